Background: an optimization exercise with open tools, aiming at small area, a short achievable clock period and few clock cycles per item. Do not read the settings as production practice. At most, simulation tests tie the RTL to the original design; equivalence was not proved. Runs are listed by start time; runs that overlapped did not see each other's results, and the first one shown may already differ from the original design. Some runs may be left out. An edit can pass the tests and still lose a function that they never use. For runs 1 to 8, 15, 16, 24 and 33, only the layout was checked, not whether the RTL still works. Power and IR drop assume default switching activity.

<file path="run.sh">
#!/bin/bash
# synth_recipe.tcl (not shown) runs the flow's synth.tcl, then flattens the netlist and writes it again
# the make line also repeats each setting of config.mk as NAME=value (left out here)
make -C /OpenROAD-flow-scripts/flow DESIGN_CONFIG=/design/flow/config.mk WORK_HOME=/design/flow/orfs CLKGATE_MAP_FILE= SYNTH_SCRIPT=/design/flow/synth_recipe.tcl finish
</file>
<file path="config.mk">
export PLATFORM = sky130hd
export DESIGN_NAME = ptouch_rast
export DESIGN_NICKNAME = ptouch_rast
export VERILOG_FILES = /design/flow/design.v
export SDC_FILE = /design/flow/constraint.sdc
export NUM_CORES = 4
export LEC_CHECK = 0
export CAP_MARGIN = 20
export CORE_MARGIN = 2
export CORE_UTILIZATION = 40
export SLEW_MARGIN = 20
</file>
<file path="constraint.sdc">
create_clock -name core_clock -period 28.0 [get_ports {clk}]
set_input_delay 5.6000 -clock core_clock [delete_from_list [all_inputs] [get_ports {clk}]]
set_output_delay 5.6000 -clock core_clock [all_outputs]
set_load 0.01 [all_outputs]
</file>
<file path="design.v">
module ptouch_rast (
    input  wire        clk,
    input  wire        rst,         
    input  wire [1:0]  cfg_fmt,     
    input  wire [9:0]  cfg_wd,      
    input  wire [9:0]  cfg_pd,      
    input  wire [9:0]  cfg_tp,      
    input  wire [9:0]  cfg_rm,      
    input  wire        in_valid,
    output wire        in_ready,
    input  wire [31:0] in_pix,      
    output wire        out_valid,
    input  wire        out_ready,
    output wire [7:0]  out_data,
    output wire        out_last
);
    localparam integer DEPTH = 6;           
    localparam integer CAP   = DEPTH;       
    reg fgray, frgba, pd_nz;
    always @(posedge clk) begin
        fgray <= (cfg_fmt == 2'd0);
        frgba <= (cfg_fmt == 2'd2);
        pd_nz <= (cfg_pd != 10'd0);
    end
    reg        in_ready_r;
    reg  [9:0] A, B;
    reg  [8:0] C;
    reg  [2:0] iph;       
    reg        fb;        
    reg        cs;        
    wire fire = in_valid && in_ready_r;
    wire [10:0] ab   = {1'b0, A} - {1'b0, B} - 11'd2;
    wire row_pre     = !ab[10];
    wire row_band    = !row_pre && (B != 10'd0);
    wire row_last    = !row_pre && ((C == 9'd0 && A == 10'd1) || (C == 9'd1 && A == 10'd0));
    wire row_lb      = row_band && (B == 10'd1);
    wire row_sb      = row_band && (fb || iph == 3'd0);    
    always @(posedge clk) begin
        if (rst || (fire && row_last)) begin
            A   <= cfg_wd;
            B   <= cfg_pd;
            C   <= 9'd0;
            iph <= cfg_rm[2:0];
            fb  <= 1'b1;
        end else if (fire) begin
            if (row_pre) begin
                A <= A - 10'd2;
                C <= C + 9'd1;
            end else if (row_band) begin
                A   <= A - 10'd1;
                B   <= B - 10'd1;
                iph <= iph + 3'd1;
                fb  <= 1'b0;
            end else if (C != 9'd0) begin
                C <= C - 9'd1;
            end else begin
                A <= A - 10'd1;
            end
        end
    end
    always @(posedge clk) begin
        if (rst) cs <= 1'b1;
        else if (fire) cs <= row_last;
    end
    reg [31:0] p0;
    reg        v0, lb0;
    always @(posedge clk) begin
        p0  <= in_pix;
        v0  <= !rst && fire && row_band;
        lb0 <= row_lb;
    end
    wire [7:0] pr = p0[31:24];
    wire [7:0] pg = p0[23:16];
    wire [7:0] pb = p0[15:8];
    wire [7:0] pa = frgba ? p0[7:0] : 8'd255;
    wire [15:0] xr = pr * pa;
    wire [15:0] xg = pg * pa;
    wire [15:0] xb = pb * pa;
    wire [7:0]  fr = xr[15:8] + {7'd0, ({1'b0, xr[15:8]} + {1'b0, xr[7:0]} >= 9'd255)};
    wire [7:0]  fg = xg[15:8] + {7'd0, ({1'b0, xg[15:8]} + {1'b0, xg[7:0]} >= 9'd255)};
    wire [7:0]  fb_ = xb[15:8] + {7'd0, ({1'b0, xb[15:8]} + {1'b0, xb[7:0]} >= 9'd255)};
    wire [10:0] fsum = {3'd0, fr} + {3'd0, fg} + {3'd0, fb_};
    wire [10:0] lim  = {3'd0, pa} + {2'd0, pa, 1'b0};         
    wire        bit_rgb  = (fsum + 11'd384 < lim);
    wire        bit_gray = (pr < 8'd127);
    wire        pbit     = fgray ? bit_gray : bit_rgb;
    reg  [2:0] ph;        
    reg  [7:0] sh;
    reg        pushq, pushl;
    wire [7:0] bitv = {7'd0, pbit} << (3'd7 - ph);
    always @(posedge clk) begin
        if (rst) begin
            ph    <= cfg_rm[2:0];
            sh    <= 8'd0;
            pushq <= 1'b0;
            pushl <= 1'b0;
        end else begin
            pushq <= 1'b0;
            if (v0) begin
                sh    <= pushq ? bitv : (sh | bitv);
                pushq <= (ph == 3'd7) || lb0;
                pushl <= lb0;
                ph    <= lb0 ? cfg_rm[2:0] : ph + 3'd1;
            end else if (pushq) begin
                sh <= 8'd0;
            end
        end
    end
    reg [8:0] fm [0:DEPTH-1];
    reg [2:0] wp, rp;
    reg [3:0] fcnt;
    wire      fne  = (fcnt != 4'd0);
    wire [8:0] head = fm[rp];
    always @(posedge clk) begin
        if (pushq) fm[wp] <= {pushl, sh};
    end
    reg       ov, ol;
    reg [7:0] ob;
    reg [6:0] L, T;       
    reg       bdone;      
    reg [1:0] pend;       
    reg [3:0] nb;         
    assign out_valid = ov;
    assign out_data  = ob;
    assign out_last  = ol;
    assign in_ready  = in_ready_r;
    wire can_load  = !ov || out_ready;
    wire emit_zero = (L != 7'd0) || !pd_nz || bdone;
    wire go        = (pend != 2'd0) && can_load && (emit_zero || fne);
    wire pop       = go && !emit_zero;
    wire line_end  = go && (T == 7'd1);
    wire col_start = fire && cs;
    wire [1:0] pend_n = pend + {1'b0, col_start} - {1'b0, line_end};
    wire [3:0] nb_n   = nb + {3'd0, fire && row_sb} - {3'd0, pop};
    wire cs_n         = fire ? row_last : cs;
    always @(posedge clk) begin
        if (rst) begin
            ov    <= 1'b0;
            ol    <= 1'b0;
            ob    <= 8'd0;
            L     <= cfg_rm[9:3];
            T     <= cfg_tp[9:3];
            bdone <= 1'b0;
            pend  <= 2'd0;
            nb    <= 4'd0;
            wp    <= 3'd0;
            rp    <= 3'd0;
            fcnt  <= 4'd0;
            in_ready_r <= 1'b1;
        end else begin
            if (ov && out_ready) ov <= 1'b0;
            if (go) begin
                ov <= 1'b1;
                ob <= emit_zero ? 8'd0 : head[7:0];
                ol <= (T == 7'd1);
                if (L != 7'd0) L <= L - 7'd1;
                if (pop && head[8]) bdone <= 1'b1;
                if (T == 7'd1) begin
                    L     <= cfg_rm[9:3];
                    T     <= cfg_tp[9:3];
                    bdone <= 1'b0;
                end else begin
                    T <= T - 7'd1;
                end
            end
            if (pushq) wp <= (wp == DEPTH - 1) ? 3'd0 : wp + 3'd1;
            if (pop)   rp <= (rp == DEPTH - 1) ? 3'd0 : rp + 3'd1;
            fcnt <= fcnt + {3'd0, pushq} - {3'd0, pop};
            pend <= pend_n;
            nb   <= nb_n;
            in_ready_r <= (nb_n < CAP) && !(cs_n && pend_n == 2'd2);
        end
    end
endmodule
</file>
==> results_tabular.tex, run 1 <==
\begin{tabular}{lr}
\hline
Metric & Value \\
\hline
\multicolumn{2}{l}{\textbf{Run status}} \\
\quad Result of the run & complete, no violations \\
\multicolumn{2}{l}{\textbf{Die}} \\
\quad Die W & 210 µm \\
\quad Core footprint & 41900 µm² \\
\quad Initial cell density of the core & 40.6\% \\
\quad Placement row count & 75 \\
\quad Boundary Pins & 89 \\
\quad Vertical die dimension & 210 µm \\
\quad DIE AREA & 44200 µm² \\
\multicolumn{2}{l}{\textbf{STA}} \\
\quad Clock Skews & 0.0143 ns \\
\quad Total negative slack for setup checks & 0 ns \\
\quad Transition time at the pin with the least slew margin & 0.947 ns \\
\quad Worst slew margin relative to its limit & 36.7\% \\
\quad Tightest hold margin & 0.456 ns \\
\quad Post-layout min period & 11.55 ns \\
\quad Maximum operating frequency & 86.6 MHz \\
\quad Period utilization & 41.2\% \\
\quad Slew Viols, Final & 0 \\
\quad Final count of negative-setup-slack endpoints & 0 \\
\quad RSZ-0062 raised after global routing & false \\
\quad Final Hold Violating Endpoints & 0 \\
\multicolumn{2}{l}{\textbf{Flow run}} \\
\quad Max Cap Violations & 0 \\
\multicolumn{2}{l}{\textbf{Global route}} \\
\quad Global route total overflow & 0 \\
\quad GRT Total Usage & 17.3\% \\
\quad Pin count of the biggest net entering global routing & 50 \\
\quad Wire length of the first global-routing pass & 61600 µm \\
\quad Vias in the first global route & 12500 \\
\quad Antenna violations before repair & 1 \\
\multicolumn{2}{l}{\textbf{Layout}} \\
\quad Most common cell after layout, fill and taps aside & inv\_1 \\
\quad Filler Cell Count & 3958 \\
\quad Share of layout cells above drive strength 1 & 4.84\% \\
\quad Highest-count cells in the layout ignoring fill and taps & inv\_1, ha\_1, and2\_1 \\
\quad NumNets Final & 2263 \\
\quad End-of-flow core utilization & 45.4\% \\
\quad Area growth syn-to-layout & 11.9\% \\
\multicolumn{2}{l}{\textbf{Worst setup path}} \\
\quad Endpoint of the worst register-to-register path & sh[6]\$\_SDFFE\_PP0P\_ \\
\quad Sort of element at the start of the critical path & flip-flop \\
\quad Highest-delay cell along the critical path & a41oi\_1 \\
\quad Register-to-Register Setup Slack & 16.45 ns \\
\quad Slowest cell delay on critical path & 0.69 ns \\
\quad Cell depth of the worst flop-to-flop path & 40 \\
\quad Crit Path Max Fanout & 16 \\
\quad Critical path destination & sh[6]\$\_SDFFE\_PP0P\_ \\
\quad Worst EP required & 28.30 ns \\
\quad Launch point of the worst path & frgba\$\_DFF\_P\_ \\
\quad Worst reg2reg startpoint & frgba\$\_DFF\_P\_ \\
\quad WP data arrival & 11.85 ns \\
\quad Endpoint type of the worst setup path & flip-flop \\
\quad Crit path kind & reg2reg \\
\quad Critical Path Most Common Cell & ha\_1 \\
\multicolumn{2}{l}{\textbf{Synth}} \\
\quad \#FFs+latches synth & 183 \\
\quad Share of synthesized flip-flops with an asynchronous set or reset & 0\% \\
\quad Sequential share of the synthesized area & 27.0\% \\
\quad Commonest register cell after synthesis & edfxtp\_1 \\
\quad Post-synthesis cell type count & 92 \\
\quad Number of flops mapped to enable cells by yosys & 94 \\
\quad Warnings, synthesis & 1 \\
\quad Post-synthesis instance area & 17000 µm² \\
\quad Post-Synthesis Cells & 1776 \\
\quad Post-Syn Nets & 2192 \\
\quad Average footprint of a synthesized cell & 9.59 µm² \\
\multicolumn{2}{l}{\textbf{Clocking}} \\
\quad Max Root-Sink Buffers & 2 \\
\quad Clock insertion delay at the later pin of the skew report & 0.46 ns \\
\quad Number of buffers inserted during clock tree synthesis & 17 \\
\quad Number of instances resized during post-cts repair & 0 \\
\quad Worst-path clk slew & 0.08 ns \\
\quad Root buf cell & clkbuf\_16 \\
\quad Number of setup buffers added after CTS & 0 \\
\quad TritonCTS clock tree & built \\
\quad Hold buffer count at CTS & 0 \\
\quad \# H-tree levels & 4 \\
\quad Clock Sinks & 183 \\
\multicolumn{2}{l}{\textbf{Route}} \\
\quad DRC violations left & 0 \\
\quad Number of DRC markers after the initial detailed-route iteration & 667 \\
\quad Routed length per instance & 15.1 µm \\
\quad Total via count after detailed routing & 12300 \\
\quad Vias per cell & 5.14 \\
\quad Wirelength, routed & 36300 µm \\
\quad Number of iterations in the first detailed-routing pass & 5 \\
\quad Count of antenna-violating nets left after detailed routing & 0 \\
\multicolumn{2}{l}{\textbf{Placement}} \\
\quad Routability-driven placement congestion ratio & 0.850 \\
\quad Final HPWL from detailed placement & 27800 µm \\
\quad Number of buffers added on ports & 85 \\
\multicolumn{2}{l}{\textbf{Hold path}} \\
\quad Hold Crit Class & reg2reg \\
\hline
\end{tabular}
worst min-delay path by stage:
stage	start	to	slack [ns]	cells after the start
after floorplan	fb$_SDFFE_PP1P_	fb$_SDFFE_PP1P_	0.43	1
after global placement	fb$_SDFFE_PP1P_	fb$_SDFFE_PP1P_	0.44	1
after detailed placement	fb$_SDFFE_PP1P_	fb$_SDFFE_PP1P_	0.44	1
after CTS	fb$_SDFFE_PP1P_	fb$_SDFFE_PP1P_	0.46	1
after global routing	cs$_SDFF_PP1_	cs$_SDFF_PP1_	0.47	2
final	ob[5]$_SDFFE_PP0P_	ob[5]$_SDFFE_PP0P_	0.46	2
synthesized netlist by cell type, types with 8 or more instances:
cell / number / share of area, %
nor4_1: 9 / 0.33
and3_1: 11 / 0.40
mux4_2: 9 / 1.2
dfxtp_1: 89 / 10
o21a_1: 11 / 0.48
a21o_1: 24 / 1.1
mux2i_1: 13 / 0.76
fa_1: 123 / 14
or3_1: 9 / 0.33
o21bai_1: 8 / 0.35
clkbuf_1: 29 / 0.64
nand3_1: 27 / 0.79
o31ai_1: 10 / 0.44
inv_1: 237 / 5.2
a21oi_1: 69 / 2.0
xnor2_1: 70 / 3.6
nand2b_1: 29 / 1.1
ha_1: 215 / 16
nor3_1: 22 / 0.65
nand4_1: 10 / 0.37
nor2b_1: 22 / 0.81
and2_1: 167 / 6.1
a31oi_1: 8 / 0.29
edfxtp_1: 94 / 17
xor2_1: 38 / 2.0
nand2_1: 146 / 3.2
o2111ai_1: 9 / 0.46
nor2_1: 83 / 1.8
o21ai_0: 59 / 1.7
stage by stage:
| step | instances | setup WS (ns) | cell area [µm²] |
|---|---|---|---|
| 2_1_floorplan | 1776 | 17.86 | 17000 |
| 3_3_place_gp | 2367 | 16.65 | 18500 |
| 3_5_place_dp | 2367 | 16.52 | 18500 |
| 4_1_cts | 2399 | 16.46 | 19000 |
| 5_1_grt | 2400 | 15.75 | 19000 |
| 6_report | 2400 | 16.45 | 19000 |
per-layer routing:
metal	GRT usage, %	vias to the layer above	wire (µm)
li1	-	6133	-
met5	0	-	0
met2	30.0	169	17800
met1	22.3	6005	16800
met4	5.50	0	763
met3	2.28	39	966
final cells by class:
type / instances / area (µm²) / area share (%)
Antenna cell: 1 / 2.50 / 0.0131
Clock buffer: 18 / 429 / 2.25
Clock inverter: 14 / 159 / 0.834
Inverter: 238 / 893 / 4.69
Multi-Input combinational cell: 1312 / 11400 / 59.6
Sequential cell: 183 / 4600 / 24.2
Tap cell: 539 / 674 / 3.54
Timing Repair Buffer: 95 / 926 / 4.86
logic make-up after synthesis:
| kind of cell | share of synthesized area, % |
|---|---|
| flops | 27.0 |
| xor+xnor | 5.78 |
| simple gates | 18.1 |
| fa+ha+maj | 30.3 |
| buf+inv | 6.40 |
| compound gates | 10.2 |
| mux | 2.22 |
registers in the layout, summed over array words and instances, names as in the netlist, 7 cells and up, named ones only:
register and cells:
ob 8, C 9, A 10, L 7
B 10, fm 54, T 7, p0 32
sh 8
critical path: cells and delay by family, from the launching register on:
kind / cells / cell delay, ns
buf+inv: 3 / 0.43
xor+xnor: 4 / 0.78
fa+ha+maj: 13 / 4.88
compound gates: 12 / 3.02
flops: 1 / 0.52
simple gates: 8 / 1.72
Power of run 1 is left out: the tool's default activity adds up to more than one toggle a clock period on the data nets, which glitch-free logic cannot reach.
==> inputs of run 2 (changes only) <==
--- a/design.v
+++ b/design.v
@@ -17,8 +17,7 @@
     localparam integer DEPTH = 6;           
     localparam integer CAP   = DEPTH;       
-    reg fgray, frgba, pd_nz;
+    reg fgray, pd_nz;
     always @(posedge clk) begin
         fgray <= (cfg_fmt == 2'd0);
-        frgba <= (cfg_fmt == 2'd2);
         pd_nz <= (cfg_pd != 10'd0);
     end
@@ -63,26 +62,38 @@
         else if (fire) cs <= row_last;
     end
-    reg [31:0] p0;
+    wire [6:0] a6_in = (cfg_fmt != 2'd2) ? 7'h7f : (in_pix[7] ? in_pix[6:0] : 7'd0);
+    reg [23:0] p0;        
+    reg [6:0]  a60;       
+    reg [8:0]  t30;       
     reg        v0, lb0;
     always @(posedge clk) begin
-        p0  <= in_pix;
+        p0  <= in_pix[31:8];
+        a60 <= a6_in;
+        t30 <= {2'd0, a6_in} + {1'd0, a6_in, 1'b0};
         v0  <= !rst && fire && row_band;
         lb0 <= row_lb;
     end
-    wire [7:0] pr = p0[31:24];
-    wire [7:0] pg = p0[23:16];
-    wire [7:0] pb = p0[15:8];
-    wire [7:0] pa = frgba ? p0[7:0] : 8'd255;
-    wire [15:0] xr = pr * pa;
-    wire [15:0] xg = pg * pa;
-    wire [15:0] xb = pb * pa;
-    wire [7:0]  fr = xr[15:8] + {7'd0, ({1'b0, xr[15:8]} + {1'b0, xr[7:0]} >= 9'd255)};
-    wire [7:0]  fg = xg[15:8] + {7'd0, ({1'b0, xg[15:8]} + {1'b0, xg[7:0]} >= 9'd255)};
-    wire [7:0]  fb_ = xb[15:8] + {7'd0, ({1'b0, xb[15:8]} + {1'b0, xb[7:0]} >= 9'd255)};
-    wire [10:0] fsum = {3'd0, fr} + {3'd0, fg} + {3'd0, fb_};
-    wire [10:0] lim  = {3'd0, pa} + {2'd0, pa, 1'b0};         
-    wire        bit_rgb  = (fsum + 11'd384 < lim);
-    wire        bit_gray = (pr < 8'd127);
-    wire        pbit     = fgray ? bit_gray : bit_rgb;
+    wire [9:0] m1 = {3'b001, a60};
+    wire [9:0] m2 = {2'b01, a60, 1'b0};
+    wire [9:0] m3 = {1'b0, t30} + 10'd384;
+    function [9:0] msel(input [1:0] d);
+        msel = (d == 2'd0) ? 10'd0 : (d == 2'd1) ? m1 : (d == 2'd2) ? m2 : m3;
+    endfunction
+    function [15:0] mul(input [7:0] c);
+        mul = {6'd0, msel(c[1:0])} + {4'd0, msel(c[3:2]), 2'd0}
+            + {2'd0, msel(c[5:4]), 4'd0} + {msel(c[7:6]), 6'd0};
+    endfunction
+    wire [15:0] xr = mul(p0[23:16]);
+    wire [15:0] xg = mul(p0[15:8]);
+    wire [15:0] xb = mul(p0[7:0]);
+    wire [8:0] er  = {1'b0, xr[15:8]} + {1'b0, xr[7:0]} + 9'd1;
+    wire [8:0] eg  = {1'b0, xg[15:8]} + {1'b0, xg[7:0]} + 9'd1;
+    wire [8:0] eb  = {1'b0, xb[15:8]} + {1'b0, xb[7:0]} + 9'd1;
+    wire [10:0] d  = {3'd0, xr[15:8]} + {3'd0, xg[15:8]} + {3'd0, xb[15:8]}
+                   + {10'd0, er[8]} + {10'd0, eg[8]} + {10'd0, eb[8]}
+                   + {2'b11, ~t30} + 11'd1;
+    wire       pbit = fgray ? (p0[23:16] < 8'd127) : d[10];
+    wire       v1   = v0;
+    wire       lb1  = lb0;
     reg  [2:0] ph;        
     reg  [7:0] sh;
@@ -97,9 +108,9 @@
         end else begin
             pushq <= 1'b0;
-            if (v0) begin
+            if (v1) begin
                 sh    <= pushq ? bitv : (sh | bitv);
-                pushq <= (ph == 3'd7) || lb0;
-                pushl <= lb0;
-                ph    <= lb0 ? cfg_rm[2:0] : ph + 3'd1;
+                pushq <= (ph == 3'd7) || lb1;
+                pushl <= lb1;
+                ph    <= lb1 ? cfg_rm[2:0] : ph + 3'd1;
             end else if (pushq) begin
                 sh <= 8'd0;
==> results_tabular.tex, run 2 <==
\begin{tabular}{lr}
\hline
Metric & Value \\
\hline
\multicolumn{2}{l}{\textbf{Worst setup path}} \\
\quad Highest-delay cell along the critical path & ha\_1 \\
\quad Crit Path Max Fanout & 12 (-4) \\
\quad Crit path kind & reg2reg \\
\quad Sort of element at the start of the critical path & flip-flop \\
\quad Critical Path Most Common Cell & inv\_1 \\
\quad Endpoint type of the worst setup path & flip-flop \\
\quad Buffering stage count on the worst path with inverters included & 6 (+3) \\
\quad Worst EP required & 28.38 ns (+0.08 ns) \\
\quad WP data arrival & 8.52 ns (-3.33 ns) \\
\quad Category of cells accounting for the largest share of critical-path delay & adder cells \\
\quad Slowest cell delay on critical path & 0.75 ns (+0.06 ns) \\
\multicolumn{2}{l}{\textbf{Power and ir drop}} \\
\quad PwrDens & 112 nW/µm² \\
\quad Worst supply voltage drop on vdd & 130 µV \\
\quad Total leakage power & 6.74 nW \\
\multicolumn{2}{l}{\textbf{Layout}} \\
\quad FF/Latch Area & 4720 µm² (+2.6\%) \\
\quad Share of layout cells above drive strength 1 & 9.56\% (+4.7 points) \\
\quad Area used by multi-input combinational logic & 9020 µm² (-21\%) \\
\quad Most flops, register & fm \\
\quad Antenna cells & 0 (-1) \\
\quad Final standard cell count with taps included and fillers excluded & 2009 (-16\%) \\
\quad Leading registers by flop count & fm x54, p0 x24 \\
\quad Number of flip-flops under the largest register name & 54 (unchanged) \\
\quad Area growth syn-to-layout & 13.1\% \\
\quad Highest-count cells in the layout ignoring fill and taps & ha\_1, inv\_1, nand2\_1 \\
\quad Filler Cell Count & 3411 (-14\%) \\
\quad NumNets Final & 1833 (-19\%) \\
\quad Most common cell after layout, fill and taps aside & ha\_1 \\
\multicolumn{2}{l}{\textbf{Clocking}} \\
\quad Worst-path clk slew & 0.08 ns (about the same) \\
\quad TritonCTS clock tree & built \\
\quad Number of setup buffers added after CTS & 0 (unchanged) \\
\quad Clock insertion delay at the later pin of the skew report & 0.45 ns (about the same) \\
\quad Root buf cell & clkbuf\_16 \\
\quad Hold buffer count at CTS & 0 (unchanged) \\
\quad \# H-tree levels & 4 (unchanged) \\
\quad Number of instances resized during post-cts repair & 0 (unchanged) \\
\quad Number of buffers inserted during clock tree synthesis & 17 (unchanged) \\
\quad Clock Sinks & 189 (+3.3\%) \\
\quad Max Root-Sink Buffers & 2 (unchanged) \\
\multicolumn{2}{l}{\textbf{Synth}} \\
\quad Area share of xor/xnor cells in the synthesized design & 4.59\% (-1.2 points) \\
\quad Average footprint of a synthesized cell & 9.78 µm² (+2.0\%) \\
\quad Share of synthesized flip-flops with an asynchronous set or reset & 0\% (unchanged) \\
\quad Share of Yosys cell area claimed by the top area cell type & 19.5\% (+2.9 points) \\
\quad Most used standard cell by instance count after synthesis & ha\_1 \\
\quad Warnings, synthesis & 1 (unchanged) \\
\quad Post-synthesis cell type count & 61 (-34\%) \\
\quad Arithmetic-cell share of the synthesized area counting full adders, half adders and majority gates & 22.1\% (-8.2 points) \\
\quad Post-synthesis instance area & 14500 µm² (-15\%) \\
\quad Post-Synthesis Cells & 1483 (-16\%) \\
\quad Number of flops mapped to enable cells by yosys & 94 (unchanged) \\
\quad Commonest register cell after synthesis & dfxtp\_1 \\
\quad Simple-gate share of the synthesized area & 12.7\% (-5.4 points) \\
\quad Compound-cell area share of the yosys netlist & 14.0\% (+3.8 points) \\
\quad Post-Syn Nets & 1781 (-19\%) \\
\quad Top cells by area, synth & edfxtp\_1, ha\_1, dfxtp\_1, fa\_1, mux2\_2 \\
\quad \#FFs+latches synth & 189 (+3.3\%) \\
\quad Portion of netlist area occupied by mux cells & 8.60\% (+6.4 points) \\
\quad Combinational family with the most area after synthesis & adder cells \\
\quad Top cells by count, synth & ha\_1, inv\_1, nand2\_1 \\
\quad Largest area contributor in the synthesized netlist & edfxtp\_1 \\
\quad Sequential share of the synthesized area & 32.6\% (+5.5 points) \\
\multicolumn{2}{l}{\textbf{STA}} \\
\quad Period utilization & 29.0\% (-12 points) \\
\quad Total negative slack for setup checks & 0 ns (unchanged) \\
\quad Final count of negative-setup-slack endpoints & 0 (unchanged) \\
\quad RSZ-0062 raised after global routing & false \\
\quad Worst slew margin relative to its limit & 30.2\% (-6.5 points) \\
\quad Transition time at the pin with the least slew margin & 1.04 ns (+0.0976 ns) \\
\quad Maximum operating frequency & 123 MHz (+42\%) \\
\quad Clock Skews & 0.0173 ns (+0.00298 ns) \\
\quad Slew Viols, Final & 0 (unchanged) \\
\quad Post-layout min period & 8.13 ns (-3.42 ns) \\
\quad Final Hold Violating Endpoints & 0 (unchanged) \\
\multicolumn{2}{l}{\textbf{Route}} \\
\quad Total via count after detailed routing & 10700 (-13\%) \\
\quad Vias per cell & 5.35 (+4.0\%) \\
\quad Wirelength, routed & 33700 µm (-7.1\%) \\
\quad Number of DRC markers after the initial detailed-route iteration & 564 (-15\%) \\
\quad Number of iterations in the first detailed-routing pass & 22 (+17) \\
\quad Routed length per instance & 16.8 µm (+11\%) \\
\quad Count of antenna-violating nets left after detailed routing & 0 (unchanged) \\
\quad DRC violations left & 0 (unchanged) \\
\multicolumn{2}{l}{\textbf{Die}} \\
\quad Initial cell density of the core & 40.7\% (+0.074 points) \\
\quad Boundary Pins & 89 (unchanged) \\
\quad Core footprint & 35700 µm² (-15\%) \\
\quad DIE AREA & 37800 µm² (-15\%) \\
\quad Die W & 194 µm (-7.6\%) \\
\quad Vertical die dimension & 194 µm (-7.6\%) \\
\quad Placement row count & 69 (-8.0\%) \\
\multicolumn{2}{l}{\textbf{Run status}} \\
\quad Result of the run & complete, no violations \\
\multicolumn{2}{l}{\textbf{Global route}} \\
\quad Global route total overflow & 0 (unchanged) \\
\quad Pin count of the biggest net entering global routing & 31 (-38\%) \\
\quad Vias in the first global route & 10600 (-15\%) \\
\quad GRT Total Usage & 18.1\% (+0.90 points) \\
\quad Wire length of the first global-routing pass & 55000 µm (-11\%) \\
\quad Antenna violations before repair & 1 (unchanged) \\
\multicolumn{2}{l}{\textbf{Placement}} \\
\quad Number of buffers added on ports & 85 (unchanged) \\
\quad Number of instances in the placed design & 1977 (-16\%) \\
\quad Final HPWL from detailed placement & 25000 µm (-10\%) \\
\quad Routability-driven placement congestion ratio & 0.859 (+1.1\%) \\
\multicolumn{2}{l}{\textbf{Flow run}} \\
\quad Max Cap Violations & 0 (unchanged) \\
\multicolumn{2}{l}{\textbf{Hold path}} \\
\quad Hold Crit Class & reg2reg \\
\hline
\end{tabular}
## run 2: cell types whose count changed after synthesis, sizes merged, moves of 14 or more
cell	delta
mux2	+71
fa	-65
nand2	-14
ha	-53
a21oi	-14
xnor2	-16
clkbuf	+20
a22oi	+23
xor2	-17
nand2b	-20
o21ai	+17
and2	-156
a22o	+49
inv	-98
## run 2: worst register-to-register path: cells and delay by family (launching register included)
family,cells,cell delay [ns]
xor gates and xnor gates,1,0.35
and+or+nand+nor,6,0.69
buffers and inverters,6,0.63
AOI/OAI and AO/OA,7,1.87
DFF,1,0.31
muxes,1,0.34
adders and majority gates,9,3.90
## run 2: layer usage
metal,track usage [%],wire length (µm)
met1,24.6,16200
met4,4.44,476
met3,2.72,1190
met5,0,0
met2,30.5,15900
## run 2: final cells by class
type,instances,area share (%)
timing repair buffer,100,5.88
clock buffer,20,2.79
multi-input combinational,1087,55.0
inverter,140,3.21
tap,461,3.52
clock inverter,12,0.748
sequential,189,28.8
## run 2: worst paths after layout
path	start	endpoint	depth (start not counted)	slack, ns
max	t30[7]$_DFF_P_	sh[6]$_SDFFE_PP0P_	30	19.87
min	ob[4]$_SDFFE_PP0P_	ob[4]$_SDFFE_PP0P_	2	0.46
max reg2reg	t30[7]$_DFF_P_	sh[6]$_SDFFE_PP0P_	30	19.87
min reg2reg	ob[4]$_SDFFE_PP0P_	ob[4]$_SDFFE_PP0P_	2	0.46
## run 2: power breakdown
| group | switching [mW] | internal [mW] | total (mW) | leakage (nW) |
|---|---|---|---|---|
| Combinational | 0.661 | 0.562 | 1.22 | 4.78 |
| Clock | 0.121 | 0.123 | 0.245 | 0.282 |
| Sequential | 0.0428 | 0.328 | 0.371 | 1.68 |
## run 2: stage by stage
step	power (mW)	setup WS (ns)	utilization (%)	cell area, µm²	hold WS (ns)
final	1.84	19.87	46.0	16400	0.459
after global routing	2.04	19.39	46.0	16400	0.488
after CTS	1.85	19.80	46.0	16400	0.465
after detailed placement	1.59	19.67	44.4	15800	0.446
after global placement	1.54	19.70	44.4	15800	0.440
after floorplan	1.29	20.49	-	14500	0.427
## run 2: kinds of logic (layout without fill, tap and decap cells)
kind of cell	count (synthesis)	after routing
adder cells (fa/ha/maj)	221	221
flip-flops	189	189
AO/OA/AOI/OAI	304	304
multiplexers	104	104
AND/OR/NAND/NOR	382	382
XOR/XNOR	76	76
buffers and inverters	207	272
==> inputs of run 3 (changes only) <==
--- a/design.v
+++ b/design.v
@@ -16,5 +16,4 @@
 );
     localparam integer DEPTH = 6;           
-    localparam integer CAP   = DEPTH;       
     reg fgray, pd_nz;
     always @(posedge clk) begin
@@ -35,32 +34,35 @@
     wire row_lb      = row_band && (B == 10'd1);
     wire row_sb      = row_band && (fb || iph == 3'd0);    
-    always @(posedge clk) begin
-        if (rst || (fire && row_last)) begin
-            A   <= cfg_wd;
-            B   <= cfg_pd;
-            C   <= 9'd0;
-            iph <= cfg_rm[2:0];
-            fb  <= 1'b1;
+    reg  [9:0] A_n, B_n;
+    reg  [8:0] C_n;
+    reg  [2:0] iph_n;
+    reg        fb_n;
+    always @(*) begin
+        A_n = A; B_n = B; C_n = C; iph_n = iph; fb_n = fb;
+        if (row_last) begin
+            A_n = cfg_wd; B_n = cfg_pd; C_n = 9'd0; iph_n = cfg_rm[2:0]; fb_n = 1'b1;
+        end else if (row_pre) begin
+            A_n = A - 10'd2; C_n = C + 9'd1;
+        end else if (row_band) begin
+            A_n = A - 10'd1; B_n = B - 10'd1; iph_n = iph + 3'd1; fb_n = 1'b0;
+        end else if (C != 9'd0) begin
+            C_n = C - 9'd1;
+        end else begin
+            A_n = A - 10'd1;
+        end
+    end
+    always @(posedge clk) begin
+        if (rst) begin
+            A <= cfg_wd; B <= cfg_pd; C <= 9'd0; iph <= cfg_rm[2:0]; fb <= 1'b1;
+            cs <= 1'b1;
         end else if (fire) begin
-            if (row_pre) begin
-                A <= A - 10'd2;
-                C <= C + 9'd1;
-            end else if (row_band) begin
-                A   <= A - 10'd1;
-                B   <= B - 10'd1;
-                iph <= iph + 3'd1;
-                fb  <= 1'b0;
-            end else if (C != 9'd0) begin
-                C <= C - 9'd1;
-            end else begin
-                A <= A - 10'd1;
-            end
-        end
-    end
-    always @(posedge clk) begin
-        if (rst) cs <= 1'b1;
-        else if (fire) cs <= row_last;
-    end
-    wire [6:0] a6_in = (cfg_fmt != 2'd2) ? 7'h7f : (in_pix[7] ? in_pix[6:0] : 7'd0);
+            A <= A_n; B <= B_n; C <= C_n; iph <= iph_n; fb <= fb_n;
+            cs <= row_last;
+        end
+    end
+    wire       a_one = (cfg_fmt != 2'd2);
+    wire       a_lo  = !in_pix[7];
+    wire [6:0] a6_in = a_one ? 7'h7f : (a_lo ? 7'd0 : in_pix[6:0]);
+    wire [8:0] a3_in = {2'd0, in_pix[6:0]} + {1'd0, in_pix[6:0], 1'b0};
     reg [23:0] p0;        
     reg [6:0]  a60;       
@@ -70,5 +72,5 @@
         p0  <= in_pix[31:8];
         a60 <= a6_in;
-        t30 <= {2'd0, a6_in} + {1'd0, a6_in, 1'b0};
+        t30 <= a_one ? 9'd381 : (a_lo ? 9'd0 : a3_in);
         v0  <= !rst && fire && row_band;
         lb0 <= row_lb;
@@ -90,10 +92,22 @@
     wire [8:0] eg  = {1'b0, xg[15:8]} + {1'b0, xg[7:0]} + 9'd1;
     wire [8:0] eb  = {1'b0, xb[15:8]} + {1'b0, xb[7:0]} + 9'd1;
-    wire [10:0] d  = {3'd0, xr[15:8]} + {3'd0, xg[15:8]} + {3'd0, xb[15:8]}
-                   + {10'd0, er[8]} + {10'd0, eg[8]} + {10'd0, eb[8]}
-                   + {2'b11, ~t30} + 11'd1;
-    wire       pbit = fgray ? (p0[23:16] < 8'd127) : d[10];
-    wire       v1   = v0;
-    wire       lb1  = lb0;
+    reg  [7:0] hr1, hg1, hb1;
+    reg  [2:0] e1;
+    reg  [8:0] t31;
+    reg        gb1, v1, lb1;
+    always @(posedge clk) begin
+        hr1 <= xr[15:8];
+        hg1 <= xg[15:8];
+        hb1 <= xb[15:8];
+        e1  <= {er[8], eg[8], eb[8]};
+        t31 <= t30;
+        gb1 <= (p0[23:16] < 8'd127);
+        v1  <= !rst && v0;
+        lb1 <= lb0;
+    end
+    wire [10:0] d  = {3'd0, hr1} + {3'd0, hg1} + {3'd0, hb1}
+                   + {10'd0, e1[2]} + {10'd0, e1[1]} + {10'd0, e1[0]}
+                   + {2'b11, ~t31} + 11'd1;
+    wire       pbit = fgray ? gb1 : d[10];
     reg  [2:0] ph;        
     reg  [7:0] sh;
@@ -120,6 +134,6 @@
     reg [8:0] fm [0:DEPTH-1];
     reg [2:0] wp, rp;
-    reg [3:0] fcnt;
-    wire      fne  = (fcnt != 4'd0);
+    reg [2:0] fcnt;
+    wire      fne  = (fcnt != 3'd0);
     wire [8:0] head = fm[rp];
     always @(posedge clk) begin
@@ -131,18 +145,43 @@
     reg       bdone;      
     reg [1:0] pend;       
-    reg [3:0] nb;         
+    reg [2:0] nb;         
     assign out_valid = ov;
     assign out_data  = ob;
     assign out_last  = ol;
     assign in_ready  = in_ready_r;
-    wire can_load  = !ov || out_ready;
     wire emit_zero = (L != 7'd0) || !pd_nz || bdone;
-    wire go        = (pend != 2'd0) && can_load && (emit_zero || fne);
+    wire go0       = (pend != 2'd0) && (emit_zero || fne);    
+    wire ld        = !ov || out_ready;                         
+    wire go        = go0 && ld;
     wire pop       = go && !emit_zero;
     wire line_end  = go && (T == 7'd1);
-    wire col_start = fire && cs;
-    wire [1:0] pend_n = pend + {1'b0, col_start} - {1'b0, line_end};
-    wire [3:0] nb_n   = nb + {3'd0, fire && row_sb} - {3'd0, pop};
-    wire cs_n         = fire ? row_last : cs;
+    function irdy(input f, input l);
+        reg [2:0] nbx;
+        reg [1:0] pdx;
+        reg       csx;
+        begin
+            nbx  = nb + {2'd0, f && row_sb} - {2'd0, l && go0 && !emit_zero};
+            pdx  = pend + {1'b0, f && cs} - {1'b0, l && go0 && (T == 7'd1)};
+            csx  = f ? row_last : cs;
+            irdy = (nbx != DEPTH) && !(csx && pdx == 2'd2);
+        end
+    endfunction
+    wire ir00 = irdy(1'b0, 1'b0);
+    wire ir01 = irdy(1'b0, 1'b1);
+    wire ir10 = irdy(1'b1, 1'b0);
+    wire ir11 = irdy(1'b1, 1'b1);
+    wire pop1  = go0 && !emit_zero;              
+    wire lend1 = go0 && (T == 7'd1);             
+    wire [2:0] fcnt_0 = fcnt + {2'd0, pushq};
+    wire [2:0] fcnt_1 = fcnt + {2'd0, pushq} - {2'd0, pop1};
+    wire [1:0] pend_00 = pend;
+    wire [1:0] pend_01 = pend - {1'b0, lend1};
+    wire [1:0] pend_10 = pend + {1'b0, cs};
+    wire [1:0] pend_11 = pend + {1'b0, cs} - {1'b0, lend1};
+    wire [2:0] nb_00 = nb;
+    wire [2:0] nb_01 = nb - {2'd0, pop1};
+    wire [2:0] nb_10 = nb + {2'd0, row_sb};
+    wire [2:0] nb_11 = nb + {2'd0, row_sb} - {2'd0, pop1};
+    wire ir_n = fire ? (ld ? ir11 : ir10) : (ld ? ir01 : ir00);
     always @(posedge clk) begin
         if (rst) begin
@@ -154,8 +193,8 @@
             bdone <= 1'b0;
             pend  <= 2'd0;
-            nb    <= 4'd0;
+            nb    <= 3'd0;
             wp    <= 3'd0;
             rp    <= 3'd0;
-            fcnt  <= 4'd0;
+            fcnt  <= 3'd0;
             in_ready_r <= 1'b1;
         end else begin
@@ -177,8 +216,8 @@
             if (pushq) wp <= (wp == DEPTH - 1) ? 3'd0 : wp + 3'd1;
             if (pop)   rp <= (rp == DEPTH - 1) ? 3'd0 : rp + 3'd1;
-            fcnt <= fcnt + {3'd0, pushq} - {3'd0, pop};
-            pend <= pend_n;
-            nb   <= nb_n;
-            in_ready_r <= (nb_n < CAP) && !(cs_n && pend_n == 2'd2);
+            fcnt <= ld ? fcnt_1 : fcnt_0;
+            pend <= fire ? (ld ? pend_11 : pend_10) : (ld ? pend_01 : pend_00);
+            nb   <= fire ? (ld ? nb_11 : nb_10) : (ld ? nb_01 : nb_00);
+            in_ready_r <= ir_n;
         end
     end
==> results_tabular.tex, run 3 <==
\begin{tabular}{lr}
\hline
Metric & Value \\
\hline
\multicolumn{2}{l}{\textbf{Synth}} \\
\quad Warnings, synthesis & 1 (unchanged) \\
\quad Most used standard cell by instance count after synthesis & ha\_1 \\
\quad Share of synthesized flip-flops with an asynchronous set or reset & 0\% (unchanged) \\
\quad Average footprint of a synthesized cell & 10.0 µm² (+2.5\%) \\
\quad Post-Syn Nets & 1848 (+3.8\%) \\
\quad Commonest register cell after synthesis & dfxtp\_1 \\
\quad Post-Synthesis Cells & 1550 (+4.5\%) \\
\quad Sequential share of the synthesized area & 35.2\% (+2.6 points) \\
\quad Post-synthesis instance area & 15500 µm² (+7.2\%) \\
\quad Number of flops mapped to enable cells by yosys & 94 (unchanged) \\
\quad Post-synthesis cell type count & 70 (+15\%) \\
\quad Largest area contributor in the synthesized netlist & edfxtp\_1 \\
\quad Top cells by count, synth & ha\_1, inv\_1, nand2\_1 \\
\quad Share of Yosys cell area claimed by the top area cell type & 18.2\% (-1.3 points) \\
\quad Top cells by area, synth & edfxtp\_1, dfxtp\_1, ha\_1, fa\_1, mux2\_2 \\
\quad \#FFs+latches synth & 226 (+20\%) \\
\multicolumn{2}{l}{\textbf{Die}} \\
\quad Boundary Pins & 89 (unchanged) \\
\quad Core footprint & 38500 µm² (+7.9\%) \\
\quad Placement row count & 72 (+4.3\%) \\
\quad Initial cell density of the core & 40.4\% (-0.27 points) \\
\quad Vertical die dimension & 201 µm (+3.4\%) \\
\quad DIE AREA & 40400 µm² (+7.0\%) \\
\quad Die W & 201 µm (+3.4\%) \\
\multicolumn{2}{l}{\textbf{Clocking}} \\
\quad Hold buffer count at CTS & 0 (unchanged) \\
\quad TritonCTS clock tree & built \\
\quad Number of buffers inserted during clock tree synthesis & 27 (+10) \\
\quad Max Root-Sink Buffers & 3 (+1) \\
\quad Number of instances resized during post-cts repair & 0 (unchanged) \\
\quad Number of setup buffers added after CTS & 0 (unchanged) \\
\quad \# H-tree levels & 1 (-3) \\
\quad Root buf cell & clkbuf\_16 \\
\quad Clock insertion delay at the later pin of the skew report & 0.57 ns (+0.12 ns) \\
\quad Worst-path clk slew & 0.06 ns (-0.02 ns) \\
\quad Clock Sinks & 226 (+20\%) \\
\multicolumn{2}{l}{\textbf{STA}} \\
\quad Slew Viols, Final & 0 (unchanged) \\
\quad Period utilization & 27.9\% (-1.2 points) \\
\quad Final Hold Violating Endpoints & 0 (unchanged) \\
\quad Clock Skews & 0.0117 ns (-0.00562 ns) \\
\quad Worst slew margin relative to its limit & 33.4\% (+3.2 points) \\
\quad Post-layout min period & 7.81 ns (-0.328 ns) \\
\quad Transition time at the pin with the least slew margin & 0.997 ns (-0.0474 ns) \\
\quad Final count of negative-setup-slack endpoints & 0 (unchanged) \\
\quad RSZ-0062 raised after global routing & false \\
\quad Maximum operating frequency & 128 MHz (+4.2\%) \\
\quad Total negative slack for setup checks & 0 ns (unchanged) \\
\multicolumn{2}{l}{\textbf{Layout}} \\
\quad Highest-count cells in the layout ignoring fill and taps & ha\_1, inv\_1, nand2\_1 \\
\quad Share of layout cells above drive strength 1 & 10.1\% (+0.59 points) \\
\quad Area growth syn-to-layout & 13.7\% \\
\quad Area used by multi-input combinational logic & 9240 µm² (+2.4\%) \\
\quad Number of flip-flops under the largest register name & 54 (unchanged) \\
\quad Final standard cell count with taps included and fillers excluded & 2134 (+6.2\%) \\
\quad End-of-flow core utilization & 45.9\% (-0.059 points) \\
\quad Antenna cells & 0 (unchanged) \\
\quad FF/Latch Area & 5470 µm² (+16\%) \\
\quad Leading registers by flop count & fm x54, p0 x24 \\
\quad NumNets Final & 1893 (+3.3\%) \\
\quad Most flops, register & fm \\
\quad Most common cell after layout, fill and taps aside & ha\_1 \\
\quad Filler Cell Count & 3713 (+8.9\%) \\
\multicolumn{2}{l}{\textbf{Global route}} \\
\quad Vias in the first global route & 11500 (+7.9\%) \\
\quad Global route total overflow & 0 (unchanged) \\
\quad Antenna violations before repair & 0 (-1) \\
\quad Wire length of the first global-routing pass & 58300 µm (+6.0\%) \\
\quad Pin count of the biggest net entering global routing & 50 (+61\%) \\
\quad GRT Total Usage & 17.4\% (-0.70 points) \\
\multicolumn{2}{l}{\textbf{Route}} \\
\quad Routed length per instance & 16.4 µm (-2.4\%) \\
\quad Vias per cell & 5.26 (-1.7\%) \\
\quad Number of DRC markers after the initial detailed-route iteration & 632 (+12\%) \\
\quad Total via count after detailed routing & 11200 (+4.4\%) \\
\quad Count of antenna-violating nets left after detailed routing & 0 (unchanged) \\
\quad Number of iterations in the first detailed-routing pass & 5 (-77\%) \\
\quad Wirelength, routed & 35000 µm (+3.7\%) \\
\quad DRC violations left & 0 (unchanged) \\
\multicolumn{2}{l}{\textbf{Hold path}} \\
\quad Hold Crit Class & reg2reg \\
\multicolumn{2}{l}{\textbf{Worst setup path}} \\
\quad Slowest cell delay on critical path & 0.71 ns (-0.04 ns) \\
\quad Highest-delay cell along the critical path & nor2b\_1 \\
\quad Crit path kind & in2reg \\
\quad Worst EP required & 28.48 ns (+0.10 ns) \\
\quad WP data arrival & 8.29 ns (-0.23 ns) \\
\quad Sort of element at the start of the critical path & input pin \\
\quad Ordered list of cells on the worst path & clkdlybuf4s50\_1 > nand2b\_1 > nor2b\_1 > nand3\_1 > or3b\_2 > a21oi\_1 \\
\quad Category of cells accounting for the largest share of critical-path delay & simple AND/OR/NAND/NOR gates \\
\quad Endpoint type of the worst setup path & flip-flop \\
\quad Crit Path Max Fanout & 20 (+8) \\
\quad Buffering stage count on the worst path with inverters included & 1 (-5) \\
\multicolumn{2}{l}{\textbf{Power and ir drop}} \\
\quad PwrDens & 89.4 nW/µm² (-20\%) \\
\quad Total leakage power & 7.34 nW (+9.0\%) \\
\quad Worst supply voltage drop on vdd & 58.5 µV (-55\%) \\
\multicolumn{2}{l}{\textbf{Placement}} \\
\quad Number of buffers added on ports & 85 (unchanged) \\
\quad Routability-driven placement congestion ratio & 0.819 (-4.7\%) \\
\quad Number of instances in the placed design & 2084 (+5.4\%) \\
\quad Final HPWL from detailed placement & 25400 µm (+1.7\%) \\
\multicolumn{2}{l}{\textbf{Flow run}} \\
\quad Max Cap Violations & 0 (unchanged) \\
\multicolumn{2}{l}{\textbf{Run status}} \\
\quad Result of the run & complete, no violations \\
\hline
\end{tabular}
[run 3: per-layer routing]
metal / GRT usage, % / share of wire (%) / vias up
met5: 0 / 0 / -
met1: 22.8 / 46 / 5357
met3: 2.59 / 4.2 / 58
li1: - / - / 5581
met4: 5.34 / 2.3 / 0
met2: 29.8 / 47 / 228
[run 3: metrics by stage]
step	worst slack, ns	power [mW]	cell area [µm²]	hold slack, ns
3_5_place_dp	19.62	1.25	16800	0.320
5_1_grt	20.02	1.74	17700	0.344
4_1_cts	20.22	1.60	17700	0.335
2_1_floorplan	20.71	1.07	15500	0.310
6_report	20.19	1.58	17700	0.333
3_3_place_gp	19.66	1.24	16800	0.311
[run 3: cell families after synthesis]
kind of cell	share of synthesized area (%)
buf+inv	5.60
mux	8.41
compound gates	14.0
fa+ha+maj	20.5
flops	35.2
simple gates	12.1
xor+xnor	4.21
[run 3: cell type report]
type	count	area share, %
Tap cell	518	3.67
Clock buffer	36	4.14
Clock inverter	14	0.602
Sequential cell	226	30.9
Multi-Input combinational cell	1098	52.3
Timing Repair Buffer	96	5.26
Inverter	146	3.10
[run 3: final timing paths]
| check | from | endpoint | slack, ns | cells past startpoint |
|---|---|---|---|---|
| setup reg to reg | t30[7]$_SDFF_PP0_ | e1[0]$_DFF_P_ | 22.30 | 20 |
| setup / recovery | out_ready | rp[2]$_SDFFE_PP0P_ | 20.19 | 6 |
| hold / removal | lb0$_DFF_P_ | lb1$_DFF_P_ | 0.33 | 0 |
| hold reg to reg | lb0$_DFF_P_ | lb1$_DFF_P_ | 0.33 | 0 |
[run 3: power breakdown]
| group | switching (mW) | internal [mW] | total (mW) | leakage (nW) |
|---|---|---|---|---|
| logic | 0.435 | 0.354 | 0.790 | 4.91 |
| clock network | 0.145 | 0.186 | 0.331 | 0.404 |
| registers | 0.0505 | 0.407 | 0.458 | 2.03 |
==> inputs of run 4 (changes only) <==
--- a/design.v
+++ b/design.v
@@ -64,13 +64,10 @@
     wire       a_lo  = !in_pix[7];
     wire [6:0] a6_in = a_one ? 7'h7f : (a_lo ? 7'd0 : in_pix[6:0]);
-    wire [8:0] a3_in = {2'd0, in_pix[6:0]} + {1'd0, in_pix[6:0], 1'b0};
     reg [23:0] p0;        
     reg [6:0]  a60;       
-    reg [8:0]  t30;       
     reg        v0, lb0;
     always @(posedge clk) begin
         p0  <= in_pix[31:8];
         a60 <= a6_in;
-        t30 <= a_one ? 9'd381 : (a_lo ? 9'd0 : a3_in);
         v0  <= !rst && fire && row_band;
         lb0 <= row_lb;
@@ -78,4 +75,5 @@
     wire [9:0] m1 = {3'b001, a60};
     wire [9:0] m2 = {2'b01, a60, 1'b0};
+    wire [8:0] t30 = {2'd0, a60} + {1'd0, a60, 1'b0};     
     wire [9:0] m3 = {1'b0, t30} + 10'd384;
     function [9:0] msel(input [1:0] d);
==> results_tabular.tex, run 4 <==
\begin{tabular}{lr}
\hline
Metric & Value \\
\hline
\multicolumn{2}{l}{\textbf{Run status}} \\
\quad Result of the run & complete, no violations \\
\multicolumn{2}{l}{\textbf{STA}} \\
\quad Clock Skews & 0.0163 ns (+0.00467 ns) \\
\quad Worst slew margin relative to its limit & 37.6\% (+4.2 points) \\
\quad Slew Viols, Final & 0 (unchanged) \\
\quad Period utilization & 26.0\% (-1.9 points) \\
\quad Final Hold Violating Endpoints & 0 (unchanged) \\
\quad Post-layout min period & 7.27 ns (-0.537 ns) \\
\quad Total negative slack for setup checks & 0 ns (unchanged) \\
\quad Maximum operating frequency & 138 MHz (+7.4\%) \\
\quad Final count of negative-setup-slack endpoints & 0 (unchanged) \\
\quad Transition time at the pin with the least slew margin & 0.932 ns (-0.0660 ns) \\
\quad RSZ-0062 raised after global routing & false \\
\quad Final worst-path setup slack & 20.73 ns (+0.537 ns) \\
\multicolumn{2}{l}{\textbf{Synth}} \\
\quad Number of flops mapped to enable cells by yosys & 94 (unchanged) \\
\quad Top cells by area, synth & edfxtp\_1, dfxtp\_1, ha\_1, fa\_1, nand2\_1 \\
\quad Most used standard cell by instance count after synthesis & ha\_1 \\
\quad Post-synthesis cell type count & 77 (+10\%) \\
\quad Top cells by count, synth & ha\_1, nand2\_1, inv\_1 \\
\quad Warnings, synthesis & 1 (unchanged) \\
\quad Largest area contributor in the synthesized netlist & edfxtp\_1 \\
\quad Post-synthesis instance area & 15300 µm² (-1.7\%) \\
\quad Post-Syn Nets & 1846 (-0.11\%) \\
\quad \#FFs+latches synth & 218 (-3.5\%) \\
\quad Share of synthesized flip-flops with an asynchronous set or reset & 0\% (unchanged) \\
\quad Commonest register cell after synthesis & dfxtp\_1 \\
\quad Post-Synthesis Cells & 1547 (-0.19\%) \\
\quad Share of Yosys cell area claimed by the top area cell type & 18.5\% (+0.31 points) \\
\quad Sequential share of the synthesized area & 34.7\% (-0.45 points) \\
\quad Average footprint of a synthesized cell & 9.88 µm² (-1.5\%) \\
\multicolumn{2}{l}{\textbf{Route}} \\
\quad Wirelength, routed & 34200 µm (-2.2\%) \\
\quad Count of antenna-violating nets left after detailed routing & 0 (unchanged) \\
\quad Routed length per instance & 16.0 µm (-2.1\%) \\
\quad DRC violations left & 0 (unchanged) \\
\quad Number of iterations in the first detailed-routing pass & 5 (unchanged) \\
\quad Number of DRC markers after the initial detailed-route iteration & 518 (-18\%) \\
\quad Total via count after detailed routing & 11200 (-0.053\%) \\
\quad Vias per cell & 5.26 (about the same) \\
\multicolumn{2}{l}{\textbf{Worst setup path}} \\
\quad Ordered list of cells on the worst path & clkdlybuf4s50\_1 > buf\_4 > inv\_1 > o21ai\_2 > buf\_4 > nor4b\_1 > a211o\_1 \\
\quad Endpoint of the worst register-to-register path & e1[2]\$\_DFF\_P\_ \\
\quad Category of cells accounting for the largest share of critical-path delay & buffers and inverters \\
\quad Sort of element at the start of the critical path & input pin \\
\quad WP data arrival & 7.56 ns (-0.73 ns) \\
\quad Critical path destination & A[8]\$\_DFFE\_PP\_ \\
\quad Buffering stage count on the worst path with inverters included & 4 (+3) \\
\quad Highest-delay cell along the critical path & clkdlybuf4s50\_1 \\
\quad Critical Path Most Common Cell & buf\_4 \\
\quad Crit path kind & in2reg \\
\quad Register-to-Register Setup Slack & 20.93 ns (-1.37 ns) \\
\quad Launch point of the worst path & rst \\
\quad Slowest cell delay on critical path & 0.46 ns (-0.25 ns) \\
\quad Worst EP required & 28.30 ns (-0.18 ns) \\
\quad Crit Path Max Fanout & 38 (+90\%) \\
\quad Instance count on the critical path & 7 (+1) \\
\quad Worst reg2reg startpoint & a60[0]\$\_SDFF\_PP1\_ \\
\quad Cell depth of the worst flop-to-flop path & 28 (+40\%) \\
\quad Endpoint type of the worst setup path & flip-flop \\
\multicolumn{2}{l}{\textbf{Clocking}} \\
\quad Number of buffers inserted during clock tree synthesis & 25 (-7.4\%) \\
\quad Number of setup buffers added after CTS & 0 (unchanged) \\
\quad Clock Sinks & 218 (-3.5\%) \\
\quad Max Root-Sink Buffers & 3 (unchanged) \\
\quad Hold buffer count at CTS & 0 (unchanged) \\
\quad Number of instances resized during post-cts repair & 0 (unchanged) \\
\quad Clock insertion delay at the later pin of the skew report & 0.55 ns (-0.02 ns) \\
\quad \# H-tree levels & 1 (unchanged) \\
\quad Root buf cell & clkbuf\_16 \\
\quad TritonCTS clock tree & built \\
\quad Worst-path clk slew & 0.06 ns (about the same) \\
\multicolumn{2}{l}{\textbf{Power and ir drop}} \\
\quad Power Total & 1.66 mW (+4.9\%) \\
\quad Combinational Power Share & 51.7\% (+1.7 points) \\
\quad Total leakage power & 7.31 nW (-0.40\%) \\
\quad Internal Pwr Total & 1.00 mW (+5.7\%) \\
\quad PwrDens & 94.5 nW/µm² (+5.7\%) \\
\quad Switching power summed over all nets & 0.655 mW (+3.8\%) \\
\quad Worst supply voltage drop on vdd & 55.1 µV (-5.8\%) \\
\quad Switching Fraction & 39.5\% (-0.44 points) \\
\quad Proportion of power drawn by flip-flops and latches & 27.0\% (-2.0 points) \\
\quad Clock share of power & 21.3\% (+0.3 points) \\
\multicolumn{2}{l}{\textbf{Die}} \\
\quad Core footprint & 37700 µm² (-2.1\%) \\
\quad Vertical die dimension & 199 µm (-0.83\%) \\
\quad Boundary Pins & 89 (unchanged) \\
\quad Die W & 199 µm (-0.83\%) \\
\quad Initial cell density of the core & 40.6\% (+0.16 points) \\
\quad Placement row count & 71 (-1.4\%) \\
\quad DIE AREA & 39800 µm² (-1.6\%) \\
\multicolumn{2}{l}{\textbf{Layout}} \\
\quad Highest-count cells in the layout ignoring fill and taps & ha\_1, nand2\_1, inv\_1 \\
\quad Share of layout cells above drive strength 1 & 8.76\% (-1.4 points) \\
\quad Number of flip-flops under the largest register name & 54 (unchanged) \\
\quad Antenna cells & 0 (unchanged) \\
\quad Leading registers by flop count & fm x54, p0 x24 \\
\quad NumNets Final & 1902 (+0.48\%) \\
\quad Most flops, register & fm \\
\quad Fin area & 17500 µm² (-0.73\%) \\
\quad Most common cell after layout, fill and taps aside & ha\_1 \\
\quad Area growth syn-to-layout & 14.8\% \\
\quad Filler Cell Count & 3561 (-4.1\%) \\
\quad End-of-flow core utilization & 46.6\% (+0.63 points) \\
\multicolumn{2}{l}{\textbf{Global route}} \\
\quad Global route total overflow & 0 (unchanged) \\
\quad Vias in the first global route & 11200 (-2.6\%) \\
\quad Pin count of the biggest net entering global routing & 39 (-22\%) \\
\quad GRT Total Usage & 17.5\% (+0.044 points) \\
\quad Antenna violations before repair & 0 (unchanged) \\
\quad Wire length of the first global-routing pass & 56500 µm (-3.1\%) \\
\multicolumn{2}{l}{\textbf{Hold path}} \\
\quad Hold Crit Class & reg2reg \\
\quad Hold\_sp & lb0\$\_DFF\_P\_ \\
\multicolumn{2}{l}{\textbf{Placement}} \\
\quad Worst slack after detailed placement & 20.15 ns (+0.526 ns) \\
\quad Final HPWL from detailed placement & 25000 µm (-1.3\%) \\
\quad Routability-driven placement congestion ratio & 0.852 (+4.0\%) \\
\quad Placement Cell Area & 16600 µm² (-1.1\%) \\
\quad Number of buffers added on ports & 85 (unchanged) \\
\multicolumn{2}{l}{\textbf{Flow run}} \\
\quad Max Cap Violations & 0 (unchanged) \\
\hline
\end{tabular}
## run 4: cell types whose count changed after synthesis, sizes merged, moves of 9 or more
cell,before,now
nor2,78,90
a21oi,67,79
o21ai,60,72
inv,146,137
mux2,76,44
nor3,18,27
## run 4: worst min-delay path by stage
| stage | end | cells past startpoint | slack, ns |
|---|---|---|---|
| after floorplan | lb1$_DFF_P_ | 0 | 0.31 |
| after global placement | lb1$_DFF_P_ | 0 | 0.31 |
| after detailed placement | lb1$_DFF_P_ | 0 | 0.31 |
| after CTS | lb1$_DFF_P_ | 0 | 0.35 |
| after global routing | lb1$_DFF_P_ | 0 | 0.35 |
| final | lb1$_DFF_P_ | 0 | 0.34 |
## run 4: per-layer routing
layer	vias to the layer above	global-route usage [%]	part of all wire [%]
met3	52	2.50	4.2
met2	218	29.9	47
met1	5321	23.1	47
met4	0	4.86	2.3
li1	5627	-	-
met5	-	0	0
## run 4: per-stage QoR
stage,hold slack [ns],instances
floorplan,0.310,1547
global placement,0.313,2087
detailed placement,0.314,2087
CTS,0.346,2132
global route,0.346,2132
finish,0.339,2132
## run 4: kinds of logic (layout without fill, tap and decap cells)
| logic type | after synthesis | count (layout) | share of synthesized area (%) |
|---|---|---|---|
| AO/OA/AOI/OAI | 344 | 344 | 15.3 |
| XOR/XNOR | 71 | 71 | 4.07 |
| adder cells (fa/ha/maj) | 221 | 221 | 20.9 |
| buffers and inverters | 214 | 288 | 5.54 |
| flip-flops | 218 | 218 | 34.7 |
| multiplexers | 78 | 78 | 6.45 |
| AND/OR/NAND/NOR | 401 | 401 | 13.0 |
## run 4: area by class of cell
class | instances | area (µm²) | share of cell area (%)
Clock buffer | 30 | 676 | 3.85
Clock inverter | 15 | 221 | 1.26
Inverter | 138 | 518 | 2.95
Multi-Input combinational cell | 1115 | 9180 | 52.3
Sequential cell | 218 | 5310 | 30.3
Tap cell | 511 | 639 | 3.65
Timing Repair Buffer | 105 | 1000 | 5.71
## run 4: power groups by stage
stage / clock (mW) / sequential [mW] / combinational (mW)
floorplan: 0 / 0.432 / 0.677
global route: 0.374 / 0.454 / 0.989
finish: 0.354 / 0.447 / 0.857
detailed placement: 0 / 0.454 / 0.855
CTS: 0.363 / 0.448 / 0.865
global placement: 0 / 0.453 / 0.832
==> inputs of run 5 (changes only) <==
--- a/design.v
+++ b/design.v
@@ -21,4 +21,6 @@
         pd_nz <= (cfg_pd != 10'd0);
     end
+    reg        rst_q;
+    always @(posedge clk) rst_q <= rst;
     reg        in_ready_r;
     reg  [9:0] A, B;
@@ -53,5 +55,5 @@
     end
     always @(posedge clk) begin
-        if (rst) begin
+        if (rst_q) begin
             A <= cfg_wd; B <= cfg_pd; C <= 9'd0; iph <= cfg_rm[2:0]; fb <= 1'b1;
             cs <= 1'b1;
@@ -70,5 +72,5 @@
         p0  <= in_pix[31:8];
         a60 <= a6_in;
-        v0  <= !rst && fire && row_band;
+        v0  <= !rst_q && fire && row_band;
         lb0 <= row_lb;
     end
@@ -101,5 +103,5 @@
         t31 <= t30;
         gb1 <= (p0[23:16] < 8'd127);
-        v1  <= !rst && v0;
+        v1  <= !rst_q && v0;
         lb1 <= lb0;
     end
@@ -113,5 +115,5 @@
     wire [7:0] bitv = {7'd0, pbit} << (3'd7 - ph);
     always @(posedge clk) begin
-        if (rst) begin
+        if (rst_q) begin
             ph    <= cfg_rm[2:0];
             sh    <= 8'd0;
@@ -183,6 +185,5 @@
     wire ir_n = fire ? (ld ? ir11 : ir10) : (ld ? ir01 : ir00);
     always @(posedge clk) begin
-        if (rst) begin
-            ov    <= 1'b0;
+        if (rst_q) begin
             ol    <= 1'b0;
             ob    <= 8'd0;
@@ -195,9 +196,6 @@
             rp    <= 3'd0;
             fcnt  <= 3'd0;
-            in_ready_r <= 1'b1;
-        end else begin
-            if (ov && out_ready) ov <= 1'b0;
+        end else begin
             if (go) begin
-                ov <= 1'b1;
                 ob <= emit_zero ? 8'd0 : head[7:0];
                 ol <= (T == 7'd1);
@@ -217,4 +215,13 @@
             pend <= fire ? (ld ? pend_11 : pend_10) : (ld ? pend_01 : pend_00);
             nb   <= fire ? (ld ? nb_11 : nb_10) : (ld ? nb_01 : nb_00);
+        end
+    end
+    always @(posedge clk) begin
+        if (rst || rst_q) begin
+            ov         <= 1'b0;
+            in_ready_r <= !rst;
+        end else begin
+            if (ov && out_ready) ov <= 1'b0;
+            if (go) ov <= 1'b1;
             in_ready_r <= ir_n;
         end
==> results_tabular.tex, run 5 <==
\begin{tabular}{lr}
\hline
Metric & Value \\
\hline
\multicolumn{2}{l}{\textbf{Power and ir drop}} \\
\quad Proportion of power drawn by flip-flops and latches & 28.3\% (+1.3 points) \\
\quad Total leakage power & 7.33 nW (+0.18\%) \\
\quad Internal Pwr Total & 0.904 mW (-9.8\%) \\
\quad Switching Fraction & 37.5\% (-2.0 points) \\
\quad Worst supply voltage drop on vdd & 55.0 µV (-0.11\%) \\
\quad Switching power summed over all nets & 0.543 mW (-17\%) \\
\quad PwrDens & 83.1 nW/µm² (-12\%) \\
\quad Clock share of power & 23.4\% (+2.1 points) \\
\quad Combinational Power Share & 48.4\% (-3.3 points) \\
\multicolumn{2}{l}{\textbf{Worst setup path}} \\
\quad WP data arrival & 8.15 ns (+0.59 ns) \\
\quad Endpoint type of the worst setup path & flip-flop \\
\quad Crit Path Max Fanout & 26 (-32\%) \\
\quad Slowest cell delay on critical path & 1.10 ns (+0.64 ns) \\
\quad Sort of element at the start of the critical path & flip-flop \\
\quad Highest-delay cell along the critical path & dfxtp\_1 \\
\quad Critical Path Most Common Cell & inv\_1 \\
\quad Worst EP required & 28.44 ns (+0.14 ns) \\
\quad Crit path kind & reg2reg \\
\multicolumn{2}{l}{\textbf{Route}} \\
\quad Number of iterations in the first detailed-routing pass & 5 (unchanged) \\
\quad Total via count after detailed routing & 11200 (-0.38\%) \\
\quad Wirelength, routed & 33600 µm (-1.8\%) \\
\quad Routed length per instance & 15.7 µm (-2.3\%) \\
\quad Number of DRC markers after the initial detailed-route iteration & 661 (+28\%) \\
\quad Count of antenna-violating nets left after detailed routing & 0 (unchanged) \\
\quad Vias per cell & 5.21 (-0.89\%) \\
\quad DRC violations left & 0 (unchanged) \\
\multicolumn{2}{l}{\textbf{Layout}} \\
\quad Share of layout cells above drive strength 1 & 8.27\% (-0.49 points) \\
\quad Fin area & 17400 µm² (-0.73\%) \\
\quad Number of flip-flops under the largest register name & 54 (unchanged) \\
\quad Filler Cell Count & 3565 (+0.11\%) \\
\quad End-of-flow core utilization & 46.3\% (-0.23 points) \\
\quad Leading registers by flop count & fm x54, p0 x24 \\
\quad Highest-count cells in the layout ignoring fill and taps & ha\_1, nand2\_1, inv\_1 \\
\quad Most flops, register & fm \\
\quad Area growth syn-to-layout & 14.5\% \\
\quad NumNets Final & 1912 (+0.53\%) \\
\quad Most common cell after layout, fill and taps aside & ha\_1 \\
\quad Antenna cells & 0 (unchanged) \\
\multicolumn{2}{l}{\textbf{Clocking}} \\
\quad Max Root-Sink Buffers & 3 (unchanged) \\
\quad Number of buffers inserted during clock tree synthesis & 26 (+4.0\%) \\
\quad Clock insertion delay at the later pin of the skew report & 0.55 ns (about the same) \\
\quad Number of setup buffers added after CTS & 0 (unchanged) \\
\quad Clock Sinks & 219 (+0.46\%) \\
\quad Number of instances resized during post-cts repair & 0 (unchanged) \\
\quad Worst-path clk slew & 0.06 ns (about the same) \\
\quad Hold buffer count at CTS & 0 (unchanged) \\
\quad TritonCTS clock tree & built \\
\quad \# H-tree levels & 1 (unchanged) \\
\quad Root buf cell & clkbuf\_16 \\
\multicolumn{2}{l}{\textbf{Global route}} \\
\quad Most congested layer reported by global routing & met2 \\
\quad GRT Total Usage & 17.3\% (-0.22 points) \\
\quad Met1 capacity usage during global routing & 23.5\% (+0.42 points) \\
\quad Global route total overflow & 0 (unchanged) \\
\quad Antenna violations before repair & 0 (unchanged) \\
\quad Vias in the first global route & 10800 (-3.0\%) \\
\quad Met3 track demand over resource in global routing & 2.49\% (-0.0055 points) \\
\quad Wire length of the first global-routing pass & 55400 µm (-1.9\%) \\
\quad Pin count of the biggest net entering global routing & 53 (+36\%) \\
\quad Met2 usage in global routing & 28.7\% (-1.2 points) \\
\multicolumn{2}{l}{\textbf{Synth}} \\
\quad Post-Synthesis Cells & 1561 (+0.90\%) \\
\quad Warnings, synthesis & 1 (unchanged) \\
\quad Number of flops mapped to enable cells by yosys & 94 (unchanged) \\
\quad Commonest register cell after synthesis & dfxtp\_1 \\
\quad Most used standard cell by instance count after synthesis & ha\_1 \\
\quad Largest area contributor in the synthesized netlist & edfxtp\_1 \\
\quad Share of synthesized flip-flops with an asynchronous set or reset & 0\% (unchanged) \\
\quad Post-synthesis cell type count & 65 (-16\%) \\
\quad Share of Yosys cell area claimed by the top area cell type & 18.6\% (+0.085 points) \\
\quad Post-Syn Nets & 1860 (+0.76\%) \\
\quad Post-synthesis instance area & 15200 µm² (-0.46\%) \\
\quad \#FFs+latches synth & 219 (+0.46\%) \\
\quad Sequential share of the synthesized area & 35.0\% (+0.29 points) \\
\quad Top cells by count, synth & ha\_1, nand2\_1, inv\_1 \\
\quad Average footprint of a synthesized cell & 9.74 µm² (-1.4\%) \\
\quad Top cells by area, synth & edfxtp\_1, dfxtp\_1, ha\_1, fa\_1, nand2\_1 \\
\multicolumn{2}{l}{\textbf{STA}} \\
\quad Transition time at the pin with the least slew margin & 1.18 ns (+0.247 ns) \\
\quad Final Hold Violating Endpoints & 0 (unchanged) \\
\quad Worst slew margin relative to its limit & 21.4\% (-16 points) \\
\quad Period utilization & 27.6\% (+1.6 points) \\
\quad Maximum operating frequency & 130 MHz (-5.8\%) \\
\quad Clock Skews & 0.00848 ns (-0.00784 ns) \\
\quad Tightest hold margin & 0.329 ns (-0.0101 ns) \\
\quad Final worst-path setup slack & 20.28 ns (-0.446 ns) \\
\quad Total negative slack for setup checks & 0 ns (unchanged) \\
\quad Post-layout min period & 7.72 ns (+0.446 ns) \\
\quad Final count of negative-setup-slack endpoints & 0 (unchanged) \\
\quad Slew Viols, Final & 0 (unchanged) \\
\quad RSZ-0062 raised after global routing & false \\
\multicolumn{2}{l}{\textbf{Die}} \\
\quad Initial cell density of the core & 40.5\% (-0.091 points) \\
\quad Die W & 199 µm (-0.23\%) \\
\quad Vertical die dimension & 199 µm (-0.23\%) \\
\quad Boundary Pins & 89 (unchanged) \\
\quad DIE AREA & 39600 µm² (-0.45\%) \\
\quad Placement row count & 71 (unchanged) \\
\quad Core footprint & 37600 µm² (-0.24\%) \\
\multicolumn{2}{l}{\textbf{Hold path}} \\
\quad Hold Crit Class & reg2reg \\
\multicolumn{2}{l}{\textbf{Run status}} \\
\quad Result of the run & complete, no violations \\
\multicolumn{2}{l}{\textbf{Placement}} \\
\quad Worst slack after detailed placement & 20.28 ns (+0.128 ns) \\
\quad Final HPWL from detailed placement & 24600 µm (-1.7\%) \\
\quad Number of buffers added on ports & 85 (unchanged) \\
\quad Routability-driven placement congestion ratio & 0.824 (-3.3\%) \\
\quad Placement Cell Area & 16600 µm² (-0.53\%) \\
\multicolumn{2}{l}{\textbf{Flow run}} \\
\quad Max Cap Violations & 0 (unchanged) \\
\hline
\end{tabular}
[run 5: metrics by stage]
| stage | cells | power (mW) |
|---|---|---|
| finish | 2143 | 1.45 |
| detailed placement | 2096 | 1.12 |
| CTS | 2143 | 1.47 |
| global placement | 2096 | 1.10 |
| floorplan | 1561 | 0.950 |
| global route | 2143 | 1.59 |
[run 5: metal layers]
metal	up-vias	part of all wire [%]	wire length [µm]
met2	226	45	15100
met4	0	2.4	809
met5	-	0	0
met1	5235	48	16200
li1	5653	-	-
met3	61	4.4	1460
[run 5: power by group through the flow]
stage	clock network, mW	logic, mW	registers, mW
global placement	0	0.685	0.416
floorplan	0	0.549	0.400
CTS	0.347	0.711	0.410
global route	0.359	0.820	0.415
detailed placement	0	0.702	0.417
finish	0.338	0.700	0.409
[run 5: path summary, 6_finish.rpt]
path	start	end	slack (ns)	depth (start not counted)
setup reg to reg	a60[3]$_SDFF_PP1_	e1[2]$_DFF_P_	20.28	27
setup / recovery	a60[3]$_SDFF_PP1_	e1[2]$_DFF_P_	20.28	27
hold / removal	lb0$_DFF_P_	lb1$_DFF_P_	0.33	0
hold reg to reg	lb0$_DFF_P_	lb1$_DFF_P_	0.33	0
[run 5: critical path: cells and delay by family (launching register included)]
| kind | cells | cell delay, ns |
|---|---|---|
| AO/OA/AOI/OAI | 11 | 2.33 |
| buffers and inverters | 6 | 0.57 |
| XOR/XNOR | 1 | 0.13 |
| adder cells (fa/ha/maj) | 6 | 2.85 |
| AND/OR/NAND/NOR | 3 | 0.62 |
| flip-flops | 1 | 1.10 |
[run 5: cell type report]
class / count / area [µm²] / area share, %
Multi-Input combinational cell: 1133 / 9130 / 52.4
Sequential cell: 219 / 5330 / 30.6
Inverter: 134 / 503 / 2.89
Timing Repair Buffer: 99 / 956 / 5.49
Tap cell: 511 / 639 / 3.67
Clock buffer: 37 / 712 / 4.09
Clock inverter: 10 / 144 / 0.827
[run 5: cells by family after synthesis]
family / share of synthesized area (%)
AO/OA/AOI/OAI: 15.8
XOR/XNOR: 3.80
adder cells (fa/ha/maj): 21.0
buffers and inverters: 5.19
flip-flops: 35.0
multiplexers: 6.37
AND/OR/NAND/NOR: 12.8
==> inputs of run 6 (changes only) <==
==> flow/run.sh (new file) <==
#!/bin/bash
# The standard layout, with plain buffers (buf_2) on the ports instead of
# the delay cells buffer_ports picks by default.
set -euo pipefail
export BUFFER_PORTS_ARGS="-buffer_cell sky130_fd_sc_hd__buf_2"
bash standard.sh > standard.log 2>&1
==> standard.sh (new file) <==
#!/bin/bash
# synth_recipe.tcl (not shown) runs the flow's synth.tcl, then flattens the netlist and writes it again
# the make line also repeats each setting of config.mk as NAME=value (left out here)
make -C /OpenROAD-flow-scripts/flow DESIGN_CONFIG=/design/flow/config.mk WORK_HOME=/design/flow/orfs CLKGATE_MAP_FILE= SYNTH_SCRIPT=/design/flow/synth_recipe.tcl "${@:-finish}"
removed: run.sh
==> results_tabular.tex, run 6 <==
\begin{tabular}{lr}
\hline
Metric & Value \\
\hline
\multicolumn{2}{l}{\textbf{Synth}} \\
\quad Warnings, synthesis & 1 (unchanged) \\
\quad Post-Syn Nets & 1860 (unchanged) \\
\quad Post-synthesis cell type count & 65 (unchanged) \\
\quad Top cells by area, synth & edfxtp\_1, dfxtp\_1, ha\_1, fa\_1, nand2\_1 \\
\quad Top cells by count, synth & ha\_1, nand2\_1, inv\_1 \\
\quad Post-Synthesis Cells & 1561 (unchanged) \\
\quad Simple-gate share of the synthesized area & 12.8\% (unchanged) \\
\quad Commonest register cell after synthesis & dfxtp\_1 \\
\quad Most used standard cell by instance count after synthesis & ha\_1 \\
\quad \#FFs+latches synth & 219 (unchanged) \\
\quad Portion of netlist area occupied by mux cells & 6.37\% (unchanged) \\
\quad Compound-cell area share of the yosys netlist & 15.8\% (unchanged) \\
\quad Sequential share of the synthesized area & 35.0\% (unchanged) \\
\quad Share of synthesized flip-flops with an asynchronous set or reset & 0\% (unchanged) \\
\quad Combinational family with the most area after synthesis & adder cells \\
\quad Post-synthesis instance area & 15200 µm² (unchanged) \\
\quad Largest area contributor in the synthesized netlist & edfxtp\_1 \\
\quad Share of Yosys cell area claimed by the top area cell type & 18.6\% (unchanged) \\
\quad Number of flops mapped to enable cells by yosys & 94 (unchanged) \\
\quad Average footprint of a synthesized cell & 9.74 µm² (unchanged) \\
\quad Area share of xor/xnor cells in the synthesized design & 3.80\% (unchanged) \\
\quad Arithmetic-cell share of the synthesized area counting full adders, half adders and majority gates & 21.0\% (unchanged) \\
\multicolumn{2}{l}{\textbf{Clocking}} \\
\quad Clock Sinks & 219 (unchanged) \\
\quad TritonCTS clock tree & built \\
\quad Number of setup buffers added after CTS & 0 (unchanged) \\
\quad Max Root-Sink Buffers & 3 (unchanged) \\
\quad Hold buffer count at CTS & 0 (unchanged) \\
\quad Root buf cell & clkbuf\_16 \\
\quad Number of buffers inserted during clock tree synthesis & 26 (unchanged) \\
\quad Worst-path clk slew & 0.06 ns (about the same) \\
\quad \# H-tree levels & 1 (unchanged) \\
\quad Clock insertion delay at the later pin of the skew report & 0.55 ns (about the same) \\
\quad Number of instances resized during post-cts repair & 0 (unchanged) \\
\multicolumn{2}{l}{\textbf{Worst setup path}} \\
\quad Slowest cell delay on critical path & 0.65 ns (-0.45 ns) \\
\quad Crit path kind & reg2reg \\
\quad Worst reg2reg startpoint & a60[1]\$\_SDFF\_PP1\_ \\
\quad Worst EP required & 28.44 ns (about the same) \\
\quad Register-to-Register Setup Slack & 20.64 ns (+0.36 ns) \\
\quad Critical Path Most Common Cell & inv\_1 \\
\quad Crit Path Max Fanout & 27 (+3.8\%) \\
\quad Endpoint of the worst register-to-register path & e1[2]\$\_DFF\_P\_ \\
\quad Highest-delay cell along the critical path & dfxtp\_1 \\
\quad Endpoint type of the worst setup path & flip-flop \\
\quad WP data arrival & 7.80 ns (-0.35 ns) \\
\quad Buffering stage count on the worst path with inverters included & 5 (-1) \\
\quad Category of cells accounting for the largest share of critical-path delay & adder cells \\
\quad Sort of element at the start of the critical path & flip-flop \\
\quad Launch point of the worst path & a60[1]\$\_SDFF\_PP1\_ \\
\quad Cell depth of the worst flop-to-flop path & 27 (unchanged) \\
\multicolumn{2}{l}{\textbf{Hold path}} \\
\quad Hold\_sp & lb0\$\_DFF\_P\_ \\
\quad Hold Crit Class & reg2reg \\
\quad Worst hold stages & 0 (unchanged) \\
\quad Endpoint, Worst Hold & lb1\$\_DFF\_P\_ \\
\multicolumn{2}{l}{\textbf{STA}} \\
\quad Period utilization & 26.3\% (-1.3 points) \\
\quad RSZ-0062 raised after global routing & false \\
\quad Final Hold Violating Endpoints & 0 (unchanged) \\
\quad Clock Skews & 0.0107 ns (+0.00219 ns) \\
\quad Slew Viols, Final & 0 (unchanged) \\
\quad Post-layout min period & 7.36 ns (-0.355 ns) \\
\quad Final count of negative-setup-slack endpoints & 0 (unchanged) \\
\quad Total negative slack for setup checks & 0 ns (unchanged) \\
\quad Final worst-path setup slack & 20.64 ns (+0.355 ns) \\
\quad Transition time at the pin with the least slew margin & 1.05 ns (-0.131 ns) \\
\quad Worst slew margin relative to its limit & 30.1\% (+8.7 points) \\
\quad Maximum operating frequency & 136 MHz (+4.8\%) \\
\multicolumn{2}{l}{\textbf{Layout}} \\
\quad Number of flip-flops under the largest register name & 54 (unchanged) \\
\quad Most common cell after layout, fill and taps aside & ha\_1 \\
\quad Leading registers by flop count & fm x54, p0 x24 \\
\quad Share of layout cells above drive strength 1 & 13.6\% (+5.3 points) \\
\quad Highest-count cells in the layout ignoring fill and taps & ha\_1, nand2\_1, inv\_1 \\
\quad Area growth syn-to-layout & 11.8\% \\
\quad Antenna cells & 0 (unchanged) \\
\quad NumNets Final & 1914 (+0.10\%) \\
\quad Most flops, register & fm \\
\multicolumn{2}{l}{\textbf{Power and ir drop}} \\
\quad Clock share of power & 23.4\% (about the same) \\
\quad Worst supply voltage drop on vdd & 55.6 µV (+1.1\%) \\
\quad Total leakage power & 7.36 nW (+0.41\%) \\
\quad Switching power summed over all nets & 0.549 mW (+1.0\%) \\
\quad Switching Fraction & 37.9\% (+0.39 points) \\
\quad Combinational Power Share & 48.4\% (about the same) \\
\quad Proportion of power drawn by flip-flops and latches & 28.2\% (about the same) \\
\quad Internal Pwr Total & 0.898 mW (-0.65\%) \\
\quad PwrDens & 85.1 nW/µm² (+2.4\%) \\
\multicolumn{2}{l}{\textbf{Route}} \\
\quad Routed length per instance & 15.7 µm (+0.35\%) \\
\quad Total via count after detailed routing & 11200 (+0.53\%) \\
\quad Number of DRC markers after the initial detailed-route iteration & 635 (-3.9\%) \\
\quad Wirelength, routed & 33800 µm (+0.49\%) \\
\quad DRC violations left & 0 (unchanged) \\
\quad Vias per cell & 5.23 (+0.39\%) \\
\quad Count of antenna-violating nets left after detailed routing & 0 (unchanged) \\
\quad Number of iterations in the first detailed-routing pass & 5 (unchanged) \\
\multicolumn{2}{l}{\textbf{Run status}} \\
\quad Result of the run & complete, no violations \\
\multicolumn{2}{l}{\textbf{Global route}} \\
\quad Global route total overflow & 0 (unchanged) \\
\quad Wire length of the first global-routing pass & 55700 µm (+0.51\%) \\
\quad Antenna violations before repair & 0 (unchanged) \\
\quad Pin count of the biggest net entering global routing & 53 (unchanged) \\
\quad Vias in the first global route & 10900 (+0.50\%) \\
\quad GRT Total Usage & 17.3\% (+0.047 points) \\
\multicolumn{2}{l}{\textbf{Placement}} \\
\quad Final HPWL from detailed placement & 24800 µm (+0.84\%) \\
\quad Worst slack after detailed placement & 20.64 ns (+0.362 ns) \\
\quad Number of buffers added on ports & 85 (unchanged) \\
\quad Routability-driven placement congestion ratio & 0.860 (+4.4\%) \\
\multicolumn{2}{l}{\textbf{Flow run}} \\
\quad Max Cap Violations & 0 (unchanged) \\
\multicolumn{2}{l}{\textbf{Die}} \\
\quad Die W & 199 µm (unchanged) \\
\quad DIE AREA & 39600 µm² (unchanged) \\
\quad Initial cell density of the core & 40.5\% (unchanged) \\
\quad Core footprint & 37600 µm² (unchanged) \\
\quad Vertical die dimension & 199 µm (unchanged) \\
\quad Placement row count & 71 (unchanged) \\
\quad Boundary Pins & 89 (unchanged) \\
\hline
\end{tabular}
run 6: layout make-up:
type                    count  area, µm²
fillers                  3599      20600
flip-flops and latches    219       5330
clock buffers              35        694
inverters                 134        503
well taps                 511        639
clock inverters            13        165
repair buffers            101        546
multi-input cells        1133       9130
run 6: kinds of logic (layout without fill, tap and decap cells):
logic type      Yosys count  after routing
xor+xnor                 66             66
mux                      76             76
fa+ha+maj               221            221
simple gates            399            399
compound gates          371            371
flops                   219            219
buf+inv                 209            283
run 6: metrics by stage:
step	util [%]	instances	total power [mW]	cell area, µm²	hold slack [ns]
2_1_floorplan	-	1561	0.950	15200	0.310
3_3_place_gp	43.0	2098	1.09	16100	0.317
3_5_place_dp	43.0	2098	1.12	16100	0.315
4_1_cts	45.2	2146	1.47	17000	0.330
5_1_grt	45.2	2146	1.59	17000	0.335
6_report	45.2	2146	1.45	17000	0.327
run 6: worst max-delay path by stage:
stage	endpoint	slack (ns)	cells past startpoint
floorplan	B[0]$_DFFE_PP_	20.77	4
global placement	T[0]$_DFFE_PP_	20.64	4
detailed placement	T[0]$_DFFE_PP_	20.64	4
CTS	e1[2]$_DFF_P_	20.64	27
global route	e1[2]$_DFF_P_	20.01	27
finish	e1[2]$_DFF_P_	20.64	27
run 6: power by group through the flow:
stage          combinational [mW]  sequential (mW)  clock [mW]
2_1_floorplan               0.549            0.400           0
3_3_place_gp                0.680            0.415           0
6_report                    0.701            0.408       0.338
4_1_cts                     0.711            0.409       0.349
5_1_grt                     0.821            0.413       0.360
3_5_place_dp                0.701            0.416           0
run 6: metal layers:
metal  global-route usage [%]  share of wire [%]
met2                     28.5                 45
met4                     6.14                3.4
met5                        0                  0
met3                     2.78                4.8
met1                     23.1                 47
run 6: worst reg2reg max path: cells and delay by family (launching register included):
family	cells	cell delay (ns)
AOI/OAI and AO/OA	11	2.25
buffers and inverters	5	0.30
DFF	1	0.65
xor gates and xnor gates	1	0.17
adders and majority gates	7	3.24
and+or+nand+nor	3	0.63
==> inputs of run 7 (changes only) <==
--- a/design.v
+++ b/design.v
@@ -15,5 +15,6 @@
     output wire        out_last
 );
-    localparam integer DEPTH = 6;           
+    localparam integer DEPTH = 5;           
+    localparam integer CAP   = DEPTH + 1;   
     reg fgray, pd_nz;
     always @(posedge clk) begin
@@ -66,10 +67,13 @@
     wire       a_lo  = !in_pix[7];
     wire [6:0] a6_in = a_one ? 7'h7f : (a_lo ? 7'd0 : in_pix[6:0]);
+    wire [8:0] a3_in = {2'd0, in_pix[6:0]} + {1'd0, in_pix[6:0], 1'b0};
     reg [23:0] p0;        
     reg [6:0]  a60;       
+    reg [8:0]  t30;       
     reg        v0, lb0;
     always @(posedge clk) begin
         p0  <= in_pix[31:8];
         a60 <= a6_in;
+        t30 <= a_one ? 9'd381 : (a_lo ? 9'd0 : a3_in);
         v0  <= !rst_q && fire && row_band;
         lb0 <= row_lb;
@@ -77,5 +81,4 @@
     wire [9:0] m1 = {3'b001, a60};
     wire [9:0] m2 = {2'b01, a60, 1'b0};
-    wire [8:0] t30 = {2'd0, a60} + {1'd0, a60, 1'b0};     
     wire [9:0] m3 = {1'b0, t30} + 10'd384;
     function [9:0] msel(input [1:0] d);
@@ -94,5 +97,5 @@
     reg  [7:0] hr1, hg1, hb1;
     reg  [2:0] e1;
-    reg  [8:0] t31;
+    reg  [6:0] a61;
     reg        gb1, v1, lb1;
     always @(posedge clk) begin
@@ -101,5 +104,5 @@
         hb1 <= xb[15:8];
         e1  <= {er[8], eg[8], eb[8]};
-        t31 <= t30;
+        a61 <= a60;
         gb1 <= (p0[23:16] < 8'd127);
         v1  <= !rst_q && v0;
@@ -108,9 +111,10 @@
     wire [10:0] d  = {3'd0, hr1} + {3'd0, hg1} + {3'd0, hb1}
                    + {10'd0, e1[2]} + {10'd0, e1[1]} + {10'd0, e1[0]}
-                   + {2'b11, ~t31} + 11'd1;
+                   - {4'd0, a61} - {3'd0, a61, 1'b0};
     wire       pbit = fgray ? gb1 : d[10];
     reg  [2:0] ph;        
     reg  [7:0] sh;
-    reg        pushq, pushl;
+    reg        pushq, pushl;    
+    wire       push;
     wire [7:0] bitv = {7'd0, pbit} << (3'd7 - ph);
     always @(posedge clk) begin
@@ -121,5 +125,5 @@
             pushl <= 1'b0;
         end else begin
-            pushq <= 1'b0;
+            if (push) pushq <= 1'b0;
             if (v1) begin
                 sh    <= pushq ? bitv : (sh | bitv);
@@ -127,5 +131,5 @@
                 pushl <= lb1;
                 ph    <= lb1 ? cfg_rm[2:0] : ph + 3'd1;
-            end else if (pushq) begin
+            end else if (push) begin
                 sh <= 8'd0;
             end
@@ -136,7 +140,8 @@
     reg [2:0] fcnt;
     wire      fne  = (fcnt != 3'd0);
+    assign    push = pushq && (fcnt != DEPTH);
     wire [8:0] head = fm[rp];
     always @(posedge clk) begin
-        if (pushq) fm[wp] <= {pushl, sh};
+        if (push) fm[wp] <= {pushl, sh};
     end
     reg       ov, ol;
@@ -164,5 +169,5 @@
             pdx  = pend + {1'b0, f && cs} - {1'b0, l && go0 && (T == 7'd1)};
             csx  = f ? row_last : cs;
-            irdy = (nbx != DEPTH) && !(csx && pdx == 2'd2);
+            irdy = (nbx != CAP) && !(csx && pdx == 2'd2);
         end
     endfunction
@@ -173,6 +178,6 @@
     wire pop1  = go0 && !emit_zero;              
     wire lend1 = go0 && (T == 7'd1);             
-    wire [2:0] fcnt_0 = fcnt + {2'd0, pushq};
-    wire [2:0] fcnt_1 = fcnt + {2'd0, pushq} - {2'd0, pop1};
+    wire [2:0] fcnt_0 = fcnt + {2'd0, push};
+    wire [2:0] fcnt_1 = fcnt + {2'd0, push} - {2'd0, pop1};
     wire [1:0] pend_00 = pend;
     wire [1:0] pend_01 = pend - {1'b0, lend1};
@@ -210,5 +215,5 @@
                 end
             end
-            if (pushq) wp <= (wp == DEPTH - 1) ? 3'd0 : wp + 3'd1;
+            if (push) wp <= (wp == DEPTH - 1) ? 3'd0 : wp + 3'd1;
             if (pop)   rp <= (rp == DEPTH - 1) ? 3'd0 : rp + 3'd1;
             fcnt <= ld ? fcnt_1 : fcnt_0;
==> results_tabular.tex, run 7 <==
\begin{tabular}{lr}
\hline
Metric & Value \\
\hline
\multicolumn{2}{l}{\textbf{Synth}} \\
\quad Top cells by count, synth & inv\_1, ha\_1, dfxtp\_1 \\
\quad Sequential share of the synthesized area & 33.7\% (-1.3 points) \\
\quad Post-synthesis cell type count & 73 (+12\%) \\
\quad Post-synthesis instance area & 15400 µm² (+1.0\%) \\
\quad Number of flops mapped to enable cells by yosys & 85 (-9.6\%) \\
\quad \#FFs+latches synth & 216 (-1.4\%) \\
\quad Largest area contributor in the synthesized netlist & dfxtp\_1 \\
\quad Commonest register cell after synthesis & dfxtp\_1 \\
\quad Post-Synthesis Cells & 1539 (-1.4\%) \\
\quad Share of Yosys cell area claimed by the top area cell type & 17.1\% (-1.5 points) \\
\quad Share of synthesized flip-flops with an asynchronous set or reset & 0\% (unchanged) \\
\quad Post-Syn Nets & 1844 (-0.86\%) \\
\quad Most used standard cell by instance count after synthesis & inv\_1 \\
\quad Top cells by area, synth & dfxtp\_1, edfxtp\_1, ha\_1, fa\_1, mux2\_2 \\
\quad Warnings, synthesis & 1 (unchanged) \\
\quad Average footprint of a synthesized cell & 9.98 µm² (+2.5\%) \\
\multicolumn{2}{l}{\textbf{Route}} \\
\quad Vias per cell & 5.28 (+0.82\%) \\
\quad Count of antenna-violating nets left after detailed routing & 0 (unchanged) \\
\quad Number of iterations in the first detailed-routing pass & 4 (-1) \\
\quad Wirelength, routed & 33600 µm (-0.41\%) \\
\quad Number of DRC markers after the initial detailed-route iteration & 539 (-15\%) \\
\quad Total via count after detailed routing & 11200 (-0.50\%) \\
\quad DRC violations left & 0 (unchanged) \\
\quad Routed length per instance & 15.9 µm (+0.90\%) \\
\multicolumn{2}{l}{\textbf{Clocking}} \\
\quad Number of instances resized during post-cts repair & 0 (unchanged) \\
\quad TritonCTS clock tree & built \\
\quad Clock Sinks & 216 (-1.4\%) \\
\quad \# H-tree levels & 1 (unchanged) \\
\quad Hold buffer count at CTS & 0 (unchanged) \\
\quad Worst-path clk slew & 0.06 ns (about the same) \\
\quad Max Root-Sink Buffers & 3 (unchanged) \\
\quad Clock insertion delay at the later pin of the skew report & 0.59 ns (+0.04 ns) \\
\quad Number of setup buffers added after CTS & 0 (unchanged) \\
\quad Root buf cell & clkbuf\_16 \\
\quad Number of buffers inserted during clock tree synthesis & 28 (+7.7\%) \\
\multicolumn{2}{l}{\textbf{STA}} \\
\quad Clock Skews & 0.0538 ns (+0.0431 ns) \\
\quad RSZ-0062 raised after global routing & false \\
\quad Total negative slack for setup checks & 0 ns (unchanged) \\
\quad Final count of negative-setup-slack endpoints & 0 (unchanged) \\
\quad Final Hold Violating Endpoints & 0 (unchanged) \\
\quad Post-layout min period & 7.31 ns (-0.0459 ns) \\
\quad Period utilization & 26.1\% (-0.16 points) \\
\quad Slew Viols, Final & 0 (unchanged) \\
\quad Maximum operating frequency & 137 MHz (+0.63\%) \\
\quad Transition time at the pin with the least slew margin & 1.06 ns (+0.0158 ns) \\
\quad Worst slew margin relative to its limit & 29.0\% (-1.1 points) \\
\quad Tightest hold margin & 0.363 ns (+0.0359 ns) \\
\multicolumn{2}{l}{\textbf{Layout}} \\
\quad Filler Cell Count & 3588 (-0.31\%) \\
\quad Final standard cell count with taps included and fillers excluded & 2118 (-1.3\%) \\
\quad Highest-count cells in the layout ignoring fill and taps & inv\_1, ha\_1, dfxtp\_1 \\
\quad Most flops, register & fm \\
\quad Area growth syn-to-layout & 12.3\% \\
\quad Share of layout cells above drive strength 1 & 15.2\% (+1.7 points) \\
\quad Leading registers by flop count & fm x45, p0 x24 \\
\quad Antenna cells & 0 (unchanged) \\
\quad NumNets Final & 1891 (-1.2\%) \\
\quad Number of flip-flops under the largest register name & 45 (-17\%) \\
\quad Most common cell after layout, fill and taps aside & inv\_1 \\
\multicolumn{2}{l}{\textbf{Worst setup path}} \\
\quad Crit Path Max Fanout & 19 (-30\%) \\
\quad Worst reg2reg startpoint & t30[7]\$\_SDFF\_PP0\_ \\
\quad Worst EP required & 28.20 ns (-0.24 ns) \\
\quad Sort of element at the start of the critical path & input pin \\
\quad Launch point of the worst path & out\_ready \\
\quad WP data arrival & 7.51 ns (-0.29 ns) \\
\quad Crit path kind & in2reg \\
\quad Endpoint type of the worst setup path & flip-flop \\
\multicolumn{2}{l}{\textbf{Power and ir drop}} \\
\quad Internal Pwr Total & 0.901 mW (+0.28\%) \\
\quad Switching Fraction & 36.9\% (-0.99 points) \\
\quad PwrDens & 82.8 nW/µm² (-2.8\%) \\
\quad Proportion of power drawn by flip-flops and latches & 28.5\% (+0.3 points) \\
\quad Clock share of power & 27.8\% (+4.4 points) \\
\quad Combinational Power Share & 43.7\% (-4.7 points) \\
\quad Switching power summed over all nets & 0.527 mW (-3.9\%) \\
\quad Worst supply voltage drop on vdd & 53.0 µV (-4.8\%) \\
\quad Total leakage power & 7.29 nW (-0.84\%) \\
\multicolumn{2}{l}{\textbf{Placement}} \\
\quad Final HPWL from detailed placement & 24700 µm (-0.57\%) \\
\quad Number of buffers added on ports & 85 (unchanged) \\
\quad Number of instances in the placed design & 2067 (-1.5\%) \\
\quad Routability-driven placement congestion ratio & 0.833 (-3.1\%) \\
\multicolumn{2}{l}{\textbf{Global route}} \\
\quad Wire length of the first global-routing pass & 55600 µm (-0.15\%) \\
\quad Pin count of the biggest net entering global routing & 43 (-19\%) \\
\quad Vias in the first global route & 11100 (+2.1\%) \\
\quad Global route total overflow & 0 (unchanged) \\
\quad Antenna violations before repair & 1 (+1) \\
\quad GRT Total Usage & 17.1\% (-0.24 points) \\
\multicolumn{2}{l}{\textbf{Die}} \\
\quad Placement row count & 71 (unchanged) \\
\quad DIE AREA & 40000 µm² (+1.0\%) \\
\quad Initial cell density of the core & 40.7\% (+0.22 points) \\
\quad Boundary Pins & 89 (unchanged) \\
\quad Vertical die dimension & 200 µm (+0.50\%) \\
\quad Core footprint & 37800 µm² (+0.47\%) \\
\quad Die W & 200 µm (+0.50\%) \\
\multicolumn{2}{l}{\textbf{Run status}} \\
\quad Result of the run & complete, no violations \\
\multicolumn{2}{l}{\textbf{Flow run}} \\
\quad Max Cap Violations & 0 (unchanged) \\
\multicolumn{2}{l}{\textbf{Hold path}} \\
\quad Hold\_sp & lb0\$\_DFF\_P\_ \\
\quad Hold Crit Class & reg2reg \\
\hline
\end{tabular}
==> run 7: changes by cell type after synthesis, moves of 15 or more <==
cell and change:
a21o_1 -15, nor2_1 -20, a21oi_1 -26, inv_1 +32, nand2_1 -26, mux2_2 +29
==> run 7: cell type report <==
cell class | instances | area (µm²) | area share, %
clock buffer | 36 | 825 | 4.78
tap | 511 | 639 | 3.70
timing repair buffer | 92 | 478 | 2.77
sequential | 216 | 5170 | 30.0
clock inverter | 15 | 234 | 1.36
inverter | 166 | 623 | 3.61
multi-input combinational | 1082 | 9290 | 53.8
==> run 7: logic make-up (layout without fill, tap and decap cells) <==
logic type	after synthesis	in the layout	share of synthesized area, %
simple gates	347	347	11.4
mux	105	105	8.43
flops	216	216	33.7
buf+inv	241	309	6.00
xor+xnor	60	60	3.54
compound gates	343	343	15.4
fa+ha+maj	227	227	21.6
==> run 7: layer usage <==
metal / vias up / part of all wire (%) / track usage [%]
met5: - / 0 / 0
met1: 5348 / 48 / 23.1
met2: 201 / 47 / 28.8
li1: 5574 / - / -
met4: 0 / 2.0 / 4.47
met3: 55 / 3.7 / 2.35
==> run 7: power groups by stage <==
stage / sequential, mW / clock (mW) / combinational [mW]
6_report: 0.408 / 0.397 / 0.624
5_1_grt: 0.413 / 0.419 / 0.734
4_1_cts: 0.408 / 0.407 / 0.633
3_5_place_dp: 0.414 / 0 / 0.628
3_3_place_gp: 0.413 / 0 / 0.611
2_1_floorplan: 0.393 / 0 / 0.496
==> run 7: final timing paths <==
| check | end | slack, ns | cells past startpoint |
|---|---|---|---|
| worst max-delay path | L[0]$_DFFE_PP_ | 20.69 | 6 |
| worst min-delay path | lb1$_DFF_P_ | 0.36 | 0 |
| worst max register to register | e1[2]$_DFF_P_ | 22.81 | 18 |
| worst min register to register | lb1$_DFF_P_ | 0.36 | 0 |
==> run 7: critical path: stages <==
cell	delay (ns)
buf_2	0.07
nand2b_1	0.55
o21a_1	0.24
and2_1	0.21
nor2_2	0.13
o21ai_0	0.72
==> run 7: per-stage QoR <==
step	power [mW]	utilization (%)	instance area, µm²	setup slack [ns]
floorplan	0.889	-	15400	20.63
global placement	1.02	42.9	16200	20.08
detailed placement	1.04	42.9	16200	20.08
CTS	1.45	45.7	17300	20.68
global route	1.57	45.7	17300	20.41
finish	1.43	45.7	17300	20.69
==> inputs of run 8 (changes only) <==
--- a/config.mk
+++ b/config.mk
@@ -8,4 +8,5 @@
 export CAP_MARGIN = 20
 export CORE_MARGIN = 2
-export CORE_UTILIZATION = 40
+export CORE_UTILIZATION = 55
+export CTS_BUF_LIST = sky130_fd_sc_hd__clkbuf_4 sky130_fd_sc_hd__clkbuf_8
 export SLEW_MARGIN = 20
==> results_tabular.tex, run 8 <==
\begin{tabular}{lr}
\hline
Metric & Value \\
\hline
\multicolumn{2}{l}{\textbf{Layout}} \\
\quad Area used by multi-input combinational logic & 9290 µm² (about the same) \\
\quad Leading registers by flop count & fm x45, p0 x24 \\
\quad Antenna cells & 0 (unchanged) \\
\quad Most common cell after layout, fill and taps aside & inv\_1 \\
\quad FF/Latch Area & 5180 µm² (about the same) \\
\quad Highest-count cells in the layout ignoring fill and taps & inv\_1, ha\_1, dfxtp\_1 \\
\quad Most flops, register & fm \\
\quad Share of layout cells above drive strength 1 & 16.2\% (+1.0 points) \\
\quad NumNets Final & 1901 (+0.53\%) \\
\quad Filler Cell Count & 2420 (-33\%) \\
\quad Number of flip-flops under the largest register name & 45 (unchanged) \\
\quad Area growth syn-to-layout & 9.93\% \\
\multicolumn{2}{l}{\textbf{Route}} \\
\quad Number of iterations in the first detailed-routing pass & 5 (+1) \\
\quad Total via count after detailed routing & 11200 (+0.018\%) \\
\quad Number of DRC markers after the initial detailed-route iteration & 598 (+11\%) \\
\quad Vias per cell & 5.58 (+5.8\%) \\
\quad Wirelength, routed & 33800 µm (+0.63\%) \\
\quad Count of antenna-violating nets left after detailed routing & 0 (unchanged) \\
\quad Routed length per instance & 16.9 µm (+6.4\%) \\
\quad DRC violations left & 0 (unchanged) \\
\multicolumn{2}{l}{\textbf{Die}} \\
\quad Core footprint & 27600 µm² (-27\%) \\
\quad Boundary Pins & 89 (unchanged) \\
\quad Die W & 171 µm (-14\%) \\
\quad Initial cell density of the core & 55.6\% (+15 points) \\
\quad Placement row count & 61 (-14\%) \\
\quad Vertical die dimension & 171 µm (-14\%) \\
\quad DIE AREA & 29300 µm² (-27\%) \\
\multicolumn{2}{l}{\textbf{Clocking}} \\
\quad Root buf cell & clkbuf\_8 \\
\quad Worst-path clk slew & 0.06 ns (about the same) \\
\quad Hold buffer count at CTS & 0 (unchanged) \\
\quad Number of buffers inserted during clock tree synthesis & 39 (+39\%) \\
\quad Number of setup buffers added after CTS & 0 (unchanged) \\
\quad Clock insertion delay at the later pin of the skew report & 0.56 ns (-0.03 ns) \\
\quad TritonCTS clock tree & built \\
\quad \# H-tree levels & 2 (+1) \\
\quad Max Root-Sink Buffers & 3 (unchanged) \\
\quad Clock Sinks & 216 (unchanged) \\
\quad Number of instances resized during post-cts repair & 0 (unchanged) \\
\multicolumn{2}{l}{\textbf{Global route}} \\
\quad Met1 capacity usage during global routing & 32.6\% (+9.5 points) \\
\quad GRT Total Usage & 23.5\% (+6.4 points) \\
\quad Antenna violations before repair & 2 (+1) \\
\quad Most congested layer reported by global routing & met2 \\
\quad Met2 usage in global routing & 37.6\% (+8.8 points) \\
\quad Met3 track demand over resource in global routing & 4.05\% (+1.7 points) \\
\quad Wire length of the first global-routing pass & 55000 µm (-1.0\%) \\
\quad Vias in the first global route & 10900 (-1.6\%) \\
\quad Pin count of the biggest net entering global routing & 43 (unchanged) \\
\quad Global route total overflow & 0 (unchanged) \\
\multicolumn{2}{l}{\textbf{Run status}} \\
\quad Result of the run & complete, no violations \\
\multicolumn{2}{l}{\textbf{STA}} \\
\quad Final count of negative-setup-slack endpoints & 0 (unchanged) \\
\quad Maximum operating frequency & 133 MHz (-2.8\%) \\
\quad Total negative slack for setup checks & 0 ns (unchanged) \\
\quad Worst slew margin relative to its limit & 25.1\% (-3.9 points) \\
\quad Period utilization & 26.9\% (+0.75 points) \\
\quad Tightest hold margin & 0.335 ns (-0.0277 ns) \\
\quad Final Hold Violating Endpoints & 0 (unchanged) \\
\quad Post-layout min period & 7.52 ns (+0.209 ns) \\
\quad Clock Skews & 0.0385 ns (-0.0153 ns) \\
\quad Slew Viols, Final & 0 (unchanged) \\
\quad Transition time at the pin with the least slew margin & 1.12 ns (+0.0584 ns) \\
\quad RSZ-0062 raised after global routing & false \\
\multicolumn{2}{l}{\textbf{Synth}} \\
\quad Post-Synthesis Cells & 1539 (unchanged) \\
\quad Warnings, synthesis & 1 (unchanged) \\
\quad Post-synthesis instance area & 15400 µm² (unchanged) \\
\quad Share of Yosys cell area claimed by the top area cell type & 17.1\% (unchanged) \\
\quad Post-synthesis cell type count & 73 (unchanged) \\
\quad Average footprint of a synthesized cell & 9.98 µm² (unchanged) \\
\quad Most used standard cell by instance count after synthesis & inv\_1 \\
\quad Top cells by area, synth & dfxtp\_1, edfxtp\_1, ha\_1, fa\_1, mux2\_2 \\
\quad Largest area contributor in the synthesized netlist & dfxtp\_1 \\
\quad Sequential share of the synthesized area & 33.7\% (unchanged) \\
\quad Share of synthesized flip-flops with an asynchronous set or reset & 0\% (unchanged) \\
\quad \#FFs+latches synth & 216 (unchanged) \\
\quad Top cells by count, synth & inv\_1, ha\_1, dfxtp\_1 \\
\quad Post-Syn Nets & 1844 (unchanged) \\
\quad Number of flops mapped to enable cells by yosys & 85 (unchanged) \\
\quad Commonest register cell after synthesis & dfxtp\_1 \\
\multicolumn{2}{l}{\textbf{Hold path}} \\
\quad Hold Crit Class & reg2reg \\
\multicolumn{2}{l}{\textbf{Worst setup path}} \\
\quad Sort of element at the start of the critical path & input pin \\
\quad Endpoint type of the worst setup path & flip-flop \\
\quad WP data arrival & 7.69 ns (+0.18 ns) \\
\quad Crit path kind & in2reg \\
\quad Crit Path Max Fanout & 19 (unchanged) \\
\quad Worst EP required & 28.16 ns (-0.04 ns) \\
\multicolumn{2}{l}{\textbf{Flow run}} \\
\quad Max Cap Violations & 0 (unchanged) \\
\multicolumn{2}{l}{\textbf{Placement}} \\
\quad Final HPWL from detailed placement & 25000 µm (+1.3\%) \\
\quad Routability-driven placement congestion ratio & 0.845 (+1.3\%) \\
\quad Number of buffers added on ports & 85 (unchanged) \\
\multicolumn{2}{l}{\textbf{Power and ir drop}} \\
\quad Worst supply voltage drop on vdd & 44.4 µV (-16\%) \\
\quad PwrDens & 80.4 nW/µm² (-2.9\%) \\
\quad Total leakage power & 7.23 nW (-0.87\%) \\
\hline
\end{tabular}
==> run 8: changes by cell type in the layout (fill, tap and decap cells not counted), sizes merged <==
| cell | change |
|---|---|
| clkinv | +2 |
| bufinv | -2 |
| clkbuf | +20 |
| buf | -1 |
| clkinvlp | -1 |
==> run 8: stage by stage <==
stage          cells  setup slack, ns  cell area [µm²]  util [%]  power [mW]
2_1_floorplan   1539            20.63            15400         -       0.889
3_5_place_dp    1933            19.90            16000      58.0        1.04
3_3_place_gp    1933            19.93            16000      58.0        1.02
6_report        2003            20.48            16900      61.1        1.36
5_1_grt         2003            20.30            16900      61.1        1.49
4_1_cts         2003            20.47            16900      61.1        1.37
==> run 8: final timing paths <==
path,from,to,slack (ns),cells after the start
worst max-delay path,out_ready,L[0]$_DFFE_PP_,20.48,6
worst min-delay path,lb0$_DFF_P_,lb1$_DFF_P_,0.34,0
worst max register to register,a60[2]$_SDFF_PP1_,e1[0]$_DFF_P_,22.98,18
worst min register to register,lb0$_DFF_P_,lb1$_DFF_P_,0.34,0
==> run 8: cell families after synthesis <==
logic type | count (synthesis) | synth area share (%)
compound gates | 343 | 15.4
xor+xnor | 60 | 3.54
fa+ha+maj | 227 | 21.6
buf+inv | 241 | 6.00
flops | 216 | 33.7
mux | 105 | 8.43
simple gates | 347 | 11.4
==> run 8: final cells by class <==
| cell class | instances | area share (%) |
|---|---|---|
| multi-input combinational | 1082 | 55.0 |
| sequential | 216 | 30.6 |
| clock buffer | 56 | 4.16 |
| inverter | 166 | 3.69 |
| tap | 378 | 2.80 |
| timing repair buffer | 91 | 2.79 |
| clock inverter | 14 | 0.948 |
==> run 8: routing by layer <==
layer  up-vias  share of wire, %
met1      5261                49
met5         -                 0
met3        62               4.7
li1       5599                 -
met2       258                44
met4         0               2.3
==> run 8: power by group <==
group	leakage (nW)	total [mW]	internal (mW)	switching, mW
Combinational	4.97	0.627	0.277	0.349
Clock	0.446	0.324	0.190	0.134
Sequential	1.81	0.407	0.370	0.0372
==> run 8: critical path, cell delays in order <==
cell	delay [ns]
buf_2	0.07
nand2b_1	0.55
o21a_1	0.24
and2_1	0.22
nor2_2	0.14
o21ai_0	0.84
==> inputs of run 9 (changes only) <==
--- a/design.v
+++ b/design.v
@@ -37,22 +37,12 @@
     wire row_lb      = row_band && (B == 10'd1);
     wire row_sb      = row_band && (fb || iph == 3'd0);    
-    reg  [9:0] A_n, B_n;
-    reg  [8:0] C_n;
-    reg  [2:0] iph_n;
-    reg        fb_n;
-    always @(*) begin
-        A_n = A; B_n = B; C_n = C; iph_n = iph; fb_n = fb;
-        if (row_last) begin
-            A_n = cfg_wd; B_n = cfg_pd; C_n = 9'd0; iph_n = cfg_rm[2:0]; fb_n = 1'b1;
-        end else if (row_pre) begin
-            A_n = A - 10'd2; C_n = C + 9'd1;
-        end else if (row_band) begin
-            A_n = A - 10'd1; B_n = B - 10'd1; iph_n = iph + 3'd1; fb_n = 1'b0;
-        end else if (C != 9'd0) begin
-            C_n = C - 9'd1;
-        end else begin
-            A_n = A - 10'd1;
-        end
-    end
+    wire       row_postc = !row_pre && !row_band && (C != 9'd0);
+    wire [1:0] a_dec     = row_pre ? 2'd2 : {1'b0, !row_postc};
+    wire [8:0] c_inc     = row_pre ? 9'd1 : {9{row_postc}};
+    wire [9:0] A_n   = row_last ? cfg_wd      : A - {8'd0, a_dec};
+    wire [9:0] B_n   = row_last ? cfg_pd      : B - {9'd0, row_band};
+    wire [8:0] C_n   = row_last ? 9'd0        : C + c_inc;
+    wire [2:0] iph_n = row_last ? cfg_rm[2:0] : iph + {2'd0, row_band};
+    wire       fb_n  = row_last || (fb && !row_band);
     always @(posedge clk) begin
         if (rst_q) begin
@@ -155,5 +145,7 @@
     assign out_last  = ol;
     assign in_ready  = in_ready_r;
-    wire emit_zero = (L != 7'd0) || !pd_nz || bdone;
+    wire l_nz      = (L != 7'd0);
+    wire t_one     = (T == 7'd1);
+    wire emit_zero = l_nz || !pd_nz || bdone;
     wire go0       = (pend != 2'd0) && (emit_zero || fne);    
     wire ld        = !ov || out_ready;                         
@@ -203,15 +195,9 @@
         end else begin
             if (go) begin
-                ob <= emit_zero ? 8'd0 : head[7:0];
-                ol <= (T == 7'd1);
-                if (L != 7'd0) L <= L - 7'd1;
-                if (pop && head[8]) bdone <= 1'b1;
-                if (T == 7'd1) begin
-                    L     <= cfg_rm[9:3];
-                    T     <= cfg_tp[9:3];
-                    bdone <= 1'b0;
-                end else begin
-                    T <= T - 7'd1;
-                end
+                ob    <= emit_zero ? 8'd0 : head[7:0];
+                ol    <= t_one;
+                L     <= t_one ? cfg_rm[9:3] : L - {6'd0, l_nz};
+                T     <= t_one ? cfg_tp[9:3] : T - 7'd1;
+                bdone <= !t_one && (bdone || (!emit_zero && head[8]));
             end
             if (push) wp <= (wp == DEPTH - 1) ? 3'd0 : wp + 3'd1;
==> flow/run.sh (replaced) <==
#!/bin/bash
# The standard layout, with plain buffers (buf_2) on the ports instead of
# the delay cells buffer_ports picks by default, and a clock tree built from
# larger sink clusters without dummy loads.
set -euo pipefail
export BUFFER_PORTS_ARGS="-buffer_cell sky130_fd_sc_hd__buf_2"
export CTS_ARGS="-sink_clustering_enable -repair_clock_nets -dont_use_dummy_load -sink_clustering_size 30"
bash standard.sh > standard.log 2>&1
--- a/config.mk
+++ b/config.mk
@@ -8,5 +8,4 @@
 export CAP_MARGIN = 20
 export CORE_MARGIN = 2
-export CORE_UTILIZATION = 55
-export CTS_BUF_LIST = sky130_fd_sc_hd__clkbuf_4 sky130_fd_sc_hd__clkbuf_8
+export CORE_UTILIZATION = 40
 export SLEW_MARGIN = 20
==> results_tabular.tex, run 9 <==
\begin{tabular}{lr}
\hline
Metric & Value \\
\hline
\multicolumn{2}{l}{\textbf{Flow run}} \\
\quad Max Cap Violations & 0 (unchanged) \\
\multicolumn{2}{l}{\textbf{Die}} \\
\quad Vertical die dimension & 200 µm (+17\%) \\
\quad DIE AREA & 39800 µm² (+36\%) \\
\quad Core footprint & 37700 µm² (+36\%) \\
\quad Boundary Pins & 89 (unchanged) \\
\quad Placement row count & 71 (+16\%) \\
\quad Die W & 200 µm (+17\%) \\
\quad Initial cell density of the core & 40.6\% (-15 points) \\
\multicolumn{2}{l}{\textbf{Clocking}} \\
\quad \# H-tree levels & 1 (-1) \\
\quad TritonCTS clock tree & built \\
\quad Max Root-Sink Buffers & 3 (unchanged) \\
\quad Root buf cell & clkbuf\_16 \\
\quad Worst-path clk slew & 0.06 ns (about the same) \\
\quad Clock insertion delay at the later pin of the skew report & 0.53 ns (-0.03 ns) \\
\quad Number of setup buffers added after CTS & 0 (unchanged) \\
\quad Number of buffers inserted during clock tree synthesis & 25 (-36\%) \\
\quad Clock Sinks & 216 (unchanged) \\
\quad Hold buffer count at CTS & 0 (unchanged) \\
\quad Number of instances resized during post-cts repair & 0 (unchanged) \\
\multicolumn{2}{l}{\textbf{Power and ir drop}} \\
\quad Total leakage power & 7.11 nW (-1.7\%) \\
\quad Worst supply voltage drop on vdd & 44.5 µV (+0.21\%) \\
\quad PwrDens & 75.9 nW/µm² (-5.6\%) \\
\multicolumn{2}{l}{\textbf{Route}} \\
\quad Number of DRC markers after the initial detailed-route iteration & 507 (-15\%) \\
\quad Total via count after detailed routing & 11000 (-1.8\%) \\
\quad DRC violations left & 0 (unchanged) \\
\quad Number of iterations in the first detailed-routing pass & 5 (unchanged) \\
\quad Wirelength, routed & 33000 µm (-2.6\%) \\
\quad Vias per cell & 5.27 (-5.6\%) \\
\quad Routed length per instance & 15.8 µm (-6.4\%) \\
\quad Count of antenna-violating nets left after detailed routing & 0 (unchanged) \\
\multicolumn{2}{l}{\textbf{Global route}} \\
\quad Antenna violations before repair & 0 (-2) \\
\quad Vias in the first global route & 11100 (+1.1\%) \\
\quad Global route total overflow & 0 (unchanged) \\
\quad Wire length of the first global-routing pass & 54800 µm (-0.49\%) \\
\quad Pin count of the biggest net entering global routing & 41 (-4.7\%) \\
\quad GRT Total Usage & 16.9\% (-6.5 points) \\
\multicolumn{2}{l}{\textbf{STA}} \\
\quad Maximum operating frequency & 136 MHz (+2.7\%) \\
\quad Period utilization & 26.2\% (-0.70 points) \\
\quad Worst slew margin relative to its limit & 30.9\% (+5.8 points) \\
\quad Final Hold Violating Endpoints & 0 (unchanged) \\
\quad Transition time at the pin with the least slew margin & 1.04 ns (-0.0862 ns) \\
\quad Clock Skews & 0.0454 ns (+0.00692 ns) \\
\quad RSZ-0062 raised after global routing & false \\
\quad Post-layout min period & 7.33 ns (-0.195 ns) \\
\quad Total negative slack for setup checks & 0 ns (unchanged) \\
\quad Final count of negative-setup-slack endpoints & 0 (unchanged) \\
\quad Slew Viols, Final & 0 (unchanged) \\
\multicolumn{2}{l}{\textbf{Worst setup path}} \\
\quad Category of cells accounting for the largest share of critical-path delay & simple AND/OR/NAND/NOR gates \\
\quad Highest-delay cell along the critical path & nor2\_1 \\
\quad Buffering stage count on the worst path with inverters included & 2 (+1) \\
\quad Ordered list of cells on the worst path & buf\_2 > and2\_1 > nor2\_1 > inv\_1 \\
\quad Slowest cell delay on critical path & 0.71 ns (-0.13 ns) \\
\quad WP data arrival & 7.40 ns (-0.29 ns) \\
\quad Crit Path Max Fanout & 24 (+5) \\
\quad Crit path kind & in2reg \\
\quad Sort of element at the start of the critical path & input pin \\
\quad Endpoint type of the worst setup path & flip-flop \\
\quad Instance count on the critical path & 4 (-2) \\
\quad Cell depth of the worst flop-to-flop path & 20 (+2) \\
\quad Worst EP required & 28.07 ns (-0.09 ns) \\
\multicolumn{2}{l}{\textbf{Layout}} \\
\quad Share of layout cells above drive strength 1 & 14.2\% (-2.0 points) \\
\quad NumNets Final & 1887 (-0.74\%) \\
\quad Number of flip-flops under the largest register name & 45 (unchanged) \\
\quad Most flops, register & fm \\
\quad Leading registers by flop count & fm x45, p0 x24 \\
\quad Area growth syn-to-layout & 9.73\% \\
\quad Antenna cells & 0 (unchanged) \\
\quad Most common cell after layout, fill and taps aside & ha\_1 \\
\quad Highest-count cells in the layout ignoring fill and taps & ha\_1, inv\_1, dfxtp\_1 \\
\quad End-of-flow core utilization & 44.6\% (-17 points) \\
\multicolumn{2}{l}{\textbf{Run status}} \\
\quad Result of the run & complete, no violations \\
\multicolumn{2}{l}{\textbf{Synth}} \\
\quad Post-synthesis instance area & 15300 µm² (-0.39\%) \\
\quad Most used standard cell by instance count after synthesis & ha\_1 \\
\quad Average footprint of a synthesized cell & 10.0 µm² (+0.13\%) \\
\quad \#FFs+latches synth & 216 (unchanged) \\
\quad Largest area contributor in the synthesized netlist & dfxtp\_1 \\
\quad Sequential share of the synthesized area & 33.8\% (+0.13 points) \\
\quad Post-Synthesis Cells & 1531 (-0.52\%) \\
\quad Top cells by area, synth & dfxtp\_1, edfxtp\_1, ha\_1, fa\_1, mux2\_2 \\
\quad Number of flops mapped to enable cells by yosys & 85 (unchanged) \\
\quad Share of Yosys cell area claimed by the top area cell type & 17.1\% (+0.067 points) \\
\quad Commonest register cell after synthesis & dfxtp\_1 \\
\quad Top cells by count, synth & ha\_1, inv\_1, dfxtp\_1 \\
\quad Share of synthesized flip-flops with an asynchronous set or reset & 0\% (unchanged) \\
\quad Post-Syn Nets & 1842 (-0.11\%) \\
\quad Post-synthesis cell type count & 68 (-6.8\%) \\
\quad Warnings, synthesis & 1 (unchanged) \\
\multicolumn{2}{l}{\textbf{Placement}} \\
\quad Number of buffers added on ports & 85 (unchanged) \\
\quad Final HPWL from detailed placement & 24200 µm (-3.0\%) \\
\quad Routability-driven placement congestion ratio & 0.815 (-3.5\%) \\
\multicolumn{2}{l}{\textbf{Hold path}} \\
\quad Hold Crit Class & reg2reg \\
\quad Worst hold stages & 0 (unchanged) \\
\hline
\end{tabular}
==> run 9: report_power, final <==
part | switching, mW | total [mW] | internal (mW)
Combinational | 0.333 | 0.603 | 0.270
Sequential | 0.0319 | 0.400 | 0.368
Clock | 0.115 | 0.271 | 0.155
==> run 9: final cells by class <==
| cell class | instances | area, µm² |
|---|---|---|
| Sequential cell | 216 | 5170 |
| Multi-Input combinational cell | 1077 | 9260 |
| Inverter | 163 | 612 |
| Fill cell | 3661 | 20900 |
| Clock buffer | 25 | 626 |
| Timing Repair Buffer | 93 | 485 |
| Tap cell | 511 | 639 |
==> run 9: kinds of logic (layout without fill, tap and decap cells) <==
logic type / count (synthesis) / after routing / share of synthesized area [%]
flip-flops: 216 / 216 / 33.8
XOR/XNOR: 73 / 73 / 4.18
AO/OA/AOI/OAI: 307 / 307 / 13.8
AND/OR/NAND/NOR: 357 / 357 / 11.5
adder cells (fa/ha/maj): 233 / 233 / 22.2
multiplexers: 107 / 107 / 8.60
buffers and inverters: 238 / 281 / 5.85
==> run 9: metal layers <==
metal / share of wire [%] / track usage [%] / vias up
met5: 0 / 0 / -
met4: 2.1 / 4.31 / 0
met3: 4.1 / 2.58 / 49
met2: 47 / 28.9 / 202
met1: 47 / 22.3 / 5246
li1: - / - / 5487
==> run 9: worst paths after layout <==
check / to / slack [ns] / from
hold / removal: lb1$_DFF_P_ / 0.32 / lb0$_DFF_P_
setup reg to reg: e1[0]$_DFF_P_ / 22.25 / t30[7]$_SDFF_PP0_
setup / recovery: B[7]$_DFFE_PP_ / 20.67 / in_valid
hold reg to reg: lb1$_DFF_P_ / 0.32 / lb0$_DFF_P_
==> run 9: per-stage QoR <==
| step | cell area (µm²) | setup slack [ns] | instances | hold slack [ns] | power [mW] |
|---|---|---|---|---|---|
| final | 16800 | 20.67 | 2085 | 0.320 | 1.27 |
| after global routing | 16800 | 20.45 | 2085 | 0.318 | 1.40 |
| after CTS | 16800 | 20.63 | 2085 | 0.318 | 1.29 |
| after detailed placement | 16200 | 20.08 | 2060 | 0.313 | 1.01 |
| after global placement | 16200 | 20.14 | 2060 | 0.313 | 1.00 |
| after floorplan | 15300 | 20.83 | 1531 | 0.310 | 0.864 |
Testbench counts for the RTL of run 9, summed over its fixed seeds: cycles 306,604, items 303,778.
==> inputs of run 10 (changes only) <==
--- a/config.mk
+++ b/config.mk
@@ -9,3 +9,3 @@
 export CORE_MARGIN = 2
 export CORE_UTILIZATION = 40
-export SLEW_MARGIN = 20
+export SLEW_MARGIN = 60
==> results_tabular.tex, run 10 <==
\begin{tabular}{lr}
\hline
Metric & Value \\
\hline
\multicolumn{2}{l}{\textbf{Hold path}} \\
\quad Hold\_sp & lb0\$\_DFF\_P\_ \\
\quad Worst hold stages & 0 (unchanged) \\
\quad Hold Crit Class & reg2reg \\
\quad Endpoint, Worst Hold & lb1\$\_DFF\_P\_ \\
\multicolumn{2}{l}{\textbf{Route}} \\
\quad Count of antenna-violating nets left after detailed routing & 0 (unchanged) \\
\quad Number of DRC markers after the initial detailed-route iteration & 479 (-5.5\%) \\
\quad DRC violations left & 0 (unchanged) \\
\quad Routed length per instance & 15.8 µm (-0.13\%) \\
\quad Wirelength, routed & 33000 µm (about the same) \\
\quad Total via count after detailed routing & 11000 (+0.58\%) \\
\quad Vias per cell & 5.29 (+0.44\%) \\
\quad Number of iterations in the first detailed-routing pass & 5 (unchanged) \\
\multicolumn{2}{l}{\textbf{Synth}} \\
\quad \#FFs+latches synth & 216 (unchanged) \\
\quad Top cells by area, synth & dfxtp\_1, edfxtp\_1, ha\_1, fa\_1, mux2\_2 \\
\quad Share of synthesized flip-flops with an asynchronous set or reset & 0\% (unchanged) \\
\quad Warnings, synthesis & 1 (unchanged) \\
\quad Post-synthesis instance area & 15300 µm² (unchanged) \\
\quad Post-Synthesis Cells & 1531 (unchanged) \\
\quad Most used standard cell by instance count after synthesis & ha\_1 \\
\quad Post-synthesis cell type count & 68 (unchanged) \\
\quad Number of flops mapped to enable cells by yosys & 85 (unchanged) \\
\quad Average footprint of a synthesized cell & 10.0 µm² (unchanged) \\
\quad Sequential share of the synthesized area & 33.8\% (unchanged) \\
\quad Top cells by count, synth & ha\_1, inv\_1, dfxtp\_1 \\
\quad Share of Yosys cell area claimed by the top area cell type & 17.1\% (unchanged) \\
\quad Commonest register cell after synthesis & dfxtp\_1 \\
\quad Largest area contributor in the synthesized netlist & dfxtp\_1 \\
\quad Post-Syn Nets & 1842 (unchanged) \\
\multicolumn{2}{l}{\textbf{Layout}} \\
\quad Share of layout cells above drive strength 1 & 16.0\% (+1.7 points) \\
\quad Most common cell after layout, fill and taps aside & ha\_1 \\
\quad Area growth syn-to-layout & 10.3\% \\
\quad Fin area & 16900 µm² (+0.52\%) \\
\quad Area used by multi-input combinational logic & 9310 µm² (+0.54\%) \\
\quad Filler Cell Count & 3656 (-0.14\%) \\
\quad Most flops, register & fm \\
\quad Highest-count cells in the layout ignoring fill and taps & ha\_1, inv\_1, dfxtp\_1 \\
\quad Number of flip-flops under the largest register name & 45 (unchanged) \\
\quad FF/Latch Area & 5190 µm² (+0.27\%) \\
\quad NumNets Final & 1890 (+0.16\%) \\
\quad Antenna cells & 0 (unchanged) \\
\quad Leading registers by flop count & fm x45, p0 x24 \\
\multicolumn{2}{l}{\textbf{Clocking}} \\
\quad Clock insertion delay at the later pin of the skew report & 0.53 ns (about the same) \\
\quad Number of buffers inserted during clock tree synthesis & 25 (unchanged) \\
\quad Root buf cell & clkbuf\_16 \\
\quad \# H-tree levels & 1 (unchanged) \\
\quad Max Root-Sink Buffers & 3 (unchanged) \\
\quad TritonCTS clock tree & built \\
\quad Clock Sinks & 216 (unchanged) \\
\quad Hold buffer count at CTS & 0 (unchanged) \\
\quad Worst-path clk slew & 0.06 ns (about the same) \\
\quad Number of setup buffers added after CTS & 0 (unchanged) \\
\quad Number of instances resized during post-cts repair & 0 (unchanged) \\
\multicolumn{2}{l}{\textbf{Power and ir drop}} \\
\quad Worst supply voltage drop on vdd & 44.6 µV (+0.20\%) \\
\quad Power Total & 1.27 mW (-0.11\%) \\
\quad Total leakage power & 7.13 nW (+0.28\%) \\
\quad PwrDens & 75.4 nW/µm² (-0.63\%) \\
\multicolumn{2}{l}{\textbf{Worst setup path}} \\
\quad Crit Path Max Fanout & 14 (-42\%) \\
\quad Sort of element at the start of the critical path & input pin \\
\quad Launch point of the worst path & out\_ready \\
\quad Crit path kind & in2reg \\
\quad WP data arrival & 7.13 ns (-0.27 ns) \\
\quad Worst EP required & 28.10 ns (+0.03 ns) \\
\quad Worst reg2reg startpoint & t30[7]\$\_SDFF\_PP0\_ \\
\quad Endpoint of the worst register-to-register path & e1[1]\$\_DFF\_P\_ \\
\quad Cell depth of the worst flop-to-flop path & 19 (-5.0\%) \\
\quad Endpoint type of the worst setup path & flip-flop \\
\quad Register-to-Register Setup Slack & 22.76 ns (+0.51 ns) \\
\multicolumn{2}{l}{\textbf{STA}} \\
\quad RSZ-0062 raised after global routing & false \\
\quad Post-layout min period & 7.03 ns (-0.303 ns) \\
\quad Worst slew margin relative to its limit & 61.6\% (+31 points) \\
\quad Transition time at the pin with the least slew margin & 0.575 ns (-0.460 ns) \\
\quad Maximum operating frequency & 142 MHz (+4.3\%) \\
\quad Slew Viols, Final & 0 (unchanged) \\
\quad Clock Skews & 0.0439 ns (-0.00149 ns) \\
\quad Final Hold Violating Endpoints & 0 (unchanged) \\
\quad Total negative slack for setup checks & 0 ns (unchanged) \\
\quad Period utilization & 25.1\% (-1.1 points) \\
\quad Final count of negative-setup-slack endpoints & 0 (unchanged) \\
\multicolumn{2}{l}{\textbf{Die}} \\
\quad Initial cell density of the core & 40.6\% (unchanged) \\
\quad DIE AREA & 39800 µm² (unchanged) \\
\quad Vertical die dimension & 200 µm (unchanged) \\
\quad Core footprint & 37700 µm² (unchanged) \\
\quad Die W & 200 µm (unchanged) \\
\quad Placement row count & 71 (unchanged) \\
\quad Boundary Pins & 89 (unchanged) \\
\multicolumn{2}{l}{\textbf{Global route}} \\
\quad Pin count of the biggest net entering global routing & 41 (unchanged) \\
\quad GRT Total Usage & 16.7\% (-0.21 points) \\
\quad Wire length of the first global-routing pass & 54200 µm (-1.0\%) \\
\quad Global route total overflow & 0 (unchanged) \\
\quad Antenna violations before repair & 0 (unchanged) \\
\quad Vias in the first global route & 11000 (-0.46\%) \\
\multicolumn{2}{l}{\textbf{Flow run}} \\
\quad Max Cap Violations & 0 (unchanged) \\
\multicolumn{2}{l}{\textbf{Placement}} \\
\quad Placement Cell Area & 16200 µm² (+0.40\%) \\
\quad Number of buffers added on ports & 85 (unchanged) \\
\quad Routability-driven placement congestion ratio & 0.815 (unchanged) \\
\quad Final HPWL from detailed placement & 24300 µm (+0.27\%) \\
\multicolumn{2}{l}{\textbf{Run status}} \\
\quad Result of the run & complete, no violations \\
\hline
\end{tabular}
-- run 10: layout make-up --
type,instances,area share (%)
multi-input combinational,1077,55.1
inverter,163,3.62
timing repair buffer,96,3.02
sequential,216,30.7
clock buffer,25,3.71
tap,511,3.79
-- run 10: worst max-delay path, stage by stage --
cell and delay [ns]:
buf_2 0.10, nor2b_1 0.33, nor2_1 0.15, nor2_2 0.38, clkinv_1 0.56
-- run 10: worst max-delay path by stage --
stage | endpoint | slack [ns] | cells after the start
5_1_grt | L[6]$_DFFE_PP_ | 20.80 | 5
6_report | L[6]$_DFFE_PP_ | 20.97 | 5
3_5_place_dp | t30[7]$_SDFF_PP0_ | 20.57 | 10
4_1_cts | t30[7]$_SDFF_PP0_ | 21.11 | 10
3_3_place_gp | cs$_SDFFE_PP1P_ | 20.14 | 6
2_1_floorplan | t30[7]$_SDFF_PP0_ | 20.83 | 9
-- run 10: metrics by stage --
stage,hold WS (ns),instances,worst slack (ns),utilization (%)
after floorplan,0.310,1531,20.83,-
after global placement,0.313,2060,20.14,42.9
after detailed placement,0.314,2063,20.57,43.1
after CTS,0.323,2088,21.11,44.7
after global routing,0.330,2088,20.80,44.8
final,0.324,2088,20.97,44.8
-- run 10: power by group --
| group | internal [mW] | switching [mW] | total, mW | leakage [nW] |
|---|---|---|---|---|
| clock | 0.155 | 0.113 | 0.268 | 0.308 |
| sequential | 0.368 | 0.0325 | 0.401 | 1.84 |
| combinational | 0.271 | 0.333 | 0.604 | 4.98 |
-- run 10: kinds of logic (layout without fill, tap and decap cells) --
family          after synthesis  in the layout  synth area share [%]
simple gates                357            357                  11.5
compound gates              307            307                  13.8
buf+inv                     238            284                  5.85
fa+ha+maj                   233            233                  22.2
flops                       216            216                  33.8
mux                         107            107                  8.60
xor+xnor                     73             73                  4.18
-- run 10: routing by layer --
layer	routed length, µm	global-route usage (%)	up-vias
li1	-	-	5501
met1	15400	21.8	5300
met2	15500	28.9	204
met3	1390	2.63	43
met4	603	4.03	0
met5	0	0	-
==> inputs of run 11 (changes only) <==
--- a/flow/run.sh
+++ b/flow/run.sh
@@ -5,4 +5,4 @@
 set -euo pipefail
 export BUFFER_PORTS_ARGS="-buffer_cell sky130_fd_sc_hd__buf_2"
-export CTS_ARGS="-sink_clustering_enable -repair_clock_nets -dont_use_dummy_load -sink_clustering_size 30"
+export CTS_ARGS="-sink_clustering_enable -repair_clock_nets -dont_use_dummy_load -sink_clustering_size 30 -sink_clustering_max_diameter 150"
 bash standard.sh > standard.log 2>&1
--- a/config.mk
+++ b/config.mk
@@ -9,3 +9,3 @@
 export CORE_MARGIN = 2
 export CORE_UTILIZATION = 40
-export SLEW_MARGIN = 60
+export SLEW_MARGIN = 80
==> results_tabular.tex, run 11 <==
\begin{tabular}{lr}
\hline
Metric & Value \\
\hline
\multicolumn{2}{l}{\textbf{Synth}} \\
\quad Average footprint of a synthesized cell & 10.0 µm² (unchanged) \\
\quad Post-Syn Nets & 1842 (unchanged) \\
\quad Most used standard cell by instance count after synthesis & ha\_1 \\
\quad Share of Yosys cell area claimed by the top area cell type & 17.1\% (unchanged) \\
\quad Post-synthesis instance area & 15300 µm² (unchanged) \\
\quad Warnings, synthesis & 1 (unchanged) \\
\quad Post-synthesis cell type count & 68 (unchanged) \\
\quad Top cells by count, synth & ha\_1, inv\_1, dfxtp\_1 \\
\quad Top cells by area, synth & dfxtp\_1, edfxtp\_1, ha\_1, fa\_1, mux2\_2 \\
\quad Sequential share of the synthesized area & 33.8\% (unchanged) \\
\quad Post-Synthesis Cells & 1531 (unchanged) \\
\quad Largest area contributor in the synthesized netlist & dfxtp\_1 \\
\quad Number of flops mapped to enable cells by yosys & 85 (unchanged) \\
\quad Commonest register cell after synthesis & dfxtp\_1 \\
\quad Share of synthesized flip-flops with an asynchronous set or reset & 0\% (unchanged) \\
\quad \#FFs+latches synth & 216 (unchanged) \\
\multicolumn{2}{l}{\textbf{Flow run}} \\
\quad Max Cap Violations & 0 (unchanged) \\
\multicolumn{2}{l}{\textbf{Run status}} \\
\quad Result of the run & complete, no violations \\
\multicolumn{2}{l}{\textbf{Power and ir drop}} \\
\quad Combinational Power Share & 54.1\% (+6.7 points) \\
\quad Worst supply voltage drop on vdd & 43.0 µV (-3.5\%) \\
\quad Proportion of power drawn by flip-flops and latches & 32.3\% (+0.8 points) \\
\quad Internal Pwr Total & 0.748 mW (-5.8\%) \\
\quad Switching Fraction & 39.5\% (+1.9 points) \\
\quad Switching power summed over all nets & 0.488 mW (+1.9\%) \\
\quad Power Total & 1.24 mW (-2.9\%) \\
\quad Clock share of power & 13.6\% (-7.5 points) \\
\quad PwrDens & 71.0 nW/µm² (-5.8\%) \\
\quad Total leakage power & 7.32 nW (+2.7\%) \\
\multicolumn{2}{l}{\textbf{STA}} \\
\quad Total negative slack for setup checks & 0 ns (unchanged) \\
\quad Worst slew margin relative to its limit & 79.5\% (+18 points) \\
\quad Clock Skews & 0.0286 ns (-0.0153 ns) \\
\quad Final count of negative-setup-slack endpoints & 0 (unchanged) \\
\quad Final Hold Violating Endpoints & 0 (unchanged) \\
\quad Maximum operating frequency & 145 MHz (+1.7\%) \\
\quad Transition time at the pin with the least slew margin & 0.307 ns (-0.268 ns) \\
\quad Slew Viols, Final & 0 (unchanged) \\
\quad RSZ-0062 raised after global routing & false \\
\quad Period utilization & 24.7\% (-0.41 points) \\
\quad Post-layout min period & 6.91 ns (-0.115 ns) \\
\multicolumn{2}{l}{\textbf{Worst setup path}} \\
\quad Worst EP required & 28.37 ns (+0.27 ns) \\
\quad Crit Path Max Fanout & 4 (-10) \\
\quad Sort of element at the start of the critical path & input pin \\
\quad Endpoint type of the worst setup path & flip-flop \\
\quad Crit path kind & in2reg \\
\quad WP data arrival & 7.28 ns (+0.15 ns) \\
\quad Register-to-Register Setup Slack & 22.29 ns (-0.47 ns) \\
\multicolumn{2}{l}{\textbf{Route}} \\
\quad Number of iterations in the first detailed-routing pass & 5 (unchanged) \\
\quad Routed length per instance & 15.8 µm (-0.14\%) \\
\quad DRC violations left & 0 (unchanged) \\
\quad Total via count after detailed routing & 11000 (-0.15\%) \\
\quad Number of DRC markers after the initial detailed-route iteration & 468 (-2.3\%) \\
\quad Count of antenna-violating nets left after detailed routing & 0 (unchanged) \\
\quad Vias per cell & 5.23 (-1.1\%) \\
\quad Wirelength, routed & 33300 µm (+0.86\%) \\
\multicolumn{2}{l}{\textbf{Layout}} \\
\quad Number of flip-flops under the largest register name & 45 (unchanged) \\
\quad Most flops, register & fm \\
\quad Share of layout cells above drive strength 1 & 22.3\% (+6.4 points) \\
\quad NumNets Final & 1911 (+1.1\%) \\
\quad Area growth syn-to-layout & 13.7\% \\
\quad Antenna cells & 0 (unchanged) \\
\quad Highest-count cells in the layout ignoring fill and taps & ha\_1, inv\_1, nor2\_1 \\
\quad Most common cell after layout, fill and taps aside & ha\_1 \\
\quad Leading registers by flop count & fm x45, p0 x24 \\
\multicolumn{2}{l}{\textbf{Die}} \\
\quad Vertical die dimension & 200 µm (unchanged) \\
\quad Initial cell density of the core & 40.6\% (unchanged) \\
\quad Boundary Pins & 89 (unchanged) \\
\quad Placement row count & 71 (unchanged) \\
\quad Die W & 200 µm (unchanged) \\
\quad DIE AREA & 39800 µm² (unchanged) \\
\quad Core footprint & 37700 µm² (unchanged) \\
\multicolumn{2}{l}{\textbf{Placement}} \\
\quad Number of buffers added on ports & 85 (unchanged) \\
\quad Final HPWL from detailed placement & 24800 µm (+2.0\%) \\
\quad Routability-driven placement congestion ratio & 0.815 (unchanged) \\
\multicolumn{2}{l}{\textbf{Global route}} \\
\quad Pin count of the biggest net entering global routing & 41 (unchanged) \\
\quad GRT Total Usage & 16.8\% (+0.071 points) \\
\quad Global route total overflow & 0 (unchanged) \\
\quad Vias in the first global route & 11100 (+0.62\%) \\
\quad Antenna violations before repair & 0 (unchanged) \\
\quad Wire length of the first global-routing pass & 54500 µm (+0.48\%) \\
\multicolumn{2}{l}{\textbf{Clocking}} \\
\quad Clock Sinks & 216 (unchanged) \\
\quad Number of instances resized during post-cts repair & 0 (unchanged) \\
\quad Hold buffer count at CTS & 0 (unchanged) \\
\quad Clock insertion delay at the later pin of the skew report & 0.47 ns (-0.06 ns) \\
\quad Max Root-Sink Buffers & 3 (unchanged) \\
\quad Number of setup buffers added after CTS & 0 (unchanged) \\
\quad Worst-path clk slew & 0.11 ns (+0.05 ns) \\
\quad Number of buffers inserted during clock tree synthesis & 11 (-56\%) \\
\quad Root buf cell & clkbuf\_16 \\
\quad \# H-tree levels & 1 (unchanged) \\
\quad TritonCTS clock tree & built \\
\multicolumn{2}{l}{\textbf{Hold path}} \\
\quad Hold Crit Class & reg2reg \\
\hline
\end{tabular}
[run 11: cell type report]
class                           count  area (µm²)
Fill cell                        3582       20300
Tap cell                          511         639
Inverter                          163         619
Sequential cell                   216        5270
Timing Repair Buffer              131         791
Multi-Input combinational cell   1077        9810
Clock buffer                       11         275
[run 11: metal layers]
layer | up-vias | GRT usage, % | part of all wire, %
li1 | 5531 | - | -
met3 | 41 | 1.82 | 3.5
met4 | 0 | 4.09 | 1.8
met5 | - | 0 | 0
met2 | 180 | 28.9 | 47
met1 | 5279 | 22.5 | 48
[run 11: power groups by stage]
stage	Combinational, mW	Sequential [mW]	Clock [mW]
6_report	0.668	0.399	0.169
2_1_floorplan	0.475	0.389	0
5_1_grt	0.770	0.404	0.186
3_3_place_gp	0.594	0.406	0
3_5_place_dp	0.661	0.407	0
4_1_cts	0.666	0.400	0.176
[run 11: final timing paths]
| path | start | end | depth (start not counted) |
|---|---|---|---|
| worst max-delay path | in_pix[1] | t30[7]$_SDFF_PP0_ | 10 |
| worst min-delay path | lb0$_DFF_P_ | lb1$_DFF_P_ | 0 |
| worst max register to register | A[2]$_DFFE_PP_ | in_ready_r$_DFF_P_ | 24 |
| worst min register to register | lb0$_DFF_P_ | lb1$_DFF_P_ | 0 |
[run 11: per-stage QoR]
step	area [µm²]	hold slack, ns	util (%)	cells	setup WS (ns)
5_1_grt	17400	0.347	46.2	2109	20.97
6_report	17400	0.341	46.2	2109	21.09
3_3_place_gp	16200	0.313	42.9	2060	20.14
4_1_cts	17200	0.347	45.6	2100	21.09
3_5_place_dp	16900	0.319	44.9	2089	20.58
2_1_floorplan	15300	0.310	-	1531	20.83
[run 11: cell families (layout without fill, tap and decap cells)]
logic type / count (synthesis) / count (layout) / synth area share, %
xor gates and xnor gates: 73 / 73 / 4.18
AOI/OAI and AO/OA: 307 / 307 / 13.8
muxes: 107 / 107 / 8.60
and+or+nand+nor: 357 / 357 / 11.5
adders and majority gates: 233 / 233 / 22.2
DFF: 216 / 216 / 33.8
buffers and inverters: 238 / 305 / 5.85
[run 11: worst max-delay path, stage by stage]
cell	delay, ns
buf_2	0.13
ha_1	0.21
fa_1	0.40
a21o_1	0.17
a21oi_1	0.21
nor2b_1	0.07
nor2_1	0.10
o21bai_1	0.08
xor2_1	0.14
and3_1	0.17
==> inputs of run 12 (changes only) <==
==> flow/run.sh (replaced) <==
#!/bin/bash
# The standard layout (bash standard.sh, standard synthesis unchanged) with
# two placement/CTS choices passed through ORFS's own variables:
#  - port buffers: plain buf_2 cells instead of the delay cells that
#    buffer_ports picks by default;
#  - clock tree: larger sink clusters and no dummy loads.
# make's full output goes to standard.log; ORFS's per-step logs stay under orfs/logs.
set -euo pipefail
export BUFFER_PORTS_ARGS="-buffer_cell sky130_fd_sc_hd__buf_2"
export CTS_ARGS="-sink_clustering_enable -repair_clock_nets -dont_use_dummy_load -sink_clustering_size 20 -sink_clustering_max_diameter 120"
bash standard.sh > standard.log 2>&1
--- a/config.mk
+++ b/config.mk
@@ -9,3 +9,3 @@
 export CORE_MARGIN = 2
 export CORE_UTILIZATION = 40
-export SLEW_MARGIN = 80
+export SLEW_MARGIN = 60
==> results_tabular.tex, run 12 <==
\begin{tabular}{lr}
\hline
Metric & Value \\
\hline
\multicolumn{2}{l}{\textbf{Die}} \\
\quad Boundary Pins & 89 (unchanged) \\
\quad Vertical die dimension & 200 µm (unchanged) \\
\quad Die W & 200 µm (unchanged) \\
\quad DIE AREA & 39800 µm² (unchanged) \\
\quad Placement row count & 71 (unchanged) \\
\quad Core footprint & 37700 µm² (unchanged) \\
\quad Initial cell density of the core & 40.6\% (unchanged) \\
\multicolumn{2}{l}{\textbf{Worst setup path}} \\
\quad Sort of element at the start of the critical path & input pin \\
\quad Endpoint type of the worst setup path & flip-flop \\
\quad Crit Path Max Fanout & 14 (+10) \\
\quad Worst EP required & 28.09 ns (-0.28 ns) \\
\quad Crit path kind & in2reg \\
\quad WP data arrival & 7.15 ns (-0.13 ns) \\
\multicolumn{2}{l}{\textbf{Run status}} \\
\quad Result of the run & complete, no violations \\
\multicolumn{2}{l}{\textbf{Placement}} \\
\quad Placement Cell Area & 16200 µm² (-4.0\%) \\
\quad Routability-driven placement congestion ratio & 0.815 (unchanged) \\
\quad Number of buffers added on ports & 85 (unchanged) \\
\quad Worst slack after detailed placement & 20.57 ns (-0.0149 ns) \\
\quad Final HPWL from detailed placement & 24300 µm (-2.0\%) \\
\multicolumn{2}{l}{\textbf{STA}} \\
\quad RSZ-0062 raised after global routing & false \\
\quad Final worst-path setup slack & 20.94 ns (-0.149 ns) \\
\quad Clock Skews & 0.0537 ns (+0.0251 ns) \\
\quad Post-layout min period & 7.06 ns (+0.149 ns) \\
\quad Final count of negative-setup-slack endpoints & 0 (unchanged) \\
\quad Final Hold Violating Endpoints & 0 (unchanged) \\
\quad Maximum operating frequency & 142 MHz (-2.1\%) \\
\quad Transition time at the pin with the least slew margin & 0.597 ns (+0.290 ns) \\
\quad Period utilization & 25.2\% (+0.53 points) \\
\quad Slew Viols, Final & 0 (unchanged) \\
\quad Tightest hold margin & 0.334 ns (-0.00697 ns) \\
\quad Worst slew margin relative to its limit & 60.2\% (-19 points) \\
\quad Total negative slack for setup checks & 0 ns (unchanged) \\
\multicolumn{2}{l}{\textbf{Synth}} \\
\quad Top cells by count, synth & ha\_1, inv\_1, dfxtp\_1 \\
\quad Largest area contributor in the synthesized netlist & dfxtp\_1 \\
\quad Share of synthesized flip-flops with an asynchronous set or reset & 0\% (unchanged) \\
\quad \#FFs+latches synth & 216 (unchanged) \\
\quad Commonest register cell after synthesis & dfxtp\_1 \\
\quad Share of Yosys cell area claimed by the top area cell type & 17.1\% (unchanged) \\
\quad Post-Syn Nets & 1842 (unchanged) \\
\quad Sequential share of the synthesized area & 33.8\% (unchanged) \\
\quad Number of flops mapped to enable cells by yosys & 85 (unchanged) \\
\quad Post-synthesis instance area & 15300 µm² (unchanged) \\
\quad Average footprint of a synthesized cell & 10.0 µm² (unchanged) \\
\quad Top cells by area, synth & dfxtp\_1, edfxtp\_1, ha\_1, fa\_1, mux2\_2 \\
\quad Warnings, synthesis & 1 (unchanged) \\
\quad Post-synthesis cell type count & 68 (unchanged) \\
\quad Post-Synthesis Cells & 1531 (unchanged) \\
\quad Most used standard cell by instance count after synthesis & ha\_1 \\
\multicolumn{2}{l}{\textbf{Route}} \\
\quad Wirelength, routed & 32900 µm (-0.97\%) \\
\quad Vias per cell & 5.27 (+0.73\%) \\
\quad Count of antenna-violating nets left after detailed routing & 0 (unchanged) \\
\quad DRC violations left & 0 (unchanged) \\
\quad Total via count after detailed routing & 11000 (-0.71\%) \\
\quad Routed length per instance & 15.8 µm (+0.45\%) \\
\quad Number of iterations in the first detailed-routing pass & 4 (-1) \\
\quad Number of DRC markers after the initial detailed-route iteration & 519 (+11\%) \\
\multicolumn{2}{l}{\textbf{Layout}} \\
\quad Most flops, register & fm \\
\quad Most common cell after layout, fill and taps aside & ha\_1 \\
\quad NumNets Final & 1881 (-1.6\%) \\
\quad Area growth syn-to-layout & 8.90\% \\
\quad Antenna cells & 0 (unchanged) \\
\quad Highest-count cells in the layout ignoring fill and taps & ha\_1, inv\_1, dfxtp\_1 \\
\quad Fin area & 16700 µm² (-4.2\%) \\
\quad Number of flip-flops under the largest register name & 45 (unchanged) \\
\quad Share of layout cells above drive strength 1 & 15.6\% (-6.8 points) \\
\quad Leading registers by flop count & fm x45, p0 x24 \\
\multicolumn{2}{l}{\textbf{Clocking}} \\
\quad Root buf cell & clkbuf\_16 \\
\quad TritonCTS clock tree & built \\
\quad Worst-path clk slew & 0.08 ns (-0.03 ns) \\
\quad Number of setup buffers added after CTS & 0 (unchanged) \\
\quad \# H-tree levels & 1 (unchanged) \\
\quad Clock Sinks & 216 (unchanged) \\
\quad Hold buffer count at CTS & 0 (unchanged) \\
\quad Max Root-Sink Buffers & 3 (unchanged) \\
\quad Number of buffers inserted during clock tree synthesis & 16 (+5) \\
\quad Clock insertion delay at the later pin of the skew report & 0.51 ns (+0.04 ns) \\
\quad Number of instances resized during post-cts repair & 0 (unchanged) \\
\multicolumn{2}{l}{\textbf{Power and ir drop}} \\
\quad Total leakage power & 7.02 nW (-4.2\%) \\
\quad Worst supply voltage drop on vdd & 42.3 µV (-1.7\%) \\
\quad PwrDens & 72.4 nW/µm² (+2.0\%) \\
\multicolumn{2}{l}{\textbf{Global route}} \\
\quad Vias in the first global route & 10900 (-1.5\%) \\
\quad Pin count of the biggest net entering global routing & 41 (unchanged) \\
\quad Wire length of the first global-routing pass & 54100 µm (-0.72\%) \\
\quad Global route total overflow & 0 (unchanged) \\
\quad GRT Total Usage & 16.7\% (-0.078 points) \\
\quad Antenna violations before repair & 0 (unchanged) \\
\multicolumn{2}{l}{\textbf{Hold path}} \\
\quad Hold Crit Class & reg2reg \\
\multicolumn{2}{l}{\textbf{Flow run}} \\
\quad Max Cap Violations & 0 (unchanged) \\
\hline
\end{tabular}
[run 12: cell counts after synthesis]
No cell type changed its count.
[run 12: final cells by class]
type / instances / area [µm²]
fill: 3671 / 21000
clock buffer: 16 / 400
tap: 511 / 639
timing repair buffer: 96 / 509
sequential: 216 / 5190
multi-input combinational: 1077 / 9320
inverter: 163 / 612
[run 12: routing by layer]
layer	global-route usage, %	vias up	wire length (µm)
met1	21.9	5237	15500
met3	2.43	39	1310
li1	-	5478	-
met5	0	-	0
met4	4.03	0	618
met2	28.9	199	15500
[run 12: logic make-up (layout without fill, tap and decap cells)]
| group | count (synthesis) | in the layout | synth area share, % |
|---|---|---|---|
| AND/OR/NAND/NOR | 357 | 357 | 11.5 |
| flip-flops | 216 | 216 | 33.8 |
| buffers and inverters | 238 | 275 | 5.85 |
| XOR/XNOR | 73 | 73 | 4.18 |
| AO/OA/AOI/OAI | 307 | 307 | 13.8 |
| adder cells (fa/ha/maj) | 233 | 233 | 22.2 |
| multiplexers | 107 | 107 | 8.60 |
[run 12: critical path, stage by stage]
cell      delay, ns
buf_2          0.10
nor2b_1        0.34
nor2_1         0.16
nor2_2         0.38
clkinv_1       0.56
[run 12: worst paths after layout]
| kind | endpoint | depth (start not counted) | slack [ns] | from |
|---|---|---|---|---|
| worst min-delay path | lb1$_DFF_P_ | 0 | 0.33 | lb0$_DFF_P_ |
| worst min register to register | lb1$_DFF_P_ | 0 | 0.33 | lb0$_DFF_P_ |
| worst max register to register | e1[1]$_DFF_P_ | 19 | 22.74 | t30[7]$_SDFF_PP0_ |
| worst max-delay path | T[5]$_DFFE_PP_ | 5 | 20.94 | out_ready |
[run 12: through the flow]
stage / utilization (%) / instances / total power, mW
final: 44.3 / 2079 / 1.21
after global routing: 44.3 / 2079 / 1.34
after CTS: 44.2 / 2079 / 1.23
after detailed placement: 43.1 / 2063 / 1.01
after global placement: 42.9 / 2060 / 1.00
after floorplan: - / 1531 / 0.864
[run 12: power breakdown]
group	internal (mW)	total [mW]	switching, mW
sequential	0.368	0.400	0.0325
combinational	0.270	0.602	0.332
clock	0.101	0.205	0.104
==> inputs of run 13 (changes only) <==
==> flow/run.sh (replaced) <==
#!/bin/bash
# The standard layout (bash standard.sh, standard synthesis unchanged) with
# placement/CTS choices passed through ORFS's own variables:
#  - port buffers: plain buf_2 cells instead of the delay cells that
#    buffer_ports picks by default;
#  - a fanout limit for the placement resizer (flow/fanout.tcl);
#  - clock tree: larger sink clusters and no dummy loads.
# make's full output goes to standard.log; ORFS's per-step logs stay under orfs/logs.
set -euo pipefail
export BUFFER_PORTS_ARGS="-buffer_cell sky130_fd_sc_hd__buf_2"
export PRE_RESIZE_TCL="$PWD/flow/fanout.tcl"
export CTS_ARGS="-sink_clustering_enable -repair_clock_nets -dont_use_dummy_load -sink_clustering_size 20 -sink_clustering_max_diameter 120"
bash standard.sh > standard.log 2>&1
==> flow/fanout.tcl (new file) <==
# Before the placement resizer: limit fanout, so repair_design splits the
# few high-fanout control nets with buffers.
set_max_fanout 10 [current_design]
--- a/config.mk
+++ b/config.mk
@@ -9,3 +9,3 @@
 export CORE_MARGIN = 2
 export CORE_UTILIZATION = 40
-export SLEW_MARGIN = 60
+export SLEW_MARGIN = 20
==> results_tabular.tex, run 13 <==
\begin{tabular}{lr}
\hline
Metric & Value \\
\hline
\multicolumn{2}{l}{\textbf{Synth}} \\
\quad Average footprint of a synthesized cell & 10.0 µm² (unchanged) \\
\quad Warnings, synthesis & 1 (unchanged) \\
\quad Post-Syn Nets & 1842 (unchanged) \\
\quad Commonest register cell after synthesis & dfxtp\_1 \\
\quad Top cells by area, synth & dfxtp\_1, edfxtp\_1, ha\_1, fa\_1, mux2\_2 \\
\quad Largest area contributor in the synthesized netlist & dfxtp\_1 \\
\quad Post-Synthesis Cells & 1531 (unchanged) \\
\quad Most used standard cell by instance count after synthesis & ha\_1 \\
\quad Post-synthesis instance area & 15300 µm² (unchanged) \\
\quad \#FFs+latches synth & 216 (unchanged) \\
\quad Post-synthesis cell type count & 68 (unchanged) \\
\quad Share of synthesized flip-flops with an asynchronous set or reset & 0\% (unchanged) \\
\quad Number of flops mapped to enable cells by yosys & 85 (unchanged) \\
\quad Sequential share of the synthesized area & 33.8\% (unchanged) \\
\quad Share of Yosys cell area claimed by the top area cell type & 17.1\% (unchanged) \\
\quad Top cells by count, synth & ha\_1, inv\_1, dfxtp\_1 \\
\multicolumn{2}{l}{\textbf{Global route}} \\
\quad Pin count of the biggest net entering global routing & 21 (-49\%) \\
\quad Vias in the first global route & 11400 (+4.8\%) \\
\quad Wire length of the first global-routing pass & 58200 µm (+7.6\%) \\
\quad Antenna violations before repair & 0 (unchanged) \\
\quad Global route total overflow & 0 (unchanged) \\
\quad GRT Total Usage & 18.2\% (+1.5 points) \\
\multicolumn{2}{l}{\textbf{Hold path}} \\
\quad Hold Crit Class & reg2reg \\
\quad Worst hold stages & 0 (unchanged) \\
\quad Hold\_sp & lb0\$\_DFF\_P\_ \\
\quad Endpoint, Worst Hold & lb1\$\_DFF\_P\_ \\
\multicolumn{2}{l}{\textbf{Worst setup path}} \\
\quad Sort of element at the start of the critical path & input pin \\
\quad Endpoint type of the worst setup path & flip-flop \\
\quad Cell depth of the worst flop-to-flop path & 21 (+2) \\
\quad Worst EP required & 28.36 ns (+0.27 ns) \\
\quad WP data arrival & 8.53 ns (+1.38 ns) \\
\quad Crit Path Max Fanout & 10 (-4) \\
\quad Register-to-Register Setup Slack & 21.71 ns (-1.03 ns) \\
\quad Worst reg2reg startpoint & a60[4]\$\_SDFF\_PP1\_ \\
\quad Crit path kind & in2reg \\
\quad Endpoint of the worst register-to-register path & e1[1]\$\_DFF\_P\_ \\
\multicolumn{2}{l}{\textbf{Clocking}} \\
\quad TritonCTS clock tree & built \\
\quad Hold buffer count at CTS & 0 (unchanged) \\
\quad Max Root-Sink Buffers & 3 (unchanged) \\
\quad Worst-path clk slew & 0.08 ns (about the same) \\
\quad Root buf cell & clkbuf\_16 \\
\quad \# H-tree levels & 1 (unchanged) \\
\quad Number of setup buffers added after CTS & 0 (unchanged) \\
\quad Number of instances resized during post-cts repair & 0 (unchanged) \\
\quad Clock insertion delay at the later pin of the skew report & 0.51 ns (about the same) \\
\quad Number of buffers inserted during clock tree synthesis & 16 (unchanged) \\
\quad Clock Sinks & 216 (unchanged) \\
\multicolumn{2}{l}{\textbf{Power and ir drop}} \\
\quad PwrDens & 70.6 nW/µm² (-2.5\%) \\
\quad Worst supply voltage drop on vdd & 46.0 µV (+8.8\%) \\
\quad Total leakage power & 7.31 nW (+4.2\%) \\
\quad Power Total & 1.23 mW (+1.5\%) \\
\multicolumn{2}{l}{\textbf{Layout}} \\
\quad Antenna cells & 0 (unchanged) \\
\quad Filler Cell Count & 3565 (-2.9\%) \\
\quad FF/Latch Area & 5170 µm² (-0.27\%) \\
\quad Most common cell after layout, fill and taps aside & ha\_1 \\
\quad Share of layout cells above drive strength 1 & 13.1\% (-2.5 points) \\
\quad Area growth syn-to-layout & 13.4\% \\
\quad Most flops, register & fm \\
\quad Area used by multi-input combinational logic & 9260 µm² (-0.66\%) \\
\quad Highest-count cells in the layout ignoring fill and taps & ha\_1, inv\_1, dfxtp\_1 \\
\quad NumNets Final & 1956 (+4.0\%) \\
\quad Number of flip-flops under the largest register name & 45 (unchanged) \\
\quad Leading registers by flop count & fm x45, p0 x24 \\
\multicolumn{2}{l}{\textbf{Placement}} \\
\quad Routability-driven placement congestion ratio & 0.815 (unchanged) \\
\quad Final HPWL from detailed placement & 27600 µm (+14\%) \\
\quad Number of buffers added on ports & 85 (unchanged) \\
\multicolumn{2}{l}{\textbf{Flow run}} \\
\quad Max Cap Violations & 0 (unchanged) \\
\multicolumn{2}{l}{\textbf{STA}} \\
\quad Total negative slack for setup checks & 0 ns (unchanged) \\
\quad Final Hold Violating Endpoints & 0 (unchanged) \\
\quad Slew Viols, Final & 0 (unchanged) \\
\quad Maximum operating frequency & 122 MHz (-14\%) \\
\quad Final count of negative-setup-slack endpoints & 0 (unchanged) \\
\quad Tightest hold margin & 0.331 ns (-0.00316 ns) \\
\quad Period utilization & 29.2\% (+4.0 points) \\
\quad Transition time at the pin with the least slew margin & 0.920 ns (+0.323 ns) \\
\quad Worst slew margin relative to its limit & 38.5\% (-22 points) \\
\quad Clock Skews & 0.0480 ns (-0.00565 ns) \\
\quad Post-layout min period & 8.17 ns (+1.11 ns) \\
\quad RSZ-0062 raised after global routing & false \\
\multicolumn{2}{l}{\textbf{Route}} \\
\quad Number of iterations in the first detailed-routing pass & 5 (+1) \\
\quad Number of DRC markers after the initial detailed-route iteration & 631 (+22\%) \\
\quad Routed length per instance & 16.6 µm (+4.5\%) \\
\quad Wirelength, routed & 35700 µm (+8.3\%) \\
\quad Vias per cell & 5.29 (+0.47\%) \\
\quad DRC violations left & 0 (unchanged) \\
\quad Count of antenna-violating nets left after detailed routing & 0 (unchanged) \\
\quad Total via count after detailed routing & 11400 (+4.1\%) \\
\multicolumn{2}{l}{\textbf{Die}} \\
\quad Die W & 200 µm (unchanged) \\
\quad Vertical die dimension & 200 µm (unchanged) \\
\quad Boundary Pins & 89 (unchanged) \\
\quad Initial cell density of the core & 40.6\% (unchanged) \\
\quad Core footprint & 37700 µm² (unchanged) \\
\quad Placement row count & 71 (unchanged) \\
\quad DIE AREA & 39800 µm² (unchanged) \\
\multicolumn{2}{l}{\textbf{Run status}} \\
\quad Result of the run & complete, no violations \\
\hline
\end{tabular}
==> run 13: cell counts after synthesis <==
No cell type changed its count.
==> run 13: worst max-delay path by stage <==
stage / from / to / slack [ns] / cells after the start
after floorplan: in_pix[0] / t30[7]$_SDFF_PP0_ / 20.83 / 9
after global placement: in_valid / cs$_SDFFE_PP1P_ / 20.14 / 6
after CTS: in_valid / cs$_SDFFE_PP1P_ / 19.81 / 8
after detailed placement: in_valid / cs$_SDFFE_PP1P_ / 19.26 / 8
final: in_valid / cs$_SDFFE_PP1P_ / 19.83 / 8
after global routing: in_valid / cs$_SDFFE_PP1P_ / 19.68 / 8
==> run 13: kinds of logic after synthesis <==
kind of cell / Yosys count / synth area share (%)
flip-flops: 216 / 33.8
AND/OR/NAND/NOR: 357 / 11.5
multiplexers: 107 / 8.60
XOR/XNOR: 73 / 4.18
buffers and inverters: 238 / 5.85
AO/OA/AOI/OAI: 307 / 13.8
adder cells (fa/ha/maj): 233 / 22.2
==> run 13: power by group <==
| group | switching, mW | internal (mW) | total, mW | leakage [nW] |
|---|---|---|---|---|
| registers | 0.0241 | 0.367 | 0.392 | 1.83 |
| logic | 0.346 | 0.281 | 0.627 | 5.28 |
| clock network | 0.105 | 0.101 | 0.206 | 0.197 |
==> run 13: cell type report <==
type	count	share of cell area, %
multi-input combinational	1077	53.4
sequential	216	29.8
timing repair buffer	171	7.30
tap	511	3.69
inverter	163	3.53
clock buffer	16	2.31
==> run 13: critical path, cell delays in order <==
cell,delay [ns]
buf_2,0.10
and2_1,0.26
nor2_1,0.74
inv_1,0.11
clkdlybuf4s50_1,0.67
clkdlybuf4s50_1,0.79
nor2_1,0.20
nor2_1,0.05
==> run 13: metrics by stage <==
stage | util (%) | area [µm²] | cells | worst slack [ns]
2_1_floorplan | - | 15300 | 1531 | 20.83
5_1_grt | 46.1 | 17400 | 2154 | 19.68
6_report | 46.1 | 17400 | 2154 | 19.83
3_3_place_gp | 42.9 | 16200 | 2060 | 20.14
3_5_place_dp | 45.0 | 16900 | 2138 | 19.26
4_1_cts | 46.1 | 17300 | 2154 | 19.81
==> run 13: metal layers <==
| metal | routed length, µm | GRT usage [%] |
|---|---|---|
| met1 | 16400 | 24.4 |
| met2 | 16800 | 31.0 |
| met3 | 1750 | 2.51 |
| met4 | 722 | 4.53 |
| met5 | 0 | 0 |
==> inputs of run 14 (changes only) <==
==> flow/fanout.tcl (replaced) <==
# Before the placement resizer: limit fanout, so repair_design splits the
# few high-fanout control nets with buffers, and keep the delay cells out
# of its buffer choice.
set_dont_use [get_lib_cells {sky130_fd_sc_hd__clkdlybuf4s*}]
set_max_fanout 10 [current_design]
==> results_tabular.tex, run 14 <==
\begin{tabular}{lr}
\hline
Metric & Value \\
\hline
\multicolumn{2}{l}{\textbf{Clocking}} \\
\quad Worst-path clk slew & 0.08 ns (about the same) \\
\quad Number of setup buffers added after CTS & 0 (unchanged) \\
\quad Hold buffer count at CTS & 0 (unchanged) \\
\quad Max Root-Sink Buffers & 3 (unchanged) \\
\quad Root buf cell & clkbuf\_16 \\
\quad TritonCTS clock tree & built \\
\quad Clock Sinks & 216 (unchanged) \\
\quad \# H-tree levels & 1 (unchanged) \\
\quad Clock insertion delay at the later pin of the skew report & 0.51 ns (about the same) \\
\quad Number of buffers inserted during clock tree synthesis & 15 (-1) \\
\quad Number of instances resized during post-cts repair & 0 (unchanged) \\
\multicolumn{2}{l}{\textbf{Worst setup path}} \\
\quad Launch point of the worst path & in\_valid \\
\quad Crit path kind & in2reg \\
\quad Critical path destination & A[6]\$\_DFFE\_PP\_ \\
\quad Cell depth of the worst flop-to-flop path & 20 (-4.8\%) \\
\quad Worst reg2reg startpoint & t30[7]\$\_SDFF\_PP0\_ \\
\quad Endpoint type of the worst setup path & flip-flop \\
\quad Endpoint of the worst register-to-register path & e1[1]\$\_DFF\_P\_ \\
\quad Sort of element at the start of the critical path & input pin \\
\quad WP data arrival & 7.35 ns (-1.18 ns) \\
\quad Register-to-Register Setup Slack & 22.30 ns (+0.59 ns) \\
\quad Worst EP required & 28.13 ns (-0.23 ns) \\
\quad Crit Path Max Fanout & 10 (unchanged) \\
\multicolumn{2}{l}{\textbf{STA}} \\
\quad Transition time at the pin with the least slew margin & 0.897 ns (-0.0228 ns) \\
\quad Period utilization & 25.8\% (-3.4 points) \\
\quad RSZ-0062 raised after global routing & false \\
\quad Total negative slack for setup checks & 0 ns (unchanged) \\
\quad Clock Skews & 0.0541 ns (+0.00602 ns) \\
\quad Final Hold Violating Endpoints & 0 (unchanged) \\
\quad Final count of negative-setup-slack endpoints & 0 (unchanged) \\
\quad Final worst-path setup slack & 20.78 ns (+0.953 ns) \\
\quad Worst slew margin relative to its limit & 40.0\% (+1.5 points) \\
\quad Post-layout min period & 7.22 ns (-0.953 ns) \\
\quad Slew Viols, Final & 0 (unchanged) \\
\quad Maximum operating frequency & 139 MHz (+13\%) \\
\multicolumn{2}{l}{\textbf{Synth}} \\
\quad Most used standard cell by instance count after synthesis & ha\_1 \\
\quad Top cells by count, synth & ha\_1, inv\_1, dfxtp\_1 \\
\quad Share of synthesized flip-flops with an asynchronous set or reset & 0\% (unchanged) \\
\quad \#FFs+latches synth & 216 (unchanged) \\
\quad Commonest register cell after synthesis & dfxtp\_1 \\
\quad Number of flops mapped to enable cells by yosys & 85 (unchanged) \\
\quad Sequential share of the synthesized area & 33.8\% (unchanged) \\
\quad Post-synthesis cell type count & 68 (unchanged) \\
\quad Post-Syn Nets & 1842 (unchanged) \\
\quad Post-synthesis instance area & 15300 µm² (unchanged) \\
\quad Warnings, synthesis & 1 (unchanged) \\
\quad Share of Yosys cell area claimed by the top area cell type & 17.1\% (unchanged) \\
\quad Top cells by area, synth & dfxtp\_1, edfxtp\_1, ha\_1, fa\_1, mux2\_2 \\
\quad Average footprint of a synthesized cell & 10.0 µm² (unchanged) \\
\quad Largest area contributor in the synthesized netlist & dfxtp\_1 \\
\quad Post-Synthesis Cells & 1531 (unchanged) \\
\multicolumn{2}{l}{\textbf{Hold path}} \\
\quad Worst hold stages & 0 (unchanged) \\
\quad Hold Crit Class & reg2reg \\
\multicolumn{2}{l}{\textbf{Die}} \\
\quad Vertical die dimension & 200 µm (unchanged) \\
\quad DIE AREA & 39800 µm² (unchanged) \\
\quad Core footprint & 37700 µm² (unchanged) \\
\quad Placement row count & 71 (unchanged) \\
\quad Boundary Pins & 89 (unchanged) \\
\quad Initial cell density of the core & 40.6\% (unchanged) \\
\quad Die W & 200 µm (unchanged) \\
\multicolumn{2}{l}{\textbf{Route}} \\
\quad Number of DRC markers after the initial detailed-route iteration & 660 (+4.6\%) \\
\quad Count of antenna-violating nets left after detailed routing & 0 (unchanged) \\
\quad Routed length per instance & 16.4 µm (-0.99\%) \\
\quad Number of iterations in the first detailed-routing pass & 5 (unchanged) \\
\quad DRC violations left & 0 (unchanged) \\
\quad Vias per cell & 5.31 (+0.37\%) \\
\quad Wirelength, routed & 35300 µm (-1.0\%) \\
\quad Total via count after detailed routing & 11400 (+0.32\%) \\
\multicolumn{2}{l}{\textbf{Layout}} \\
\quad Area growth syn-to-layout & 10.0\% \\
\quad Leading registers by flop count & fm x45, p0 x24 \\
\quad NumNets Final & 1955 (-0.051\%) \\
\quad Share of layout cells above drive strength 1 & 13.0\% (-0.053 points) \\
\quad Highest-count cells in the layout ignoring fill and taps & ha\_1, inv\_1, dfxtp\_1 \\
\quad Most common cell after layout, fill and taps aside & ha\_1 \\
\quad Antenna cells & 0 (unchanged) \\
\quad Most flops, register & fm \\
\quad Number of flip-flops under the largest register name & 45 (unchanged) \\
\multicolumn{2}{l}{\textbf{Global route}} \\
\quad Wire length of the first global-routing pass & 57700 µm (-0.84\%) \\
\quad Pin count of the biggest net entering global routing & 21 (unchanged) \\
\quad GRT Total Usage & 18.0\% (-0.22 points) \\
\quad Global route total overflow & 0 (unchanged) \\
\quad Antenna violations before repair & 0 (unchanged) \\
\quad Vias in the first global route & 11500 (+0.28\%) \\
\multicolumn{2}{l}{\textbf{Placement}} \\
\quad Number of buffers added on ports & 85 (unchanged) \\
\quad Final HPWL from detailed placement & 27300 µm (-0.92\%) \\
\quad Routability-driven placement congestion ratio & 0.815 (unchanged) \\
\quad Worst slack after detailed placement & 20.20 ns (+0.936 ns) \\
\multicolumn{2}{l}{\textbf{Flow run}} \\
\quad Max Cap Violations & 0 (unchanged) \\
\multicolumn{2}{l}{\textbf{Power and ir drop}} \\
\quad Total leakage power & 7.08 nW (-3.2\%) \\
\quad Worst supply voltage drop on vdd & 46.5 µV (+0.97\%) \\
\quad PwrDens & 71.7 nW/µm² (+1.5\%) \\
\multicolumn{2}{l}{\textbf{Run status}} \\
\quad Result of the run & complete, no violations \\
\hline
\end{tabular}
[run 14: cell counts after synthesis]
No cell type changed its count.
[run 14: critical path: stages]
cell	delay, ns
buf_2	0.10
and2_1	0.26
nor2_1	0.70
inv_1	0.08
buf_1	0.25
buf_1	0.34
[run 14: cells by family after synthesis]
kind of cell	Yosys count	share of synthesized area, %
muxes	107	8.60
DFF	216	33.8
AOI/OAI and AO/OA	307	13.8
and+or+nand+nor	357	11.5
buffers and inverters	238	5.85
adders and majority gates	233	22.2
xor gates and xnor gates	73	4.18
[run 14: power breakdown]
group | leakage [nW] | internal, mW | switching (mW)
clock | 0.185 | 0.0955 | 0.105
combinational | 5.06 | 0.272 | 0.344
sequential | 1.83 | 0.367 | 0.0237
[run 14: layer usage]
layer	up-vias	routed length, µm	track usage (%)
li1	5619	-	-
met1	5516	16600	24.2
met2	245	16200	30.1
met3	59	1540	2.18
met4	0	952	5.65
met5	-	0	0
[run 14: per-stage QoR]
stage / instance area (µm²) / hold WS [ns] / std cells / utilization, % / power (mW)
detailed placement: 16500 / 0.319 / 2138 / 43.7 / 1.02
CTS: 16800 / 0.338 / 2153 / 44.7 / 1.22
floorplan: 15300 / 0.310 / 1531 / - / 0.864
global route: 16800 / 0.340 / 2153 / 44.7 / 1.33
global placement: 16200 / 0.313 / 2060 / 42.9 / 1.00
finish: 16800 / 0.336 / 2153 / 44.7 / 1.21
[run 14: area by class of cell]
type | instances | area, µm²
Sequential cell | 216 | 5170
Clock buffer | 15 | 375
Tap cell | 511 | 639
Inverter | 163 | 612
Timing Repair Buffer | 171 | 778
Multi-Input combinational cell | 1077 | 9260
Fill cell | 3633 | 20800
[run 14: how the worst min path moves through the flow]
| stage | slack (ns) | to | start |
|---|---|---|---|
| floorplan | 0.31 | lb1$_DFF_P_ | lb0$_DFF_P_ |
| global placement | 0.31 | lb1$_DFF_P_ | lb0$_DFF_P_ |
| detailed placement | 0.32 | lb1$_DFF_P_ | lb0$_DFF_P_ |
| CTS | 0.34 | lb1$_DFF_P_ | lb0$_DFF_P_ |
| global route | 0.34 | lb1$_DFF_P_ | lb0$_DFF_P_ |
| finish | 0.34 | lb1$_DFF_P_ | lb0$_DFF_P_ |
==> inputs of run 15 (changes only) <==
--- a/design.v
+++ b/design.v
@@ -153,19 +153,4 @@
     wire pop       = go && !emit_zero;
     wire line_end  = go && (T == 7'd1);
-    function irdy(input f, input l);
-        reg [2:0] nbx;
-        reg [1:0] pdx;
-        reg       csx;
-        begin
-            nbx  = nb + {2'd0, f && row_sb} - {2'd0, l && go0 && !emit_zero};
-            pdx  = pend + {1'b0, f && cs} - {1'b0, l && go0 && (T == 7'd1)};
-            csx  = f ? row_last : cs;
-            irdy = (nbx != CAP) && !(csx && pdx == 2'd2);
-        end
-    endfunction
-    wire ir00 = irdy(1'b0, 1'b0);
-    wire ir01 = irdy(1'b0, 1'b1);
-    wire ir10 = irdy(1'b1, 1'b0);
-    wire ir11 = irdy(1'b1, 1'b1);
     wire pop1  = go0 && !emit_zero;              
     wire lend1 = go0 && (T == 7'd1);             
@@ -180,10 +165,11 @@
     wire [2:0] nb_10 = nb + {2'd0, row_sb};
     wire [2:0] nb_11 = nb + {2'd0, row_sb} - {2'd0, pop1};
-    wire ir_n = fire ? (ld ? ir11 : ir10) : (ld ? ir01 : ir00);
+    wire [2:0] nb_n   = fire ? (ld ? nb_11 : nb_10) : (ld ? nb_01 : nb_00);
+    wire [1:0] pend_n = fire ? (ld ? pend_11 : pend_10) : (ld ? pend_01 : pend_00);
+    wire       cs_n   = fire ? row_last : cs;
+    wire ir_n = (nb_n != CAP) && !(cs_n && pend_n == 2'd2);
     always @(posedge clk) begin
         if (rst_q) begin
-            ol    <= 1'b0;
-            ob    <= 8'd0;
-            L     <= cfg_rm[9:3];
+ L     <= cfg_rm[9:3];
             T     <= cfg_tp[9:3];
             bdone <= 1'b0;
@@ -195,6 +181,4 @@
         end else begin
             if (go) begin
-                ob    <= emit_zero ? 8'd0 : head[7:0];
-                ol    <= t_one;
                 L     <= t_one ? cfg_rm[9:3] : L - {6'd0, l_nz};
                 T     <= t_one ? cfg_tp[9:3] : T - 7'd1;
@@ -204,9 +188,13 @@
             if (pop)   rp <= (rp == DEPTH - 1) ? 3'd0 : rp + 3'd1;
             fcnt <= ld ? fcnt_1 : fcnt_0;
-            pend <= fire ? (ld ? pend_11 : pend_10) : (ld ? pend_01 : pend_00);
-            nb   <= fire ? (ld ? nb_11 : nb_10) : (ld ? nb_01 : nb_00);
-        end
-    end
-    always @(posedge clk) begin
+            pend <= pend_n;
+            nb   <= nb_n;
+        end
+    end
+    always @(posedge clk) begin
+        if (ld) begin
+            ob <= emit_zero ? 8'd0 : head[7:0];
+            ol <= t_one;
+        end
         if (rst || rst_q) begin
             ov         <= 1'b0;
==> flow/run.sh (replaced) <==
#!/bin/bash
# The standard layout (bash standard.sh, standard synthesis unchanged) with
# placement/CTS choices passed through ORFS's own variables:
#  - port buffers: plain buf_2 cells instead of the delay cells that
#    buffer_ports picks by default;
#  - before the placement resizer, flow/upsize.tcl gives the drivers of
#    high-fanout nets a stronger cell of the same function;
#  - clock tree: larger sink clusters and no dummy loads.
# make's full output goes to standard.log; ORFS's per-step logs stay under orfs/logs.
set -euo pipefail
export BUFFER_PORTS_ARGS="-buffer_cell sky130_fd_sc_hd__buf_2"
export PRE_RESIZE_TCL="$PWD/flow/upsize.tcl"
export CTS_ARGS="-sink_clustering_enable -repair_clock_nets -dont_use_dummy_load -sink_clustering_size 20 -sink_clustering_max_diameter 120"
bash standard.sh > standard.log 2>&1
==> flow/upsize.tcl (new file) <==
# Before the placement resizer: give the drivers of high-fanout nets a
# stronger cell of the same function (nothing else changes), and keep the
# delay cells out of the resizer's buffer choice.
set_dont_use [get_lib_cells {sky130_fd_sc_hd__clkdlybuf4s*}]
set n_up 0
foreach net [get_nets *] {
  set loads [get_pins -quiet -of_objects $net -filter "direction==input"]
  if {[llength $loads] < 6} { continue }
  set drv [get_pins -quiet -of_objects $net -filter "direction==output"]
  if {[llength $drv] != 1} { continue }
  set inst [get_cells -of_objects $drv]
  set master [get_property $inst ref_name]
  if {![regexp {^(sky130_fd_sc_hd__[a-z0-9]+)_(0|1)$} $master -> base sz]} { continue }
  if {[string match "*df*" $base] || [string match "*dl*" $base]} { continue }
  set want [expr {[llength $loads] >= 12 ? 4 : 2}]
  foreach s [list $want 2] {
    set cand [get_lib_cells -quiet ${base}_$s]
    if {[llength $cand] == 1 && ![get_property $cand dont_use]} {
      replace_cell $inst $cand
      incr n_up
      break
    }
  }
}
puts "upsize.tcl: upsized $n_up drivers of high-fanout nets"
removed: flow/fanout.tcl
==> results_tabular.tex, run 15 <==
\begin{tabular}{lr}
\hline
Metric & Value \\
\hline
\multicolumn{2}{l}{\textbf{Route}} \\
\quad Vias per cell & 5.24 (-1.5\%) \\
\quad Number of iterations in the first detailed-routing pass & 5 (unchanged) \\
\quad DRC violations left & 0 (unchanged) \\
\quad Wirelength, routed & 32800 µm (-7.0\%) \\
\quad Number of DRC markers after the initial detailed-route iteration & 622 (-5.8\%) \\
\quad Total via count after detailed routing & 10700 (-6.4\%) \\
\quad Routed length per instance & 16.1 µm (-2.1\%) \\
\quad Count of antenna-violating nets left after detailed routing & 0 (unchanged) \\
\multicolumn{2}{l}{\textbf{Hold path}} \\
\quad Worst hold stages & 0 (unchanged) \\
\quad Hold Crit Class & reg2reg \\
\multicolumn{2}{l}{\textbf{STA}} \\
\quad Transition time at the pin with the least slew margin & 1.04 ns (+0.141 ns) \\
\quad RSZ-0062 raised after global routing & false \\
\quad Worst slew margin relative to its limit & 30.2\% (-9.8 points) \\
\quad Total negative slack for setup checks & 0 ns (unchanged) \\
\quad Final count of negative-setup-slack endpoints & 0 (unchanged) \\
\quad Slew Viols, Final & 0 (unchanged) \\
\quad Final Hold Violating Endpoints & 0 (unchanged) \\
\quad Period utilization & 24.7\% (-1.0 points) \\
\quad Maximum operating frequency & 144 MHz (+4.2\%) \\
\quad Tightest hold margin & 0.343 ns (+0.00699 ns) \\
\quad Clock Skews & 0.0521 ns (-0.00193 ns) \\
\quad Post-layout min period & 6.93 ns (-0.291 ns) \\
\multicolumn{2}{l}{\textbf{Placement}} \\
\quad Number of buffers added on ports & 85 (unchanged) \\
\quad Final HPWL from detailed placement & 24400 µm (-11\%) \\
\quad Routability-driven placement congestion ratio & 0.818 (+0.43\%) \\
\multicolumn{2}{l}{\textbf{Worst setup path}} \\
\quad Sort of element at the start of the critical path & input pin \\
\quad WP data arrival & 7.28 ns (-0.07 ns) \\
\quad Cell depth of the worst flop-to-flop path & 18 (-10\%) \\
\quad Worst EP required & 28.36 ns (+0.23 ns) \\
\quad Endpoint type of the worst setup path & flip-flop \\
\quad Crit path kind & in2reg \\
\quad Crit Path Max Fanout & 4 (-6) \\
\multicolumn{2}{l}{\textbf{Layout}} \\
\quad NumNets Final & 1847 (-5.5\%) \\
\quad Highest-count cells in the layout ignoring fill and taps & inv\_1, ha\_1, dfxtp\_1 \\
\quad Antenna cells & 0 (unchanged) \\
\quad Leading registers by flop count & fm x45, p0 x24 \\
\quad Number of flip-flops under the largest register name & 45 (unchanged) \\
\quad Area growth syn-to-layout & 8.95\% \\
\quad Share of layout cells above drive strength 1 & 15.9\% (+2.9 points) \\
\quad Most flops, register & fm \\
\multicolumn{2}{l}{\textbf{Synth}} \\
\quad Share of synthesized flip-flops with an asynchronous set or reset & 0\% (unchanged) \\
\quad Top cells by count, synth & ha\_1, inv\_1, dfxtp\_1 \\
\quad Portion of netlist area occupied by mux cells & 8.11\% (-0.49 points) \\
\quad Average footprint of a synthesized cell & 10.2 µm² (+1.6\%) \\
\quad Number of flops mapped to enable cells by yosys & 94 (+11\%) \\
\quad Post-synthesis instance area & 15200 µm² (-0.77\%) \\
\quad Post-Syn Nets & 1807 (-1.9\%) \\
\quad Compound-cell area share of the yosys netlist & 14.4\% (+0.63 points) \\
\quad Commonest register cell after synthesis & dfxtp\_1 \\
\quad \#FFs+latches synth & 216 (unchanged) \\
\quad Share of Yosys cell area claimed by the top area cell type & 18.6\% (+1.5 points) \\
\quad Combinational family with the most area after synthesis & adder cells \\
\quad Most used standard cell by instance count after synthesis & ha\_1 \\
\quad Largest area contributor in the synthesized netlist & edfxtp\_1 \\
\quad Top cells by area, synth & edfxtp\_1, dfxtp\_1, ha\_1, fa\_1, mux2\_2 \\
\quad Post-synthesis cell type count & 66 (-2.9\%) \\
\quad Warnings, synthesis & 1 (unchanged) \\
\quad Simple-gate share of the synthesized area & 10.6\% (-0.88 points) \\
\quad Arithmetic-cell share of the synthesized area counting full adders, half adders and majority gates & 22.4\% (+0.17 points) \\
\quad Sequential share of the synthesized area & 34.7\% (+0.85 points) \\
\quad Post-Synthesis Cells & 1496 (-2.3\%) \\
\quad Area share of xor/xnor cells in the synthesized design & 3.91\% (-0.26 points) \\
\multicolumn{2}{l}{\textbf{Power and ir drop}} \\
\quad Internal Pwr Total & 0.742 mW (+0.96\%) \\
\quad PwrDens & 73.2 nW/µm² (+2.2\%) \\
\quad Worst supply voltage drop on vdd & 33.6 µV (-28\%) \\
\quad Proportion of power drawn by flip-flops and latches & 33.6\% (+1.2 points) \\
\quad Switching power summed over all nets & 0.470 mW (-0.48\%) \\
\quad Combinational Power Share & 50.0\% (-1.0 points) \\
\quad Clock share of power & 16.4\% (-0.2 points) \\
\quad Total leakage power & 7.29 nW (+3.0\%) \\
\quad Switching Fraction & 38.8\% (-0.34 points) \\
\multicolumn{2}{l}{\textbf{Die}} \\
\quad DIE AREA & 39500 µm² (-0.75\%) \\
\quad Vertical die dimension & 199 µm (-0.38\%) \\
\quad Initial cell density of the core & 40.5\% (-0.12 points) \\
\quad Boundary Pins & 89 (unchanged) \\
\quad Core footprint & 37500 µm² (-0.47\%) \\
\quad Placement row count & 71 (unchanged) \\
\quad Die W & 199 µm (-0.38\%) \\
\multicolumn{2}{l}{\textbf{Clocking}} \\
\quad \# H-tree levels & 1 (unchanged) \\
\quad Number of instances resized during post-cts repair & 0 (unchanged) \\
\quad Number of setup buffers added after CTS & 0 (unchanged) \\
\quad TritonCTS clock tree & built \\
\quad Hold buffer count at CTS & 0 (unchanged) \\
\quad Worst-path clk slew & 0.08 ns (about the same) \\
\quad Root buf cell & clkbuf\_16 \\
\quad Clock insertion delay at the later pin of the skew report & 0.49 ns (-0.02 ns) \\
\quad Max Root-Sink Buffers & 3 (unchanged) \\
\quad Clock Sinks & 216 (unchanged) \\
\quad Number of buffers inserted during clock tree synthesis & 15 (unchanged) \\
\multicolumn{2}{l}{\textbf{Global route}} \\
\quad Pin count of the biggest net entering global routing & 42 (+100\%) \\
\quad GRT Total Usage & 16.7\% (-1.3 points) \\
\quad Global route total overflow & 0 (unchanged) \\
\quad Vias in the first global route & 10500 (-8.7\%) \\
\quad Wire length of the first global-routing pass & 53200 µm (-7.7\%) \\
\quad Antenna violations before repair & 0 (unchanged) \\
\multicolumn{2}{l}{\textbf{Flow run}} \\
\quad Max Cap Violations & 0 (unchanged) \\
\multicolumn{2}{l}{\textbf{Run status}} \\
\quad Result of the run & complete, no violations \\
\hline
\end{tabular}
[run 15: cell count changes after synthesis, moves of 10 or more]
cell,previous run,this run
nor3_1,33,16
nor2_1,113,82
a21oi_1,72,54
o21ai_0,43,70
nand2_1,77,108
a21o_1,10,20
[run 15: cell type report]
class                      instances  area (µm²)
sequential                       216        5270
fill                            3619       20900
timing repair buffer              93         485
clock buffer                      15         375
multi-input combinational       1045        9160
tap                              511         639
inverter                         165         624
[run 15: through the flow]
stage	cell area [µm²]	power [mW]	cells	worst slack, ns	utilization (%)
2_1_floorplan	15200	0.870	1496	20.83	-
3_3_place_gp	16100	1.01	2030	20.22	42.8
3_5_place_dp	16200	1.02	2030	20.59	43.1
4_1_cts	16500	1.23	2045	21.08	44.1
5_1_grt	16500	1.34	2045	20.99	44.1
6_report	16500	1.21	2045	21.07	44.1
[run 15: cell families (layout without fill, tap and decap cells)]
kind of cell | Yosys count | after routing
AO/OA/AOI/OAI | 318 | 318
adder cells (fa/ha/maj) | 233 | 233
XOR/XNOR | 67 | 67
buffers and inverters | 235 | 273
AND/OR/NAND/NOR | 327 | 327
flip-flops | 216 | 216
multiplexers | 100 | 100
[run 15: power groups by stage]
stage	clock (mW)	sequential (mW)	combinational, mW
2_1_floorplan	0	0.395	0.476
3_3_place_gp	0	0.414	0.593
4_1_cts	0.207	0.408	0.616
5_1_grt	0.216	0.412	0.710
3_5_place_dp	0	0.415	0.610
6_report	0.199	0.407	0.605
[run 15: final timing paths]
path / start / to / slack, ns
hold reg to reg: lb0$_DFF_P_ / lb1$_DFF_P_ / 0.34
setup / recovery: in_pix[1] / t30[7]$_SDFF_PP0_ / 21.07
hold / removal: lb0$_DFF_P_ / lb1$_DFF_P_ / 0.34
setup reg to reg: t30[7]$_SDFF_PP0_ / e1[2]$_DFF_P_ / 21.96
[run 15: metal layers]
metal / GRT usage [%] / part of all wire (%) / vias to the layer above
li1: - / - / 5337
met4: 4.01 / 1.8 / 0
met5: 0 / 0 / -
met1: 22.8 / 47 / 5139
met3: 2.09 / 3.6 / 36
met2: 28.0 / 47 / 194
[run 15: critical path, cell delays in order]
cell,delay (ns)
buf_2,0.13
ha_1,0.20
fa_1,0.40
a21o_1,0.18
a21oi_1,0.21
nor2b_1,0.07
nor2_1,0.10
o21bai_1,0.08
xor2_1,0.14
and3_1,0.17
==> inputs of run 16 (changes only) <==
==> flow/run.sh (replaced) <==
#!/bin/bash
# The standard layout (bash standard.sh, standard synthesis unchanged) with
# two placement/CTS choices passed through ORFS's own variables:
#  - port buffers: plain buf_2 cells instead of the delay cells that
#    buffer_ports picks by default;
#  - clock tree: larger sink clusters and no dummy loads.
# make's full output goes to standard.log; ORFS's per-step logs stay under orfs/logs.
set -euo pipefail
export BUFFER_PORTS_ARGS="-buffer_cell sky130_fd_sc_hd__buf_2"
export CTS_ARGS="-sink_clustering_enable -repair_clock_nets -dont_use_dummy_load -sink_clustering_size 20 -sink_clustering_max_diameter 120"
bash standard.sh > standard.log 2>&1
--- a/config.mk
+++ b/config.mk
@@ -9,3 +9,3 @@
 export CORE_MARGIN = 2
 export CORE_UTILIZATION = 40
-export SLEW_MARGIN = 20
+export SLEW_MARGIN = 60
removed: flow/upsize.tcl
==> results_tabular.tex, run 16 <==
\begin{tabular}{lr}
\hline
Metric & Value \\
\hline
\multicolumn{2}{l}{\textbf{Synth}} \\
\quad Number of flops mapped to enable cells by yosys & 94 (unchanged) \\
\quad Post-Syn Nets & 1807 (unchanged) \\
\quad Share of synthesized flip-flops with an asynchronous set or reset & 0\% (unchanged) \\
\quad Largest area contributor in the synthesized netlist & edfxtp\_1 \\
\quad Top cells by area, synth & edfxtp\_1, dfxtp\_1, ha\_1, fa\_1, mux2\_2 \\
\quad \#FFs+latches synth & 216 (unchanged) \\
\quad Sequential share of the synthesized area & 34.7\% (unchanged) \\
\quad Post-Synthesis Cells & 1496 (unchanged) \\
\quad Most used standard cell by instance count after synthesis & ha\_1 \\
\quad Post-synthesis instance area & 15200 µm² (unchanged) \\
\quad Share of Yosys cell area claimed by the top area cell type & 18.6\% (unchanged) \\
\quad Top cells by count, synth & ha\_1, inv\_1, dfxtp\_1 \\
\quad Commonest register cell after synthesis & dfxtp\_1 \\
\quad Average footprint of a synthesized cell & 10.2 µm² (unchanged) \\
\quad Post-synthesis cell type count & 66 (unchanged) \\
\quad Warnings, synthesis & 1 (unchanged) \\
\multicolumn{2}{l}{\textbf{Clocking}} \\
\quad Clock insertion delay at the later pin of the skew report & 0.49 ns (about the same) \\
\quad Number of buffers inserted during clock tree synthesis & 15 (unchanged) \\
\quad Number of instances resized during post-cts repair & 0 (unchanged) \\
\quad Max Root-Sink Buffers & 3 (unchanged) \\
\quad Hold buffer count at CTS & 0 (unchanged) \\
\quad Root buf cell & clkbuf\_16 \\
\quad Clock Sinks & 216 (unchanged) \\
\quad Number of setup buffers added after CTS & 0 (unchanged) \\
\quad Worst-path clk slew & 0.08 ns (about the same) \\
\quad TritonCTS clock tree & built \\
\quad \# H-tree levels & 1 (unchanged) \\
\multicolumn{2}{l}{\textbf{Worst setup path}} \\
\quad Buffering stage count on the worst path with inverters included & 1 (unchanged) \\
\quad Ordered list of cells on the worst path & buf\_2 > ha\_1 > fa\_1 > a21o\_1 > a21oi\_1 > nor2b\_1 > nor2\_1 > o21bai\_1 > xor2\_1 > and3\_1 \\
\quad Crit Path Max Fanout & 4 (unchanged) \\
\quad Crit path kind & in2reg \\
\quad Register-to-Register Setup Slack & 22.54 ns (+0.58 ns) \\
\quad Worst reg2reg startpoint & t30[7]\$\_SDFF\_PP0\_ \\
\quad Category of cells accounting for the largest share of critical-path delay & adder cells \\
\quad Worst EP required & 28.35 ns (about the same) \\
\quad Slowest cell delay on critical path & 0.40 ns (about the same) \\
\quad Highest-delay cell along the critical path & fa\_1 \\
\quad Cell depth of the worst flop-to-flop path & 19 (+1) \\
\quad WP data arrival & 7.27 ns (about the same) \\
\quad Endpoint of the worst register-to-register path & e1[2]\$\_DFF\_P\_ \\
\quad Endpoint type of the worst setup path & flip-flop \\
\quad Sort of element at the start of the critical path & input pin \\
\multicolumn{2}{l}{\textbf{Layout}} \\
\quad Leading registers by flop count & fm x45, p0 x24 \\
\quad Share of layout cells above drive strength 1 & 15.5\% (-0.36 points) \\
\quad Most common cell after layout, fill and taps aside & ha\_1 \\
\quad Highest-count cells in the layout ignoring fill and taps & ha\_1, inv\_1, dfxtp\_1 \\
\quad Number of flip-flops under the largest register name & 45 (unchanged) \\
\quad Final standard cell count with taps included and fillers excluded & 2048 (+0.15\%) \\
\quad Area growth syn-to-layout & 8.79\% \\
\quad Filler Cell Count & 3587 (-0.88\%) \\
\quad Antenna cells & 0 (unchanged) \\
\quad NumNets Final & 1850 (+0.16\%) \\
\quad Most flops, register & fm \\
\multicolumn{2}{l}{\textbf{Hold path}} \\
\quad Worst hold stages & 0 (unchanged) \\
\quad Endpoint, Worst Hold & lb1\$\_DFF\_P\_ \\
\quad Hold\_sp & lb0\$\_DFF\_P\_ \\
\quad Hold Crit Class & reg2reg \\
\multicolumn{2}{l}{\textbf{STA}} \\
\quad Clock Skews & 0.0492 ns (-0.00291 ns) \\
\quad Tightest hold margin & 0.346 ns (+0.00223 ns) \\
\quad Post-layout min period & 6.92 ns (-0.0105 ns) \\
\quad Period utilization & 24.7\% (-0.038 points) \\
\quad Final worst-path setup slack & 21.08 ns (+0.0105 ns) \\
\quad Maximum operating frequency & 145 MHz (+0.15\%) \\
\quad Total negative slack for setup checks & 0 ns (unchanged) \\
\quad Final Hold Violating Endpoints & 0 (unchanged) \\
\quad Final count of negative-setup-slack endpoints & 0 (unchanged) \\
\quad Slew Viols, Final & 0 (unchanged) \\
\quad RSZ-0062 raised after global routing & false \\
\quad Transition time at the pin with the least slew margin & 0.616 ns (-0.422 ns) \\
\quad Worst slew margin relative to its limit & 58.9\% (+29 points) \\
\multicolumn{2}{l}{\textbf{Placement}} \\
\quad Number of buffers added on ports & 85 (unchanged) \\
\quad Worst slack after detailed placement & 20.59 ns (+0.00690 ns) \\
\quad Number of instances in the placed design & 2032 (+0.099\%) \\
\quad Routability-driven placement congestion ratio & 0.818 (unchanged) \\
\quad Final HPWL from detailed placement & 24300 µm (-0.53\%) \\
\multicolumn{2}{l}{\textbf{Power and ir drop}} \\
\quad Power Total & 1.21 mW (-0.30\%) \\
\quad Clock share of power & 16.4\% (about the same) \\
\quad PwrDens & 73.1 nW/µm² (-0.15\%) \\
\quad Combinational Power Share & 49.8\% (-0.2 points) \\
\quad Worst supply voltage drop on vdd & 33.9 µV (+1.2\%) \\
\quad Switching Fraction & 38.7\% (-0.077 points) \\
\quad Total leakage power & 7.25 nW (-0.49\%) \\
\quad Switching power summed over all nets & 0.468 mW (-0.50\%) \\
\quad Internal Pwr Total & 0.740 mW (-0.17\%) \\
\quad Proportion of power drawn by flip-flops and latches & 33.7\% (about the same) \\
\multicolumn{2}{l}{\textbf{Global route}} \\
\quad Global route total overflow & 0 (unchanged) \\
\quad GRT Total Usage & 16.6\% (about the same) \\
\quad Antenna violations before repair & 0 (unchanged) \\
\quad Vias in the first global route & 10600 (+1.2\%) \\
\quad Wire length of the first global-routing pass & 53200 µm (about the same) \\
\quad Pin count of the biggest net entering global routing & 42 (unchanged) \\
\multicolumn{2}{l}{\textbf{Flow run}} \\
\quad Max Cap Violations & 0 (unchanged) \\
\multicolumn{2}{l}{\textbf{Route}} \\
\quad Vias per cell & 5.24 (+0.11\%) \\
\quad DRC violations left & 0 (unchanged) \\
\quad Routed length per instance & 15.9 µm (-0.68\%) \\
\quad Wirelength, routed & 32700 µm (-0.54\%) \\
\quad Number of DRC markers after the initial detailed-route iteration & 601 (-3.4\%) \\
\quad Number of iterations in the first detailed-routing pass & 7 (+2) \\
\quad Count of antenna-violating nets left after detailed routing & 0 (unchanged) \\
\quad Total via count after detailed routing & 10700 (+0.26\%) \\
\multicolumn{2}{l}{\textbf{Run status}} \\
\quad Result of the run & complete, no violations \\
\multicolumn{2}{l}{\textbf{Die}} \\
\quad DIE AREA & 39500 µm² (unchanged) \\
\quad Die W & 199 µm (unchanged) \\
\quad Boundary Pins & 89 (unchanged) \\
\quad Vertical die dimension & 199 µm (unchanged) \\
\quad Initial cell density of the core & 40.5\% (unchanged) \\
\quad Placement row count & 71 (unchanged) \\
\quad Core footprint & 37500 µm² (unchanged) \\
\hline
\end{tabular}
[run 16: changes by cell type in the layout (fill, tap and decap cells not counted), sizes merged]
cell / delta
inv: -1
clkinv: +1
buf: +2
clkbuf: +1
[run 16: how the worst max path moves through the flow]
stage                    from                 end  slack [ns]  cells after the start
floorplan           in_pix[0]   t30[7]$_SDFF_PP0_       20.83                      9
global placement    out_ready  in_ready_r$_DFF_P_       20.22                      8
detailed placement  in_pix[1]   t30[7]$_SDFF_PP0_       20.59                     10
CTS                 in_pix[1]   t30[7]$_SDFF_PP0_       21.08                     10
global route         in_valid     fb$_SDFFE_PP1P_       20.94                      6
finish              in_pix[1]   t30[7]$_SDFF_PP0_       21.08                     10
[run 16: metrics by stage]
stage	utilization, %	area (µm²)
floorplan	-	15200
global placement	42.8	16100
finish	44.1	16500
global route	44.1	16500
detailed placement	43.0	16100
CTS	44.0	16500
[run 16: power by group through the flow]
stage,logic [mW],clock network (mW),registers [mW]
2_1_floorplan,0.476,0,0.395
3_3_place_gp,0.593,0,0.414
3_5_place_dp,0.607,0,0.415
4_1_cts,0.613,0.206,0.408
5_1_grt,0.708,0.216,0.412
6_report,0.602,0.199,0.407
[run 16: logic make-up after synthesis]
kind of cell               count (synthesis)  share of synthesized area (%)
and+or+nand+nor                          327                           10.6
DFF                                      216                           34.7
muxes                                    100                           8.11
AOI/OAI and AO/OA                        318                           14.4
adders and majority gates                233                           22.4
xor gates and xnor gates                  67                           3.91
buffers and inverters                    235                           5.84
[run 16: final cells by class]
| class | instances | area (µm²) | share of cell area [%] |
|---|---|---|---|
| multi-input cells | 1045 | 9110 | 55.1 |
| flip-flops and latches | 216 | 5280 | 32.0 |
| well taps | 511 | 639 | 3.87 |
| inverters | 165 | 621 | 3.76 |
| repair buffers | 96 | 500 | 3.03 |
| clock buffers | 15 | 375 | 2.27 |
[run 16: layer usage]
| metal | wire length (µm) | track usage, % |
|---|---|---|
| met4 | 662 | 3.98 |
| met5 | 0 | 0 |
| met1 | 15400 | 22.3 |
| met3 | 1250 | 2.24 |
| met2 | 15400 | 28.4 |
==> inputs of run 17 (changes only) <==
--- a/design.v
+++ b/design.v
@@ -57,13 +57,10 @@
     wire       a_lo  = !in_pix[7];
     wire [6:0] a6_in = a_one ? 7'h7f : (a_lo ? 7'd0 : in_pix[6:0]);
-    wire [8:0] a3_in = {2'd0, in_pix[6:0]} + {1'd0, in_pix[6:0], 1'b0};
     reg [23:0] p0;        
     reg [6:0]  a60;       
-    reg [8:0]  t30;       
     reg        v0, lb0;
     always @(posedge clk) begin
         p0  <= in_pix[31:8];
         a60 <= a6_in;
-        t30 <= a_one ? 9'd381 : (a_lo ? 9'd0 : a3_in);
         v0  <= !rst_q && fire && row_band;
         lb0 <= row_lb;
@@ -71,4 +68,5 @@
     wire [9:0] m1 = {3'b001, a60};
     wire [9:0] m2 = {2'b01, a60, 1'b0};
+    wire [8:0] t30 = {2'd0, a60} + {1'd0, a60, 1'b0};     
     wire [9:0] m3 = {1'b0, t30} + 10'd384;
     function [9:0] msel(input [1:0] d);
==> flow/run.sh (replaced) <==
#!/bin/bash
# The standard layout (bash standard.sh, standard synthesis unchanged) with
# placement/CTS choices passed through ORFS's own variables:
#  - port buffers: plain buf_2 cells instead of the delay cells that
#    buffer_ports picks by default;
#  - before the placement resizer, flow/upsize.tcl gives the drivers of
#    high-fanout nets a stronger cell of the same function;
#  - clock tree: larger sink clusters and no dummy loads.
# make's full output goes to standard.log; ORFS's per-step logs stay under orfs/logs.
set -euo pipefail
export BUFFER_PORTS_ARGS="-buffer_cell sky130_fd_sc_hd__buf_2"
export PRE_RESIZE_TCL="$PWD/flow/upsize.tcl"
export CTS_ARGS="-sink_clustering_enable -repair_clock_nets -dont_use_dummy_load -sink_clustering_size 20 -sink_clustering_max_diameter 120"
bash standard.sh > standard.log 2>&1
==> flow/upsize.tcl (new file) <==
# Before the placement resizer: give the drivers of high-fanout nets a
# stronger cell of the same function (nothing else changes), and keep the
# delay cells out of the resizer's buffer choice.
set_dont_use [get_lib_cells {sky130_fd_sc_hd__clkdlybuf4s*}]
set n_up 0
foreach net [get_nets *] {
  set loads [get_pins -quiet -of_objects $net -filter "direction==input"]
  if {[llength $loads] < 6} { continue }
  set drv [get_pins -quiet -of_objects $net -filter "direction==output"]
  if {[llength $drv] != 1} { continue }
  set inst [get_cells -of_objects $drv]
  set master [get_property $inst ref_name]
  if {![regexp {^(sky130_fd_sc_hd__[a-z0-9]+)_(0|1)$} $master -> base sz]} { continue }
  if {[string match "*df*" $base] || [string match "*dl*" $base]} { continue }
  set want [expr {[llength $loads] >= 12 ? 4 : 2}]
  foreach s [list $want 2] {
    set cand [get_lib_cells -quiet ${base}_$s]
    if {[llength $cand] == 1 && ![get_property $cand dont_use]} {
      replace_cell $inst $cand
      incr n_up
      break
    }
  }
}
puts "upsize.tcl: upsized $n_up drivers of high-fanout nets"
--- a/config.mk
+++ b/config.mk
@@ -9,3 +9,3 @@
 export CORE_MARGIN = 2
 export CORE_UTILIZATION = 40
-export SLEW_MARGIN = 60
+export SLEW_MARGIN = 20
==> results_tabular.tex, run 17 <==
\begin{tabular}{lr}
\hline
Metric & Value \\
\hline
\multicolumn{2}{l}{\textbf{Run status}} \\
\quad Result of the run & complete, no violations \\
\multicolumn{2}{l}{\textbf{Hold path}} \\
\quad Endpoint, Worst Hold & lb1\$\_DFF\_P\_ \\
\quad Worst hold stages & 0 (unchanged) \\
\quad Hold Crit Class & reg2reg \\
\quad Hold\_sp & lb0\$\_DFF\_P\_ \\
\multicolumn{2}{l}{\textbf{Flow run}} \\
\quad Max Cap Violations & 0 (unchanged) \\
\multicolumn{2}{l}{\textbf{Global route}} \\
\quad GRT Total Usage & 17.4\% (+0.72 points) \\
\quad Wire length of the first global-routing pass & 54300 µm (+2.1\%) \\
\quad Pin count of the biggest net entering global routing & 37 (-12\%) \\
\quad Vias in the first global route & 10800 (+1.8\%) \\
\quad Antenna violations before repair & 0 (unchanged) \\
\quad Global route total overflow & 0 (unchanged) \\
\multicolumn{2}{l}{\textbf{STA}} \\
\quad Post-layout min period & 6.96 ns (+0.0420 ns) \\
\quad Total negative slack for setup checks & 0 ns (unchanged) \\
\quad Slew Viols, Final & 0 (unchanged) \\
\quad Period utilization & 24.9\% (+0.15 points) \\
\quad Final Hold Violating Endpoints & 0 (unchanged) \\
\quad RSZ-0062 raised after global routing & false \\
\quad Maximum operating frequency & 144 MHz (-0.60\%) \\
\quad Transition time at the pin with the least slew margin & 0.680 ns (+0.0646 ns) \\
\quad Tightest hold margin & 0.335 ns (-0.0105 ns) \\
\quad Final worst-path setup slack & 21.04 ns (-0.0420 ns) \\
\quad Final count of negative-setup-slack endpoints & 0 (unchanged) \\
\quad Worst slew margin relative to its limit & 54.4\% (-4.4 points) \\
\quad Clock Skews & 0.0481 ns (-0.00113 ns) \\
\multicolumn{2}{l}{\textbf{Route}} \\
\quad Vias per cell & 5.32 (+1.5\%) \\
\quad Routed length per instance & 16.6 µm (+4.2\%) \\
\quad Wirelength, routed & 33000 µm (+0.95\%) \\
\quad Number of DRC markers after the initial detailed-route iteration & 469 (-22\%) \\
\quad Total via count after detailed routing & 10600 (-1.6\%) \\
\quad Number of iterations in the first detailed-routing pass & 5 (-2) \\
\quad DRC violations left & 0 (unchanged) \\
\quad Count of antenna-violating nets left after detailed routing & 0 (unchanged) \\
\multicolumn{2}{l}{\textbf{Worst setup path}} \\
\quad Crit path kind & in2reg \\
\quad Endpoint of the worst register-to-register path & e1[1]\$\_DFF\_P\_ \\
\quad Sort of element at the start of the critical path & input pin \\
\quad Register-to-Register Setup Slack & 21.76 ns (-0.78 ns) \\
\quad WP data arrival & 7.37 ns (+0.10 ns) \\
\quad Crit Path Max Fanout & 24 (+20) \\
\quad Worst reg2reg startpoint & a60[1]\$\_SDFF\_PP1\_ \\
\quad Worst EP required & 28.41 ns (+0.06 ns) \\
\quad Endpoint type of the worst setup path & flip-flop \\
\quad Cell depth of the worst flop-to-flop path & 24 (+5) \\
\multicolumn{2}{l}{\textbf{Synth}} \\
\quad Post-synthesis instance area & 14700 µm² (-3.3\%) \\
\quad \#FFs+latches synth & 208 (-3.7\%) \\
\quad Top cells by area, synth & edfxtp\_1, dfxtp\_1, ha\_1, fa\_1, mux2\_2 \\
\quad Share of synthesized flip-flops with an asynchronous set or reset & 0\% (unchanged) \\
\quad Sequential share of the synthesized area & 34.8\% (+0.097 points) \\
\quad Post-Syn Nets & 1784 (-1.3\%) \\
\quad Post-synthesis cell type count & 71 (+7.6\%) \\
\quad Number of flops mapped to enable cells by yosys & 94 (unchanged) \\
\quad Average footprint of a synthesized cell & 9.96 µm² (-1.9\%) \\
\quad Warnings, synthesis & 1 (unchanged) \\
\quad Share of Yosys cell area claimed by the top area cell type & 19.2\% (+0.64 points) \\
\quad Top cells by count, synth & ha\_1, nand2\_1, inv\_1 \\
\quad Largest area contributor in the synthesized netlist & edfxtp\_1 \\
\quad Most used standard cell by instance count after synthesis & ha\_1 \\
\quad Post-Synthesis Cells & 1474 (-1.5\%) \\
\quad Commonest register cell after synthesis & dfxtp\_1 \\
\multicolumn{2}{l}{\textbf{Layout}} \\
\quad Antenna cells & 0 (unchanged) \\
\quad Fin area & 16000 µm² (-2.9\%) \\
\quad Share of layout cells above drive strength 1 & 15.2\% (-0.39 points) \\
\quad Final standard cell count with taps included and fillers excluded & 1985 (-3.1\%) \\
\quad Filler Cell Count & 3455 (-3.7\%) \\
\quad Area used by multi-input combinational logic & 8950 µm² (-1.7\%) \\
\quad FF/Latch Area & 5100 µm² (-3.3\%) \\
\quad Number of flip-flops under the largest register name & 45 (unchanged) \\
\quad Highest-count cells in the layout ignoring fill and taps & ha\_1, nand2\_1, inv\_1 \\
\quad Area growth syn-to-layout & 9.25\% \\
\quad Leading registers by flop count & fm x45, p0 x24 \\
\quad End-of-flow core utilization & 44.1\% (+0.065 points) \\
\quad Most flops, register & fm \\
\quad NumNets Final & 1829 (-1.1\%) \\
\quad Most common cell after layout, fill and taps aside & ha\_1 \\
\multicolumn{2}{l}{\textbf{Clocking}} \\
\quad Number of buffers inserted during clock tree synthesis & 15 (unchanged) \\
\quad Clock Sinks & 208 (-3.7\%) \\
\quad \# H-tree levels & 1 (unchanged) \\
\quad Number of setup buffers added after CTS & 0 (unchanged) \\
\quad Clock insertion delay at the later pin of the skew report & 0.50 ns (about the same) \\
\quad Number of instances resized during post-cts repair & 0 (unchanged) \\
\quad Max Root-Sink Buffers & 3 (unchanged) \\
\quad Root buf cell & clkbuf\_16 \\
\quad Worst-path clk slew & 0.08 ns (about the same) \\
\quad Hold buffer count at CTS & 0 (unchanged) \\
\quad TritonCTS clock tree & built \\
\multicolumn{2}{l}{\textbf{Power and ir drop}} \\
\quad PwrDens & 76.1 nW/µm² (+4.1\%) \\
\quad Internal Pwr Total & 0.743 mW (+0.42\%) \\
\quad Switching power summed over all nets & 0.478 mW (+2.1\%) \\
\quad Total leakage power & 6.99 nW (-3.6\%) \\
\quad Proportion of power drawn by flip-flops and latches & 32.0\% (-1.7 points) \\
\quad Combinational Power Share & 52.0\% (+2.2 points) \\
\quad Worst supply voltage drop on vdd & 40.3 µV (+19\%) \\
\quad Clock share of power & 16.0\% (-0.4 points) \\
\quad Power Total & 1.22 mW (+1.1\%) \\
\quad Switching Fraction & 39.1\% (+0.40 points) \\
\multicolumn{2}{l}{\textbf{Placement}} \\
\quad Placement Cell Area & 15700 µm² (-2.9\%) \\
\quad Final HPWL from detailed placement & 24500 µm (+1.2\%) \\
\quad Number of buffers added on ports & 85 (unchanged) \\
\quad Routability-driven placement congestion ratio & 0.846 (+3.3\%) \\
\quad Number of instances in the placed design & 1970 (-3.1\%) \\
\quad Worst slack after detailed placement & 20.51 ns (-0.0876 ns) \\
\multicolumn{2}{l}{\textbf{Die}} \\
\quad Vertical die dimension & 196 µm (-1.6\%) \\
\quad Initial cell density of the core & 40.4\% (-0.11 points) \\
\quad Placement row count & 70 (-1.4\%) \\
\quad DIE AREA & 38300 µm² (-3.2\%) \\
\quad Boundary Pins & 89 (unchanged) \\
\quad Core footprint & 36300 µm² (-3.0\%) \\
\quad Die W & 196 µm (-1.6\%) \\
\hline
\end{tabular}
[run 17: how the worst max path moves through the flow]
stage / startpoint / end / slack (ns) / cells after the start
floorplan: out_ready / flip-flop / 20.63 / 7
CTS: out_ready / flip-flop / 21.05 / 6
finish: out_ready / flip-flop / 21.04 / 6
detailed placement: out_ready / flip-flop / 20.51 / 6
global route: out_ready / flip-flop / 20.94 / 6
global placement: out_ready / flip-flop / 20.02 / 6
[run 17: per-layer routing]
layer  track usage [%]  vias up  part of all wire [%]
li1                  -     5297                     -
met1              23.1     5029                    47
met2              29.7      185                    47
met3              1.97       48                   3.4
met4              5.17        0                   2.2
met5                 0        -                     0
[run 17: power groups by stage]
| stage | Combinational (mW) | Clock [mW] | Sequential (mW) |
|---|---|---|---|
| after floorplan | 0.490 | 0 | 0.383 |
| after global placement | 0.621 | 0 | 0.398 |
| after detailed placement | 0.635 | 0 | 0.399 |
| after CTS | 0.643 | 0.204 | 0.392 |
| after global routing | 0.738 | 0.211 | 0.396 |
| final | 0.635 | 0.195 | 0.391 |
[run 17: logic make-up after synthesis]
| family | after synthesis | synth area share [%] |
|---|---|---|
| AOI/OAI and AO/OA | 323 | 14.7 |
| xor gates and xnor gates | 70 | 4.17 |
| adders and majority gates | 232 | 23.1 |
| buffers and inverters | 199 | 5.18 |
| DFF | 208 | 34.8 |
| muxes | 74 | 6.47 |
| and+or+nand+nor | 368 | 11.6 |
[run 17: layout make-up]
type | count | share of cell area [%]
Multi-Input combinational cell | 1067 | 55.8
Sequential cell | 208 | 31.8
Tap cell | 468 | 3.65
Timing Repair Buffer | 103 | 3.49
Inverter | 124 | 2.92
Clock buffer | 15 | 2.34
[run 17: worst max-delay path: stages]
cell and delay, ns:
buf_2 0.08, nand2b_4 0.30, o21a_1 0.19, or3b_2 0.52
or3b_2 0.48, a21oi_1 0.19
Testbench counts for the RTL of run 17, summed over its fixed seeds: cycles 306,604, items 303,778.
==> inputs of run 18 (changes only) <==
==> flow/run.sh (replaced) <==
#!/bin/bash
# The standard layout (bash standard.sh, standard synthesis unchanged) with
# two placement/CTS choices passed through ORFS's own variables:
#  - port buffers: plain buf_2 cells instead of the delay cells that
#    buffer_ports picks by default;
#  - clock tree: larger sink clusters and no dummy loads.
# make's full output goes to standard.log; ORFS's per-step logs stay under orfs/logs.
set -euo pipefail
export BUFFER_PORTS_ARGS="-buffer_cell sky130_fd_sc_hd__buf_2"
export CTS_ARGS="-sink_clustering_enable -repair_clock_nets -dont_use_dummy_load -sink_clustering_size 20 -sink_clustering_max_diameter 120"
bash standard.sh > standard.log 2>&1
--- a/config.mk
+++ b/config.mk
@@ -9,3 +9,3 @@
 export CORE_MARGIN = 2
 export CORE_UTILIZATION = 40
-export SLEW_MARGIN = 20
+export SLEW_MARGIN = 60
removed: flow/upsize.tcl
==> results_tabular.tex, run 18 <==
\begin{tabular}{lr}
\hline
Metric & Value \\
\hline
\multicolumn{2}{l}{\textbf{Run status}} \\
\quad Result of the run & complete, no violations \\
\multicolumn{2}{l}{\textbf{Clocking}} \\
\quad Number of instances resized during post-cts repair & 0 (unchanged) \\
\quad Clock Sinks & 208 (unchanged) \\
\quad Worst-path clk slew & 0.08 ns (about the same) \\
\quad \# H-tree levels & 1 (unchanged) \\
\quad Number of buffers inserted during clock tree synthesis & 15 (unchanged) \\
\quad Clock insertion delay at the later pin of the skew report & 0.49 ns (about the same) \\
\quad Root buf cell & clkbuf\_16 \\
\quad TritonCTS clock tree & built \\
\quad Hold buffer count at CTS & 0 (unchanged) \\
\quad Number of setup buffers added after CTS & 0 (unchanged) \\
\quad Max Root-Sink Buffers & 3 (unchanged) \\
\multicolumn{2}{l}{\textbf{Global route}} \\
\quad Global route total overflow & 0 (unchanged) \\
\quad Wire length of the first global-routing pass & 54600 µm (+0.52\%) \\
\quad Vias in the first global route & 10800 (+0.18\%) \\
\quad Antenna violations before repair & 0 (unchanged) \\
\quad GRT Total Usage & 17.4\% (+0.078 points) \\
\quad Pin count of the biggest net entering global routing & 37 (unchanged) \\
\multicolumn{2}{l}{\textbf{Layout}} \\
\quad Share of layout cells above drive strength 1 & 14.7\% (-0.42 points) \\
\quad FF/Latch Area & 5110 µm² (about the same) \\
\quad Filler Cell Count & 3462 (+0.20\%) \\
\quad Highest-count cells in the layout ignoring fill and taps & ha\_1, nand2\_1, inv\_1 \\
\quad Area growth syn-to-layout & 9.30\% (about the same) \\
\quad Area used by multi-input combinational logic & 8930 µm² (-0.24\%) \\
\quad Most flops, register & fm \\
\quad Leading registers by flop count & fm x45, p0 x24 \\
\quad NumNets Final & 1832 (+0.16\%) \\
\quad Most common cell after layout, fill and taps aside & ha\_1 \\
\quad Number of flip-flops under the largest register name & 45 (unchanged) \\
\multicolumn{2}{l}{\textbf{Worst setup path}} \\
\quad WP data arrival & 7.35 ns (-0.02 ns) \\
\quad Register-to-Register Setup Slack & 21.75 ns (about the same) \\
\quad Crit Path Max Fanout & 24 (unchanged) \\
\quad Crit path kind & in2reg \\
\quad Endpoint type of the worst setup path & flip-flop \\
\quad Worst EP required & 28.41 ns (about the same) \\
\quad Sort of element at the start of the critical path & input pin \\
\multicolumn{2}{l}{\textbf{Flow run}} \\
\quad Max Cap Violations & 0 (unchanged) \\
\multicolumn{2}{l}{\textbf{Power and ir drop}} \\
\quad PwrDens & 76.4 nW/µm² (+0.37\%) \\
\quad Worst supply voltage drop on vdd & 36.8 µV (-8.6\%) \\
\quad Total leakage power & 6.99 nW (about the same) \\
\multicolumn{2}{l}{\textbf{Die}} \\
\quad Die W & 196 µm (unchanged) \\
\quad Placement row count & 70 (unchanged) \\
\quad Boundary Pins & 89 (unchanged) \\
\quad Core footprint & 36300 µm² (unchanged) \\
\quad DIE AREA & 38300 µm² (unchanged) \\
\quad Vertical die dimension & 196 µm (unchanged) \\
\quad Initial cell density of the core & 40.4\% (unchanged) \\
\multicolumn{2}{l}{\textbf{Synth}} \\
\quad Number of flops mapped to enable cells by yosys & 94 (unchanged) \\
\quad Post-Syn Nets & 1784 (unchanged) \\
\quad Warnings, synthesis & 1 (unchanged) \\
\quad Post-synthesis cell type count & 71 (unchanged) \\
\quad Top cells by area, synth & edfxtp\_1, dfxtp\_1, ha\_1, fa\_1, mux2\_2 \\
\quad Largest area contributor in the synthesized netlist & edfxtp\_1 \\
\quad Commonest register cell after synthesis & dfxtp\_1 \\
\quad Share of synthesized flip-flops with an asynchronous set or reset & 0\% (unchanged) \\
\quad \#FFs+latches synth & 208 (unchanged) \\
\quad Share of Yosys cell area claimed by the top area cell type & 19.2\% (unchanged) \\
\quad Post-synthesis instance area & 14700 µm² (unchanged) \\
\quad Sequential share of the synthesized area & 34.8\% (unchanged) \\
\quad Most used standard cell by instance count after synthesis & ha\_1 \\
\quad Top cells by count, synth & ha\_1, nand2\_1, inv\_1 \\
\quad Post-Synthesis Cells & 1474 (unchanged) \\
\quad Average footprint of a synthesized cell & 9.96 µm² (unchanged) \\
\multicolumn{2}{l}{\textbf{STA}} \\
\quad Slew Viols, Final & 0 (unchanged) \\
\quad Final worst-path setup slack & 21.06 ns (+0.0214 ns) \\
\quad Transition time at the pin with the least slew margin & 0.606 ns (-0.0744 ns) \\
\quad Total negative slack for setup checks & 0 ns (unchanged) \\
\quad Period utilization & 24.8\% (-0.076 points) \\
\quad Worst slew margin relative to its limit & 59.4\% (+5.0 points) \\
\quad Post-layout min period & 6.94 ns (-0.0214 ns) \\
\quad Final count of negative-setup-slack endpoints & 0 (unchanged) \\
\quad Maximum operating frequency & 144 MHz (+0.31\%) \\
\quad RSZ-0062 raised after global routing & false \\
\quad Final Hold Violating Endpoints & 0 (unchanged) \\
\quad Clock Skews & 0.0452 ns (-0.00290 ns) \\
\multicolumn{2}{l}{\textbf{Route}} \\
\quad Number of DRC markers after the initial detailed-route iteration & 539 (+15\%) \\
\quad Count of antenna-violating nets left after detailed routing & 0 (unchanged) \\
\quad Number of iterations in the first detailed-routing pass & 5 (unchanged) \\
\quad DRC violations left & 0 (unchanged) \\
\quad Routed length per instance & 16.6 µm (-0.16\%) \\
\quad Vias per cell & 5.32 (about the same) \\
\quad Total via count after detailed routing & 10600 (+0.29\%) \\
\quad Wirelength, routed & 33000 µm (about the same) \\
\multicolumn{2}{l}{\textbf{Placement}} \\
\quad Final HPWL from detailed placement & 24600 µm (+0.21\%) \\
\quad Routability-driven placement congestion ratio & 0.846 (unchanged) \\
\quad Worst slack after detailed placement & 20.34 ns (-0.162 ns) \\
\quad Number of buffers added on ports & 85 (unchanged) \\
\multicolumn{2}{l}{\textbf{Hold path}} \\
\quad Hold Crit Class & reg2reg \\
\hline
\end{tabular}
-- run 18: cells by family (layout without fill, tap and decap cells) --
logic type               Yosys count  after routing  synth area share, %
AO/OA/AOI/OAI                    323            323                 14.7
XOR/XNOR                          70             70                 4.17
adder cells (fa/ha/maj)          232            232                 23.1
buffers and inverters            199            245                 5.18
flip-flops                       208            208                 34.8
multiplexers                      74             74                 6.47
other                              0              1                    0
AND/OR/NAND/NOR                  368            368                 11.6
-- run 18: layer usage --
layer,up-vias,track usage [%],part of all wire (%)
li1,5304,-,-
met1,5069,23.1,47
met2,186,30.6,48
met3,31,2.06,3.6
met4,0,3.82,1.5
met5,-,0,0
-- run 18: final cells by class --
class	instances	share of cell area, %
diodes	1	0.0156
clock buffers	15	2.34
inverters	124	2.91
multi-input cells	1067	55.6
flip-flops and latches	208	31.8
well taps	468	3.65
repair buffers	106	3.63
-- run 18: where the power goes --
group	internal (mW)	switching, mW
Sequential	0.359	0.0319
Clock	0.0953	0.0995
Combinational	0.291	0.349
-- run 18: worst max-delay path: stages --
cell      delay [ns]
buf_2           0.08
nand2b_4        0.30
o21a_1          0.19
or3b_2          0.52
or3b_2          0.48
a21oi_1         0.18
-- run 18: stage by stage --
step	std cells	hold slack [ns]	area [µm²]	util [%]	power [mW]
floorplan	1474	0.310	14700	-	0.873
global placement	1970	0.318	15500	42.8	1.02
detailed placement	1971	0.324	15600	42.9	1.03
CTS	1986	0.338	16000	44.0	1.24
global route	1988	0.350	16000	44.2	1.35
finish	1989	0.333	16100	44.2	1.23
-- run 18: final timing paths --
kind                                         from             to  depth (start not counted)
worst max-delay path                    out_ready      flip-flop                          6
worst max register to register  a60[1]$_SDFF_PP1_  e1[1]$_DFF_P_                         23
worst min register to register        lb0$_DFF_P_    lb1$_DFF_P_                          0
worst min-delay path                  lb0$_DFF_P_    lb1$_DFF_P_                          0
==> inputs of run 19 (changes only) <==
--- a/flow/run.sh
+++ b/flow/run.sh
@@ -8,4 +8,4 @@
 set -euo pipefail
 export BUFFER_PORTS_ARGS="-buffer_cell sky130_fd_sc_hd__buf_2"
-export CTS_ARGS="-sink_clustering_enable -repair_clock_nets -dont_use_dummy_load -sink_clustering_size 20 -sink_clustering_max_diameter 120"
+export CTS_ARGS="-sink_clustering_enable -repair_clock_nets -dont_use_dummy_load -sink_clustering_size 14 -sink_clustering_max_diameter 100 -buf_list sky130_fd_sc_hd__clkbuf_8"
 bash standard.sh > standard.log 2>&1
==> results_tabular.tex, run 19 <==
\begin{tabular}{lr}
\hline
Metric & Value \\
\hline
\multicolumn{2}{l}{\textbf{STA}} \\
\quad Total negative slack for setup checks & 0 ns (unchanged) \\
\quad Post-layout min period & 6.91 ns (-0.0301 ns) \\
\quad Final count of negative-setup-slack endpoints & 0 (unchanged) \\
\quad Final Hold Violating Endpoints & 0 (unchanged) \\
\quad Period utilization & 24.7\% (-0.11 points) \\
\quad Tightest hold margin & 0.336 ns (+0.00244 ns) \\
\quad Transition time at the pin with the least slew margin & 0.597 ns (-0.00910 ns) \\
\quad Maximum operating frequency & 145 MHz (+0.44\%) \\
\quad Slew Viols, Final & 0 (unchanged) \\
\quad Worst slew margin relative to its limit & 60.0\% (+0.61 points) \\
\quad Clock Skews & 0.0394 ns (-0.00584 ns) \\
\quad RSZ-0062 raised after global routing & false \\
\multicolumn{2}{l}{\textbf{Die}} \\
\quad Initial cell density of the core & 40.4\% (unchanged) \\
\quad Placement row count & 70 (unchanged) \\
\quad DIE AREA & 38300 µm² (unchanged) \\
\quad Vertical die dimension & 196 µm (unchanged) \\
\quad Core footprint & 36300 µm² (unchanged) \\
\quad Die W & 196 µm (unchanged) \\
\quad Boundary Pins & 89 (unchanged) \\
\multicolumn{2}{l}{\textbf{Route}} \\
\quad Count of antenna-violating nets left after detailed routing & 0 (unchanged) \\
\quad Met3 wire len & 1140 µm (-4.5\%) \\
\quad Met2 wire length & 15900 µm (about the same) \\
\quad Number of DRC markers after the initial detailed-route iteration & 540 (+0.19\%) \\
\quad Highest metal layer used by the detailed router & met4 \\
\quad Number of iterations in the first detailed-routing pass & 5 (unchanged) \\
\quad WL met1 & 15300 µm (-0.73\%) \\
\quad DRC violations left & 0 (unchanged) \\
\quad Wirelength, routed & 32900 µm (-0.13\%) \\
\quad Vias per cell & 5.32 (-0.13\%) \\
\quad Routed length per instance & 16.5 µm (-0.33\%) \\
\quad Total via count after detailed routing & 10600 (+0.066\%) \\
\multicolumn{2}{l}{\textbf{Clocking}} \\
\quad Clock insertion delay at the later pin of the skew report & 0.54 ns (+0.05 ns) \\
\quad Root buf cell & clkbuf\_8 \\
\quad Number of instances resized during post-cts repair & 0 (unchanged) \\
\quad Clock Sinks & 208 (unchanged) \\
\quad Max Root-Sink Buffers & 3 (unchanged) \\
\quad Hold buffer count at CTS & 0 (unchanged) \\
\quad Number of setup buffers added after CTS & 0 (unchanged) \\
\quad Number of buffers inserted during clock tree synthesis & 19 (+4) \\
\quad \# H-tree levels & 1 (unchanged) \\
\quad Worst-path clk slew & 0.09 ns (about the same) \\
\quad TritonCTS clock tree & built \\
\multicolumn{2}{l}{\textbf{Power and ir drop}} \\
\quad PwrDens & 74.3 nW/µm² (-2.7\%) \\
\quad Power Total & 1.18 mW (-3.4\%) \\
\quad Total leakage power & 6.94 nW (-0.69\%) \\
\quad Worst supply voltage drop on vdd & 36.9 µV (+0.25\%) \\
\multicolumn{2}{l}{\textbf{Worst setup path}} \\
\quad Endpoint type of the worst setup path & flip-flop \\
\quad Critical Path Most Common Cell & or3b\_2 \\
\quad Slowest cell delay on critical path & 0.52 ns (about the same) \\
\quad Crit path kind & in2reg \\
\quad Worst EP required & 28.44 ns (+0.03 ns) \\
\quad Crit Path Max Fanout & 24 (unchanged) \\
\quad Ordered list of cells on the worst path & buf\_2 > nand2b\_4 > o21a\_1 > or3b\_2 > or3b\_2 > a21oi\_1 \\
\quad Highest-delay cell along the critical path & or3b\_2 \\
\quad Register-to-Register Setup Slack & 21.78 ns (+0.03 ns) \\
\quad WP data arrival & 7.35 ns (about the same) \\
\quad Sort of element at the start of the critical path & input pin \\
\multicolumn{2}{l}{\textbf{Synth}} \\
\quad Average footprint of a synthesized cell & 9.96 µm² (unchanged) \\
\quad Arithmetic-cell share of the synthesized area counting full adders, half adders and majority gates & 23.1\% (unchanged) \\
\quad Number of flops mapped to enable cells by yosys & 94 (unchanged) \\
\quad Share of Yosys cell area claimed by the top area cell type & 19.2\% (unchanged) \\
\quad Portion of netlist area occupied by mux cells & 6.47\% (unchanged) \\
\quad Most used standard cell by instance count after synthesis & ha\_1 \\
\quad Largest area contributor in the synthesized netlist & edfxtp\_1 \\
\quad Share of synthesized flip-flops with an asynchronous set or reset & 0\% (unchanged) \\
\quad Sequential share of the synthesized area & 34.8\% (unchanged) \\
\quad \#FFs+latches synth & 208 (unchanged) \\
\quad Commonest register cell after synthesis & dfxtp\_1 \\
\quad Post-synthesis cell type count & 71 (unchanged) \\
\quad Post-synthesis instance area & 14700 µm² (unchanged) \\
\quad Warnings, synthesis & 1 (unchanged) \\
\quad Post-Syn Nets & 1784 (unchanged) \\
\quad Simple-gate share of the synthesized area & 11.6\% (unchanged) \\
\quad Compound-cell area share of the yosys netlist & 14.7\% (unchanged) \\
\quad Post-Synthesis Cells & 1474 (unchanged) \\
\quad Top cells by area, synth & edfxtp\_1, dfxtp\_1, ha\_1, fa\_1, mux2\_2 \\
\quad Area share of xor/xnor cells in the synthesized design & 4.17\% (unchanged) \\
\quad Combinational family with the most area after synthesis & adder cells \\
\quad Top cells by count, synth & ha\_1, nand2\_1, inv\_1 \\
\multicolumn{2}{l}{\textbf{Global route}} \\
\quad Wire length of the first global-routing pass & 54800 µm (+0.32\%) \\
\quad Vias in the first global route & 10800 (+0.40\%) \\
\quad GRT Total Usage & 17.5\% (+0.072 points) \\
\quad Antenna violations before repair & 0 (unchanged) \\
\quad Global route total overflow & 0 (unchanged) \\
\quad Pin count of the biggest net entering global routing & 37 (unchanged) \\
\multicolumn{2}{l}{\textbf{Placement}} \\
\quad Final HPWL from detailed placement & 24600 µm (unchanged) \\
\quad Number of buffers added on ports & 85 (unchanged) \\
\quad Routability-driven placement congestion ratio & 0.846 (unchanged) \\
\multicolumn{2}{l}{\textbf{Layout}} \\
\quad Leading registers by flop count & fm x45, p0 x24 \\
\quad Number of flip-flops under the largest register name & 45 (unchanged) \\
\quad Share of layout cells above drive strength 1 & 15.0\% (+0.22 points) \\
\quad Highest-count cells in the layout ignoring fill and taps & ha\_1, nand2\_1, inv\_1 \\
\quad Most flops, register & fm \\
\quad Area growth syn-to-layout & 8.53\% \\
\quad NumNets Final & 1836 (+0.22\%) \\
\quad Most common cell after layout, fill and taps aside & ha\_1 \\
\multicolumn{2}{l}{\textbf{Hold path}} \\
\quad Hold Crit Class & reg2reg \\
\multicolumn{2}{l}{\textbf{Run status}} \\
\quad Result of the run & complete, no violations \\
\multicolumn{2}{l}{\textbf{Flow run}} \\
\quad Max Cap Violations & 0 (unchanged) \\
\hline
\end{tabular}
run 19: per-layer routing:
metal / global-route usage [%] / vias up
met3: 2.42 / 42
li1: - / 5304
met4: 3.85 / 0
met1: 23.0 / 5066
met5: 0 / -
met2: 30.7 / 185
run 19: per-stage QoR:
stage	utilization, %	setup slack (ns)	cells	area (µm²)
2_1_floorplan	-	20.63	1474	14700
3_3_place_gp	42.8	20.02	1970	15500
3_5_place_dp	42.9	20.34	1971	15600
4_1_cts	43.7	20.93	1990	15900
5_1_grt	43.8	21.02	1992	15900
6_report	43.8	21.09	1993	15900
run 19: layout make-up:
cell class | count | area (µm²)
inverter | 124 | 467
multi-input combinational | 1067 | 8930
fill | 3480 | 20400
clock buffer | 19 | 262
tap | 468 | 586
sequential | 208 | 5110
timing repair buffer | 106 | 583
antenna | 1 | 2.50
run 19: final timing paths:
check / depth (start not counted) / start / end
min reg2reg: 0 / lb0$_DFF_P_ / lb1$_DFF_P_
max: 6 / out_ready / flip-flop
min: 0 / lb0$_DFF_P_ / lb1$_DFF_P_
max reg2reg: 23 / a60[1]$_SDFF_PP1_ / e1[1]$_DFF_P_
run 19: kinds of logic (layout without fill, tap and decap cells):
group	after synthesis	in the layout
AOI/OAI and AO/OA	323	323
other	0	1
DFF	208	208
xor gates and xnor gates	70	70
muxes	74	74
buffers and inverters	199	249
adders and majority gates	232	232
and+or+nand+nor	368	368
run 19: report_power, final:
group / internal [mW] / switching [mW] / total [mW] / leakage, nW
Sequential: 0.359 / 0.0317 / 0.391 / 1.89
Combinational: 0.290 / 0.346 / 0.636 / 4.91
Clock: 0.0610 / 0.0966 / 0.158 / 0.137
run 19: critical path: cells and delay by family:
kind,cells,cell delay [ns]
buffers and inverters,1,0.08
AO/OA/AOI/OAI,2,0.37
AND/OR/NAND/NOR,3,1.30
==> inputs of run 20 (changes only) <==
--- a/design.v
+++ b/design.v
@@ -133,5 +133,7 @@
         if (push) fm[wp] <= {pushl, sh};
     end
-    reg       ov, ol;
+    reg       ov, ol;     
+    reg       sv, sl;     
+    reg [7:0] sb;
     reg [7:0] ob;
     reg [6:0] L, T;       
@@ -147,6 +149,8 @@
     wire emit_zero = l_nz || !pd_nz || bdone;
     wire go0       = (pend != 2'd0) && (emit_zero || fne);    
-    wire ld        = !ov || out_ready;                         
+    wire ld        = !sv;                                      
     wire go        = go0 && ld;
+    wire hold      = ov && !out_ready;                         
+    wire [7:0] nbyte = emit_zero ? 8'd0 : head[7:0];
     wire pop       = go && !emit_zero;
     wire line_end  = go && (T == 7'd1);
@@ -191,16 +195,21 @@
     end
     always @(posedge clk) begin
-        if (ld) begin
-            ob <= emit_zero ? 8'd0 : head[7:0];
-            ol <= t_one;
-        end
         if (rst || rst_q) begin
             ov         <= 1'b0;
+            sv         <= 1'b0;
             in_ready_r <= !rst;
         end else begin
-            if (ov && out_ready) ov <= 1'b0;
-            if (go) ov <= 1'b1;
+            ov         <= hold || sv || go;
+            sv         <= sv ? hold : (go && hold);
             in_ready_r <= ir_n;
         end
+        if (!hold) begin
+            ob <= sv ? sb : nbyte;
+            ol <= sv ? sl : t_one;
+        end
+        if (!sv) begin
+            sb <= nbyte;
+            sl <= t_one;
+        end
     end
 endmodule
==> flow/run.sh (replaced) <==
#!/bin/bash
# The standard layout (bash standard.sh, standard synthesis unchanged) with
# placement/CTS choices passed through ORFS's own variables:
#  - port buffers: plain buf_2 cells instead of the delay cells that
#    buffer_ports picks by default;
#  - before the placement resizer, flow/upsize.tcl gives the drivers of
#    high-fanout nets a stronger cell of the same function;
#  - clock tree: larger sink clusters and no dummy loads.
# make's full output goes to standard.log; ORFS's per-step logs stay under orfs/logs.
set -euo pipefail
export BUFFER_PORTS_ARGS="-buffer_cell sky130_fd_sc_hd__buf_2"
export PRE_RESIZE_TCL="$PWD/flow/upsize.tcl"
export CTS_ARGS="-sink_clustering_enable -repair_clock_nets -dont_use_dummy_load -sink_clustering_size 20 -sink_clustering_max_diameter 120"
bash standard.sh > standard.log 2>&1
==> flow/upsize.tcl (new file) <==
# Before the placement resizer: give the drivers of high-fanout nets a
# stronger cell of the same function (nothing else changes), and keep the
# delay cells out of the resizer's buffer choice.
set_dont_use [get_lib_cells {sky130_fd_sc_hd__clkdlybuf4s*}]
set n_up 0
foreach net [get_nets *] {
  set loads [get_pins -quiet -of_objects $net -filter "direction==input"]
  if {[llength $loads] < 6} { continue }
  set drv [get_pins -quiet -of_objects $net -filter "direction==output"]
  if {[llength $drv] != 1} { continue }
  set inst [get_cells -of_objects $drv]
  set master [get_property $inst ref_name]
  if {![regexp {^(sky130_fd_sc_hd__[a-z0-9]+)_(0|1)$} $master -> base sz]} { continue }
  if {[string match "*df*" $base] || [string match "*dl*" $base]} { continue }
  set want [expr {[llength $loads] >= 12 ? 4 : 2}]
  foreach s [list $want 2] {
    set cand [get_lib_cells -quiet ${base}_$s]
    if {[llength $cand] == 1 && ![get_property $cand dont_use]} {
      replace_cell $inst $cand
      incr n_up
      break
    }
  }
}
puts "upsize.tcl: upsized $n_up drivers of high-fanout nets"
--- a/config.mk
+++ b/config.mk
@@ -9,3 +9,3 @@
 export CORE_MARGIN = 2
 export CORE_UTILIZATION = 40
-export SLEW_MARGIN = 60
+export SLEW_MARGIN = 20
==> results_tabular.tex, run 20 <==
\begin{tabular}{lr}
\hline
Metric & Value \\
\hline
\multicolumn{2}{l}{\textbf{Clocking}} \\
\quad \# H-tree levels & 1 (unchanged) \\
\quad Number of instances resized during post-cts repair & 0 (unchanged) \\
\quad TritonCTS clock tree & built \\
\quad Root buf cell & clkbuf\_16 \\
\quad Number of buffers inserted during clock tree synthesis & 15 (-4) \\
\quad Clock insertion delay at the later pin of the skew report & 0.50 ns (-0.04 ns) \\
\quad Number of setup buffers added after CTS & 0 (unchanged) \\
\quad Worst-path clk slew & 0.09 ns (about the same) \\
\quad Max Root-Sink Buffers & 3 (unchanged) \\
\quad Clock Sinks & 218 (+4.8\%) \\
\quad Hold buffer count at CTS & 0 (unchanged) \\
\multicolumn{2}{l}{\textbf{Layout}} \\
\quad Most flops, register & fm \\
\quad Fin area & 16200 µm² (+1.7\%) \\
\quad Number of flip-flops under the largest register name & 45 (unchanged) \\
\quad Leading registers by flop count & fm x45, p0 x24 \\
\quad Most common cell after layout, fill and taps aside & ha\_1 \\
\quad Share of layout cells above drive strength 1 & 14.6\% (-0.33 points) \\
\quad FF/Latch Area & 5310 µm² (+3.8\%) \\
\quad Area growth syn-to-layout & 9.09\% \\
\quad Area used by multi-input combinational logic & 8910 µm² (-0.17\%) \\
\quad Filler Cell Count & 3495 (+0.43\%) \\
\quad Highest-count cells in the layout ignoring fill and taps & ha\_1, dfxtp\_1, inv\_1 \\
\quad Antenna cells & 0 (-1) \\
\quad NumNets Final & 1829 (-0.38\%) \\
\multicolumn{2}{l}{\textbf{Die}} \\
\quad Initial cell density of the core & 40.6\% (+0.19 points) \\
\quad Die W & 197 µm (+0.59\%) \\
\quad Boundary Pins & 89 (unchanged) \\
\quad Vertical die dimension & 197 µm (+0.59\%) \\
\quad DIE AREA & 38700 µm² (+1.2\%) \\
\quad Placement row count & 70 (unchanged) \\
\quad Core footprint & 36600 µm² (+0.72\%) \\
\multicolumn{2}{l}{\textbf{Synth}} \\
\quad Share of Yosys cell area claimed by the top area cell type & 19.0\% (-0.23 points) \\
\quad Share of synthesized flip-flops with an asynchronous set or reset & 0\% (unchanged) \\
\quad Number of flops mapped to enable cells by yosys & 94 (unchanged) \\
\quad Warnings, synthesis & 1 (unchanged) \\
\quad Average footprint of a synthesized cell & 10.1 µm² (+1.6\%) \\
\quad Largest area contributor in the synthesized netlist & edfxtp\_1 \\
\quad Sequential share of the synthesized area & 35.7\% (+0.93 points) \\
\quad Post-Synthesis Cells & 1468 (-0.41\%) \\
\quad \#FFs+latches synth & 218 (+4.8\%) \\
\quad Top cells by count, synth & ha\_1, dfxtp\_1, inv\_1 \\
\quad Post-synthesis cell type count & 67 (-5.6\%) \\
\quad Commonest register cell after synthesis & dfxtp\_1 \\
\quad Top cells by area, synth & edfxtp\_1, dfxtp\_1, ha\_1, fa\_1, mux2\_2 \\
\quad Most used standard cell by instance count after synthesis & ha\_1 \\
\quad Post-synthesis instance area & 14900 µm² (+1.2\%) \\
\quad Post-Syn Nets & 1778 (-0.34\%) \\
\multicolumn{2}{l}{\textbf{Hold path}} \\
\quad Endpoint, Worst Hold & lb1\$\_DFF\_P\_ \\
\quad Worst hold stages & 0 (unchanged) \\
\quad Hold\_sp & lb0\$\_DFF\_P\_ \\
\quad Hold Crit Class & reg2reg \\
\multicolumn{2}{l}{\textbf{Global route}} \\
\quad GRT Total Usage & 17.0\% (-0.48 points) \\
\quad Antenna violations before repair & 0 (unchanged) \\
\quad Pin count of the biggest net entering global routing & 35 (-5.4\%) \\
\quad Global route total overflow & 0 (unchanged) \\
\quad Wire length of the first global-routing pass & 54100 µm (-1.3\%) \\
\quad Vias in the first global route & 10700 (-1.1\%) \\
\multicolumn{2}{l}{\textbf{STA}} \\
\quad Slew Viols, Final & 0 (unchanged) \\
\quad Maximum operating frequency & 147 MHz (+1.6\%) \\
\quad Worst slew margin relative to its limit & 37.1\% (-23 points) \\
\quad Total negative slack for setup checks & 0 ns (unchanged) \\
\quad Tightest hold margin & 0.340 ns (+0.00409 ns) \\
\quad RSZ-0062 raised after global routing & false \\
\quad Transition time at the pin with the least slew margin & 0.942 ns (+0.345 ns) \\
\quad Final Hold Violating Endpoints & 0 (unchanged) \\
\quad Final count of negative-setup-slack endpoints & 0 (unchanged) \\
\quad Clock Skews & 0.0497 ns (+0.0103 ns) \\
\quad Final worst-path setup slack & 21.20 ns (+0.105 ns) \\
\quad Post-layout min period & 6.80 ns (-0.105 ns) \\
\quad Period utilization & 24.3\% (-0.38 points) \\
\multicolumn{2}{l}{\textbf{Placement}} \\
\quad Number of buffers added on ports & 85 (unchanged) \\
\quad Final HPWL from detailed placement & 23700 µm (-3.7\%) \\
\quad Routability-driven placement congestion ratio & 0.859 (+1.6\%) \\
\quad Placement Cell Area & 15800 µm² (+1.5\%) \\
\quad Worst slack after detailed placement & 20.99 ns (+0.651 ns) \\
\multicolumn{2}{l}{\textbf{Worst setup path}} \\
\quad Crit path kind & reg2out \\
\quad Buffering stage count on the worst path with inverters included & 1 (unchanged) \\
\quad Category of cells accounting for the largest share of critical-path delay & flip-flops \\
\quad Endpoint type of the worst setup path & output pin \\
\quad Sort of element at the start of the critical path & flip-flop \\
\quad Slowest cell delay on critical path & 0.51 ns (about the same) \\
\quad Register-to-Register Setup Slack & 21.66 ns (-0.12 ns) \\
\quad Highest-delay cell along the critical path & dfxtp\_1 \\
\quad Worst reg2reg startpoint & a60[2]\$\_SDFF\_PP1\_ \\
\quad WP data arrival & 1.20 ns (-6.15 ns) \\
\quad Cell depth of the worst flop-to-flop path & 22 (-4.3\%) \\
\quad Ordered list of cells on the worst path & buf\_2 \\
\quad Endpoint of the worst register-to-register path & e1[2]\$\_DFF\_P\_ \\
\quad Worst EP required & 22.40 ns (-6.04 ns) \\
\quad Crit Path Max Fanout & 5 (-79\%) \\
\multicolumn{2}{l}{\textbf{Route}} \\
\quad Number of DRC markers after the initial detailed-route iteration & 610 (+13\%) \\
\quad WL met1 & 15300 µm (+0.21\%) \\
\quad Met3 wire len & 1150 µm (+0.70\%) \\
\quad Routed length per instance & 16.5 µm (-0.32\%) \\
\quad Met2 wire length & 15300 µm (-3.5\%) \\
\quad Highest metal layer used by the detailed router & met4 \\
\quad Count of antenna-violating nets left after detailed routing & 0 (unchanged) \\
\quad Vias per cell & 5.37 (+1.1\%) \\
\quad DRC violations left & 0 (unchanged) \\
\quad Number of iterations in the first detailed-routing pass & 5 (unchanged) \\
\quad Wirelength, routed & 32700 µm (-0.72\%) \\
\quad Total via count after detailed routing & 10700 (+0.67\%) \\
\multicolumn{2}{l}{\textbf{Run status}} \\
\quad Result of the run & complete, no violations \\
\multicolumn{2}{l}{\textbf{Flow run}} \\
\quad Max Cap Violations & 0 (unchanged) \\
\multicolumn{2}{l}{\textbf{Power and ir drop}} \\
\quad Total leakage power & 6.91 nW (-0.45\%) \\
\quad Worst supply voltage drop on vdd & 41.9 µV (+14\%) \\
\quad PwrDens & 75.0 nW/µm² (+0.91\%) \\
\hline
\end{tabular}
run 20: cell types whose count changed after synthesis, sizes merged, moves of 10 or more:
| cell | previous run | this run |
|---|---|---|
| nor2 | 113 | 84 |
| a22o | 57 | 39 |
| a21oi | 78 | 100 |
| dfxtp | 114 | 124 |
| nand2 | 136 | 110 |
| a31oi | 5 | 18 |
| o21ai | 76 | 86 |
run 20: layout make-up:
type	instances	share of cell area (%)
Multi-Input combinational cell	1059	55.0
Sequential cell	218	32.7
Tap cell	468	3.61
Timing Repair Buffer	106	3.60
Inverter	119	2.78
Clock buffer	15	2.32
run 20: stage by stage:
stage          instances  total power [mW]  utilization, %
3_3_place_gp        1970              1.00            43.0
4_1_cts             1985              1.23            44.3
5_1_grt             1985              1.34            44.3
6_report            1985              1.22            44.3
2_1_floorplan       1468             0.869               -
3_5_place_dp        1970              1.02            43.3
run 20: cells by family after synthesis:
group	after synthesis	synth area share, %
compound gates	349	14.9
simple gates	331	10.8
fa+ha+maj	232	22.8
flops	218	35.7
buf+inv	191	5.01
mux	76	6.58
xor+xnor	71	4.18
run 20: how the worst max path moves through the flow:
stage	from	to	slack [ns]	depth (start not counted)
floorplan	in_valid	in_ready_r$_DFF_P_	21.19	8
finish	in_ready_r$_DFF_P_	in_ready	21.20	1
global route	in_ready_r$_DFF_P_	in_ready	21.14	1
global placement	in_valid	in_ready_r$_DFF_P_	20.65	5
CTS	in_ready_r$_DFF_P_	in_ready	21.17	1
detailed placement	in_valid	in_ready_r$_DFF_P_	20.99	5
run 20: report_power, final:
part | leakage (nW) | total (mW) | internal (mW) | switching [mW]
Sequential | 1.96 | 0.401 | 0.371 | 0.0298
Combinational | 4.76 | 0.613 | 0.278 | 0.334
Clock | 0.185 | 0.202 | 0.0957 | 0.107
run 20: layer usage:
layer	track usage [%]	vias to the layer above
met2	28.9	234
li1	-	5322
met1	22.8	5061
met4	5.18	0
met5	0	-
met3	2.04	51
run 20: worst reg2reg max path, stage by stage, from the launching register on:
cell	delay (ns)
dfxtp_1	0.31
buf_4	0.34
ha_1	0.32
a21o_1	0.17
a21oi_1	0.22
o21bai_1	0.11
a21oi_1	0.22
xnor2_1	0.14
buf_4	0.25
a21oi_1	0.10
a21o_1	0.20
fa_1	0.51
fa_1	0.50
ha_1	0.35
a21o_1	0.17
a21oi_1	0.23
o21bai_1	0.11
a21oi_1	0.25
o21ai_0	0.22
o311ai_0	0.78
ha_1	0.38
a211oi_1	0.23
a21oi_1	0.09
Testbench counts for the RTL of run 20, summed over its fixed seeds: cycles 306,604, items 303,778.
==> inputs of run 21 (changes only) <==
--- a/flow/run.sh
+++ b/flow/run.sh
@@ -11,4 +11,4 @@
 export BUFFER_PORTS_ARGS="-buffer_cell sky130_fd_sc_hd__buf_2"
 export PRE_RESIZE_TCL="$PWD/flow/upsize.tcl"
-export CTS_ARGS="-sink_clustering_enable -repair_clock_nets -dont_use_dummy_load -sink_clustering_size 20 -sink_clustering_max_diameter 120"
+export CTS_ARGS="-sink_clustering_enable -repair_clock_nets -dont_use_dummy_load -sink_clustering_size 14 -sink_clustering_max_diameter 100 -buf_list sky130_fd_sc_hd__clkbuf_8"
 bash standard.sh > standard.log 2>&1
==> flow/upsize.tcl (replaced) <==
# Before the placement resizer: give the drivers of high-fanout nets (gates
# with 6 or more loads, flip-flops with 4 or more) a stronger cell of the
# same function (nothing else changes), and keep the delay cells out of
# the resizer's buffer choice.
set_dont_use [get_lib_cells {sky130_fd_sc_hd__clkdlybuf4s*}]
set n_up 0
foreach net [get_nets *] {
  set loads [get_pins -quiet -of_objects $net -filter "direction==input"]
  if {[llength $loads] < 4} { continue }
  set drv [get_pins -quiet -of_objects $net -filter "direction==output"]
  if {[llength $drv] != 1} { continue }
  set inst [get_cells -of_objects $drv]
  set master [get_property $inst ref_name]
  if {![regexp {^(sky130_fd_sc_hd__[a-z0-9]+)_(0|1)$} $master -> base sz]} { continue }
  if {[string match "*dl*" $base]} { continue }
  set nl [llength $loads]
  if {$nl < 6 && ![string match "*df*" $base]} { continue }
  set want [expr {$nl >= 12 ? 4 : 2}]
  foreach s [list $want 2] {
    set cand [get_lib_cells -quiet ${base}_$s]
    if {[llength $cand] == 1 && ![get_property $cand dont_use]} {
      replace_cell $inst $cand
      incr n_up
      break
    }
  }
}
puts "upsize.tcl: upsized $n_up drivers of high-fanout nets"
==> results_tabular.tex, run 21 <==
\begin{tabular}{lr}
\hline
Metric & Value \\
\hline
\multicolumn{2}{l}{\textbf{Run status}} \\
\quad Result of the run & complete, no violations \\
\multicolumn{2}{l}{\textbf{Worst setup path}} \\
\quad Highest-delay cell along the critical path & dfxtp\_2 \\
\quad Crit path kind & reg2out \\
\quad Register-to-Register Setup Slack & 21.75 ns (+0.09 ns) \\
\quad WP data arrival & 1.14 ns (-0.06 ns) \\
\quad Cell depth of the worst flop-to-flop path & 22 (unchanged) \\
\quad Instance count on the critical path & 1 (unchanged) \\
\quad Endpoint of the worst register-to-register path & e1[1]\$\_DFF\_P\_ \\
\quad Worst EP required & 22.40 ns (about the same) \\
\quad Sort of element at the start of the critical path & flip-flop \\
\quad Slowest cell delay on critical path & 0.43 ns (-0.08 ns) \\
\quad Ordered list of cells on the worst path & buf\_2 \\
\quad Category of cells accounting for the largest share of critical-path delay & flip-flops \\
\quad Buffering stage count on the worst path with inverters included & 1 (unchanged) \\
\quad Worst reg2reg startpoint & a60[2]\$\_SDFF\_PP1\_ \\
\quad Crit Path Max Fanout & 5 (unchanged) \\
\quad Endpoint type of the worst setup path & output pin \\
\multicolumn{2}{l}{\textbf{Synth}} \\
\quad Arithmetic-cell share of the synthesized area counting full adders, half adders and majority gates & 22.8\% (unchanged) \\
\quad Most used standard cell by instance count after synthesis & ha\_1 \\
\quad \#FFs+latches synth & 218 (unchanged) \\
\quad Top cells by count, synth & ha\_1, dfxtp\_1, inv\_1 \\
\quad Portion of netlist area occupied by mux cells & 6.58\% (unchanged) \\
\quad Post-synthesis instance area & 14900 µm² (unchanged) \\
\quad Commonest register cell after synthesis & dfxtp\_1 \\
\quad Sequential share of the synthesized area & 35.7\% (unchanged) \\
\quad Share of synthesized flip-flops with an asynchronous set or reset & 0\% (unchanged) \\
\quad Simple-gate share of the synthesized area & 10.8\% (unchanged) \\
\quad Post-Synthesis Cells & 1468 (unchanged) \\
\quad Post-synthesis cell type count & 67 (unchanged) \\
\quad Warnings, synthesis & 1 (unchanged) \\
\quad Combinational family with the most area after synthesis & adder cells \\
\quad Post-Syn Nets & 1778 (unchanged) \\
\quad Share of Yosys cell area claimed by the top area cell type & 19.0\% (unchanged) \\
\quad Top cells by area, synth & edfxtp\_1, dfxtp\_1, ha\_1, fa\_1, mux2\_2 \\
\quad Average footprint of a synthesized cell & 10.1 µm² (unchanged) \\
\quad Number of flops mapped to enable cells by yosys & 94 (unchanged) \\
\quad Largest area contributor in the synthesized netlist & edfxtp\_1 \\
\quad Area share of xor/xnor cells in the synthesized design & 4.18\% (unchanged) \\
\quad Compound-cell area share of the yosys netlist & 14.9\% (unchanged) \\
\multicolumn{2}{l}{\textbf{Power and ir drop}} \\
\quad Total leakage power & 6.89 nW (-0.22\%) \\
\quad Combinational Power Share & 51.7\% (+1.3 points) \\
\quad Switching Fraction & 39.4\% (+0.69 points) \\
\quad Internal Pwr Total & 0.715 mW (-4.1\%) \\
\quad Clock share of power & 14.4\% (-2.2 points) \\
\quad Proportion of power drawn by flip-flops and latches & 33.9\% (+0.9 points) \\
\quad PwrDens & 72.6 nW/µm² (-3.1\%) \\
\quad Worst supply voltage drop on vdd & 43.1 µV (+2.7\%) \\
\quad Power Total & 1.18 mW (-3.0\%) \\
\quad Switching power summed over all nets & 0.465 mW (-1.2\%) \\
\multicolumn{2}{l}{\textbf{STA}} \\
\quad Clock Skews & 0.0564 ns (+0.00677 ns) \\
\quad Period utilization & 24.1\% (-0.24 points) \\
\quad Final Hold Violating Endpoints & 0 (unchanged) \\
\quad RSZ-0062 raised after global routing & false \\
\quad Total negative slack for setup checks & 0 ns (unchanged) \\
\quad Transition time at the pin with the least slew margin & 0.918 ns (-0.0236 ns) \\
\quad Post-layout min period & 6.74 ns (-0.0659 ns) \\
\quad Final count of negative-setup-slack endpoints & 0 (unchanged) \\
\quad Worst slew margin relative to its limit & 38.2\% (+1.1 points) \\
\quad Slew Viols, Final & 0 (unchanged) \\
\quad Maximum operating frequency & 148 MHz (+0.98\%) \\
\multicolumn{2}{l}{\textbf{Die}} \\
\quad Boundary Pins & 89 (unchanged) \\
\quad Core footprint & 36600 µm² (unchanged) \\
\quad Die W & 197 µm (unchanged) \\
\quad Initial cell density of the core & 40.6\% (unchanged) \\
\quad Vertical die dimension & 197 µm (unchanged) \\
\quad DIE AREA & 38700 µm² (unchanged) \\
\quad Placement row count & 70 (unchanged) \\
\multicolumn{2}{l}{\textbf{Flow run}} \\
\quad Max Cap Violations & 0 (unchanged) \\
\multicolumn{2}{l}{\textbf{Global route}} \\
\quad Vias in the first global route & 10500 (-1.9\%) \\
\quad Global route total overflow & 0 (unchanged) \\
\quad GRT Total Usage & 16.9\% (-0.11 points) \\
\quad Antenna violations before repair & 0 (unchanged) \\
\quad Wire length of the first global-routing pass & 53600 µm (-0.82\%) \\
\quad Pin count of the biggest net entering global routing & 35 (unchanged) \\
\multicolumn{2}{l}{\textbf{Layout}} \\
\quad Most common cell after layout, fill and taps aside & ha\_1 \\
\quad Final standard cell count with taps included and fillers excluded & 1991 (+0.30\%) \\
\quad Highest-count cells in the layout ignoring fill and taps & ha\_1, inv\_1, nand2\_1 \\
\quad Leading registers by flop count & fm x45, p0 x24 \\
\quad FF/Latch Area & 5420 µm² (+2.2\%) \\
\quad Number of flip-flops under the largest register name & 45 (unchanged) \\
\quad Antenna cells & 0 (unchanged) \\
\quad Share of layout cells above drive strength 1 & 18.1\% (+3.5 points) \\
\quad Most flops, register & fm \\
\quad Area growth syn-to-layout & 9.29\% \\
\quad Filler Cell Count & 3520 (+0.72\%) \\
\quad NumNets Final & 1835 (+0.33\%) \\
\quad Area used by multi-input combinational logic & 8910 µm² (unchanged) \\
\multicolumn{2}{l}{\textbf{Clocking}} \\
\quad TritonCTS clock tree & built \\
\quad \# H-tree levels & 1 (unchanged) \\
\quad Clock Sinks & 218 (unchanged) \\
\quad Worst-path clk slew & 0.09 ns (about the same) \\
\quad Number of instances resized during post-cts repair & 0 (unchanged) \\
\quad Hold buffer count at CTS & 0 (unchanged) \\
\quad Clock insertion delay at the later pin of the skew report & 0.55 ns (+0.05 ns) \\
\quad Max Root-Sink Buffers & 3 (unchanged) \\
\quad Number of setup buffers added after CTS & 0 (unchanged) \\
\quad Number of buffers inserted during clock tree synthesis & 21 (+6) \\
\quad Root buf cell & clkbuf\_8 \\
\multicolumn{2}{l}{\textbf{Placement}} \\
\quad Routability-driven placement congestion ratio & 0.859 (unchanged) \\
\quad Number of instances in the placed design & 1970 (unchanged) \\
\quad Final HPWL from detailed placement & 23700 µm (-0.13\%) \\
\quad Number of buffers added on ports & 85 (unchanged) \\
\multicolumn{2}{l}{\textbf{Route}} \\
\quad Routed length per instance & 16.3 µm (-0.80\%) \\
\quad Number of iterations in the first detailed-routing pass & 5 (unchanged) \\
\quad Vias per cell & 5.31 (-1.1\%) \\
\quad Wirelength, routed & 32500 µm (-0.50\%) \\
\quad DRC violations left & 0 (unchanged) \\
\quad Total via count after detailed routing & 10600 (-0.83\%) \\
\quad Number of DRC markers after the initial detailed-route iteration & 543 (-11\%) \\
\quad Count of antenna-violating nets left after detailed routing & 0 (unchanged) \\
\multicolumn{2}{l}{\textbf{Hold path}} \\
\quad Hold\_sp & lb0\$\_DFF\_P\_ \\
\quad Worst hold stages & 0 (unchanged) \\
\quad Hold Crit Class & reg2reg \\
\quad Endpoint, Worst Hold & lb1\$\_DFF\_P\_ \\
\hline
\end{tabular}
-- run 21: cell counts after synthesis --
Identical to the previous run, type by type.
-- run 21: routing by layer --
layer | GRT usage [%] | routed length [µm] | up-vias
met3 | 2.38 | 1370 | 37
met2 | 29.3 | 15500 | 220
met4 | 3.29 | 560 | 0
met5 | 0 | 0 | -
met1 | 22.7 | 15100 | 4980
li1 | - | - | 5342
-- run 21: worst register-to-register path, cell delays in order (launching register included) --
cell and delay (ns):
dfxtp_1 0.31, buf_4 0.36, ha_1 0.32, a21o_1 0.17
a21oi_1 0.22, o21bai_1 0.09, a21oi_1 0.22, xnor2_1 0.14
buf_4 0.25, a21oi_1 0.10, a21o_1 0.18, fa_1 0.52
fa_1 0.50, ha_1 0.35, a21o_1 0.17, a21oi_1 0.22
o21bai_1 0.09, a21oi_1 0.23, o21ai_0 0.22, o311ai_0 0.76
ha_1 0.38, a211oi_1 0.23, a21oi_1 0.12
-- run 21: kinds of logic (layout without fill, tap and decap cells) --
| logic type | count (synthesis) | count (layout) |
|---|---|---|
| muxes | 76 | 76 |
| AOI/OAI and AO/OA | 349 | 349 |
| and+or+nand+nor | 331 | 331 |
| buffers and inverters | 191 | 246 |
| DFF | 218 | 218 |
| xor gates and xnor gates | 71 | 71 |
| adders and majority gates | 232 | 232 |
-- run 21: worst max path at each step --
stage / slack (ns) / to / startpoint
floorplan: 21.19 / in_ready_r$_DFF_P_ / in_valid
global placement: 20.65 / in_ready_r$_DFF_P_ / in_valid
detailed placement: 21.00 / in_ready_r$_DFF_P_ / in_valid
CTS: 21.21 / in_ready / in_ready_r$_DFF_P_
global route: 21.19 / in_ready / in_ready_r$_DFF_P_
finish: 21.26 / in_ready / in_ready_r$_DFF_P_
-- run 21: layout make-up --
class,count,share of cell area (%)
Sequential cell,218,33.4
Clock buffer,21,1.78
Tap cell,468,3.61
Inverter,119,2.77
Multi-Input combinational cell,1059,54.9
Timing Repair Buffer,106,3.59
-- run 21: through the flow --
step	cell area [µm²]	worst slack [ns]	utilization, %	hold slack [ns]
2_1_floorplan	14900	21.19	-	0.310
3_3_place_gp	15700	20.65	43.0	0.313
3_5_place_dp	16000	21.00	43.6	0.312
4_1_cts	16200	21.21	44.4	0.332
5_1_grt	16200	21.19	44.4	0.353
6_report	16200	21.26	44.4	0.331
-- run 21: power groups by stage --
| stage | combinational [mW] | sequential [mW] | clock, mW |
|---|---|---|---|
| final | 0.610 | 0.400 | 0.170 |
| after global routing | 0.711 | 0.405 | 0.189 |
| after CTS | 0.618 | 0.402 | 0.179 |
| after detailed placement | 0.613 | 0.409 | 0 |
| after global placement | 0.597 | 0.408 | 0 |
| after floorplan | 0.474 | 0.395 | 0 |
==> inputs of run 22 (changes only) <==
==> flow/run.sh (replaced) <==
#!/bin/bash
# The standard layout (bash standard.sh, standard synthesis unchanged) with
# two placement/CTS choices passed through ORFS's own variables:
#  - port buffers: plain buf_2 cells instead of the delay cells that
#    buffer_ports picks by default;
#  - clock tree: larger sink clusters and no dummy loads.
# make's full output goes to standard.log; ORFS's per-step logs stay under orfs/logs.
set -euo pipefail
export BUFFER_PORTS_ARGS="-buffer_cell sky130_fd_sc_hd__buf_2"
export CTS_ARGS="-sink_clustering_enable -repair_clock_nets -dont_use_dummy_load -sink_clustering_size 14 -sink_clustering_max_diameter 100 -buf_list sky130_fd_sc_hd__clkbuf_8"
bash standard.sh > standard.log 2>&1
--- a/config.mk
+++ b/config.mk
@@ -9,3 +9,3 @@
 export CORE_MARGIN = 2
 export CORE_UTILIZATION = 40
-export SLEW_MARGIN = 20
+export SLEW_MARGIN = 60
removed: flow/upsize.tcl
==> results_tabular.tex, run 22 <==
\begin{tabular}{lr}
\hline
Metric & Value \\
\hline
\multicolumn{2}{l}{\textbf{Run status}} \\
\quad Result of the run & complete, no violations \\
\multicolumn{2}{l}{\textbf{STA}} \\
\quad Post-layout min period & 6.81 ns (+0.0740 ns) \\
\quad Transition time at the pin with the least slew margin & 0.587 ns (-0.331 ns) \\
\quad Worst slew margin relative to its limit & 60.8\% (+23 points) \\
\quad Total negative slack for setup checks & 0 ns (unchanged) \\
\quad Final worst-path setup slack & 21.19 ns (-0.0740 ns) \\
\quad Slew Viols, Final & 0 (unchanged) \\
\quad Period utilization & 24.3\% (+0.26 points) \\
\quad Tightest hold margin & 0.291 ns (-0.0404 ns) \\
\quad Clock Skews & 0.0486 ns (-0.00780 ns) \\
\quad RSZ-0062 raised after global routing & false \\
\quad Final count of negative-setup-slack endpoints & 0 (unchanged) \\
\quad Maximum operating frequency & 147 MHz (-1.1\%) \\
\quad Final Hold Violating Endpoints & 0 (unchanged) \\
\multicolumn{2}{l}{\textbf{Worst setup path}} \\
\quad Instance count on the critical path & 1 (unchanged) \\
\quad Cell depth of the worst flop-to-flop path & 22 (unchanged) \\
\quad Highest-delay cell along the critical path & dfxtp\_1 \\
\quad Slowest cell delay on critical path & 0.47 ns (+0.04 ns) \\
\quad Register-to-Register Setup Slack & 21.97 ns (+0.22 ns) \\
\quad Buffering stage count on the worst path with inverters included & 1 (unchanged) \\
\quad Crit path kind & reg2out \\
\quad Worst EP required & 22.40 ns (about the same) \\
\quad WP data arrival & 1.21 ns (+0.07 ns) \\
\quad Crit Path Max Fanout & 5 (unchanged) \\
\quad Category of cells accounting for the largest share of critical-path delay & flip-flops \\
\quad Ordered list of cells on the worst path & buf\_2 \\
\quad Sort of element at the start of the critical path & flip-flop \\
\quad Endpoint type of the worst setup path & output pin \\
\quad Endpoint of the worst register-to-register path & e1[1]\$\_DFF\_P\_ \\
\quad Worst reg2reg startpoint & a60[2]\$\_SDFF\_PP1\_ \\
\multicolumn{2}{l}{\textbf{Placement}} \\
\quad Placement Cell Area & 15800 µm² (-1.1\%) \\
\quad Number of buffers added on ports & 85 (unchanged) \\
\quad Final HPWL from detailed placement & 23700 µm (+0.19\%) \\
\quad Number of instances in the placed design & 1970 (unchanged) \\
\quad Routability-driven placement congestion ratio & 0.859 (unchanged) \\
\quad Worst slack after detailed placement & 20.87 ns (-0.128 ns) \\
\multicolumn{2}{l}{\textbf{Route}} \\
\quad Routed length per instance & 16.2 µm (-0.75\%) \\
\quad Number of DRC markers after the initial detailed-route iteration & 657 (+21\%) \\
\quad Total via count after detailed routing & 10600 (+0.19\%) \\
\quad DRC violations left & 0 (unchanged) \\
\quad Vias per cell & 5.33 (+0.24\%) \\
\quad Number of iterations in the first detailed-routing pass & 5 (unchanged) \\
\quad Wirelength, routed & 32300 µm (-0.80\%) \\
\quad Count of antenna-violating nets left after detailed routing & 0 (unchanged) \\
\multicolumn{2}{l}{\textbf{Flow run}} \\
\quad Max Cap Violations & 0 (unchanged) \\
\multicolumn{2}{l}{\textbf{Synth}} \\
\quad Share of synthesized flip-flops with an asynchronous set or reset & 0\% (unchanged) \\
\quad Commonest register cell after synthesis & dfxtp\_1 \\
\quad Most used standard cell by instance count after synthesis & ha\_1 \\
\quad Number of flops mapped to enable cells by yosys & 94 (unchanged) \\
\quad Warnings, synthesis & 1 (unchanged) \\
\quad Sequential share of the synthesized area & 35.7\% (unchanged) \\
\quad Average footprint of a synthesized cell & 10.1 µm² (unchanged) \\
\quad Compound-cell area share of the yosys netlist & 14.9\% (unchanged) \\
\quad Post-Syn Nets & 1778 (unchanged) \\
\quad Top cells by area, synth & edfxtp\_1, dfxtp\_1, ha\_1, fa\_1, mux2\_2 \\
\quad Area share of xor/xnor cells in the synthesized design & 4.18\% (unchanged) \\
\quad Arithmetic-cell share of the synthesized area counting full adders, half adders and majority gates & 22.8\% (unchanged) \\
\quad Portion of netlist area occupied by mux cells & 6.58\% (unchanged) \\
\quad Share of Yosys cell area claimed by the top area cell type & 19.0\% (unchanged) \\
\quad Post-synthesis cell type count & 67 (unchanged) \\
\quad Simple-gate share of the synthesized area & 10.8\% (unchanged) \\
\quad Post-Synthesis Cells & 1468 (unchanged) \\
\quad Post-synthesis instance area & 14900 µm² (unchanged) \\
\quad \#FFs+latches synth & 218 (unchanged) \\
\quad Top cells by count, synth & ha\_1, dfxtp\_1, inv\_1 \\
\quad Largest area contributor in the synthesized netlist & edfxtp\_1 \\
\quad Combinational family with the most area after synthesis & adder cells \\
\multicolumn{2}{l}{\textbf{Hold path}} \\
\quad Endpoint, Worst Hold & lb1\$\_DFF\_P\_ \\
\quad Worst hold stages & 0 (unchanged) \\
\quad Hold\_sp & lb0\$\_DFF\_P\_ \\
\quad Hold Crit Class & reg2reg \\
\multicolumn{2}{l}{\textbf{Clocking}} \\
\quad Max Root-Sink Buffers & 3 (unchanged) \\
\quad Number of buffers inserted during clock tree synthesis & 20 (-4.8\%) \\
\quad Clock insertion delay at the later pin of the skew report & 0.56 ns (about the same) \\
\quad Number of setup buffers added after CTS & 0 (unchanged) \\
\quad Worst-path clk slew & 0.10 ns (about the same) \\
\quad Hold buffer count at CTS & 0 (unchanged) \\
\quad TritonCTS clock tree & built \\
\quad Number of instances resized during post-cts repair & 0 (unchanged) \\
\quad Clock Sinks & 218 (unchanged) \\
\quad \# H-tree levels & 1 (unchanged) \\
\quad Root buf cell & clkbuf\_8 \\
\multicolumn{2}{l}{\textbf{Layout}} \\
\quad Final standard cell count with taps included and fillers excluded & 1990 (-0.050\%) \\
\quad Antenna cells & 0 (unchanged) \\
\quad Most common cell after layout, fill and taps aside & ha\_1 \\
\quad Leading registers by flop count & fm x45, p0 x24 \\
\quad Area growth syn-to-layout & 8.20\% \\
\quad Share of layout cells above drive strength 1 & 14.5\% (-3.6 points) \\
\quad NumNets Final & 1834 (-0.054\%) \\
\quad Fin area & 16100 µm² (-0.99\%) \\
\quad Most flops, register & fm \\
\quad Highest-count cells in the layout ignoring fill and taps & ha\_1, inv\_1, dfxtp\_1 \\
\quad Number of flip-flops under the largest register name & 45 (unchanged) \\
\multicolumn{2}{l}{\textbf{Global route}} \\
\quad Pin count of the biggest net entering global routing & 35 (unchanged) \\
\quad Antenna violations before repair & 0 (unchanged) \\
\quad Wire length of the first global-routing pass & 53600 µm (unchanged) \\
\quad GRT Total Usage & 17.0\% (+0.037 points) \\
\quad Vias in the first global route & 10600 (+1.2\%) \\
\quad Global route total overflow & 0 (unchanged) \\
\multicolumn{2}{l}{\textbf{Power and ir drop}} \\
\quad PwrDens & 73.2 nW/µm² (+0.72\%) \\
\quad Proportion of power drawn by flip-flops and latches & 34.1\% (+0.2 points) \\
\quad Switching Fraction & 39.4\% (about the same) \\
\quad Combinational Power Share & 51.9\% (+0.2 points) \\
\quad Switching power summed over all nets & 0.464 mW (-0.35\%) \\
\quad Internal Pwr Total & 0.713 mW (-0.24\%) \\
\quad Clock share of power & 14.0\% (-0.4 points) \\
\quad Worst supply voltage drop on vdd & 44.3 µV (+3.0\%) \\
\quad Total leakage power & 6.85 nW (-0.66\%) \\
\multicolumn{2}{l}{\textbf{Die}} \\
\quad Vertical die dimension & 197 µm (unchanged) \\
\quad Initial cell density of the core & 40.6\% (unchanged) \\
\quad Placement row count & 70 (unchanged) \\
\quad Die W & 197 µm (unchanged) \\
\quad Boundary Pins & 89 (unchanged) \\
\quad Core footprint & 36600 µm² (unchanged) \\
\quad DIE AREA & 38700 µm² (unchanged) \\
\hline
\end{tabular}
## run 22: cell counts after synthesis
Identical to the previous run, type by type.
## run 22: logic make-up after synthesis
group           Yosys count
simple gates            331
mux                      76
buf+inv                 191
xor+xnor                 71
compound gates          349
flops                   218
fa+ha+maj               232
## run 22: layout make-up
type | instances | area [µm²]
fill | 3570 | 20500
multi-input combinational | 1059 | 8870
sequential | 218 | 5320
tap | 468 | 586
timing repair buffer | 106 | 583
inverter | 119 | 448
clock buffer | 20 | 275
## run 22: how the worst max path moves through the flow
stage,startpoint,endpoint,slack (ns)
5_1_grt,in_ready_r$_DFF_P_,in_ready,21.10
4_1_cts,in_ready_r$_DFF_P_,in_ready,21.14
2_1_floorplan,in_valid,in_ready_r$_DFF_P_,21.19
3_3_place_gp,in_valid,in_ready_r$_DFF_P_,20.65
6_report,in_ready_r$_DFF_P_,in_ready,21.19
3_5_place_dp,in_valid,in_ready_r$_DFF_P_,20.87
## run 22: worst register-to-register path: stages, from the launching register on
cell	delay (ns)
dfxtp_1	0.31
buf_4	0.34
ha_1	0.32
a21o_1	0.17
a21oi_1	0.22
o21bai_1	0.10
a21oi_1	0.23
xnor2_1	0.14
buf_4	0.25
a21oi_1	0.11
a21o_1	0.18
fa_1	0.52
fa_1	0.50
ha_1	0.35
a21o_1	0.17
a21oi_1	0.22
o21bai_1	0.09
a21oi_1	0.23
o21ai_0	0.22
o311ai_1	0.56
ha_1	0.35
a211oi_1	0.23
a21oi_1	0.12
## run 22: layer usage
layer | track usage (%) | share of wire, % | vias to the layer above
met5 | 0 | 0 | -
met4 | 3.45 | 1.8 | 0
met3 | 2.41 | 4.3 | 38
met2 | 29.5 | 47 | 211
met1 | 22.6 | 47 | 5015
li1 | - | - | 5335
## run 22: power by group through the flow
stage                     logic (mW)  clock network [mW]  registers, mW
final                          0.611               0.165          0.401
after detailed placement       0.614                   0          0.409
after global routing           0.711               0.187          0.405
after CTS                      0.619               0.175          0.402
after global placement         0.597                   0          0.408
after floorplan                0.474                   0          0.395
## run 22: through the flow
step / power (mW) / utilization (%)
floorplan: 0.869 / -
global placement: 1.00 / 43.0
detailed placement: 1.02 / 43.1
CTS: 1.20 / 43.9
global route: 1.30 / 43.9
finish: 1.18 / 43.9
==> inputs of run 23 (changes only) <==
==> flow/run.sh (replaced) <==
#!/bin/bash
# The standard layout (bash standard.sh, standard synthesis unchanged) with
# two placement/CTS choices passed through ORFS's own variables:
#  - port buffers: plain buf_1 cells instead of the delay cells that
#    buffer_ports picks by default;
#  - clock tree: larger sink clusters and no dummy loads.
# make's full output goes to standard.log; ORFS's per-step logs stay under orfs/logs.
set -euo pipefail
export BUFFER_PORTS_ARGS="-buffer_cell sky130_fd_sc_hd__buf_1"
export CTS_ARGS="-sink_clustering_enable -repair_clock_nets -dont_use_dummy_load -sink_clustering_size 14 -sink_clustering_max_diameter 100 -buf_list sky130_fd_sc_hd__clkbuf_8"
bash standard.sh > standard.log 2>&1
==> results_tabular.tex, run 23 <==
\begin{tabular}{lr}
\hline
Metric & Value \\
\hline
\multicolumn{2}{l}{\textbf{STA}} \\
\quad Post-layout min period & 6.80 ns (-0.00890 ns) \\
\quad RSZ-0062 raised after global routing & false \\
\quad Maximum operating frequency & 147 MHz (+0.13\%) \\
\quad Final worst-path setup slack & 21.20 ns (+0.00890 ns) \\
\quad Period utilization & 24.3\% (-0.032 points) \\
\quad Transition time at the pin with the least slew margin & 0.574 ns (-0.0127 ns) \\
\quad Final Hold Violating Endpoints & 0 (unchanged) \\
\quad Final count of negative-setup-slack endpoints & 0 (unchanged) \\
\quad Worst slew margin relative to its limit & 61.7\% (+0.86 points) \\
\quad Tightest hold margin & 0.334 ns (+0.0429 ns) \\
\quad Total negative slack for setup checks & 0 ns (unchanged) \\
\quad Clock Skews & 0.0495 ns (+0.000885 ns) \\
\quad Slew Viols, Final & 0 (unchanged) \\
\multicolumn{2}{l}{\textbf{Placement}} \\
\quad Number of buffers added on ports & 85 (unchanged) \\
\quad Worst slack after detailed placement & 20.80 ns (-0.0677 ns) \\
\quad Routability-driven placement congestion ratio & 0.851 (-0.88\%) \\
\quad Number of instances in the placed design & 1970 (unchanged) \\
\quad Final HPWL from detailed placement & 23700 µm (-0.17\%) \\
\quad Placement Cell Area & 15700 µm² (-0.58\%) \\
\multicolumn{2}{l}{\textbf{Layout}} \\
\quad Area growth syn-to-layout & 7.82\% \\
\quad Most common cell after layout, fill and taps aside & ha\_1 \\
\quad Leading registers by flop count & fm x45, p0 x24 \\
\quad Highest-count cells in the layout ignoring fill and taps & ha\_1, dfxtp\_1, inv\_1 \\
\quad NumNets Final & 1835 (+0.055\%) \\
\quad Filler Cell Count & 3516 (-1.5\%) \\
\quad Final standard cell count with taps included and fillers excluded & 1991 (+0.050\%) \\
\quad End-of-flow core utilization & 43.8\% (-0.15 points) \\
\quad Area used by multi-input combinational logic & 8910 µm² (+0.39\%) \\
\quad Share of layout cells above drive strength 1 & 9.13\% (-5.4 points) \\
\quad Number of flip-flops under the largest register name & 45 (unchanged) \\
\quad FF/Latch Area & 5320 µm² (about the same) \\
\quad Antenna cells & 0 (unchanged) \\
\quad Most flops, register & fm \\
\quad Fin area & 16000 µm² (-0.35\%) \\
\multicolumn{2}{l}{\textbf{Global route}} \\
\quad Global route total overflow & 0 (unchanged) \\
\quad Vias in the first global route & 10500 (-1.1\%) \\
\quad GRT Total Usage & 17.1\% (+0.12 points) \\
\quad Antenna violations before repair & 0 (unchanged) \\
\quad Pin count of the biggest net entering global routing & 35 (unchanged) \\
\quad Wire length of the first global-routing pass & 53800 µm (+0.40\%) \\
\multicolumn{2}{l}{\textbf{Worst setup path}} \\
\quad Slowest cell delay on critical path & 0.47 ns (about the same) \\
\quad Crit path kind & reg2out \\
\quad Sort of element at the start of the critical path & flip-flop \\
\quad WP data arrival & 1.20 ns (about the same) \\
\quad Instance count on the critical path & 1 (unchanged) \\
\quad Endpoint type of the worst setup path & output pin \\
\quad Highest-delay cell along the critical path & dfxtp\_1 \\
\quad Endpoint of the worst register-to-register path & e1[2]\$\_DFF\_P\_ \\
\quad Cell depth of the worst flop-to-flop path & 22 (unchanged) \\
\quad Worst EP required & 22.40 ns (about the same) \\
\quad Worst reg2reg startpoint & a60[2]\$\_SDFF\_PP1\_ \\
\quad Buffering stage count on the worst path with inverters included & 1 (unchanged) \\
\quad Crit Path Max Fanout & 5 (unchanged) \\
\quad Register-to-Register Setup Slack & 21.97 ns (about the same) \\
\quad Category of cells accounting for the largest share of critical-path delay & flip-flops \\
\quad Ordered list of cells on the worst path & buf\_1 \\
\multicolumn{2}{l}{\textbf{Route}} \\
\quad Routed length per instance & 16.3 µm (+0.66\%) \\
\quad Number of DRC markers after the initial detailed-route iteration & 540 (-18\%) \\
\quad DRC violations left & 0 (unchanged) \\
\quad Wirelength, routed & 32500 µm (+0.71\%) \\
\quad Number of iterations in the first detailed-routing pass & 5 (unchanged) \\
\quad Vias per cell & 5.31 (-0.26\%) \\
\quad Count of antenna-violating nets left after detailed routing & 0 (unchanged) \\
\quad Total via count after detailed routing & 10600 (-0.21\%) \\
\multicolumn{2}{l}{\textbf{Die}} \\
\quad DIE AREA & 38700 µm² (unchanged) \\
\quad Core footprint & 36600 µm² (unchanged) \\
\quad Die W & 197 µm (unchanged) \\
\quad Placement row count & 70 (unchanged) \\
\quad Initial cell density of the core & 40.6\% (unchanged) \\
\quad Boundary Pins & 89 (unchanged) \\
\quad Vertical die dimension & 197 µm (unchanged) \\
\multicolumn{2}{l}{\textbf{Clocking}} \\
\quad Root buf cell & clkbuf\_8 \\
\quad \# H-tree levels & 1 (unchanged) \\
\quad Hold buffer count at CTS & 0 (unchanged) \\
\quad TritonCTS clock tree & built \\
\quad Number of setup buffers added after CTS & 0 (unchanged) \\
\quad Clock Sinks & 218 (unchanged) \\
\quad Worst-path clk slew & 0.09 ns (about the same) \\
\quad Number of instances resized during post-cts repair & 0 (unchanged) \\
\quad Max Root-Sink Buffers & 3 (unchanged) \\
\quad Number of buffers inserted during clock tree synthesis & 21 (+5.0\%) \\
\quad Clock insertion delay at the later pin of the skew report & 0.55 ns (about the same) \\
\multicolumn{2}{l}{\textbf{Power and ir drop}} \\
\quad Worst supply voltage drop on vdd & 39.8 µV (-10\%) \\
\quad Internal Pwr Total & 0.718 mW (+0.67\%) \\
\quad Combinational Power Share & 52.0\% (about the same) \\
\quad Switching Fraction & 39.4\% (about the same) \\
\quad Total leakage power & 6.61 nW (-3.4\%) \\
\quad PwrDens & 74.0 nW/µm² (+1.1\%) \\
\quad Clock share of power & 14.2\% (+0.2 points) \\
\quad Switching power summed over all nets & 0.467 mW (+0.79\%) \\
\quad Proportion of power drawn by flip-flops and latches & 33.8\% (-0.3 points) \\
\quad Power Total & 1.19 mW (+0.71\%) \\
\multicolumn{2}{l}{\textbf{Run status}} \\
\quad Result of the run & complete, no violations \\
\multicolumn{2}{l}{\textbf{Synth}} \\
\quad Average footprint of a synthesized cell & 10.1 µm² (unchanged) \\
\quad Sequential share of the synthesized area & 35.7\% (unchanged) \\
\quad Top cells by count, synth & ha\_1, dfxtp\_1, inv\_1 \\
\quad Post-Syn Nets & 1778 (unchanged) \\
\quad Commonest register cell after synthesis & dfxtp\_1 \\
\quad Warnings, synthesis & 1 (unchanged) \\
\quad Post-synthesis instance area & 14900 µm² (unchanged) \\
\quad \#FFs+latches synth & 218 (unchanged) \\
\quad Share of Yosys cell area claimed by the top area cell type & 19.0\% (unchanged) \\
\quad Top cells by area, synth & edfxtp\_1, dfxtp\_1, ha\_1, fa\_1, mux2\_2 \\
\quad Largest area contributor in the synthesized netlist & edfxtp\_1 \\
\quad Number of flops mapped to enable cells by yosys & 94 (unchanged) \\
\quad Share of synthesized flip-flops with an asynchronous set or reset & 0\% (unchanged) \\
\quad Post-synthesis cell type count & 67 (unchanged) \\
\quad Post-Synthesis Cells & 1468 (unchanged) \\
\quad Most used standard cell by instance count after synthesis & ha\_1 \\
\multicolumn{2}{l}{\textbf{Flow run}} \\
\quad Max Cap Violations & 0 (unchanged) \\
\multicolumn{2}{l}{\textbf{Hold path}} \\
\quad Hold Crit Class & reg2reg \\
\quad Worst hold stages & 0 (unchanged) \\
\quad Hold\_sp & lb0\$\_DFF\_P\_ \\
\quad Endpoint, Worst Hold & lb1\$\_DFF\_P\_ \\
\hline
\end{tabular}
run 23: cell families after synthesis:
logic type	synth area share (%)
XOR/XNOR	4.18
AND/OR/NAND/NOR	10.8
AO/OA/AOI/OAI	14.9
multiplexers	6.58
flip-flops	35.7
buffers and inverters	5.01
adder cells (fa/ha/maj)	22.8
run 23: final cells by class:
type,instances,area share [%]
Multi-Input combinational cell,1059,55.6
Sequential cell,218,33.2
Tap cell,468,3.65
Timing Repair Buffer,106,2.97
Inverter,119,2.80
Clock buffer,21,1.80
run 23: worst max path at each step:
stage                     slack [ns]            endpoint          startpoint
final                          21.20            in_ready  in_ready_r$_DFF_P_
after floorplan                21.19  in_ready_r$_DFF_P_            in_valid
after global placement         20.63  in_ready_r$_DFF_P_            in_valid
after detailed placement       20.80  in_ready_r$_DFF_P_            in_valid
after CTS                      21.14            in_ready  in_ready_r$_DFF_P_
after global routing           21.11            in_ready  in_ready_r$_DFF_P_
run 23: power by group through the flow:
stage | logic [mW] | registers [mW] | clock network (mW)
after floorplan | 0.474 | 0.395 | 0
final | 0.617 | 0.400 | 0.168
after CTS | 0.622 | 0.401 | 0.177
after detailed placement | 0.617 | 0.408 | 0
after global placement | 0.593 | 0.408 | 0
after global routing | 0.716 | 0.406 | 0.186
run 23: per-layer routing:
layer,vias to the layer above,routed length (µm),track usage (%),part of all wire (%)
met5,-,0,0,0
met4,0,678,4.34,2.1
met3,42,1280,2.22,3.9
met2,214,15400,29.1,47
met1,4989,15200,23.0,47
li1,5332,-,-,-
==> inputs of run 24 (changes only) <==
--- a/design.v
+++ b/design.v
@@ -15,5 +15,5 @@
     output wire        out_last
 );
-    localparam integer DEPTH = 5;           
+    localparam integer DEPTH = 4;           
     localparam integer CAP   = DEPTH + 1;   
     reg fgray, pd_nz;
@@ -125,5 +125,5 @@
     end
     reg [8:0] fm [0:DEPTH-1];
-    reg [2:0] wp, rp;
+    reg [1:0] wp, rp;
     reg [2:0] fcnt;
     wire      fne  = (fcnt != 3'd0);
@@ -170,5 +170,6 @@
     wire [1:0] pend_n = fire ? (ld ? pend_11 : pend_10) : (ld ? pend_01 : pend_00);
     wire       cs_n   = fire ? row_last : cs;
-    wire ir_n = (nb_n != CAP) && !(cs_n && pend_n == 2'd2);
+    wire       sb_n   = fire ? (iph_n == 3'd0 || fb_n) : (iph == 3'd0 || fb);
+    wire ir_n = !(nb_n == CAP && sb_n) && !(cs_n && pend_n == 2'd2);
     always @(posedge clk) begin
         if (rst_q) begin
@@ -178,6 +179,6 @@
             pend  <= 2'd0;
             nb    <= 3'd0;
-            wp    <= 3'd0;
-            rp    <= 3'd0;
+            wp    <= 2'd0;
+            rp    <= 2'd0;
             fcnt  <= 3'd0;
         end else begin
@@ -187,6 +188,6 @@
                 bdone <= !t_one && (bdone || (!emit_zero && head[8]));
             end
-            if (push) wp <= (wp == DEPTH - 1) ? 3'd0 : wp + 3'd1;
-            if (pop)   rp <= (rp == DEPTH - 1) ? 3'd0 : rp + 3'd1;
+            if (push) wp <= wp + 2'd1;
+            if (pop)  rp <= rp + 2'd1;
             fcnt <= ld ? fcnt_1 : fcnt_0;
             pend <= pend_n;
==> results_tabular.tex, run 24 <==
\begin{tabular}{lr}
\hline
Metric & Value \\
\hline
\multicolumn{2}{l}{\textbf{Synth}} \\
\quad Largest area contributor in the synthesized netlist & edfxtp\_1 \\
\quad Post-Synthesis Cells & 1462 (-0.41\%) \\
\quad Top cells by count, synth & ha\_1, inv\_1, dfxtp\_1 \\
\quad Share of Yosys cell area claimed by the top area cell type & 17.5\% (-1.5 points) \\
\quad Average footprint of a synthesized cell & 9.98 µm² (-1.4\%) \\
\quad Sequential share of the synthesized area & 34.1\% (-1.6 points) \\
\quad Post-synthesis instance area & 14600 µm² (-1.8\%) \\
\quad Post-synthesis cell type count & 66 (-1.5\%) \\
\quad Number of flops mapped to enable cells by yosys & 85 (-9.6\%) \\
\quad \#FFs+latches synth & 206 (-5.5\%) \\
\quad Top cells by area, synth & edfxtp\_1, dfxtp\_1, ha\_1, fa\_1, mux2\_2 \\
\quad Share of synthesized flip-flops with an asynchronous set or reset & 0\% (unchanged) \\
\quad Post-Syn Nets & 1772 (-0.34\%) \\
\quad Commonest register cell after synthesis & dfxtp\_1 \\
\quad Warnings, synthesis & 1 (unchanged) \\
\quad Most used standard cell by instance count after synthesis & ha\_1 \\
\multicolumn{2}{l}{\textbf{Layout}} \\
\quad Fin area & 15700 µm² (-2.0\%) \\
\quad NumNets Final & 1820 (-0.82\%) \\
\quad Filler Cell Count & 3420 (-2.7\%) \\
\quad Most flops, register & fm \\
\quad Antenna cells & 0 (unchanged) \\
\quad Highest-count cells in the layout ignoring fill and taps & ha\_1, inv\_1, dfxtp\_1 \\
\quad Area growth syn-to-layout & 7.64\% \\
\quad Area used by multi-input combinational logic & 8980 µm² (+0.77\%) \\
\quad FF/Latch Area & 4980 µm² (-6.3\%) \\
\quad Most common cell after layout, fill and taps aside & ha\_1 \\
\quad Number of flip-flops under the largest register name & 36 (-20\%) \\
\quad Leading registers by flop count & fm x36, p0 x24 \\
\quad Share of layout cells above drive strength 1 & 8.62\% (-0.51 points) \\
\multicolumn{2}{l}{\textbf{Worst setup path}} \\
\quad Endpoint type of the worst setup path & flip-flop \\
\quad Instance count on the critical path & 8 (+7) \\
\quad WP data arrival & 7.26 ns (+6.06 ns) \\
\quad Worst EP required & 28.43 ns (+6.03 ns) \\
\quad Category of cells accounting for the largest share of critical-path delay & compound AO/OA/AOI/OAI gates \\
\quad Buffering stage count on the worst path with inverters included & 1 (unchanged) \\
\quad Crit path kind & in2reg \\
\quad Ordered list of cells on the worst path & buf\_1 > nand2\_1 > nor3\_1 > a21oi\_1 > o22ai\_1 > xnor2\_1 > o41ai\_1 > o22ai\_1 \\
\quad Launch point of the worst path & in\_valid \\
\quad Register-to-Register Setup Slack & 21.70 ns (-0.27 ns) \\
\quad Cell depth of the worst flop-to-flop path & 24 (+9.1\%) \\
\quad Crit Path Max Fanout & 14 (+9) \\
\quad Critical path destination & in\_ready\_r\$\_DFF\_P\_ \\
\quad Sort of element at the start of the critical path & input pin \\
\quad Worst reg2reg startpoint & a60[2]\$\_SDFF\_PP1\_ \\
\quad Slowest cell delay on critical path & 0.37 ns (-0.10 ns) \\
\quad Endpoint of the worst register-to-register path & e1[2]\$\_DFF\_P\_ \\
\quad Critical Path Most Common Cell & o22ai\_1 \\
\quad Highest-delay cell along the critical path & nand2\_1 \\
\multicolumn{2}{l}{\textbf{STA}} \\
\quad Final count of negative-setup-slack endpoints & 0 (unchanged) \\
\quad Final Hold Violating Endpoints & 0 (unchanged) \\
\quad Post-layout min period & 6.82 ns (+0.0227 ns) \\
\quad Slew Viols, Final & 0 (unchanged) \\
\quad Period utilization & 24.4\% (+0.081 points) \\
\quad Transition time at the pin with the least slew margin & 0.563 ns (-0.0115 ns) \\
\quad Final worst-path setup slack & 21.18 ns (-0.0227 ns) \\
\quad Clock Skews & 0.0286 ns (-0.0210 ns) \\
\quad RSZ-0062 raised after global routing & false \\
\quad Maximum operating frequency & 147 MHz (-0.33\%) \\
\quad Worst slew margin relative to its limit & 62.4\% (+0.76 points) \\
\quad Total negative slack for setup checks & 0 ns (unchanged) \\
\multicolumn{2}{l}{\textbf{Route}} \\
\quad Count of antenna-violating nets left after detailed routing & 0 (unchanged) \\
\quad Total via count after detailed routing & 10500 (-1.2\%) \\
\quad Routed length per instance & 16.4 µm (+0.57\%) \\
\quad DRC violations left & 0 (unchanged) \\
\quad Vias per cell & 5.31 (about the same) \\
\quad Number of iterations in the first detailed-routing pass & 5 (unchanged) \\
\quad Wirelength, routed & 32300 µm (-0.54\%) \\
\quad Number of DRC markers after the initial detailed-route iteration & 607 (+12\%) \\
\multicolumn{2}{l}{\textbf{Run status}} \\
\quad Result of the run & complete, no violations \\
\multicolumn{2}{l}{\textbf{Power and ir drop}} \\
\quad Worst supply voltage drop on vdd & 44.9 µV (+13\%) \\
\quad Total leakage power & 6.66 nW (+0.74\%) \\
\quad PwrDens & 78.0 nW/µm² (+5.4\%) \\
\multicolumn{2}{l}{\textbf{Clocking}} \\
\quad Clock Sinks & 206 (-5.5\%) \\
\quad Number of instances resized during post-cts repair & 0 (unchanged) \\
\quad Number of setup buffers added after CTS & 0 (unchanged) \\
\quad Number of buffers inserted during clock tree synthesis & 19 (-9.5\%) \\
\quad Worst-path clk slew & 0.10 ns (about the same) \\
\quad \# H-tree levels & 1 (unchanged) \\
\quad Clock insertion delay at the later pin of the skew report & 0.54 ns (about the same) \\
\quad Root buf cell & clkbuf\_8 \\
\quad TritonCTS clock tree & built \\
\quad Hold buffer count at CTS & 0 (unchanged) \\
\quad Max Root-Sink Buffers & 3 (unchanged) \\
\multicolumn{2}{l}{\textbf{Global route}} \\
\quad Wire length of the first global-routing pass & 53100 µm (-1.4\%) \\
\quad Antenna violations before repair & 0 (unchanged) \\
\quad Vias in the first global route & 10500 (-0.62\%) \\
\quad GRT Total Usage & 17.0\% (-0.062 points) \\
\quad Global route total overflow & 0 (unchanged) \\
\quad Pin count of the biggest net entering global routing & 41 (+17\%) \\
\multicolumn{2}{l}{\textbf{Die}} \\
\quad Core footprint & 35700 µm² (-2.4\%) \\
\quad Initial cell density of the core & 40.8\% (+0.24 points) \\
\quad Die W & 195 µm (-0.88\%) \\
\quad DIE AREA & 38000 µm² (-1.8\%) \\
\quad Vertical die dimension & 195 µm (-0.88\%) \\
\quad Placement row count & 69 (-1.4\%) \\
\quad Boundary Pins & 89 (unchanged) \\
\multicolumn{2}{l}{\textbf{Placement}} \\
\quad Final HPWL from detailed placement & 24000 µm (+1.3\%) \\
\quad Routability-driven placement congestion ratio & 0.827 (-2.9\%) \\
\quad Worst slack after detailed placement & 20.60 ns (-0.201 ns) \\
\quad Number of buffers added on ports & 85 (unchanged) \\
\quad Placement Cell Area & 15400 µm² (-1.8\%) \\
\multicolumn{2}{l}{\textbf{Flow run}} \\
\quad Max Cap Violations & 0 (unchanged) \\
\multicolumn{2}{l}{\textbf{Hold path}} \\
\quad Hold Crit Class & reg2reg \\
\hline
\end{tabular}
run 24: changes by cell type after synthesis, moves of 8 or more:
cell / before / now
a31oi_1: 18 / 7
a21oi_1: 100 / 89
o21ai_0: 86 / 71
a22o_1: 39 / 50
edfxtp_1: 94 / 85
nand2b_1: 11 / 19
run 24: worst min path at each step:
stage | end | from | cells past startpoint | slack, ns
final | lb1$_DFF_P_ | lb0$_DFF_P_ | 0 | 0.33
after global routing | lb1$_DFF_P_ | lb0$_DFF_P_ | 0 | 0.35
after CTS | lb1$_DFF_P_ | lb0$_DFF_P_ | 0 | 0.33
after detailed placement | lb1$_DFF_P_ | lb0$_DFF_P_ | 0 | 0.32
after global placement | lb1$_DFF_P_ | lb0$_DFF_P_ | 0 | 0.31
after floorplan | lb1$_DFF_P_ | lb0$_DFF_P_ | 0 | 0.31
run 24: cells by family after synthesis:
| family | synth area share (%) |
|---|---|
| AO/OA/AOI/OAI | 15.4 |
| XOR/XNOR | 4.49 |
| adder cells (fa/ha/maj) | 23.2 |
| buffers and inverters | 5.15 |
| flip-flops | 34.1 |
| multiplexers | 6.32 |
| AND/OR/NAND/NOR | 11.4 |
run 24: stage by stage:
step / util, % / hold WS [ns] / std cells / power, mW
2_1_floorplan: - / 0.310 / 1462 / 0.906
6_report: 44.0 / 0.327 / 1969 / 1.22
3_5_place_dp: 43.1 / 0.316 / 1950 / 1.08
5_1_grt: 44.0 / 0.347 / 1969 / 1.36
4_1_cts: 43.8 / 0.327 / 1969 / 1.24
3_3_place_gp: 42.9 / 0.312 / 1950 / 1.06
run 24: metal layers:
layer	global-route usage (%)	share of wire, %
met1	22.8	47
met2	29.2	47
met3	2.23	3.7
met4	4.10	1.9
met5	0	0
run 24: area by class of cell:
type	instances	share of cell area, %
timing repair buffer	102	2.84
clock buffer	19	1.66
tap	461	3.67
inverter	124	2.97
sequential	206	31.7
multi-input combinational	1057	57.1
run 24: worst reg2reg max path, stage by stage (launching register included):
cell,delay [ns]
dfxtp_1,0.32
buf_4,0.32
ha_1,0.31
a21o_1,0.18
a21oi_1,0.23
o21bai_1,0.11
a21oi_1,0.38
xnor2_4,0.30
a21oi_1,0.14
a21o_1,0.19
fa_1,0.51
fa_1,0.49
ha_1,0.35
nor2b_1,0.14
o21ai_0,0.18
a21boi_0,0.17
o21ai_0,0.21
nand2b_1,0.14
a31oi_1,0.27
xnor2_1,0.20
ha_1,0.29
and2_1,0.16
o21ai_0,0.12
o21ai_0,0.10
o41a_1,0.35
run 24: report_power, final:
group          internal, mW  leakage, nW  total, mW  switching [mW]
sequential            0.358         1.84      0.391          0.0331
combinational         0.306         4.69      0.675           0.369
clock                0.0610        0.137      0.159          0.0976
==> inputs of run 25 (changes only) <==
--- a/design.v
+++ b/design.v
@@ -167,12 +167,14 @@
     wire [2:0] nb_10 = nb + {2'd0, row_sb};
     wire [2:0] nb_11 = nb + {2'd0, row_sb} - {2'd0, pop1};
-    wire [2:0] nb_n   = fire ? (ld ? nb_11 : nb_10) : (ld ? nb_01 : nb_00);
-    wire [1:0] pend_n = fire ? (ld ? pend_11 : pend_10) : (ld ? pend_01 : pend_00);
-    wire       cs_n   = fire ? row_last : cs;
-    wire       sb_n   = fire ? (iph_n == 3'd0 || fb_n) : (iph == 3'd0 || fb);
-    wire ir_n = !(nb_n == CAP && sb_n) && !(cs_n && pend_n == 2'd2);
+    wire [2:0] nb_f1   = ld ? nb_11 : nb_10;
+    wire [2:0] nb_f0   = ld ? nb_01 : nb_00;
+    wire [1:0] pend_f1 = ld ? pend_11 : pend_10;
+    wire [1:0] pend_f0 = ld ? pend_01 : pend_00;
+    wire ir_f1 = !(nb_f1 == CAP && (iph_n == 3'd0 || fb_n)) && !(row_last && pend_f1 == 2'd2);
+    wire ir_f0 = !(nb_f0 == CAP && (iph == 3'd0 || fb))     && !(cs && pend_f0 == 2'd2);
+    wire ir_n  = fire ? ir_f1 : ir_f0;
     always @(posedge clk) begin
         if (rst_q) begin
- L     <= cfg_rm[9:3];
+            L     <= cfg_rm[9:3];
             T     <= cfg_tp[9:3];
             bdone <= 1'b0;
@@ -191,6 +193,6 @@
             if (pop)  rp <= rp + 2'd1;
             fcnt <= ld ? fcnt_1 : fcnt_0;
-            pend <= pend_n;
-            nb   <= nb_n;
+            pend <= fire ? pend_f1 : pend_f0;
+            nb   <= fire ? nb_f1 : nb_f0;
         end
     end
--- a/config.mk
+++ b/config.mk
@@ -9,3 +9,3 @@
 export CORE_MARGIN = 2
 export CORE_UTILIZATION = 40
-export SLEW_MARGIN = 60
+export SLEW_MARGIN = 20
==> results_tabular.tex, run 25 <==
\begin{tabular}{lr}
\hline
Metric & Value \\
\hline
\multicolumn{2}{l}{\textbf{Run status}} \\
\quad Result of the run & complete, no violations \\
\multicolumn{2}{l}{\textbf{Layout}} \\
\quad Most common cell after layout, fill and taps aside & ha\_1 \\
\quad Number of flip-flops under the largest register name & 36 (unchanged) \\
\quad Leading registers by flop count & fm x36, p0 x24 \\
\quad Filler Cell Count & 3543 (+3.6\%) \\
\quad Most flops, register & fm \\
\quad Final standard cell count with taps included and fillers excluded & 1982 (+0.66\%) \\
\quad NumNets Final & 1826 (+0.33\%) \\
\quad Highest-count cells in the layout ignoring fill and taps & ha\_1, nand2\_1, dfxtp\_1 \\
\quad Antenna cells & 0 (unchanged) \\
\quad Share of layout cells above drive strength 1 & 6.87\% (-1.8 points) \\
\quad Fin area & 15700 µm² (-0.35\%) \\
\quad Area growth syn-to-layout & 6.72\% \\
\multicolumn{2}{l}{\textbf{Clocking}} \\
\quad TritonCTS clock tree & built \\
\quad Max Root-Sink Buffers & 3 (unchanged) \\
\quad Clock Sinks & 206 (unchanged) \\
\quad Root buf cell & clkbuf\_8 \\
\quad Number of buffers inserted during clock tree synthesis & 19 (unchanged) \\
\quad Clock insertion delay at the later pin of the skew report & 0.55 ns (about the same) \\
\quad Hold buffer count at CTS & 0 (unchanged) \\
\quad Number of instances resized during post-cts repair & 0 (unchanged) \\
\quad Number of setup buffers added after CTS & 0 (unchanged) \\
\quad \# H-tree levels & 1 (unchanged) \\
\quad Worst-path clk slew & 0.09 ns (about the same) \\
\multicolumn{2}{l}{\textbf{Route}} \\
\quad Number of iterations in the first detailed-routing pass & 5 (unchanged) \\
\quad Total via count after detailed routing & 10700 (+2.2\%) \\
\quad Vias per cell & 5.39 (+1.5\%) \\
\quad Routed length per instance & 16.2 µm (-1.3\%) \\
\quad Number of DRC markers after the initial detailed-route iteration & 622 (+2.5\%) \\
\quad Count of antenna-violating nets left after detailed routing & 0 (unchanged) \\
\quad Wirelength, routed & 32100 µm (-0.67\%) \\
\quad DRC violations left & 0 (unchanged) \\
\multicolumn{2}{l}{\textbf{Flow run}} \\
\quad Max Cap Violations & 0 (unchanged) \\
\multicolumn{2}{l}{\textbf{Placement}} \\
\quad Placement Cell Area & 15400 µm² (-0.17\%) \\
\quad Number of instances in the placed design & 1962 (+0.62\%) \\
\quad Final HPWL from detailed placement & 23800 µm (-0.85\%) \\
\quad Routability-driven placement congestion ratio & 0.830 (+0.41\%) \\
\quad Number of buffers added on ports & 85 (unchanged) \\
\multicolumn{2}{l}{\textbf{Global route}} \\
\quad Global route total overflow & 0 (unchanged) \\
\quad Antenna violations before repair & 1 (+1) \\
\quad Pin count of the biggest net entering global routing & 32 (-22\%) \\
\quad Vias in the first global route & 10600 (+1.9\%) \\
\quad Wire length of the first global-routing pass & 53400 µm (+0.56\%) \\
\quad GRT Total Usage & 17.1\% (+0.036 points) \\
\multicolumn{2}{l}{\textbf{Die}} \\
\quad Core footprint & 36300 µm² (+1.7\%) \\
\quad Die W & 196 µm (+0.25\%) \\
\quad Vertical die dimension & 196 µm (+0.25\%) \\
\quad Initial cell density of the core & 40.4\% (-0.48 points) \\
\quad DIE AREA & 38200 µm² (+0.49\%) \\
\quad Boundary Pins & 89 (unchanged) \\
\quad Placement row count & 70 (+1.4\%) \\
\multicolumn{2}{l}{\textbf{Hold path}} \\
\quad Hold\_sp & lb0\$\_DFF\_P\_ \\
\quad Hold Crit Class & reg2reg \\
\multicolumn{2}{l}{\textbf{Worst setup path}} \\
\quad Category of cells accounting for the largest share of critical-path delay & buffers and inverters \\
\quad Crit Path Max Fanout & 25 (+11) \\
\quad Ordered list of cells on the worst path & buf\_1 > and2\_1 > nor2\_1 > inv\_1 > o21ai\_1 > a22oi\_1 \\
\quad WP data arrival & 7.35 ns (+0.09 ns) \\
\quad Slowest cell delay on critical path & 0.76 ns (+0.39 ns) \\
\quad Buffering stage count on the worst path with inverters included & 2 (+1) \\
\quad Worst reg2reg startpoint & a60[1]\$\_SDFF\_PP1\_ \\
\quad Crit path kind & in2reg \\
\quad Worst EP required & 28.47 ns (+0.04 ns) \\
\quad Highest-delay cell along the critical path & inv\_1 \\
\quad Sort of element at the start of the critical path & input pin \\
\quad Endpoint type of the worst setup path & flip-flop \\
\quad Launch point of the worst path & in\_valid \\
\multicolumn{2}{l}{\textbf{Power and ir drop}} \\
\quad Total leakage power & 6.68 nW (+0.25\%) \\
\quad PwrDens & 77.9 nW/µm² (about the same) \\
\quad Worst supply voltage drop on vdd & 41.8 µV (-6.8\%) \\
\multicolumn{2}{l}{\textbf{STA}} \\
\quad Total negative slack for setup checks & 0 ns (unchanged) \\
\quad Post-layout min period & 6.88 ns (+0.0551 ns) \\
\quad Period utilization & 24.6\% (+0.20 points) \\
\quad Transition time at the pin with the least slew margin & 0.996 ns (+0.434 ns) \\
\quad Final Hold Violating Endpoints & 0 (unchanged) \\
\quad RSZ-0062 raised after global routing & false \\
\quad Slew Viols, Final & 0 (unchanged) \\
\quad Worst slew margin relative to its limit & 33.5\% (-29 points) \\
\quad Clock Skews & 0.0471 ns (+0.0185 ns) \\
\quad Maximum operating frequency & 145 MHz (-0.80\%) \\
\quad Final count of negative-setup-slack endpoints & 0 (unchanged) \\
\multicolumn{2}{l}{\textbf{Synth}} \\
\quad Average footprint of a synthesized cell & 9.97 µm² (-0.11\%) \\
\quad Post-synthesis instance area & 14700 µm² (+0.51\%) \\
\quad Share of Yosys cell area claimed by the top area cell type & 17.4\% (-0.088 points) \\
\quad Top cells by area, synth & edfxtp\_1, dfxtp\_1, ha\_1, fa\_1, mux2\_2 \\
\quad Commonest register cell after synthesis & dfxtp\_1 \\
\quad Largest area contributor in the synthesized netlist & edfxtp\_1 \\
\quad Top cells by count, synth & ha\_1, nand2\_1, dfxtp\_1 \\
\quad Share of synthesized flip-flops with an asynchronous set or reset & 0\% (unchanged) \\
\quad Warnings, synthesis & 1 (unchanged) \\
\quad Sequential share of the synthesized area & 33.9\% (-0.17 points) \\
\quad Post-synthesis cell type count & 67 (+1.5\%) \\
\quad Post-Syn Nets & 1781 (+0.51\%) \\
\quad Most used standard cell by instance count after synthesis & ha\_1 \\
\quad Post-Synthesis Cells & 1471 (+0.62\%) \\
\quad \#FFs+latches synth & 206 (unchanged) \\
\quad Number of flops mapped to enable cells by yosys & 85 (unchanged) \\
\hline
\end{tabular}
run 25: changes by cell type after synthesis, moves of 7 or more:
cell | previous run | this run
inv_1 | 123 | 112
nand4_1 | 3 | 10
nor2_1 | 91 | 75
xor2_1 | 24 | 33
nand2_1 | 103 | 129
nand2b_1 | 19 | 11
a311oi_1 | 0 | 11
o21ai_1 | 0 | 18
run 25: worst paths after layout:
path                     endpoint  slack, ns  cells after the start
setup / recovery  fb$_SDFFE_PP1P_      21.12                      6
hold / removal        lb1$_DFF_P_       0.36                      0
setup reg to reg    e1[0]$_DFF_P_      21.44                     26
hold reg to reg       lb1$_DFF_P_       0.36                      0
run 25: where the power goes:
part / total (mW) / switching [mW] / internal (mW)
Sequential: 0.389 / 0.0324 / 0.356
Clock: 0.157 / 0.0958 / 0.0607
Combinational: 0.674 / 0.377 / 0.297
Total: 1.22 / 0.505 / 0.714
run 25: cell type report:
class | instances | area, µm² | area share, %
clock buffer | 19 | 262 | 1.67
inverter | 112 | 420 | 2.69
sequential | 206 | 4970 | 31.8
timing repair buffer | 103 | 460 | 2.94
multi-input combinational | 1074 | 8950 | 57.2
tap | 468 | 586 | 3.74
run 25: logic make-up after synthesis:
| kind of cell | synth area share (%) |
|---|---|
| multiplexers | 6.01 |
| buffers and inverters | 5.06 |
| flip-flops | 33.9 |
| AO/OA/AOI/OAI | 15.9 |
| XOR/XNOR | 4.90 |
| AND/OR/NAND/NOR | 11.1 |
| adder cells (fa/ha/maj) | 23.1 |
run 25: through the flow:
stage | hold slack, ns | worst slack [ns] | power, mW | util [%]
finish | 0.357 | 21.12 | 1.22 | 43.1
global placement | 0.346 | 20.50 | 1.06 | 42.3
CTS | 0.355 | 21.08 | 1.24 | 43.0
detailed placement | 0.337 | 20.47 | 1.07 | 42.3
floorplan | 0.310 | 21.05 | 0.902 | -
global route | 0.352 | 20.85 | 1.35 | 43.1
run 25: layer usage:
| metal | vias to the layer above | share of wire [%] | GRT usage, % |
|---|---|---|---|
| li1 | 5332 | - | - |
| met1 | 5089 | 46 | 22.1 |
| met2 | 212 | 48 | 29.8 |
| met3 | 42 | 4.1 | 2.35 |
| met4 | 2 | 2.2 | 4.50 |
| met5 | - | 0.040 | 0 |
Testbench counts for the RTL of run 25, summed over its fixed seeds: cycles 307,095, items 303,778.
==> inputs of run 26 (changes only) <==
--- a/config.mk
+++ b/config.mk
@@ -9,3 +9,3 @@
 export CORE_MARGIN = 2
 export CORE_UTILIZATION = 40
-export SLEW_MARGIN = 20
+export SLEW_MARGIN = 60
==> results_tabular.tex, run 26 <==
\begin{tabular}{lr}
\hline
Metric & Value \\
\hline
\multicolumn{2}{l}{\textbf{Run status}} \\
\quad Result of the run & complete, no violations \\
\multicolumn{2}{l}{\textbf{Die}} \\
\quad Placement row count & 70 (unchanged) \\
\quad Core footprint & 36300 µm² (unchanged) \\
\quad Initial cell density of the core & 40.4\% (unchanged) \\
\quad Vertical die dimension & 196 µm (unchanged) \\
\quad DIE AREA & 38200 µm² (unchanged) \\
\quad Boundary Pins & 89 (unchanged) \\
\quad Die W & 196 µm (unchanged) \\
\multicolumn{2}{l}{\textbf{STA}} \\
\quad Tightest hold margin & 0.365 ns (+0.00759 ns) \\
\quad Worst slew margin relative to its limit & 61.8\% (+28 points) \\
\quad Maximum operating frequency & 149 MHz (+2.2\%) \\
\quad Period utilization & 24.0\% (-0.53 points) \\
\quad Post-layout min period & 6.73 ns (-0.147 ns) \\
\quad Final Hold Violating Endpoints & 0 (unchanged) \\
\quad Total negative slack for setup checks & 0 ns (unchanged) \\
\quad RSZ-0062 raised after global routing & false \\
\quad Final count of negative-setup-slack endpoints & 0 (unchanged) \\
\quad Slew Viols, Final & 0 (unchanged) \\
\quad Clock Skews & 0.0421 ns (-0.00500 ns) \\
\quad Transition time at the pin with the least slew margin & 0.572 ns (-0.425 ns) \\
\multicolumn{2}{l}{\textbf{Route}} \\
\quad Vias per cell & 5.42 (+0.66\%) \\
\quad Number of DRC markers after the initial detailed-route iteration & 627 (+0.80\%) \\
\quad Routed length per instance & 16.2 µm (+0.18\%) \\
\quad Count of antenna-violating nets left after detailed routing & 0 (unchanged) \\
\quad DRC violations left & 0 (unchanged) \\
\quad Total via count after detailed routing & 10800 (+0.81\%) \\
\quad Number of iterations in the first detailed-routing pass & 5 (unchanged) \\
\quad Wirelength, routed & 32200 µm (+0.34\%) \\
\multicolumn{2}{l}{\textbf{Worst setup path}} \\
\quad Buffering stage count on the worst path with inverters included & 1 (-1) \\
\quad Ordered list of cells on the worst path & buf\_1 \\
\quad Endpoint of the worst register-to-register path & e1[1]\$\_DFF\_P\_ \\
\quad Crit Path Max Fanout & 3 (-88\%) \\
\quad Cell depth of the worst flop-to-flop path & 25 (-3.8\%) \\
\quad Endpoint type of the worst setup path & output pin \\
\quad Sort of element at the start of the critical path & flip-flop \\
\quad Crit path kind & reg2out \\
\quad Slowest cell delay on critical path & 0.38 ns (-0.38 ns) \\
\quad Worst reg2reg startpoint & a60[0]\$\_SDFF\_PP1\_ \\
\quad WP data arrival & 1.13 ns (-6.22 ns) \\
\quad Category of cells accounting for the largest share of critical-path delay & flip-flops \\
\quad Register-to-Register Setup Slack & 21.57 ns (+0.13 ns) \\
\quad Worst EP required & 22.40 ns (-6.07 ns) \\
\quad Highest-delay cell along the critical path & dfxtp\_1 \\
\multicolumn{2}{l}{\textbf{Synth}} \\
\quad Commonest register cell after synthesis & dfxtp\_1 \\
\quad Post-synthesis cell type count & 67 (unchanged) \\
\quad Most used standard cell by instance count after synthesis & ha\_1 \\
\quad Post-synthesis instance area & 14700 µm² (unchanged) \\
\quad Warnings, synthesis & 1 (unchanged) \\
\quad \#FFs+latches synth & 206 (unchanged) \\
\quad Top cells by area, synth & edfxtp\_1, dfxtp\_1, ha\_1, fa\_1, mux2\_2 \\
\quad Number of flops mapped to enable cells by yosys & 85 (unchanged) \\
\quad Share of Yosys cell area claimed by the top area cell type & 17.4\% (unchanged) \\
\quad Sequential share of the synthesized area & 33.9\% (unchanged) \\
\quad Largest area contributor in the synthesized netlist & edfxtp\_1 \\
\quad Average footprint of a synthesized cell & 9.97 µm² (unchanged) \\
\quad Post-Syn Nets & 1781 (unchanged) \\
\quad Share of synthesized flip-flops with an asynchronous set or reset & 0\% (unchanged) \\
\quad Post-Synthesis Cells & 1471 (unchanged) \\
\quad Top cells by count, synth & ha\_1, nand2\_1, dfxtp\_1 \\
\multicolumn{2}{l}{\textbf{Layout}} \\
\quad Leading registers by flop count & fm x36, p0 x24 \\
\quad Most common cell after layout, fill and taps aside & ha\_1 \\
\quad NumNets Final & 1829 (+0.16\%) \\
\quad Number of flip-flops under the largest register name & 36 (unchanged) \\
\quad Highest-count cells in the layout ignoring fill and taps & ha\_1, nand2\_1, dfxtp\_1 \\
\quad Antenna cells & 0 (unchanged) \\
\quad Most flops, register & fm \\
\quad Area growth syn-to-layout & 7.22\% \\
\quad Share of layout cells above drive strength 1 & 8.50\% (+1.6 points) \\
\quad Final standard cell count with taps included and fillers excluded & 1985 (+0.15\%) \\
\multicolumn{2}{l}{\textbf{Clocking}} \\
\quad Max Root-Sink Buffers & 3 (unchanged) \\
\quad Worst-path clk slew & 0.09 ns (about the same) \\
\quad \# H-tree levels & 1 (unchanged) \\
\quad Number of instances resized during post-cts repair & 0 (unchanged) \\
\quad Hold buffer count at CTS & 0 (unchanged) \\
\quad Number of setup buffers added after CTS & 0 (unchanged) \\
\quad Root buf cell & clkbuf\_8 \\
\quad TritonCTS clock tree & built \\
\quad Number of buffers inserted during clock tree synthesis & 19 (unchanged) \\
\quad Clock insertion delay at the later pin of the skew report & 0.54 ns (about the same) \\
\quad Clock Sinks & 206 (unchanged) \\
\multicolumn{2}{l}{\textbf{Global route}} \\
\quad Vias in the first global route & 10600 (-0.28\%) \\
\quad Wire length of the first global-routing pass & 53300 µm (-0.10\%) \\
\quad Global route total overflow & 0 (unchanged) \\
\quad Pin count of the biggest net entering global routing & 32 (unchanged) \\
\quad Antenna violations before repair & 0 (-1) \\
\quad GRT Total Usage & 17.1\% (about the same) \\
\multicolumn{2}{l}{\textbf{Power and ir drop}} \\
\quad PwrDens & 78.0 nW/µm² (about the same) \\
\quad Total leakage power & 6.70 nW (+0.36\%) \\
\quad Worst supply voltage drop on vdd & 42.8 µV (+2.3\%) \\
\multicolumn{2}{l}{\textbf{Hold path}} \\
\quad Endpoint, Worst Hold & lb1\$\_DFF\_P\_ \\
\quad Hold Crit Class & reg2reg \\
\quad Worst hold stages & 0 (unchanged) \\
\quad Hold\_sp & lb0\$\_DFF\_P\_ \\
\multicolumn{2}{l}{\textbf{Placement}} \\
\quad Number of buffers added on ports & 85 (unchanged) \\
\quad Routability-driven placement congestion ratio & 0.830 (unchanged) \\
\quad Final HPWL from detailed placement & 23800 µm (+0.25\%) \\
\quad Number of instances in the placed design & 1965 (+0.15\%) \\
\multicolumn{2}{l}{\textbf{Flow run}} \\
\quad Max Cap Violations & 0 (unchanged) \\
\hline
\end{tabular}
-- run 26: cell counts after synthesis --
Identical to the previous run, type by type.
-- run 26: worst max path at each step --
stage	from	endpoint	slack [ns]	depth (start not counted)
2_1_floorplan	in_valid	A[0]$_DFFE_PP_	21.05	4
3_3_place_gp	in_valid	A[5]$_DFFE_PP_	20.50	4
3_5_place_dp	in_valid	fb$_SDFFE_PP1P_	20.92	6
4_1_cts	in_ready_r$_DFF_P_	in_ready	21.22	1
5_1_grt	a60[1]$_SDFF_PP1_	e1[0]$_DFF_P_	21.12	26
6_report	in_ready_r$_DFF_P_	in_ready	21.27	1
-- run 26: per-stage QoR --
| step | utilization, % | power (mW) | setup slack [ns] | area [µm²] |
|---|---|---|---|---|
| after floorplan | - | 0.902 | 21.05 | 14700 |
| after global routing | 43.3 | 1.35 | 21.12 | 15700 |
| final | 43.3 | 1.23 | 21.27 | 15700 |
| after global placement | 42.3 | 1.06 | 20.50 | 15400 |
| after detailed placement | 42.5 | 1.08 | 20.92 | 15400 |
| after CTS | 43.2 | 1.24 | 21.22 | 15700 |
-- run 26: cell type report --
cell class | instances | area (µm²)
well taps | 468 | 586
clock buffers | 19 | 262
repair buffers | 106 | 467
inverters | 112 | 423
fillers | 3504 | 20600
flip-flops and latches | 206 | 4980
multi-input cells | 1074 | 9010
-- run 26: kinds of logic (layout without fill, tap and decap cells) --
kind of cell | count (synthesis) | in the layout | share of synthesized area, %
muxes | 67 | 67 | 6.01
xor gates and xnor gates | 80 | 80 | 4.90
AOI/OAI and AO/OA | 352 | 352 | 15.9
and+or+nand+nor | 343 | 343 | 11.1
adders and majority gates | 232 | 232 | 23.1
DFF | 206 | 206 | 33.9
buffers and inverters | 191 | 237 | 5.06
-- run 26: where the power goes --
group / internal [mW] / switching, mW / total (mW) / leakage, nW
logic: 0.302 / 0.380 / 0.681 / 4.72
clock network: 0.0608 / 0.0955 / 0.156 / 0.137
registers: 0.356 / 0.0327 / 0.389 / 1.85
-- run 26: metal layers --
metal / vias to the layer above / wire length, µm / GRT usage, %
met5: - / 0 / 0
met4: 0 / 778 / 4.81
met3: 49 / 1230 / 2.21
met2: 200 / 15400 / 29.6
met1: 5168 / 14800 / 22.3
li1: 5347 / - / -
==> inputs of run 27 (changes only) <==
--- a/flow/run.sh
+++ b/flow/run.sh
@@ -4,8 +4,11 @@
 #  - port buffers: plain buf_1 cells instead of the delay cells that
 #    buffer_ports picks by default;
+#  - before the placement resizer, flow/outdrive.tcl gives the flip-flops
+#    that drive output ports the next drive strength;
 #  - clock tree: larger sink clusters and no dummy loads.
 # make's full output goes to standard.log; ORFS's per-step logs stay under orfs/logs.
 set -euo pipefail
 export BUFFER_PORTS_ARGS="-buffer_cell sky130_fd_sc_hd__buf_1"
+export PRE_RESIZE_TCL="$PWD/flow/outdrive.tcl"
 export CTS_ARGS="-sink_clustering_enable -repair_clock_nets -dont_use_dummy_load -sink_clustering_size 14 -sink_clustering_max_diameter 100 -buf_list sky130_fd_sc_hd__clkbuf_8"
 bash standard.sh > standard.log 2>&1
==> flow/outdrive.tcl (new file) <==
# Before the placement resizer: the flip-flops that drive output ports (through
# their port buffers) get the next drive strength of the same cell.
set n_up 0
foreach port [all_outputs] {
  set pnet [get_nets -quiet [get_full_name $port]]
  if {[llength $pnet] != 1} { continue }
  foreach bpin [get_pins -quiet -of_objects $pnet -filter "direction==output"] {
    set buf [get_cells -of_objects $bpin]
    foreach ipin [get_pins -quiet -of_objects $buf -filter "direction==input"] {
      set inet [get_nets -quiet -of_objects $ipin]
      foreach dpin [get_pins -quiet -of_objects $inet -filter "direction==output"] {
        set inst [get_cells -of_objects $dpin]
        set master [get_property $inst ref_name]
        if {[regexp {^(sky130_fd_sc_hd__dfxtp)_1$} $master -> base]} {
          replace_cell $inst [get_lib_cells ${base}_2]
          incr n_up
        }
      }
    }
  }
}
puts "outdrive.tcl: upsized $n_up output flip-flops"
==> results_tabular.tex, run 27 <==
\begin{tabular}{lr}
\hline
Metric & Value \\
\hline
\multicolumn{2}{l}{\textbf{Global route}} \\
\quad Wire length of the first global-routing pass & 53600 µm (+0.43\%) \\
\quad Global route total overflow & 0 (unchanged) \\
\quad Pin count of the biggest net entering global routing & 32 (unchanged) \\
\quad Antenna violations before repair & 0 (unchanged) \\
\quad Vias in the first global route & 10700 (+1.2\%) \\
\quad GRT Total Usage & 17.1\% (+0.018 points) \\
\multicolumn{2}{l}{\textbf{Worst setup path}} \\
\quad Ordered list of cells on the worst path & buf\_1 \\
\quad Endpoint type of the worst setup path & output pin \\
\quad Worst EP required & 22.40 ns (about the same) \\
\quad WP data arrival & 1.09 ns (-0.04 ns) \\
\quad Crit Path Max Fanout & 3 (unchanged) \\
\quad Category of cells accounting for the largest share of critical-path delay & flip-flops \\
\quad Buffering stage count on the worst path with inverters included & 1 (unchanged) \\
\quad Slowest cell delay on critical path & 0.36 ns (-0.02 ns) \\
\quad Sort of element at the start of the critical path & flip-flop \\
\quad Highest-delay cell along the critical path & dfxtp\_2 \\
\quad Crit path kind & reg2out \\
\multicolumn{2}{l}{\textbf{Layout}} \\
\quad Most flops, register & fm \\
\quad Leading registers by flop count & fm x36, p0 x24 \\
\quad Share of layout cells above drive strength 1 & 8.64\% (+0.13 points) \\
\quad Highest-count cells in the layout ignoring fill and taps & ha\_1, nand2\_1, dfxtp\_1 \\
\quad NumNets Final & 1829 (unchanged) \\
\quad Area growth syn-to-layout & 7.27\% (about the same) \\
\quad Most common cell after layout, fill and taps aside & ha\_1 \\
\quad Number of flip-flops under the largest register name & 36 (unchanged) \\
\quad Final standard cell count with taps included and fillers excluded & 1985 (unchanged) \\
\quad Antenna cells & 0 (unchanged) \\
\multicolumn{2}{l}{\textbf{Route}} \\
\quad Count of antenna-violating nets left after detailed routing & 0 (unchanged) \\
\quad Wirelength, routed & 32200 µm (about the same) \\
\quad Routed length per instance & 16.2 µm (about the same) \\
\quad Number of DRC markers after the initial detailed-route iteration & 545 (-13\%) \\
\quad Number of iterations in the first detailed-routing pass & 5 (unchanged) \\
\quad Total via count after detailed routing & 10800 (+0.12\%) \\
\quad Vias per cell & 5.43 (+0.12\%) \\
\quad DRC violations left & 0 (unchanged) \\
\multicolumn{2}{l}{\textbf{Synth}} \\
\quad Share of synthesized flip-flops with an asynchronous set or reset & 0\% (unchanged) \\
\quad Post-Syn Nets & 1781 (unchanged) \\
\quad Most used standard cell by instance count after synthesis & ha\_1 \\
\quad Post-synthesis instance area & 14700 µm² (unchanged) \\
\quad Average footprint of a synthesized cell & 9.97 µm² (unchanged) \\
\quad Share of Yosys cell area claimed by the top area cell type & 17.4\% (unchanged) \\
\quad Top cells by count, synth & ha\_1, nand2\_1, dfxtp\_1 \\
\quad Largest area contributor in the synthesized netlist & edfxtp\_1 \\
\quad Top cells by area, synth & edfxtp\_1, dfxtp\_1, ha\_1, fa\_1, mux2\_2 \\
\quad Post-Synthesis Cells & 1471 (unchanged) \\
\quad Commonest register cell after synthesis & dfxtp\_1 \\
\quad Sequential share of the synthesized area & 33.9\% (unchanged) \\
\quad Number of flops mapped to enable cells by yosys & 85 (unchanged) \\
\quad Post-synthesis cell type count & 67 (unchanged) \\
\quad \#FFs+latches synth & 206 (unchanged) \\
\quad Warnings, synthesis & 1 (unchanged) \\
\multicolumn{2}{l}{\textbf{STA}} \\
\quad Period utilization & 23.9\% (-0.14 points) \\
\quad Total negative slack for setup checks & 0 ns (unchanged) \\
\quad Maximum operating frequency & 149 MHz (+0.58\%) \\
\quad Slew Viols, Final & 0 (unchanged) \\
\quad Transition time at the pin with the least slew margin & 0.599 ns (+0.0271 ns) \\
\quad Final Hold Violating Endpoints & 0 (unchanged) \\
\quad Clock Skews & 0.0492 ns (+0.00719 ns) \\
\quad Final count of negative-setup-slack endpoints & 0 (unchanged) \\
\quad RSZ-0062 raised after global routing & false \\
\quad Post-layout min period & 6.69 ns (-0.0392 ns) \\
\quad Worst slew margin relative to its limit & 60.0\% (-1.8 points) \\
\multicolumn{2}{l}{\textbf{Placement}} \\
\quad Routability-driven placement congestion ratio & 0.830 (unchanged) \\
\quad Number of buffers added on ports & 85 (unchanged) \\
\quad Final HPWL from detailed placement & 23800 µm (about the same) \\
\quad Number of instances in the placed design & 1965 (unchanged) \\
\multicolumn{2}{l}{\textbf{Die}} \\
\quad Core footprint & 36300 µm² (unchanged) \\
\quad DIE AREA & 38200 µm² (unchanged) \\
\quad Boundary Pins & 89 (unchanged) \\
\quad Initial cell density of the core & 40.4\% (unchanged) \\
\quad Die W & 196 µm (unchanged) \\
\quad Vertical die dimension & 196 µm (unchanged) \\
\quad Placement row count & 70 (unchanged) \\
\multicolumn{2}{l}{\textbf{Clocking}} \\
\quad Number of buffers inserted during clock tree synthesis & 19 (unchanged) \\
\quad \# H-tree levels & 1 (unchanged) \\
\quad Clock Sinks & 206 (unchanged) \\
\quad Clock insertion delay at the later pin of the skew report & 0.55 ns (about the same) \\
\quad Root buf cell & clkbuf\_8 \\
\quad Max Root-Sink Buffers & 3 (unchanged) \\
\quad Hold buffer count at CTS & 0 (unchanged) \\
\quad TritonCTS clock tree & built \\
\quad Number of instances resized during post-cts repair & 0 (unchanged) \\
\quad Number of setup buffers added after CTS & 0 (unchanged) \\
\quad Worst-path clk slew & 0.10 ns (about the same) \\
\multicolumn{2}{l}{\textbf{Hold path}} \\
\quad Hold Crit Class & reg2reg \\
\multicolumn{2}{l}{\textbf{Power and ir drop}} \\
\quad PwrDens & 77.9 nW/µm² (about the same) \\
\quad Total leakage power & 6.71 nW (about the same) \\
\quad Worst supply voltage drop on vdd & 37.5 µV (-12\%) \\
\multicolumn{2}{l}{\textbf{Run status}} \\
\quad Result of the run & complete, no violations \\
\multicolumn{2}{l}{\textbf{Flow run}} \\
\quad Max Cap Violations & 0 (unchanged) \\
\hline
\end{tabular}
==> run 27: path summary, 6_finish.rpt <==
kind / from / end / slack [ns] / depth (start not counted)
max: in_ready_r$_DFF_P_ / in_ready / 21.31 / 1
min: lb0$_DFF_P_ / lb1$_DFF_P_ / 0.37 / 0
max reg2reg: a60[1]$_SDFF_PP1_ / e1[1]$_DFF_P_ / 21.56 / 25
min reg2reg: lb0$_DFF_P_ / lb1$_DFF_P_ / 0.37 / 0
==> run 27: layer usage <==
layer	global-route usage [%]	wire length [µm]	up-vias
met3	2.31	1170	51
met1	22.3	15000	5203
met5	0	0	-
met4	4.66	735	0
li1	-	-	5337
met2	29.7	15400	186
==> run 27: cell families after synthesis <==
group / count (synthesis) / share of synthesized area, %
mux: 67 / 6.01
fa+ha+maj: 232 / 23.1
xor+xnor: 80 / 4.90
buf+inv: 191 / 5.06
compound gates: 352 / 15.9
flops: 206 / 33.9
simple gates: 343 / 11.1
==> run 27: stage by stage <==
stage	setup WS, ns	hold slack [ns]	instance area (µm²)	total power, mW	utilization [%]
floorplan	21.05	0.310	14700	0.902	-
global placement	20.50	0.346	15400	1.06	42.3
detailed placement	20.92	0.349	15400	1.07	42.5
CTS	21.26	0.368	15700	1.24	43.2
global route	21.09	0.373	15700	1.36	43.3
finish	21.31	0.367	15700	1.23	43.3
==> run 27: where the power goes <==
part	total (mW)	leakage [nW]	switching (mW)	internal (mW)
Sequential	0.389	1.85	0.0330	0.356
Combinational	0.680	4.72	0.379	0.301
Clock	0.157	0.137	0.0958	0.0608
==> run 27: area by class of cell <==
| class | instances | area (µm²) |
|---|---|---|
| Multi-Input combinational cell | 1074 | 9010 |
| Tap cell | 468 | 586 |
| Sequential cell | 206 | 4980 |
| Fill cell | 3511 | 20600 |
| Clock buffer | 19 | 262 |
| Inverter | 112 | 423 |
| Timing Repair Buffer | 106 | 467 |
==> inputs of run 28 (changes only) <==
--- a/flow/run.sh
+++ b/flow/run.sh
@@ -4,6 +4,6 @@
 #  - port buffers: plain buf_1 cells instead of the delay cells that
 #    buffer_ports picks by default;
-#  - before the placement resizer, flow/outdrive.tcl gives the flip-flops
-#    that drive output ports the next drive strength;
+#  - before the placement resizer, flow/outdrive.tcl gives the output
+#    ports' buffers and the flip-flops that drive them the next drive strength;
 #  - clock tree: larger sink clusters and no dummy loads.
 # make's full output goes to standard.log; ORFS's per-step logs stay under orfs/logs.
--- a/flow/outdrive.tcl
+++ b/flow/outdrive.tcl
@@ -1,4 +1,4 @@
-# Before the placement resizer: the flip-flops that drive output ports (through
-# their port buffers) get the next drive strength of the same cell.
+# Before the placement resizer: the output ports' buffers and the flip-flops
+# that drive them get the next drive strength of the same cell.
 set n_up 0
 foreach port [all_outputs] {
@@ -7,4 +7,7 @@
   foreach bpin [get_pins -quiet -of_objects $pnet -filter "direction==output"] {
     set buf [get_cells -of_objects $bpin]
+    if {[get_property $buf ref_name] eq "sky130_fd_sc_hd__buf_1"} {
+      replace_cell $buf [get_lib_cells sky130_fd_sc_hd__buf_2]
+    }
     foreach ipin [get_pins -quiet -of_objects $buf -filter "direction==input"] {
       set inet [get_nets -quiet -of_objects $ipin]
==> results_tabular.tex, run 28 <==
\begin{tabular}{lr}
\hline
Metric & Value \\
\hline
\multicolumn{2}{l}{\textbf{STA}} \\
\quad Maximum operating frequency & 150 MHz (+0.53\%) \\
\quad Slew Viols, Final & 0 (unchanged) \\
\quad Tightest hold margin & 0.363 ns (-0.00346 ns) \\
\quad RSZ-0062 raised after global routing & false \\
\quad Period utilization & 23.8\% (-0.13 points) \\
\quad Transition time at the pin with the least slew margin & 0.553 ns (-0.0454 ns) \\
\quad Final count of negative-setup-slack endpoints & 0 (unchanged) \\
\quad Final Hold Violating Endpoints & 0 (unchanged) \\
\quad Clock Skews & 0.0474 ns (-0.00184 ns) \\
\quad Total negative slack for setup checks & 0 ns (unchanged) \\
\quad Post-layout min period & 6.66 ns (-0.0351 ns) \\
\quad Worst slew margin relative to its limit & 63.0\% (+3.0 points) \\
\multicolumn{2}{l}{\textbf{Clocking}} \\
\quad Hold buffer count at CTS & 0 (unchanged) \\
\quad Max Root-Sink Buffers & 3 (unchanged) \\
\quad Clock Sinks & 206 (unchanged) \\
\quad Number of instances resized during post-cts repair & 0 (unchanged) \\
\quad Root buf cell & clkbuf\_8 \\
\quad Number of buffers inserted during clock tree synthesis & 19 (unchanged) \\
\quad Number of setup buffers added after CTS & 0 (unchanged) \\
\quad Worst-path clk slew & 0.09 ns (about the same) \\
\quad TritonCTS clock tree & built \\
\quad Clock insertion delay at the later pin of the skew report & 0.55 ns (about the same) \\
\quad \# H-tree levels & 1 (unchanged) \\
\multicolumn{2}{l}{\textbf{Synth}} \\
\quad Share of Yosys cell area claimed by the top area cell type & 17.4\% (unchanged) \\
\quad Top cells by area, synth & edfxtp\_1, dfxtp\_1, ha\_1, fa\_1, mux2\_2 \\
\quad Warnings, synthesis & 1 (unchanged) \\
\quad Post-synthesis instance area & 14700 µm² (unchanged) \\
\quad Post-synthesis cell type count & 67 (unchanged) \\
\quad Number of flops mapped to enable cells by yosys & 85 (unchanged) \\
\quad Commonest register cell after synthesis & dfxtp\_1 \\
\quad Post-Synthesis Cells & 1471 (unchanged) \\
\quad Sequential share of the synthesized area & 33.9\% (unchanged) \\
\quad \#FFs+latches synth & 206 (unchanged) \\
\quad Largest area contributor in the synthesized netlist & edfxtp\_1 \\
\quad Average footprint of a synthesized cell & 9.97 µm² (unchanged) \\
\quad Top cells by count, synth & ha\_1, nand2\_1, dfxtp\_1 \\
\quad Share of synthesized flip-flops with an asynchronous set or reset & 0\% (unchanged) \\
\quad Post-Syn Nets & 1781 (unchanged) \\
\quad Most used standard cell by instance count after synthesis & ha\_1 \\
\multicolumn{2}{l}{\textbf{Global route}} \\
\quad Global route total overflow & 0 (unchanged) \\
\quad Wire length of the first global-routing pass & 53500 µm (about the same) \\
\quad GRT Total Usage & 17.1\% (+0.054 points) \\
\quad Vias in the first global route & 10700 (-0.70\%) \\
\quad Pin count of the biggest net entering global routing & 32 (unchanged) \\
\quad Antenna violations before repair & 1 (+1) \\
\multicolumn{2}{l}{\textbf{Worst setup path}} \\
\quad WP data arrival & 1.06 ns (-0.03 ns) \\
\quad Endpoint type of the worst setup path & output pin \\
\quad Crit path kind & reg2out \\
\quad Highest-delay cell along the critical path & edfxtp\_1 \\
\quad Worst EP required & 22.40 ns (about the same) \\
\quad Slowest cell delay on critical path & 0.37 ns (about the same) \\
\quad Crit Path Max Fanout & 1 (-2) \\
\quad Category of cells accounting for the largest share of critical-path delay & flip-flops \\
\quad Ordered list of cells on the worst path & buf\_2 \\
\quad Sort of element at the start of the critical path & flip-flop \\
\quad Buffering stage count on the worst path with inverters included & 1 (unchanged) \\
\multicolumn{2}{l}{\textbf{Layout}} \\
\quad Highest-count cells in the layout ignoring fill and taps & ha\_1, nand2\_1, dfxtp\_1 \\
\quad Most flops, register & fm \\
\quad Area growth syn-to-layout & 7.33\% (about the same) \\
\quad End-of-flow core utilization & 43.3\% (about the same) \\
\quad Most common cell after layout, fill and taps aside & ha\_1 \\
\quad NumNets Final & 1829 (unchanged) \\
\quad Filler Cell Count & 3510 (-0.028\%) \\
\quad Number of flip-flops under the largest register name & 36 (unchanged) \\
\quad Leading registers by flop count & fm x36, p0 x24 \\
\quad Share of layout cells above drive strength 1 & 9.29\% (+0.66 points) \\
\multicolumn{2}{l}{\textbf{Die}} \\
\quad Initial cell density of the core & 40.4\% (unchanged) \\
\quad Vertical die dimension & 196 µm (unchanged) \\
\quad Placement row count & 70 (unchanged) \\
\quad Boundary Pins & 89 (unchanged) \\
\quad Die W & 196 µm (unchanged) \\
\quad DIE AREA & 38200 µm² (unchanged) \\
\quad Core footprint & 36300 µm² (unchanged) \\
\multicolumn{2}{l}{\textbf{Placement}} \\
\quad Final HPWL from detailed placement & 23800 µm (about the same) \\
\quad Number of buffers added on ports & 85 (unchanged) \\
\quad Routability-driven placement congestion ratio & 0.830 (unchanged) \\
\multicolumn{2}{l}{\textbf{Route}} \\
\quad Routed length per instance & 16.2 µm (about the same) \\
\quad Number of DRC markers after the initial detailed-route iteration & 540 (-0.92\%) \\
\quad DRC violations left & 0 (unchanged) \\
\quad Total via count after detailed routing & 10700 (-0.30\%) \\
\quad Count of antenna-violating nets left after detailed routing & 0 (unchanged) \\
\quad Wirelength, routed & 32200 µm (about the same) \\
\quad Vias per cell & 5.41 (-0.35\%) \\
\quad Number of iterations in the first detailed-routing pass & 6 (+1) \\
\multicolumn{2}{l}{\textbf{Power and ir drop}} \\
\quad Worst supply voltage drop on vdd & 39.7 µV (+5.7\%) \\
\quad Total leakage power & 6.75 nW (+0.65\%) \\
\quad PwrDens & 78.0 nW/µm² (about the same) \\
\multicolumn{2}{l}{\textbf{Hold path}} \\
\quad Hold Crit Class & reg2reg \\
\multicolumn{2}{l}{\textbf{Run status}} \\
\quad Result of the run & complete, no violations \\
\multicolumn{2}{l}{\textbf{Flow run}} \\
\quad Max Cap Violations & 0 (unchanged) \\
\hline
\end{tabular}
## run 28: path summary, 6_finish.rpt
| kind | from | endpoint | slack, ns | cells past startpoint |
|---|---|---|---|---|
| worst min-delay path | lb0$_DFF_P_ | lb1$_DFF_P_ | 0.36 | 0 |
| worst max register to register | a60[1]$_SDFF_PP1_ | e1[1]$_DFF_P_ | 21.55 | 25 |
| worst min register to register | lb0$_DFF_P_ | lb1$_DFF_P_ | 0.36 | 0 |
| worst max-delay path | ob[5]$_DFFE_PN_ | out_data[5] | 21.34 | 1 |
## run 28: layout make-up
class | instances | area, µm² | area share (%)
diodes | 1 | 2.50 | 0.0159
clock buffers | 19 | 262 | 1.66
inverters | 112 | 423 | 2.69
multi-input cells | 1074 | 9010 | 57.2
flip-flops and latches | 206 | 4980 | 31.7
well taps | 468 | 586 | 3.72
repair buffers | 106 | 480 | 3.05
## run 28: cells by family (layout without fill, tap and decap cells)
logic type	after synthesis	in the layout	synth area share, %
AOI/OAI and AO/OA	352	352	15.9
xor gates and xnor gates	80	80	4.90
adders and majority gates	232	232	23.1
buffers and inverters	191	237	5.06
DFF	206	206	33.9
muxes	67	67	6.01
other	0	1	0
and+or+nand+nor	343	343	11.1
## run 28: power by group
group | internal (mW) | switching, mW
registers | 0.356 | 0.0331
logic | 0.301 | 0.379
clock network | 0.0608 | 0.0964
## run 28: per-stage QoR
step | total power [mW] | worst slack, ns | cells | area [µm²]
2_1_floorplan | 0.902 | 21.05 | 1471 | 14700
3_3_place_gp | 1.06 | 20.50 | 1962 | 15400
3_5_place_dp | 1.07 | 20.91 | 1965 | 15500
4_1_cts | 1.24 | 21.30 | 1984 | 15700
5_1_grt | 1.36 | 21.06 | 1986 | 15700
6_report | 1.23 | 21.34 | 1986 | 15700
## run 28: per-layer routing
metal	up-vias	global-route usage (%)	share of wire, %
li1	5340	-	-
met3	51	2.18	3.6
met2	196	29.7	48
met5	-	0	0
met4	0	4.75	2.5
met1	5158	22.5	46
==> inputs of run 29 (changes only) <==
--- a/config.mk
+++ b/config.mk
@@ -9,3 +9,3 @@
 export CORE_MARGIN = 2
 export CORE_UTILIZATION = 40
-export SLEW_MARGIN = 60
+export SLEW_MARGIN = 45
==> results_tabular.tex, run 29 <==
\begin{tabular}{lr}
\hline
Metric & Value \\
\hline
\multicolumn{2}{l}{\textbf{Worst setup path}} \\
\quad Ordered list of cells on the worst path & buf\_2 \\
\quad Sort of element at the start of the critical path & flip-flop \\
\quad WP data arrival & 1.06 ns (about the same) \\
\quad Endpoint type of the worst setup path & output pin \\
\quad Slowest cell delay on critical path & 0.37 ns (about the same) \\
\quad Category of cells accounting for the largest share of critical-path delay & flip-flops \\
\quad Crit path kind & reg2out \\
\quad Worst EP required & 22.40 ns (about the same) \\
\quad Crit Path Max Fanout & 1 (unchanged) \\
\quad Buffering stage count on the worst path with inverters included & 1 (unchanged) \\
\quad Highest-delay cell along the critical path & edfxtp\_1 \\
\multicolumn{2}{l}{\textbf{STA}} \\
\quad RSZ-0062 raised after global routing & false \\
\quad Clock Skews & 0.0530 ns (+0.00557 ns) \\
\quad Period utilization & 23.8\% (about the same) \\
\quad Worst slew margin relative to its limit & 49.5\% (-14 points) \\
\quad Total negative slack for setup checks & 0 ns (unchanged) \\
\quad Post-layout min period & 6.66 ns (+0.00280 ns) \\
\quad Slew Viols, Final & 0 (unchanged) \\
\quad Final Hold Violating Endpoints & 0 (unchanged) \\
\quad Final worst-path setup slack & 21.34 ns (-0.00280 ns) \\
\quad Transition time at the pin with the least slew margin & 0.756 ns (+0.203 ns) \\
\quad Final count of negative-setup-slack endpoints & 0 (unchanged) \\
\quad Maximum operating frequency & 150 MHz (about the same) \\
\multicolumn{2}{l}{\textbf{Layout}} \\
\quad Share of layout cells above drive strength 1 & 7.92\% (-1.4 points) \\
\quad Most common cell after layout, fill and taps aside & ha\_1 \\
\quad Antenna cells & 0 (-1) \\
\quad NumNets Final & 1827 (-0.11\%) \\
\quad Number of flip-flops under the largest register name & 36 (unchanged) \\
\quad Leading registers by flop count & fm x36, p0 x24 \\
\quad Most flops, register & fm \\
\quad Area growth syn-to-layout & 6.86\% \\
\quad Highest-count cells in the layout ignoring fill and taps & ha\_1, nand2\_1, dfxtp\_1 \\
\multicolumn{2}{l}{\textbf{Synth}} \\
\quad Warnings, synthesis & 1 (unchanged) \\
\quad \#FFs+latches synth & 206 (unchanged) \\
\quad Share of Yosys cell area claimed by the top area cell type & 17.4\% (unchanged) \\
\quad Commonest register cell after synthesis & dfxtp\_1 \\
\quad Number of flops mapped to enable cells by yosys & 85 (unchanged) \\
\quad Most used standard cell by instance count after synthesis & ha\_1 \\
\quad Post-synthesis cell type count & 67 (unchanged) \\
\quad Top cells by area, synth & edfxtp\_1, dfxtp\_1, ha\_1, fa\_1, mux2\_2 \\
\quad Post-Synthesis Cells & 1471 (unchanged) \\
\quad Post-synthesis instance area & 14700 µm² (unchanged) \\
\quad Average footprint of a synthesized cell & 9.97 µm² (unchanged) \\
\quad Share of synthesized flip-flops with an asynchronous set or reset & 0\% (unchanged) \\
\quad Post-Syn Nets & 1781 (unchanged) \\
\quad Largest area contributor in the synthesized netlist & edfxtp\_1 \\
\quad Top cells by count, synth & ha\_1, nand2\_1, dfxtp\_1 \\
\quad Sequential share of the synthesized area & 33.9\% (unchanged) \\
\multicolumn{2}{l}{\textbf{Die}} \\
\quad Vertical die dimension & 196 µm (unchanged) \\
\quad DIE AREA & 38200 µm² (unchanged) \\
\quad Boundary Pins & 89 (unchanged) \\
\quad Initial cell density of the core & 40.4\% (unchanged) \\
\quad Core footprint & 36300 µm² (unchanged) \\
\quad Placement row count & 70 (unchanged) \\
\quad Die W & 196 µm (unchanged) \\
\multicolumn{2}{l}{\textbf{Clocking}} \\
\quad Number of instances resized during post-cts repair & 0 (unchanged) \\
\quad Clock insertion delay at the later pin of the skew report & 0.55 ns (about the same) \\
\quad Max Root-Sink Buffers & 3 (unchanged) \\
\quad Number of buffers inserted during clock tree synthesis & 19 (unchanged) \\
\quad \# H-tree levels & 1 (unchanged) \\
\quad Clock Sinks & 206 (unchanged) \\
\quad Hold buffer count at CTS & 0 (unchanged) \\
\quad TritonCTS clock tree & built \\
\quad Worst-path clk slew & 0.10 ns (about the same) \\
\quad Number of setup buffers added after CTS & 0 (unchanged) \\
\quad Root buf cell & clkbuf\_8 \\
\multicolumn{2}{l}{\textbf{Route}} \\
\quad Vias per cell & 5.40 (-0.15\%) \\
\quad Wirelength, routed & 32300 µm (+0.11\%) \\
\quad Total via count after detailed routing & 10700 (-0.30\%) \\
\quad Number of iterations in the first detailed-routing pass & 5 (-1) \\
\quad Count of antenna-violating nets left after detailed routing & 0 (unchanged) \\
\quad Routed length per instance & 16.3 µm (+0.27\%) \\
\quad Number of DRC markers after the initial detailed-route iteration & 627 (+16\%) \\
\quad DRC violations left & 0 (unchanged) \\
\multicolumn{2}{l}{\textbf{Placement}} \\
\quad Final HPWL from detailed placement & 23700 µm (-0.47\%) \\
\quad Number of buffers added on ports & 85 (unchanged) \\
\quad Worst slack after detailed placement & 20.84 ns (-0.0785 ns) \\
\quad Routability-driven placement congestion ratio & 0.830 (unchanged) \\
\multicolumn{2}{l}{\textbf{Global route}} \\
\quad Antenna violations before repair & 0 (-1) \\
\quad Pin count of the biggest net entering global routing & 32 (unchanged) \\
\quad Wire length of the first global-routing pass & 53500 µm (-0.12\%) \\
\quad GRT Total Usage & 17.1\% (-0.068 points) \\
\quad Global route total overflow & 0 (unchanged) \\
\quad Vias in the first global route & 10600 (-0.76\%) \\
\multicolumn{2}{l}{\textbf{Hold path}} \\
\quad Hold Crit Class & reg2reg \\
\multicolumn{2}{l}{\textbf{Power and ir drop}} \\
\quad Power Total & 1.22 mW (-0.31\%) \\
\quad Worst supply voltage drop on vdd & 38.6 µV (-2.7\%) \\
\quad Total leakage power & 6.73 nW (-0.33\%) \\
\quad PwrDens & 78.1 nW/µm² (+0.13\%) \\
\multicolumn{2}{l}{\textbf{Flow run}} \\
\quad Max Cap Violations & 0 (unchanged) \\
\multicolumn{2}{l}{\textbf{Run status}} \\
\quad Result of the run & complete, no violations \\
\hline
\end{tabular}
==> run 29: where the power goes <==
group          switching, mW  internal, mW  total [mW]  leakage (nW)
sequential            0.0324         0.356       0.389          1.85
combinational          0.379         0.297       0.676          4.74
clock                 0.0983        0.0608       0.159         0.137
==> run 29: area by class of cell <==
cell class,count,area [µm²]
fillers,3518,20700
multi-input cells,1074,8950
flip-flops and latches,206,4980
well taps,468,586
repair buffers,104,475
inverters,112,420
clock buffers,19,262
==> run 29: worst paths after layout <==
path / start / to / slack [ns] / cells past startpoint
max reg2reg: a60[1]$_SDFF_PP1_ / e1[1]$_DFF_P_ / 21.47 / 25
min: lb0$_DFF_P_ / lb1$_DFF_P_ / 0.37 / 0
max: ob[5]$_DFFE_PN_ / out_data[5] / 21.34 / 1
min reg2reg: lb0$_DFF_P_ / lb1$_DFF_P_ / 0.37 / 0
==> run 29: cells by family (layout without fill, tap and decap cells) <==
kind of cell | Yosys count | in the layout | share of synthesized area, %
xor+xnor | 80 | 80 | 4.90
flops | 206 | 206 | 33.9
mux | 67 | 67 | 6.01
compound gates | 352 | 352 | 15.9
fa+ha+maj | 232 | 232 | 23.1
buf+inv | 191 | 235 | 5.06
simple gates | 343 | 343 | 11.1
==> run 29: metrics by stage <==
step	cell area [µm²]	std cells	hold slack [ns]	util (%)
global placement	15400	1962	0.346	42.3
global route	15700	1983	0.362	43.1
finish	15700	1983	0.373	43.1
floorplan	14700	1471	0.310	-
CTS	15700	1983	0.361	43.1
detailed placement	15400	1964	0.349	42.4
==> run 29: layer usage <==
metal  routed length, µm  vias to the layer above  global-route usage, %
met2               15500                      241                   30.0
met5                   0                        -                      0
met3                1580                       33                   2.59
li1                    -                     5329                      -
met1               14700                     5110                   22.3
met4                 483                        0                   3.31
==> inputs of run 30 (changes only) <==
--- a/config.mk
+++ b/config.mk
@@ -9,3 +9,3 @@
 export CORE_MARGIN = 2
 export CORE_UTILIZATION = 40
-export SLEW_MARGIN = 45
+export SLEW_MARGIN = 75
==> results_tabular.tex, run 30 <==
\begin{tabular}{lr}
\hline
Metric & Value \\
\hline
\multicolumn{2}{l}{\textbf{STA}} \\
\quad RSZ-0062 raised after global routing & false \\
\quad Final worst-path setup slack & 21.33 ns (-0.00640 ns) \\
\quad Total negative slack for setup checks & 0 ns (unchanged) \\
\quad Period utilization & 23.8\% (about the same) \\
\quad Post-layout min period & 6.67 ns (+0.00640 ns) \\
\quad Final count of negative-setup-slack endpoints & 0 (unchanged) \\
\quad Final Hold Violating Endpoints & 0 (unchanged) \\
\quad Transition time at the pin with the least slew margin & 0.344 ns (-0.412 ns) \\
\quad Maximum operating frequency & 150 MHz (about the same) \\
\quad Slew Viols, Final & 0 (unchanged) \\
\quad Clock Skews & 0.0429 ns (-0.0101 ns) \\
\quad Worst slew margin relative to its limit & 76.5\% (+27 points) \\
\multicolumn{2}{l}{\textbf{Worst setup path}} \\
\quad Worst EP required & 22.40 ns (about the same) \\
\quad Highest-delay cell along the critical path & dfxtp\_2 \\
\quad Worst reg2reg startpoint & a60[2]\$\_SDFF\_PP1\_ \\
\quad WP data arrival & 1.07 ns (about the same) \\
\quad Slowest cell delay on critical path & 0.37 ns (about the same) \\
\quad Buffering stage count on the worst path with inverters included & 1 (unchanged) \\
\quad Category of cells accounting for the largest share of critical-path delay & flip-flops \\
\quad Ordered list of cells on the worst path & buf\_2 \\
\quad Sort of element at the start of the critical path & flip-flop \\
\quad Crit Path Max Fanout & 3 (+2) \\
\quad Crit path kind & reg2out \\
\quad Launch point of the worst path & in\_ready\_r\$\_DFF\_P\_ \\
\quad Endpoint type of the worst setup path & output pin \\
\quad Register-to-Register Setup Slack & 21.62 ns (+0.15 ns) \\
\multicolumn{2}{l}{\textbf{Synth}} \\
\quad Most used standard cell by instance count after synthesis & ha\_1 \\
\quad Sequential share of the synthesized area & 33.9\% (unchanged) \\
\quad Number of flops mapped to enable cells by yosys & 85 (unchanged) \\
\quad Largest area contributor in the synthesized netlist & edfxtp\_1 \\
\quad Average footprint of a synthesized cell & 9.97 µm² (unchanged) \\
\quad Post-synthesis cell type count & 67 (unchanged) \\
\quad \#FFs+latches synth & 206 (unchanged) \\
\quad Commonest register cell after synthesis & dfxtp\_1 \\
\quad Share of Yosys cell area claimed by the top area cell type & 17.4\% (unchanged) \\
\quad Top cells by area, synth & edfxtp\_1, dfxtp\_1, ha\_1, fa\_1, mux2\_2 \\
\quad Top cells by count, synth & ha\_1, nand2\_1, dfxtp\_1 \\
\quad Post-Syn Nets & 1781 (unchanged) \\
\quad Post-synthesis instance area & 14700 µm² (unchanged) \\
\quad Share of synthesized flip-flops with an asynchronous set or reset & 0\% (unchanged) \\
\quad Warnings, synthesis & 1 (unchanged) \\
\quad Post-Synthesis Cells & 1471 (unchanged) \\
\multicolumn{2}{l}{\textbf{Die}} \\
\quad Boundary Pins & 89 (unchanged) \\
\quad Core footprint & 36300 µm² (unchanged) \\
\quad Placement row count & 70 (unchanged) \\
\quad Die W & 196 µm (unchanged) \\
\quad DIE AREA & 38200 µm² (unchanged) \\
\quad Initial cell density of the core & 40.4\% (unchanged) \\
\quad Vertical die dimension & 196 µm (unchanged) \\
\multicolumn{2}{l}{\textbf{Route}} \\
\quad DRC violations left & 0 (unchanged) \\
\quad Number of iterations in the first detailed-routing pass & 5 (unchanged) \\
\quad Routed length per instance & 16.1 µm (-0.84\%) \\
\quad Highest metal layer used by the detailed router & met4 \\
\quad WL met1 & 14800 µm (+0.57\%) \\
\quad Total via count after detailed routing & 10800 (+0.51\%) \\
\quad Met3 wire len & 1330 µm (-16\%) \\
\quad Vias per cell & 5.40 (about the same) \\
\quad Number of DRC markers after the initial detailed-route iteration & 525 (-16\%) \\
\quad Count of antenna-violating nets left after detailed routing & 0 (unchanged) \\
\quad Met2 wire length & 15500 µm (-0.15\%) \\
\quad Wirelength, routed & 32200 µm (-0.24\%) \\
\multicolumn{2}{l}{\textbf{Placement}} \\
\quad Number of buffers added on ports & 85 (unchanged) \\
\quad Worst slack after detailed placement & 21.05 ns (+0.213 ns) \\
\quad Final HPWL from detailed placement & 23900 µm (+0.73\%) \\
\quad Routability-driven placement congestion ratio & 0.830 (unchanged) \\
\multicolumn{2}{l}{\textbf{Layout}} \\
\quad Area growth syn-to-layout & 9.37\% \\
\quad Number of flip-flops under the largest register name & 36 (unchanged) \\
\quad Most flops, register & fm \\
\quad Highest-count cells in the layout ignoring fill and taps & ha\_1, nand2\_1, inv\_1 \\
\quad Share of layout cells above drive strength 1 & 13.4\% (+5.5 points) \\
\quad Antenna cells & 0 (unchanged) \\
\quad Leading registers by flop count & fm x36, p0 x24 \\
\quad Most common cell after layout, fill and taps aside & ha\_1 \\
\quad NumNets Final & 1839 (+0.66\%) \\
\multicolumn{2}{l}{\textbf{Clocking}} \\
\quad Number of instances resized during post-cts repair & 0 (unchanged) \\
\quad Hold buffer count at CTS & 0 (unchanged) \\
\quad TritonCTS clock tree & built \\
\quad Worst-path clk slew & 0.09 ns (about the same) \\
\quad Clock Sinks & 206 (unchanged) \\
\quad Clock insertion delay at the later pin of the skew report & 0.56 ns (about the same) \\
\quad Number of setup buffers added after CTS & 0 (unchanged) \\
\quad \# H-tree levels & 1 (unchanged) \\
\quad Number of buffers inserted during clock tree synthesis & 19 (unchanged) \\
\quad Max Root-Sink Buffers & 3 (unchanged) \\
\quad Root buf cell & clkbuf\_8 \\
\multicolumn{2}{l}{\textbf{Power and ir drop}} \\
\quad Total leakage power & 6.85 nW (+1.7\%) \\
\quad PwrDens & 78.0 nW/µm² (about the same) \\
\quad Worst supply voltage drop on vdd & 37.7 µV (-2.4\%) \\
\quad Power Total & 1.25 mW (+2.3\%) \\
\multicolumn{2}{l}{\textbf{Global route}} \\
\quad Antenna violations before repair & 0 (unchanged) \\
\quad Pin count of the biggest net entering global routing & 32 (unchanged) \\
\quad Global route total overflow & 0 (unchanged) \\
\quad Vias in the first global route & 10700 (+1.1\%) \\
\quad Wire length of the first global-routing pass & 53400 µm (-0.17\%) \\
\quad GRT Total Usage & 17.0\% (-0.037 points) \\
\multicolumn{2}{l}{\textbf{Hold path}} \\
\quad Hold Crit Class & reg2reg \\
\quad Hold\_sp & lb0\$\_DFF\_P\_ \\
\multicolumn{2}{l}{\textbf{Flow run}} \\
\quad Max Cap Violations & 0 (unchanged) \\
\multicolumn{2}{l}{\textbf{Run status}} \\
\quad Result of the run & complete, no violations \\
\hline
\end{tabular}
-- run 30: changes by cell type in the layout (fill, tap and decap cells not counted), sizes merged --
| cell | delta |
|---|---|
| clkbuf | +2 |
| buf | +10 |
-- run 30: worst paths after layout --
| kind | depth (start not counted) | to |
|---|---|---|
| min | 0 | lb1$_DFF_P_ |
| max reg2reg | 25 | e1[1]$_DFF_P_ |
| max | 1 | in_ready |
| min reg2reg | 0 | lb1$_DFF_P_ |
-- run 30: report_power, final --
group	total (mW)	internal (mW)	switching, mW	leakage [nW]
clock network	0.156	0.0608	0.0955	0.137
logic	0.705	0.314	0.391	4.86
registers	0.390	0.356	0.0337	1.85
-- run 30: area by class of cell --
type / instances / area, µm²
clock buffers: 19 / 262
fillers: 3471 / 20300
inverters: 112 / 423
multi-input cells: 1074 / 9230
flip-flops and latches: 206 / 5020
well taps: 468 / 586
repair buffers: 116 / 523
-- run 30: cells by family (layout without fill, tap and decap cells) --
family	count (synthesis)	after routing	share of synthesized area (%)
fa+ha+maj	232	232	23.1
simple gates	343	343	11.1
buf+inv	191	247	5.06
xor+xnor	80	80	4.90
compound gates	352	352	15.9
flops	206	206	33.9
mux	67	67	6.01
-- run 30: per-layer routing --
layer / track usage, % / vias up
li1: - / 5354
met1: 22.2 / 5179
met2: 29.8 / 194
met3: 2.38 / 41
met4: 4.13 / 0
met5: 0 / -
-- run 30: per-stage QoR --
| stage | hold slack, ns | std cells | util (%) | cell area (µm²) |
|---|---|---|---|---|
| final | 0.351 | 1995 | 44.1 | 16000 |
| after global routing | 0.354 | 1995 | 44.1 | 16000 |
| after CTS | 0.359 | 1993 | 43.8 | 15900 |
| after detailed placement | 0.348 | 1974 | 43.1 | 15700 |
| after global placement | 0.346 | 1962 | 42.3 | 15400 |
| after floorplan | 0.310 | 1471 | - | 14700 |
==> inputs of run 31 (changes only) <==
--- a/config.mk
+++ b/config.mk
@@ -9,3 +9,4 @@
 export CORE_MARGIN = 2
 export CORE_UTILIZATION = 40
-export SLEW_MARGIN = 75
+export GPL_TIMING_DRIVEN = 0
+export SLEW_MARGIN = 60
==> results_tabular.tex, run 31 <==
\begin{tabular}{lr}
\hline
Metric & Value \\
\hline
\multicolumn{2}{l}{\textbf{Run status}} \\
\quad Result of the run & complete, no violations \\
\multicolumn{2}{l}{\textbf{Clocking}} \\
\quad Number of setup buffers added after CTS & 0 (unchanged) \\
\quad Clock insertion delay at the later pin of the skew report & 0.56 ns (about the same) \\
\quad \# H-tree levels & 1 (unchanged) \\
\quad Number of instances resized during post-cts repair & 0 (unchanged) \\
\quad Root buf cell & clkbuf\_8 \\
\quad Number of buffers inserted during clock tree synthesis & 20 (+1) \\
\quad TritonCTS clock tree & built \\
\quad Hold buffer count at CTS & 0 (unchanged) \\
\quad Clock Sinks & 206 (unchanged) \\
\quad Worst-path clk slew & 0.09 ns (about the same) \\
\quad Max Root-Sink Buffers & 3 (unchanged) \\
\multicolumn{2}{l}{\textbf{Worst setup path}} \\
\quad Endpoint of the worst register-to-register path & e1[1]\$\_DFF\_P\_ \\
\quad Sort of element at the start of the critical path & flip-flop \\
\quad Highest-delay cell along the critical path & fa\_1 \\
\quad Endpoint type of the worst setup path & flip-flop \\
\quad Crit Path Max Fanout & 10 (+7) \\
\quad Slowest cell delay on critical path & 0.54 ns (+0.17 ns) \\
\quad Worst EP required & 28.43 ns (+6.03 ns) \\
\quad Cell depth of the worst flop-to-flop path & 24 (-4.0\%) \\
\quad Worst reg2reg startpoint & a60[6]\$\_SDFF\_PP1\_ \\
\quad Crit path kind & reg2reg \\
\quad Ordered list of cells on the worst path & clkbuf\_1 > clkbuf\_1 > inv\_1 > ha\_1 > o21ai\_1 > clkbuf\_1 > nand2\_1 > a32o\_1 > fa\_1 > inv\_1 > fa\_1 > inv\_1 > ha\_1 > a21oi\_1 > o21bai\_1 > a21oi\_1 > o21ai\_0 > or4\_1 > nand3\_1 > ha\_1 > a21oi\_1 > inv\_1 > a211o\_1 > a31o\_2 \\
\quad Register-to-Register Setup Slack & 20.55 ns (-1.07 ns) \\
\quad Critical Path Most Common Cell & inv\_1 \\
\quad WP data arrival & 7.88 ns (+6.81 ns) \\
\multicolumn{2}{l}{\textbf{Route}} \\
\quad Number of DRC markers after the initial detailed-route iteration & 660 (+26\%) \\
\quad Wirelength, routed & 35400 µm (+10\%) \\
\quad DRC violations left & 0 (unchanged) \\
\quad Number of iterations in the first detailed-routing pass & 5 (unchanged) \\
\quad Vias per cell & 5.47 (+1.3\%) \\
\quad Routed length per instance & 17.3 µm (+7.2\%) \\
\quad Count of antenna-violating nets left after detailed routing & 0 (unchanged) \\
\quad Total via count after detailed routing & 11200 (+3.9\%) \\
\multicolumn{2}{l}{\textbf{Synth}} \\
\quad \#FFs+latches synth & 206 (unchanged) \\
\quad Share of Yosys cell area claimed by the top area cell type & 17.4\% (unchanged) \\
\quad Sequential share of the synthesized area & 33.9\% (unchanged) \\
\quad Top cells by area, synth & edfxtp\_1, dfxtp\_1, ha\_1, fa\_1, mux2\_2 \\
\quad Post-Syn Nets & 1781 (unchanged) \\
\quad Average footprint of a synthesized cell & 9.97 µm² (unchanged) \\
\quad Arithmetic-cell share of the synthesized area counting full adders, half adders and majority gates & 23.1\% (unchanged) \\
\quad Combinational family with the most area after synthesis & adder cells \\
\quad Post-synthesis cell type count & 67 (unchanged) \\
\quad Share of synthesized flip-flops with an asynchronous set or reset & 0\% (unchanged) \\
\quad Post-synthesis instance area & 14700 µm² (unchanged) \\
\quad Simple-gate share of the synthesized area & 11.1\% (unchanged) \\
\quad Portion of netlist area occupied by mux cells & 6.01\% (unchanged) \\
\quad Compound-cell area share of the yosys netlist & 15.9\% (unchanged) \\
\quad Commonest register cell after synthesis & dfxtp\_1 \\
\quad Most used standard cell by instance count after synthesis & ha\_1 \\
\quad Largest area contributor in the synthesized netlist & edfxtp\_1 \\
\quad Top cells by count, synth & ha\_1, nand2\_1, dfxtp\_1 \\
\quad Number of flops mapped to enable cells by yosys & 85 (unchanged) \\
\quad Warnings, synthesis & 1 (unchanged) \\
\quad Post-Synthesis Cells & 1471 (unchanged) \\
\quad Area share of xor/xnor cells in the synthesized design & 4.90\% (unchanged) \\
\multicolumn{2}{l}{\textbf{Die}} \\
\quad Vertical die dimension & 196 µm (unchanged) \\
\quad Placement row count & 70 (unchanged) \\
\quad Core footprint & 36300 µm² (unchanged) \\
\quad Boundary Pins & 89 (unchanged) \\
\quad Die W & 196 µm (unchanged) \\
\quad Initial cell density of the core & 40.4\% (unchanged) \\
\quad DIE AREA & 38200 µm² (unchanged) \\
\multicolumn{2}{l}{\textbf{Layout}} \\
\quad NumNets Final & 1890 (+2.8\%) \\
\quad Most common cell after layout, fill and taps aside & ha\_1 \\
\quad Share of layout cells above drive strength 1 & 8.30\% (-5.1 points) \\
\quad Area used by multi-input combinational logic & 8990 µm² (-2.7\%) \\
\quad Number of flip-flops under the largest register name & 36 (unchanged) \\
\quad Filler Cell Count & 3518 (+1.4\%) \\
\quad FF/Latch Area & 4980 µm² (-0.80\%) \\
\quad Antenna cells & 0 (unchanged) \\
\quad Most flops, register & fm \\
\quad Area growth syn-to-layout & 8.65\% \\
\quad Leading registers by flop count & fm x36, p0 x24 \\
\quad Highest-count cells in the layout ignoring fill and taps & ha\_1, nand2\_1, dfxtp\_1 \\
\multicolumn{2}{l}{\textbf{Hold path}} \\
\quad Hold Crit Class & reg2reg \\
\quad Endpoint, Worst Hold & lb1\$\_DFF\_P\_ \\
\quad Hold\_sp & lb0\$\_DFF\_P\_ \\
\quad Worst hold stages & 0 (unchanged) \\
\multicolumn{2}{l}{\textbf{STA}} \\
\quad RSZ-0062 raised after global routing & false \\
\quad Final count of negative-setup-slack endpoints & 0 (unchanged) \\
\quad Maximum operating frequency & 134 MHz (-11\%) \\
\quad Slew Viols, Final & 0 (unchanged) \\
\quad Clock Skews & 0.0569 ns (+0.0140 ns) \\
\quad Worst slew margin relative to its limit & 60.8\% (-16 points) \\
\quad Total negative slack for setup checks & 0 ns (unchanged) \\
\quad Final worst-path setup slack & 20.55 ns (-0.784 ns) \\
\quad Tightest hold margin & 0.336 ns (-0.0149 ns) \\
\quad Post-layout min period & 7.45 ns (+0.784 ns) \\
\quad Transition time at the pin with the least slew margin & 0.588 ns (+0.244 ns) \\
\quad Final Hold Violating Endpoints & 0 (unchanged) \\
\quad Period utilization & 26.6\% (+2.8 points) \\
\multicolumn{2}{l}{\textbf{Power and ir drop}} \\
\quad PwrDens & 77.8 nW/µm² (-0.29\%) \\
\quad Worst supply voltage drop on vdd & 34.6 µV (-8.0\%) \\
\quad Total leakage power & 6.82 nW (-0.38\%) \\
\multicolumn{2}{l}{\textbf{Global route}} \\
\quad Global route total overflow & 0 (unchanged) \\
\quad Antenna violations before repair & 1 (+1) \\
\quad Pin count of the biggest net entering global routing & 26 (-19\%) \\
\quad GRT Total Usage & 18.6\% (+1.6 points) \\
\quad Wire length of the first global-routing pass & 57100 µm (+7.0\%) \\
\quad Vias in the first global route & 11000 (+2.7\%) \\
\multicolumn{2}{l}{\textbf{Placement}} \\
\quad Final HPWL from detailed placement & 27300 µm (+14\%) \\
\quad Worst slack after detailed placement & 20.62 ns (-0.429 ns) \\
\quad Routability-driven placement congestion ratio & 0.895 (+7.8\%) \\
\quad Number of buffers added on ports & 85 (unchanged) \\
\multicolumn{2}{l}{\textbf{Flow run}} \\
\quad Max Cap Violations & 0 (unchanged) \\
\hline
\end{tabular}
[run 31: cell counts after synthesis]
Identical to the previous run, type by type.
[run 31: stage by stage]
| stage | std cells | utilization (%) | instance area [µm²] | total power, mW |
|---|---|---|---|---|
| final | 2046 | 43.8 | 15900 | 1.24 |
| after global routing | 2046 | 43.8 | 15900 | 1.37 |
| after CTS | 2046 | 43.8 | 15900 | 1.25 |
| after detailed placement | 2026 | 43.0 | 15600 | 1.08 |
| after global placement | 2024 | 42.8 | 15600 | 1.06 |
| after floorplan | 1471 | - | 14700 | 0.902 |
[run 31: power breakdown]
group          total, mW  internal (mW)  switching [mW]
Clock              0.164         0.0638           0.100
Sequential         0.387          0.356          0.0306
Combinational      0.689          0.301           0.387
[run 31: worst max-delay path by stage]
stage	startpoint	to	cells past startpoint
3_3_place_gp	a60[6]$_SDFF_PP1_	e1[1]$_DFF_P_	24
3_5_place_dp	a60[6]$_SDFF_PP1_	e1[1]$_DFF_P_	24
6_report	a60[6]$_SDFF_PP1_	e1[1]$_DFF_P_	24
4_1_cts	a60[6]$_SDFF_PP1_	e1[1]$_DFF_P_	24
2_1_floorplan	in_valid	A[0]$_DFFE_PP_	4
5_1_grt	a60[6]$_SDFF_PP1_	e1[1]$_DFF_P_	24
[run 31: final cells by class]
class | instances | share of cell area [%]
Multi-Input combinational cell | 1074 | 56.4
Timing Repair Buffer | 87 | 2.19
Inverter | 112 | 2.65
Tap cell | 468 | 3.67
Clock buffer | 20 | 1.73
Sequential cell | 206 | 31.2
Buffer | 79 | 2.14
[run 31: cell families (layout without fill, tap and decap cells)]
| logic type | count (synthesis) | count (layout) |
|---|---|---|
| AOI/OAI and AO/OA | 352 | 352 |
| and+or+nand+nor | 343 | 343 |
| adders and majority gates | 232 | 232 |
| DFF | 206 | 206 |
| buffers and inverters | 191 | 298 |
| xor gates and xnor gates | 80 | 80 |
| muxes | 67 | 67 |
[run 31: routing by layer]
metal | global-route usage, % | up-vias | routed length (µm)
met3 | 2.57 | 60 | 1830
met5 | 0 | - | 13
met2 | 31.5 | 322 | 16500
met4 | 6.14 | 2 | 1090
li1 | - | 5453 | -
met1 | 24.4 | 5349 | 15900
[run 31: critical path, delay by kind of cell, from the launching register on]
| kind | cells | cell delay [ns] |
|---|---|---|
| and+or+nand+nor | 3 | 0.69 |
| buffers and inverters | 7 | 1.95 |
| adders and majority gates | 5 | 2.10 |
| DFF | 1 | 0.49 |
| AOI/OAI and AO/OA | 9 | 2.10 |
==> inputs of run 32 (changes only) <==
--- a/config.mk
+++ b/config.mk
@@ -9,4 +9,4 @@
 export CORE_MARGIN = 2
 export CORE_UTILIZATION = 40
-export GPL_TIMING_DRIVEN = 0
+export PLACE_DENSITY = 0.75
 export SLEW_MARGIN = 60
==> results_tabular.tex, run 32 <==
\begin{tabular}{lr}
\hline
Metric & Value \\
\hline
\multicolumn{2}{l}{\textbf{Run status}} \\
\quad Result of the run & complete, no violations \\
\multicolumn{2}{l}{\textbf{Placement}} \\
\quad Number of buffers added on ports & 85 (unchanged) \\
\quad Final HPWL from detailed placement & 23700 µm (-13\%) \\
\quad Routability-driven placement congestion ratio & 0.904 (+0.95\%) \\
\quad Worst slack after detailed placement & 20.87 ns (+0.251 ns) \\
\multicolumn{2}{l}{\textbf{STA}} \\
\quad Maximum operating frequency & 147 MHz (+9.8\%) \\
\quad Total negative slack for setup checks & 0 ns (unchanged) \\
\quad Slew Viols, Final & 0 (unchanged) \\
\quad Clock Skews & 0.0307 ns (-0.0262 ns) \\
\quad RSZ-0062 raised after global routing & false \\
\quad Transition time at the pin with the least slew margin & 0.563 ns (-0.0249 ns) \\
\quad Post-layout min period & 6.78 ns (-0.666 ns) \\
\quad Final worst-path setup slack & 21.22 ns (+0.666 ns) \\
\quad Worst slew margin relative to its limit & 62.3\% (+1.5 points) \\
\quad Final count of negative-setup-slack endpoints & 0 (unchanged) \\
\quad Period utilization & 24.2\% (-2.4 points) \\
\quad Tightest hold margin & 0.334 ns (-0.00197 ns) \\
\quad Final Hold Violating Endpoints & 0 (unchanged) \\
\multicolumn{2}{l}{\textbf{Power and ir drop}} \\
\quad PwrDens & 77.3 nW/µm² (-0.60\%) \\
\quad Total leakage power & 6.74 nW (-1.2\%) \\
\quad Worst supply voltage drop on vdd & 40.6 µV (+17\%) \\
\quad Power Total & 1.21 mW (-2.0\%) \\
\multicolumn{2}{l}{\textbf{Synth}} \\
\quad Post-synthesis cell type count & 67 (unchanged) \\
\quad Post-Syn Nets & 1781 (unchanged) \\
\quad Combinational family with the most area after synthesis & adder cells \\
\quad Share of synthesized flip-flops with an asynchronous set or reset & 0\% (unchanged) \\
\quad Number of flops mapped to enable cells by yosys & 85 (unchanged) \\
\quad Arithmetic-cell share of the synthesized area counting full adders, half adders and majority gates & 23.1\% (unchanged) \\
\quad Largest area contributor in the synthesized netlist & edfxtp\_1 \\
\quad Top cells by area, synth & edfxtp\_1, dfxtp\_1, ha\_1, fa\_1, mux2\_2 \\
\quad Portion of netlist area occupied by mux cells & 6.01\% (unchanged) \\
\quad Post-Synthesis Cells & 1471 (unchanged) \\
\quad Warnings, synthesis & 1 (unchanged) \\
\quad Sequential share of the synthesized area & 33.9\% (unchanged) \\
\quad Area share of xor/xnor cells in the synthesized design & 4.90\% (unchanged) \\
\quad Commonest register cell after synthesis & dfxtp\_1 \\
\quad Post-synthesis instance area & 14700 µm² (unchanged) \\
\quad Compound-cell area share of the yosys netlist & 15.9\% (unchanged) \\
\quad Average footprint of a synthesized cell & 9.97 µm² (unchanged) \\
\quad Share of Yosys cell area claimed by the top area cell type & 17.4\% (unchanged) \\
\quad Most used standard cell by instance count after synthesis & ha\_1 \\
\quad \#FFs+latches synth & 206 (unchanged) \\
\quad Simple-gate share of the synthesized area & 11.1\% (unchanged) \\
\quad Top cells by count, synth & ha\_1, nand2\_1, dfxtp\_1 \\
\multicolumn{2}{l}{\textbf{Worst setup path}} \\
\quad Critical path destination & A[7]\$\_DFFE\_PP\_ \\
\quad Launch point of the worst path & in\_valid \\
\quad Sort of element at the start of the critical path & input pin \\
\quad Register-to-Register Setup Slack & 21.64 ns (+1.09 ns) \\
\quad Crit Path Max Fanout & 25 (+15) \\
\quad Crit path kind & in2reg \\
\quad Worst EP required & 28.13 ns (-0.30 ns) \\
\quad WP data arrival & 6.91 ns (-0.97 ns) \\
\quad Worst reg2reg startpoint & a60[2]\$\_SDFF\_PP1\_ \\
\quad Cell depth of the worst flop-to-flop path & 25 (+4.2\%) \\
\quad Endpoint type of the worst setup path & flip-flop \\
\quad Endpoint of the worst register-to-register path & e1[1]\$\_DFF\_P\_ \\
\multicolumn{2}{l}{\textbf{Clocking}} \\
\quad Number of instances resized during post-cts repair & 0 (unchanged) \\
\quad \# H-tree levels & 1 (unchanged) \\
\quad Number of setup buffers added after CTS & 0 (unchanged) \\
\quad Hold buffer count at CTS & 0 (unchanged) \\
\quad Number of buffers inserted during clock tree synthesis & 19 (-5.0\%) \\
\quad Clock Sinks & 206 (unchanged) \\
\quad TritonCTS clock tree & built \\
\quad Clock insertion delay at the later pin of the skew report & 0.55 ns (about the same) \\
\quad Max Root-Sink Buffers & 3 (unchanged) \\
\quad Worst-path clk slew & 0.09 ns (about the same) \\
\quad Root buf cell & clkbuf\_8 \\
\multicolumn{2}{l}{\textbf{Route}} \\
\quad Number of DRC markers after the initial detailed-route iteration & 721 (+9.2\%) \\
\quad Routed length per instance & 16.2 µm (-6.6\%) \\
\quad Vias per cell & 5.45 (-0.29\%) \\
\quad Total via count after detailed routing & 10800 (-3.3\%) \\
\quad Count of antenna-violating nets left after detailed routing & 0 (unchanged) \\
\quad DRC violations left & 0 (unchanged) \\
\quad Wirelength, routed & 32100 µm (-9.4\%) \\
\quad Number of iterations in the first detailed-routing pass & 5 (unchanged) \\
\multicolumn{2}{l}{\textbf{Flow run}} \\
\quad Max Cap Violations & 0 (unchanged) \\
\multicolumn{2}{l}{\textbf{Layout}} \\
\quad Leading registers by flop count & fm x36, p0 x24 \\
\quad Share of layout cells above drive strength 1 & 8.91\% (+0.60 points) \\
\quad Highest-count cells in the layout ignoring fill and taps & ha\_1, nand2\_1, dfxtp\_1 \\
\quad Most flops, register & fm \\
\quad NumNets Final & 1828 (-3.3\%) \\
\quad Number of flip-flops under the largest register name & 36 (unchanged) \\
\quad Antenna cells & 0 (unchanged) \\
\quad Area growth syn-to-layout & 7.12\% \\
\quad Most common cell after layout, fill and taps aside & ha\_1 \\
\multicolumn{2}{l}{\textbf{Global route}} \\
\quad Vias in the first global route & 11000 (+0.14\%) \\
\quad GRT Total Usage & 17.0\% (-1.6 points) \\
\quad Pin count of the biggest net entering global routing & 33 (+27\%) \\
\quad Antenna violations before repair & 0 (-1) \\
\quad Wire length of the first global-routing pass & 53900 µm (-5.7\%) \\
\quad Global route total overflow & 0 (unchanged) \\
\multicolumn{2}{l}{\textbf{Die}} \\
\quad Core footprint & 36300 µm² (unchanged) \\
\quad Boundary Pins & 89 (unchanged) \\
\quad Placement row count & 70 (unchanged) \\
\quad Die W & 196 µm (unchanged) \\
\quad Vertical die dimension & 196 µm (unchanged) \\
\quad DIE AREA & 38200 µm² (unchanged) \\
\quad Initial cell density of the core & 40.4\% (unchanged) \\
\multicolumn{2}{l}{\textbf{Hold path}} \\
\quad Hold Crit Class & reg2reg \\
\hline
\end{tabular}
==> run 32: area by class of cell <==
class	count	area, µm²
tap	468	586
timing repair buffer	105	478
sequential	206	4980
fill	3414	20600
multi-input combinational	1074	8980
inverter	112	422
clock buffer	19	262
==> run 32: metal layers <==
metal  GRT usage [%]  up-vias  routed length, µm
li1                -     5322                  -
met1            21.5     5096              13800
met2            29.6      338              15500
met3            2.68       60               1870
met4            5.71        0                890
met5               0        -                  0
==> run 32: through the flow <==
stage	instance area [µm²]	cells	utilization, %
2_1_floorplan	14700	1471	-
3_5_place_dp	15400	1965	42.4
4_1_cts	15700	1984	43.2
3_3_place_gp	15400	1963	42.3
5_1_grt	15700	1984	43.2
6_report	15700	1984	43.2
==> run 32: worst min path at each step <==
stage | depth (start not counted) | from | slack (ns) | endpoint
2_1_floorplan | 0 | lb0$_DFF_P_ | 0.31 | lb1$_DFF_P_
3_3_place_gp | 0 | lb0$_DFF_P_ | 0.32 | lb1$_DFF_P_
3_5_place_dp | 0 | lb0$_DFF_P_ | 0.32 | lb1$_DFF_P_
4_1_cts | 0 | lb0$_DFF_P_ | 0.34 | lb1$_DFF_P_
5_1_grt | 0 | lb0$_DFF_P_ | 0.34 | lb1$_DFF_P_
6_report | 0 | lb0$_DFF_P_ | 0.33 | lb1$_DFF_P_
==> run 32: where the power goes <==
part	internal, mW	switching [mW]
clock network	0.0609	0.0966
logic	0.301	0.369
registers	0.356	0.0308
==> run 32: logic make-up (layout without fill, tap and decap cells) <==
logic type / Yosys count / count (layout)
muxes: 67 / 67
adders and majority gates: 232 / 232
DFF: 206 / 206
and+or+nand+nor: 343 / 343
buffers and inverters: 191 / 236
AOI/OAI and AO/OA: 352 / 352
xor gates and xnor gates: 80 / 80
==> run 32: critical path: stages <==
cell and delay (ns):
buf_1 0.09, and2_1 0.27, nor2_1 0.43, clkinv_2 0.52
==> inputs of run 33 (changes only) <==
--- a/design.v
+++ b/design.v
@@ -15,5 +15,5 @@
     output wire        out_last
 );
-    localparam integer DEPTH = 4;           
+    localparam integer DEPTH = 5;           
     localparam integer CAP   = DEPTH + 1;   
     reg fgray, pd_nz;
@@ -125,5 +125,5 @@
     end
     reg [8:0] fm [0:DEPTH-1];
-    reg [1:0] wp, rp;
+    reg [2:0] wp, rp;
     reg [2:0] fcnt;
     wire      fne  = (fcnt != 3'd0);
@@ -181,6 +181,6 @@
             pend  <= 2'd0;
             nb    <= 3'd0;
-            wp    <= 2'd0;
-            rp    <= 2'd0;
+            wp    <= 3'd0;
+            rp    <= 3'd0;
             fcnt  <= 3'd0;
         end else begin
@@ -190,6 +190,6 @@
                 bdone <= !t_one && (bdone || (!emit_zero && head[8]));
             end
-            if (push) wp <= wp + 2'd1;
-            if (pop)  rp <= rp + 2'd1;
+            if (push) wp <= (wp == DEPTH - 1) ? 3'd0 : wp + 3'd1;
+            if (pop)  rp <= (rp == DEPTH - 1) ? 3'd0 : rp + 3'd1;
             fcnt <= ld ? fcnt_1 : fcnt_0;
             pend <= fire ? pend_f1 : pend_f0;
--- a/config.mk
+++ b/config.mk
@@ -9,4 +9,3 @@
 export CORE_MARGIN = 2
 export CORE_UTILIZATION = 40
-export PLACE_DENSITY = 0.75
 export SLEW_MARGIN = 60
==> results_tabular.tex, run 33 <==
\begin{tabular}{lr}
\hline
Metric & Value \\
\hline
\multicolumn{2}{l}{\textbf{Synth}} \\
\quad Top cells by count, synth & ha\_1, dfxtp\_1, inv\_1 \\
\quad Post-Syn Nets & 1806 (+1.4\%) \\
\quad Post-Synthesis Cells & 1496 (+1.7\%) \\
\quad Largest area contributor in the synthesized netlist & edfxtp\_1 \\
\quad Commonest register cell after synthesis & dfxtp\_1 \\
\quad Number of flops mapped to enable cells by yosys & 94 (+11\%) \\
\quad \#FFs+latches synth & 218 (+5.8\%) \\
\quad Warnings, synthesis & 1 (unchanged) \\
\quad Top cells by area, synth & edfxtp\_1, dfxtp\_1, ha\_1, fa\_1, mux2\_2 \\
\quad Post-synthesis instance area & 15200 µm² (+3.9\%) \\
\quad Share of Yosys cell area claimed by the top area cell type & 18.5\% (+1.1 points) \\
\quad Average footprint of a synthesized cell & 10.2 µm² (+2.2\%) \\
\quad Post-synthesis cell type count & 74 (+10\%) \\
\quad Sequential share of the synthesized area & 34.8\% (+0.88 points) \\
\quad Share of synthesized flip-flops with an asynchronous set or reset & 0\% (unchanged) \\
\quad Most used standard cell by instance count after synthesis & ha\_1 \\
\multicolumn{2}{l}{\textbf{Worst setup path}} \\
\quad Endpoint type of the worst setup path & output pin \\
\quad Category of cells accounting for the largest share of critical-path delay & flip-flops \\
\quad Slowest cell delay on critical path & 0.37 ns (-0.15 ns) \\
\quad Cell depth of the worst flop-to-flop path & 23 (-8.0\%) \\
\quad Crit Path Max Fanout & 1 (-96\%) \\
\quad Crit path kind & reg2out \\
\quad WP data arrival & 1.08 ns (-5.83 ns) \\
\quad Buffering stage count on the worst path with inverters included & 1 (-1) \\
\quad Ordered list of cells on the worst path & buf\_2 \\
\quad Sort of element at the start of the critical path & flip-flop \\
\quad Endpoint of the worst register-to-register path & e1[2]\$\_DFF\_P\_ \\
\quad Worst reg2reg startpoint & a60[2]\$\_SDFF\_PP1\_ \\
\quad Worst EP required & 22.40 ns (-5.73 ns) \\
\quad Register-to-Register Setup Slack & 21.73 ns (+0.09 ns) \\
\quad Highest-delay cell along the critical path & edfxtp\_1 \\
\multicolumn{2}{l}{\textbf{STA}} \\
\quad Period utilization & 23.8\% (-0.38 points) \\
\quad Final count of negative-setup-slack endpoints & 0 (unchanged) \\
\quad Slew Viols, Final & 0 (unchanged) \\
\quad Maximum operating frequency & 150 MHz (+1.6\%) \\
\quad Clock Skews & 0.0493 ns (+0.0186 ns) \\
\quad Final Hold Violating Endpoints & 0 (unchanged) \\
\quad Worst slew margin relative to its limit & 64.6\% (+2.3 points) \\
\quad Post-layout min period & 6.68 ns (-0.107 ns) \\
\quad Total negative slack for setup checks & 0 ns (unchanged) \\
\quad Final worst-path setup slack & 21.32 ns (+0.107 ns) \\
\quad RSZ-0062 raised after global routing & false \\
\quad Transition time at the pin with the least slew margin & 0.529 ns (-0.0335 ns) \\
\multicolumn{2}{l}{\textbf{Clocking}} \\
\quad Hold buffer count at CTS & 0 (unchanged) \\
\quad Clock insertion delay at the later pin of the skew report & 0.57 ns (+0.02 ns) \\
\quad Max Root-Sink Buffers & 3 (unchanged) \\
\quad TritonCTS clock tree & built \\
\quad Number of setup buffers added after CTS & 0 (unchanged) \\
\quad \# H-tree levels & 1 (unchanged) \\
\quad Number of instances resized during post-cts repair & 0 (unchanged) \\
\quad Root buf cell & clkbuf\_8 \\
\quad Worst-path clk slew & 0.09 ns (about the same) \\
\quad Clock Sinks & 218 (+5.8\%) \\
\quad Number of buffers inserted during clock tree synthesis & 20 (+1) \\
\multicolumn{2}{l}{\textbf{Die}} \\
\quad Initial cell density of the core & 40.6\% (+0.22 points) \\
\quad Boundary Pins & 89 (unchanged) \\
\quad Placement row count & 71 (+1.4\%) \\
\quad Vertical die dimension & 199 µm (+1.9\%) \\
\quad DIE AREA & 39700 µm² (+3.9\%) \\
\quad Core footprint & 37600 µm² (+3.4\%) \\
\quad Die W & 199 µm (+1.9\%) \\
\multicolumn{2}{l}{\textbf{Layout}} \\
\quad Most flops, register & fm \\
\quad Area growth syn-to-layout & 8.03\% \\
\quad Highest-count cells in the layout ignoring fill and taps & ha\_1, inv\_1, dfxtp\_1 \\
\quad Leading registers by flop count & fm x45, p0 x24 \\
\quad Number of flip-flops under the largest register name & 45 (+25\%) \\
\quad Area used by multi-input combinational logic & 9260 µm² (+3.1\%) \\
\quad Filler Cell Count & 3608 (+5.7\%) \\
\quad Antenna cells & 0 (unchanged) \\
\quad FF/Latch Area & 5320 µm² (+6.7\%) \\
\quad NumNets Final & 1861 (+1.8\%) \\
\quad Share of layout cells above drive strength 1 & 10.1\% (+1.2 points) \\
\quad Most common cell after layout, fill and taps aside & ha\_1 \\
\multicolumn{2}{l}{\textbf{Global route}} \\
\quad Antenna violations before repair & 0 (unchanged) \\
\quad Wire length of the first global-routing pass & 55600 µm (+3.2\%) \\
\quad Global route total overflow & 0 (unchanged) \\
\quad Most congested layer reported by global routing & met2 \\
\quad GRT Total Usage & 17.4\% (+0.33 points) \\
\quad Met1 capacity usage during global routing & 24.0\% (+2.5 points) \\
\quad Met2 usage in global routing & 28.6\% (-1.0 points) \\
\quad Vias in the first global route & 10900 (-0.64\%) \\
\quad Pin count of the biggest net entering global routing & 36 (+9.1\%) \\
\quad Met3 track demand over resource in global routing & 2.35\% (-0.33 points) \\
\multicolumn{2}{l}{\textbf{Route}} \\
\quad DRC violations left & 0 (unchanged) \\
\quad Wirelength, routed & 33600 µm (+4.7\%) \\
\quad Number of iterations in the first detailed-routing pass & 5 (unchanged) \\
\quad Vias per cell & 5.33 (-2.2\%) \\
\quad Number of DRC markers after the initial detailed-route iteration & 615 (-15\%) \\
\quad Routed length per instance & 16.3 µm (+0.87\%) \\
\quad Total via count after detailed routing & 11000 (+1.5\%) \\
\quad Count of antenna-violating nets left after detailed routing & 0 (unchanged) \\
\multicolumn{2}{l}{\textbf{Placement}} \\
\quad Final HPWL from detailed placement & 24600 µm (+3.7\%) \\
\quad Worst slack after detailed placement & 20.97 ns (+0.0964 ns) \\
\quad Number of buffers added on ports & 85 (unchanged) \\
\quad Routability-driven placement congestion ratio & 0.825 (-8.7\%) \\
\multicolumn{2}{l}{\textbf{Power and ir drop}} \\
\quad PwrDens & 77.5 nW/µm² (+0.23\%) \\
\quad Worst supply voltage drop on vdd & 46.3 µV (+14\%) \\
\quad Power Total & 1.28 mW (+5.1\%) \\
\quad Total leakage power & 6.93 nW (+2.9\%) \\
\multicolumn{2}{l}{\textbf{Hold path}} \\
\quad Worst hold stages & 0 (unchanged) \\
\quad Endpoint, Worst Hold & lb1\$\_DFF\_P\_ \\
\quad Hold Crit Class & reg2reg \\
\quad Hold\_sp & lb0\$\_DFF\_P\_ \\
\multicolumn{2}{l}{\textbf{Flow run}} \\
\quad Max Cap Violations & 0 (unchanged) \\
\multicolumn{2}{l}{\textbf{Run status}} \\
\quad Result of the run & complete, no violations \\
\hline
\end{tabular}
[run 33: logic make-up after synthesis]
kind of cell             count (synthesis)  share of synthesized area, %
multiplexers                            98                          7.99
AND/OR/NAND/NOR                        336                          10.8
flip-flops                             218                          34.8
XOR/XNOR                                77                          4.42
adder cells (fa/ha/maj)                232                          22.2
AO/OA/AOI/OAI                          338                          14.7
buffers and inverters                  197                          4.97
[run 33: cell type report]
cell class	count	area share, %
multi-input combinational	1081	56.2
tap	511	3.88
clock buffer	20	1.67
inverter	122	2.80
sequential	218	32.3
timing repair buffer	108	3.14
[run 33: how the worst max path moves through the flow]
stage / startpoint / endpoint / cells past startpoint / slack, ns
3_3_place_gp: in_valid / B[6]$_DFFE_PP_ / 4 / 20.48
3_5_place_dp: in_valid / A[5]$_DFFE_PP_ / 4 / 20.97
5_1_grt: ob[1]$_DFFE_PN_ / out_data[1] / 1 / 21.26
4_1_cts: ob[1]$_DFFE_PN_ / out_data[1] / 1 / 21.27
2_1_floorplan: in_valid / A[0]$_DFFE_PP_ / 4 / 20.96
6_report: ob[1]$_DFFE_PN_ / out_data[1] / 1 / 21.32
[run 33: where the power goes]
| part | switching [mW] | internal [mW] |
|---|---|---|
| sequential | 0.0345 | 0.378 |
| combinational | 0.377 | 0.319 |
| clock | 0.104 | 0.0639 |
| total | 0.515 | 0.761 |
[run 33: through the flow]
| stage | instance area (µm²) | util [%] | hold slack, ns | std cells |
|---|---|---|---|---|
| after floorplan | 15200 | - | 0.310 | 1496 |
| after global placement | 16100 | 42.8 | 0.350 | 2038 |
| after detailed placement | 16200 | 43.0 | 0.347 | 2040 |
| after CTS | 16400 | 43.7 | 0.394 | 2060 |
| after global routing | 16500 | 43.8 | 0.393 | 2060 |
| final | 16500 | 43.8 | 0.391 | 2060 |
[run 33: per-layer routing]
layer  wire length (µm)  vias up  part of all wire (%)
met3               1460       45                   4.3
li1                   -     5436                     -
met1              16000     5268                    48
met4                776        0                   2.3
met2              15300      230                    46
met5                  0        -                     0

[port drivers added, routing unchanged]
In the flow no input, the clock included, has a driving cell. The finished layouts below were timed again as built, in two steps. Step 1: set_driving_cell puts a clkbuf_16 on clk and a buf_2 on each other input, an assumption about the parent block. Step 2 times the ports against the registers' clock, not the clock port: input delays grow and output delays shrink by t, the midpoint of the rising clock arrivals with the driver on. Three values: ideal ports, drivers, drivers and shift; two values: the first two.
run	shift t [ns]	setup WS [ns]	latest minus earliest clock arrival (ns)	worst slew at a driven data input, ns	pins driven straight from the clock port
run 1	0.494	16.450 / 16.450 / 16.450	0.020 / 0.020	0.09	1
run 2	0.489	19.866 / 19.866 / 19.672	0.018 / 0.018	0.04	1
run 3	0.613	20.194 / 20.217 / 19.604	0.016 / 0.017	0.05	1
run 4	0.601	20.731 / 20.761 / 20.159	0.023 / 0.023	0.04	1
run 5	0.595	20.284 / 20.284 / 20.284	0.014 / 0.014	0.04	1
run 6	0.601	20.640 / 20.640 / 20.640	0.013 / 0.014	0.04	1
run 7	0.609	20.686 / 20.714 / 20.105	0.056 / 0.057	0.04	1
run 8	0.585	20.477 / 20.505 / 19.920	0.040 / 0.040	0.05	1
run 9	0.564	20.672 / 20.703 / 20.139	0.050 / 0.050	0.03	1
run 10	0.564	20.974 / 21.009 / 20.445	0.046 / 0.046	0.04	1
run 11	0.516	21.090 / 21.122 / 20.607	0.037 / 0.037	0.04	1
run 12	0.535	20.941 / 20.977 / 20.441	0.055 / 0.055	0.04	1
run 13	0.541	19.829 / 19.869 / 19.328	0.048 / 0.048	0.04	1
run 14	0.533	20.782 / 20.818 / 20.285	0.065 / 0.064	0.04	1
run 15	0.525	21.073 / 21.113 / 20.588	0.053 / 0.052	0.04	1
run 16	0.520	21.084 / 21.120 / 20.600	0.050 / 0.050	0.06	1
run 17	0.528	21.042 / 21.070 / 20.541	0.057 / 0.057	0.04	1
run 18	0.529	21.063 / 21.094 / 20.565	0.054 / 0.054	0.05	1
run 19	0.565	21.093 / 21.117 / 20.552	0.043 / 0.044	0.05	1
run 20	0.530	21.199 / 21.143 / 21.007	0.055 / 0.055	0.07	1
run 21	0.575	21.265 / 21.218 / 21.017	0.065 / 0.065	0.08	1
run 22	0.575	21.191 / 21.145 / 20.889	0.076 / 0.076	0.07	1
run 23	0.581	21.200 / 21.152 / 20.830	0.055 / 0.055	0.07	1
run 24	0.579	21.177 / 21.167 / 20.596	0.040 / 0.040	0.05	1
run 25	0.569	21.122 / 21.146 / 20.578	0.049 / 0.049	0.04	1
run 26	0.574	21.269 / 21.222 / 20.984	0.059 / 0.059	0.04	1
run 27	0.570	21.308 / 21.262 / 20.966	0.055 / 0.056	0.04	1
run 28	0.574	21.344 / 21.295 / 20.971	0.054 / 0.053	0.04	1
run 29	0.575	21.341 / 21.295 / 20.894	0.056 / 0.056	0.04	1
run 30	0.581	21.334 / 21.289 / 21.160	0.044 / 0.044	0.04	1
run 31	0.592	20.551 / 20.551 / 20.506	0.072 / 0.072	0.05	1
run 32	0.574	21.216 / 21.217 / 20.644	0.037 / 0.037	0.05	1
run 33	0.591	21.323 / 21.273 / 20.914	0.052 / 0.053	0.05	1
After both steps setup and hold are still met in every run listed. The setup slack of run 3, which loses most, moves by +0.023 ns with the drivers and by -0.590 ns with both steps.
